Background: an optimization exercise with open tools, aiming at small area, a short achievable clock period and few clock cycles per item. Do not read the settings as production practice.
Where RTL was checked, it was by simulation tests only, not by an equivalence proof against the original.
Order is by start time. A run may have started before the one above it ended, and the first run may already hold edits.
The series may have gaps, and a smaller design here may also do less where the tests do not look.
Function not checked in runs 5 to 12, 16, 17, 27 and 28: the RTL went through the layout flow alone.

==> flow/design.v <==
module jmp (
    input  wire        clk,
    input  wire        rst,           
    input  wire        load,
    input  wire [31:0] load_size,
    input  wire        start,
    input  wire        setq,
    input  wire [7:0]  setq_val,
    output wire        mem_re,
    output wire [31:0] mem_addr,
    input  wire [7:0]  mem_rdata,
    output wire        qt_we,
    output wire [10:0] qt_addr,
    output wire [7:0]  qt_wdata,
    output wire [15:0] status,
    output wire [31:0] size_o,
    output wire [7:0]  qfactor,
    output wire [31:0] offset_o,
    output wire [7:0]  width_blocks,
    output wire [7:0]  height_blocks,
    output wire [7:0]  type_o,
    output wire        precision,
    output wire [15:0] restart_interval,
    output wire [31:0] header_len,
    output wire [31:0] scan_off,
    output wire [31:0] scan_len
);
    localparam [2:0] ST_IDLE  = 3'd0,
                     ST_BUSY  = 3'd1,
                     ST_OK    = 3'd2,
                     ST_FAIL  = 3'd3,
                     ST_FAULT = 3'd4;
    localparam [31:0] SIZE_MAX = 32'hFFFF0000;
    localparam [7:0] C_NO_SOF        = 8'h10,
                     C_NO_DQT        = 8'h11,
                     C_ZERO_BLOCKS   = 8'h12,
                     C_SOF_SHORT     = 8'h13,
                     C_SOF_LENGTH    = 8'h14,
                     C_SOF_PRECISION = 8'h15,
                     C_SOF_DIMENSION = 8'h16,
                     C_SOF_NCOMP     = 8'h17,
                     C_SOF_SAMP_1ST  = 8'h18,
                     C_SOF_SAMP_OTH  = 8'h19,
                     C_SOF_QT_MISM   = 8'h1A,
                     C_SOF_REPEATED  = 8'h20,
                     C_SOS_TRUNC     = 8'h21,
                     C_SCAN_BEYOND   = 8'h22;
    localparam [4:0] PH_IDLE  = 5'd0,
                     PH_LOOP  = 5'd1,
                     PH_SR    = 5'd2,    
                     PH_SD    = 5'd3,
                     PH_CR    = 5'd4,    
                     PH_CD    = 5'd5,
                     PH_DISP  = 5'd6,    
                     PH_LR0   = 5'd7,    
                     PH_LD0   = 5'd8,
                     PH_LR1   = 5'd9,
                     PH_LD1   = 5'd10,
                     PH_SEG   = 5'd11,   
                     PH_SOF_R = 5'd12,   
                     PH_SOF_D = 5'd13,
                     PH_SOF_C = 5'd14,   
                     PH_DRI_R = 5'd15,
                     PH_DRI_D = 5'd16,
                     PH_DQ_C  = 5'd17,   
                     PH_DQ_HR = 5'd18,
                     PH_DQ_HD = 5'd19,
                     PH_DQ_TR = 5'd20,   
                     PH_DQ_TD = 5'd21,
                     PH_FIN   = 5'd22;
    localparam [2:0] K_SKIP = 3'd0,
                     K_SOF  = 3'd1,
                     K_DQT  = 3'd2,
                     K_DRI  = 3'd3,
                     K_SOS  = 3'd4;
    reg [2:0]  st;
    reg [7:0]  cause;
    reg [31:0] size;
    reg [7:0]  qf;
    reg [31:0] offset;
    reg        sof_found, dqt_found, sos_found, dri_found, eoi_seen;
    reg [7:0]  wb, hb, typ;
    reg        prec;
    reg [15:0] ri;
    reg [31:0] hl, so, sl;
    reg [4:0]  ph;
    reg [31:0] ra;         
    reg [7:0]  code;
    reg [2:0]  kind;
    reg [15:0] seg_len;    
    reg [4:0]  k;          
    reg [15:0] height, width;
    reg [7:0]  e0_samp;
    reg [7:0]  e1_id, e1_samp, e1_qt;
    reg [7:0]  e2_id, e2_samp, e2_qt;
    reg [31:0] dq_p;       
    reg [31:0] dq_end;     
    reg [3:0]  dq_id;
    reg        dq_128;
    reg [6:0]  dq_k;       
    wire [31:0] seg_end  = offset + {16'd0, seg_len};    
    wire [15:0] len_full = {seg_len[15:8], mem_rdata};
    wire        swap12  = !(e1_id < e2_id);
    wire [7:0]  i1_samp = swap12 ? e2_samp : e1_samp;
    wire [7:0]  i1_qt   = swap12 ? e2_qt   : e1_qt;
    wire [7:0]  i2_samp = swap12 ? e1_samp : e2_samp;
    wire [7:0]  i2_qt   = swap12 ? e1_qt   : e2_qt;
    wire        hd_128  = (mem_rdata[7:4] != 4'd0);
    wire [31:0] dq_rem  = dq_end - dq_p;
    wire [31:0] hd_need = hd_128 ? 32'd129 : 32'd65;
    always @(posedge clk) begin
        if (rst) begin
            st        <= ST_IDLE;
            cause     <= 8'd0;
            size      <= 32'd0;
            qf        <= 8'd255;
            offset    <= 32'd0;
            sof_found <= 1'b0;
            dqt_found <= 1'b0;
            sos_found <= 1'b0;
            dri_found <= 1'b0;
            eoi_seen  <= 1'b0;
            wb        <= 8'd0;
            hb        <= 8'd0;
            typ       <= 8'd0;
            prec      <= 1'b0;
            ri        <= 16'd0;
            hl        <= 32'd0;
            so        <= 32'd0;
            sl        <= 32'd0;
            ph        <= PH_IDLE;
            ra        <= 32'd0;
            code      <= 8'd0;
            kind      <= K_SKIP;
            seg_len   <= 16'd0;
            k         <= 5'd0;
            height    <= 16'd0;
            width     <= 16'd0;
            e0_samp   <= 8'd0;
            e1_id     <= 8'd0;
            e1_samp   <= 8'd0;
            e1_qt     <= 8'd0;
            e2_id     <= 8'd0;
            e2_samp   <= 8'd0;
            e2_qt     <= 8'd0;
            dq_p      <= 32'd0;
            dq_end    <= 32'd0;
            dq_id     <= 4'd0;
            dq_128    <= 1'b0;
            dq_k      <= 7'd0;
        end else if (st != ST_BUSY) begin
            if (load || start) begin
                if (start || load_size <= SIZE_MAX) begin
                    cause     <= 8'd0;
                    offset    <= 32'd0;
                    sof_found <= 1'b0;
                    dqt_found <= 1'b0;
                    sos_found <= 1'b0;
                    dri_found <= 1'b0;
                    eoi_seen  <= 1'b0;
                    wb        <= 8'd0;
                    hb        <= 8'd0;
                    typ       <= 8'd0;
                    prec      <= 1'b0;
                    ri        <= 16'd0;
                    hl        <= 32'd0;
                    so        <= 32'd0;
                    sl        <= 32'd0;
                end
                if (load) begin
                    if (load_size <= SIZE_MAX) begin
                        size <= load_size;
                        st   <= ST_IDLE;
                    end
                end else begin
                    st <= ST_BUSY;
                    ph <= PH_LOOP;
                end
            end else if (setq) begin
                qf <= setq_val;
            end
        end else begin
            case (ph)
            PH_LOOP: begin
                if (sos_found || offset >= size) begin
                    ph <= PH_FIN;
                end else begin
                    ra <= offset;
                    ph <= PH_SR;
                end
            end
            PH_SR: ph <= PH_SD;
            PH_SD: begin
                if (mem_rdata == 8'hFF) begin
                    if (offset + 32'd1 >= size) begin
                        offset <= size;           
                        ph     <= PH_LOOP;
                    end else begin
                        ra <= offset + 32'd1;
                        ph <= PH_CR;
                    end
                end else begin
                    offset <= offset + 32'd1;
                    if (offset + 32'd1 < size) begin
                        ra <= offset + 32'd1;
                        ph <= PH_SR;
                    end else begin
                        ph <= PH_LOOP;
                    end
                end
            end
            PH_CR: ph <= PH_CD;
            PH_CD: begin
                code   <= mem_rdata;
                offset <= offset + 32'd2;       
                ph     <= PH_DISP;
            end
            PH_DISP: begin
                ra <= offset;
                ph <= PH_LOOP;
                if (code == 8'hC0) begin                         
                    if (sof_found) begin
                        st    <= ST_FAULT;
                        cause <= C_SOF_REPEATED;
                        ph    <= PH_IDLE;
                    end else if (offset + 32'd17 > size) begin
                        st    <= ST_FAIL;
                        cause <= C_SOF_SHORT;
                        ph    <= PH_IDLE;
                    end else begin
                        kind <= K_SOF;
                        ph   <= PH_LR0;
                    end
                end else if (code == 8'hC4 || code == 8'hFE ||
                             code[7:4] == 4'hE) begin           
                    if (offset + 32'd2 > size) begin
                        offset <= size;
                    end else begin
                        kind <= K_SKIP;
                        ph   <= PH_LR0;
                    end
                end else if (code == 8'hD9) begin                
                    eoi_seen <= 1'b1;
                end else if (code == 8'hDA) begin                
                    if (offset + 32'd2 > size) begin
                        st    <= ST_FAULT;
                        cause <= C_SOS_TRUNC;
                        ph    <= PH_IDLE;
                    end else begin
                        kind <= K_SOS;
                        ph   <= PH_LR0;
                    end
                end else if (code == 8'hDB) begin                
                    dqt_found <= 1'b1;
                    if (offset + 32'd2 > size) begin
                        offset <= size;
                    end else begin
                        kind <= K_DQT;
                        ph   <= PH_LR0;
                    end
                end else if (code == 8'hDD) begin                
                    if (offset + 32'd4 <= size) begin
                        kind <= K_DRI;
                        ph   <= PH_LR0;
                    end
                end
            end
            PH_LR0: ph <= PH_LD0;
            PH_LD0: begin
                seg_len[15:8] <= mem_rdata;
                ra <= ra + 32'd1;
                ph <= PH_LR1;
            end
            PH_LR1: ph <= PH_LD1;
            PH_LD1: begin
                seg_len <= len_full;
                ph      <= PH_SEG;
            end
            PH_SEG: begin
                ph <= PH_LOOP;
                case (kind)
                K_SKIP: offset <= seg_end;
                K_SOS: begin
                    if (seg_end > size) begin
                        st    <= ST_FAULT;
                        cause <= C_SCAN_BEYOND;
                        ph    <= PH_IDLE;
                    end else begin
                        hl        <= seg_end;
                        sos_found <= 1'b1;
                    end
                end
                K_DRI: begin
                    if (seg_len >= 16'd4) begin
                        ra <= offset + 32'd2;
                        k  <= 5'd2;
                        ph <= PH_DRI_R;
                    end
                end
                K_SOF: begin
                    if (seg_len < 16'd17) begin
                        st    <= ST_FAIL;
                        cause <= C_SOF_LENGTH;
                        ph    <= PH_IDLE;
                    end else begin
                        ra <= offset + 32'd2;
                        k  <= 5'd2;
                        ph <= PH_SOF_R;
                    end
                end
                default: begin  
                    if (seg_len < 16'd2) begin
                        offset <= size;
                    end else begin
                        dq_end <= (seg_end > size) ? size : seg_end;
                        dq_p   <= offset + 32'd2;
                        ph     <= PH_DQ_C;
                    end
                end
                endcase
            end
            PH_DRI_R: ph <= PH_DRI_D;
            PH_DRI_D: begin
                if (k == 5'd2) begin
                    ri[15:8] <= mem_rdata;
                    ra <= ra + 32'd1;
                    k  <= 5'd3;
                    ph <= PH_DRI_R;
                end else begin
                    ri        <= {ri[15:8], mem_rdata};
                    dri_found <= ({ri[15:8], mem_rdata} != 16'd0);
                    offset    <= seg_end;
                    ph        <= PH_LOOP;
                end
            end
            PH_SOF_R: ph <= PH_SOF_D;
            PH_SOF_D: begin
                ra <= ra + 32'd1;
                k  <= k + 5'd1;
                ph <= PH_SOF_R;
                case (k)
                5'd2: begin
                    if (mem_rdata != 8'd8) begin
                        st    <= ST_FAIL;
                        cause <= C_SOF_PRECISION;
                        ph    <= PH_IDLE;
                    end
                end
                5'd3: height[15:8] <= mem_rdata;
                5'd4: height[7:0]  <= mem_rdata;
                5'd5: width[15:8]  <= mem_rdata;
                5'd6: begin
                    width[7:0] <= mem_rdata;
                    if (height == 16'd0 || height > 16'd2040 ||
                        {width[15:8], mem_rdata} == 16'd0 ||
                        {width[15:8], mem_rdata} > 16'd2040) begin
                        st    <= ST_FAIL;
                        cause <= C_SOF_DIMENSION;
                        ph    <= PH_IDLE;
                    end else begin
                        wb <= {width[10:8], mem_rdata[7:3]};
                        hb <= height[10:3];
                    end
                end
                5'd7: begin
                    if (mem_rdata != 8'd3) begin
                        st    <= ST_FAIL;
                        cause <= C_SOF_NCOMP;
                        ph    <= PH_IDLE;
                    end
                end
                5'd8:  ;                           
                5'd9:  e0_samp <= mem_rdata;
                5'd10: ;                           
                5'd11: e1_id   <= mem_rdata;
                5'd12: e1_samp <= mem_rdata;
                5'd13: e1_qt   <= mem_rdata;
                5'd14: e2_id   <= mem_rdata;
                5'd15: e2_samp <= mem_rdata;
                default: begin                     
                    e2_qt <= mem_rdata;
                    ph    <= PH_SOF_C;
                end
                endcase
            end
            PH_SOF_C: begin
                ph <= PH_IDLE;
                if (e0_samp == 8'h21 || e0_samp == 8'h22) begin
                    typ <= (e0_samp == 8'h22) ? 8'd1 : 8'd0;
                    if (i1_samp != 8'h11 || i2_samp != 8'h11) begin
                        st    <= ST_FAIL;
                        cause <= C_SOF_SAMP_OTH;
                    end else if (i1_qt != i2_qt) begin
                        st    <= ST_FAIL;
                        cause <= C_SOF_QT_MISM;
                    end else begin
                        sof_found <= 1'b1;
                        offset    <= seg_end;
                        ph        <= PH_LOOP;
                    end
                end else begin
                    st    <= ST_FAIL;
                    cause <= C_SOF_SAMP_1ST;
                end
            end
            PH_DQ_C: begin
                if (dq_p >= dq_end) begin
                    offset <= dq_end;
                    ph     <= PH_LOOP;
                end else begin
                    ra <= dq_p;
                    ph <= PH_DQ_HR;
                end
            end
            PH_DQ_HR: ph <= PH_DQ_HD;
            PH_DQ_HD: begin
                if (mem_rdata[3:0] == 4'hF || dq_rem < hd_need) begin
                    offset <= dq_end;
                    ph     <= PH_LOOP;
                end else begin
                    dq_id  <= mem_rdata[3:0];
                    dq_128 <= hd_128;
                    dq_k   <= 7'd0;
                    ra     <= ra + 32'd1;
                    ph     <= PH_DQ_TR;
                end
            end
            PH_DQ_TR: ph <= PH_DQ_TD;
            PH_DQ_TD: begin
                ra   <= ra + 32'd1;
                dq_k <= dq_k + 7'd1;
                ph   <= PH_DQ_TR;
                if (dq_k == (dq_128 ? 7'd127 : 7'd63)) begin
                    prec <= dq_128;
                    dq_p <= dq_p + (dq_128 ? 32'd129 : 32'd65);
                    ph   <= PH_DQ_C;
                end
            end
            PH_FIN: begin
                ph <= PH_IDLE;
                if (!sof_found) begin
                    st    <= ST_FAIL;
                    cause <= C_NO_SOF;
                end else if (!dqt_found) begin
                    st    <= ST_FAIL;
                    cause <= C_NO_DQT;
                end else if (wb == 8'd0 || hb == 8'd0) begin
                    st    <= ST_FAIL;
                    cause <= C_ZERO_BLOCKS;
                end else begin
                    so <= hl;
                    sl <= size - hl;
                    if (dri_found)
                        typ <= typ + 8'd64;
                    st <= ST_OK;
                end
            end
            default: begin
                ph <= PH_FIN;
            end
            endcase
        end
    end
    assign mem_re   = (st == ST_BUSY) &&
                      (ph == PH_SR || ph == PH_CR || ph == PH_LR0 || ph == PH_LR1 ||
                       ph == PH_SOF_R || ph == PH_DRI_R || ph == PH_DQ_HR ||
                       ph == PH_DQ_TR);
    assign mem_addr = ra;
    assign qt_we    = (st == ST_BUSY) && (ph == PH_DQ_TD);
    assign qt_addr  = dq_128 ? {dq_id, dq_k}
                             : {1'b0, dq_id, dq_k[5:0]};
    assign qt_wdata = mem_rdata;
    wire busy = (st == ST_BUSY);
    assign status = busy ? {13'd0, st}
                         : {cause, eoi_seen, dri_found, sos_found, dqt_found, sof_found, st};
    assign size_o           = size;
    assign qfactor          = qf;
    assign offset_o         = offset;
    assign width_blocks     = wb;
    assign height_blocks    = hb;
    assign type_o           = typ;
    assign precision        = prec;
    assign restart_interval = ri;
    assign header_len       = hl;
    assign scan_off         = so;
    assign scan_len         = sl;
endmodule
==> flow/run.sh <==
#!/bin/bash
# synth_recipe.tcl (not shown) runs the flow's synth.tcl, then flattens the netlist and writes it again
# the make line also repeats each setting of config.mk as NAME=value (left out here)
make -C /OpenROAD-flow-scripts/flow DESIGN_CONFIG=/design/flow/config.mk WORK_HOME=/design/flow/orfs CLKGATE_MAP_FILE= SYNTH_SCRIPT=/design/flow/synth_recipe.tcl finish
==> flow/config.mk <==
export PLATFORM = sky130hd
export DESIGN_NAME = jmp
export DESIGN_NICKNAME = jmp
export VERILOG_FILES = /design/flow/design.v
export SDC_FILE = /design/flow/constraint.sdc
export NUM_CORES = 4
export LEC_CHECK = 0
export CAP_MARGIN = 20
export CORE_MARGIN = 2
export CORE_UTILIZATION = 40
export SLEW_MARGIN = 20
==> flow/constraint.sdc <==
create_clock -name core_clock -period 8.0 [get_ports {clk}]
set_input_delay 1.6000 -clock core_clock [delete_from_list [all_inputs] [get_ports {clk}]]
set_output_delay 1.6000 -clock core_clock [all_outputs]
set_load 0.01 [all_outputs]
==> run summary, run 1 <==
first-pass detailed-route iteration total=6; Max Clk Rate=143 MHz; largest net degree at the start of global routing=180; initial DRC count=3718; CTS buffer count=51; R2R depth=19; RSZ-0062 raised after global routing=false; Final nets=4701; WP data arrival=7540 ps; DP HPWL=104000 um; Worst Path Required=8560 ps; Synth Flop Type=dfxtp_1; Syn. warnings=1; Yosys reg bits=427; Total GRT Usage=0.324; Rows=103; Core Box Area=0.0786 mm^2; vias=33500; number of global-route vias before repair=30500; final WL=138000 um; final hold viol count=0; worst skew pair latency=650 ps; Unique masters post-synth=90; R2R Setup Slk=1020 ps; R2R Path End=offset[26]; CP max FO=18; most common cell in the netlist=nand2_1; Root Buffer=clkbuf_16; Seq/Total Area, Yosys=0.271; wire per inst=25.3 um; Cells after Synth=4185; Vias/cell=6.14; commonest cells in the netlist=nand2_1 (514), nor2_1 (460), dfxtp_1 (427); register area=0.00855 mm^2; Die Span Y=285 um; htree depth=2; GRT overflow=0; Setup crit end kind=flip-flop; Post-DRT Antenna Nets=0; Worst Hold Path Cells=2; clock transition at the registers of the reported paths=70 ps; Worst Hold End=e1_samp[0]; I/O Buffers=323; CTS resizes=0; Crit Path Class=flip-flop to flip-flop; post-CTS setup buffers=0; first-pass GRT wire length=203000 um; Die W=285 um; CTS tree=done; Rel. slew slack=0.267; initial antenna violation count=2; CP Launch Type=flip-flop; share of layout cells above drive strength 1=0.0531; starting density of the core=0.402; r2r startpoint=offset[4]; Final period util=0.872; share of the synthesized area in the top cell type=0.271; outcome=finished clean; Syn Area/Cell=7.55 um^2; min Tclk post-route=6980 ps; Remaining DRCs=0; Max Slew Vio Count=0; max cap viols=0; Die ar.=0.0813 mm^2; largest area contributor in the netlist=dfxtp_1; Worst Skew=41.6 ps; worst hold path class=flip-flop to flip-flop; clock sink total=427; Mapped Area=0.0316 mm^2; Hold Buf Count CTS=0; Final Setup Violations=0; Post-synth EDFFs=0; ys async rst share=0; I/O pin count=331; clk buf depth=3; multi-input gate area in the final layout=0.0213 mm^2; Setup TNS=0 ps; Worst-Margin Slew=1090 ps; Fill cells=7999; gpl congestion=1.04; ranking of synthesized cells by area=dfxtp_1 (27%), ha_1 (11%), nand2_1 (6.1%); Layout area overhead=18.8%; Hold Crit Start=e1_samp[0]
-- registers in the layout, summed over array words and instances, names as in the netlist, 16 cells and up --
signal / cells
so: 32
ra: 32
ri: 16
dq_end: 32
height: 16
hl: 32
sl: 32
dq_p: 32
seg_len: 16
offset: 32
size: 32
-- kinds of logic (layout without fill, tap and decap cells) --
group | Yosys count | in the layout | synth area share
simple gates | 1556 | 1556 | 0.227
mux | 70 | 70 | 0.0226
other cells | 1 | 9 | 0.000119
xor+xnor | 213 | 213 | 0.0590
flops | 427 | 427 | 0.271
buf+inv | 460 | 674 | 0.0580
fa+ha+maj | 282 | 282 | 0.112
compound gates | 1176 | 1176 | 0.250
-- worst max-delay path, cell delays in order, from the launching register on --
cell and delay (ps):
dfxtp_1 790, nand3_1 460, nor4_1 710, nand3_1 490, nor2_1 350, nand2_1 100
xnor2_1 550, ha_1 350, nand2_1 80, o21ai_0 100, a221oi_1 620, and4_1 320
a2111oi_0 80, buf_4 190, o21ai_0 150, and3b_1 220, a31oi_1 280, o31ai_4 230
nor2_1 590, a32o_1 220
-- cell type report --
| class | instances | share of cell area |
|---|---|---|
| diodes | 2 | 0.000133 |
| clock buffers | 74 | 0.0395 |
| clock inverters | 18 | 0.00747 |
| inverters | 168 | 0.0168 |
| multi-input cells | 3304 | 0.568 |
| flip-flops and latches | 427 | 0.228 |
| well taps | 1050 | 0.0350 |
| repair buffers | 414 | 0.105 |
-- metal layers --
layer | vias to the layer above | global-route usage | share of wire
met5 | - | 0 | 0
met4 | 0 | 0.157 | 0.055
met3 | 327 | 0.0512 | 0.080
met2 | 1574 | 0.503 | 0.44
met1 | 16000 | 0.439 | 0.43
li1 | 15600 | - | -
-- placed cells by master (no fill, tap or decap), types with 50 or more instances in the layout --
| cell | instances |
|---|---|
| a21o_1 | 79 |
| a21oi_1 | 342 |
| a22oi_1 | 126 |
| buf_4 | 89 |
| clkbuf_16 | 51 |
| clkdlybuf4s50_1 | 322 |
| dfxtp_1 | 427 |
| ha_1 | 279 |
| inv_1 | 167 |
| mux2i_1 | 62 |
| nand2_1 | 513 |
| nand3_1 | 126 |
| nand4_1 | 104 |
| nor2_1 | 454 |
| nor3_1 | 86 |
| o211ai_1 | 50 |
| o21ai_0 | 182 |
| xnor2_1 | 114 |
| xor2_1 | 99 |
-- through the flow --
stage	hold WS, ps	util	setup slack, ps	cell area (um^2)	cells
after floorplan	427	-	2210	31600	4191
after global placement	439	0.455	1450	35700	5361
after detailed placement	446	0.455	1330	35800	5363
after CTS	451	0.477	1260	37500	5455
after global routing	469	0.477	650	37500	5455
final	450	0.477	1020	37500	5457
-- worst max-delay path by stage --
stage,start,to,slack [ps],depth (start not counted)
after floorplan,offset[0],cause[2],2210,24
after global placement,mem_rdata[4],offset[0],1450,17
after detailed placement,offset[3],offset[23],1330,20
after CTS,offset[3],offset[23],1260,20
after global routing,offset[3],offset[23],650,20
final,offset[4],offset[26],1020,19
Testbench counts, summed over its fixed seeds: cycles 161,560, items 320.
Power of run 1 is not shown: the default activity estimate is doubtful for this run.
==> inputs of run 2 (changes only) <==
==> flow/design.v (replaced) <==
module jmp (
    input  wire        clk,
    input  wire        rst,           
    input  wire        load,
    input  wire [31:0] load_size,
    input  wire        start,
    input  wire        setq,
    input  wire [7:0]  setq_val,
    output wire        mem_re,
    output wire [31:0] mem_addr,
    input  wire [7:0]  mem_rdata,
    output wire        qt_we,
    output wire [10:0] qt_addr,
    output wire [7:0]  qt_wdata,
    output wire [15:0] status,
    output wire [31:0] size_o,
    output wire [7:0]  qfactor,
    output wire [31:0] offset_o,
    output wire [7:0]  width_blocks,
    output wire [7:0]  height_blocks,
    output wire [7:0]  type_o,
    output wire        precision,
    output wire [15:0] restart_interval,
    output wire [31:0] header_len,
    output wire [31:0] scan_off,
    output wire [31:0] scan_len
);
    localparam [2:0] ST_IDLE  = 3'd0,
                     ST_BUSY  = 3'd1,
                     ST_OK    = 3'd2,
                     ST_FAIL  = 3'd3,
                     ST_FAULT = 3'd4;
    localparam [5:0] C_NO_SOF        = 6'h10,
                     C_NO_DQT        = 6'h11,
                     C_ZERO_BLOCKS   = 6'h12,
                     C_SOF_SHORT     = 6'h13,
                     C_SOF_LENGTH    = 6'h14,
                     C_SOF_PRECISION = 6'h15,
                     C_SOF_DIMENSION = 6'h16,
                     C_SOF_NCOMP     = 6'h17,
                     C_SOF_SAMP_1ST  = 6'h18,
                     C_SOF_SAMP_OTH  = 6'h19,
                     C_SOF_QT_MISM   = 6'h1A,
                     C_SOF_REPEATED  = 6'h20,
                     C_SOS_TRUNC     = 6'h21,
                     C_SCAN_BEYOND   = 6'h22;
    localparam [4:0] S_SEARCH = 5'd0,    
                     S_CODE   = 5'd1,    
                     S_LHI    = 5'd2,    
                     S_LLO    = 5'd3,    
                     S_DQH    = 5'd4,    
                     S_DQT    = 5'd5,    
                     S_DQEND  = 5'd6,    
                     S_DRI2   = 5'd7,    
                     S_DRI3   = 5'd8,    
                     S_FIN    = 5'd9,    
                     S_FINS   = 5'd10,   
                     S_SOF2   = 5'd16;   
    localparam [2:0] K_SKIP = 3'd0,
                     K_SOF  = 3'd1,
                     K_DQT  = 3'd2,
                     K_DRI  = 3'd3,
                     K_SOS  = 3'd4;
    reg [2:0]  st;
    reg [5:0]  cause;
    reg [31:0] size;
    reg [7:0]  qf;
    reg [31:0] offset;
    reg        sof_found, dqt_found, sos_found, dri_found, eoi_seen;
    reg [7:0]  wb, hb;
    reg        t422;       
    reg        prec;
    reg [15:0] ri;
    reg [31:0] sl;
    reg [4:0]  ph;
    reg [2:0]  kind;
    reg [31:0] a;          
    reg [15:0] len;        
    reg [10:0] qa;         
    reg        fj;         
    reg [7:0]  d;          
    reg        p_live, p_v, p_f64, p_f128;    
    reg        d_live, d_v, d_f64, d_f128;    
    wire busy = (st == ST_BUSY);
    wire        cmp_ci = (ph == S_FIN) || (ph == S_FINS) || (ph == S_DQEND);
    wire [32:0] cmp    = {1'b0, size} + {1'b0, ~a} + {32'd0, cmp_ci};
    wire        cmp_c  = cmp[32];
    wire [7:0]  jlo  = (ph == S_LLO) ? d : len[7:0];
    wire [31:0] jsum = offset + {16'd0, len[15:8], jlo};
    wire [15:0] lfull = {len[15:8], d};
    wire        hd128  = (d[7:4] != 4'd0);
    wire        r_ge67 = (|len[15:7]) | (len[6] & ((|len[5:2]) | (len[1] & len[0])));
    wire        r_ge131 = (|len[15:8]) | (len[7] & ((|len[6:2]) | (len[1] & len[0])));
    wire        dq_fit = hd128 ? (r_ge131 & d_f128) : (r_ge67 & d_f64);
    wire        dq_last = prec ? (&qa[6:0]) : (&qa[5:0]);
    wire        pend = (cause == 6'd0);
    reg         jump;      
    reg         hold;      
    reg  [1:0]  a_sel;     
    always @(*) begin
        jump  = 1'b0;
        hold  = 1'b0;
        a_sel = 2'd0;
        case (ph)
        S_SEARCH: if (d_live && !d_v) begin jump = 1'b1; a_sel = 2'd2; end
        S_CODE:   if (!d_v) begin jump = 1'b1; a_sel = 2'd2; end
        S_LLO: begin
            case (kind)
            K_SKIP: begin jump = 1'b1; a_sel = d_v ? 2'd0 : 2'd2; end
            K_SOS:  begin jump = 1'b1; a_sel = 2'd0; end
            K_DQT:  if (!d_v || lfull < 16'd2) begin jump = 1'b1; a_sel = 2'd2; end
            default: ;
            endcase
        end
        S_DQH: begin
            if (!d_v) begin jump = 1'b1; a_sel = 2'd2; end
            else if (d[3:0] == 4'hF || !dq_fit) begin jump = 1'b1; a_sel = 2'd1; end
        end
        S_DQEND: begin
            if (!cmp_c) begin jump = 1'b1; a_sel = 2'd2; end
            else hold = 1'b1;
        end
        S_DRI3: begin
            if (!d_v || len < 16'd4) begin jump = 1'b1; a_sel = 2'd1; end
            else if (len != 16'd4) jump = 1'b1;
        end
        S_FIN, S_FINS: hold = 1'b1;
        default: begin
            if (ph == S_SOF2 + 5'd14 && d_v && pend && d == qa[7:0] && len != 16'd17)
                jump = 1'b1;
        end
        endcase
    end
    reg [31:0] a_tgt;
    always @(*) begin
        case (a_sel)
        2'd0:    a_tgt = jsum;
        2'd1:    a_tgt = offset;
        default: a_tgt = 32'd0;
        endcase
    end
    always @(posedge clk) begin
        d      <= mem_rdata;
        p_live <= busy && !jump && !hold;
        p_v    <= cmp_c;
        p_f64  <= cmp_c && (|cmp[31:6]);
        p_f128 <= cmp_c && (|cmp[31:7]);
        d_live <= p_live && !jump;
        d_v    <= p_v;
        d_f64  <= p_f64;
        d_f128 <= p_f128;
    end
    always @(posedge clk) begin
        if (rst) begin
            st   <= ST_IDLE;
            size <= 32'd0;
            qf   <= 8'd255;
            ph   <= S_SEARCH;
        end else if (!busy) begin
            if (load) begin
                if (~&load_size[31:16] || ~|load_size[15:0]) begin
                    size <= load_size;
                    st   <= ST_IDLE;
                end
            end else if (start) begin
                st        <= ST_BUSY;
                ph        <= S_SEARCH;
                cause     <= 6'd0;
                offset    <= 32'd0;
                a         <= 32'd0;
                fj        <= 1'b1;
                sof_found <= 1'b0;
                dqt_found <= 1'b0;
                sos_found <= 1'b0;
                dri_found <= 1'b0;
                eoi_seen  <= 1'b0;
                prec      <= 1'b0;
                ri        <= 16'd0;
            end else if (setq) begin
                qf <= setq_val;
            end
        end else begin
            if (jump)
                a <= a_tgt;
            else if (!hold)
                a <= a + 32'd1;
            case (ph)
            S_SEARCH: begin
                if (d_live) begin
                    fj <= 1'b0;
                    if (!d_v) begin
                        if (!fj)
                            offset <= size;
                        ph <= S_FIN;
                    end else if (d == 8'hFF) begin
                        offset <= a;             
                        ph     <= S_CODE;
                    end
                end
            end
            S_CODE: begin
                ph <= S_LHI;
                if (!d_v) begin
                    offset <= size;
                    ph     <= S_FIN;
                end else if (d == 8'hC0) begin
                    kind <= K_SOF;
                    if (sof_found) begin
                        st    <= ST_FAULT;
                        cause <= C_SOF_REPEATED;
                    end
                end else if (d == 8'hC4 || d == 8'hFE || d[7:4] == 4'hE) begin
                    kind <= K_SKIP;
                end else if (d == 8'hDA) begin
                    kind <= K_SOS;
                end else if (d == 8'hDB) begin
                    kind      <= K_DQT;
                    dqt_found <= 1'b1;
                end else if (d == 8'hDD) begin
                    kind <= K_DRI;
                end else begin
                    if (d == 8'hD9)
                        eoi_seen <= 1'b1;
                    ph <= S_SEARCH;
                end
            end
            S_LHI: begin
                len[15:8] <= d;
                ph        <= S_LLO;
            end
            S_LLO: begin
                len[7:0] <= d;
                case (kind)
                K_SKIP: begin
                    if (!d_v) begin
                        offset <= size;
                        ph     <= S_FIN;
                    end else begin
                        offset <= jsum;
                        fj     <= 1'b1;
                        ph     <= S_SEARCH;
                    end
                end
                K_SOS: begin
                    if (!d_v) begin
                        st    <= ST_FAULT;
                        cause <= C_SOS_TRUNC;
                    end else begin
                        ph <= S_FINS;
                    end
                end
                K_DQT: begin
                    if (!d_v || lfull < 16'd2) begin
                        offset <= size;
                        ph     <= S_FIN;
                    end else begin
                        offset <= jsum;
                        ph     <= (lfull == 16'd2) ? S_SEARCH : S_DQH;
                    end
                end
                K_DRI: ph <= S_DRI2;
                default: begin       
                    if (lfull < 16'd17)
                        cause <= C_SOF_LENGTH;
                    ph <= S_SOF2;
                end
                endcase
            end
            S_DQH: begin
                if (!d_v) begin
                    offset <= size;
                    ph     <= S_FIN;
                end else if (d[3:0] == 4'hF || !dq_fit) begin
                    ph <= S_DQEND;
                end else begin
                    qa   <= hd128 ? {d[3:0], 7'd0} : {1'b0, d[3:0], 6'd0};
                    prec <= hd128;
                    len  <= len - 16'd1;
                    ph   <= S_DQT;
                end
            end
            S_DQT: begin
                qa  <= qa + 11'd1;
                len <= len - 16'd1;
                if (dq_last)
                    ph <= (len == 16'd3) ? S_SEARCH : S_DQH;
            end
            S_DQEND: begin
                if (!cmp_c) begin
                    offset <= size;
                    ph     <= S_FIN;
                end else begin
                    fj <= 1'b1;
                    ph <= S_SEARCH;
                end
            end
            S_DRI2: begin
                qa[7:0] <= d;
                ph      <= S_DRI3;
            end
            S_DRI3: begin
                ph <= S_SEARCH;
                if (!d_v || len < 16'd4) begin
                    fj <= 1'b1;                  
                end else begin
                    ri        <= {qa[7:0], d};
                    dri_found <= ({qa[7:0], d} != 16'd0);
                    if (len != 16'd4) begin
                        offset <= jsum;
                        fj     <= 1'b1;
                    end
                end
            end
            S_FIN, S_FINS: begin
                if (ph == S_FINS && !cmp_c) begin
                    st    <= ST_FAULT;
                    cause <= C_SCAN_BEYOND;
                end else begin
                    if (ph == S_FINS)
                        sos_found <= 1'b1;
                    sl <= cmp[31:0];
                    if (!sof_found) begin
                        st    <= ST_FAIL;
                        cause <= C_NO_SOF;
                    end else if (!dqt_found) begin
                        st    <= ST_FAIL;
                        cause <= C_NO_DQT;
                    end else if (wb == 8'd0 || hb == 8'd0) begin
                        st    <= ST_FAIL;
                        cause <= C_ZERO_BLOCKS;
                    end else begin
                        st <= ST_OK;
                    end
                end
            end
            default: begin
                ph <= ph + 5'd1;
                case (ph - S_SOF2)
                5'd0: if (pend && d != 8'd8) cause <= C_SOF_PRECISION;
                5'd1: begin
                    hb[7:5] <= d[2:0];
                    if (pend && d[7:3] != 5'd0) cause <= C_SOF_DIMENSION;
                end
                5'd2: begin
                    hb[4:0] <= d[7:3];
                    if (pend && ((hb[7:5] == 3'd7 && d > 8'hF8) ||
                                 (hb[7:5] == 3'd0 && d == 8'd0)))
                        cause <= C_SOF_DIMENSION;
                end
                5'd3: begin
                    wb[7:5] <= d[2:0];
                    if (pend && d[7:3] != 5'd0) cause <= C_SOF_DIMENSION;
                end
                5'd4: begin
                    wb[4:0] <= d[7:3];
                    if (pend && ((wb[7:5] == 3'd7 && d > 8'hF8) ||
                                 (wb[7:5] == 3'd0 && d == 8'd0)))
                        cause <= C_SOF_DIMENSION;
                end
                5'd5: if (pend && d != 8'd3) cause <= C_SOF_NCOMP;
                5'd7: begin
                    t422 <= d[1];
                    if (pend && d != 8'h21 && d != 8'h22) cause <= C_SOF_SAMP_1ST;
                end
                5'd10: if (pend && d != 8'h11) cause <= C_SOF_SAMP_OTH;
                5'd11: qa[7:0] <= d;
                5'd13: if (pend && d != 8'h11) cause <= C_SOF_SAMP_OTH;
                5'd14: begin
                    ph <= S_SEARCH;
                    if (!d_v) begin
                        st    <= ST_FAIL;
                        cause <= C_SOF_SHORT;
                    end else if (!pend) begin
                        st <= ST_FAIL;
                    end else if (d != qa[7:0]) begin
                        st    <= ST_FAIL;
                        cause <= C_SOF_QT_MISM;
                    end else begin
                        sof_found <= 1'b1;
                        if (len != 16'd17) begin
                            offset <= jsum;
                            fj     <= 1'b1;
                        end
                    end
                end
                default: ;
                endcase
            end
            endcase
        end
    end
    assign mem_re   = busy;
    assign mem_addr = a;
    assign qt_we    = busy && (ph == S_DQT);
    assign qt_addr  = qa;
    assign qt_wdata = d;
    assign status = (st == ST_IDLE) ? 16'h0000 :
                    busy            ? 16'h0001 :
                    {2'b00, cause, eoi_seen, dri_found, sos_found, dqt_found, sof_found, st};
    assign size_o           = size;
    assign qfactor          = qf;
    assign offset_o         = offset;
    assign width_blocks     = wb;
    assign height_blocks    = hb;
    assign type_o           = {1'b0, dri_found, 5'd0, t422};
    assign precision        = prec;
    assign restart_interval = ri;
    assign header_len       = a;
    assign scan_off         = a;
    assign scan_len         = sl;
endmodule
==> run summary, run 2 <==
crit path launch=ph[0]; Root Buffer=clkbuf_16; Synth Flop Type=edfxtp_1; ranking of synthesized cells by area=edfxtp_1 (32%), dfxtp_1 (7.8%), xnor2_1 (5.0%); first-pass detailed-route iteration total=6 (unchanged); CP Launch Type=flip-flop; register area=0.00645 mm^2 (-25%); CTS resizes=0 (unchanged); most common cell after layout, fill and taps aside=clkdlybuf4s50_1; Rel. slew slack=0.317 (+0.0499); final hold viol count=0 (unchanged); min Tclk post-route=5780 ps (-1190 ps); WP data arrival=6000 ps (-1540 ps); largest area contributor in the netlist=edfxtp_1; R2R depth=16 (-3); CP endpoint=sl[26]; CTS buffer count=28 (-45%); most common cell in the netlist=nor2_1; Worst Skew=42.4 ps (+0.780 ps); multi-input gate area in the final layout=0.00875 mm^2 (-59%); gpl congestion=0.951 (-8.2%); vias=15200 (-55%); share of layout cells above drive strength 1=0.0596 (+0.00649); Die ar.=0.0426 mm^2 (-48%); Unique masters post-synth=85 (-5.6%); worst hold path class=flip-flop to flip-flop; Remaining DRCs=0 (unchanged); Max Clk Rate=173 MHz (+21%); wire per inst=23.4 um (-7.5%); Final Setup Violations=0 (unchanged); CTS tree=done; Mapped Area=0.0164 mm^2 (-48%); GRT overflow=0 (unchanged); Hold Buf Count CTS=0 (unchanged); Post-synth EDFFs=172 (+172); Cells after Synth=1849 (-56%); first-pass GRT wire length=90300 um (-55%); R2R Setup Slk=2220 ps (+1190 ps); Setup crit end kind=flip-flop; Final period util=0.723 (-0.149); Worst Path Required=8210 ps (-350 ps); n_diodes=0 (-2); initial antenna violation count=0 (-2); Rows=74 (-28%); post-CTS setup buffers=0 (unchanged); ys async rst share=0 (unchanged); initial DRC count=1225 (-67%); Max Slew Vio Count=0 (unchanged); RSZ-0062 raised after global routing=false; I/O pin count=331 (unchanged); number of global-route vias before repair=14800 (-51%); clock transition at the registers of the reported paths=70 ps (about the same); Syn Area/Cell=8.86 um^2 (+17%); Post-DRT Antenna Nets=0 (unchanged); CP max FO=32 (+14); Yosys reg bits=236 (-45%); DP HPWL=45800 um (-56%); Final nets=2172 (-54%); Setup TNS=0 ps (unchanged); largest net degree at the start of global routing=67 (-63%); Die Span Y=206 um (-28%); final WL=61100 um (-56%); clock sink total=236 (-45%); Syn. warnings=1 (unchanged); Vias/cell=5.83 (-5.1%); outcome=finished clean; starting density of the core=0.403 (+0.00115); share of the synthesized area in the top cell type=0.315 (+0.0447); Core Box Area=0.0406 mm^2 (-48%); Die W=206 um (-28%); commonest cells after routing, fill and taps aside=clkdlybuf4s50_1 (321), nor2_1 (208), edfxtp_1 (172); R2R Path End=sl[26]; clk buf depth=3 (unchanged); Seq/Total Area, Yosys=0.393 (+0.123); worst skew pair latency=590 ps (-60 ps); max cap viols=0 (unchanged); Fill cells=3838 (-52%); Crit Path Class=flip-flop to flip-flop; Worst-Margin Slew=1020 ps (-71.2 ps); Layout area overhead=25.5%; commonest cells in the netlist=nor2_1 (208), edfxtp_1 (172), nand2_1 (155); I/O Buffers=322 (-0.31%); r2r startpoint=ph[0]; Total GRT Usage=0.279 (-0.0455); htree depth=1 (-1)
-- run 2: changes by cell type after synthesis, sizes merged, moves of 68 or more --
cell | previous run | this run
edfxtp | 0 | 172
clkbuf | 235 | 90
dfxtp | 427 | 64
nand2 | 514 | 156
nand3 | 127 | 59
ha | 279 | 58
nor2 | 460 | 208
a21oi | 344 | 136
a22oi | 126 | 8
o21ai | 186 | 81
nand4 | 106 | 24
inv | 168 | 70
-- run 2: per-layer routing --
metal | wire length (um) | track usage | vias to the layer above
met5 | 0 | 0 | -
met4 | 3150 | 0.138 | 0
met3 | 3400 | 0.0367 | 150
met2 | 30200 | 0.494 | 617
met1 | 24300 | 0.331 | 7340
li1 | - | - | 7112
-- run 2: logic make-up (layout without fill, tap and decap cells) --
logic type / count (synthesis) / count (layout) / share of synthesized area
AOI/OAI and AO/OA: 443 / 443 / 0.181
xor gates and xnor gates: 127 / 127 / 0.0679
adders and majority gates: 61 / 61 / 0.0480
buffers and inverters: 253 / 477 / 0.0778
DFF: 236 / 236 / 0.393
muxes: 49 / 49 / 0.0303
other: 1 / 8 / 0.000229
and+or+nand+nor: 679 / 679 / 0.201
-- run 2: metrics by stage --
step,utilization,area (um^2),instances,hold WS [ps],worst slack (ps)
after floorplan,-,16400,1856,310,2280
after global placement,0.482,19600,2559,311,2550
after detailed placement,0.482,19600,2559,317,2350
after CTS,0.505,20500,2611,332,2270
after global routing,0.506,20600,2612,333,1890
final,0.506,20600,2612,329,2220
-- run 2: worst min path at each step --
stage                       from     end  slack [ps]  depth (start not counted)
after CTS                    p_v     d_v         330                          0
final                        p_v     d_v         330                          0
after detailed placement     p_v     d_v         320                          0
after floorplan           p_f128  d_f128         310                          0
after global placement       p_v     d_v         310                          0
after global routing         p_v     d_v         330                          0
-- run 2: worst max-delay path, cell delays in order (launching register included) --
cell and delay, ps:
dfxtp_1 360, inv_1 110, ha_1 570, nor2_1 160
nor3_1 690, nor2_1 110, fa_1 420, fa_1 410
nand2b_1 210, a21oi_1 170, o2111ai_1 200, o31ai_1 350
a41o_1 310, a21oi_1 250, a21oi_1 440, nor2b_2 220
buf_4 380
-- run 2: area by class of cell --
cell class | instances | area share
tap | 532 | 0.0324
clock buffer | 31 | 0.0351
sequential | 236 | 0.314
clock inverter | 21 | 0.0111
multi-input combinational | 1367 | 0.426
inverter | 71 | 0.0130
timing repair buffer | 354 | 0.169
Testbench counts for the RTL of run 2, summed over its fixed seeds: cycles 79,776, items 320.
Power of run 2 is not shown: the default activity estimate is doubtful for this run.
==> inputs of run 3 (changes only) <==
--- a/flow/design.v
+++ b/flow/design.v
@@ -52,8 +52,12 @@
                      S_DQT    = 5'd5,    
                      S_DQEND  = 5'd6,    
-                     S_DRI2   = 5'd7,    
-                     S_DRI3   = 5'd8,    
-                     S_FIN    = 5'd9,    
-                     S_FINS   = 5'd10,   
+                     S_DQE2   = 5'd7,    
+                     S_DRI2   = 5'd8,    
+                     S_DRI3   = 5'd9,    
+                     S_FIN0   = 5'd10,   
+                     S_FIN    = 5'd11,   
+                     S_FINS   = 5'd12,   
+                     S_DQE0   = 5'd13,   
+                     S_REJ    = 5'd14,   
                      S_SOF2   = 5'd16;   
     localparam [2:0] K_SKIP = 3'd0,
@@ -73,4 +77,5 @@
     reg [15:0] ri;
     reg [31:0] sl;
+    reg        bsy;        
     reg [4:0]  ph;
     reg [2:0]  kind;
@@ -79,68 +84,44 @@
     reg [10:0] qa;         
     reg        fj;         
+    reg        ci;         
+    reg        wr;         
+    reg        l_is4, l_is17, l_lt4;    
     reg [7:0]  d;          
     reg        p_live, p_v, p_f64, p_f128;    
     reg        d_live, d_v, d_f64, d_f128;    
-    wire busy = (st == ST_BUSY);
-    wire        cmp_ci = (ph == S_FIN) || (ph == S_FINS) || (ph == S_DQEND);
-    wire [32:0] cmp    = {1'b0, size} + {1'b0, ~a} + {32'd0, cmp_ci};
-    wire        cmp_c  = cmp[32];
-    wire [7:0]  jlo  = (ph == S_LLO) ? d : len[7:0];
-    wire [31:0] jsum = offset + {16'd0, len[15:8], jlo};
+    wire [32:0] cmp   = {1'b0, size} + {1'b0, ~a} + {32'd0, ci};
+    wire        cmp_c = cmp[32];
+    wire [31:0] jp = offset + {16'd0, d, mem_rdata};
     wire [15:0] lfull = {len[15:8], d};
-    wire        hd128  = (d[7:4] != 4'd0);
-    wire        r_ge67 = (|len[15:7]) | (len[6] & ((|len[5:2]) | (len[1] & len[0])));
+    wire        hd128   = (d[7:4] != 4'd0);
+    wire        r_ge67  = (|len[15:7]) | (len[6] & ((|len[5:2]) | (len[1] & len[0])));
     wire        r_ge131 = (|len[15:8]) | (len[7] & ((|len[6:2]) | (len[1] & len[0])));
-    wire        dq_fit = hd128 ? (r_ge131 & d_f128) : (r_ge67 & d_f64);
+    wire        dq_fit  = hd128 ? (r_ge131 & d_f128) : (r_ge67 & d_f64);
     wire        dq_last = prec ? (&qa[6:0]) : (&qa[5:0]);
     wire        pend = (cause == 6'd0);
     reg         jump;      
+    reg         jump1;     
     reg         hold;      
-    reg  [1:0]  a_sel;     
+    reg         a_zero;    
     always @(*) begin
-        jump  = 1'b0;
-        hold  = 1'b0;
-        a_sel = 2'd0;
+        jump   = 1'b0;
+        jump1  = 1'b0;
+        hold   = 1'b0;
+        a_zero = 1'b0;
         case (ph)
-        S_SEARCH: if (d_live && !d_v) begin jump = 1'b1; a_sel = 2'd2; end
-        S_CODE:   if (!d_v) begin jump = 1'b1; a_sel = 2'd2; end
-        S_LLO: begin
-            case (kind)
-            K_SKIP: begin jump = 1'b1; a_sel = d_v ? 2'd0 : 2'd2; end
-            K_SOS:  begin jump = 1'b1; a_sel = 2'd0; end
-            K_DQT:  if (!d_v || lfull < 16'd2) begin jump = 1'b1; a_sel = 2'd2; end
-            default: ;
-            endcase
-        end
-        S_DQH: begin
-            if (!d_v) begin jump = 1'b1; a_sel = 2'd2; end
-            else if (d[3:0] == 4'hF || !dq_fit) begin jump = 1'b1; a_sel = 2'd1; end
-        end
-        S_DQEND: begin
-            if (!cmp_c) begin jump = 1'b1; a_sel = 2'd2; end
-            else hold = 1'b1;
-        end
-        S_DRI3: begin
-            if (!d_v || len < 16'd4) begin jump = 1'b1; a_sel = 2'd1; end
-            else if (len != 16'd4) jump = 1'b1;
-        end
+        S_LHI:    if (d_live && (kind == K_SKIP || kind == K_SOS)) jump1 = 1'b1;
+        S_LLO:    if (kind == K_SOS) hold = 1'b1;
+        S_DQE0:   jump = 1'b1;
+        S_DQEND:  hold = 1'b1;
+        S_DRI3:   if (!d_v || l_lt4) jump = 1'b1;    
+        S_REJ:    jump = 1'b1;
+        S_FIN0:   begin jump = 1'b1; a_zero = 1'b1; end
         S_FIN, S_FINS: hold = 1'b1;
-        default: begin
-            if (ph == S_SOF2 + 5'd14 && d_v && pend && d == qa[7:0] && len != 16'd17)
-                jump = 1'b1;
-        end
-        endcase
-    end
-    reg [31:0] a_tgt;
-    always @(*) begin
-        case (a_sel)
-        2'd0:    a_tgt = jsum;
-        2'd1:    a_tgt = offset;
-        default: a_tgt = 32'd0;
+        default: ;
         endcase
     end
     always @(posedge clk) begin
         d      <= mem_rdata;
-        p_live <= busy && !jump && !hold;
+        p_live <= bsy && !jump && !jump1 && !hold;
         p_v    <= cmp_c;
         p_f64  <= cmp_c && (|cmp[31:6]);
@@ -152,10 +133,17 @@
     end
     always @(posedge clk) begin
+        if (ci)
+            sl <= cmp[31:0];
+    end
+    always @(posedge clk) begin
         if (rst) begin
             st   <= ST_IDLE;
+            bsy  <= 1'b0;
             size <= 32'd0;
             qf   <= 8'd255;
             ph   <= S_SEARCH;
-        end else if (!busy) begin
+            ci   <= 1'b0;
+            wr   <= 1'b0;
+        end else if (!bsy) begin
             if (load) begin
                 if (~&load_size[31:16] || ~|load_size[15:0]) begin
@@ -165,4 +153,5 @@
             end else if (start) begin
                 st        <= ST_BUSY;
+                bsy       <= 1'b1;
                 ph        <= S_SEARCH;
                 cause     <= 6'd0;
@@ -181,6 +170,9 @@
             end
         end else begin
+            ci <= 1'b0;
             if (jump)
-                a <= a_tgt;
+                a <= a_zero ? 32'd0 : offset;
+            else if (jump1)
+                a <= jp;
             else if (!hold)
                 a <= a + 32'd1;
@@ -192,5 +184,5 @@
                         if (!fj)
                             offset <= size;
-                        ph <= S_FIN;
+                        ph <= S_FIN0;
                     end else if (d == 8'hFF) begin
                         offset <= a;             
@@ -203,9 +195,10 @@
                 if (!d_v) begin
                     offset <= size;
-                    ph     <= S_FIN;
+                    ph     <= S_FIN0;
                 end else if (d == 8'hC0) begin
                     kind <= K_SOF;
                     if (sof_found) begin
                         st    <= ST_FAULT;
+                        bsy   <= 1'b0;
                         cause <= C_SOF_REPEATED;
                     end
@@ -226,16 +219,25 @@
             end
             S_LHI: begin
-                len[15:8] <= d;
-                ph        <= S_LLO;
+                if (d_live) begin
+                    len[15:8] <= d;
+                    ph        <= S_LLO;
+                    if (kind == K_DQT)
+                        offset <= jp;
+                    if (kind == K_SOS)
+                        ci <= 1'b1;
+                end
             end
             S_LLO: begin
                 len[7:0] <= d;
+                l_is4    <= (lfull == 16'd4);
+                l_is17   <= (lfull == 16'd17);
+                l_lt4    <= (lfull < 16'd4);
                 case (kind)
                 K_SKIP: begin
                     if (!d_v) begin
                         offset <= size;
-                        ph     <= S_FIN;
+                        ph     <= S_FIN0;
                     end else begin
-                        offset <= jsum;
+                        offset <= a;             
                         fj     <= 1'b1;
                         ph     <= S_SEARCH;
@@ -245,4 +247,5 @@
                     if (!d_v) begin
                         st    <= ST_FAULT;
+                        bsy   <= 1'b0;
                         cause <= C_SOS_TRUNC;
                     end else begin
@@ -253,8 +256,7 @@
                     if (!d_v || lfull < 16'd2) begin
                         offset <= size;
-                        ph     <= S_FIN;
+                        ph     <= S_FIN0;
                     end else begin
-                        offset <= jsum;
-                        ph     <= (lfull == 16'd2) ? S_SEARCH : S_DQH;
+                        ph <= (lfull == 16'd2) ? S_SEARCH : S_DQH;
                     end
                 end
@@ -270,7 +272,7 @@
                 if (!d_v) begin
                     offset <= size;
-                    ph     <= S_FIN;
+                    ph     <= S_FIN0;
                 end else if (d[3:0] == 4'hF || !dq_fit) begin
-                    ph <= S_DQEND;
+                    ph <= S_DQE0;
                 end else begin
                     qa   <= hd128 ? {d[3:0], 7'd0} : {1'b0, d[3:0], 6'd0};
@@ -278,4 +280,5 @@
                     len  <= len - 16'd1;
                     ph   <= S_DQT;
+                    wr   <= 1'b1;
                 end
             end
@@ -283,13 +286,28 @@
                 qa  <= qa + 11'd1;
                 len <= len - 16'd1;
-                if (dq_last)
+                if (dq_last) begin
                     ph <= (len == 16'd3) ? S_SEARCH : S_DQH;
+                    wr <= 1'b0;
+                end
+            end
+            S_DQE0: begin                    
+                ph <= S_DQEND;
+                ci <= 1'b1;
             end
-            S_DQEND: begin
-                if (!cmp_c) begin
+            S_DQEND: ph <= S_DQE2;   
+            S_REJ: begin                     
+                kind <= K_SKIP;
+                ph   <= S_LHI;
+            end
+            S_FIN0: begin                    
+                ph <= S_FIN;
+                ci <= 1'b1;
+            end
+            S_DQE2: begin
+                if (!p_v) begin
                     offset <= size;
-                    ph     <= S_FIN;
+                    ph     <= S_FIN0;
                 end else begin
-                    fj <= 1'b1;
+                    fj <= 1'b1;                  
                     ph <= S_SEARCH;
                 end
@@ -301,17 +319,16 @@
             S_DRI3: begin
                 ph <= S_SEARCH;
-                if (!d_v || len < 16'd4) begin
+                if (!d_v || l_lt4) begin
                     fj <= 1'b1;                  
                 end else begin
                     ri        <= {qa[7:0], d};
                     dri_found <= ({qa[7:0], d} != 16'd0);
-                    if (len != 16'd4) begin
-                        offset <= jsum;
-                        fj     <= 1'b1;
-                    end
+                    if (!l_is4)
+                        ph <= S_REJ;             
                 end
             end
             S_FIN, S_FINS: begin
-                if (ph == S_FINS && !cmp_c) begin
+                bsy <= 1'b0;
+                if (ph == S_FINS && !p_v) begin
                     st    <= ST_FAULT;
                     cause <= C_SCAN_BEYOND;
@@ -319,5 +336,4 @@
                     if (ph == S_FINS)
                         sos_found <= 1'b1;
-                    sl <= cmp[31:0];
                     if (!sof_found) begin
                         st    <= ST_FAIL;
@@ -336,5 +352,5 @@
             default: begin
                 ph <= ph + 5'd1;
-                case (ph - S_SOF2)
+                case (ph[3:0])
                 5'd0: if (pend && d != 8'd8) cause <= C_SOF_PRECISION;
                 5'd1: begin
@@ -370,16 +386,17 @@
                     if (!d_v) begin
                         st    <= ST_FAIL;
+                        bsy   <= 1'b0;
                         cause <= C_SOF_SHORT;
                     end else if (!pend) begin
-                        st <= ST_FAIL;
+                        st  <= ST_FAIL;
+                        bsy <= 1'b0;
                     end else if (d != qa[7:0]) begin
                         st    <= ST_FAIL;
+                        bsy   <= 1'b0;
                         cause <= C_SOF_QT_MISM;
                     end else begin
                         sof_found <= 1'b1;
-                        if (len != 16'd17) begin
-                            offset <= jsum;
-                            fj     <= 1'b1;
-                        end
+                        if (!l_is17)
+                            ph <= S_REJ;         
                     end
                 end
@@ -390,12 +407,13 @@
         end
     end
-    assign mem_re   = busy;
+    assign mem_re   = bsy;
     assign mem_addr = a;
-    assign qt_we    = busy && (ph == S_DQT);
+    assign qt_we    = wr && (st == ST_BUSY) && (qa[10:7] != 4'hF);
     assign qt_addr  = qa;
     assign qt_wdata = d;
-    assign status = (st == ST_IDLE) ? 16'h0000 :
-                    busy            ? 16'h0001 :
-                    {2'b00, cause, eoi_seen, dri_found, sos_found, dqt_found, sof_found, st};
+    wire show = st[2] | st[1];
+    assign status = {2'b00, cause & {6{show}},
+                     {eoi_seen, dri_found, sos_found, dqt_found, sof_found} & {5{show}},
+                     st};
     assign size_o           = size;
     assign qfactor          = qf;
==> run summary, run 3 <==
ranking of synthesized cells by area=edfxtp_1 (32%), dfxtp_1 (8.2%), xnor2_1 (4.6%); CTS tree=done; final WL=62700 um (+2.6%); CP max FO=5 (-84%); Remaining DRCs=0 (unchanged); gpl congestion=0.969 (+1.9%); Post-synth EDFFs=175 (+1.7%); CP max stage cell=a31oi_1; commonest cells in the netlist=nor2_1 (179), edfxtp_1 (175), nand2_1 (148); Mapped Area=0.0164 mm^2 (+0.20%); n_diodes=0 (unchanged); most common cell after layout, fill and taps aside=clkdlybuf4s50_1; Rel. slew slack=0.290 (-0.0267); r2r startpoint=d_v; post-CTS setup buffers=0 (unchanged); Seq/Total Area, Yosys=0.402 (+0.00837); Crit Path Class=primary input to flip-flop; Worst Skew=14.8 ps (-27.6 ps); CTS resizes=0 (unchanged); Final period util=0.583 (-0.140); Setup crit end kind=flip-flop; Crit path top cell by count=a21oi_1; Hold Buf Count CTS=0 (unchanged); Hold Crit Start=p_f64; most common cell in the netlist=nor2_1; Cell Area, Placed=0.0196 mm^2 (+0.33%); crit path launch=mem_rdata[0]; Final Setup Violations=0 (unchanged); starting density of the core=0.404 (+0.000800); Total GRT Usage=0.289 (+0.00978); GRT overflow=0 (unchanged); I/O Buffers=322 (unchanged); Final nets=2152 (-0.92%); first-pass GRT wire length=93500 um (+3.5%); Worst-Margin Slew=1060 ps (+40.9 ps); Core Box Area=0.0406 mm^2 (unchanged); Rows=74 (unchanged); clock transition at the registers of the reported paths=60 ps (about the same); worst hold path class=flip-flop to flip-flop; share of layout cells above drive strength 1=0.0577 (-0.00190); initial DRC count=1453 (+19%); WP data arrival=5040 ps (-960 ps); Root Buffer=clkbuf_16; worst skew pair latency=570 ps (-20 ps); CP Launch Type=primary input; max cap viols=0 (unchanged); R2R depth=9 (-7); Max Slew Vio Count=0 (unchanged); largest area contributor in the netlist=edfxtp_1; ys async rst share=0 (unchanged); cell family with most CP delay=compound AO/OA/AOI/OAI gates; Die ar.=0.0427 mm^2 (+0.19%); number of global-route vias before repair=15000 (+1.4%); Max Clk Rate=215 MHz (+24%); commonest cells after routing, fill and taps aside=clkdlybuf4s50_1 (321), nor2_1 (178), edfxtp_1 (175); R2R Setup Slk=3610 ps (+1390 ps); DP HPWL=46600 um (+1.8%); Setup TNS=0 ps (unchanged); Post-DRT Antenna Nets=0 (unchanged); largest net degree at the start of global routing=46 (-31%); CTS buffer count=29 (+3.6%); final hold viol count=0 (unchanged); Yosys reg bits=242 (+2.5%); outcome=finished clean; R2R Path End=a[4]; clock sink total=242 (+2.5%); RSZ-0062 raised after global routing=false; share of the core filled with cells=0.508 (+0.00225); Unique masters post-synth=89 (+4.7%); Synth Flop Type=edfxtp_1; Die Span Y=207 um (about the same); Largest stage delay, worst path=550 ps (-140 ps); share of the synthesized area in the top cell type=0.320 (+0.00486); Worst Hold Path Cells=0 (unchanged); wire per inst=24.2 um (+3.3%); min Tclk post-route=4660 ps (-1120 ps); clk buf depth=3 (unchanged); Syn. warnings=1 (unchanged); Fill cells=3841 (+0.078%); Layout area overhead=25.8%; CP Buf/Inv Count=1 (-1); htree depth=1 (unchanged); Cells after Synth=1821 (-1.5%); Die W=207 um (about the same); I/O pin count=331 (unchanged); first-pass detailed-route iteration total=6 (unchanged); Worst Path Required=8370 ps (+160 ps); post-route design area=0.0207 mm^2 (+0.44%); Setup WS post-layout=3340 ps (+1120 ps); critical path, cell by cell=clkdlybuf4s50_1 > ha_1 > fa_1 > a21o_1 > a21oi_1 > o21bai_1 > a21oi_1 > o21ai_0 > a31oi_1 > xnor2_1 > nand2_1 > a221oi_1; initial antenna violation count=1 (+1); Setup WS pre-CTS=2830 ps (+473 ps); Syn Area/Cell=9.02 um^2 (+1.7%); Worst Hold End=d_f64; Vias/cell=6.02 (+3.3%); vias=15600 (+2.6%)
## run 3: cell count changes in the layout (fill, tap and decap cells not counted), moves of 11 or more
cell	previous run	this run
nand3_1	58	44
a21o_1	17	29
nor2_1	208	178
xor2_1	34	22
a221oi_1	11	31
a31oi_1	19	30
## run 3: worst max-delay path by stage
stage | end | slack (ps) | cells after the start
finish | offset[18] | 3340 | 12
global route | offset[18] | 3140 | 12
CTS | offset[18] | 3370 | 12
detailed placement | offset[18] | 2830 | 12
global placement | offset[18] | 2880 | 12
floorplan | offset[20] | 3860 | 12
## run 3: final cells by class
cell class                      instances  area, um^2  area share
Timing Repair Buffer                  349        3430       0.166
Sequential cell                       242        6600       0.320
Inverter                               74         278      0.0135
Multi-Input combinational cell       1344        8700       0.421
Tap cell                              532         666      0.0322
Clock buffer                           35         758      0.0367
Clock inverter                         18         219      0.0106
## run 3: logic make-up (layout without fill, tap and decap cells)
| group | count (synthesis) | after routing | share of synthesized area |
|---|---|---|---|
| simple gates | 635 | 635 | 0.193 |
| mux | 61 | 61 | 0.0377 |
| xor+xnor | 108 | 108 | 0.0576 |
| other cells | 1 | 8 | 0.000228 |
| flops | 242 | 242 | 0.402 |
| buf+inv | 242 | 476 | 0.0735 |
| fa+ha+maj | 59 | 59 | 0.0463 |
| compound gates | 473 | 473 | 0.190 |
## run 3: metrics by stage
stage               hold slack [ps]  std cells
finish                          330       2594
global route                    341       2594
CTS                             332       2593
detailed placement              318       2540
global placement                312       2540
floorplan                       310       1828
## run 3: layer usage
layer / up-vias / global-route usage / wire length (um)
met4: 2 / 0.0898 / 1830
li1: 7082 / - / -
met3: 122 / 0.0518 / 5750
met5: - / 0 / 15
met2: 813 / 0.458 / 28400
met1: 7591 / 0.400 / 26700
Testbench counts for the RTL of run 3, summed over its fixed seeds: cycles 78,442, items 320.
Power of run 3 is not shown: the default activity estimate is doubtful for this run.
==> inputs of run 4 (changes only) <==
==> flow/flow/run.sh (new file) <==
#!/bin/bash
# The standard layout (standard.sh: standard synthesis, floorplan, place, CTS, route,
# finish), with the I/O port buffers made from sky130_fd_sc_hd__buf_2 instead of the default
# cell buffer_ports picks. Every port still gets its own buffer.
set -euo pipefail
bash standard.sh "BUFFER_PORTS_ARGS=-buffer_cell sky130_fd_sc_hd__buf_2" finish > standard_make.log 2>&1
==> flow/standard.sh (new file) <==
#!/bin/bash
# synth_recipe.tcl (not shown) runs the flow's synth.tcl, then flattens the netlist and writes it again
# the make line also repeats each setting of config.mk as NAME=value (left out here)
make -C /OpenROAD-flow-scripts/flow DESIGN_CONFIG=/design/flow/config.mk WORK_HOME=/design/flow/orfs CLKGATE_MAP_FILE= SYNTH_SCRIPT=/design/flow/synth_recipe.tcl "${@:-finish}"
removed: flow/run.sh
==> run summary, run 4 <==
worst hold path class=flip-flop to flip-flop; first-pass GRT wire length=88700 um (-5.1%); CTS resizes=0 (unchanged); initial DRC count=1410 (-3.0%); R2R Setup Slk=3640 ps (+30 ps); WP data arrival=4780 ps (-260 ps); R2R depth=13 (+4); worst skew pair latency=580 ps (about the same); CTS tree=done; gpl congestion=0.929 (-4.2%); most common cell in the netlist=nor2_1; post-CTS setup buffers=0 (unchanged); Syn. warnings=1 (unchanged); I/O Buffers=322 (unchanged); Worst-Margin Slew=1050 ps (-12.6 ps); most common cell after layout, fill and taps aside=buf_2; I/O pin count=331 (unchanged); met2 wire len=26700 um (-5.9%); Vias/cell=5.99 (-0.53%); final WL=59800 um (-4.6%); htree depth=1 (unchanged); DR top layer=met4; Layout area overhead=16.0%; Synth Flop Type=edfxtp_1; commonest cells after routing, fill and taps aside=buf_2 (322), nor2_1 (177), edfxtp_1 (175); ranking of synthesized cells by area=edfxtp_1 (32%), dfxtp_1 (8.2%), xnor2_1 (4.6%); ys async rst share=0 (unchanged); Die W=207 um (unchanged); Total GRT Usage=0.272 (-0.0163); Remaining DRCs=0 (unchanged); CP max stage cell=or4b_1; r2r startpoint=ci; wire per inst=23.1 um (-4.6%); Yosys reg bits=242 (unchanged); Max Slew Vio Count=0 (unchanged); CTS buffer count=30 (+3.4%); Unique masters post-synth=89 (unchanged); Setup TNS=0 ps (unchanged); Largest stage delay, worst path=540 ps (about the same); Final nets=2150 (-0.093%); Syn Area/Cell=9.02 um^2 (unchanged); clock transition at the registers of the reported paths=60 ps (about the same); metal3 WL=5230 um (-9.0%); initial antenna violation count=0 (-1); max cap viols=0 (unchanged); Post-DRT Antenna Nets=0 (unchanged); starting density of the core=0.404 (unchanged); largest area contributor in the netlist=edfxtp_1; DP HPWL=43900 um (-5.7%); vias=15500 (-0.56%); Die ar.=0.0427 mm^2 (unchanged); CP Launch Type=flip-flop; Cells after Synth=1821 (unchanged); final hold viol count=0 (unchanged); GRT overflow=0 (unchanged); first-pass detailed-route iteration total=8 (+2); R2R Path End=p_f128; Max Clk Rate=229 MHz (+6.9%); Post-synth EDFFs=175 (unchanged); Rel. slew slack=0.300 (+0.00918); Rows=74 (unchanged); share of layout cells above drive strength 1=0.213 (+0.156); critical path, cell by cell=buf_4 > inv_1 > fa_1 > fa_1 > nand2b_1 > a21oi_1 > o21ai_2 > o21ai_1 > a41oi_2 > xnor2_1 > or4b_1 > nor4_2 > a31oi_1; Setup crit end kind=flip-flop; RSZ-0062 raised after global routing=false; min Tclk post-route=4360 ps (-302 ps); Hold Buf Count CTS=0 (unchanged); Final period util=0.545 (-0.0377); Mapped Area=0.0164 mm^2 (unchanged); Crit path top cell by count=fa_1; Core Box Area=0.0406 mm^2 (unchanged); Root Buffer=clkbuf_16; Worst Hold Path Cells=0 (unchanged); outcome=finished clean; clk buf depth=3 (unchanged); clock sink total=242 (unchanged); CP max FO=34 (+29); Final Setup Violations=0 (unchanged); number of global-route vias before repair=14500 (-3.7%); wl on met1=26200 um (-1.7%); Die Span Y=207 um (unchanged); Hold Crit Start=p_f64; commonest cells in the netlist=nor2_1 (179), edfxtp_1 (175), nand2_1 (148); Worst Path Required=8420 ps (+50 ps); Worst Skew=13.4 ps (-1.40 ps); Seq/Total Area, Yosys=0.402 (unchanged); Worst Hold End=d_f64; Crit Path Class=flip-flop to flip-flop; n_diodes=0 (unchanged); largest net degree at the start of global routing=69 (+50%); share of the synthesized area in the top cell type=0.320 (unchanged)
-- run 4: layout make-up --
class	count	area, um^2
Tap cell	532	666
Multi-Input combinational cell	1344	8700
Fill cell	3971	21600
Timing Repair Buffer	346	1810
Clock buffer	39	826
Clock inverter	16	161
Inverter	74	278
Sequential cell	242	6600
-- run 4: kinds of logic after synthesis --
kind of cell             count (synthesis)  share of synthesized area
multiplexers                            61                     0.0377
AND/OR/NAND/NOR                        635                      0.193
AO/OA/AOI/OAI                          473                      0.190
other                                    1                   0.000228
flip-flops                             242                      0.402
buffers and inverters                  242                     0.0735
adder cells (fa/ha/maj)                 59                     0.0463
XOR/XNOR                               108                     0.0576
-- run 4: worst max-delay path, delay by kind of cell, from the launching register on --
family,cells,cell delay (ps)
and+or+nand+nor,3,1250
AOI/OAI and AO/OA,5,1100
adders and majority gates,2,830
buffers and inverters,2,500
DFF,1,310
xor gates and xnor gates,1,180
-- run 4: per-stage QoR --
| stage | area (um^2) | worst slack (ps) | utilization | hold WS, ps | std cells |
|---|---|---|---|---|---|
| floorplan | 16400 | 3860 | - | 310 | 1828 |
| global placement | 18000 | 3300 | 0.443 | 315 | 2537 |
| CTS | 19000 | 3640 | 0.468 | 326 | 2593 |
| global route | 19000 | 3350 | 0.468 | 339 | 2593 |
| detailed placement | 18100 | 3250 | 0.444 | 319 | 2538 |
| finish | 19000 | 3640 | 0.468 | 323 | 2593 |
-- run 4: layer usage --
| layer | vias to the layer above | track usage |
|---|---|---|
| li1 | 7086 | - |
| met1 | 7501 | 0.389 |
| met2 | 840 | 0.424 |
| met3 | 95 | 0.0408 |
| met4 | 0 | 0.0842 |
| met5 | - | 0 |
-- run 4: how the worst max path moves through the flow --
stage                      start          to  cells after the start
finish                        ci      p_f128                     13
global route                  ci      p_f128                     13
CTS                           ci      p_f128                     13
detailed placement  mem_rdata[0]  offset[18]                     12
global placement    mem_rdata[0]  offset[18]                     12
floorplan           mem_rdata[0]  offset[20]                     12
Power of run 4 is not shown: the default activity estimate is doubtful for this run.
==> inputs of run 5 (changes only) <==
--- a/flow/design.v
+++ b/flow/design.v
@@ -57,7 +57,7 @@
                      S_FIN0   = 5'd10,   
                      S_FIN    = 5'd11,   
-                     S_FINS   = 5'd12,   
                      S_DQE0   = 5'd13,   
                      S_REJ    = 5'd14,   
+                     S_RSR    = 5'd15,   
                      S_SOF2   = 5'd16;   
     localparam [2:0] K_SKIP = 3'd0,
@@ -92,5 +92,10 @@
     wire [32:0] cmp   = {1'b0, size} + {1'b0, ~a} + {32'd0, ci};
     wire        cmp_c = cmp[32];
-    wire [31:0] jp = offset + {16'd0, d, mem_rdata};
+    wire [8:0]  jp_lo  = {1'b0, offset[7:0]} + {1'b0, mem_rdata};
+    wire [8:0]  jp_m0  = {1'b0, offset[15:8]} + {1'b0, d};
+    wire [8:0]  jp_m1  = {1'b0, offset[15:8]} + {1'b0, d} + 9'd1;
+    wire [15:0] jp_h1  = offset[31:16] + 16'd1;
+    wire [8:0]  jp_m   = jp_lo[8] ? jp_m1 : jp_m0;
+    wire [31:0] jp     = {jp_m[8] ? jp_h1 : offset[31:16], jp_m[7:0], jp_lo[7:0]};
     wire [15:0] lfull = {len[15:8], d};
     wire        hd128   = (d[7:4] != 4'd0);
@@ -100,4 +105,9 @@
     wire        dq_last = prec ? (&qa[6:0]) : (&qa[5:0]);
     wire        pend = (cause == 6'd0);
+    wire        fin_ok    = sof_found && dqt_found && wb != 8'd0 && hb != 8'd0;
+    wire [2:0]  fin_st    = fin_ok ? ST_OK : ST_FAIL;
+    wire [5:0]  fin_cause = !sof_found ? C_NO_SOF :
+                            !dqt_found ? C_NO_DQT :
+                            fin_ok     ? 6'd0     : C_ZERO_BLOCKS;
     reg         jump;      
     reg         jump1;     
@@ -114,8 +124,8 @@
         S_DQE0:   jump = 1'b1;
         S_DQEND:  hold = 1'b1;
-        S_DRI3:   if (!d_v || l_lt4) jump = 1'b1;    
         S_REJ:    jump = 1'b1;
+        S_RSR:    jump = 1'b1;
         S_FIN0:   begin jump = 1'b1; a_zero = 1'b1; end
-        S_FIN, S_FINS: hold = 1'b1;
+        S_FIN:    hold = 1'b1;
         default: ;
         endcase
@@ -245,10 +255,15 @@
                 end
                 K_SOS: begin
+                    bsy <= 1'b0;
                     if (!d_v) begin
                         st    <= ST_FAULT;
-                        bsy   <= 1'b0;
                         cause <= C_SOS_TRUNC;
+                    end else if (!cmp_c) begin
+                        st    <= ST_FAULT;
+                        cause <= C_SCAN_BEYOND;
                     end else begin
-                        ph <= S_FINS;
+                        sos_found <= 1'b1;
+                        st        <= fin_st;
+                        cause     <= fin_cause;
                     end
                 end
@@ -300,4 +315,8 @@
                 ph   <= S_LHI;
             end
+            S_RSR: begin                     
+                fj <= 1'b1;
+                ph <= S_SEARCH;
+            end
             S_FIN0: begin                    
                 ph <= S_FIN;
@@ -320,5 +339,5 @@
                 ph <= S_SEARCH;
                 if (!d_v || l_lt4) begin
-                    fj <= 1'b1;                  
+                    ph <= S_RSR;                 
                 end else begin
                     ri        <= {qa[7:0], d};
@@ -328,25 +347,8 @@
                 end
             end
-            S_FIN, S_FINS: begin
-                bsy <= 1'b0;
-                if (ph == S_FINS && !p_v) begin
-                    st    <= ST_FAULT;
-                    cause <= C_SCAN_BEYOND;
-                end else begin
-                    if (ph == S_FINS)
-                        sos_found <= 1'b1;
-                    if (!sof_found) begin
-                        st    <= ST_FAIL;
-                        cause <= C_NO_SOF;
-                    end else if (!dqt_found) begin
-                        st    <= ST_FAIL;
-                        cause <= C_NO_DQT;
-                    end else if (wb == 8'd0 || hb == 8'd0) begin
-                        st    <= ST_FAIL;
-                        cause <= C_ZERO_BLOCKS;
-                    end else begin
-                        st <= ST_OK;
-                    end
-                end
+            S_FIN: begin
+                bsy   <= 1'b0;
+                st    <= fin_st;
+                cause <= fin_cause;
             end
             default: begin
--- a/flow/config.mk
+++ b/flow/config.mk
@@ -9,3 +9,4 @@
 export CORE_MARGIN = 2
 export CORE_UTILIZATION = 40
+export SETUP_SLACK_MARGIN = 4.3
 export SLEW_MARGIN = 20
==> run summary, run 5 <==
Mapped Area=0.0168 mm^2 (+2.4%); clock sink total=242 (unchanged); RSZ-0062 raised after global routing=true; Worst Path Required=8360 ps (-60 ps); largest area contributor in the netlist=edfxtp_1; Core Box Area=0.0417 mm^2 (+2.5%); Die Span Y=209 um (+1.2%); CTS buffer count=29 (-3.3%); Max Slew Vio Count=0 (unchanged); Worst Hold Path Cells=0 (unchanged); most common cell in the netlist=nor2_1; Die W=209 um (+1.2%); R2R Setup Slk=4290 ps (+650 ps); commonest cells after routing, fill and taps aside=buf_2 (321), nor2_1 (188), nand2_1 (175), edfxtp_1 (175), a21oi_1 (121); Syn. warnings=1 (unchanged); Synth Flop Type=edfxtp_1; final WL=62600 um (+4.7%); Die ar.=0.0437 mm^2 (+2.3%); crit path launch=mem_rdata[0]; CP Launch Type=primary input; Post-synth EDFFs=175 (unchanged); outcome=finished clean; wire per inst=23.0 um (-0.11%); final hold viol count=0 (unchanged); Worst Skew=29.7 ps (+16.3 ps); Setup TNS=0 ps (unchanged); commonest cells in the netlist=nor2_1 (195), nand2_1 (176), edfxtp_1 (175); Unique masters post-synth=89 (unchanged); R2R depth=8 (-5); min Tclk post-route=3770 ps (-586 ps); I/O Buffers=322 (unchanged); htree depth=1 (unchanged); metal3 WL=5600 um (+7.1%); worst skew pair latency=590 ps (about the same); Rows=75 (+1.4%); Final period util=0.472 (-0.0732); Layout area overhead=21.2%; clock transition at the registers of the reported paths=60 ps (about the same); initial antenna violation count=2 (+2); Final nets=2272 (+5.7%); ys async rst share=0 (unchanged); WP data arrival=4140 ps (-640 ps); GRT overflow=0 (unchanged); Setup WS post-layout=4230 ps (+586 ps); R2R Path End=offset[20]; worst hold path class=flip-flop to flip-flop; Crit Path Class=primary input to flip-flop; Rel. slew slack=0.277 (-0.0227); Seq/Total Area, Yosys=0.392 (-0.00930); Vias/cell=5.95 (-0.54%); share of the synthesized area in the top cell type=0.313 (-0.00741); DR top layer=met5; n_diodes=0 (unchanged); share of layout cells above drive strength 1=0.262 (+0.0482); gpl congestion=0.923 (-0.64%); Yosys reg bits=242 (unchanged); met2 wire len=28700 um (+7.2%); Setup WS pre-CTS=3360 ps (+111 ps); r2r startpoint=ph[2]; clk buf depth=3 (unchanged); ranking of synthesized cells by area=edfxtp_1 (31%), dfxtp_1 (8.0%), ha_1 (4.4%); DP HPWL=45000 um (+2.4%); Remaining DRCs=0 (unchanged); CP endpoint=offset[20]; Total GRT Usage=0.272 (-0.000398); I/O pin count=331 (unchanged); Max Clk Rate=265 MHz (+16%); number of global-route vias before repair=15200 (+4.9%); initial DRC count=1643 (+17%); first-pass detailed-route iteration total=6 (-2); Worst-Margin Slew=1080 ps (+34.0 ps); Final Setup Violations=0 (unchanged); starting density of the core=0.403 (-0.000534); max cap viols=0 (unchanged); most common cell after layout, fill and taps aside=buf_2; vias=16200 (+4.2%); Cells after Synth=1896 (+4.1%); CTS tree=done; Root Buffer=clkbuf_16; wl on met1=25900 um (-1.4%); first-pass GRT wire length=92200 um (+3.9%); Syn Area/Cell=8.86 um^2 (-1.7%); Setup crit end kind=flip-flop; CP max FO=6 (-82%); Post-DRT Antenna Nets=0 (unchanged); largest net degree at the start of global routing=51 (-26%)
[run 5: changes by cell type after synthesis, sizes merged, moves of 10 or more]
| cell | before | now |
|---|---|---|
| xnor2 | 86 | 73 |
| nand3 | 46 | 59 |
| nand2 | 148 | 176 |
| clkbuf | 71 | 87 |
| o22ai | 21 | 9 |
| nor2 | 180 | 196 |
| nand4 | 26 | 46 |
| a31oi | 30 | 8 |
| o221ai | 3 | 15 |
| o211ai | 17 | 27 |
| nand2b | 23 | 12 |
| a21o | 29 | 19 |
[run 5: worst min-delay path by stage]
stage | slack (ps) | endpoint | startpoint
2_1_floorplan | 310 | d_f128 | p_f128
3_3_place_gp | 350 | d_f128 | p_f128
3_5_place_dp | 360 | d_f128 | p_f128
4_1_cts | 360 | d_f128 | p_f128
5_1_grt | 360 | d_f128 | p_f128
6_report | 370 | d_f128 | p_f128
[run 5: critical path: stages]
cell and delay (ps):
buf_8 100, ha_4 150, fa_2 340, a21oi_2 160
o21ai_1 80, o211a_1 120, o41a_1 400, and3_4 230
a211oi_4 300, o21ai_1 150, o311a_1 180, a211oi_1 310
[run 5: logic make-up (layout without fill, tap and decap cells)]
logic type,after synthesis,after routing,share of synthesized area
and+or+nand+nor,708,708,0.207
xor gates and xnor gates,102,102,0.0536
other,1,8,0.000223
muxes,64,64,0.0387
buffers and inverters,248,523,0.0734
AOI/OAI and AO/OA,468,468,0.186
DFF,242,242,0.392
adders and majority gates,63,63,0.0487
[run 5: routing by layer]
layer / global-route usage / up-vias
li1: - / 7456
met1: 0.357 / 7702
met2: 0.445 / 864
met3: 0.0537 / 153
met4: 0.100 / 2
met5: 0 / -
[run 5: repair_timing]
action,in CTS,in global routing
resized for setup,37,63
pin swaps,13,20
setup buffers,11,39
cloned,0,0
endpoints found under the setup margin,128,166
hold buffers,0,0
[run 5: final cells by class]
| cell class | instances | area (um^2) |
|---|---|---|
| clock buffers | 46 | 976 |
| repair buffers | 399 | 2270 |
| clock inverters | 7 | 63.8 |
| well taps | 539 | 674 |
| multi-input cells | 1413 | 9520 |
| fillers | 4040 | 21300 |
| flip-flops and latches | 242 | 6610 |
| inverters | 71 | 267 |
[run 5: metrics by stage]
step	std cells	hold WS [ps]	utilization	instance area [um^2]
3_5_place_dp	2614	355	0.443	18500
5_1_grt	2717	360	0.489	20400
4_1_cts	2678	362	0.475	19800
2_1_floorplan	1903	310	-	16900
6_report	2717	367	0.489	20400
3_3_place_gp	2614	351	0.443	18500
Power of run 5 is not shown: the default activity estimate is doubtful for this run.
==> inputs of run 6 (changes only) <==
--- a/flow/config.mk
+++ b/flow/config.mk
@@ -9,4 +9,3 @@
 export CORE_MARGIN = 2
 export CORE_UTILIZATION = 40
-export SETUP_SLACK_MARGIN = 4.3
 export SLEW_MARGIN = 20
==> run summary, run 6 <==
DR top layer=met4; I/O Buffers=322 (unchanged); Layout area overhead=15.2%; wl on met1=25800 um (-0.36%); Remaining DRCs=0 (unchanged); I/O pin count=331 (unchanged); Hold Buf Count CTS=0 (unchanged); Syn Area/Cell=8.86 um^2 (unchanged); post-route design area=0.0194 mm^2 (-4.9%); Worst Path Required=8280 ps (-80 ps); gpl congestion=0.951 (+3.0%); Setup crit end kind=flip-flop; post-CTS setup buffers=0 (-11); RSZ-0062 raised after global routing=false; worst hold slack=393 ps (+25.3 ps); Cells after Synth=1896 (unchanged); Die Span Y=209 um (unchanged); WP data arrival=4990 ps (+850 ps); ranking of synthesized cells by area=edfxtp_1 (31%), dfxtp_1 (8.0%), ha_1 (4.4%); commonest cells after routing, fill and taps aside=buf_2 (322), nor2_1 (194), nand2_1 (176); Syn. warnings=1 (unchanged); Worst Skew=19.9 ps (-9.75 ps); initial antenna violation count=0 (-2); met2 wire len=28500 um (-0.62%); worst hold path class=flip-flop to flip-flop; clock sink total=242 (unchanged); most common cell in the netlist=nor2_1; GRT overflow=0 (unchanged); ys async rst share=0 (unchanged); Mapped Area=0.0168 mm^2 (unchanged); share of layout cells above drive strength 1=0.207 (-0.0547); htree depth=1 (unchanged); largest net degree at the start of global routing=53 (+3.9%); final hold viol count=0 (unchanged); Yosys reg bits=242 (unchanged); Max Clk Rate=212 MHz (-20%); Max Slew Vio Count=0 (unchanged); Crit Path Class=flip-flop to flip-flop; Synth Flop Type=edfxtp_1; outcome=finished clean; largest area contributor in the netlist=edfxtp_1; number of global-route vias before repair=15000 (-1.0%); Unique masters post-synth=89 (unchanged); Root Buffer=clkbuf_16; Final nets=2223 (-2.2%); Rel. slew slack=0.284 (+0.00744); DP HPWL=45100 um (+0.31%); n_diodes=0 (unchanged); metal3 WL=5060 um (-9.8%); clk buf depth=3 (unchanged); starting density of the core=0.403 (unchanged); share of the synthesized area in the top cell type=0.313 (unchanged); commonest cells in the netlist=nor2_1 (195), nand2_1 (176), edfxtp_1 (175); max cap viols=0 (unchanged); most common cell after layout, fill and taps aside=buf_2; CTS tree=done; vias=15900 (-1.6%); Fill cells=4163 (+3.0%); Post-synth EDFFs=175 (unchanged); Seq/Total Area, Yosys=0.392 (unchanged); final WL=61300 um (-2.1%); Die W=209 um (unchanged); Final period util=0.589 (+0.117); CP max FO=34 (+28); CTS buffer count=29 (unchanged); CP Launch Type=flip-flop; Setup TNS=0 ps (unchanged); clock transition at the registers of the reported paths=60 ps (about the same); Core Box Area=0.0417 mm^2 (unchanged); Die ar.=0.0437 mm^2 (unchanged); Total GRT Usage=0.272 (+0.000452); Post-DRT Antenna Nets=0 (unchanged); Worst-Margin Slew=1070 ps (-8.48 ps); initial DRC count=1609 (-2.1%); min Tclk post-route=4710 ps (+937 ps); Vias/cell=5.96 (+0.14%); wire per inst=23.0 um (-0.29%); worst skew pair latency=590 ps (about the same); first-pass detailed-route iteration total=6 (unchanged); first-pass GRT wire length=92300 um (+0.14%); Rows=75 (unchanged); Cell Area, Placed=0.0184 mm^2 (-0.29%); CTS resizes=0 (-100%); Final Setup Violations=0 (unchanged)
[run 6: path summary, 6_finish.rpt]
| check | start | to | slack [ps] | cells after the start |
|---|---|---|---|---|
| setup reg to reg | ci | sos_found | 3290 | 14 |
| hold reg to reg | p_v | d_v | 390 | 0 |
| setup / recovery | ci | sos_found | 3290 | 14 |
| hold / removal | p_v | d_v | 390 | 0 |
[run 6: layer usage]
| layer | global-route usage | up-vias |
|---|---|---|
| met1 | 0.366 | 7632 |
| met5 | 0 | - |
| met3 | 0.0460 | 120 |
| met2 | 0.444 | 797 |
| met4 | 0.0951 | 0 |
| li1 | - | 7365 |
[run 6: cell type report]
type,instances,area [um^2],share of cell area
Multi-Input combinational cell,1413,9070,0.468
Clock inverter,13,83.8,0.00433
Sequential cell,242,6600,0.341
Clock buffer,41,853,0.0441
Inverter,71,267,0.0138
Timing Repair Buffer,350,1820,0.0941
Tap cell,539,674,0.0348
[run 6: critical path, stage by stage, from the launching register on]
cell and delay [ps]:
dfxtp_1 310, buf_4 400, inv_1 110, fa_1 410
fa_1 420, nand2b_1 190, a21oi_1 280, o21ai_1 240
o41ai_1 620, o2111ai_1 180, a21boi_1 450, nor2_1 220
inv_1 230, nand3_1 100, a21oi_1 210
[run 6: per-stage QoR]
stage | util | worst slack, ps | std cells
6_report | 0.465 | 3290 | 2669
5_1_grt | 0.465 | 3120 | 2669
4_1_cts | 0.465 | 3400 | 2669
3_5_place_dp | 0.442 | 3130 | 2615
3_3_place_gp | 0.442 | 3260 | 2615
2_1_floorplan | - | 3720 | 1903
[run 6: kinds of logic (layout without fill, tap and decap cells)]
logic type               after synthesis  in the layout  synth area share
adder cells (fa/ha/maj)               63             63            0.0487
XOR/XNOR                             102            102            0.0536
flip-flops                           242            242             0.392
multiplexers                          64             64            0.0387
other                                  1              8          0.000223
AO/OA/AOI/OAI                        468            468             0.186
AND/OR/NAND/NOR                      708            708             0.207
buffers and inverters                248            475            0.0734
Power of run 6 is not shown: the default activity estimate is doubtful for this run.
==> inputs of run 7 (changes only) <==
--- a/flow/design.v
+++ b/flow/design.v
@@ -57,4 +57,5 @@
                      S_FIN0   = 5'd10,   
                      S_FIN    = 5'd11,   
+                     S_FINS   = 5'd12,   
                      S_DQE0   = 5'd13,   
                      S_REJ    = 5'd14,   
@@ -88,5 +89,5 @@
     reg        l_is4, l_is17, l_lt4;    
     reg [7:0]  d;          
-    reg        p_live, p_v, p_f64, p_f128;    
+    reg        p_live, p_v, p_b6, p_or7;      
     reg        d_live, d_v, d_f64, d_f128;    
     wire [32:0] cmp   = {1'b0, size} + {1'b0, ~a} + {32'd0, ci};
@@ -127,5 +128,5 @@
         S_RSR:    jump = 1'b1;
         S_FIN0:   begin jump = 1'b1; a_zero = 1'b1; end
-        S_FIN:    hold = 1'b1;
+        S_FIN, S_FINS: hold = 1'b1;
         default: ;
         endcase
@@ -135,10 +136,10 @@
         p_live <= bsy && !jump && !jump1 && !hold;
         p_v    <= cmp_c;
-        p_f64  <= cmp_c && (|cmp[31:6]);
-        p_f128 <= cmp_c && (|cmp[31:7]);
+        p_b6   <= cmp[6];
+        p_or7  <= |cmp[31:7];
         d_live <= p_live && !jump;
         d_v    <= p_v;
-        d_f64  <= p_f64;
-        d_f128 <= p_f128;
+        d_f64  <= p_v && (p_or7 || p_b6);
+        d_f128 <= p_v && p_or7;
     end
     always @(posedge clk) begin
@@ -255,15 +256,10 @@
                 end
                 K_SOS: begin
-                    bsy <= 1'b0;
                     if (!d_v) begin
                         st    <= ST_FAULT;
+                        bsy   <= 1'b0;
                         cause <= C_SOS_TRUNC;
-                    end else if (!cmp_c) begin
-                        st    <= ST_FAULT;
-                        cause <= C_SCAN_BEYOND;
                     end else begin
-                        sos_found <= 1'b1;
-                        st        <= fin_st;
-                        cause     <= fin_cause;
+                        ph <= S_FINS;
                     end
                 end
@@ -352,4 +348,15 @@
                 cause <= fin_cause;
             end
+            S_FINS: begin
+                bsy <= 1'b0;
+                if (!p_v) begin
+                    st    <= ST_FAULT;
+                    cause <= C_SCAN_BEYOND;
+                end else begin
+                    sos_found <= 1'b1;
+                    st        <= fin_st;
+                    cause     <= fin_cause;
+                end
+            end
             default: begin
                 ph <= ph + 5'd1;
--- a/flow/config.mk
+++ b/flow/config.mk
@@ -9,3 +9,4 @@
 export CORE_MARGIN = 2
 export CORE_UTILIZATION = 40
+export SETUP_SLACK_MARGIN = 4.3
 export SLEW_MARGIN = 20
==> run summary, run 7 <==
outcome=finished clean; Remaining DRCs=0 (unchanged); Die Span Y=207 um (-0.87%); CP max FO=6 (-82%); clk buf depth=3 (unchanged); clock sink total=242 (unchanged); critical path, cell by cell=buf_8 > ha_4 > fa_2 > a21o_1 > a21oi_2 > o21bai_2 > a2111oi_4 > nor3b_4 > and4_4 > buf_6 > nor4_4 > o21ai_1 > a32o_1; Setup TNS=0 ps (unchanged); Rows=74 (-1.3%); Die W=207 um (-0.87%); R2R Path End=a[28]; Worst Hold Path Cells=1 (+1); Cells after Synth=1832 (-3.4%); largest area contributor in the netlist=edfxtp_1; Post-synth EDFFs=175 (unchanged); vias=16000 (+0.71%); Rel. slew slack=0.308 (+0.0233); WP data arrival=4210 ps (-780 ps); R2R Setup Slk=4250 ps (+960 ps); Worst Skew=14.5 ps (-5.40 ps); share of layout cells above drive strength 1=0.272 (+0.0653); Worst Path Required=8330 ps (+50 ps); GR Util met1=0.379 (+0.0138); R2R depth=14 (unchanged); htree depth=1 (unchanged); clock transition at the registers of the reported paths=70 ps (about the same); initial antenna violation count=0 (unchanged); M2 GR Usage=0.419 (-0.0251); Final nets=2235 (+0.54%); Setup crit end kind=flip-flop; CTS buffer count=29 (unchanged); Fill cells=3896 (-6.4%); min Tclk post-route=3880 ps (-830 ps); GR peak layer=met2; Post-DRT Antenna Nets=0 (unchanged); Mapped Area=0.0165 mm^2 (-1.8%); ranking of synthesized cells by area=edfxtp_1 (32%), dfxtp_1 (8.1%), ha_1 (4.5%); ys async rst share=0 (unchanged); Max Clk Rate=258 MHz (+21%); initial DRC count=1597 (-0.75%); final WL=62300 um (+1.6%); register area=0.00661 mm^2 (+0.13%); first-pass detailed-route iteration total=7 (+1); most common cell after layout, fill and taps aside=buf_2; Seq/Total Area, Yosys=0.400 (+0.00708); final hold viol count=0 (unchanged); Final Setup Violations=0 (unchanged); Unique masters post-synth=85 (-4.5%); worst skew pair latency=580 ps (about the same); CP max stage cell=a2111oi_4; commonest cells after routing, fill and taps aside=buf_2 (321), edfxtp_1 (175), nor2_1 (169); I/O pin count=331 (unchanged); share of the synthesized area in the top cell type=0.318 (+0.00564); Yosys reg bits=242 (unchanged); worst hold path class=flip-flop to flip-flop; I/O Buffers=322 (unchanged); CTS tree=done; Crit Path Class=primary input to flip-flop; max cap viols=0 (unchanged); Syn Area/Cell=9.01 um^2 (+1.7%); GRT overflow=0 (unchanged); post-route design area=0.0201 mm^2 (+3.8%); commonest cells in the netlist=nor2_1 (177), edfxtp_1 (175), a21oi_1 (138); Cell Area, Placed=0.0182 mm^2 (-1.4%); starting density of the core=0.404 (+0.000939); Largest stage delay, worst path=400 ps (-220 ps); Root Buffer=clkbuf_16; Final period util=0.485 (-0.104); CP Launch Type=primary input; Vias/cell=6.00 (+0.56%); Die ar.=0.0429 mm^2 (-1.7%); worst hold slack=447 ps (+54.2 ps); DP HPWL=44800 um (-0.60%); n_diodes=0 (unchanged); number of global-route vias before repair=15000 (-0.29%); Worst-Margin Slew=1040 ps (-34.8 ps); CP endpoint=a[29]; most common cell in the netlist=nor2_1; Synth Flop Type=edfxtp_1; Max Slew Vio Count=0 (unchanged); crit path launch=mem_rdata[0]; first-pass GRT wire length=91500 um (-0.83%); Core Box Area=0.0408 mm^2 (-2.0%); RSZ-0062 raised after global routing=true; M3 GR Usage=0.0659 (+0.0200); r2r startpoint=d[0]; multi-input gate area in the final layout=0.00912 mm^2 (+0.59%); largest net degree at the start of global routing=63 (+19%); wire per inst=23.3 um (+1.5%); gpl congestion=0.977 (+2.8%); Layout area overhead=21.8%; Syn. warnings=1 (unchanged); Total GRT Usage=0.274 (+0.00163)
run 7: area by class of cell:
class,count,area share
clock inverters,13,0.00548
well taps,532,0.0331
flip-flops and latches,242,0.329
multi-input cells,1346,0.454
inverters,79,0.0148
clock buffers,40,0.0433
repair buffers,421,0.121
run 7: how the worst min path moves through the flow:
stage           start      to  slack, ps
2_1_floorplan  p_live  d_live        410
3_3_place_gp   p_live  d_live        410
3_5_place_dp   p_live  d_live        430
4_1_cts        p_live  d_live        450
5_1_grt        p_live  d_live        470
6_report       p_live  d_live        450
run 7: what timing repair did:
item	CTS	global route
pin swaps	33	29
hold buffers	0	0
setup buffers	39	32
gates cloned	1	0
endpoints found under the setup margin	90	122
resized for setup	50	48
run 7: cell families after synthesis:
kind of cell | after synthesis | synth area share
compound gates | 480 | 0.195
xor+xnor | 109 | 0.0578
fa+ha+maj | 63 | 0.0496
buf+inv | 252 | 0.0755
flops | 242 | 0.400
mux | 49 | 0.0301
other cells | 1 | 0.000227
simple gates | 636 | 0.192
run 7: routing by layer:
layer / vias to the layer above / wire length [um]
li1: 7297 / -
met1: 7762 / 26700
met2: 842 / 27500
met3: 126 / 6130
met4: 0 / 1990
met5: - / 0
run 7: worst max-delay path, delay by kind of cell:
family | cells | cell delay (ps)
AO/OA/AOI/OAI | 6 | 1200
AND/OR/NAND/NOR | 3 | 700
adder cells (fa/ha/maj) | 2 | 480
buffers and inverters | 2 | 220
run 7: per-stage QoR:
| stage | util | setup WS [ps] | instances |
|---|---|---|---|
| after global routing | 0.492 | 4030 | 2673 |
| after CTS | 0.482 | 4040 | 2640 |
| final | 0.492 | 4120 | 2673 |
| after detailed placement | 0.445 | 3130 | 2547 |
| after floorplan | - | 3570 | 1839 |
| after global placement | 0.445 | 3180 | 2547 |
Power of run 7 is not shown: the default activity estimate is doubtful for this run.
==> inputs of run 8 (changes only) <==
--- a/flow/config.mk
+++ b/flow/config.mk
@@ -9,4 +9,4 @@
 export CORE_MARGIN = 2
 export CORE_UTILIZATION = 40
-export SETUP_SLACK_MARGIN = 4.3
+export SETUP_SLACK_MARGIN = 4.7
 export SLEW_MARGIN = 20
==> run summary, run 8 <==
outcome=finished clean; Worst Path Required=8340 ps (about the same); Unique masters post-synth=85 (unchanged); number of global-route vias before repair=15300 (+2.1%); Max Slew Vio Count=0 (unchanged); WP data arrival=4250 ps (+40 ps); first-pass detailed-route iteration total=8 (+1); I/O Buffers=322 (unchanged); final hold viol count=0 (unchanged); CTS buffer count=30 (+3.4%); Syn. warnings=1 (unchanged); max cap viols=0 (unchanged); most common cell in the netlist=nor2_1; Yosys reg bits=242 (unchanged); clock sink total=242 (unchanged); share of layout cells above drive strength 1=0.281 (+0.00911); ys async rst share=0 (unchanged); commonest cells after routing, fill and taps aside=buf_2 (320), edfxtp_1 (175), nor2_1 (167); GR peak layer=met2; commonest cells in the netlist=nor2_1 (177), edfxtp_1 (175), a21oi_1 (138); Final Setup Violations=0 (unchanged); share of the synthesized area in the top cell type=0.318 (unchanged); Post-synth EDFFs=175 (unchanged); Final period util=0.489 (+0.00402); Largest stage delay, worst path=500 ps (+100 ps); I/O pin count=331 (unchanged); vias=16000 (-0.41%); n_diodes=0 (unchanged); RSZ-0062 raised after global routing=true; wire per inst=23.5 um (+1.1%); Vias/cell=6.01 (+0.19%); Post-DRT Antenna Nets=0 (unchanged); M3 GR Usage=0.0508 (-0.0152); DP HPWL=44400 um (-1.1%); CP Launch Type=primary input; Mapped Area=0.0165 mm^2 (unchanged); Setup TNS=0 ps (unchanged); Rel. slew slack=0.333 (+0.0249); Remaining DRCs=0 (unchanged); Setup WS post-layout=4090 ps (-32.1 ps); Root Buffer=clkbuf_16; GR Util met1=0.361 (-0.0187); worst skew pair latency=580 ps (about the same); largest area contributor in the netlist=edfxtp_1; Die Span Y=207 um (unchanged); final WL=62600 um (+0.48%); initial DRC count=1382 (-13%); Fill cells=3897 (+0.026%); Core Box Area=0.0408 mm^2 (unchanged); most common cell after layout, fill and taps aside=buf_2; largest net degree at the start of global routing=64 (+1.6%); Seq/Total Area, Yosys=0.400 (unchanged); Die W=207 um (unchanged); Total GRT Usage=0.278 (+0.00352); worst hold path class=flip-flop to flip-flop; clk buf depth=3 (unchanged); critical path, cell by cell=buf_8 > ha_4 > fa_2 > a21o_1 > a21oi_2 > o21bai_2 > a2111oi_4 > nor3b_4 > a311o_2 > a21o_1 > a21o_1 > a21o_1; htree depth=1 (unchanged); Setup WS pre-CTS=3140 ps (+10.8 ps); Setup crit end kind=flip-flop; Syn Area/Cell=9.01 um^2 (unchanged); Layout area overhead=23.5%; Final nets=2217 (-0.81%); Cell Area, Placed=0.0182 mm^2 (+0.17%); M2 GR Usage=0.463 (+0.0436); Crit path top cell by count=a21o_1; clock transition at the registers of the reported paths=60 ps (about the same); Worst Skew=13.2 ps (-1.36 ps); Synth Flop Type=edfxtp_1; starting density of the core=0.404 (unchanged); share of the core filled with cells=0.499 (+0.00702); Crit Path Class=primary input to flip-flop; CP max stage cell=a311o_2; Max Clk Rate=256 MHz (-0.82%); gpl congestion=0.965 (-1.2%); first-pass GRT wire length=93900 um (+2.5%); initial antenna violation count=0 (unchanged); Rows=74 (unchanged); CTS tree=done; GRT overflow=0 (unchanged); min Tclk post-route=3910 ps (+32.1 ps); Cells after Synth=1832 (unchanged); CP max FO=6 (unchanged); ranking of synthesized cells by area=edfxtp_1 (32%), dfxtp_1 (8.1%), ha_1 (4.5%); Die ar.=0.0429 mm^2 (unchanged); post-route design area=0.0204 mm^2 (+1.4%); Worst-Margin Slew=1000 ps (-37.4 ps)
[run 8: cell types whose count changed in the layout (fill, tap and decap cells not counted), sizes merged]
cell and delta:
bufbuf +1, clkinvlp +1, inv -4, clkinv +7, bufinv +2, clkbuf -3
buf -20
[run 8: cell type report]
cell class / count / area, um^2 / share of cell area
sequential: 242 / 6610 / 0.324
timing repair buffer: 402 / 2390 / 0.117
clock buffer: 37 / 797 / 0.0391
clock inverter: 19 / 186 / 0.00914
inverter: 79 / 317 / 0.0155
multi-input combinational: 1346 / 9420 / 0.462
tap: 532 / 666 / 0.0326
[run 8: worst max-delay path, delay by kind of cell]
| family | cells | cell delay [ps] |
|---|---|---|
| buffers and inverters | 1 | 100 |
| adders and majority gates | 2 | 490 |
| AOI/OAI and AO/OA | 8 | 1900 |
| and+or+nand+nor | 1 | 140 |
[run 8: kinds of logic (layout without fill, tap and decap cells)]
group / count (synthesis) / in the layout / share of synthesized area
other: 1 / 8 / 0.000227
buffers and inverters: 252 / 537 / 0.0755
adders and majority gates: 63 / 63 / 0.0496
xor gates and xnor gates: 109 / 109 / 0.0578
AOI/OAI and AO/OA: 480 / 480 / 0.195
muxes: 49 / 49 / 0.0301
DFF: 242 / 242 / 0.400
and+or+nand+nor: 636 / 637 / 0.192
[run 8: final timing paths]
| kind | startpoint | depth (start not counted) | slack (ps) | endpoint |
|---|---|---|---|---|
| max | mem_rdata[0] | 12 | 4090 | a[28] |
| min | p_live | 1 | 420 | d_live |
| min reg2reg | p_live | 1 | 420 | d_live |
| max reg2reg | d[0] | 13 | 4230 | a[23] |
[run 8: metrics by stage]
stage,cells,hold WS (ps)
CTS,2627,415
detailed placement,2543,415
finish,2657,416
global placement,2543,413
global route,2657,437
floorplan,1839,406
[run 8: repair_timing]
item / 4_1_cts / 5_1_grt
gates resized for setup: 81 / 73
endpoints found under the setup margin: 226 / 177
hold buffers: 0 / 0
hold endpoints to repair: 0 / 0
setup buffers: 26 / 30
pin swaps: 32 / 35
cloned: 2 / 0
[run 8: metal layers]
layer,part of all wire,vias to the layer above
li1,-,7256
met2,0.47,881
met3,0.088,170
met1,0.40,7654
met5,0,-
met4,0.037,0
Power of run 8 is not shown: the default activity estimate is doubtful for this run.
==> inputs of run 9 (changes only) <==
--- a/flow/design.v
+++ b/flow/design.v
@@ -91,12 +91,17 @@
     reg        p_live, p_v, p_b6, p_or7;      
     reg        d_live, d_v, d_f64, d_f128;    
-    wire [32:0] cmp   = {1'b0, size} + {1'b0, ~a} + {32'd0, ci};
+    wire [32:0] cmp;
+    jmp_add #(.W(32)) u_cmp (.a(size), .b(~a), .ci(ci), .s(cmp));
     wire        cmp_c = cmp[32];
-    wire [8:0]  jp_lo  = {1'b0, offset[7:0]} + {1'b0, mem_rdata};
-    wire [8:0]  jp_m0  = {1'b0, offset[15:8]} + {1'b0, d};
-    wire [8:0]  jp_m1  = {1'b0, offset[15:8]} + {1'b0, d} + 9'd1;
-    wire [15:0] jp_h1  = offset[31:16] + 16'd1;
+    wire [8:0]  jp_lo, jp_m0, jp_m1;
+    wire [16:0] jp_h1;
+    jmp_add #(.W(8))  u_jlo (.a(offset[7:0]),   .b(mem_rdata), .ci(1'b0), .s(jp_lo));
+    jmp_add #(.W(8))  u_jm0 (.a(offset[15:8]),  .b(d),         .ci(1'b0), .s(jp_m0));
+    jmp_add #(.W(8))  u_jm1 (.a(offset[15:8]),  .b(d),         .ci(1'b1), .s(jp_m1));
+    jmp_add #(.W(16)) u_jh1 (.a(offset[31:16]), .b(16'd0),     .ci(1'b1), .s(jp_h1));
     wire [8:0]  jp_m   = jp_lo[8] ? jp_m1 : jp_m0;
-    wire [31:0] jp     = {jp_m[8] ? jp_h1 : offset[31:16], jp_m[7:0], jp_lo[7:0]};
+    wire [31:0] jp     = {jp_m[8] ? jp_h1[15:0] : offset[31:16], jp_m[7:0], jp_lo[7:0]};
+    wire [32:0] a_inc;
+    jmp_add #(.W(32)) u_inc (.a(a), .b(32'd0), .ci(1'b1), .s(a_inc));
     wire [15:0] lfull = {len[15:8], d};
     wire        hd128   = (d[7:4] != 4'd0);
@@ -187,5 +192,5 @@
                 a <= jp;
             else if (!hold)
-                a <= a + 32'd1;
+                a <= a_inc[31:0];
             case (ph)
             S_SEARCH: begin
@@ -437,2 +442,46 @@
     assign scan_len         = sl;
 endmodule
+module jmp_add #(parameter W = 32) (
+    input  wire [W-1:0] a,
+    input  wire [W-1:0] b,
+    input  wire         ci,
+    output wire [W:0]   s
+);
+    localparam L = $clog2(W);
+    wire [W-1:0] p0 = a ^ b;
+    wire [W-1:0] g0 = (a & b) | {{(W-1){1'b0}}, p0[0] & ci};
+    wire [W-1:0] gu [0:L];
+    wire [W-1:0] pu [0:L];
+    assign gu[0] = g0;
+    assign pu[0] = p0;
+    genvar k, i;
+    generate
+        for (k = 0; k < L; k = k + 1) begin : up
+            for (i = 0; i < W; i = i + 1) begin : b
+                if (((i + 1) % (2 << k)) == 0) begin : c
+                    assign gu[k+1][i] = gu[k][i] | (pu[k][i] & gu[k][i - (1 << k)]);
+                    assign pu[k+1][i] = pu[k][i] & pu[k][i - (1 << k)];
+                end else begin : n
+                    assign gu[k+1][i] = gu[k][i];
+                    assign pu[k+1][i] = pu[k][i];
+                end
+            end
+        end
+    endgenerate
+    wire [W-1:0] gd [0:L];
+    assign gd[0] = gu[L];
+    generate
+        for (k = 0; k < L; k = k + 1) begin : dn
+            for (i = 0; i < W; i = i + 1) begin : b
+                if ((L - 2 - k) >= 0 && i >= (3 << (L - 2 - k)) - 1 &&
+                    ((i + 1 - (1 << (L - 2 - k))) % (2 << (L - 2 - k))) == 0) begin : c
+                    assign gd[k+1][i] = gd[k][i] | (pu[L][i] & gd[k][i - (1 << (L - 2 - k))]);
+                end else begin : n
+                    assign gd[k+1][i] = gd[k][i];
+                end
+            end
+        end
+    endgenerate
+    wire [W-1:0] c = gd[L];             
+    assign s = {c[W-1], p0 ^ {c[W-2:0], ci}};
+endmodule
--- a/flow/config.mk
+++ b/flow/config.mk
@@ -9,4 +9,4 @@
 export CORE_MARGIN = 2
 export CORE_UTILIZATION = 40
-export SETUP_SLACK_MARGIN = 4.7
+export SETUP_SLACK_MARGIN = 4.3
 export SLEW_MARGIN = 20
==> run summary, run 9 <==
Layout area overhead=20.4%; Die W=204 um (-1.4%); Worst-Margin Slew=1120 ps (+119 ps); gpl congestion=0.889 (-7.9%); Die Span Y=204 um (-1.4%); Worst Path Required=8320 ps (-20 ps); Die ar.=0.0417 mm^2 (-2.9%); Unique masters post-synth=78 (-8.2%); worst hold path class=flip-flop to flip-flop; Post-DRT Antenna Nets=0 (unchanged); CTS buffer count=30 (unchanged); Setup TNS=0 ps (unchanged); Remaining DRCs=0 (unchanged); Final nets=2116 (-4.6%); Rel. slew slack=0.253 (-0.0794); CP max FO=6 (unchanged); Largest stage delay, worst path=390 ps (-110 ps); cell family with most CP delay=compound AO/OA/AOI/OAI gates; Seq/Total Area, Yosys=0.412 (+0.0120); Final period util=0.518 (+0.0293); Worst Skew=12.0 ps (-1.20 ps); Max Slew Vio Count=0 (unchanged); Yosys reg bits=242 (unchanged); max cap viols=0 (unchanged); commonest cells in the netlist=nor2_1 (183), edfxtp_1 (175), nand2_1 (107); Core Box Area=0.0396 mm^2 (-2.9%); CTS tree=done; final WL=59000 um (-5.7%); Root Buffer=clkbuf_16; Vias/cell=5.96 (-0.79%); first-pass GRT wire length=87700 um (-6.6%); Final Setup Violations=0 (unchanged); I/O pin count=331 (unchanged); first-pass detailed-route iteration total=6 (-2); outcome=finished clean; WP data arrival=4460 ps (+210 ps); critical path, cell by cell=buf_8 > ha_4 > fa_2 > a21o_1 > a311o_1 > o21ai_4 > mux2i_4 > buf_6 > buf_6 > buf_6 > a211o_4 > and3_4 > buf_6 > and3_4 > a221o_1; Crit path top cell by count=buf_6; Crit Path Class=primary input to flip-flop; I/O Buffers=322 (unchanged); share of layout cells above drive strength 1=0.265 (-0.0163); Syn. warnings=4 (+3); RSZ-0062 raised after global routing=true; Syn Area/Cell=9.40 um^2 (+4.3%); clk buf depth=3 (unchanged); number of global-route vias before repair=14000 (-8.6%); htree depth=1 (unchanged); Synth Flop Type=edfxtp_1; share of the synthesized area in the top cell type=0.328 (+0.00957); GRT overflow=0 (unchanged); min Tclk post-route=4150 ps (+234 ps); starting density of the core=0.404 (about the same); Post-synth EDFFs=175 (unchanged); CP Buf/Inv Count=5 (+4); Total GRT Usage=0.274 (-0.00343); Rows=73 (-1.4%); Mapped Area=0.0160 mm^2 (-2.9%); final hold viol count=0 (unchanged); initial DRC count=1379 (-0.22%); CP Launch Type=primary input; most common cell after layout, fill and taps aside=buf_2; clock transition at the registers of the reported paths=60 ps (about the same); clock sink total=242 (unchanged); ys async rst share=0 (unchanged); initial antenna violation count=2 (+2); worst skew pair latency=570 ps (about the same); most common cell in the netlist=nor2_1; commonest cells after routing, fill and taps aside=buf_2 (321), nor2_1 (179), edfxtp_1 (175); Max Clk Rate=241 MHz (-5.6%); wire per inst=23.5 um (about the same); largest area contributor in the netlist=edfxtp_1; Cells after Synth=1705 (-6.9%); Setup crit end kind=flip-flop; vias=15000 (-6.3%); n_diodes=0 (unchanged); largest net degree at the start of global routing=65 (+1.6%); DP HPWL=40700 um (-8.3%); Hold Buf Count CTS=0 (unchanged); ranking of synthesized cells by area=edfxtp_1 (33%), dfxtp_1 (8.4%), ha_1 (6.2%); CP max stage cell=a211o_4
[run 9: cell count changes after synthesis, sizes merged, moves of 10 or more]
cell | previous run | this run
xnor2 | 83 | 45
a221oi | 20 | 8
inv | 76 | 93
a21oi | 144 | 101
nand2 | 135 | 108
a221o | 7 | 23
and3 | 20 | 41
a22oi | 17 | 3
nor4 | 31 | 21
o21ai | 93 | 56
ha | 59 | 79
nor2b | 29 | 40
fa | 4 | 24
a211oi | 11 | 22
[run 9: cell families (layout without fill, tap and decap cells)]
| group | after synthesis | after routing | synth area share |
|---|---|---|---|
| compound gates | 360 | 360 | 0.153 |
| xor+xnor | 68 | 68 | 0.0372 |
| fa+ha+maj | 103 | 103 | 0.0916 |
| buf+inv | 267 | 533 | 0.0812 |
| flops | 242 | 242 | 0.412 |
| mux | 49 | 49 | 0.0315 |
| other cells | 1 | 8 | 0.000234 |
| simple gates | 615 | 621 | 0.193 |
[run 9: cell type report]
type / instances / area, um^2
Clock inverter: 23 / 218
Clock buffer: 33 / 793
Multi-Input combinational cell: 1209 / 8520
Inverter: 94 / 353
Timing Repair Buffer: 383 / 2150
Tap cell: 525 / 657
Fill cell: 3804 / 20300
Sequential cell: 242 / 6600
[run 9: worst paths after layout]
kind	startpoint	endpoint	slack, ps	cells after the start
worst max-delay path	mem_rdata[0]	a[18]	3850	15
worst min-delay path	p_live	d_live	440	1
worst max register to register	a[0]	p_or7	4120	18
worst min register to register	p_live	d_live	440	1
[run 9: routing by layer]
layer	vias to the layer above	part of all wire	wire length (um)	track usage
li1	6706	-	-	-
met1	7321	0.41	24400	0.376
met2	821	0.48	28200	0.456
met3	103	0.084	4970	0.0360
met4	2	0.025	1490	0.0722
met5	-	0.00019	11	0
[run 9: metrics by stage]
step           setup slack (ps)  utilization  area, um^2  hold WS [ps]  instances
5_1_grt                    3750        0.487       19300           474       2509
4_1_cts                    3890        0.482       19100           438       2501
3_3_place_gp               2750        0.446       17700           410       2412
2_1_floorplan              3550            -       16200           406       1712
6_report                   3850        0.487       19300           445       2509
3_5_place_dp               2720        0.446       17700           418       2412
[run 9: what timing repair did]
item | 4_1_cts | 5_1_grt
gates cloned | 6 | 0
endpoints found under the setup margin | 99 | 99
pin swaps | 23 | 24
resized for setup | 36 | 31
setup buffers | 27 | 7
Power of run 9 is not shown: the default activity estimate is doubtful for this run.
==> inputs of run 10 (changes only) <==
==> flow/flow/run.sh (replaced) <==
#!/bin/bash
# The standard layout (standard.sh: standard synthesis, floorplan, place, CTS, route,
# finish), with the I/O port buffers made from sky130_fd_sc_hd__buf_1 instead of the default
# cell buffer_ports picks. Every port still gets its own buffer.
set -euo pipefail
bash standard.sh "BUFFER_PORTS_ARGS=-buffer_cell sky130_fd_sc_hd__buf_1" finish > standard_make.log 2>&1
--- a/flow/config.mk
+++ b/flow/config.mk
@@ -8,5 +8,7 @@
 export CAP_MARGIN = 20
 export CORE_MARGIN = 2
-export CORE_UTILIZATION = 40
+export CORE_UTILIZATION = 55
+export CTS_BUF_LIST = sky130_fd_sc_hd__clkbuf_8
+export PLACE_DENSITY = 0.65
 export SETUP_SLACK_MARGIN = 4.3
 export SLEW_MARGIN = 20
==> run summary, run 10 <==
outcome=finished clean; critical path, cell by cell=buf_8 > ha_4 > fa_2 > a21o_1 > a311o_1 > o21ai_2 > mux2i_4 > a211oi_2 > o21bai_1 > a21oi_1 > fa_2 > xnor2_2 > a222oi_1 > nor2_1; htree depth=2 (+1); most common cell in the netlist=nor2_1; gpl congestion=0.993 (+12%); multi-input gate area in the final layout=0.00856 mm^2 (+0.43%); Seq/Total Area, Yosys=0.412 (unchanged); final hold viol count=0 (unchanged); Setup TNS=0 ps (unchanged); Remaining DRCs=0 (unchanged); largest area contributor in the netlist=edfxtp_1; wire per inst=23.2 um (-1.5%); Total GRT Usage=0.350 (+0.0761); Worst Hold Path Cells=1 (unchanged); CP max FO=2 (-4); initial DRC count=1713 (+24%); share of the core filled with cells=0.648 (+0.161); Largest stage delay, worst path=360 ps (-30 ps); Hold Crit Start=p_live; Final nets=2128 (+0.57%); n_diodes=0 (unchanged); clk buf depth=3 (unchanged); Setup WS pre-CTS=2830 ps (+117 ps); number of global-route vias before repair=14000 (+0.23%); share of the synthesized area in the top cell type=0.328 (unchanged); Synth Flop Type=edfxtp_1; Max Slew Vio Count=0 (unchanged); commonest cells after routing, fill and taps aside=buf_1 (320), nor2_1 (181), edfxtp_1 (175); Worst Hold End=d_live; Post-DRT Antenna Nets=0 (unchanged); vias=15000 (+0.32%); DR top layer=met5; clock sink total=242 (unchanged); met2 wire len=25500 um (-9.6%); Setup crit end kind=flip-flop; Crit path top cell by count=fa_2; Worst-Margin Slew=1100 ps (-20.0 ps); I/O pin count=331 (unchanged); Worst Skew=42.5 ps (+30.5 ps); Die W=175 um (-14%); most common cell after layout, fill and taps aside=buf_1; final WL=55400 um (-6.2%); Root Buffer=clkbuf_8; largest net degree at the start of global routing=65 (unchanged); first-pass GRT wire length=82800 um (-5.5%); Syn. warnings=4 (unchanged); R2R Path End=p_or7; R2R Setup Slk=4020 ps (-100 ps); CP max stage cell=fa_2; Fill cells=2438 (-36%); Unique masters post-synth=78 (unchanged); Max Clk Rate=243 MHz (+0.63%); ranking of synthesized cells by area=edfxtp_1 (33%), dfxtp_1 (8.4%), ha_1 (6.2%); Final period util=0.515 (-0.00323); Mapped Area=0.0160 mm^2 (unchanged); starting density of the core=0.558 (+0.154); Die ar.=0.0305 mm^2 (-27%); CTS buffer count=43 (+43%); min Tclk post-route=4120 ps (-25.9 ps); Core Box Area=0.0287 mm^2 (-28%); worst skew pair latency=600 ps (+30 ps); Rows=62 (-15%); CP Buf/Inv Count=1 (-4); first-pass detailed-route iteration total=6 (unchanged); clock transition at the registers of the reported paths=60 ps (about the same); Final Setup Violations=0 (unchanged); Die Span Y=175 um (-14%); worst hold path class=flip-flop to flip-flop; Vias/cell=6.28 (+5.4%); Crit Path Class=primary input to flip-flop; Layout area overhead=16.0%; metal3 WL=5050 um (+1.6%); ys async rst share=0 (unchanged); Cells after Synth=1705 (unchanged); I/O Buffers=322 (unchanged); Yosys reg bits=242 (unchanged); cell family with most CP delay=compound AO/OA/AOI/OAI gates; Rel. slew slack=0.264 (+0.0106); GRT overflow=0 (unchanged); initial antenna violation count=1 (-1); WP data arrival=4440 ps (-20 ps); CP Launch Type=primary input; RSZ-0062 raised after global routing=true; Post-synth EDFFs=175 (unchanged); max cap viols=0 (unchanged); register area=0.00661 mm^2 (about the same); Setup WS post-layout=3880 ps (+25.9 ps); DP HPWL=38300 um (-5.8%); R2R depth=18 (unchanged); Syn Area/Cell=9.40 um^2 (unchanged); Worst Path Required=8320 ps (about the same); r2r startpoint=a[0]; wl on met1=22700 um (-6.8%); CTS tree=done; commonest cells in the netlist=nor2_1 (183), edfxtp_1 (175), nand2_1 (107); share of layout cells above drive strength 1=0.108 (-0.157)
-- run 10: cell counts after synthesis --
Identical to the previous run, type by type.
-- run 10: layer usage --
layer	vias to the layer above	track usage
li1	6716	-
met1	7289	0.482
met2	840	0.559
met3	154	0.0572
met4	2	0.130
met5	-	0
-- run 10: worst max-delay path by stage --
stage                       startpoint    endpoint  slack (ps)  cells after the start
after CTS                 mem_rdata[0]       a[15]        3940                     16
after global placement    mem_rdata[0]       a[17]        2870                     11
after detailed placement  mem_rdata[0]       a[17]        2830                     11
after global routing      mem_rdata[0]       a[15]        3710                     16
after floorplan           mem_rdata[0]  offset[14]        3550                     13
final                     mem_rdata[0]  offset[15]        3880                     14
-- run 10: cells by family after synthesis --
family / count (synthesis) / synth area share
and+or+nand+nor: 615 / 0.193
AOI/OAI and AO/OA: 360 / 0.153
buffers and inverters: 267 / 0.0812
DFF: 242 / 0.412
adders and majority gates: 103 / 0.0916
xor gates and xnor gates: 68 / 0.0372
muxes: 49 / 0.0315
other: 1 / 0.000234
-- run 10: worst reg2reg max path, delay by kind of cell, from the launching register on --
kind | cells | cell delay [ps]
buffers and inverters | 3 | 190
DFF | 1 | 400
and+or+nand+nor | 7 | 1470
adders and majority gates | 3 | 980
AOI/OAI and AO/OA | 5 | 820
-- run 10: stage by stage --
step,std cells,instance area [um^2],hold slack (ps)
2_1_floorplan,1712,16200,406
3_3_place_gp,2277,17200,413
3_5_place_dp,2277,17200,418
4_1_cts,2379,18400,429
5_1_grt,2389,18600,433
6_report,2389,18600,429
-- run 10: cell type report --
cell class                 instances  share of cell area
sequential                       242               0.355
tap                              384              0.0258
multi-input combinational       1209               0.460
clock inverter                    25             0.00632
inverter                          94              0.0190
timing repair buffer             382              0.0942
clock buffer                      53              0.0392
-- run 10: timing repair --
action,4_1_cts,5_1_grt
pin swaps,21,31
resized for setup,37,35
hold buffers,0,0
setup endpoints to repair,62,125
cloned,6,1
setup buffers,18,9
Power of run 10 is not shown: the default activity estimate is doubtful for this run.
==> inputs of run 11 (changes only) <==
--- a/flow/design.v
+++ b/flow/design.v
@@ -89,17 +89,20 @@
     reg        l_is4, l_is17, l_lt4;    
     reg [7:0]  d;          
-    reg        p_live, p_v, p_b6, p_or7;      
+    reg        p_live, p_v, p_b6;             
+    reg [3:0]  p_or7;
     reg        d_live, d_v, d_f64, d_f128;    
-    wire [32:0] cmp;
-    jmp_add #(.W(32)) u_cmp (.a(size), .b(~a), .ci(ci), .s(cmp));
+    wire [32:0] cmp   = {1'b0, size} + {1'b0, ~a} + {32'd0, ci};
     wire        cmp_c = cmp[32];
-    wire [8:0]  jp_lo, jp_m0, jp_m1;
-    wire [16:0] jp_h1;
-    jmp_add #(.W(8))  u_jlo (.a(offset[7:0]),   .b(mem_rdata), .ci(1'b0), .s(jp_lo));
-    jmp_add #(.W(8))  u_jm0 (.a(offset[15:8]),  .b(d),         .ci(1'b0), .s(jp_m0));
-    jmp_add #(.W(8))  u_jm1 (.a(offset[15:8]),  .b(d),         .ci(1'b1), .s(jp_m1));
-    jmp_add #(.W(16)) u_jh1 (.a(offset[31:16]), .b(16'd0),     .ci(1'b1), .s(jp_h1));
-    wire [8:0]  jp_m   = jp_lo[8] ? jp_m1 : jp_m0;
-    wire [31:0] jp     = {jp_m[8] ? jp_h1[15:0] : offset[31:16], jp_m[7:0], jp_lo[7:0]};
+    wire [8:0]  pp_m;
+    wire [16:0] off_h1;
+    jmp_add #(.W(8))  u_ppm (.a(offset[15:8]),  .b(mem_rdata), .ci(1'b0), .s(pp_m));
+    jmp_add #(.W(16)) u_oh1 (.a(offset[31:16]), .b(16'd0),     .ci(1'b1), .s(off_h1));
+    wire [31:0] pp = {pp_m[8] ? off_h1[15:0] : offset[31:16], pp_m[7:0], offset[7:0]};
+    wire        pp_load = bsy && (ph == S_CODE || (ph == S_LHI && !d_live));
+    wire [8:0]  jp_lo;
+    wire [32:0] sl_h1;
+    jmp_add #(.W(8))  u_jlo (.a(sl[7:0]),         .b(mem_rdata), .ci(1'b0), .s(jp_lo));
+    jmp_add #(.W(32)) u_sh1 (.a({8'd0, sl[31:8]}), .b(32'd0),    .ci(1'b1), .s(sl_h1));
+    wire [31:0] jp = {jp_lo[8] ? sl_h1[23:0] : sl[31:8], jp_lo[7:0]};
     wire [32:0] a_inc;
     jmp_add #(.W(32)) u_inc (.a(a), .b(32'd0), .ci(1'b1), .s(a_inc));
@@ -142,13 +145,15 @@
         p_v    <= cmp_c;
         p_b6   <= cmp[6];
-        p_or7  <= |cmp[31:7];
+        p_or7  <= {|cmp[31:24], |cmp[23:16], |cmp[15:8], cmp[7]};
         d_live <= p_live && !jump;
         d_v    <= p_v;
-        d_f64  <= p_v && (p_or7 || p_b6);
-        d_f128 <= p_v && p_or7;
+        d_f64  <= p_v && ((|p_or7) || p_b6);
+        d_f128 <= p_v && (|p_or7);
     end
     always @(posedge clk) begin
         if (ci)
             sl <= cmp[31:0];
+        else if (pp_load)
+            sl <= pp;
     end
     always @(posedge clk) begin
==> run summary, run 11 <==
min Tclk post-route=3670 ps (-454 ps); I/O pin count=331 (unchanged); commonest cells in the netlist=nor2_1 (181), edfxtp_1 (175), nand2_1 (124); Worst Skew=17.5 ps (-24.9 ps); Total GRT Usage=0.351 (+0.000651); number of global-route vias before repair=14700 (+5.0%); Layout area overhead=15.3%; Die ar.=0.0319 mm^2 (+4.5%); worst hold path class=flip-flop to flip-flop; Synth Flop Type=edfxtp_1; initial antenna violation count=1 (unchanged); Setup TNS=0 ps (unchanged); met2 wire len=27700 um (+8.8%); outcome=finished clean; largest net degree at the start of global routing=62 (-4.6%); first-pass GRT wire length=85300 um (+2.9%); Setup crit end kind=flip-flop; Remaining DRCs=0 (unchanged); Root Buffer=clkbuf_8; Unique masters post-synth=82 (+5.1%); DR top layer=met4; Die Span Y=179 um (+2.2%); ranking of synthesized cells by area=edfxtp_1 (31%), dfxtp_1 (8.4%), ha_1 (6.8%); Rel. slew slack=0.345 (+0.0811); initial DRC count=1603 (-6.4%); largest area contributor in the netlist=edfxtp_1; clock sink total=245 (+1.2%); Die W=179 um (+2.2%); clock transition at the registers of the reported paths=70 ps (about the same); CTS buffer count=45 (+4.7%); commonest cells after routing, fill and taps aside=buf_1 (320), nor2_1 (178), edfxtp_1 (175); CTS tree=done; Max Clk Rate=273 MHz (+12%); WP data arrival=3980 ps (-460 ps); Final Setup Violations=0 (unchanged); worst skew pair latency=590 ps (about the same); Syn. warnings=4 (unchanged); wire per inst=23.5 um (+1.3%); Worst-Margin Slew=983 ps (-118 ps); wl on met1=22800 um (+0.41%); gpl congestion=0.960 (-3.3%); Rows=63 (+1.6%); share of layout cells above drive strength 1=0.106 (-0.00126); I/O Buffers=322 (unchanged); Yosys reg bits=245 (+1.2%); vias=15800 (+5.1%); CP max FO=6 (+4); DP HPWL=40100 um (+4.7%); Worst Path Required=8310 ps (about the same); most common cell after layout, fill and taps aside=buf_1; clk buf depth=3 (unchanged); Post-synth EDFFs=175 (unchanged); Vias/cell=6.37 (+1.5%); Final nets=2202 (+3.5%); CP Launch Type=primary input; Post-DRT Antenna Nets=0 (unchanged); n_diodes=0 (unchanged); Crit Path Class=primary input to flip-flop; ys async rst share=0 (unchanged); starting density of the core=0.563 (+0.00415); RSZ-0062 raised after global routing=true; Core Box Area=0.0298 mm^2 (+3.8%); htree depth=2 (unchanged); final hold viol count=0 (unchanged); Syn Area/Cell=9.30 um^2 (-1.1%); GRT overflow=0 (unchanged); share of the synthesized area in the top cell type=0.314 (-0.0144); Max Slew Vio Count=0 (unchanged); Cells after Synth=1803 (+5.7%); first-pass detailed-route iteration total=7 (+1); Mapped Area=0.0168 mm^2 (+4.6%); Final period util=0.458 (-0.0567); final WL=58100 um (+5.0%); metal3 WL=4810 um (-4.8%); Seq/Total Area, Yosys=0.397 (-0.0144); max cap viols=0 (unchanged); most common cell in the netlist=nor2_1
==> run 11: cell count changes after synthesis, moves of 13 or more <==
cell,before,now
o21ai_0,54,110
mux2i_1,37,85
a221oi_1,8,41
nand3_1,61,31
a22oi_1,3,31
o211ai_1,31,6
a221o_1,23,2
clkbuf_1,72,90
nand2_1,107,124
a21boi_0,0,16
xor2_1,23,39
fa_1,24,9
nor2b_1,40,27
==> run 11: per-layer routing <==
metal / vias to the layer above / GRT usage
met5: - / 0
met4: 0 / 0.169
met3: 189 / 0.0569
met2: 921 / 0.584
met1: 7614 / 0.444
li1: 7045 / -
==> run 11: area by class of cell <==
| cell class | count | area (um^2) |
|---|---|---|
| sequential | 245 | 6660 |
| clock buffer | 54 | 743 |
| multi-input combinational | 1304 | 9320 |
| timing repair buffer | 368 | 1610 |
| fill | 2611 | 10500 |
| inverter | 85 | 319 |
| tap | 390 | 488 |
| clock inverter | 29 | 188 |
==> run 11: repair_timing <==
action / in CTS / in global routing
setup buffers: 9 / 9
hold buffers: 0 / 0
cloned: 0 / 3
gates resized for setup: 21 / 62
setup endpoints to repair: 128 / 111
pin swaps: 6 / 20
==> run 11: kinds of logic (layout without fill, tap and decap cells) <==
| family | count (synthesis) | in the layout | synth area share |
|---|---|---|---|
| and+or+nand+nor | 565 | 565 | 0.164 |
| other | 1 | 8 | 0.000224 |
| xor gates and xnor gates | 89 | 89 | 0.0465 |
| AOI/OAI and AO/OA | 438 | 438 | 0.174 |
| buffers and inverters | 261 | 536 | 0.0755 |
| adders and majority gates | 100 | 100 | 0.0787 |
| DFF | 245 | 245 | 0.397 |
| muxes | 104 | 104 | 0.0635 |
==> run 11: critical path, stage by stage <==
cell and delay [ps]:
buf_6 100, ha_4 150, fa_2 340, a21o_1 210
a21oi_4 210, o21bai_2 100, a21oi_2 230, o21bai_4 100
a21o_4 280, clkbuf_16 200, mux2i_2 250, o211a_1 170
nor2_1 40
==> run 11: through the flow <==
| stage | util | setup slack, ps | cells | hold slack (ps) | cell area, um^2 |
|---|---|---|---|---|---|
| after floorplan | - | 4160 | 1810 | 329 | 16900 |
| after global placement | 0.599 | 3220 | 2371 | 401 | 17800 |
| after detailed placement | 0.599 | 3100 | 2371 | 402 | 17800 |
| after CTS | 0.635 | 4310 | 2463 | 402 | 18900 |
| after global routing | 0.649 | 4240 | 2475 | 411 | 19300 |
| final | 0.649 | 4330 | 2475 | 392 | 19300 |
==> run 11: worst paths after layout <==
| path | startpoint | end | slack (ps) | cells past startpoint |
|---|---|---|---|---|
| setup / recovery | mem_rdata[0] | offset[22] | 4330 | 13 |
| hold / removal | p_live | d_live | 390 | 2 |
| setup reg to reg | d[3] | st[0] | 4360 | 9 |
| hold reg to reg | p_live | d_live | 390 | 2 |
Power of run 11 is not shown: the default activity estimate is doubtful for this run.
==> inputs of run 12 (changes only) <==
--- a/flow/config.mk
+++ b/flow/config.mk
@@ -11,4 +11,4 @@
 export CTS_BUF_LIST = sky130_fd_sc_hd__clkbuf_8
 export PLACE_DENSITY = 0.65
-export SETUP_SLACK_MARGIN = 4.3
+export SETUP_SLACK_MARGIN = 4.8
 export SLEW_MARGIN = 20
==> run summary, run 12 <==
Worst Skew=19.4 ps (+1.81 ps); ys async rst share=0 (unchanged); Fill cells=2442 (-6.5%); largest net degree at the start of global routing=62 (unchanged); most common cell in the netlist=nor2_1; most common cell after layout, fill and taps aside=buf_1; Synth Flop Type=edfxtp_1; Core Box Area=0.0298 mm^2 (unchanged); Cells after Synth=1803 (unchanged); clock transition at the registers of the reported paths=60 ps (about the same); htree depth=2 (unchanged); Die W=179 um (unchanged); worst hold path class=flip-flop to flip-flop; clk buf depth=3 (unchanged); Mapped Area=0.0168 mm^2 (unchanged); max cap viols=0 (unchanged); crit path launch=mem_rdata[0]; Yosys reg bits=245 (unchanged); starting density of the core=0.563 (unchanged); Root Buffer=clkbuf_8; Final nets=2266 (+2.9%); Rel. slew slack=0.449 (+0.104); R2R Path End=offset[30]; Syn. warnings=4 (unchanged); RSZ-0062 raised after global routing=true; Max Slew Vio Count=0 (unchanged); I/O Buffers=322 (unchanged); CTS buffer count=44 (-2.2%); WP data arrival=3880 ps (-100 ps); outcome=finished clean; Total GRT Usage=0.357 (+0.00619); DP HPWL=39800 um (-0.83%); Layout area overhead=22.7%; n_diodes=0 (unchanged); R2R depth=14 (+5); R2R Setup Slk=4470 ps (+110 ps); vias=16000 (+1.7%); min Tclk post-route=3550 ps (-113 ps); Post-DRT Antenna Nets=0 (unchanged); Hold Buf Count CTS=0 (unchanged); initial antenna violation count=1 (unchanged); Post-synth EDFFs=175 (unchanged); GRT overflow=0 (unchanged); share of layout cells above drive strength 1=0.182 (+0.0759); Rows=63 (unchanged); Crit Path Class=primary input to flip-flop; Syn Area/Cell=9.30 um^2 (unchanged); Setup TNS=0 ps (unchanged); Vias/cell=6.32 (-0.85%); gpl congestion=0.931 (-3.0%); Unique masters post-synth=82 (unchanged); first-pass detailed-route iteration total=6 (-1); I/O pin count=331 (unchanged); Setup crit end kind=flip-flop; wire per inst=23.3 um (-0.77%); final WL=59200 um (+1.8%); commonest cells in the netlist=nor2_1 (181), edfxtp_1 (175), nand2_1 (124); CP Launch Type=primary input; Worst-Margin Slew=817 ps (-165 ps); Die ar.=0.0319 mm^2 (unchanged); first-pass GRT wire length=86500 um (+1.4%); Final period util=0.444 (-0.0142); Remaining DRCs=0 (unchanged); r2r startpoint=sl[8]; clock sink total=245 (unchanged); Die Span Y=179 um (unchanged); CP endpoint=offset[9]; Worst Path Required=8330 ps (+20 ps); initial DRC count=1712 (+6.8%); CP max FO=5 (-1); final hold viol count=0 (unchanged); Final Setup Violations=0 (unchanged); share of the synthesized area in the top cell type=0.314 (unchanged); Seq/Total Area, Yosys=0.397 (unchanged); CTS tree=done; worst skew pair latency=580 ps (about the same); commonest cells after routing, fill and taps aside=buf_1 (314), edfxtp_1 (175), nor2_1 (169); ranking of synthesized cells by area=edfxtp_1 (31%), dfxtp_1 (8.4%), ha_1 (6.8%); Max Clk Rate=281 MHz (+3.2%); largest area contributor in the netlist=edfxtp_1; number of global-route vias before repair=14900 (+0.92%)
[run 12: timing repair]
action                     4_1_cts  5_1_grt
gates resized for setup        102      134
setup endpoints to repair      243      221
setup buffers                   50       34
pin swaps                       57       58
gates cloned                     5        0
[run 12: final cells by class]
cell class                      count  area [um^2]  share of cell area
Clock buffer                       50          688              0.0335
Timing Repair Buffer              432         2320               0.113
Clock inverter                     32          221              0.0108
Tap cell                          390          488              0.0237
Sequential cell                   245         6670               0.324
Inverter                           85          322              0.0156
Multi-Input combinational cell   1305         9850               0.479
[run 12: per-stage QoR]
step | worst slack, ps | instance area (um^2) | std cells | utilization | hold slack (ps)
4_1_cts | 4440 | 19700 | 2505 | 0.660 | 412
6_report | 4450 | 20600 | 2539 | 0.690 | 411
3_3_place_gp | 3120 | 17900 | 2368 | 0.601 | 397
2_1_floorplan | 4210 | 17000 | 1810 | - | 329
5_1_grt | 4380 | 20600 | 2539 | 0.690 | 422
3_5_place_dp | 3050 | 17900 | 2368 | 0.601 | 405
[run 12: worst min-delay path by stage]
stage / endpoint / cells past startpoint / startpoint / slack [ps]
final: d_live / 2 / p_live / 410
after global routing: d_live / 2 / p_live / 420
after CTS: d_live / 2 / p_live / 410
after detailed placement: d_live / 2 / p_live / 400
after global placement: d_live / 2 / p_live / 400
after floorplan: d_v / 0 / p_v / 330
[run 12: cell families after synthesis]
kind of cell               Yosys count  synth area share
adders and majority gates          100            0.0787
muxes                              104            0.0635
other                                1          0.000224
and+or+nand+nor                    565             0.164
DFF                                245             0.397
AOI/OAI and AO/OA                  438             0.174
buffers and inverters              261            0.0755
xor gates and xnor gates            89            0.0465
[run 12: worst max-delay path, cell delays in order]
cell	delay, ps
buf_8	100
ha_4	150
fa_2	370
a21o_1	190
a21oi_4	180
o21bai_2	80
a21oi_2	170
o21bai_2	90
buf_4	150
a21oi_4	160
buf_12	160
mux2i_4	220
o21ai_1	70
and3_1	180
[run 12: layer usage]
metal,vias up,part of all wire,track usage
li1,7184,-,-
met5,-,0,0
met1,7710,0.39,0.452
met3,209,0.092,0.0667
met2,936,0.47,0.584
met4,0,0.053,0.179
Power of run 12 is not shown: the default activity estimate is doubtful for this run.
==> inputs of run 13 (changes only) <==
--- a/flow/design.v
+++ b/flow/design.v
@@ -453,5 +453,5 @@
     output wire [W:0]   s
 );
-    localparam L = $clog2(W);
+    localparam L = (W <= 8) ? 3 : (W <= 16) ? 4 : 5;    
     wire [W-1:0] p0 = a ^ b;
     wire [W-1:0] g0 = (a & b) | {{(W-1){1'b0}}, p0[0] & ci};
--- a/flow/config.mk
+++ b/flow/config.mk
@@ -11,4 +11,4 @@
 export CTS_BUF_LIST = sky130_fd_sc_hd__clkbuf_8
 export PLACE_DENSITY = 0.65
-export SETUP_SLACK_MARGIN = 4.8
+export SETUP_SLACK_MARGIN = 4.3
 export SLEW_MARGIN = 20
==> run summary, run 13 <==
outcome=finished clean; CTS buffer count=45 (+2.3%); clk buf depth=3 (unchanged); Max Slew Vio Count=0 (unchanged); number of cells on the critical path=13 (-1); starting density of the core=0.563 (unchanged); post-synthesis adder-cell area fraction=0.0787 (unchanged); n_diodes=0 (unchanged); worst skew pair latency=590 ps (about the same); CTS tree=done; Worst Hold Path Cells=2 (unchanged); commonest cells after routing, fill and taps aside=buf_1 (320), nor2_1 (178), edfxtp_1 (175); WP data arrival=3980 ps (+100 ps); Rel. slew slack=0.345 (-0.104); first-pass detailed-route iteration total=7 (+1); max cap viols=0 (unchanged); Seq/Total Area, Yosys=0.397 (unchanged); DP HPWL=40100 um (+0.84%); initial antenna violation count=1 (unchanged); min Tclk post-route=3670 ps (+113 ps); Synth Flop Type=edfxtp_1; Compound-Gate Fraction of Synth Area=0.174 (unchanged); Syn Area/Cell=9.30 um^2 (unchanged); Vias/cell=6.37 (+0.86%); Mapped Area=0.0168 mm^2 (unchanged); wire per inst=23.5 um (+0.78%); most common cell in the netlist=nor2_1; CP max FO=6 (+1); htree depth=2 (unchanged); Worst Skew=17.5 ps (-1.81 ps); vias=15800 (-1.7%); RSZ-0062 raised after global routing=true; Max Clk Rate=273 MHz (-3.1%); critical path, cell by cell=buf_6 > ha_4 > fa_2 > a21o_1 > a21oi_4 > o21bai_2 > a21oi_2 > o21bai_4 > a21o_4 > clkbuf_16 > mux2i_2 > o211a_1 > nor2_1; Setup crit end kind=flip-flop; simple-gate share of the synthesized area=0.164 (unchanged); Final nets=2202 (-2.8%); Final Setup Violations=0 (unchanged); mux share of post-synthesis cell area=0.0635 (unchanged); Worst-Margin Slew=983 ps (+165 ps); final hold viol count=0 (unchanged); Crit Path Class=primary input to flip-flop; Die Span Y=179 um (unchanged); Die W=179 um (unchanged); Syn. warnings=4 (unchanged); Core Box Area=0.0298 mm^2 (unchanged); commonest cells in the netlist=nor2_1 (181), edfxtp_1 (175), nand2_1 (124); ys async rst share=0 (unchanged); post-route design area=0.0193 mm^2 (-6.0%); XOR/XNOR Fraction of Synth Area=0.0465 (unchanged); Unique masters post-synth=82 (unchanged); largest family of logic cells by synthesized area=compound AO/OA/AOI/OAI gates; Post-DRT Antenna Nets=0 (unchanged); Cells after Synth=1803 (unchanged); number of global-route vias before repair=14700 (-0.92%); Total GRT Usage=0.351 (-0.00619); first-pass GRT wire length=85300 um (-1.4%); Hold Buf Count CTS=0 (unchanged); share of the synthesized area in the top cell type=0.314 (unchanged); R2R depth=9 (-5); initial DRC count=1603 (-6.4%); gpl congestion=0.960 (+3.1%); Remaining DRCs=0 (unchanged); GRT overflow=0 (unchanged); Cell Area, Placed=0.0178 mm^2 (-0.34%); most common cell after layout, fill and taps aside=buf_1; worst hold path class=flip-flop to flip-flop; largest area contributor in the netlist=edfxtp_1; CP max stage cell=fa_2; I/O Buffers=322 (unchanged); final WL=58100 um (-1.8%); Final period util=0.458 (+0.0142); share of layout cells above drive strength 1=0.106 (-0.0759); R2R Setup Slk=4360 ps (-110 ps); ranking of synthesized cells by area=edfxtp_1 (31%), dfxtp_1 (8.4%), ha_1 (6.8%); Post-synth EDFFs=175 (unchanged); Layout area overhead=15.3%; clock transition at the registers of the reported paths=70 ps (about the same); Setup TNS=0 ps (unchanged); I/O pin count=331 (unchanged); largest net degree at the start of global routing=62 (unchanged); Yosys reg bits=245 (unchanged); Largest stage delay, worst path=340 ps (-30 ps); Worst Path Required=8310 ps (-20 ps); CP Launch Type=primary input; clock sink total=245 (unchanged); Rows=63 (unchanged); Die ar.=0.0319 mm^2 (unchanged); Root Buffer=clkbuf_8; CP Buf/Inv Count=2 (-1); cell family with most CP delay=compound AO/OA/AOI/OAI gates
run 13: cell counts after synthesis:
No cell type changed its count.
run 13: final timing paths:
check / to / start
setup reg to reg: st[0] / d[3]
hold / removal: d_live / p_live
hold reg to reg: d_live / p_live
setup / recovery: offset[22] / mem_rdata[0]
run 13: layer usage:
layer / share of wire / up-vias / track usage
li1: - / 7045 / -
met1: 0.39 / 7614 / 0.444
met2: 0.48 / 921 / 0.584
met3: 0.083 / 189 / 0.0569
met4: 0.048 / 0 / 0.169
met5: 0 / - / 0
run 13: cells by family after synthesis:
logic type / count (synthesis)
muxes: 104
and+or+nand+nor: 565
adders and majority gates: 100
xor gates and xnor gates: 89
other: 1
AOI/OAI and AO/OA: 438
DFF: 245
buffers and inverters: 261
run 13: metrics by stage:
step / cells / hold slack (ps) / util / setup slack, ps
final: 2475 / 392 / 0.649 / 4330
after CTS: 2463 / 402 / 0.635 / 4310
after global placement: 2371 / 401 / 0.599 / 3220
after global routing: 2475 / 411 / 0.649 / 4240
after detailed placement: 2371 / 402 / 0.599 / 3100
after floorplan: 1810 / 329 / - / 4160
run 13: worst min-delay path, stage by stage (launching register included):
cell and delay (ps):
dfxtp_1 290, inv_1 40, nor2_1 30
run 13: cell type report:
cell class              count  area, um^2
fillers                  2611       10500
repair buffers            368        1610
inverters                  85         319
multi-input cells        1304        9320
flip-flops and latches    245        6660
clock buffers              54         743
clock inverters            29         188
well taps                 390         488
run 13: timing repair:
action	4_1_cts	5_1_grt
pin swaps	6	20
setup buffers	9	9
setup endpoints to repair	128	111
gates cloned	0	3
endpoints found under the hold margin	0	0
resized for setup	21	62
Testbench counts for the RTL of run 13, summed over its fixed seeds: cycles 78,442, items 320.
Power of run 13 is not shown: the default activity estimate is doubtful for this run.
==> inputs of run 14 (changes only) <==
--- a/flow/config.mk
+++ b/flow/config.mk
@@ -9,5 +9,7 @@
 export CORE_MARGIN = 2
 export CORE_UTILIZATION = 55
-export CTS_BUF_LIST = sky130_fd_sc_hd__clkbuf_8
+export CTS_BUF_LIST = sky130_fd_sc_hd__clkbuf_8 sky130_fd_sc_hd__clkbuf_16
+export CTS_CLUSTER_DIAMETER = 60
+export CTS_CLUSTER_SIZE = 24
 export PLACE_DENSITY = 0.65
 export SETUP_SLACK_MARGIN = 4.3
==> run summary, run 14 <==
Fill cells=2556 (-2.1%); Root Buffer=clkbuf_16; WP data arrival=4100 ps (+120 ps); ranking of synthesized cells by area=edfxtp_1 (31%), dfxtp_1 (8.4%), ha_1 (6.8%); Vias/cell=6.34 (-0.46%); Die W=179 um (unchanged); largest net degree at the start of global routing=62 (unchanged); Rel. slew slack=0.333 (-0.0121); Post-synth EDFFs=175 (unchanged); gpl congestion=0.960 (unchanged); final hold viol count=0 (unchanged); Die Span Y=179 um (unchanged); wire per inst=23.7 um (+0.73%); vias=15500 (-1.7%); ys async rst share=0 (unchanged); first-pass detailed-route iteration total=6 (-1); number of global-route vias before repair=14500 (-1.3%); clk buf depth=3 (unchanged); Total GRT Usage=0.349 (-0.00203); min Tclk post-route=3690 ps (+21.8 ps); commonest cells after routing, fill and taps aside=buf_1 (320), nor2_1 (178), edfxtp_1 (175); Final nets=2186 (-0.73%); commonest cells in the netlist=nor2_1 (181), edfxtp_1 (175), nand2_1 (124); worst skew pair latency=580 ps (about the same); CP max FO=6 (unchanged); htree depth=1 (-1); Die ar.=0.0319 mm^2 (unchanged); Final Non-Filler Cells=2445 (-1.2%); Final Setup Violations=0 (unchanged); Unique masters post-synth=82 (unchanged); most common cell after layout, fill and taps aside=buf_1; Worst-Margin Slew=1000 ps (+18.1 ps); Final period util=0.461 (+0.00273); Rows=63 (unchanged); most common cell in the netlist=nor2_1; GRT overflow=0 (unchanged); Worst Path Required=8410 ps (+100 ps); worst hold path class=flip-flop to flip-flop; Cell Area, Placed=0.0178 mm^2 (unchanged); Setup crit end kind=flip-flop; RSZ-0062 raised after global routing=true; Crit Path Class=primary input to flip-flop; DP Cell Count=2371 (unchanged); starting density of the core=0.563 (unchanged); Worst Skew=35.9 ps (+18.3 ps); Seq/Total Area, Yosys=0.397 (unchanged); Max Slew Vio Count=0 (unchanged); share of layout cells above drive strength 1=0.106 (-0.000827); I/O Buffers=322 (unchanged); Synth Flop Type=edfxtp_1; first-pass GRT wire length=85000 um (-0.24%); CTS tree=done; Layout area overhead=16.0%; CP Launch Type=primary input; DP HPWL=40100 um (unchanged); outcome=finished clean; Mapped Area=0.0168 mm^2 (unchanged); largest area contributor in the netlist=edfxtp_1; initial DRC count=1551 (-3.2%); worst hold slack=383 ps (-9.26 ps); Setup TNS=0 ps (unchanged); Cells after Synth=1803 (unchanged); clock transition at the registers of the reported paths=80 ps (about the same); final WL=57900 um (-0.49%); I/O pin count=331 (unchanged); post-route design area=0.0194 mm^2 (+0.58%); max cap viols=0 (unchanged); Yosys reg bits=245 (unchanged); Syn. warnings=4 (unchanged); Post-DRT Antenna Nets=0 (unchanged); initial antenna violation count=1 (unchanged); share of the synthesized area in the top cell type=0.314 (unchanged); Max Clk Rate=271 MHz (-0.59%); clock sink total=245 (unchanged); Syn Area/Cell=9.30 um^2 (unchanged); CTS buffer count=27 (-40%); Remaining DRCs=0 (unchanged); Core Box Area=0.0298 mm^2 (unchanged)
run 14: worst max-delay path, cell delays in order:
cell	delay [ps]
buf_8	100
ha_4	150
fa_2	340
a21o_1	220
a21oi_4	210
o21bai_2	100
a21oi_2	230
o21bai_4	100
a21o_4	280
clkbuf_16	210
a21boi_4	190
buf_4	140
nor2_1	30
o21ai_0	190
run 14: timing repair:
action / in CTS / in global routing
hold buffers: 0 / 0
setup buffers: 9 / 11
pin swaps: 7 / 26
endpoints found under the setup margin: 129 / 111
endpoints found under the hold margin: 0 / 0
gates resized for setup: 26 / 70
cloned: 0 / 3
run 14: metal layers:
layer | global-route usage | share of wire | up-vias
li1 | - | - | 7028
met1 | 0.445 | 0.39 | 7462
met2 | 0.590 | 0.48 | 845
met3 | 0.0531 | 0.085 | 171
met4 | 0.147 | 0.043 | 0
met5 | 0 | 0 | -
run 14: path summary, 6_finish.rpt:
kind / cells past startpoint / start / slack [ps] / endpoint
worst min-delay path: 2 / p_live / 380 / d_live
worst max register to register: 9 / d[3] / 4410 / st[0]
worst max-delay path: 14 / mem_rdata[0] / 4310 / a[15]
worst min register to register: 2 / p_live / 380 / d_live
run 14: metrics by stage:
step	util	setup WS (ps)
after floorplan	-	4160
after global placement	0.599	3220
after detailed placement	0.599	3100
after CTS	0.636	4300
after global routing	0.653	4240
final	0.653	4310
run 14: kinds of logic (layout without fill, tap and decap cells):
| kind of cell | count (synthesis) | after routing | share of synthesized area |
|---|---|---|---|
| and+or+nand+nor | 565 | 565 | 0.164 |
| DFF | 245 | 245 | 0.397 |
| AOI/OAI and AO/OA | 438 | 438 | 0.174 |
| buffers and inverters | 261 | 505 | 0.0755 |
| adders and majority gates | 100 | 100 | 0.0787 |
| xor gates and xnor gates | 89 | 89 | 0.0465 |
| muxes | 104 | 104 | 0.0635 |
| other | 1 | 9 | 0.000224 |
run 14: final cells by class:
cell class / instances / area, um^2 / share of cell area
multi-input cells: 1304 / 9370 / 0.482
flip-flops and latches: 245 / 6660 / 0.343
repair buffers: 370 / 1630 / 0.0840
clock buffers: 27 / 676 / 0.0347
well taps: 390 / 488 / 0.0251
inverters: 85 / 319 / 0.0164
clock inverters: 23 / 294 / 0.0151
diodes: 1 / 2.50 / 0.000129
Power of run 14 is not shown: the default activity estimate is doubtful for this run.
==> inputs of run 15 (changes only) <==
==> flow/config.mk (replaced) <==
export PLATFORM = sky130hd
export DESIGN_NAME = jmp
export DESIGN_NICKNAME = jmp
export VERILOG_FILES = /design/flow/design.v
export SDC_FILE = /design/flow/constraint.sdc
export NUM_CORES = 4
export LEC_CHECK = 0
export CAP_MARGIN = 20
export CORE_MARGIN = 2
export CORE_UTILIZATION = 55
export CTS_BUF_LIST = sky130_fd_sc_hd__clkbuf_8
export PLACE_DENSITY = 0.65
export SETUP_SLACK_MARGIN = 4.6
export SLEW_MARGIN = 20
export TNS_END_PERCENT = 0
==> run summary, run 15 <==
gpl congestion=0.947 (-1.3%); Syn Area/Cell=9.30 um^2 (unchanged); initial antenna violation count=3 (+2); Mapped Area=0.0168 mm^2 (unchanged); ys async rst share=0 (unchanged); CP max FO=6 (unchanged); Remaining DRCs=0 (unchanged); cell family with most CP delay=compound AO/OA/AOI/OAI gates; CP Launch Type=primary input; largest area contributor in the netlist=edfxtp_1; Post-DRT Antenna Nets=0 (unchanged); Worst-Margin Slew=1050 ps (+45.5 ps); critical path, cell by cell=clkbuf_2 > ha_2 > fa_2 > a21o_1 > a21oi_4 > o21bai_1 > a21oi_2 > o21bai_4 > a21o_4 > a21boi_2 > o21ai_0 > a221oi_1; Post-synth EDFFs=175 (unchanged); worst hold path class=flip-flop to flip-flop; Max Clk Rate=277 MHz (+2.2%); starting density of the core=0.563 (unchanged); commonest cells in the netlist=nor2_1 (181), edfxtp_1 (175), nand2_1 (124); wire per inst=23.4 um (-1.1%); Setup crit end kind=flip-flop; GRT overflow=0 (unchanged); clock sink total=245 (unchanged); Max Slew Vio Count=0 (unchanged); Unique masters post-synth=82 (unchanged); Final Setup Violations=0 (unchanged); largest net degree at the start of global routing=62 (unchanged); Vias/cell=6.36 (+0.31%); multi-input gate area in the final layout=0.00920 mm^2 (-1.9%); Final nets=2203 (+0.78%); I/O Buffers=322 (unchanged); WP data arrival=3990 ps (-110 ps); DP HPWL=39500 um (-1.5%); Worst Skew=25.3 ps (-10.6 ps); CP Buf/Inv Count=1 (-2); max cap viols=0 (unchanged); clk buf depth=3 (unchanged); Cells after Synth=1803 (unchanged); CTS buffer count=44 (+63%); Die Span Y=179 um (unchanged); Synth Flop Type=edfxtp_1; n_diodes=0 (-1); Die ar.=0.0319 mm^2 (unchanged); Rows=63 (unchanged); vias=15800 (+1.6%); Seq/Total Area, Yosys=0.397 (unchanged); I/O pin count=331 (unchanged); share of the synthesized area in the top cell type=0.314 (unchanged); share of layout cells above drive strength 1=0.0997 (-0.00594); htree depth=2 (+1); Die W=179 um (unchanged); clock transition at the registers of the reported paths=60 ps (-20 ps); worst skew pair latency=590 ps (about the same); most common cell in the netlist=nor2_1; crit path launch=mem_rdata[0]; Yosys reg bits=245 (unchanged); RSZ-0062 raised after global routing=true; outcome=finished clean; CP max stage cell=fa_2; Worst Path Required=8380 ps (-30 ps); Fill cells=2612 (+2.2%); Root Buffer=clkbuf_8; CTS tree=done; Total GRT Usage=0.356 (+0.00692); Core Box Area=0.0298 mm^2 (unchanged); final hold viol count=0 (unchanged); Final period util=0.451 (-0.00981); Crit Path Class=primary input to flip-flop; initial DRC count=1729 (+11%); Setup TNS=0 ps (unchanged); Hold Crit Start=p_live; min Tclk post-route=3610 ps (-78.5 ps); first-pass detailed-route iteration total=6 (unchanged); most common cell after layout, fill and taps aside=buf_1; commonest cells after routing, fill and taps aside=buf_1 (320), nor2_1 (179), edfxtp_1 (175); Largest stage delay, worst path=350 ps (about the same); Rel. slew slack=0.297 (-0.0357); first-pass GRT wire length=86300 um (+1.4%); r2r startpoint=d_v; final WL=58000 um (+0.20%); ranking of synthesized cells by area=edfxtp_1 (31%), dfxtp_1 (8.4%), ha_1 (6.8%); Layout area overhead=14.2%; register area=0.00666 mm^2 (about the same); Syn. warnings=4 (unchanged); number of global-route vias before repair=14800 (+1.9%)
-- run 15: cell counts after synthesis --
No cell type changed its count.
-- run 15: per-stage QoR --
step / utilization / worst slack, ps / hold slack (ps) / cell area (um^2) / instances
global placement: 0.597 / 3070 / 395 / 17800 / 2371
global route: 0.642 / 4360 / 439 / 19100 / 2476
detailed placement: 0.597 / 2960 / 401 / 17800 / 2371
CTS: 0.637 / 4420 / 407 / 19000 / 2470
finish: 0.642 / 4390 / 404 / 19100 / 2476
floorplan: - / 3950 / 329 / 16800 / 1810
-- run 15: final cells by class --
| class | count | area share |
|---|---|---|
| clock buffers | 48 | 0.0345 |
| clock inverters | 34 | 0.0126 |
| inverters | 85 | 0.0167 |
| multi-input cells | 1307 | 0.480 |
| flip-flops and latches | 245 | 0.348 |
| well taps | 390 | 0.0255 |
| repair buffers | 367 | 0.0822 |
-- run 15: tightest hold or removal path: stages (launching register included) --
cell and delay, ps:
dfxtp_1 290, inv_1 40, nor2_1 30
-- run 15: what timing repair did --
item                       in CTS  in global routing
hold buffers                    0                  0
setup endpoints to repair     176                186
gates resized for setup        47                 23
gates cloned                    3                  0
pin swaps                      16                 17
setup buffers                  14                  6
-- run 15: worst paths after layout --
kind,endpoint,slack (ps),depth (start not counted)
min,d_live,400,2
min reg2reg,d_live,400,2
max reg2reg,st[0],4430,7
max,offset[31],4390,12
-- run 15: per-layer routing --
| layer | vias to the layer above | part of all wire | track usage |
|---|---|---|---|
| met2 | 965 | 0.46 | 0.575 |
| met3 | 205 | 0.095 | 0.0571 |
| met5 | - | 0 | 0 |
| met4 | 0 | 0.052 | 0.178 |
| li1 | 7051 | - | - |
| met1 | 7531 | 0.39 | 0.462 |
-- run 15: cell families (layout without fill, tap and decap cells) --
kind of cell	after synthesis	count (layout)	share of synthesized area
xor gates and xnor gates	89	89	0.0465
AOI/OAI and AO/OA	438	441	0.174
muxes	104	104	0.0635
buffers and inverters	261	534	0.0755
and+or+nand+nor	565	565	0.164
adders and majority gates	100	100	0.0787
other	1	8	0.000224
DFF	245	245	0.397
Power of run 15 is not shown: the default activity estimate is doubtful for this run.
==> inputs of run 16 (changes only) <==
--- a/flow/design.v
+++ b/flow/design.v
@@ -87,5 +87,9 @@
     reg        ci;         
     reg        wr;         
-    reg        l_is4, l_is17, l_lt4;    
+    reg        l_lt2, l_is2, l_lt17, l_is4, l_is17, l_lt4;
+    reg        f_ff, f_c0, f_skp, f_da, f_db, f_dd, f_d9;    
+    reg        f_idf, f_128;                                 
+    reg        f_08, f_03, f_11, f_2x, f_hz, f_gtf8, f_z;    
+    reg        f_eqq;                                        
     reg [7:0]  d;          
     reg        p_live, p_v, p_b6;             
@@ -107,6 +111,6 @@
     wire [32:0] a_inc;
     jmp_add #(.W(32)) u_inc (.a(a), .b(32'd0), .ci(1'b1), .s(a_inc));
-    wire [15:0] lfull = {len[15:8], d};
-    wire        hd128   = (d[7:4] != 4'd0);
+    wire [15:0] lpin = {d, mem_rdata};
+    wire        hd128   = f_128;
     wire        r_ge67  = (|len[15:7]) | (len[6] & ((|len[5:2]) | (len[1] & len[0])));
     wire        r_ge131 = (|len[15:8]) | (len[7] & ((|len[6:2]) | (len[1] & len[0])));
@@ -142,4 +146,21 @@
     always @(posedge clk) begin
         d      <= mem_rdata;
+        f_ff   <= (mem_rdata == 8'hFF);
+        f_c0   <= (mem_rdata == 8'hC0);
+        f_skp  <= (mem_rdata == 8'hC4 || mem_rdata == 8'hFE || mem_rdata[7:4] == 4'hE);
+        f_da   <= (mem_rdata == 8'hDA);
+        f_db   <= (mem_rdata == 8'hDB);
+        f_dd   <= (mem_rdata == 8'hDD);
+        f_d9   <= (mem_rdata == 8'hD9);
+        f_idf  <= (mem_rdata[3:0] == 4'hF);
+        f_128  <= (mem_rdata[7:4] != 4'd0);
+        f_08   <= (mem_rdata == 8'd8);
+        f_03   <= (mem_rdata == 8'd3);
+        f_11   <= (mem_rdata == 8'h11);
+        f_2x   <= (mem_rdata == 8'h21 || mem_rdata == 8'h22);
+        f_hz   <= (mem_rdata[7:3] == 5'd0);
+        f_gtf8 <= (mem_rdata > 8'hF8);
+        f_z    <= (mem_rdata == 8'd0);
+        f_eqq  <= (mem_rdata == qa[7:0]);
         p_live <= bsy && !jump && !jump1 && !hold;
         p_v    <= cmp_c;
@@ -206,5 +227,5 @@
                             offset <= size;
                         ph <= S_FIN0;
-                    end else if (d == 8'hFF) begin
+                    end else if (f_ff) begin
                         offset <= a;             
                         ph     <= S_CODE;
@@ -217,5 +238,5 @@
                     offset <= size;
                     ph     <= S_FIN0;
-                end else if (d == 8'hC0) begin
+                end else if (f_c0) begin
                     kind <= K_SOF;
                     if (sof_found) begin
@@ -224,15 +245,15 @@
                         cause <= C_SOF_REPEATED;
                     end
-                end else if (d == 8'hC4 || d == 8'hFE || d[7:4] == 4'hE) begin
+                end else if (f_skp) begin
                     kind <= K_SKIP;
-                end else if (d == 8'hDA) begin
+                end else if (f_da) begin
                     kind <= K_SOS;
-                end else if (d == 8'hDB) begin
+                end else if (f_db) begin
                     kind      <= K_DQT;
                     dqt_found <= 1'b1;
-                end else if (d == 8'hDD) begin
+                end else if (f_dd) begin
                     kind <= K_DRI;
                 end else begin
-                    if (d == 8'hD9)
+                    if (f_d9)
                         eoi_seen <= 1'b1;
                     ph <= S_SEARCH;
@@ -243,4 +264,10 @@
                     len[15:8] <= d;
                     ph        <= S_LLO;
+                    l_lt2     <= (lpin < 16'd2);
+                    l_is2     <= (lpin == 16'd2);
+                    l_lt17    <= (lpin < 16'd17);
+                    l_is4     <= (lpin == 16'd4);
+                    l_is17    <= (lpin == 16'd17);
+                    l_lt4     <= (lpin < 16'd4);
                     if (kind == K_DQT)
                         offset <= jp;
@@ -251,7 +278,4 @@
             S_LLO: begin
                 len[7:0] <= d;
-                l_is4    <= (lfull == 16'd4);
-                l_is17   <= (lfull == 16'd17);
-                l_lt4    <= (lfull < 16'd4);
                 case (kind)
                 K_SKIP: begin
@@ -275,14 +299,14 @@
                 end
                 K_DQT: begin
-                    if (!d_v || lfull < 16'd2) begin
+                    if (!d_v || l_lt2) begin
                         offset <= size;
                         ph     <= S_FIN0;
                     end else begin
-                        ph <= (lfull == 16'd2) ? S_SEARCH : S_DQH;
+                        ph <= l_is2 ? S_SEARCH : S_DQH;
                     end
                 end
                 K_DRI: ph <= S_DRI2;
                 default: begin       
-                    if (lfull < 16'd17)
+                    if (l_lt17)
                         cause <= C_SOF_LENGTH;
                     ph <= S_SOF2;
@@ -294,5 +318,5 @@
                     offset <= size;
                     ph     <= S_FIN0;
-                end else if (d[3:0] == 4'hF || !dq_fit) begin
+                end else if (f_idf || !dq_fit) begin
                     ph <= S_DQE0;
                 end else begin
@@ -372,33 +396,33 @@
                 ph <= ph + 5'd1;
                 case (ph[3:0])
-                5'd0: if (pend && d != 8'd8) cause <= C_SOF_PRECISION;
+                5'd0: if (pend && !f_08) cause <= C_SOF_PRECISION;
                 5'd1: begin
                     hb[7:5] <= d[2:0];
-                    if (pend && d[7:3] != 5'd0) cause <= C_SOF_DIMENSION;
+                    if (pend && !f_hz) cause <= C_SOF_DIMENSION;
                 end
                 5'd2: begin
                     hb[4:0] <= d[7:3];
-                    if (pend && ((hb[7:5] == 3'd7 && d > 8'hF8) ||
-                                 (hb[7:5] == 3'd0 && d == 8'd0)))
+                    if (pend && ((hb[7:5] == 3'd7 && f_gtf8) ||
+                                 (hb[7:5] == 3'd0 && f_z)))
                         cause <= C_SOF_DIMENSION;
                 end
                 5'd3: begin
                     wb[7:5] <= d[2:0];
-                    if (pend && d[7:3] != 5'd0) cause <= C_SOF_DIMENSION;
+                    if (pend && !f_hz) cause <= C_SOF_DIMENSION;
                 end
                 5'd4: begin
                     wb[4:0] <= d[7:3];
-                    if (pend && ((wb[7:5] == 3'd7 && d > 8'hF8) ||
-                                 (wb[7:5] == 3'd0 && d == 8'd0)))
+                    if (pend && ((wb[7:5] == 3'd7 && f_gtf8) ||
+                                 (wb[7:5] == 3'd0 && f_z)))
                         cause <= C_SOF_DIMENSION;
                 end
-                5'd5: if (pend && d != 8'd3) cause <= C_SOF_NCOMP;
+                5'd5: if (pend && !f_03) cause <= C_SOF_NCOMP;
                 5'd7: begin
                     t422 <= d[1];
-                    if (pend && d != 8'h21 && d != 8'h22) cause <= C_SOF_SAMP_1ST;
+                    if (pend && !f_2x) cause <= C_SOF_SAMP_1ST;
                 end
-                5'd10: if (pend && d != 8'h11) cause <= C_SOF_SAMP_OTH;
+                5'd10: if (pend && !f_11) cause <= C_SOF_SAMP_OTH;
                 5'd11: qa[7:0] <= d;
-                5'd13: if (pend && d != 8'h11) cause <= C_SOF_SAMP_OTH;
+                5'd13: if (pend && !f_11) cause <= C_SOF_SAMP_OTH;
                 5'd14: begin
                     ph <= S_SEARCH;
@@ -410,5 +434,5 @@
                         st  <= ST_FAIL;
                         bsy <= 1'b0;
-                    end else if (d != qa[7:0]) begin
+                    end else if (!f_eqq) begin
                         st    <= ST_FAIL;
                         bsy   <= 1'b0;
--- a/flow/config.mk
+++ b/flow/config.mk
@@ -11,5 +11,4 @@
 export CTS_BUF_LIST = sky130_fd_sc_hd__clkbuf_8
 export PLACE_DENSITY = 0.65
-export SETUP_SLACK_MARGIN = 4.6
+export SETUP_SLACK_MARGIN = 4.3
 export SLEW_MARGIN = 20
-export TNS_END_PERCENT = 0
==> run summary, run 16 <==
Cells after Synth=1854 (+2.8%); GRT overflow=0 (unchanged); vias=15600 (-0.90%); CP Buf/Inv Count=3 (+2); Seq/Total Area, Yosys=0.415 (+0.0181); most common cell in the netlist=nor2_1; Final Setup Violations=0 (unchanged); post-route design area=0.0196 mm^2 (+2.4%); starting density of the core=0.558 (-0.00465); Yosys reg bits=265 (+8.2%); Root Buffer=clkbuf_8; Fill cells=2690 (+3.0%); Crit path top cell by count=buf_4; Final nets=2271 (+3.1%); Max Slew Vio Count=0 (unchanged); Worst Path Required=8450 ps (+70 ps); DP HPWL=40200 um (+1.6%); outcome=finished clean; clk buf depth=3 (unchanged); Syn. warnings=4 (unchanged); I/O Buffers=322 (unchanged); Rows=64 (+1.6%); share of the core filled with cells=0.641 (-0.00136); worst hold slack=430 ps (+26.5 ps); ys async rst share=0 (unchanged); Post-DRT Antenna Nets=0 (unchanged); clock sink total=265 (+8.2%); RSZ-0062 raised after global routing=true; initial DRC count=1590 (-8.0%); Syn Area/Cell=9.21 um^2 (-0.99%); worst hold path class=flip-flop to flip-flop; most common cell after layout, fill and taps aside=buf_1; initial antenna violation count=2 (-1); Worst-Margin Slew=1030 ps (-19.0 ps); Layout area overhead=14.9%; CTS buffer count=45 (+2.3%); Mapped Area=0.0171 mm^2 (+1.8%); cell family with most CP delay=simple AND/OR/NAND/NOR gates; max cap viols=0 (unchanged); CP max stage cell=or4b_1; Unique masters post-synth=79 (-3.7%); commonest cells after routing, fill and taps aside=buf_1 (317), nor2_1 (200), edfxtp_1 (178); Remaining DRCs=0 (unchanged); CP Launch Type=flip-flop; Synth Flop Type=edfxtp_1; CP max FO=6 (unchanged); Die W=180 um (+0.88%); commonest cells in the netlist=nor2_1 (202), edfxtp_1 (178), nand2_1 (167); WP data arrival=4070 ps (+80 ps); CTS tree=done; htree depth=2 (unchanged); wire per inst=22.6 um (-3.3%); Max Clk Rate=276 MHz (-0.42%); Total GRT Usage=0.346 (-0.00958); share of the synthesized area in the top cell type=0.313 (about the same); largest net degree at the start of global routing=61 (-1.6%); Worst Skew=35.3 ps (+9.99 ps); Die Span Y=180 um (+0.88%); final WL=57800 um (-0.30%); Post-synth EDFFs=178 (+1.7%); Crit Path Class=flip-flop to flip-flop; first-pass GRT wire length=87700 um (+1.7%); Setup crit end kind=flip-flop; min Tclk post-route=3630 ps (+15.1 ps); number of global-route vias before repair=15000 (+1.4%); share of layout cells above drive strength 1=0.100 (+0.000520); Hold Buf Count CTS=0 (unchanged); Final period util=0.453 (+0.00189); ranking of synthesized cells by area=edfxtp_1 (31%), dfxtp_1 (10%), ha_1 (6.7%); Setup TNS=0 ps (unchanged); Cell Area, Placed=0.0182 mm^2 (+2.1%); Largest stage delay, worst path=570 ps (+220 ps); clock transition at the registers of the reported paths=70 ps (about the same); I/O pin count=331 (unchanged); gpl congestion=0.940 (-0.70%); Rel. slew slack=0.313 (+0.0155); largest area contributor in the netlist=edfxtp_1; Die ar.=0.0325 mm^2 (+1.8%); Vias/cell=6.12 (-3.8%); final hold viol count=0 (unchanged); Core Box Area=0.0306 mm^2 (+2.7%); worst skew pair latency=590 ps (about the same); first-pass detailed-route iteration total=7 (+1); critical path, cell by cell=buf_4 > inv_2 > ha_4 > a21oi_4 > fa_2 > nor2b_1 > o31ai_2 > a211oi_2 > o311a_4 > buf_4 > nand4_1 > nand3b_1 > xnor2_1 > nand3_1 > or4b_1
[run 16: worst register-to-register path, delay by kind of cell, from the launching register on]
family                     cells  cell delay [ps]
AOI/OAI and AO/OA              4              880
xor gates and xnor gates       1              160
adders and majority gates      2              650
buffers and inverters          3              310
DFF                            1              380
and+or+nand+nor                5             1100
[run 16: through the flow]
| step | setup slack (ps) | cells |
|---|---|---|
| 6_report | 4370 | 2552 |
| 2_1_floorplan | 4190 | 1861 |
| 5_1_grt | 4210 | 2552 |
| 3_5_place_dp | 2820 | 2436 |
| 4_1_cts | 4310 | 2539 |
| 3_3_place_gp | 2900 | 2436 |
[run 16: cells by family (layout without fill, tap and decap cells)]
| logic type | after synthesis | after routing | synth area share |
|---|---|---|---|
| compound gates | 402 | 403 | 0.151 |
| xor+xnor | 97 | 97 | 0.0498 |
| fa+ha+maj | 100 | 100 | 0.0773 |
| buf+inv | 246 | 539 | 0.0712 |
| flops | 265 | 265 | 0.415 |
| mux | 87 | 87 | 0.0522 |
| other cells | 1 | 9 | 0.000220 |
| simple gates | 656 | 656 | 0.183 |
[run 16: layout make-up]
cell class | count | area (um^2) | area share
inverters | 82 | 308 | 0.0157
clock buffers | 54 | 743 | 0.0379
diodes | 1 | 2.50 | 0.000128
flip-flops and latches | 265 | 7090 | 0.362
multi-input cells | 1351 | 9150 | 0.467
repair buffers | 373 | 1660 | 0.0849
clock inverters | 30 | 153 | 0.00779
well taps | 396 | 495 | 0.0253
[run 16: what timing repair did]
item	in CTS	in global routing
setup buffers	18	12
pin swaps	9	17
resized for setup	31	34
setup endpoints to repair	174	65
cloned	1	0
[run 16: layer usage]
layer	up-vias	wire (um)	GRT usage
met1	7405	23100	0.458
li1	7151	-	-
met4	0	2280	0.135
met5	-	0	0
met3	153	5260	0.0491
met2	902	27200	0.577
[run 16: path summary, 6_finish.rpt]
| kind | depth (start not counted) | end | startpoint | slack (ps) |
|---|---|---|---|---|
| worst min-delay path | 1 | d_f64 | p_b6 | 430 |
| worst max-delay path | 15 | p_or7[2] | a[0] | 4370 |
| worst min register to register | 1 | d_f64 | p_b6 | 430 |
| worst max register to register | 15 | p_or7[2] | a[0] | 4370 |
Power of run 16 is not shown: the default activity estimate is doubtful for this run.
==> inputs of run 17 (changes only) <==
--- a/flow/config.mk
+++ b/flow/config.mk
@@ -11,4 +11,5 @@
 export CTS_BUF_LIST = sky130_fd_sc_hd__clkbuf_8
 export PLACE_DENSITY = 0.65
-export SETUP_SLACK_MARGIN = 4.3
+export SETUP_SLACK_MARGIN = 4.6
 export SLEW_MARGIN = 20
+export TNS_END_PERCENT = 0
==> run summary, run 17 <==
Worst Skew=35.9 ps (+0.620 ps); I/O pin count=331 (unchanged); initial DRC count=1797 (+13%); Setup crit end kind=flip-flop; number of global-route vias before repair=14800 (-1.6%); Syn. warnings=4 (unchanged); DP HPWL=39500 um (-1.6%); Synth Flop Type=edfxtp_1; Final nets=2268 (-0.13%); clock transition at the registers of the reported paths=70 ps (about the same); wire per inst=22.7 um (+0.22%); GRT overflow=0 (unchanged); Remaining DRCs=0 (unchanged); Syn Area/Cell=9.21 um^2 (unchanged); WP data arrival=3880 ps (-190 ps); worst hold path class=flip-flop to flip-flop; Max Clk Rate=274 MHz (-0.53%); post-synthesis adder-cell area fraction=0.0773 (unchanged); RSZ-0062 raised after global routing=true; Post-DRT Antenna Nets=0 (unchanged); Yosys reg bits=265 (unchanged); worst hold slack=436 ps (+5.72 ps); Post-synth EDFFs=178 (unchanged); largest family of logic cells by synthesized area=simple AND/OR/NAND/NOR gates; final WL=57900 um (+0.14%); min Tclk post-route=3650 ps (+19.5 ps); Setup TNS=0 ps (unchanged); Die Span Y=180 um (unchanged); first-pass detailed-route iteration total=6 (-1); final hold viol count=0 (unchanged); Worst Path Required=8240 ps (-210 ps); largest net degree at the start of global routing=61 (unchanged); largest area contributor in the netlist=edfxtp_1; Final period util=0.456 (+0.00243); CP max FO=20 (+14); Vias/cell=6.18 (+0.96%); Max Slew Vio Count=0 (unchanged); first-pass GRT wire length=86900 um (-0.94%); commonest cells after routing, fill and taps aside=buf_1 (315), nor2_1 (201), edfxtp_1 (178); Crit Path Class=flip-flop to flip-flop; Die ar.=0.0325 mm^2 (unchanged); starting density of the core=0.558 (unchanged); commonest cells in the netlist=nor2_1 (202), edfxtp_1 (178), nand2_1 (167); initial antenna violation count=0 (-2); clk buf depth=3 (unchanged); share of the synthesized area in the top cell type=0.313 (unchanged); CTS buffer count=47 (+4.4%); Worst-Margin Slew=1040 ps (+15.0 ps); ys async rst share=0 (unchanged); Compound-Gate Fraction of Synth Area=0.151 (unchanged); Cells after Synth=1854 (unchanged); Seq/Total Area, Yosys=0.415 (unchanged); Die W=180 um (unchanged); mux share of post-synthesis cell area=0.0522 (unchanged); clock sink total=265 (unchanged); CP Launch Type=flip-flop; XOR/XNOR Fraction of Synth Area=0.0498 (unchanged); most common cell after layout, fill and taps aside=buf_1; ranking of synthesized cells by area=edfxtp_1 (31%), dfxtp_1 (10%), ha_1 (6.7%); Layout area overhead=15.2%; n_diodes=0 (-1); most common cell in the netlist=nor2_1; gpl congestion=0.964 (+2.5%); outcome=finished clean; Root Buffer=clkbuf_8; max cap viols=0 (unchanged); I/O Buffers=322 (unchanged); share of layout cells above drive strength 1=0.0994 (-0.000882); simple-gate share of the synthesized area=0.183 (unchanged); Rel. slew slack=0.305 (-0.00748); Unique masters post-synth=79 (unchanged); CTS tree=done; Core Box Area=0.0306 mm^2 (unchanged); Mapped Area=0.0171 mm^2 (unchanged); Total GRT Usage=0.342 (-0.00373); Final Setup Violations=0 (unchanged); vias=15700 (+0.88%); Rows=64 (unchanged); htree depth=2 (unchanged); worst skew pair latency=600 ps (about the same)
==> run 17: metrics by stage <==
step | instances | utilization | setup slack (ps) | area, um^2
global placement | 2436 | 0.593 | 2940 | 18200
global route | 2550 | 0.643 | 4260 | 19700
floorplan | 1861 | - | 4210 | 17200
finish | 2550 | 0.643 | 4350 | 19700
CTS | 2546 | 0.639 | 4390 | 19600
detailed placement | 2436 | 0.594 | 2890 | 18200
==> run 17: cells by family (layout without fill, tap and decap cells) <==
logic type	after synthesis	count (layout)
simple gates	656	657
compound gates	402	403
flops	265	265
buf+inv	246	537
fa+ha+maj	100	100
xor+xnor	97	97
mux	87	87
other cells	1	8
==> run 17: worst max-delay path: stages (launching register included) <==
cell     delay, ps
dfxtp_1        360
inv_1          110
ha_2           370
nor2b_2        360
and2_1         180
buf_4          380
nand2_1        230
nor3_2         570
nor2_1         180
a21oi_4        190
buf_4          380
==> run 17: what timing repair did <==
action	CTS	global route
setup buffers	20	4
gates resized for setup	44	19
gates cloned	2	0
pin swaps	16	18
setup endpoints to repair	212	178
hold buffers	0	0
==> run 17: final timing paths <==
| check | from | endpoint | slack, ps | cells after the start |
|---|---|---|---|---|
| setup / recovery | ph[0] | a[14] | 4350 | 10 |
| setup reg to reg | ph[0] | a[14] | 4350 | 10 |
| hold / removal | p_b6 | d_f64 | 440 | 1 |
| hold reg to reg | p_b6 | d_f64 | 440 | 1 |
==> run 17: routing by layer <==
metal  global-route usage  routed length (um)  up-vias
met5                    0                   0        -
met4                0.128                2330        0
met3               0.0709                5870      157
met2                0.555               26700      952
met1                0.454               23000     7481
li1                     -                   -     7158
==> run 17: layout make-up <==
| cell class | instances | area, um^2 |
|---|---|---|
| clock buffer | 59 | 812 |
| inverter | 82 | 308 |
| tap | 396 | 495 |
| multi-input combinational | 1352 | 9150 |
| clock inverter | 29 | 198 |
| timing repair buffer | 367 | 1610 |
| fill | 2652 | 10900 |
| sequential | 265 | 7090 |
Power of run 17 is not shown: the default activity estimate is doubtful for this run.
==> inputs of run 18 (changes only) <==
==> flow/design.v: back to that of run 13 <==
--- a/flow/config.mk
+++ b/flow/config.mk
@@ -11,5 +11,5 @@
 export CTS_BUF_LIST = sky130_fd_sc_hd__clkbuf_8
 export PLACE_DENSITY = 0.65
-export SETUP_SLACK_MARGIN = 4.6
+export SETUP_SLACK_MARGIN = 4.9
 export SLEW_MARGIN = 20
 export TNS_END_PERCENT = 0
==> run summary, run 18 <==
CP endpoint=offset[12]; final WL=58200 um (+0.64%); I/O pin count=331 (unchanged); WP data arrival=3920 ps (+40 ps); share of the synthesized area in the top cell type=0.314 (about the same); ys async rst share=0 (unchanged); vias=15700 (-0.50%); register area=0.00666 mm^2 (-6.1%); R2R Path End=a[14]; final hold viol count=0 (unchanged); clock transition at the registers of the reported paths=70 ps (about the same); Max Slew Vio Count=0 (unchanged); Final nets=2216 (-2.3%); first-pass GRT wire length=86800 um (about the same); Crit Path Class=primary input to flip-flop; Final Setup Violations=0 (unchanged); min Tclk post-route=3600 ps (-44.4 ps); outcome=finished clean; Die Span Y=179 um (-0.87%); post-synthesis adder-cell area fraction=0.0787 (+0.00140); multi-input gate area in the final layout=0.00922 mm^2 (+0.70%); Rows=63 (-1.6%); htree depth=2 (unchanged); Core Box Area=0.0298 mm^2 (-2.6%); Unique masters post-synth=82 (+3.8%); Total GRT Usage=0.359 (+0.0163); simple-gate share of the synthesized area=0.164 (-0.0193); r2r startpoint=ph[0]; Cells after Synth=1803 (-2.8%); Setup crit end kind=flip-flop; Yosys reg bits=245 (-7.5%); XOR/XNOR Fraction of Synth Area=0.0465 (-0.00328); R2R Setup Slk=4470 ps (+120 ps); commonest cells in the netlist=nor2_1 (181), edfxtp_1 (175), nand2_1 (124); worst skew pair latency=570 ps (-30 ps); worst hold path class=flip-flop to flip-flop; Compound-Gate Fraction of Synth Area=0.174 (+0.0237); Layout area overhead=15.8%; Syn. warnings=4 (unchanged); n_diodes=0 (unchanged); first-pass detailed-route iteration total=6 (unchanged); number of global-route vias before repair=15000 (+1.3%); starting density of the core=0.563 (+0.00465); wire per inst=23.4 um (+3.2%); CP Launch Type=primary input; Die ar.=0.0319 mm^2 (-1.7%); Seq/Total Area, Yosys=0.397 (-0.0181); R2R depth=13 (+3); gpl congestion=0.978 (+1.5%); Die W=179 um (-0.87%); Rel. slew slack=0.331 (+0.0257); I/O Buffers=322 (unchanged); Post-DRT Antenna Nets=0 (unchanged); CP max FO=5 (-75%); GRT overflow=0 (unchanged); Worst-Margin Slew=1000 ps (-38.5 ps); Syn Area/Cell=9.30 um^2 (+1.0%); share of layout cells above drive strength 1=0.115 (+0.0160); Max Clk Rate=278 MHz (+1.2%); largest family of logic cells by synthesized area=compound AO/OA/AOI/OAI gates; Mapped Area=0.0168 mm^2 (-1.8%); DP HPWL=40200 um (+1.7%); Root Buffer=clkbuf_8; Hold Buf Count CTS=0 (unchanged); Worst Path Required=8310 ps (+70 ps); Remaining DRCs=0 (unchanged); initial antenna violation count=1 (+1); max cap viols=0 (unchanged); Final period util=0.450 (-0.00555); crit path launch=mem_rdata[0]; Setup TNS=0 ps (unchanged); Worst Skew=16.8 ps (-19.1 ps); mux share of post-synthesis cell area=0.0635 (+0.0113); clock sink total=245 (-7.5%); Synth Flop Type=edfxtp_1; largest net degree at the start of global routing=62 (+1.6%); largest area contributor in the netlist=edfxtp_1; Post-synth EDFFs=175 (-1.7%); initial DRC count=1672 (-7.0%); CTS tree=done; commonest cells after routing, fill and taps aside=buf_1 (318), nor2_1 (178), edfxtp_1 (175); Vias/cell=6.30 (+2.0%); ranking of synthesized cells by area=edfxtp_1 (31%), dfxtp_1 (8.4%), ha_1 (6.8%); RSZ-0062 raised after global routing=true; CTS buffer count=43 (-8.5%); most common cell after layout, fill and taps aside=buf_1; clk buf depth=3 (unchanged); most common cell in the netlist=nor2_1; Fill cells=2581 (-2.7%)
[run 18: cell count changes after synthesis, moves of 12 or more]
cell and change:
nand2_1 -43, a21oi_1 -33, a22oi_1 +28, a221oi_1 +23, xnor2_1 -23, nor2_1 -21
dfxtp_1 -17, xor2_1 +15, a21boi_0 +14, mux2i_1 +14, clkbuf_1 +13, nand3_1 -13
o21ai_0 +12
[run 18: cell families (layout without fill, tap and decap cells)]
| group | count (synthesis) | count (layout) |
|---|---|---|
| other | 1 | 8 |
| flip-flops | 245 | 245 |
| buffers and inverters | 261 | 549 |
| XOR/XNOR | 89 | 89 |
| AND/OR/NAND/NOR | 565 | 565 |
| AO/OA/AOI/OAI | 438 | 438 |
| multiplexers | 104 | 104 |
| adder cells (fa/ha/maj) | 100 | 100 |
[run 18: worst min path at each step]
stage	from	end	slack [ps]	depth (start not counted)
CTS	p_live	d_live	420	2
finish	p_live	d_live	420	2
global placement	p_live	d_live	390	2
global route	p_live	d_live	460	2
detailed placement	p_live	d_live	410	2
floorplan	p_v	d_v	330	0
[run 18: critical path, cell delays in order]
cell and delay [ps]:
buf_8 100, ha_4 140, fa_2 350, a21o_1 190, a21oi_4 170, o21bai_1 110
a21oi_2 190, o21bai_2 110, a21o_4 280, clkbuf_16 200, mux2i_2 200, o21ai_1 90
and3_1 170
[run 18: timing repair]
action | in CTS | in global routing
setup endpoints to repair | 256 | 272
gates cloned | 2 | 1
pin swaps | 25 | 18
endpoints found under the hold margin | 0 | 0
resized for setup | 60 | 29
setup buffers | 22 | 7
[run 18: area by class of cell]
type	count	share of cell area
Multi-Input combinational cell	1304	0.475
Clock buffer	55	0.0390
Tap cell	390	0.0251
Inverter	85	0.0164
Clock inverter	25	0.00883
Sequential cell	245	0.343
Timing Repair Buffer	384	0.0929
[run 18: layer usage]
| layer | global-route usage | part of all wire |
|---|---|---|
| met5 | 0 | 0 |
| met4 | 0.177 | 0.051 |
| met3 | 0.0507 | 0.089 |
| met2 | 0.591 | 0.47 |
| met1 | 0.462 | 0.39 |
[run 18: per-stage QoR]
step | setup slack [ps] | hold slack (ps) | cell area (um^2) | utilization | std cells
2_1_floorplan | 4170 | 329 | 16900 | - | 1810
3_3_place_gp | 3160 | 394 | 17900 | 0.600 | 2376
3_5_place_dp | 3080 | 407 | 17900 | 0.600 | 2376
4_1_cts | 4450 | 422 | 19200 | 0.646 | 2480
5_1_grt | 4340 | 458 | 19400 | 0.652 | 2488
6_report | 4400 | 423 | 19400 | 0.652 | 2488
Testbench counts for the RTL of run 18, summed over its fixed seeds: cycles 78,442, items 320.
Power of run 18 is not shown: the default activity estimate is doubtful for this run.
==> inputs of run 19 (changes only) <==
--- a/flow/config.mk
+++ b/flow/config.mk
@@ -8,8 +8,8 @@
 export CAP_MARGIN = 20
 export CORE_MARGIN = 2
-export CORE_UTILIZATION = 55
+export CORE_UTILIZATION = 65
 export CTS_BUF_LIST = sky130_fd_sc_hd__clkbuf_8
-export PLACE_DENSITY = 0.65
-export SETUP_SLACK_MARGIN = 4.9
+export PLACE_DENSITY = 0.75
+export SETUP_SLACK_MARGIN = 4.6
 export SLEW_MARGIN = 20
 export TNS_END_PERCENT = 0
==> run summary, run 19 <==
outcome=finished clean; Seq/Total Area, Yosys=0.397 (unchanged); Hold Crit Start=p_b6; worst hold path class=flip-flop to flip-flop; Root Buffer=clkbuf_8; crit path launch=mem_rdata[0]; clk buf depth=3 (unchanged); commonest cells in the netlist=nor2_1 (181), edfxtp_1 (175), nand2_1 (124); ys async rst share=0 (unchanged); most common cell in the netlist=nor2_1; Rel. slew slack=0.347 (+0.0160); I/O Buffers=322 (unchanged); htree depth=2 (unchanged); I/O pin count=331 (unchanged); vias=16200 (+3.3%); number of global-route vias before repair=15300 (+2.1%); gpl congestion=0.965 (-1.3%); CTS buffer count=43 (unchanged); Setup WS pre-CTS=2940 ps (-137 ps); first-pass GRT wire length=84000 um (-3.2%); final hold viol count=0 (unchanged); clock transition at the registers of the reported paths=60 ps (about the same); Syn Area/Cell=9.30 um^2 (unchanged); share of the synthesized area in the top cell type=0.314 (unchanged); Final period util=0.462 (+0.0116); Fill cells=1895 (-27%); GRT overflow=0 (unchanged); Die Span Y=165 um (-7.8%); Mapped Area=0.0168 mm^2 (unchanged); max cap viols=0 (unchanged); DP Cell Count=2309 (-2.8%); Die ar.=0.0271 mm^2 (-15%); Cells after Synth=1803 (unchanged); Worst-Margin Slew=980 ps (-24.0 ps); CTS tree=done; Rows=58 (-7.9%); Max Clk Rate=271 MHz (-2.5%); GR peak layer=met2; share of layout cells above drive strength 1=0.103 (-0.0127); Setup WS post-layout=4310 ps (-93.1 ps); GR Util met1=0.496 (+0.0338); largest area contributor in the netlist=edfxtp_1; wire per inst=23.6 um (+0.73%); ranking of synthesized cells by area=edfxtp_1 (31%), dfxtp_1 (8.4%), ha_1 (6.8%); Post-synth EDFFs=175 (unchanged); largest net degree at the start of global routing=62 (unchanged); worst skew pair latency=590 ps (+20 ps); Layout area overhead=14.2%; Synth Flop Type=edfxtp_1; Syn. warnings=4 (unchanged); Total GRT Usage=0.404 (+0.0451); first-pass detailed-route iteration total=9 (+3); Post-DRT Antenna Nets=0 (unchanged); Crit Path Class=primary input to flip-flop; Vias/cell=6.70 (+6.4%); Core Box Area=0.0253 mm^2 (-15%); Final Non-Filler Cells=2416 (-2.9%); M3 GR Usage=0.0686 (+0.0178); M2 GR Usage=0.664 (+0.0727); clock sink total=245 (unchanged); Worst Path Required=8400 ps (+90 ps); initial antenna violation count=1 (unchanged); Setup crit end kind=flip-flop; Yosys reg bits=245 (unchanged); Remaining DRCs=0 (unchanged); min Tclk post-route=3690 ps (+93.1 ps); Die W=165 um (-7.8%); DP HPWL=38500 um (-4.2%); RSZ-0062 raised after global routing=true; Final Setup Violations=0 (unchanged); Final nets=2203 (-0.59%); Setup TNS=0 ps (unchanged); CP Launch Type=primary input; final WL=57000 um (-2.2%); Unique masters post-synth=82 (unchanged); commonest cells after routing, fill and taps aside=buf_1 (321), nor2_1 (179), edfxtp_1 (175); Worst Skew=45.6 ps (+28.7 ps); starting density of the core=0.664 (+0.101); WP data arrival=4090 ps (+170 ps); Max Slew Vio Count=0 (unchanged); most common cell after layout, fill and taps aside=buf_1; r2r startpoint=a[0]; initial DRC count=2047 (+22%); CP max FO=5 (unchanged)
==> run 19: cell count changes in the layout (fill, tap and decap cells not counted), moves of 9 or more <==
cell / previous run / this run
nor3b_2: 1 / 10
o21ai_0: 88 / 99
buf_4: 53 / 40
inv_1: 89 / 101
o21ai_1: 31 / 20
nor3b_1: 11 / 1
==> run 19: final timing paths <==
path / slack, ps / cells past startpoint / end
min reg2reg: 440 / 1 / d_f64
max: 4310 / 14 / offset[8]
min: 440 / 1 / d_f64
max reg2reg: 4330 / 14 / sl[30]
==> run 19: what timing repair did <==
| item | 4_1_cts | 5_1_grt |
|---|---|---|
| endpoints found under the setup margin | 191 | 227 |
| pin swaps | 21 | 11 |
| hold buffers | 0 | 0 |
| hold endpoints to repair | 0 | 0 |
| cloned | 4 | 1 |
| gates resized for setup | 54 | 29 |
| setup buffers | 19 | 2 |
==> run 19: worst max-delay path, stage by stage <==
cell,delay (ps)
buf_1,120
ha_2,190
fa_2,350
a21o_1,200
a21oi_4,180
o21bai_1,110
a21oi_2,220
o21bai_4,150
a21oi_4,210
buf_12,160
buf_4,110
xnor2_1,130
nand2_1,100
a221oi_2,260
==> run 19: final cells by class <==
class | count | area (um^2) | share of cell area
multi-input combinational | 1308 | 9250 | 0.483
sequential | 245 | 6660 | 0.348
timing repair buffer | 367 | 1600 | 0.0836
clock buffer | 54 | 743 | 0.0388
tap | 330 | 413 | 0.0216
inverter | 85 | 319 | 0.0167
clock inverter | 26 | 150 | 0.00785
antenna | 1 | 2.50 | 0.000131
==> run 19: per-layer routing <==
metal	routed length (um)	up-vias	part of all wire
met2	26700	1167	0.47
met4	3740	0	0.066
li1	-	7066	-
met5	0	-	0
met3	6310	286	0.11
met1	20200	7667	0.36
==> run 19: metrics by stage <==
step                hold WS (ps)  utilization  area (um^2)
detailed placement           418        0.701        17700
CTS                          437        0.752        19000
finish                       440        0.758        19100
floorplan                    329            -        16800
global placement             397        0.701        17700
global route                 456        0.758        19100
==> run 19: cells by family (layout without fill, tap and decap cells) <==
logic type                 after synthesis  in the layout  synth area share
adders and majority gates              100            100            0.0787
AOI/OAI and AO/OA                      438            441             0.174
xor gates and xnor gates                89             89            0.0465
muxes                                  104            104            0.0635
other                                    1              9          0.000224
DFF                                    245            245             0.397
buffers and inverters                  261            532            0.0755
and+or+nand+nor                        565            566             0.164
Power of run 19 is not shown: the default activity estimate is doubtful for this run.
==> inputs of run 20 (changes only) <==
--- a/flow/config.mk
+++ b/flow/config.mk
@@ -8,7 +8,6 @@
 export CAP_MARGIN = 20
 export CORE_MARGIN = 2
-export CORE_UTILIZATION = 65
-export CTS_BUF_LIST = sky130_fd_sc_hd__clkbuf_8
-export PLACE_DENSITY = 0.75
+export CORE_UTILIZATION = 55
+export PLACE_DENSITY = 0.65
 export SETUP_SLACK_MARGIN = 4.6
 export SLEW_MARGIN = 20
==> run summary, run 20 <==
max cap viols=0 (unchanged); Yosys reg bits=245 (unchanged); first-pass GRT wire length=86100 um (+2.4%); min Tclk post-route=3650 ps (-48.1 ps); Vias/cell=6.32 (-5.6%); multi-input gate area in the final layout=0.00919 mm^2 (-0.65%); Core Box Area=0.0298 mm^2 (+18%); Worst Hold Path Cells=2 (+1); r2r startpoint=d_v; wire per inst=23.5 um (-0.25%); share of the synthesized area in the top cell type=0.314 (unchanged); I/O Buffers=322 (unchanged); worst hold path class=flip-flop to flip-flop; Die Span Y=179 um (+8.5%); Seq/Total Area, Yosys=0.397 (unchanged); register area=0.00666 mm^2 (about the same); outcome=finished clean; Worst Hold End=d_live; Root Buffer=clkbuf_16; initial DRC count=1754 (-14%); Worst-Margin Slew=1040 ps (+56.0 ps); M2 GR Usage=0.579 (-0.0853); ranking of synthesized cells by area=edfxtp_1 (31%), dfxtp_1 (8.4%), ha_1 (6.8%); largest area contributor in the netlist=edfxtp_1; Synth Flop Type=edfxtp_1; RSZ-0062 raised after global routing=true; Final Setup Violations=0 (unchanged); ys async rst share=0 (unchanged); final hold viol count=0 (unchanged); CP max FO=6 (+1); worst hold slack=411 ps (-29.3 ps); GRT overflow=0 (unchanged); Mapped Area=0.0168 mm^2 (unchanged); Remaining DRCs=0 (unchanged); Unique masters post-synth=82 (unchanged); n_diodes=0 (-1); Post-synth EDFFs=175 (unchanged); Total GRT Usage=0.353 (-0.0505); vias=15500 (-4.2%); Setup TNS=0 ps (unchanged); M3 GR Usage=0.0512 (-0.0174); most common cell after layout, fill and taps aside=buf_1; share of layout cells above drive strength 1=0.0965 (-0.00613); Rows=63 (+8.6%); Syn Area/Cell=9.30 um^2 (unchanged); worst skew pair latency=570 ps (-20 ps); largest net degree at the start of global routing=62 (unchanged); Fill cells=2595 (+37%); Crit Path Class=primary input to flip-flop; Worst Path Required=8360 ps (-40 ps); CTS tree=done; Cells after Synth=1803 (unchanged); Max Slew Vio Count=0 (unchanged); number of global-route vias before repair=14700 (-3.6%); CTS buffer count=29 (-33%); Final period util=0.456 (-0.00601); initial antenna violation count=3 (+2); Setup crit end kind=flip-flop; CP Launch Type=primary input; final WL=57700 um (+1.2%); most common cell in the netlist=nor2_1; R2R Path End=st[0]; first-pass detailed-route iteration total=6 (-3); Worst Skew=19.1 ps (-26.5 ps); Final nets=2192 (-0.50%); commonest cells in the netlist=nor2_1 (181), edfxtp_1 (175), nand2_1 (124); Rel. slew slack=0.304 (-0.0426); clock transition at the registers of the reported paths=70 ps (about the same); Hold Buf Count CTS=0 (unchanged); Hold Crit Start=p_live; GR Util met1=0.461 (-0.0351); R2R depth=7 (-7); R2R Setup Slk=4430 ps (+100 ps); clk buf depth=3 (unchanged); Die ar.=0.0319 mm^2 (+18%); htree depth=1 (-1); Die W=179 um (+8.5%); Post-DRT Antenna Nets=0 (unchanged); I/O pin count=331 (unchanged); starting density of the core=0.563 (-0.101); commonest cells after routing, fill and taps aside=buf_1 (320), nor2_1 (179), edfxtp_1 (175); DP HPWL=39500 um (+2.7%); gpl congestion=0.947 (-1.9%); Syn. warnings=4 (unchanged); Layout area overhead=14.6%; Max Clk Rate=274 MHz (+1.3%); clock sink total=245 (unchanged); GR peak layer=met2; WP data arrival=4000 ps (-90 ps)
==> run 20: per-layer routing <==
layer	routed length, um	vias to the layer above
met2	27200	884
li1	-	7018
met4	2610	2
met3	4990	167
met1	22900	7432
met5	7	-
==> run 20: cells by family after synthesis <==
group                    after synthesis  share of synthesized area
AO/OA/AOI/OAI                        438                      0.174
XOR/XNOR                              89                     0.0465
adder cells (fa/ha/maj)              100                     0.0787
buffers and inverters                261                     0.0755
flip-flops                           245                      0.397
multiplexers                         104                     0.0635
other                                  1                   0.000224
AND/OR/NAND/NOR                      565                      0.164
==> run 20: area by class of cell <==
cell class                      count  area share
Inverter                           85      0.0166
Multi-Input combinational cell   1307       0.478
Sequential cell                   245       0.347
Clock inverter                     16     0.00762
Tap cell                          390      0.0254
Clock buffer                       38      0.0416
Timing Repair Buffer              371      0.0835
==> run 20: critical path: stages <==
cell,delay [ps]
clkbuf_2,100
ha_2,190
fa_2,350
a21o_1,190
a21oi_4,170
o21bai_1,100
a21oi_2,220
o21bai_4,150
a21o_4,320
a21boi_2,170
o21ai_0,100
a221oi_1,320
==> run 20: how the worst max path moves through the flow <==
stage | slack (ps) | end | cells after the start | startpoint
after floorplan | 3950 | offset[12] | 12 | mem_rdata[0]
after CTS | 4410 | sl[28] | 13 | mem_rdata[0]
final | 4350 | offset[19] | 12 | mem_rdata[0]
after detailed placement | 2960 | offset[9] | 12 | mem_rdata[0]
after global placement | 3070 | offset[9] | 12 | mem_rdata[0]
after global routing | 4330 | sl[28] | 13 | mem_rdata[0]
==> run 20: timing repair <==
action | in CTS | in global routing
endpoints found under the setup margin | 178 | 191
endpoints found under the hold margin | 0 | 0
resized for setup | 47 | 22
cloned | 3 | 0
setup buffers | 16 | 8
pin swaps | 19 | 17
==> run 20: stage by stage <==
step	std cells	instance area (um^2)	setup WS, ps	utilization
final	2452	19200	4350	0.644
after global placement	2371	17800	3070	0.597
after CTS	2444	19100	4410	0.640
after floorplan	1810	16800	3950	-
after global routing	2452	19200	4330	0.644
after detailed placement	2371	17800	2960	0.597
Power of run 20 is not shown: the default activity estimate is doubtful for this run.
==> inputs of run 21 (changes only) <==
==> flow/flow/run.sh (replaced) <==
#!/bin/bash
# The standard layout (standard.sh: standard synthesis, floorplan, place, CTS, route,
# finish), with two changes to how it is built:
#  - the I/O port buffers are sky130_fd_sc_hd__buf_1 instead of the cell buffer_ports picks
#    by default; every port still gets its own buffer;
#  - clock tree synthesis inserts no dummy loads.
set -euo pipefail
bash standard.sh \
  "BUFFER_PORTS_ARGS=-buffer_cell sky130_fd_sc_hd__buf_1" \
  "CTS_ARGS=-sink_clustering_enable -repair_clock_nets -dont_use_dummy_load -buf_list sky130_fd_sc_hd__clkbuf_8" \
  finish > standard_make.log 2>&1
--- a/flow/config.mk
+++ b/flow/config.mk
@@ -9,4 +9,5 @@
 export CORE_MARGIN = 2
 export CORE_UTILIZATION = 55
+export CTS_BUF_LIST = sky130_fd_sc_hd__clkbuf_8
 export PLACE_DENSITY = 0.65
 export SETUP_SLACK_MARGIN = 4.6
==> run summary, run 21 <==
outcome=finished clean; Yosys reg bits=245 (unchanged); clk buf depth=3 (unchanged); Crit Path Class=primary input to flip-flop; max cap viols=0 (unchanged); Final Setup Violations=0 (unchanged); Fill cells=2623 (+1.1%); Syn Area/Cell=9.30 um^2 (unchanged); I/O Buffers=322 (unchanged); initial antenna violation count=3 (unchanged); Die Span Y=179 um (unchanged); ranking of synthesized cells by area=edfxtp_1 (31%), dfxtp_1 (8.4%), ha_1 (6.8%); share of layout cells above drive strength 1=0.0947 (-0.00178); Worst Hold End=d_live; GRT overflow=0 (unchanged); Setup crit end kind=flip-flop; n_diodes=0 (unchanged); Total GRT Usage=0.355 (+0.00164); Post-synth EDFFs=175 (unchanged); I/O pin count=331 (unchanged); multi-input gate area in the final layout=0.00922 mm^2 (+0.37%); Cells after Synth=1803 (unchanged); Seq/Total Area, Yosys=0.397 (unchanged); Vias/cell=6.38 (+0.92%); R2R depth=14 (+7); worst skew pair latency=590 ps (+20 ps); first-pass GRT wire length=85900 um (-0.15%); most common cell in the netlist=nor2_1; final WL=57700 um (about the same); Hold Crit Start=p_live; Synth Flop Type=edfxtp_1; RSZ-0062 raised after global routing=true; CTS buffer count=44 (+52%); Worst Hold Path Cells=2 (unchanged); Setup WS post-layout=4370 ps (+18.4 ps); starting density of the core=0.563 (unchanged); CP max FO=6 (unchanged); Rel. slew slack=0.314 (+0.00999); Root Buffer=clkbuf_8; Max Clk Rate=276 MHz (+0.51%); commonest cells in the netlist=nor2_1 (181), edfxtp_1 (175), nand2_1 (124); Layout area overhead=12.6%; Die ar.=0.0319 mm^2 (unchanged); clock transition at the registers of the reported paths=60 ps (about the same); Final nets=2203 (+0.50%); Max Slew Vio Count=0 (unchanged); worst hold path class=flip-flop to flip-flop; Mapped Area=0.0168 mm^2 (unchanged); DP HPWL=39500 um (unchanged); clock sink total=245 (unchanged); wire per inst=23.7 um (+0.56%); Post-DRT Antenna Nets=0 (unchanged); htree depth=2 (+1); initial DRC count=1544 (-12%); first-pass detailed-route iteration total=6 (unchanged); number of global-route vias before repair=14700 (-0.24%); gpl congestion=0.947 (unchanged); final hold viol count=0 (unchanged); Worst Path Required=8280 ps (-80 ps); commonest cells after routing, fill and taps aside=buf_1 (319), nor2_1 (179), edfxtp_1 (175); largest area contributor in the netlist=edfxtp_1; vias=15600 (+0.35%); most common cell after layout, fill and taps aside=buf_1; min Tclk post-route=3630 ps (-18.4 ps); Setup WS pre-CTS=2960 ps (unchanged); share of the synthesized area in the top cell type=0.314 (unchanged); Rows=63 (unchanged); Syn. warnings=4 (unchanged); CP Launch Type=primary input; R2R Path End=p_or7[2]; r2r startpoint=a[0]; Final period util=0.454 (-0.00230); Core Box Area=0.0298 mm^2 (unchanged); Setup TNS=0 ps (unchanged); Worst-Margin Slew=1020 ps (-14.9 ps); ys async rst share=0 (unchanged); R2R Setup Slk=4440 ps (about the same); WP data arrival=3910 ps (-90 ps); CTS tree=done; Remaining DRCs=0 (unchanged); Worst Skew=76.5 ps (+57.4 ps); Die W=179 um (unchanged); register area=0.00666 mm^2 (unchanged); largest net degree at the start of global routing=62 (unchanged); Unique masters post-synth=82 (unchanged)
[run 21: cell count changes in the layout (fill, tap and decap cells not counted), sizes merged]
cell and delta:
clkbuf +6, buf -4, clkinv -11, clkinvlp -2
inv -1, bufinv -2
[run 21: cell families (layout without fill, tap and decap cells)]
group / after synthesis / count (layout) / synth area share
buf+inv: 261 / 496 / 0.0755
other cells: 1 / 8 / 0.000224
fa+ha+maj: 100 / 100 / 0.0787
xor+xnor: 89 / 89 / 0.0465
flops: 245 / 245 / 0.397
mux: 104 / 104 / 0.0635
compound gates: 438 / 441 / 0.174
simple gates: 565 / 565 / 0.164
[run 21: worst max path at each step]
stage	start	end	slack, ps	cells past startpoint
after floorplan	mem_rdata[0]	offset[12]	3950	12
after global placement	mem_rdata[0]	offset[9]	3070	12
after detailed placement	mem_rdata[0]	offset[9]	2960	12
after CTS	ph[1]	a[9]	4430	10
after global routing	a[0]	p_or7[2]	4340	14
final	mem_rdata[0]	offset[30]	4370	12
[run 21: repair_timing]
action | 4_1_cts | 5_1_grt
gates resized for setup | 54 | 24
endpoints found under the setup margin | 178 | 182
hold endpoints to repair | 0 | 0
setup buffers | 18 | 2
hold buffers | 0 | 0
pin swaps | 22 | 19
gates cloned | 3 | 0
[run 21: cell type report]
type                       instances  area share
clock buffer                      44      0.0321
tap                              390      0.0259
sequential                       245       0.353
timing repair buffer             367      0.0837
inverter                          85      0.0169
multi-input combinational       1307       0.489
[run 21: worst max-delay path: stages]
cell and delay, ps:
buf_6 100, ha_4 150, fa_2 340, a21o_1 190
a21oi_4 170, o21bai_1 110, a21oi_2 230, o21bai_4 170
a21o_4 330, mux2i_1 210, o21ai_0 100, and3_1 200
[run 21: stage by stage]
stage	area, um^2	cells	util	hold slack [ps]
floorplan	16800	1810	-	329
global placement	17800	2371	0.597	395
detailed placement	17800	2371	0.597	401
CTS	18800	2436	0.629	346
global route	18900	2438	0.633	381
finish	18900	2438	0.633	343
[run 21: metal layers]
| metal | global-route usage | vias up | share of wire |
|---|---|---|---|
| met1 | 0.461 | 7505 | 0.40 |
| li1 | - | 7019 | - |
| met5 | 0 | - | 0 |
| met4 | 0.174 | 0 | 0.048 |
| met2 | 0.577 | 862 | 0.47 |
| met3 | 0.0548 | 171 | 0.083 |
Power of run 21 is not shown: the default activity estimate is doubtful for this run.
==> inputs of run 22 (changes only) <==
--- a/flow/flow/run.sh
+++ b/flow/flow/run.sh
@@ -8,4 +8,4 @@
 bash standard.sh \
   "BUFFER_PORTS_ARGS=-buffer_cell sky130_fd_sc_hd__buf_1" \
-  "CTS_ARGS=-sink_clustering_enable -repair_clock_nets -dont_use_dummy_load -buf_list sky130_fd_sc_hd__clkbuf_8" \
+  "CTS_ARGS=-sink_clustering_enable -repair_clock_nets -dont_use_dummy_load -sink_clustering_size 24 -sink_clustering_max_diameter 80 -buf_list sky130_fd_sc_hd__clkbuf_16" \
   finish > standard_make.log 2>&1
==> run summary, run 22 <==
Core Box Area=0.0298 mm^2 (unchanged); Remaining DRCs=0 (unchanged); Cells after Synth=1803 (unchanged); Die ar.=0.0319 mm^2 (unchanged); Final nets=2184 (-0.86%); Post-synth EDFFs=175 (unchanged); final hold viol count=0 (unchanged); worst skew pair latency=520 ps (-70 ps); htree depth=1 (-1); first-pass GRT wire length=85300 um (-0.77%); ys async rst share=0 (unchanged); ranking of synthesized cells by area=edfxtp_1 (31%), dfxtp_1 (8.4%), ha_1 (6.8%); Final Setup Violations=0 (unchanged); largest net degree at the start of global routing=62 (unchanged); DP HPWL=39500 um (unchanged); initial antenna violation count=2 (-1); CP Launch Type=primary input; Total GRT Usage=0.351 (-0.00417); most common cell in the netlist=nor2_1; Synth Flop Type=edfxtp_1; RSZ-0062 raised after global routing=true; Syn. warnings=4 (unchanged); final WL=57300 um (-0.55%); max cap viols=0 (unchanged); Rel. slew slack=0.283 (-0.0317); Worst Skew=59.3 ps (-17.2 ps); Yosys reg bits=245 (unchanged); Max Slew Vio Count=0 (unchanged); share of the synthesized area in the top cell type=0.314 (unchanged); Largest stage delay, worst path=740 ps (+400 ps); cell family with most CP delay=compound AO/OA/AOI/OAI gates; vias=15500 (-0.66%); worst hold path class=flip-flop to flip-flop; Max Clk Rate=268 MHz (-2.6%); largest area contributor in the netlist=edfxtp_1; worst hold slack=439 ps (+96.3 ps); CTS tree=done; min Tclk post-route=3730 ps (+98.1 ps); Die Span Y=179 um (unchanged); Hold Buf Count CTS=0 (unchanged); clk buf depth=3 (unchanged); Worst-Margin Slew=1070 ps (+47.2 ps); most common cell after layout, fill and taps aside=buf_1; clock sink total=245 (unchanged); Root Buffer=clkbuf_16; initial DRC count=1672 (+8.3%); Mapped Area=0.0168 mm^2 (unchanged); CTS buffer count=17 (-61%); Crit path top cell by count=a21oi_1; WP data arrival=4060 ps (+150 ps); first-pass detailed-route iteration total=6 (unchanged); commonest cells after routing, fill and taps aside=buf_1 (319), nor2_1 (179), edfxtp_1 (175); Fill cells=2633 (+0.38%); critical path, cell by cell=buf_1 > nor4_1 > nand4_1 > a21oi_1 > o21ai_0 > a21oi_1 > o2111a_1 > nor3_1; Setup crit end kind=flip-flop; Setup TNS=0 ps (unchanged); gpl congestion=0.947 (unchanged); outcome=finished clean; register area=0.00666 mm^2 (unchanged); Seq/Total Area, Yosys=0.397 (unchanged); n_diodes=0 (unchanged); wire per inst=23.7 um (+0.23%); CP max FO=5 (-1); Worst Path Required=8330 ps (+50 ps); I/O pin count=331 (unchanged); starting density of the core=0.563 (unchanged); Syn Area/Cell=9.30 um^2 (unchanged); number of global-route vias before repair=14500 (-0.98%); commonest cells in the netlist=nor2_1 (181), edfxtp_1 (175), nand2_1 (124); Layout area overhead=11.9%; Rows=63 (unchanged); Unique masters post-synth=82 (unchanged); GRT overflow=0 (unchanged); I/O Buffers=322 (unchanged); share of the core filled with cells=0.630 (-0.00391); CP max stage cell=nor4_1; Post-DRT Antenna Nets=0 (unchanged); share of layout cells above drive strength 1=0.0882 (-0.00651); Final period util=0.466 (+0.0123); clock transition at the registers of the reported paths=80 ps (+20 ps); multi-input gate area in the final layout=0.00923 mm^2 (about the same); Die W=179 um (unchanged); CP Buf/Inv Count=1 (unchanged); Crit Path Class=primary input to flip-flop; Vias/cell=6.39 (+0.12%)
## run 22: metrics by stage
| stage | std cells | setup WS, ps | area [um^2] |
|---|---|---|---|
| after floorplan | 1810 | 3950 | 16800 |
| after global placement | 2371 | 3070 | 17800 |
| after CTS | 2409 | 4420 | 18600 |
| after detailed placement | 2371 | 2960 | 17800 |
| after global routing | 2419 | 4310 | 18800 |
| final | 2419 | 4270 | 18800 |
## run 22: path summary, 6_finish.rpt
kind | slack [ps] | endpoint | startpoint | depth (start not counted)
setup reg to reg | 4420 | p_or7[2] | a[0] | 14
setup / recovery | 4270 | st[0] | load_size[9] | 8
hold reg to reg | 440 | d_live | p_live | 2
hold / removal | 440 | d_live | p_live | 2
## run 22: per-layer routing
metal | share of wire | vias up | routed length, um | GRT usage
li1 | - | 6973 | - | -
met4 | 0.038 | 2 | 2150 | 0.147
met2 | 0.48 | 831 | 27500 | 0.584
met3 | 0.082 | 149 | 4710 | 0.0462
met1 | 0.40 | 7500 | 23000 | 0.459
met5 | 0.00012 | - | 7 | 0
## run 22: kinds of logic (layout without fill, tap and decap cells)
kind of cell | Yosys count | after routing | synth area share
muxes | 104 | 104 | 0.0635
and+or+nand+nor | 565 | 565 | 0.164
xor gates and xnor gates | 89 | 89 | 0.0465
buffers and inverters | 261 | 477 | 0.0755
other | 1 | 8 | 0.000224
DFF | 245 | 245 | 0.397
adders and majority gates | 100 | 100 | 0.0787
AOI/OAI and AO/OA | 438 | 441 | 0.174
## run 22: what timing repair did
action,CTS,global route
pin swaps,24,31
resized for setup,55,37
cloned,3,0
setup buffers,18,10
endpoints found under the setup margin,179,202
## run 22: final cells by class
class	instances	area share
clock buffer	17	0.0227
inverter	85	0.0170
multi-input combinational	1307	0.492
sequential	245	0.355
tap	390	0.0260
timing repair buffer	375	0.0872
## run 22: worst register-to-register path, delay by kind of cell (launching register included)
family                     cells  cell delay [ps]
AOI/OAI and AO/OA              5             1160
xor gates and xnor gates       1              160
adders and majority gates      2              610
buffers and inverters          2              210
DFF                            1              480
and+or+nand+nor                4              810
Power of run 22 is not shown: the default activity estimate is doubtful for this run.
==> inputs of run 23 (changes only) <==
--- a/flow/flow/run.sh
+++ b/flow/flow/run.sh
@@ -8,4 +8,4 @@
 bash standard.sh \
   "BUFFER_PORTS_ARGS=-buffer_cell sky130_fd_sc_hd__buf_1" \
-  "CTS_ARGS=-sink_clustering_enable -repair_clock_nets -dont_use_dummy_load -sink_clustering_size 24 -sink_clustering_max_diameter 80 -buf_list sky130_fd_sc_hd__clkbuf_16" \
+  "CTS_ARGS=-sink_clustering_enable -repair_clock_nets -dont_use_dummy_load -sink_clustering_size 14 -sink_clustering_max_diameter 60 -buf_list sky130_fd_sc_hd__clkbuf_8" \
   finish > standard_make.log 2>&1
--- a/flow/config.mk
+++ b/flow/config.mk
@@ -9,7 +9,6 @@
 export CORE_MARGIN = 2
 export CORE_UTILIZATION = 55
-export CTS_BUF_LIST = sky130_fd_sc_hd__clkbuf_8
 export PLACE_DENSITY = 0.65
-export SETUP_SLACK_MARGIN = 4.6
+export SETUP_SLACK_MARGIN = 4.75
 export SLEW_MARGIN = 20
 export TNS_END_PERCENT = 0
==> run summary, run 23 <==
Remaining DRCs=0 (unchanged); Syn Area/Cell=9.30 um^2 (unchanged); htree depth=1 (unchanged); clock sink total=245 (unchanged); critical path, cell by cell=buf_8 > ha_4 > fa_2 > a21o_1 > a21oi_4 > o21bai_1 > a21oi_2 > buf_4 > buf_6 > buf_6 > buf_6 > fa_2 > nor2_2 > a211oi_1 > a211oi_1; most common cell in the netlist=nor2_1; Core Box Area=0.0298 mm^2 (unchanged); Setup WS pre-CTS=3080 ps (+120 ps); Worst Hold End=d_live; worst hold path class=flip-flop to flip-flop; vias=15500 (+0.42%); clk buf depth=3 (unchanged); R2R Path End=a[5]; Crit Path Class=primary input to flip-flop; multi-input gate area in the final layout=0.00927 mm^2 (+0.42%); Hold Crit Start=p_live; number of global-route vias before repair=14900 (+2.5%); Total GRT Usage=0.359 (+0.00842); R2R Setup Slk=4490 ps (+70 ps); DP Cell Count=2376 (+0.21%); Die W=179 um (unchanged); first-pass detailed-route iteration total=6 (unchanged); r2r startpoint=ph[0]; share of layout cells above drive strength 1=0.104 (+0.0160); n_diodes=0 (unchanged); worst skew pair latency=610 ps (+90 ps); Hold Buf Count CTS=0 (unchanged); Crit path top cell by count=buf_6; Worst Path Required=8440 ps (+110 ps); WP data arrival=4020 ps (-40 ps); I/O Buffers=322 (unchanged); Unique masters post-synth=82 (unchanged); Final Non-Filler Cells=2444 (+1.0%); Synth Flop Type=edfxtp_1; clock transition at the registers of the reported paths=100 ps (+20 ps); I/O pin count=331 (unchanged); Max Slew Vio Count=0 (unchanged); CP max stage cell=fa_2; Worst Hold Path Cells=2 (unchanged); outcome=finished clean; CTS tree=done; initial antenna violation count=1 (-1); Final period util=0.447 (-0.0188); Seq/Total Area, Yosys=0.397 (unchanged); Setup TNS=0 ps (unchanged); Worst-Margin Slew=990 ps (-78.4 ps); largest net degree at the start of global routing=62 (unchanged); Fill cells=2632 (-0.038%); gpl congestion=0.978 (+3.3%); Largest stage delay, worst path=460 ps (-280 ps); largest area contributor in the netlist=edfxtp_1; Die Span Y=179 um (unchanged); initial DRC count=1770 (+5.9%); Final Setup Violations=0 (unchanged); Setup WS post-layout=4420 ps (+150 ps); commonest cells in the netlist=nor2_1 (181), edfxtp_1 (175), nand2_1 (124); Post-DRT Antenna Nets=0 (unchanged); commonest cells after routing, fill and taps aside=buf_1 (318), nor2_1 (176), edfxtp_1 (175); Vias/cell=6.35 (-0.61%); R2R depth=13 (-1); DP HPWL=40200 um (+1.7%); Final nets=2209 (+1.1%); Root Buffer=clkbuf_8; ys async rst share=0 (unchanged); register area=0.00666 mm^2 (about the same); min Tclk post-route=3580 ps (-150 ps); max cap viols=0 (unchanged); Die ar.=0.0319 mm^2 (unchanged); share of the synthesized area in the top cell type=0.314 (unchanged); Rel. slew slack=0.340 (+0.0578); ranking of synthesized cells by area=edfxtp_1 (31%), dfxtp_1 (8.4%), ha_1 (6.8%); final hold viol count=0 (unchanged); Post-synth EDFFs=175 (unchanged); Rows=63 (unchanged); CP max FO=3 (-2); Syn. warnings=4 (unchanged); wire per inst=23.8 um (+0.53%); RSZ-0062 raised after global routing=true; starting density of the core=0.563 (unchanged); Yosys reg bits=245 (unchanged); Setup crit end kind=flip-flop; final WL=58200 um (+1.6%); Worst Skew=46.3 ps (-13.0 ps); Mapped Area=0.0168 mm^2 (unchanged); Max Clk Rate=280 MHz (+4.2%); CTS buffer count=28 (+11); most common cell after layout, fill and taps aside=buf_1; first-pass GRT wire length=86900 um (+1.9%); CP Launch Type=primary input; Cells after Synth=1803 (unchanged); GRT overflow=0 (unchanged); Layout area overhead=13.4%
run 23: worst max path at each step:
stage / from / end / slack, ps / cells past startpoint
floorplan: mem_rdata[0] / offset[10] / 4170 / 12
global placement: mem_rdata[0] / offset[9] / 3160 / 12
detailed placement: mem_rdata[0] / offset[9] / 3080 / 12
CTS: mem_rdata[0] / a[6] / 4470 / 15
global route: a[0] / p_or7[2] / 4350 / 14
finish: mem_rdata[0] / a[6] / 4420 / 15
run 23: cells by family (layout without fill, tap and decap cells):
logic type,after synthesis,in the layout,synth area share
AND/OR/NAND/NOR,565,565,0.164
AO/OA/AOI/OAI,438,438,0.174
flip-flops,245,245,0.397
XOR/XNOR,89,89,0.0465
multiplexers,104,104,0.0635
adder cells (fa/ha/maj),100,100,0.0787
buffers and inverters,261,505,0.0755
other,1,8,0.000224
run 23: layout make-up:
type / count / area share
multi-input cells: 1304 / 0.488
repair buffers: 392 / 0.0992
well taps: 390 / 0.0257
flip-flops and latches: 245 / 0.351
inverters: 85 / 0.0168
clock buffers: 28 / 0.0203
run 23: what timing repair did:
item,4_1_cts,5_1_grt
cloned,3,0
pin swaps,24,21
resized for setup,78,25
setup buffers,27,10
setup endpoints to repair,228,250
run 23: critical path, delay by kind of cell:
kind,cells,cell delay [ps]
fa+ha+maj,3,950
compound gates,6,860
buf+inv,5,480
simple gates,1,100
run 23: metal layers:
metal	share of wire	track usage
met1	0.40	0.462
met2	0.47	0.601
met3	0.079	0.0418
met4	0.051	0.175
met5	0	0
run 23: metrics by stage:
stage          instance area, um^2  hold slack (ps)  utilization
3_5_place_dp                 17900              407        0.600
5_1_grt                      19000              437        0.638
2_1_floorplan                16900              329            -
4_1_cts                      18800              399        0.632
6_report                     19000              405        0.638
3_3_place_gp                 17900              394        0.600
Power of run 23 is not shown: the default activity estimate is doubtful for this run.
==> inputs of run 24 (changes only) <==
--- a/flow/config.mk
+++ b/flow/config.mk
@@ -10,5 +10,5 @@
 export CORE_UTILIZATION = 55
 export PLACE_DENSITY = 0.65
-export SETUP_SLACK_MARGIN = 4.75
+export SETUP_SLACK_MARGIN = 4.45
 export SLEW_MARGIN = 20
 export TNS_END_PERCENT = 0
==> run summary, run 24 <==
outcome=finished clean; share of the core filled with cells=0.619 (-0.0185); CP max stage cell=dfxtp_2; Synth Flop Type=edfxtp_1; worst hold slack=403 ps (-1.97 ps); Die Span Y=179 um (unchanged); final hold viol count=0 (unchanged); initial antenna violation count=1 (unchanged); htree depth=1 (unchanged); Setup crit end kind=flip-flop; critical path, cell by cell=buf_4 > inv_1 > nor2_1 > a211o_1 > o21ai_0 > nor4b_1 > o221ai_1 > nor3_1 > a2111o_1 > a21oi_1; share of layout cells above drive strength 1=0.0726 (-0.0316); Cells after Synth=1803 (unchanged); cell family with most CP delay=simple AND/OR/NAND/NOR gates; Max Slew Vio Count=0 (unchanged); Die W=179 um (unchanged); Final Non-Filler Cells=2415 (-1.2%); ys async rst share=0 (unchanged); Post-DRT Antenna Nets=0 (unchanged); Setup TNS=0 ps (unchanged); I/O Buffers=322 (unchanged); commonest cells in the netlist=nor2_1 (181), edfxtp_1 (175), nand2_1 (124); mux share of post-synthesis cell area=0.0635 (unchanged); Max Clk Rate=266 MHz (-5.0%); CTS buffer count=28 (unchanged); largest family of logic cells by synthesized area=compound AO/OA/AOI/OAI gates; Vias/cell=6.40 (+0.86%); CP Launch Type=flip-flop; XOR/XNOR Fraction of Synth Area=0.0465 (unchanged); post-synthesis adder-cell area fraction=0.0787 (unchanged); n_diodes=0 (unchanged); starting density of the core=0.563 (unchanged); final WL=57200 um (-1.9%); WP data arrival=4240 ps (+220 ps); Compound-Gate Fraction of Synth Area=0.174 (unchanged); CTS tree=done; Rows=63 (unchanged); largest area contributor in the netlist=edfxtp_1; most common cell after layout, fill and taps aside=buf_1; Root Buffer=clkbuf_8; Syn. warnings=4 (unchanged); Final nets=2180 (-1.3%); Total GRT Usage=0.349 (-0.0104); Core Box Area=0.0298 mm^2 (unchanged); CP max FO=30 (+27); Seq/Total Area, Yosys=0.397 (unchanged); clock sink total=245 (unchanged); min Tclk post-route=3770 ps (+189 ps); Hold Buf Count CTS=0 (unchanged); gpl congestion=0.999 (+2.1%); DP HPWL=39700 um (-1.2%); Final period util=0.471 (+0.0237); wire per inst=23.7 um (-0.69%); Rel. slew slack=0.284 (-0.0565); Worst Path Required=8480 ps (+40 ps); RSZ-0062 raised after global routing=true; Yosys reg bits=245 (unchanged); I/O pin count=331 (unchanged); ranking of synthesized cells by area=edfxtp_1 (31%), dfxtp_1 (8.4%), ha_1 (6.8%); max cap viols=0 (unchanged); Syn Area/Cell=9.30 um^2 (unchanged); Layout area overhead=10.1%; clk buf depth=3 (unchanged); CP Buf/Inv Count=2 (-3); clock transition at the registers of the reported paths=80 ps (-20 ps); Largest stage delay, worst path=840 ps (+380 ps); first-pass GRT wire length=84500 um (-2.7%); Final Setup Violations=0 (unchanged); GRT overflow=0 (unchanged); first-pass detailed-route iteration total=5 (-1); simple-gate share of the synthesized area=0.164 (unchanged); most common cell in the netlist=nor2_1; Die ar.=0.0319 mm^2 (unchanged); Post-synth EDFFs=175 (unchanged); worst hold path class=flip-flop to flip-flop; commonest cells after routing, fill and taps aside=buf_1 (321), nor2_1 (178), edfxtp_1 (175); number of global-route vias before repair=14300 (-3.8%); Mapped Area=0.0168 mm^2 (unchanged); Crit Path Class=flip-flop to flip-flop; Unique masters post-synth=82 (unchanged); vias=15500 (-0.34%); Worst Skew=54.1 ps (+7.76 ps); largest net degree at the start of global routing=62 (unchanged); DP Cell Count=2370 (-0.25%); worst skew pair latency=620 ps (about the same); initial DRC count=1548 (-13%); share of the synthesized area in the top cell type=0.314 (unchanged); Worst-Margin Slew=1070 ps (+76.5 ps); Remaining DRCs=0 (unchanged)
run 24: what timing repair did:
action,CTS,global route
gates cloned,3,0
pin swaps,5,15
setup buffers,4,10
gates resized for setup,23,24
setup endpoints to repair,216,157
hold endpoints to repair,0,0
run 24: cell families after synthesis:
kind of cell / Yosys count
flops: 245
other cells: 1
buf+inv: 261
xor+xnor: 89
compound gates: 438
simple gates: 565
fa+ha+maj: 100
mux: 104
run 24: worst reg2reg max path, cell delays in order (launching register included):
cell and delay, ps:
dfxtp_2 840, buf_4 600, inv_1 400, nor2_1 430, a211o_1 180, o21ai_0 150, nor4b_1 420, o221ai_1 200
nor3_1 220, a2111o_1 130, a21oi_1 60
run 24: routing by layer:
| metal | global-route usage | vias to the layer above | part of all wire |
|---|---|---|---|
| li1 | - | 6962 | - |
| met1 | 0.449 | 7448 | 0.39 |
| met2 | 0.572 | 884 | 0.47 |
| met3 | 0.0618 | 174 | 0.093 |
| met4 | 0.161 | 0 | 0.048 |
| met5 | 0 | - | 0 |
run 24: cell type report:
class	count	area, um^2
Clock buffer	28	385
Tap cell	390	488
Fill cell	2665	11300
Sequential cell	245	6660
Inverter	85	319
Timing Repair Buffer	361	1510
Multi-Input combinational cell	1306	9090
run 24: worst paths after layout:
kind	from	endpoint	slack, ps	depth (start not counted)
max	d_v	ph[3]	4230	10
min	p_live	d_live	400	2
max reg2reg	d_v	ph[3]	4230	10
min reg2reg	p_live	d_live	400	2
run 24: stage by stage:
stage,worst slack (ps),instance area [um^2]
finish,4230,18500
global route,4170,18500
CTS,4190,18300
detailed placement,2960,17800
global placement,3080,17800
floorplan,3790,16800
Power of run 24 is not shown: the default activity estimate is doubtful for this run.
==> inputs of run 25 (changes only) <==
--- a/flow/config.mk
+++ b/flow/config.mk
@@ -9,6 +9,7 @@
 export CORE_MARGIN = 2
 export CORE_UTILIZATION = 55
+export CTS_BUF_LIST = sky130_fd_sc_hd__clkbuf_8
 export PLACE_DENSITY = 0.65
-export SETUP_SLACK_MARGIN = 4.45
+export SETUP_SLACK_MARGIN = 4.6
 export SLEW_MARGIN = 20
 export TNS_END_PERCENT = 0
==> run summary, run 25 <==
post-synthesis adder-cell area fraction=0.0787 (unchanged); largest family of logic cells by synthesized area=compound AO/OA/AOI/OAI gates; Post-DRT Antenna Nets=0 (unchanged); Final nets=2191 (+0.50%); min Tclk post-route=3630 ps (-136 ps); Die Span Y=179 um (unchanged); ranking of synthesized cells by area=edfxtp_1 (31%), dfxtp_1 (8.4%), ha_1 (6.8%); Final Setup Violations=0 (unchanged); final WL=57300 um (+0.30%); initial DRC count=1680 (+8.5%); Layout area overhead=11.3%; Core Box Area=0.0298 mm^2 (unchanged); share of layout cells above drive strength 1=0.0879 (+0.0153); outcome=finished clean; Rel. slew slack=0.267 (-0.0165); CP max FO=5 (-83%); Max Slew Vio Count=0 (unchanged); Worst Hold Path Cells=2 (unchanged); Worst Skew=36.3 ps (-17.8 ps); htree depth=1 (unchanged); Synth Flop Type=edfxtp_1; CTS tree=done; first-pass detailed-route iteration total=5 (unchanged); I/O pin count=331 (unchanged); clk buf depth=3 (unchanged); Total GRT Usage=0.350 (+0.00140); RSZ-0062 raised after global routing=true; Seq/Total Area, Yosys=0.397 (unchanged); Remaining DRCs=0 (unchanged); Syn. warnings=4 (unchanged); number of global-route vias before repair=14500 (+1.3%); simple-gate share of the synthesized area=0.164 (unchanged); Max Clk Rate=276 MHz (+3.8%); GRT overflow=0 (unchanged); Mapped Area=0.0168 mm^2 (unchanged); commonest cells in the netlist=nor2_1 (181), edfxtp_1 (175), nand2_1 (124); clock sink total=245 (unchanged); initial antenna violation count=4 (+3); Compound-Gate Fraction of Synth Area=0.174 (unchanged); Worst Hold End=d_live; ys async rst share=0 (unchanged); WP data arrival=4050 ps (-190 ps); register area=0.00666 mm^2 (unchanged); CTS buffer count=28 (unchanged); Die ar.=0.0319 mm^2 (unchanged); multi-input gate area in the final layout=0.00919 mm^2 (+1.1%); Hold Crit Start=p_live; wire per inst=23.6 um (-0.16%); Syn Area/Cell=9.30 um^2 (unchanged); Rows=63 (unchanged); Cells after Synth=1803 (unchanged); worst hold path class=flip-flop to flip-flop; Setup crit end kind=flip-flop; largest net degree at the start of global routing=62 (unchanged); Post-synth EDFFs=175 (unchanged); clock transition at the registers of the reported paths=70 ps (about the same); Worst-Margin Slew=1090 ps (+24.6 ps); R2R Path End=st[0]; final hold viol count=0 (unchanged); CP Launch Type=primary input; CP max stage cell=fa_2; gpl congestion=0.947 (-5.2%); n_diodes=0 (unchanged); Root Buffer=clkbuf_8; cell family with most CP delay=compound AO/OA/AOI/OAI gates; XOR/XNOR Fraction of Synth Area=0.0465 (unchanged); max cap viols=0 (unchanged); most common cell in the netlist=nor2_1; share of the synthesized area in the top cell type=0.314 (unchanged); commonest cells after routing, fill and taps aside=buf_1 (320), nor2_1 (179), edfxtp_1 (175); Final period util=0.454 (-0.0170); Fill cells=2668 (+0.11%); Worst Path Required=8420 ps (-60 ps); Die W=179 um (unchanged); Unique masters post-synth=82 (unchanged); critical path, cell by cell=clkbuf_2 > ha_2 > fa_2 > a21o_1 > a21oi_4 > o21bai_1 > a21oi_2 > o21bai_4 > a21o_2 > a21boi_1 > o21ai_0 > a221oi_1; R2R depth=7 (-3); R2R Setup Slk=4430 ps (+200 ps); Vias/cell=6.40 (about the same); Largest stage delay, worst path=350 ps (-490 ps); DP HPWL=39500 um (-0.53%); mux share of post-synthesis cell area=0.0635 (unchanged); CP Buf/Inv Count=1 (-1); Crit Path Class=primary input to flip-flop; Setup TNS=0 ps (unchanged); largest area contributor in the netlist=edfxtp_1; starting density of the core=0.563 (unchanged); first-pass GRT wire length=85000 um (+0.58%); most common cell after layout, fill and taps aside=buf_1; I/O Buffers=322 (unchanged); vias=15500 (+0.40%); r2r startpoint=d_v; Yosys reg bits=245 (unchanged); worst skew pair latency=610 ps (about the same)
==> run 25: cell counts after synthesis <==
Identical to the previous run, type by type.
==> run 25: metal layers <==
layer  vias up  track usage  part of all wire
met1      7452        0.463              0.40
met5         -            0           0.00012
met4         2        0.155             0.043
li1       6988            -                 -
met2       921        0.573              0.47
met3       167       0.0488             0.088
==> run 25: cell type report <==
class                           instances  area share
Sequential cell                       245       0.357
Inverter                               85      0.0171
Tap cell                              390      0.0262
Multi-Input combinational cell       1307       0.493
Clock buffer                           28      0.0207
Timing Repair Buffer                  371      0.0859
==> run 25: kinds of logic after synthesis <==
logic type,count (synthesis)
buf+inv,261
fa+ha+maj,100
mux,104
other cells,1
simple gates,565
xor+xnor,89
flops,245
compound gates,438
==> run 25: how the worst max path moves through the flow <==
stage | start | endpoint | slack (ps) | depth (start not counted)
3_5_place_dp | mem_rdata[0] | offset[9] | 2960 | 12
4_1_cts | mem_rdata[0] | offset[10] | 4260 | 12
5_1_grt | mem_rdata[0] | sl[28] | 4330 | 13
6_report | mem_rdata[0] | offset[15] | 4370 | 12
3_3_place_gp | mem_rdata[0] | offset[9] | 3070 | 12
2_1_floorplan | mem_rdata[0] | offset[12] | 3950 | 12
==> run 25: worst register-to-register path, cell delays in order (launching register included) <==
cell and delay (ps):
dfxtp_2 960, buf_4 630, a31oi_1 200, o31ai_1 560
o21ai_0 300, a21oi_1 470, o2111a_1 270, nor3_1 40
==> run 25: timing repair <==
item | 4_1_cts | 5_1_grt
pin swaps | 7 | 26
hold endpoints to repair | 0 | 0
endpoints found under the setup margin | 175 | 192
resized for setup | 23 | 47
hold buffers | 0 | 0
cloned | 2 | 1
setup buffers | 11 | 13
==> run 25: through the flow <==
| stage | hold slack [ps] | cell area, um^2 | instances | setup WS, ps | util |
|---|---|---|---|---|---|
| 4_1_cts | 422 | 18400 | 2412 | 4260 | 0.617 |
| 6_report | 428 | 18600 | 2426 | 4370 | 0.626 |
| 3_3_place_gp | 395 | 17800 | 2371 | 3070 | 0.597 |
| 5_1_grt | 458 | 18600 | 2426 | 4330 | 0.626 |
| 2_1_floorplan | 329 | 16800 | 1810 | 3950 | - |
| 3_5_place_dp | 401 | 17800 | 2371 | 2960 | 0.597 |
Power of run 25 is not shown: the default activity estimate is doubtful for this run.
==> inputs of run 26 (changes only) <==
==> flow/flow/run.sh (replaced) <==
#!/bin/bash
# The standard layout (standard.sh: standard synthesis, floorplan, place, CTS, route,
# finish), with two changes to how it is built:
#  - the I/O port buffers are sky130_fd_sc_hd__buf_2 instead of the cell buffer_ports picks
#    by default; every port still gets its own buffer;
#  - clock tree synthesis inserts no dummy loads.
set -euo pipefail
bash standard.sh \
  "BUFFER_PORTS_ARGS=-buffer_cell sky130_fd_sc_hd__buf_2" \
  "CTS_ARGS=-sink_clustering_enable -repair_clock_nets -dont_use_dummy_load -sink_clustering_size 14 -sink_clustering_max_diameter 60 -buf_list sky130_fd_sc_hd__clkbuf_8" \
  finish > standard_make.log 2>&1
==> run summary, run 26 <==
outcome=finished clean; CP Launch Type=primary input; Final Setup Violations=0 (unchanged); most common cell after layout, fill and taps aside=buf_2; Cells after Synth=1803 (unchanged); cell family with most CP delay=compound AO/OA/AOI/OAI gates; Yosys reg bits=245 (unchanged); share of the synthesized area in the top cell type=0.314 (unchanged); wire per inst=24.0 um (+1.5%); largest area contributor in the netlist=edfxtp_1; largest net degree at the start of global routing=53 (-15%); first-pass detailed-route iteration total=6 (+1); Worst Path Required=8300 ps (-120 ps); number of global-route vias before repair=14600 (+0.38%); r2r startpoint=a[0]; Die W=179 um (unchanged); CTS tree=done; GRT overflow=0 (unchanged); most common cell in the netlist=nor2_1; Mapped Area=0.0168 mm^2 (unchanged); Remaining DRCs=0 (unchanged); Setup crit end kind=flip-flop; CP max FO=6 (+1); Post-DRT Antenna Nets=0 (unchanged); R2R Setup Slk=4310 ps (-120 ps); R2R depth=13 (+6); ranking of synthesized cells by area=edfxtp_1 (31%), dfxtp_1 (8.4%), ha_1 (6.8%); gpl congestion=0.964 (+1.8%); CP endpoint=offset[31]; Core Box Area=0.0298 mm^2 (unchanged); ys async rst share=0 (unchanged); initial DRC count=1618 (-3.7%); Crit path top cell by count=a21oi_4; htree depth=1 (unchanged); number of cells on the critical path=14 (+2); I/O Buffers=322 (unchanged); Final nets=2184 (-0.32%); initial antenna violation count=1 (-3); Fill cells=2585 (-3.1%); worst hold path class=flip-flop to flip-flop; Crit Path Class=primary input to flip-flop; share of layout cells above drive strength 1=0.237 (+0.149); Seq/Total Area, Yosys=0.397 (unchanged); Worst-Margin Slew=1010 ps (-85.3 ps); commonest cells after routing, fill and taps aside=buf_2 (322), nor2_1 (179), edfxtp_1 (175); max cap viols=0 (unchanged); Die Span Y=179 um (unchanged); first-pass GRT wire length=85600 um (+0.68%); starting density of the core=0.563 (unchanged); Post-synth EDFFs=175 (unchanged); Total GRT Usage=0.352 (+0.00172); R2R Path End=p_or7[2]; n_diodes=0 (unchanged); CP Buf/Inv Count=3 (+2); Max Clk Rate=268 MHz (-2.6%); CP max stage cell=fa_2; DP HPWL=40300 um (+1.9%); Root Buffer=clkbuf_8; commonest cells in the netlist=nor2_1 (181), edfxtp_1 (175), nand2_1 (124); Rel. slew slack=0.330 (+0.0625); Final period util=0.466 (+0.0119); vias=15500 (-0.51%); Largest stage delay, worst path=370 ps (+20 ps); worst skew pair latency=610 ps (about the same); crit path launch=mem_rdata[0]; clock sink total=245 (unchanged); RSZ-0062 raised after global routing=true; clk buf depth=3 (unchanged); critical path, cell by cell=buf_2 > ha_4 > fa_2 > a21o_1 > a21oi_4 > o21bai_1 > a21oi_2 > o21bai_4 > a21oi_4 > buf_12 > clkbuf_16 > nor3b_1 > o21ai_0 > a221oi_1; clock transition at the registers of the reported paths=80 ps (about the same); Layout area overhead=13.3%; Syn Area/Cell=9.30 um^2 (unchanged); Setup TNS=0 ps (unchanged); Unique masters post-synth=82 (unchanged); Die ar.=0.0319 mm^2 (unchanged); Rows=63 (unchanged); WP data arrival=4030 ps (-20 ps); Worst Skew=47.2 ps (+10.9 ps); CTS buffer count=28 (unchanged); Synth Flop Type=edfxtp_1; Syn. warnings=4 (unchanged); I/O pin count=331 (unchanged); Vias/cell=6.39 (-0.22%); min Tclk post-route=3720 ps (+95.3 ps); final WL=58000 um (+1.2%); final hold viol count=0 (unchanged); Max Slew Vio Count=0 (unchanged)
[run 26: cell counts after synthesis]
No cell type changed its count.
[run 26: cell families after synthesis]
kind of cell               count (synthesis)  share of synthesized area
and+or+nand+nor                          565                      0.164
other                                      1                   0.000224
adders and majority gates                100                     0.0787
muxes                                    104                     0.0635
AOI/OAI and AO/OA                        438                      0.174
buffers and inverters                    261                     0.0755
DFF                                      245                      0.397
xor gates and xnor gates                  89                     0.0465
[run 26: worst register-to-register path, cell delays in order, from the launching register on]
cell      delay (ps)
edfxtp_1         440
inv_1             70
ha_1             320
a21oi_4          210
inv_1             70
fa_1             450
a211oi_2         250
o211ai_1         190
a21oi_2          310
nand2b_1         200
o21ai_1          130
a221oi_1         320
xnor2_1          140
or3b_1           420
[run 26: layout make-up]
| cell class | instances | area [um^2] | area share |
|---|---|---|---|
| Clock buffer | 28 | 385 | 0.0203 |
| Sequential cell | 245 | 6660 | 0.351 |
| Inverter | 85 | 319 | 0.0168 |
| Tap cell | 390 | 488 | 0.0257 |
| Multi-Input combinational cell | 1307 | 9160 | 0.482 |
| Timing Repair Buffer | 364 | 1980 | 0.104 |
[run 26: worst min-delay path by stage]
| stage | from | to | slack [ps] | cells after the start |
|---|---|---|---|---|
| 6_report | p_live | d_live | 390 | 2 |
| 5_1_grt | p_live | d_live | 400 | 2 |
| 4_1_cts | p_live | d_live | 390 | 2 |
| 3_5_place_dp | p_live | d_live | 400 | 2 |
| 3_3_place_gp | p_live | d_live | 390 | 2 |
| 2_1_floorplan | p_v | d_v | 330 | 0 |
[run 26: routing by layer]
| metal | share of wire | global-route usage | vias to the layer above |
|---|---|---|---|
| met5 | 0 | 0 | - |
| met4 | 0.046 | 0.163 | 0 |
| met3 | 0.085 | 0.0650 | 197 |
| met2 | 0.47 | 0.579 | 847 |
| met1 | 0.40 | 0.449 | 7419 |
| li1 | - | - | 6988 |
[run 26: stage by stage]
stage	hold slack [ps]	cells	instance area [um^2]	setup WS, ps	utilization
3_3_place_gp	394	2370	18200	3070	0.610
2_1_floorplan	329	1810	16800	3950	-
5_1_grt	399	2419	19000	4210	0.637
6_report	391	2419	19000	4280	0.637
3_5_place_dp	404	2370	18200	3040	0.610
4_1_cts	390	2404	18700	4270	0.628
[run 26: what timing repair did]
| item | 4_1_cts | 5_1_grt |
|---|---|---|
| setup buffers | 4 | 13 |
| endpoints found under the setup margin | 224 | 215 |
| resized for setup | 21 | 34 |
| pin swaps | 6 | 18 |
| gates cloned | 2 | 2 |
| hold buffers | 0 | 0 |
Power of run 26 is not shown: the default activity estimate is doubtful for this run.
==> inputs of run 27 (changes only) <==
--- a/flow/design.v
+++ b/flow/design.v
@@ -105,4 +105,7 @@
     jmp_add #(.W(32)) u_sh1 (.a({8'd0, sl[31:8]}), .b(32'd0),    .ci(1'b1), .s(sl_h1));
     wire [31:0] jp = {jp_lo[8] ? sl_h1[23:0] : sl[31:8], jp_lo[7:0]};
+    wire [8:0]  jq_lo;
+    jmp_add #(.W(8))  u_jqlo (.a(sl[7:0]),        .b(d),         .ci(1'b0), .s(jq_lo));
+    wire [31:0] jq = {jq_lo[8] ? sl_h1[23:0] : sl[31:8], jq_lo[7:0]};
     wire [32:0] a_inc;
     jmp_add #(.W(32)) u_inc (.a(a), .b(32'd0), .ci(1'b1), .s(a_inc));
@@ -243,6 +246,4 @@
                     len[15:8] <= d;
                     ph        <= S_LLO;
-                    if (kind == K_DQT)
-                        offset <= jp;
                     if (kind == K_SOS)
                         ci <= 1'b1;
@@ -279,5 +280,6 @@
                         ph     <= S_FIN0;
                     end else begin
-                        ph <= (lfull == 16'd2) ? S_SEARCH : S_DQH;
+                        offset <= jq;            
+                        ph     <= (lfull == 16'd2) ? S_SEARCH : S_DQH;
                     end
                 end
==> flow/flow/run.sh (replaced) <==
#!/bin/bash
# The standard layout (standard.sh: standard synthesis, floorplan, place, CTS, route,
# finish), with two changes to how it is built:
#  - the I/O port buffers are sky130_fd_sc_hd__buf_1 instead of the cell buffer_ports picks
#    by default; every port still gets its own buffer;
#  - clock tree synthesis inserts no dummy loads.
set -euo pipefail
bash standard.sh \
  "BUFFER_PORTS_ARGS=-buffer_cell sky130_fd_sc_hd__buf_1" \
  "CTS_ARGS=-sink_clustering_enable -repair_clock_nets -dont_use_dummy_load -sink_clustering_size 14 -sink_clustering_max_diameter 60 -buf_list sky130_fd_sc_hd__clkbuf_8" \
  finish > standard_make.log 2>&1
==> run summary, run 27 <==
outcome=finished clean; CP Launch Type=primary input; R2R depth=14 (+1); ranking of synthesized cells by area=edfxtp_1 (30%), dfxtp_1 (8.0%), ha_1 (7.0%); Worst Path Required=8320 ps (+20 ps); clk buf depth=3 (unchanged); Setup TNS=0 ps (unchanged); n_diodes=0 (unchanged); Remaining DRCs=0 (unchanged); Worst-Margin Slew=1130 ps (+121 ps); Seq/Total Area, Yosys=0.379 (-0.0183); Hold Crit Start=p_live; share of layout cells above drive strength 1=0.0669 (-0.170); DR top layer=met4; wl on met1=24800 um (+7.0%); Root Buffer=clkbuf_8; CTS buffer count=27 (-3.6%); Synth Flop Type=edfxtp_1; number of global-route vias before repair=15200 (+4.6%); Final Non-Filler Cells=2570 (+6.2%); CP max FO=37 (+31); Rel. slew slack=0.247 (-0.0824); commonest cells after routing, fill and taps aside=buf_1 (320), edfxtp_1 (175), nand2_1 (169); Final period util=0.442 (-0.0236); max cap viols=0 (unchanged); I/O pin count=331 (unchanged); htree depth=1 (unchanged); Vias/cell=6.39 (about the same); final WL=61300 um (+5.7%); clock sink total=245 (unchanged); RSZ-0062 raised after global routing=true; Die W=183 um (+2.3%); Hold Buf Count CTS=0 (unchanged); starting density of the core=0.558 (-0.00423); Final nets=2334 (+6.9%); first-pass GRT wire length=91300 um (+6.7%); R2R Setup Slk=4480 ps (+170 ps); Rows=65 (+3.2%); Max Slew Vio Count=0 (unchanged); first-pass detailed-route iteration total=6 (unchanged); Final Setup Violations=0 (unchanged); Syn. warnings=4 (unchanged); CTS tree=done; DP Cell Count=2536 (+7.0%); Post-DRT Antenna Nets=0 (unchanged); Worst Hold Path Cells=1 (-1); final hold viol count=0 (unchanged); Die Span Y=183 um (+2.3%); worst hold path class=flip-flop to flip-flop; multi-input gate area in the final layout=0.00977 mm^2 (+6.7%); Die ar.=0.0334 mm^2 (+4.7%); share of the synthesized area in the top cell type=0.299 (-0.0145); commonest cells in the netlist=edfxtp_1 (175), nand2_1 (172), nor2_1 (169); initial DRC count=1606 (-0.74%); gpl congestion=0.963 (-0.15%); Crit Path Class=primary input to flip-flop; R2R Path End=sl[20]; largest net degree at the start of global routing=47 (-11%); ys async rst share=0 (unchanged); most common cell in the netlist=edfxtp_1; Core Box Area=0.0315 mm^2 (+5.6%); Fill cells=2899 (+12%); most common cell after layout, fill and taps aside=buf_1; Syn Area/Cell=8.95 um^2 (-3.7%); Max Clk Rate=283 MHz (+5.3%); Post-synth EDFFs=175 (unchanged); wire per inst=23.9 um (-0.50%); r2r startpoint=a[0]; I/O Buffers=322 (unchanged); Worst Hold End=d_live; Layout area overhead=9.04%; met2 wire len=29600 um (+8.9%); DP HPWL=43500 um (+8.1%); Unique masters post-synth=83 (+1.2%); Worst Skew=35.6 ps (-11.6 ps); WP data arrival=3860 ps (-170 ps); clock transition at the registers of the reported paths=70 ps (about the same); register area=0.00667 mm^2 (+0.11%); worst skew pair latency=610 ps (about the same); min Tclk post-route=3540 ps (-189 ps); Total GRT Usage=0.356 (+0.00390); GRT overflow=0 (unchanged); vias=16400 (+6.3%); largest area contributor in the netlist=edfxtp_1; initial antenna violation count=0 (-1); Setup crit end kind=flip-flop; metal3 WL=5130 um (+3.7%); Yosys reg bits=245 (unchanged); Mapped Area=0.0176 mm^2 (+4.8%); Cells after Synth=1963 (+8.9%)
[run 27: changes by cell type in the layout (fill, tap and decap cells not counted), moves of 13 or more]
cell	previous run	this run
nand3_1	29	48
a21oi_1	87	113
buf_2	322	1
o21ai_0	105	138
a221oi_1	38	4
buf_1	0	320
and3_1	47	34
o22ai_1	9	24
nand2_1	122	169
[run 27: per-layer routing]
metal | vias up | GRT usage
li1 | 7467 | -
met4 | 0 | 0.118
met1 | 7940 | 0.466
met5 | - | 0
met3 | 132 | 0.0518
met2 | 889 | 0.607
[run 27: worst max-delay path by stage]
stage,start,endpoint,cells past startpoint
after global routing,a[0],sl[20],14
after detailed placement,load_size[0],size[14],7
final,mem_rdata[2],a[31],12
after global placement,load_size[0],size[11],7
after floorplan,mem_rdata[0],sl[30],13
after CTS,d[0],offset[7],15
[run 27: kinds of logic (layout without fill, tap and decap cells)]
family	count (synthesis)	count (layout)	synth area share
AOI/OAI and AO/OA	515	515	0.185
xor gates and xnor gates	113	113	0.0563
muxes	85	85	0.0493
buffers and inverters	282	479	0.0775
and+or+nand+nor	611	612	0.168
adders and majority gates	111	111	0.0846
other	1	8	0.000213
DFF	245	245	0.379
[run 27: stage by stage]
step           setup slack [ps]   util  hold WS [ps]  instance area [um^2]
4_1_cts                    4480  0.607           436                 19100
5_1_grt                    4270  0.609           453                 19200
2_1_floorplan              4410      -           406                 17700
3_5_place_dp               3560  0.591           421                 18600
3_3_place_gp               3660  0.591           411                 18600
6_report                   4460  0.609           436                 19200
[run 27: worst max-delay path: stages]
cell      delay [ps]
buf_1            350
ha_1             310
nor2b_1          140
o21ai_1          160
a21boi_1          80
o21ai_1          230
a21boi_1         110
o21a_1           200
buf_12           170
o21ai_0          220
xor2_1           160
o21ai_0           90
[run 27: area by class of cell]
| type | instances | share of cell area |
|---|---|---|
| multi-input combinational | 1444 | 0.510 |
| sequential | 245 | 0.348 |
| timing repair buffer | 357 | 0.0778 |
| tap | 402 | 0.0262 |
| clock buffer | 27 | 0.0194 |
| inverter | 95 | 0.0187 |
[run 27: what timing repair did]
item / 4_1_cts / 5_1_grt
setup endpoints to repair: 191 / 168
pin swaps: 5 / 2
resized for setup: 29 / 10
gates cloned: 1 / 0
setup buffers: 5 / 1
Power of run 27 is not shown: the default activity estimate is doubtful for this run.
==> inputs of run 28 (changes only) <==
--- a/flow/config.mk
+++ b/flow/config.mk
@@ -9,7 +9,6 @@
 export CORE_MARGIN = 2
 export CORE_UTILIZATION = 55
-export CTS_BUF_LIST = sky130_fd_sc_hd__clkbuf_8
 export PLACE_DENSITY = 0.65
-export SETUP_SLACK_MARGIN = 4.6
+export SETUP_SLACK_MARGIN = 4.75
 export SLEW_MARGIN = 20
 export TNS_END_PERCENT = 0
==> run summary, run 28 <==
final hold viol count=0 (unchanged); CTS buffer count=27 (unchanged); worst hold path class=flip-flop to flip-flop; clock transition at the registers of the reported paths=70 ps (about the same); Yosys reg bits=245 (unchanged); Unique masters post-synth=83 (unchanged); CP max stage cell=ha_1; RSZ-0062 raised after global routing=true; Post-synth EDFFs=175 (unchanged); Mapped Area=0.0176 mm^2 (unchanged); Die ar.=0.0334 mm^2 (unchanged); Cells after Synth=1963 (unchanged); GRT overflow=0 (unchanged); Die Span Y=183 um (unchanged); R2R Path End=a[17]; most common cell after layout, fill and taps aside=buf_1; vias=16400 (-0.079%); Max Slew Vio Count=0 (unchanged); share of layout cells above drive strength 1=0.0731 (+0.00622); worst skew pair latency=610 ps (about the same); Max Clk Rate=281 MHz (-0.75%); ranking of synthesized cells by area=edfxtp_1 (30%), dfxtp_1 (8.0%), ha_1 (7.0%); Setup WS pre-CTS=3560 ps (unchanged); CTS tree=done; Syn. warnings=4 (unchanged); Seq/Total Area, Yosys=0.379 (unchanged); Rel. slew slack=0.243 (-0.00452); Worst Hold Path Cells=1 (unchanged); Crit Path Class=flip-flop to flip-flop; min Tclk post-route=3560 ps (+26.6 ps); clock sink total=245 (unchanged); largest area contributor in the netlist=edfxtp_1; most common cell in the netlist=edfxtp_1; largest net degree at the start of global routing=47 (unchanged); Synth Flop Type=edfxtp_1; Core Box Area=0.0315 mm^2 (unchanged); Layout area overhead=9.59%; clk buf depth=3 (unchanged); Rows=65 (unchanged); Vias/cell=6.37 (-0.35%); Setup WS post-layout=4440 ps (-26.6 ps); htree depth=1 (unchanged); Root Buffer=clkbuf_8; critical path, cell by cell=ha_1 > nand2_1 > o21ai_0 > nand2_1 > nor2_1 > or3_1 > nor3_2 > buf_4 > a21oi_4 > buf_4; initial DRC count=1459 (-9.2%); Syn Area/Cell=8.95 um^2 (unchanged); R2R Setup Slk=4440 ps (-40 ps); initial antenna violation count=0 (unchanged); I/O pin count=331 (unchanged); Total GRT Usage=0.356 (about the same); WP data arrival=3780 ps (-80 ps); Worst Path Required=8210 ps (-110 ps); R2R depth=10 (-4); commonest cells after routing, fill and taps aside=buf_1 (319), edfxtp_1 (175), nand2_1 (169); Final period util=0.445 (+0.00332); Post-DRT Antenna Nets=0 (unchanged); max cap viols=0 (unchanged); Hold Crit Start=p_live; CP max FO=32 (-14%); Largest stage delay, worst path=620 ps (+270 ps); Remaining DRCs=0 (unchanged); Setup crit end kind=flip-flop; first-pass detailed-route iteration total=6 (unchanged); share of the core filled with cells=0.612 (+0.00306); number of global-route vias before repair=15200 (+0.0066%); I/O Buffers=322 (unchanged); share of the synthesized area in the top cell type=0.299 (unchanged); outcome=finished clean; ys async rst share=0 (unchanged); Setup TNS=0 ps (unchanged); n_diodes=0 (unchanged); CP Buf/Inv Count=2 (unchanged); gpl congestion=0.963 (unchanged); Worst Skew=36.2 ps (+0.628 ps); CP Launch Type=flip-flop; Worst Hold End=d_live; cell family with most CP delay=simple AND/OR/NAND/NOR gates; first-pass GRT wire length=91400 um (+0.12%); Final nets=2341 (+0.30%); wire per inst=23.9 um (about the same); r2r startpoint=ph[0]; Worst-Margin Slew=1130 ps (+6.76 ps); starting density of the core=0.558 (unchanged); DP HPWL=43500 um (unchanged); final WL=61500 um (+0.29%); commonest cells in the netlist=edfxtp_1 (175), nand2_1 (172), nor2_1 (169); Die W=183 um (unchanged); Final Setup Violations=0 (unchanged)
## run 28: stage by stage
| stage | instances | hold WS [ps] | area (um^2) |
|---|---|---|---|
| 2_1_floorplan | 1970 | 406 | 17700 |
| 3_3_place_gp | 2536 | 411 | 18600 |
| 3_5_place_dp | 2536 | 421 | 18600 |
| 4_1_cts | 2574 | 436 | 19200 |
| 5_1_grt | 2577 | 453 | 19300 |
| 6_report | 2577 | 439 | 19300 |
## run 28: final cells by class
class	instances	area (um^2)
clock buffers	27	372
fillers	2901	12200
inverters	95	362
multi-input cells	1444	9800
flip-flops and latches	245	6670
well taps	402	503
repair buffers	364	1550
## run 28: logic make-up after synthesis
kind of cell | count (synthesis) | share of synthesized area
compound gates | 515 | 0.185
other cells | 1 | 0.000213
flops | 245 | 0.379
mux | 85 | 0.0493
simple gates | 611 | 0.168
fa+ha+maj | 111 | 0.0846
xor+xnor | 113 | 0.0563
buf+inv | 282 | 0.0775
## run 28: worst reg2reg max path, stage by stage (launching register included)
cell     delay, ps
dfxtp_1        450
ha_1           620
nand2_1        130
o21ai_0        100
nand2_1        210
nor2_1         190
or3_1          530
nor3_2          70
buf_4          250
a21oi_4        140
buf_4          480
## run 28: worst max path at each step
stage	to	cells past startpoint	startpoint
global placement	size[11]	7	load_size[0]
finish	a[17]	10	ph[0]
detailed placement	size[14]	7	load_size[0]
CTS	a[30]	14	sl[8]
floorplan	sl[30]	13	mem_rdata[0]
global route	sl[20]	14	a[0]
## run 28: routing by layer
layer  wire (um)  vias to the layer above  part of all wire  GRT usage
met2       29700                      866              0.48      0.606
met4        1850                        0             0.030      0.116
met3        5170                      130             0.084     0.0516
met5           0                        -                 0          0
li1            -                     7469                 -          -
met1       24800                     7950              0.40      0.468
## run 28: what timing repair did
item | 4_1_cts | 5_1_grt
cloned | 1 | 0
setup buffers | 10 | 3
hold buffers | 0 | 0
setup endpoints to repair | 211 | 242
pin swaps | 7 | 8
resized for setup | 37 | 11
Power of run 28 is not shown: the default activity estimate is doubtful for this run.
==> inputs of run 29 (changes only) <==
--- a/flow/design.v
+++ b/flow/design.v
@@ -105,7 +105,4 @@
     jmp_add #(.W(32)) u_sh1 (.a({8'd0, sl[31:8]}), .b(32'd0),    .ci(1'b1), .s(sl_h1));
     wire [31:0] jp = {jp_lo[8] ? sl_h1[23:0] : sl[31:8], jp_lo[7:0]};
-    wire [8:0]  jq_lo;
-    jmp_add #(.W(8))  u_jqlo (.a(sl[7:0]),        .b(d),         .ci(1'b0), .s(jq_lo));
-    wire [31:0] jq = {jq_lo[8] ? sl_h1[23:0] : sl[31:8], jq_lo[7:0]};
     wire [32:0] a_inc;
     jmp_add #(.W(32)) u_inc (.a(a), .b(32'd0), .ci(1'b1), .s(a_inc));
@@ -246,4 +243,6 @@
                     len[15:8] <= d;
                     ph        <= S_LLO;
+                    if (kind == K_DQT)
+                        offset <= jp;
                     if (kind == K_SOS)
                         ci <= 1'b1;
@@ -280,6 +279,5 @@
                         ph     <= S_FIN0;
                     end else begin
-                        offset <= jq;            
-                        ph     <= (lfull == 16'd2) ? S_SEARCH : S_DQH;
+                        ph <= (lfull == 16'd2) ? S_SEARCH : S_DQH;
                     end
                 end
--- a/flow/config.mk
+++ b/flow/config.mk
@@ -9,6 +9,7 @@
 export CORE_MARGIN = 2
 export CORE_UTILIZATION = 55
+export GPL_TIMING_DRIVEN = 0
 export PLACE_DENSITY = 0.65
-export SETUP_SLACK_MARGIN = 4.75
+export SETUP_SLACK_MARGIN = 4.6
 export SLEW_MARGIN = 20
 export TNS_END_PERCENT = 0
==> run summary, run 29 <==
outcome=finished clean; RSZ-0062 raised after global routing=true; Syn. warnings=4 (unchanged); Synth Flop Type=edfxtp_1; CP max FO=10 (-69%); CTS tree=done; Unique masters post-synth=82 (-1.2%); Vias/cell=6.51 (+2.2%); Setup crit end kind=flip-flop; commonest cells after routing, fill and taps aside=buf_1 (324), nor2_1 (179), edfxtp_1 (175); min Tclk post-route=3770 ps (+212 ps); Die Span Y=179 um (-2.3%); Final period util=0.472 (+0.0265); Total GRT Usage=0.405 (+0.0492); n_diodes=0 (unchanged); share of layout cells above drive strength 1=0.114 (+0.0406); Die W=179 um (-2.3%); Max Slew Vio Count=0 (unchanged); worst hold path class=flip-flop to flip-flop; clock sink total=245 (unchanged); Final nets=2337 (-0.17%); CP Buf/Inv Count=3 (+1); most common cell in the netlist=nor2_1; Crit Path Class=flip-flop to flip-flop; critical path, cell by cell=clkbuf_1 > clkbuf_2 > clkbuf_2 > and3_1 > ha_1 > nor2_1 > o21ai_0 > o31ai_1 > o21ai_0 > a21oi_1 > o2111a_1 > nor3_1; Layout area overhead=17.3%; WP data arrival=4210 ps (+430 ps); ranking of synthesized cells by area=edfxtp_1 (31%), dfxtp_1 (8.4%), ha_1 (6.8%); Worst-Margin Slew=1240 ps (+110 ps); initial antenna violation count=4 (+4); most common cell after layout, fill and taps aside=buf_1; final hold viol count=0 (unchanged); Seq/Total Area, Yosys=0.397 (+0.0183); Yosys reg bits=245 (unchanged); Worst Skew=62.0 ps (+25.8 ps); register area=0.00666 mm^2 (-0.19%); Post-synth EDFFs=175 (unchanged); GRT overflow=0 (unchanged); max cap viols=0 (unchanged); CP Launch Type=flip-flop; DP HPWL=48800 um (+12%); Rows=63 (-3.1%); first-pass GRT wire length=95800 um (+4.8%); Remaining DRCs=0 (unchanged); Setup WS post-layout=4230 ps (-212 ps); R2R Setup Slk=4230 ps (-210 ps); number of global-route vias before repair=16000 (+5.0%); gpl congestion=1.00 (+3.9%); CTS buffer count=26 (-3.7%); commonest cells in the netlist=nor2_1 (181), edfxtp_1 (175), nand2_1 (124); clk buf depth=3 (unchanged); final WL=66600 um (+8.3%); Rel. slew slack=0.171 (-0.0717); I/O pin count=331 (unchanged); Worst Path Required=8440 ps (+230 ps); initial DRC count=2191 (+50%); first-pass detailed-route iteration total=8 (+2); Cells after Synth=1803 (-8.2%); CP max stage cell=o31ai_1; clock transition at the registers of the reported paths=80 ps (about the same); I/O Buffers=321 (-0.31%); multi-input gate area in the final layout=0.00926 mm^2 (-5.5%); htree depth=1 (unchanged); Die ar.=0.0319 mm^2 (-4.5%); Largest stage delay, worst path=550 ps (-70 ps); Final Non-Filler Cells=2572 (-0.19%); vias=16700 (+2.0%); wire per inst=25.9 um (+8.5%); Fill cells=2520 (-13%); Hold Buf Count CTS=0 (unchanged); largest area contributor in the netlist=edfxtp_1; Root Buffer=clkbuf_8; Final Setup Violations=0 (unchanged); DP Cell Count=2527 (-0.35%); Syn Area/Cell=9.30 um^2 (+3.9%); worst skew pair latency=610 ps (about the same); Setup TNS=0 ps (unchanged); Core Box Area=0.0298 mm^2 (-5.3%); Post-DRT Antenna Nets=0 (unchanged); ys async rst share=0 (unchanged); largest net degree at the start of global routing=19 (-60%); Mapped Area=0.0168 mm^2 (-4.6%); share of the synthesized area in the top cell type=0.314 (+0.0145); cell family with most CP delay=compound AO/OA/AOI/OAI gates; starting density of the core=0.563 (+0.00423); Max Clk Rate=265 MHz (-5.6%); Setup WS pre-CTS=2930 ps (-626 ps)
[run 29: cell types whose count changed after synthesis, sizes merged, moves of 15 or more]
cell	delta
o22ai	-15
nand2	-49
o21ai	-34
a21oi	-22
a221oi	+38
buf	-17
nand3	-18
[run 29: metrics by stage]
| stage | instance area [um^2] | hold WS [ps] | util |
|---|---|---|---|
| floorplan | 16800 | 329 | - |
| global route | 19700 | 365 | 0.660 |
| finish | 19700 | 364 | 0.660 |
| detailed placement | 18700 | 343 | 0.626 |
| global placement | 18500 | 330 | 0.621 |
| CTS | 19500 | 358 | 0.656 |
[run 29: logic make-up (layout without fill, tap and decap cells)]
kind of cell,count (synthesis),count (layout),synth area share
buffers and inverters,261,633,0.0755
XOR/XNOR,89,89,0.0465
flip-flops,245,245,0.397
AO/OA/AOI/OAI,438,438,0.174
adder cells (fa/ha/maj),100,100,0.0787
multiplexers,104,104,0.0635
AND/OR/NAND/NOR,565,565,0.164
other,1,8,0.000224
[run 29: worst reg2reg max path, cell delays in order, from the launching register on]
cell	delay [ps]
dfxtp_1	340
clkbuf_1	280
clkbuf_2	290
clkbuf_2	260
and3_1	220
ha_1	250
nor2_1	210
o21ai_0	320
o31ai_1	550
o21ai_0	190
a21oi_1	410
o2111a_1	260
nor3_1	50
[run 29: layout make-up]
| class | count | area share |
|---|---|---|
| multi-input cells | 1304 | 0.471 |
| flip-flops and latches | 245 | 0.338 |
| repair buffers | 346 | 0.0781 |
| plain buffers | 176 | 0.0533 |
| well taps | 390 | 0.0248 |
| clock buffers | 26 | 0.0182 |
| inverters | 85 | 0.0162 |
[run 29: repair_timing]
| item | 4_1_cts | 5_1_grt |
|---|---|---|
| cloned | 2 | 0 |
| setup buffers | 15 | 2 |
| pin swaps | 33 | 17 |
| hold endpoints to repair | 0 | 0 |
| setup endpoints to repair | 224 | 254 |
| resized for setup | 106 | 31 |
[run 29: worst paths after layout]
path | cells after the start | from | endpoint
worst max-delay path | 12 | ph[3] | st[0]
worst min-delay path | 0 | p_v | d_v
worst max register to register | 12 | ph[3] | st[0]
worst min register to register | 0 | p_v | d_v
[run 29: routing by layer]
metal	share of wire	GRT usage	wire [um]	up-vias
met1	0.37	0.515	24700	7950
met2	0.45	0.636	30000	1231
met3	0.11	0.0673	7220	287
met5	0.00024	0	16	-
li1	-	-	-	7274
met4	0.071	0.269	4700	2
Testbench counts for the RTL of run 29, summed over its fixed seeds: cycles 78,442, items 320.
Power of run 29 is not shown: the default activity estimate is doubtful for this run.
==> inputs of run 30 (changes only) <==
--- a/flow/config.mk
+++ b/flow/config.mk
@@ -9,6 +9,5 @@
 export CORE_MARGIN = 2
 export CORE_UTILIZATION = 55
-export GPL_TIMING_DRIVEN = 0
-export PLACE_DENSITY = 0.65
+export PLACE_DENSITY = 0.8
 export SETUP_SLACK_MARGIN = 4.6
 export SLEW_MARGIN = 20
==> run summary, run 30 <==
Final Non-Filler Cells=2426 (-5.7%); Core Box Area=0.0298 mm^2 (unchanged); Cells after Synth=1803 (unchanged); Die Span Y=179 um (unchanged); Seq/Total Area, Yosys=0.397 (unchanged); DP HPWL=38900 um (-20%); Final Setup Violations=0 (unchanged); share of layout cells above drive strength 1=0.0948 (-0.0189); Vias/cell=6.49 (-0.32%); R2R Path End=offset[30]; initial DRC count=2030 (-7.3%); Crit Path Class=primary input to flip-flop; share of the core filled with cells=0.628 (-0.0316); starting density of the core=0.563 (unchanged); n_diodes=0 (unchanged); CTS tree=done; commonest cells after routing, fill and taps aside=buf_1 (319), nor2_1 (179), edfxtp_1 (175); share of the synthesized area in the top cell type=0.314 (unchanged); r2r startpoint=sl[8]; Max Clk Rate=275 MHz (+3.7%); CTS buffer count=26 (unchanged); max cap viols=0 (unchanged); Die ar.=0.0319 mm^2 (unchanged); Post-DRT Antenna Nets=0 (unchanged); Layout area overhead=11.7%; Setup TNS=0 ps (unchanged); CP Launch Type=primary input; Mapped Area=0.0168 mm^2 (unchanged); Final period util=0.455 (-0.0167); clock transition at the registers of the reported paths=90 ps (about the same); ranking of synthesized cells by area=edfxtp_1 (31%), dfxtp_1 (8.4%), ha_1 (6.8%); WP data arrival=4010 ps (-200 ps); CP max FO=6 (-4); largest net degree at the start of global routing=62 (+43); Rows=63 (unchanged); Root Buffer=clkbuf_8; number of global-route vias before repair=14800 (-7.3%); vias=15700 (-6.0%); Final nets=2191 (-6.2%); RSZ-0062 raised after global routing=true; Total GRT Usage=0.338 (-0.0668); Hold Crit Start=p_live; GRT overflow=0 (unchanged); worst skew pair latency=620 ps (about the same); ys async rst share=0 (unchanged); Rel. slew slack=0.399 (+0.228); clk buf depth=3 (unchanged); Worst Path Required=8370 ps (-70 ps); Max Slew Vio Count=0 (unchanged); final WL=55900 um (-16%); Setup crit end kind=flip-flop; first-pass detailed-route iteration total=6 (-2); DP Cell Count=2370 (-6.2%); commonest cells in the netlist=nor2_1 (181), edfxtp_1 (175), nand2_1 (124); largest area contributor in the netlist=edfxtp_1; Synth Flop Type=edfxtp_1; Unique masters post-synth=82 (unchanged); Remaining DRCs=0 (unchanged); Worst Skew=112 ps (+49.6 ps); gpl congestion=0.950 (-5.0%); min Tclk post-route=3640 ps (-133 ps); Post-synth EDFFs=175 (unchanged); Worst Hold Path Cells=2 (+2); most common cell after layout, fill and taps aside=buf_1; I/O Buffers=322 (+0.31%); Setup WS pre-CTS=3010 ps (+82.1 ps); Yosys reg bits=245 (unchanged); clock sink total=245 (unchanged); worst hold path class=flip-flop to flip-flop; Worst-Margin Slew=902 ps (-341 ps); Worst Hold End=d_live; Die W=179 um (unchanged); htree depth=1 (unchanged); Setup WS post-layout=4360 ps (+133 ps); Syn Area/Cell=9.30 um^2 (unchanged); I/O pin count=331 (unchanged); Syn. warnings=4 (unchanged); R2R Setup Slk=4420 ps (+190 ps); first-pass GRT wire length=83000 um (-13%); outcome=finished clean; most common cell in the netlist=nor2_1; initial antenna violation count=0 (-4); wire per inst=23.1 um (-11%); R2R depth=14 (+2); final hold viol count=0 (unchanged)
==> run 30: cell counts after synthesis <==
No cell type changed its count.
==> run 30: worst max-delay path by stage <==
stage	start	end	slack, ps	cells past startpoint
2_1_floorplan	mem_rdata[0]	offset[12]	3950	12
3_3_place_gp	mem_rdata[0]	offset[9]	3150	12
3_5_place_dp	mem_rdata[0]	offset[9]	3010	12
4_1_cts	ph[2]	a[17]	4400	6
5_1_grt	mem_rdata[0]	offset[13]	4250	12
6_report	mem_rdata[0]	offset[19]	4360	12
==> run 30: worst max-delay path, cell delays in order <==
cell      delay, ps
clkbuf_2        110
ha_2            170
fa_2            340
a21o_1          220
a21oi_4         200
o21bai_2         90
a21oi_2         230
o21bai_4        160
a21o_4          320
a21boi_2        180
o21ai_1         110
a221oi_1        280
==> run 30: kinds of logic after synthesis <==
logic type      count (synthesis)  share of synthesized area
other cells                     1                   0.000224
xor+xnor                       89                     0.0465
simple gates                  565                      0.164
flops                         245                      0.397
compound gates                438                      0.174
buf+inv                       261                     0.0755
mux                           104                     0.0635
fa+ha+maj                     100                     0.0787
==> run 30: stage by stage <==
stage               area (um^2)  hold slack, ps
finish                    18700             413
CTS                       18400             414
global placement          17800             396
global route              18700             428
floorplan                 16800             329
detailed placement        17800             404
==> run 30: layout make-up <==
class | instances | area (um^2)
Fill cell | 2521 | 11100
Multi-Input combinational cell | 1308 | 9300
Sequential cell | 245 | 6660
Timing Repair Buffer | 372 | 1600
Tap cell | 390 | 488
Clock buffer | 26 | 358
Inverter | 85 | 319
==> run 30: timing repair <==
item	4_1_cts	5_1_grt
setup endpoints to repair	221	226
gates cloned	4	0
hold buffers	0	0
endpoints found under the hold margin	0	0
pin swaps	23	39
resized for setup	42	57
setup buffers	14	12
==> run 30: layer usage <==
layer,track usage,part of all wire
met4,0.169,0.045
met1,0.430,0.37
met3,0.0686,0.11
met5,0,0
met2,0.549,0.48
Power of run 30 is not shown: the default activity estimate is doubtful for this run.
==> inputs of run 31 (changes only) <==
--- a/flow/design.v
+++ b/flow/design.v
@@ -177,7 +177,6 @@
                 ph        <= S_SEARCH;
                 cause     <= 6'd0;
-                offset    <= 32'd0;
                 a         <= 32'd0;
-                fj        <= 1'b1;
+                fj        <= 1'b0;
                 sof_found <= 1'b0;
                 dqt_found <= 1'b0;
--- a/flow/config.mk
+++ b/flow/config.mk
@@ -9,5 +9,6 @@
 export CORE_MARGIN = 2
 export CORE_UTILIZATION = 55
-export PLACE_DENSITY = 0.8
+export CTS_BUF_LIST = sky130_fd_sc_hd__clkbuf_8
+export PLACE_DENSITY = 0.65
 export SETUP_SLACK_MARGIN = 4.6
 export SLEW_MARGIN = 20
==> run summary, run 31 <==
outcome=finished clean; clk buf depth=3 (unchanged); Worst-Margin Slew=1080 ps (+175 ps); R2R Path End=a[30]; gpl congestion=0.964 (+1.5%); Layout area overhead=10.8%; first-pass GRT wire length=80100 um (-3.5%); post-route design area=0.0180 mm^2 (-3.8%); vias=14700 (-6.5%); clock transition at the registers of the reported paths=90 ps (about the same); first-pass detailed-route iteration total=6 (unchanged); Crit Path Class=flip-flop to flip-flop; Post-DRT Antenna Nets=0 (unchanged); Max Clk Rate=277 MHz (+0.71%); Setup TNS=0 ps (unchanged); Max Slew Vio Count=0 (unchanged); Core Box Area=0.0289 mm^2 (-2.9%); Vias/cell=6.22 (-4.2%); initial DRC count=1578 (-22%); htree depth=1 (unchanged); R2R Setup Slk=4380 ps (-40 ps); commonest cells after routing, fill and taps aside=buf_1 (319), edfxtp_1 (175), nand2_1 (152); Final nets=2137 (-2.5%); Rows=62 (-1.6%); Worst Skew=58.8 ps (-52.8 ps); Final Setup Violations=0 (unchanged); CTS buffer count=28 (+7.7%); Die ar.=0.0309 mm^2 (-3.0%); final hold viol count=0 (unchanged); Syn Area/Cell=9.33 um^2 (+0.40%); min Tclk post-route=3620 ps (-25.5 ps); Syn. warnings=4 (unchanged); Final period util=0.452 (-0.00319); Seq/Total Area, Yosys=0.410 (+0.0125); most common cell after layout, fill and taps aside=buf_1; ys async rst share=0 (unchanged); Mapped Area=0.0163 mm^2 (-3.1%); most common cell in the netlist=edfxtp_1; Worst Path Required=8360 ps (about the same); commonest cells in the netlist=edfxtp_1 (175), nand2_1 (154), nor2_1 (143); Synth Flop Type=edfxtp_1; max cap viols=0 (unchanged); n_diodes=0 (unchanged); share of the synthesized area in the top cell type=0.323 (+0.00987); share of layout cells above drive strength 1=0.0732 (-0.0216); worst hold slack=440 ps (+27.0 ps); final WL=53300 um (-4.7%); DP Cell Count=2318 (-2.2%); Die Span Y=176 um (-1.5%); I/O pin count=331 (unchanged); r2r startpoint=sl[9]; Die W=176 um (-1.5%); worst skew pair latency=600 ps (-20 ps); Remaining DRCs=0 (unchanged); Unique masters post-synth=81 (-1.2%); Final Non-Filler Cells=2366 (-2.5%); clock sink total=245 (unchanged); Rel. slew slack=0.277 (-0.122); CP Launch Type=flip-flop; I/O Buffers=322 (unchanged); Fill cells=2621 (+4.0%); Root Buffer=clkbuf_8; GRT overflow=0 (unchanged); initial antenna violation count=1 (+1); CP endpoint=a[30]; Setup crit end kind=flip-flop; Cells after Synth=1741 (-3.4%); RSZ-0062 raised after global routing=true; CTS tree=done; starting density of the core=0.562 (-0.000949); Total GRT Usage=0.334 (-0.00451); CP max FO=3 (-3); Worst Hold Path Cells=1 (-1); R2R depth=14 (unchanged); wire per inst=22.5 um (-2.3%); largest area contributor in the netlist=edfxtp_1; Yosys reg bits=245 (unchanged); number of global-route vias before repair=14000 (-5.4%); WP data arrival=3980 ps (-30 ps); largest net degree at the start of global routing=54 (-13%); crit path launch=sl[9]; ranking of synthesized cells by area=edfxtp_1 (32%), dfxtp_1 (8.6%), ha_1 (7.0%); worst hold path class=flip-flop to flip-flop; Post-synth EDFFs=175 (unchanged); DP HPWL=38100 um (-2.3%); Cell Area, Placed=0.0173 mm^2 (-2.8%)
-- run 31: changes by cell type in the layout (fill, tap and decap cells not counted), moves of 10 or more --
cell      delta
a21boi_2    -11
a21o_1      +23
a221oi_1    -33
mux2_2      -10
mux2i_1     -18
nand2_1     +30
nand3b_1    +12
nand4_1     -15
nor2_1      -39
nor3b_1     -11
o21ai_0     +21
o21ai_1     -17
xor2_1      +10
-- run 31: repair_timing --
action,in CTS,in global routing
setup buffers,5,13
resized for setup,16,40
cloned,0,2
pin swaps,5,16
setup endpoints to repair,199,229
hold buffers,0,0
-- run 31: worst min path at each step --
stage | slack [ps] | start | to
global placement | 410 | p_b6 | d_f64
CTS | 440 | p_or7[0] | d_f128
finish | 440 | p_or7[0] | d_f128
detailed placement | 440 | p_live | d_live
floorplan | 410 | p_b6 | d_f64
global route | 430 | p_or7[0] | d_f128
-- run 31: cells by family (layout without fill, tap and decap cells) --
group | Yosys count | after routing | share of synthesized area
flops | 245 | 245 | 0.410
buf+inv | 238 | 470 | 0.0741
xor+xnor | 98 | 98 | 0.0528
mux | 73 | 73 | 0.0457
simple gates | 549 | 550 | 0.165
compound gates | 437 | 438 | 0.171
fa+ha+maj | 100 | 100 | 0.0812
other cells | 1 | 8 | 0.000231
-- run 31: critical path, stage by stage (launching register included) --
cell      delay [ps]
edfxtp_1         450
ha_1             240
and3_2           260
and4_1           230
and3_1           210
and3_1           210
and3_1           210
and3_1           210
and3_1           210
and3_1           220
and3_1           190
ha_1             260
mux2i_1          220
a21oi_1          100
a21o_1           160
-- run 31: routing by layer --
layer / global-route usage / share of wire
met2: 0.566 / 0.48
met4: 0.115 / 0.033
met3: 0.0504 / 0.087
met5: 0 / 0
met1: 0.437 / 0.40
-- run 31: final cells by class --
cell class / instances / area (um^2) / share of cell area
flip-flops and latches: 245 / 6660 / 0.370
repair buffers: 365 / 1560 / 0.0864
well taps: 384 / 480 / 0.0267
multi-input cells: 1267 / 8640 / 0.480
clock buffers: 28 / 385 / 0.0214
inverters: 77 / 289 / 0.0161
-- run 31: through the flow --
step,setup slack (ps),util
global route,4270,0.622
global placement,3680,0.597
CTS,4360,0.614
detailed placement,3610,0.597
floorplan,4120,-
finish,4380,0.622
Testbench counts for the RTL of run 31, summed over its fixed seeds: cycles 78,442, items 320.
Power of run 31 is not shown: the default activity estimate is doubtful for this run.
==> inputs of run 32 (changes only) <==
--- a/flow/config.mk
+++ b/flow/config.mk
@@ -9,7 +9,6 @@
 export CORE_MARGIN = 2
 export CORE_UTILIZATION = 55
-export CTS_BUF_LIST = sky130_fd_sc_hd__clkbuf_8
 export PLACE_DENSITY = 0.65
-export SETUP_SLACK_MARGIN = 4.6
+export SETUP_SLACK_MARGIN = 4.9
 export SLEW_MARGIN = 20
 export TNS_END_PERCENT = 0
==> run summary, run 32 <==
Mapped Area=0.0163 mm^2 (unchanged); Core Box Area=0.0289 mm^2 (unchanged); initial DRC count=1670 (+5.8%); Worst Path Required=8360 ps (about the same); r2r startpoint=sl[9]; Crit Path Class=flip-flop to flip-flop; largest net degree at the start of global routing=54 (unchanged); CTS tree=done; final WL=53600 um (+0.55%); first-pass detailed-route iteration total=6 (unchanged); final hold viol count=0 (unchanged); Vias/cell=6.23 (+0.17%); number of global-route vias before repair=14100 (+0.56%); Yosys reg bits=245 (unchanged); starting density of the core=0.562 (unchanged); worst hold path class=flip-flop to flip-flop; htree depth=1 (unchanged); Die ar.=0.0309 mm^2 (unchanged); I/O pin count=331 (unchanged); Worst Hold Path Cells=1 (unchanged); gpl congestion=0.964 (unchanged); clk buf depth=3 (unchanged); Fill cells=2576 (-1.7%); CP Launch Type=flip-flop; Layout area overhead=12.6%; Die W=176 um (unchanged); Rows=62 (unchanged); Max Slew Vio Count=0 (unchanged); Worst-Margin Slew=1050 ps (-27.9 ps); Final nets=2158 (+0.98%); Die Span Y=176 um (unchanged); ranking of synthesized cells by area=edfxtp_1 (32%), dfxtp_1 (8.6%), ha_1 (7.0%); Worst Skew=60.0 ps (+1.19 ps); initial antenna violation count=1 (unchanged); Cells after Synth=1741 (unchanged); Root Buffer=clkbuf_8; Rel. slew slack=0.300 (+0.0234); share of layout cells above drive strength 1=0.0924 (+0.0192); Unique masters post-synth=81 (unchanged); Worst Hold End=d_f128; CTS buffer count=28 (unchanged); Max Clk Rate=283 MHz (+2.5%); n_diodes=0 (unchanged); share of the synthesized area in the top cell type=0.323 (unchanged); wire per inst=22.4 um (-0.33%); Total GRT Usage=0.336 (+0.00218); vias=14900 (+1.1%); clock transition at the registers of the reported paths=90 ps (about the same); most common cell in the netlist=edfxtp_1; Syn Area/Cell=9.33 um^2 (unchanged); Setup crit end kind=flip-flop; Syn. warnings=4 (unchanged); ys async rst share=0 (unchanged); crit path launch=sl[9]; Hold Crit Start=p_or7[0]; largest area contributor in the netlist=edfxtp_1; I/O Buffers=322 (unchanged); Seq/Total Area, Yosys=0.410 (unchanged); Hold Buf Count CTS=0 (unchanged); most common cell after layout, fill and taps aside=buf_1; WP data arrival=3890 ps (-90 ps); R2R Path End=a[30]; Final Setup Violations=0 (unchanged); GRT overflow=0 (unchanged); min Tclk post-route=3530 ps (-86.8 ps); commonest cells in the netlist=edfxtp_1 (175), nand2_1 (154), nor2_1 (143); Final period util=0.441 (-0.0109); Post-DRT Antenna Nets=0 (unchanged); clock sink total=245 (unchanged); CP max FO=3 (unchanged); R2R Setup Slk=4470 ps (+90 ps); R2R depth=14 (unchanged); Setup TNS=0 ps (unchanged); worst skew pair latency=610 ps (about the same); Post-synth EDFFs=175 (unchanged); RSZ-0062 raised after global routing=true; commonest cells after routing, fill and taps aside=buf_1 (319), edfxtp_1 (175), nand2_1 (152); max cap viols=0 (unchanged); Synth Flop Type=edfxtp_1; share of the core filled with cells=0.632 (+0.0102); Remaining DRCs=0 (unchanged); DP HPWL=38100 um (unchanged); first-pass GRT wire length=80600 um (+0.59%); outcome=finished clean
==> run 32: cell counts after synthesis <==
Identical to the previous run, type by type.
==> run 32: cells by family (layout without fill, tap and decap cells) <==
| kind of cell | Yosys count | in the layout | synth area share |
|---|---|---|---|
| and+or+nand+nor | 549 | 550 | 0.165 |
| AOI/OAI and AO/OA | 437 | 438 | 0.171 |
| DFF | 245 | 245 | 0.410 |
| buffers and inverters | 238 | 491 | 0.0741 |
| adders and majority gates | 100 | 100 | 0.0812 |
| xor gates and xnor gates | 98 | 98 | 0.0528 |
| muxes | 73 | 73 | 0.0457 |
| other | 1 | 8 | 0.000231 |
==> run 32: per-stage QoR <==
step | hold slack (ps) | setup WS [ps] | instance area [um^2] | instances
2_1_floorplan | 407 | 4120 | 16300 | 1748
3_5_place_dp | 439 | 3610 | 17300 | 2318
3_3_place_gp | 415 | 3680 | 17300 | 2318
6_report | 440 | 4470 | 18300 | 2387
5_1_grt | 435 | 4400 | 18300 | 2387
4_1_cts | 439 | 4500 | 17900 | 2364
==> run 32: what timing repair did <==
action / in CTS / in global routing
cloned: 2 / 0
pin swaps: 21 / 20
setup endpoints to repair: 312 / 306
setup buffers: 16 / 22
gates resized for setup: 41 / 45
==> run 32: layer usage <==
layer	global-route usage	routed length, um	vias to the layer above
met2	0.567	25800	796
met5	0	0	-
li1	-	-	6772
met3	0.0489	4680	158
met4	0.122	1830	0
met1	0.441	21300	7144
==> run 32: area by class of cell <==
| cell class | instances | area (um^2) | area share |
|---|---|---|---|
| sequential | 245 | 6660 | 0.364 |
| tap | 384 | 480 | 0.0263 |
| multi-input combinational | 1267 | 8770 | 0.479 |
| inverter | 77 | 289 | 0.0158 |
| timing repair buffer | 386 | 1720 | 0.0941 |
| clock buffer | 28 | 385 | 0.0211 |
==> run 32: how the worst max path moves through the flow <==
stage / endpoint / slack (ps) / cells after the start
6_report: a[30] / 4470 / 14
4_1_cts: a[26] / 4500 / 13
3_3_place_gp: sl[20] / 3680 / 13
3_5_place_dp: sl[22] / 3610 / 13
5_1_grt: a[30] / 4400 / 14
2_1_floorplan: a[14] / 4120 / 13
==> run 32: worst max-delay path, cell delays in order (launching register included) <==
cell and delay [ps]:
edfxtp_1 430, ha_2 210, and3_2 260, and4_4 200, and3_1 200, and3_1 210
and3_1 210, and3_1 210, and3_1 210, and3_1 230, and3_1 190, ha_1 260
mux2i_1 200, a21oi_1 100, a21o_1 160
Power of run 32 is not shown: the default activity estimate is doubtful for this run.
==> inputs of run 33 (changes only) <==
--- a/flow/config.mk
+++ b/flow/config.mk
@@ -10,5 +10,5 @@
 export CORE_UTILIZATION = 55
 export PLACE_DENSITY = 0.65
-export SETUP_SLACK_MARGIN = 4.9
+export SETUP_SLACK_MARGIN = 4.75
 export SLEW_MARGIN = 20
 export TNS_END_PERCENT = 0
==> run summary, run 33 <==
outcome=finished clean; clk buf depth=3 (unchanged); CP max stage cell=edfxtp_1; Remaining DRCs=0 (unchanged); Layout area overhead=12.7% (about the same); I/O Buffers=322 (unchanged); RSZ-0062 raised after global routing=true; number of global-route vias before repair=14100 (+0.050%); Post-DRT Antenna Nets=0 (unchanged); Worst Hold End=d_f128; commonest cells in the netlist=edfxtp_1 (175), nand2_1 (154), nor2_1 (143); share of layout cells above drive strength 1=0.0928 (+0.000453); largest net degree at the start of global routing=54 (unchanged); Yosys reg bits=245 (unchanged); Setup TNS=0 ps (unchanged); Final Setup Violations=0 (unchanged); Worst Skew=62.3 ps (+2.29 ps); initial DRC count=1666 (-0.24%); n_diodes=0 (unchanged); critical path, cell by cell=ha_2 > and3_2 > and4_4 > and3_1 > and3_1 > and3_1 > and3_1 > and3_1 > and3_1 > and3_1 > ha_1 > mux2i_1 > a21oi_1 > a21o_1; first-pass GRT wire length=80600 um (about the same); Seq/Total Area, Yosys=0.410 (unchanged); r2r startpoint=sl[9]; htree depth=1 (unchanged); share of the synthesized area in the top cell type=0.323 (unchanged); Syn. warnings=4 (unchanged); CTS buffer count=28 (unchanged); Core Box Area=0.0289 mm^2 (unchanged); Die Span Y=176 um (unchanged); ys async rst share=0 (unchanged); Root Buffer=clkbuf_8; Crit Path Class=flip-flop to flip-flop; Worst Hold Path Cells=1 (unchanged); gpl congestion=0.964 (unchanged); Setup WS post-layout=4490 ps (+23.2 ps); DP HPWL=38100 um (unchanged); clock transition at the registers of the reported paths=90 ps (about the same); Mapped Area=0.0163 mm^2 (unchanged); most common cell after layout, fill and taps aside=buf_1; R2R Setup Slk=4490 ps (+20 ps); Syn Area/Cell=9.33 um^2 (unchanged); Setup WS pre-CTS=3610 ps (unchanged); I/O pin count=331 (unchanged); largest area contributor in the netlist=edfxtp_1; most common cell in the netlist=edfxtp_1; Max Clk Rate=285 MHz (+0.66%); Worst Path Required=8360 ps (about the same); Hold Buf Count CTS=0 (unchanged); max cap viols=0 (unchanged); Hold Crit Start=p_or7[0]; Final nets=2159 (+0.046%); worst hold slack=434 ps (-6.04 ps); ranking of synthesized cells by area=edfxtp_1 (32%), dfxtp_1 (8.6%), ha_1 (7.0%); Rel. slew slack=0.299 (-0.00104); Total GRT Usage=0.336 (about the same); initial antenna violation count=1 (unchanged); worst skew pair latency=610 ps (about the same); CP max FO=3 (unchanged); Synth Flop Type=edfxtp_1; CTS tree=done; Cells after Synth=1741 (unchanged); CP Launch Type=flip-flop; starting density of the core=0.562 (unchanged); first-pass detailed-route iteration total=6 (unchanged); Setup crit end kind=flip-flop; WP data arrival=3870 ps (-20 ps); Worst-Margin Slew=1050 ps (+1.56 ps); min Tclk post-route=3510 ps (-23.2 ps); Die ar.=0.0309 mm^2 (unchanged); worst hold path class=flip-flop to flip-flop; Rows=62 (unchanged); clock sink total=245 (unchanged); vias=14900 (-0.074%); final WL=53500 um (-0.13%); Die W=176 um (unchanged); GRT overflow=0 (unchanged); Largest stage delay, worst path=440 ps (about the same); Vias/cell=6.22 (-0.12%); Final period util=0.438 (-0.00290); Crit path top cell by count=and3_1; Unique masters post-synth=81 (unchanged); wire per inst=22.4 um (-0.17%); Max Slew Vio Count=0 (unchanged); commonest cells after routing, fill and taps aside=buf_1 (319), edfxtp_1 (175), nand2_1 (152); R2R Path End=a[30]; final hold viol count=0 (unchanged); Post-synth EDFFs=175 (unchanged); R2R depth=14 (unchanged)
[run 33: cell types whose count changed in the layout (fill, tap and decap cells not counted), sizes merged]
cell / delta
buf: +1
[run 33: kinds of logic (layout without fill, tap and decap cells)]
group                      Yosys count  in the layout  share of synthesized area
AOI/OAI and AO/OA                  437            438                      0.171
xor gates and xnor gates            98             98                     0.0528
adders and majority gates          100            100                     0.0812
buffers and inverters              238            492                     0.0741
DFF                                245            245                      0.410
muxes                               73             73                     0.0457
other                                1              8                   0.000231
and+or+nand+nor                    549            550                      0.165
[run 33: worst max-delay path by stage]
stage | end | startpoint
after floorplan | a[14] | mem_rdata[0]
after global placement | sl[20] | mem_rdata[0]
after detailed placement | sl[22] | mem_rdata[0]
after CTS | a[26] | mem_rdata[0]
after global routing | a[30] | sl[9]
final | a[30] | sl[9]
[run 33: per-stage QoR]
stage | util | instance area, um^2 | cells
global placement | 0.597 | 17300 | 2318
global route | 0.633 | 18300 | 2388
CTS | 0.620 | 17900 | 2364
finish | 0.633 | 18300 | 2388
detailed placement | 0.597 | 17300 | 2318
floorplan | - | 16300 | 1748
[run 33: area by class of cell]
class | instances | area [um^2]
multi-input combinational | 1267 | 8760
clock buffer | 28 | 385
sequential | 245 | 6660
inverter | 77 | 289
timing repair buffer | 387 | 1730
fill | 2582 | 10600
tap | 384 | 480
[run 33: worst max-delay path: cells and delay by family, from the launching register on]
family | cells | cell delay, ps
compound gates | 2 | 260
flops | 1 | 440
mux | 1 | 200
simple gates | 9 | 1900
fa+ha+maj | 2 | 470
[run 33: per-layer routing]
metal / global-route usage / routed length (um)
met1: 0.441 / 21300
met2: 0.566 / 25600
met3: 0.0494 / 4690
met4: 0.123 / 1910
met5: 0 / 0
[run 33: repair_timing]
item,in CTS,in global routing
setup buffers,16,23
endpoints found under the hold margin,0,0
resized for setup,40,46
endpoints found under the setup margin,229,265
gates cloned,2,0
pin swaps,19,20
Power of run 33 is not shown: the default activity estimate is doubtful for this run.
==> inputs of run 34 (changes only) <==
--- a/flow/config.mk
+++ b/flow/config.mk
@@ -8,6 +8,6 @@
 export CAP_MARGIN = 20
 export CORE_MARGIN = 2
-export CORE_UTILIZATION = 55
-export PLACE_DENSITY = 0.65
+export CORE_UTILIZATION = 50
+export PLACE_DENSITY = 0.62
 export SETUP_SLACK_MARGIN = 4.75
 export SLEW_MARGIN = 20
==> run summary, run 34 <==
GRT overflow=0 (unchanged); Cells after Synth=1741 (unchanged); share of layout cells above drive strength 1=0.0964 (+0.00361); Max Clk Rate=274 MHz (-4.1%); outcome=finished clean; largest area contributor in the netlist=edfxtp_1; Post-synth EDFFs=175 (unchanged); Final period util=0.457 (+0.0187); min Tclk post-route=3650 ps (+149 ps); first-pass detailed-route iteration total=6 (unchanged); wire per inst=22.3 um (-0.31%); n_diodes=0 (unchanged); worst hold path class=flip-flop to flip-flop; Yosys reg bits=245 (unchanged); Crit Path Class=primary input to flip-flop; I/O Buffers=322 (unchanged); share of the core filled with cells=0.572 (-0.0608); I/O pin count=331 (unchanged); Syn Area/Cell=9.33 um^2 (unchanged); Rows=66 (+6.5%); Die ar.=0.0340 mm^2 (+9.8%); Post-DRT Antenna Nets=0 (unchanged); Setup WS post-layout=4350 ps (-149 ps); commonest cells in the netlist=edfxtp_1 (175), nand2_1 (154), nor2_1 (143); ranking of synthesized cells by area=edfxtp_1 (32%), dfxtp_1 (8.6%), ha_1 (7.0%); Mapped Area=0.0163 mm^2 (unchanged); CP Launch Type=primary input; Core Box Area=0.0323 mm^2 (+12%); first-pass GRT wire length=79700 um (-1.0%); Remaining DRCs=0 (unchanged); RSZ-0062 raised after global routing=true; Die Span Y=184 um (+4.8%); clock sink total=245 (unchanged); CP max FO=5 (+2); Total GRT Usage=0.306 (-0.0297); crit path launch=load_size[31]; Setup WS pre-CTS=3490 ps (-117 ps); Syn. warnings=4 (unchanged); final hold viol count=0 (unchanged); most common cell after layout, fill and taps aside=buf_1; clock transition at the registers of the reported paths=90 ps (about the same); commonest cells after routing, fill and taps aside=buf_1 (318), edfxtp_1 (175), nand2_1 (152); CP endpoint=st[0]; Die W=184 um (+4.8%); Vias/cell=6.01 (-3.4%); Setup crit end kind=flip-flop; Worst-Margin Slew=1240 ps (+185 ps); R2R Setup Slk=4500 ps (about the same); Final nets=2167 (+0.37%); Seq/Total Area, Yosys=0.410 (unchanged); vias=14800 (-0.71%); largest net degree at the start of global routing=54 (unchanged); CTS tree=done; initial DRC count=1673 (+0.42%); ys async rst share=0 (unchanged); Final Setup Violations=0 (unchanged); Root Buffer=clkbuf_8; post-route design area=0.0185 mm^2 (+0.86%); Cell Area, Placed=0.0173 mm^2 (+0.32%); Rel. slew slack=0.168 (-0.131); Setup TNS=0 ps (unchanged); initial antenna violation count=0 (-1); share of the synthesized area in the top cell type=0.323 (unchanged); gpl congestion=0.926 (-4.0%); Unique masters post-synth=81 (unchanged); CTS buffer count=29 (+3.6%); most common cell in the netlist=edfxtp_1; R2R depth=16 (+2); Layout area overhead=13.6%; Worst Skew=76.9 ps (+14.7 ps); Worst Path Required=8430 ps (+70 ps); Max Slew Vio Count=0 (unchanged); htree depth=1 (unchanged); final WL=54800 um (+2.4%); worst skew pair latency=620 ps (about the same); DP HPWL=38200 um (+0.32%); WP data arrival=4090 ps (+220 ps); R2R Path End=a[31]; clk buf depth=3 (unchanged); r2r startpoint=a[0]; Synth Flop Type=edfxtp_1; number of global-route vias before repair=13400 (-4.9%); starting density of the core=0.503 (-0.0583); max cap viols=0 (unchanged)
-- run 34: kinds of logic (layout without fill, tap and decap cells) --
group	Yosys count	in the layout	share of synthesized area
AND/OR/NAND/NOR	549	551	0.165
XOR/XNOR	98	98	0.0528
multiplexers	73	73	0.0457
other	1	8	0.000231
buffers and inverters	238	496	0.0741
adder cells (fa/ha/maj)	100	100	0.0812
flip-flops	245	245	0.410
AO/OA/AOI/OAI	437	441	0.171
-- run 34: timing repair --
item                                    in CTS  in global routing
pin swaps                                   19                 20
endpoints found under the setup margin     228                281
setup buffers                               16                 29
gates cloned                                 4                  2
resized for setup                           36                 52
hold buffers                                 0                  0
endpoints found under the hold margin        0                  0
-- run 34: worst min path at each step --
stage               depth (start not counted)  slack (ps)     to  start
floorplan                                   1         410  d_f64   p_b6
global placement                            1         420  d_f64   p_b6
detailed placement                          1         420  d_f64   p_b6
CTS                                         1         440  d_f64   p_b6
global route                                1         470  d_f64   p_b6
finish                                      1         440  d_f64   p_b6
-- run 34: worst max-delay path: stages --
cell and delay [ps]:
buf_1 130, nand4_1 280, nor4_1 1100, a21boi_4 210, nor3_1 250, a211o_1 240, mux2i_1 220, nor2_1 50
-- run 34: metal layers --
layer / GRT usage / share of wire
met5: 0 / 0
met4: 0.0931 / 0.029
met3: 0.0397 / 0.090
met2: 0.514 / 0.47
met1: 0.414 / 0.41
-- run 34: layout make-up --
cell class                 instances  area [um^2]
timing repair buffer             390         1740
clock buffer                      29          399
sequential                       245         6660
inverter                          77          289
tap                              442          553
fill                            3010        13800
multi-input combinational       1271         8820
-- run 34: metrics by stage --
stage / instances / hold WS, ps
detailed placement: 2374 / 416
CTS: 2423 / 441
global placement: 2374 / 416
floorplan: 1748 / 407
finish: 2454 / 443
global route: 2454 / 468
Power of run 34 is not shown: the default activity estimate is doubtful for this run.
==> inputs of run 35 (changes only) <==
--- a/flow/config.mk
+++ b/flow/config.mk
@@ -8,7 +8,7 @@
 export CAP_MARGIN = 20
 export CORE_MARGIN = 2
-export CORE_UTILIZATION = 50
-export PLACE_DENSITY = 0.62
-export SETUP_SLACK_MARGIN = 4.75
+export CORE_UTILIZATION = 55
+export PLACE_DENSITY = 0.65
+export SETUP_SLACK_MARGIN = 5
 export SLEW_MARGIN = 20
 export TNS_END_PERCENT = 0
==> run summary, run 35 <==
outcome=finished clean; initial DRC count=1670 (-0.18%); vias=14900 (+0.79%); Core Box Area=0.0289 mm^2 (-10%); critical path, cell by cell=ha_2 > and3_2 > and4_4 > and3_1 > and3_1 > and3_1 > and3_1 > and3_1 > and3_1 > and3_1 > ha_1 > mux2i_1 > a21oi_1 > a21o_1; worst skew pair latency=610 ps (about the same); initial antenna violation count=1 (+1); GRT overflow=0 (unchanged); CP max FO=3 (-2); number of global-route vias before repair=14100 (+5.2%); Die ar.=0.0309 mm^2 (-8.9%); Worst Hold End=d_f128; Hold Buf Count CTS=0 (unchanged); Synth Flop Type=edfxtp_1; Largest stage delay, worst path=430 ps (-670 ps); Syn. warnings=4 (unchanged); wire per inst=22.4 um (+0.48%); Remaining DRCs=0 (unchanged); final hold viol count=0 (unchanged); Crit Path Class=flip-flop to flip-flop; Yosys reg bits=245 (unchanged); clk buf depth=3 (unchanged); r2r startpoint=sl[9]; share of layout cells above drive strength 1=0.0924 (-0.00406); Rows=62 (-6.1%); n_diodes=0 (unchanged); Hold Crit Start=p_or7[0]; Setup TNS=0 ps (unchanged); ranking of synthesized cells by area=edfxtp_1 (32%), dfxtp_1 (8.6%), ha_1 (7.0%); I/O Buffers=322 (unchanged); Vias/cell=6.23 (+3.6%); ys async rst share=0 (unchanged); commonest cells after routing, fill and taps aside=buf_1 (319), edfxtp_1 (175), nand2_1 (152); WP data arrival=3890 ps (-200 ps); commonest cells in the netlist=edfxtp_1 (175), nand2_1 (154), nor2_1 (143); Seq/Total Area, Yosys=0.410 (unchanged); register area=0.00666 mm^2 (about the same); starting density of the core=0.562 (+0.0583); Final nets=2158 (-0.42%); min Tclk post-route=3530 ps (-126 ps); share of the synthesized area in the top cell type=0.323 (unchanged); most common cell after layout, fill and taps aside=buf_1; R2R depth=14 (-2); Final period util=0.441 (-0.0158); Max Slew Vio Count=0 (unchanged); CP Launch Type=flip-flop; first-pass GRT wire length=80600 um (+1.1%); largest area contributor in the netlist=edfxtp_1; CTS buffer count=28 (-3.4%); first-pass detailed-route iteration total=6 (unchanged); max cap viols=0 (unchanged); worst hold path class=flip-flop to flip-flop; multi-input gate area in the final layout=0.00877 mm^2 (-0.61%); Total GRT Usage=0.336 (+0.0296); clock sink total=245 (unchanged); I/O pin count=331 (unchanged); Layout area overhead=12.6%; most common cell in the netlist=edfxtp_1; Die W=176 um (-4.6%); Max Clk Rate=283 MHz (+3.6%); Mapped Area=0.0163 mm^2 (unchanged); R2R Setup Slk=4470 ps (-30 ps); Post-synth EDFFs=175 (unchanged); Fill cells=2576 (-14%); DP HPWL=38100 um (-0.32%); Worst-Margin Slew=1050 ps (-187 ps); Worst Skew=60.0 ps (-17.0 ps); final WL=53600 um (-2.3%); Setup crit end kind=flip-flop; R2R Path End=a[30]; Cells after Synth=1741 (unchanged); RSZ-0062 raised after global routing=true; Worst Path Required=8360 ps (-70 ps); Root Buffer=clkbuf_8; htree depth=1 (unchanged); largest net degree at the start of global routing=54 (unchanged); Final Setup Violations=0 (unchanged); Syn Area/Cell=9.33 um^2 (unchanged); Worst Hold Path Cells=1 (unchanged); Post-DRT Antenna Nets=0 (unchanged); Rel. slew slack=0.300 (+0.132); Crit path top cell by count=and3_1; clock transition at the registers of the reported paths=90 ps (about the same); gpl congestion=0.964 (+4.1%); Die Span Y=176 um (-4.6%); CP max stage cell=edfxtp_1; Unique masters post-synth=81 (unchanged); CTS tree=done
-- run 35: cell counts after synthesis --
No cell type changed its count.
-- run 35: worst max path at each step --
stage / endpoint / startpoint / depth (start not counted)
after global routing: a[30] / sl[9] / 14
after detailed placement: sl[22] / mem_rdata[0] / 13
final: a[30] / sl[9] / 14
after global placement: sl[20] / mem_rdata[0] / 13
after CTS: a[26] / mem_rdata[0] / 13
after floorplan: a[14] / mem_rdata[0] / 13
-- run 35: layout make-up --
class | count | area share
sequential | 245 | 0.364
clock buffer | 28 | 0.0211
inverter | 77 | 0.0158
multi-input combinational | 1267 | 0.479
timing repair buffer | 386 | 0.0941
tap | 384 | 0.0263
-- run 35: logic make-up after synthesis --
kind of cell,after synthesis,synth area share
compound gates,437,0.171
xor+xnor,98,0.0528
fa+ha+maj,100,0.0812
buf+inv,238,0.0741
flops,245,0.410
mux,73,0.0457
other cells,1,0.000231
simple gates,549,0.165
-- run 35: routing by layer --
metal / vias up / GRT usage / wire length (um)
met5: - / 0 / 0
met4: 0 / 0.122 / 1830
met3: 158 / 0.0489 / 4680
met2: 796 / 0.567 / 25800
met1: 7144 / 0.441 / 21300
li1: 6772 / - / -
-- run 35: timing repair --
item | 4_1_cts | 5_1_grt
pin swaps | 21 | 20
resized for setup | 41 | 45
gates cloned | 2 | 0
setup endpoints to repair | 328 | 337
setup buffers | 16 | 22
-- run 35: stage by stage --
stage	hold slack [ps]	utilization	setup slack [ps]	area, um^2	instances
floorplan	407	-	4120	16300	1748
global placement	415	0.597	3680	17300	2318
detailed placement	439	0.597	3610	17300	2318
CTS	439	0.620	4500	17900	2364
global route	435	0.632	4400	18300	2387
finish	440	0.632	4470	18300	2387
-- run 35: worst max-delay path: cells and delay by family, from the launching register on --
kind                       cells  cell delay, ps
adders and majority gates      2             470
muxes                          1             200
AOI/OAI and AO/OA              2             260
DFF                            1             430
and+or+nand+nor                9            1920
Power of run 35 is not shown: the default activity estimate is doubtful for this run.

==> re-timing with driven ports <==
Ports are ideal in the flow. The routed layouts listed here were re-timed in OpenROAD.
Step 1 sets driving cells, clkbuf_16 on the clock port and buf_2 on the other inputs (assumed; they add their load-dependent delay and slew).
Step 2 adds t to the input delays and takes it off the output delays; t is the mean of the earliest and latest rising clock arrival at the registers after step 1. Input paths then give back, and output paths get back, about the clock's delay inside the block.
Slacks: no drivers / after step 1 / after step 2; pairs: no drivers / after step 1.
run	shift t [ns]	setup WS [ns]	hold WS [ns]	worst setup path after step 2
run 1	0.696	1.021 / 1.021 / 1.021	0.450 / 0.450 / 0.450	register to register
run 2	0.625	2.216 / 2.216 / 2.216	0.329 / 0.329 / 0.329	register to register
run 3	0.617	3.338 / 3.370 / 2.753	0.330 / 0.330 / 0.330	input to register
run 4	0.625	3.640 / 3.640 / 3.185	0.323 / 0.323 / 0.323	input to register
run 5	0.629	4.226 / 4.244 / 3.614	0.367 / 0.367 / 0.367	input to register
run 6	0.641	3.289 / 3.289 / 3.059	0.393 / 0.393 / 0.393	input to register
run 7	0.633	4.119 / 4.137 / 3.504	0.447 / 0.447 / 0.447	input to register
run 8	0.633	4.086 / 4.101 / 3.467	0.416 / 0.416 / 0.416	input to register
run 9	0.613	3.852 / 3.864 / 3.251	0.445 / 0.445 / 0.445	input to register
run 10	0.625	3.878 / 3.884 / 3.260	0.429 / 0.429 / 0.429	input to register
run 11	0.635	4.332 / 4.350 / 3.715	0.392 / 0.392 / 0.392	input to register
run 12	0.624	4.445 / 4.445 / 3.821	0.411 / 0.411 / 0.411	input to register
run 13	0.635	4.332 / 4.350 / 3.715	0.392 / 0.392 / 0.392	input to register
run 14	0.621	4.310 / 4.326 / 3.704	0.383 / 0.383 / 0.383	input to register
run 15	0.631	4.389 / 4.418 / 3.787	0.404 / 0.404 / 0.404	input to register
run 16	0.625	4.374 / 4.374 / 3.791	0.430 / 0.430 / 0.430	input to register
run 17	0.631	4.354 / 4.354 / 3.728	0.436 / 0.436 / 0.436	input to register
run 18	0.615	4.399 / 4.402 / 3.787	0.423 / 0.423 / 0.423	input to register
run 19	0.611	4.305 / 4.333 / 3.722	0.440 / 0.440 / 0.440	input to register
run 20	0.609	4.354 / 4.384 / 3.774	0.411 / 0.411 / 0.411	input to register
run 21	0.600	4.372 / 4.391 / 3.792	0.343 / 0.343 / 0.343	input to register
run 22	0.544	4.274 / 4.305 / 3.761	0.439 / 0.439 / 0.439	input to register
run 23	0.640	4.424 / 4.429 / 3.789	0.405 / 0.405 / 0.405	input to register
run 24	0.640	4.235 / 4.235 / 3.646	0.403 / 0.403 / 0.403	input to register
run 25	0.643	4.371 / 4.398 / 3.755	0.428 / 0.428 / 0.428	input to register
run 26	0.640	4.276 / 4.302 / 3.662	0.391 / 0.391 / 0.391	input to register
run 27	0.640	4.464 / 4.479 / 3.849	0.436 / 0.436 / 0.436	input to register
run 28	0.639	4.438 / 4.438 / 3.865	0.439 / 0.439 / 0.439	input to register
run 29	0.631	4.226 / 4.226 / 3.621	0.364 / 0.364 / 0.364	input to register
run 30	0.611	4.359 / 4.378 / 3.767	0.413 / 0.413 / 0.413	input to register
run 31	0.627	4.384 / 4.384 / 3.824	0.440 / 0.440 / 0.440	input to register
run 32	0.627	4.471 / 4.471 / 3.897	0.440 / 0.440 / 0.440	input to register
run 33	0.626	4.494 / 4.494 / 3.895	0.434 / 0.434 / 0.434	input to register
run 34	0.633	4.345 / 4.376 / 3.742	0.443 / 0.443 / 0.443	input to register
run 35	0.627	4.471 / 4.471 / 3.897	0.440 / 0.440 / 0.440	input to register
After both steps setup and hold are still met in every run listed. For run 23, which loses most, drivers alone change the setup slack by +0.005 ns; drivers and shift together by -0.635 ns.
